What follows belongs to an exercise in optimizing a design on an open flow for small area, a short achievable clock period and few clock cycles per item; a production flow would make more cautious choices. Where RTL was checked, it was by simulation tests only, not by an equivalence proof against the original. Order is by start time. A run may have started before the one above it ended, and the first run may already hold edits. Some runs may be left out. An edit can pass the tests and still lose a function that they never use. Only the layout flow was run in runs 1 to 4 and 9; the RTL was not checked for function there.

## flow/design.v

```verilog
module sa_coef_rom (
    input  wire [2:0]        bar,
    input  wire [5:0]        pos,
    output reg  signed [7:0] coef_sin,
    output reg  signed [7:0] coef_cos
);
    always @(*) begin
        case ({bar, pos})
            9'd0: begin coef_sin = 8'sd0; coef_cos = 8'sd0; end
            9'd1: begin coef_sin = 8'sd1; coef_cos = 8'sd6; end
            9'd2: begin coef_sin = 8'sd2; coef_cos = 8'sd12; end
            9'd3: begin coef_sin = 8'sd5; coef_cos = 8'sd18; end
            9'd4: begin coef_sin = 8'sd9; coef_cos = 8'sd23; end
            9'd5: begin coef_sin = 8'sd15; coef_cos = 8'sd27; end
            9'd6: begin coef_sin = 8'sd20; coef_cos = 8'sd31; end
            9'd7: begin coef_sin = 8'sd27; coef_cos = 8'sd33; end
            9'd8: begin coef_sin = 8'sd34; coef_cos = 8'sd34; end
            9'd9: begin coef_sin = 8'sd42; coef_cos = 8'sd34; end
            9'd10: begin coef_sin = 8'sd50; coef_cos = 8'sd33; end
            9'd11: begin coef_sin = 8'sd58; coef_cos = 8'sd31; end
            9'd12: begin coef_sin = 8'sd65; coef_cos = 8'sd27; end
            9'd13: begin coef_sin = 8'sd72; coef_cos = 8'sd22; end
            9'd14: begin coef_sin = 8'sd79; coef_cos = 8'sd16; end
            9'd15: begin coef_sin = 8'sd85; coef_cos = 8'sd8; end
            9'd16: begin coef_sin = 8'sd90; coef_cos = 8'sd0; end
            9'd17: begin coef_sin = 8'sd94; coef_cos = -8'sd9; end
            9'd18: begin coef_sin = 8'sd96; coef_cos = -8'sd19; end
            9'd19: begin coef_sin = 8'sd98; coef_cos = -8'sd30; end
            9'd20: begin coef_sin = 8'sd98; coef_cos = -8'sd40; end
            9'd21: begin coef_sin = 8'sd96; coef_cos = -8'sd51; end
            9'd22: begin coef_sin = 8'sd93; coef_cos = -8'sd62; end
            9'd23: begin coef_sin = 8'sd89; coef_cos = -8'sd73; end
            9'd24: begin coef_sin = 8'sd83; coef_cos = -8'sd83; end
            9'd25: begin coef_sin = 8'sd76; coef_cos = -8'sd92; end
            9'd26: begin coef_sin = 8'sd68; coef_cos = -8'sd101; end
            9'd27: begin coef_sin = 8'sd58; coef_cos = -8'sd109; end
            9'd28: begin coef_sin = 8'sd48; coef_cos = -8'sd115; end
            9'd29: begin coef_sin = 8'sd36; coef_cos = -8'sd120; end
            9'd30: begin coef_sin = 8'sd25; coef_cos = -8'sd124; end
            9'd31: begin coef_sin = 8'sd12; coef_cos = -8'sd126; end
            9'd32: begin coef_sin = 8'sd0; coef_cos = -8'sd127; end
            9'd33: begin coef_sin = -8'sd12; coef_cos = -8'sd126; end
            9'd34: begin coef_sin = -8'sd25; coef_cos = -8'sd124; end
            9'd35: begin coef_sin = -8'sd36; coef_cos = -8'sd120; end
            9'd36: begin coef_sin = -8'sd48; coef_cos = -8'sd115; end
            9'd37: begin coef_sin = -8'sd58; coef_cos = -8'sd109; end
            9'd38: begin coef_sin = -8'sd68; coef_cos = -8'sd101; end
            9'd39: begin coef_sin = -8'sd76; coef_cos = -8'sd92; end
            9'd40: begin coef_sin = -8'sd83; coef_cos = -8'sd83; end
            9'd41: begin coef_sin = -8'sd89; coef_cos = -8'sd73; end
            9'd42: begin coef_sin = -8'sd93; coef_cos = -8'sd62; end
            9'd43: begin coef_sin = -8'sd96; coef_cos = -8'sd51; end
            9'd44: begin coef_sin = -8'sd98; coef_cos = -8'sd40; end
            9'd45: begin coef_sin = -8'sd98; coef_cos = -8'sd30; end
            9'd46: begin coef_sin = -8'sd96; coef_cos = -8'sd19; end
            9'd47: begin coef_sin = -8'sd94; coef_cos = -8'sd9; end
            9'd48: begin coef_sin = -8'sd90; coef_cos = 8'sd0; end
            9'd49: begin coef_sin = -8'sd85; coef_cos = 8'sd8; end
            9'd50: begin coef_sin = -8'sd79; coef_cos = 8'sd16; end
            9'd51: begin coef_sin = -8'sd72; coef_cos = 8'sd22; end
            9'd52: begin coef_sin = -8'sd65; coef_cos = 8'sd27; end
            9'd53: begin coef_sin = -8'sd58; coef_cos = 8'sd31; end
            9'd54: begin coef_sin = -8'sd50; coef_cos = 8'sd33; end
            9'd55: begin coef_sin = -8'sd42; coef_cos = 8'sd34; end
            9'd56: begin coef_sin = -8'sd34; coef_cos = 8'sd34; end
            9'd57: begin coef_sin = -8'sd27; coef_cos = 8'sd33; end
            9'd58: begin coef_sin = -8'sd20; coef_cos = 8'sd31; end
            9'd59: begin coef_sin = -8'sd15; coef_cos = 8'sd27; end
            9'd60: begin coef_sin = -8'sd9; coef_cos = 8'sd23; end
            9'd61: begin coef_sin = -8'sd5; coef_cos = 8'sd18; end
            9'd62: begin coef_sin = -8'sd2; coef_cos = 8'sd12; end
            9'd63: begin coef_sin = -8'sd1; coef_cos = 8'sd6; end
            9'd64: begin coef_sin = 8'sd0; coef_cos = 8'sd0; end
            9'd65: begin coef_sin = 8'sd1; coef_cos = 8'sd6; end
            9'd66: begin coef_sin = 8'sd5; coef_cos = 8'sd12; end
            9'd67: begin coef_sin = 8'sd10; coef_cos = 8'sd15; end
            9'd68: begin coef_sin = 8'sd18; coef_cos = 8'sd18; end
            9'd69: begin coef_sin = 8'sd26; coef_cos = 8'sd17; end
            9'd70: begin coef_sin = 8'sd34; coef_cos = 8'sd14; end
            9'd71: begin coef_sin = 8'sd42; coef_cos = 8'sd8; end
            9'd72: begin coef_sin = 8'sd49; coef_cos = 8'sd0; end
            9'd73: begin coef_sin = 8'sd53; coef_cos = -8'sd11; end
            9'd74: begin coef_sin = 8'sd55; coef_cos = -8'sd23; end
            9'd75: begin coef_sin = 8'sd54; coef_cos = -8'sd36; end
            9'd76: begin coef_sin = 8'sd50; coef_cos = -8'sd50; end
            9'd77: begin coef_sin = 8'sd42; coef_cos = -8'sd63; end
            9'd78: begin coef_sin = 8'sd31; coef_cos = -8'sd74; end
            9'd79: begin coef_sin = 8'sd17; coef_cos = -8'sd84; end
            9'd80: begin coef_sin = 8'sd0; coef_cos = -8'sd90; end
            9'd81: begin coef_sin = -8'sd18; coef_cos = -8'sd92; end
            9'd82: begin coef_sin = -8'sd38; coef_cos = -8'sd91; end
            9'd83: begin coef_sin = -8'sd57; coef_cos = -8'sd85; end
            9'd84: begin coef_sin = -8'sd75; coef_cos = -8'sd75; end
            9'd85: begin coef_sin = -8'sd91; coef_cos = -8'sd61; end
            9'd86: begin coef_sin = -8'sd103; coef_cos = -8'sd43; end
            9'd87: begin coef_sin = -8'sd113; coef_cos = -8'sd22; end
            9'd88: begin coef_sin = -8'sd117; coef_cos = 8'sd0; end
            9'd89: begin coef_sin = -8'sd117; coef_cos = 8'sd23; end
            9'd90: begin coef_sin = -8'sd112; coef_cos = 8'sd47; end
            9'd91: begin coef_sin = -8'sd102; coef_cos = 8'sd68; end
            9'd92: begin coef_sin = -8'sd88; coef_cos = 8'sd88; end
            9'd93: begin coef_sin = -8'sd70; coef_cos = 8'sd104; end
            9'd94: begin coef_sin = -8'sd48; coef_cos = 8'sd117; end
            9'd95: begin coef_sin = -8'sd25; coef_cos = 8'sd124; end
            9'd96: begin coef_sin = 8'sd0; coef_cos = 8'sd127; end
            9'd97: begin coef_sin = 8'sd25; coef_cos = 8'sd124; end
            9'd98: begin coef_sin = 8'sd48; coef_cos = 8'sd117; end
            9'd99: begin coef_sin = 8'sd70; coef_cos = 8'sd104; end
            9'd100: begin coef_sin = 8'sd88; coef_cos = 8'sd88; end
            9'd101: begin coef_sin = 8'sd102; coef_cos = 8'sd68; end
            9'd102: begin coef_sin = 8'sd112; coef_cos = 8'sd47; end
            9'd103: begin coef_sin = 8'sd117; coef_cos = 8'sd23; end
            9'd104: begin coef_sin = 8'sd117; coef_cos = 8'sd0; end
            9'd105: begin coef_sin = 8'sd113; coef_cos = -8'sd22; end
            9'd106: begin coef_sin = 8'sd103; coef_cos = -8'sd43; end
            9'd107: begin coef_sin = 8'sd91; coef_cos = -8'sd61; end
            9'd108: begin coef_sin = 8'sd75; coef_cos = -8'sd75; end
            9'd109: begin coef_sin = 8'sd57; coef_cos = -8'sd85; end
            9'd110: begin coef_sin = 8'sd38; coef_cos = -8'sd91; end
            9'd111: begin coef_sin = 8'sd18; coef_cos = -8'sd92; end
            9'd112: begin coef_sin = 8'sd0; coef_cos = -8'sd90; end
            9'd113: begin coef_sin = -8'sd17; coef_cos = -8'sd84; end
            9'd114: begin coef_sin = -8'sd31; coef_cos = -8'sd74; end
            9'd115: begin coef_sin = -8'sd42; coef_cos = -8'sd63; end
            9'd116: begin coef_sin = -8'sd50; coef_cos = -8'sd50; end
            9'd117: begin coef_sin = -8'sd54; coef_cos = -8'sd36; end
            9'd118: begin coef_sin = -8'sd55; coef_cos = -8'sd23; end
            9'd119: begin coef_sin = -8'sd53; coef_cos = -8'sd11; end
            9'd120: begin coef_sin = -8'sd49; coef_cos = 8'sd0; end
            9'd121: begin coef_sin = -8'sd42; coef_cos = 8'sd8; end
            9'd122: begin coef_sin = -8'sd34; coef_cos = 8'sd14; end
            9'd123: begin coef_sin = -8'sd26; coef_cos = 8'sd17; end
            9'd124: begin coef_sin = -8'sd18; coef_cos = 8'sd18; end
            9'd125: begin coef_sin = -8'sd10; coef_cos = 8'sd15; end
            9'd126: begin coef_sin = -8'sd5; coef_cos = 8'sd12; end
            9'd127: begin coef_sin = -8'sd1; coef_cos = 8'sd6; end
            9'd128: begin coef_sin = 8'sd0; coef_cos = 8'sd0; end
            9'd129: begin coef_sin = 8'sd2; coef_cos = 8'sd6; end
            9'd130: begin coef_sin = 8'sd7; coef_cos = 8'sd10; end
            9'd131: begin coef_sin = 8'sd14; coef_cos = 8'sd12; end
            9'd132: begin coef_sin = 8'sd23; coef_cos = 8'sd9; end
            9'd133: begin coef_sin = 8'sd31; coef_cos = 8'sd3; end
            9'd134: begin coef_sin = 8'sd36; coef_cos = -8'sd7; end
            9'd135: begin coef_sin = 8'sd38; coef_cos = -8'sd20; end
            9'd136: begin coef_sin = 8'sd34; coef_cos = -8'sd34; end
            9'd137: begin coef_sin = 8'sd26; coef_cos = -8'sd48; end
            9'd138: begin coef_sin = 8'sd12; coef_cos = -8'sd59; end
            9'd139: begin coef_sin = -8'sd6; coef_cos = -8'sd65; end
            9'd140: begin coef_sin = -8'sd27; coef_cos = -8'sd65; end
            9'd141: begin coef_sin = -8'sd48; coef_cos = -8'sd58; end
            9'd142: begin coef_sin = -8'sd67; coef_cos = -8'sd45; end
            9'd143: begin coef_sin = -8'sd82; coef_cos = -8'sd25; end
            9'd144: begin coef_sin = -8'sd90; coef_cos = 8'sd0; end
            9'd145: begin coef_sin = -8'sd90; coef_cos = 8'sd27; end
            9'd146: begin coef_sin = -8'sd82; coef_cos = 8'sd55; end
            9'd147: begin coef_sin = -8'sd65; coef_cos = 8'sd79; end
            9'd148: begin coef_sin = -8'sd40; coef_cos = 8'sd98; end
            9'd149: begin coef_sin = -8'sd11; coef_cos = 8'sd108; end
            9'd150: begin coef_sin = 8'sd22; coef_cos = 8'sd110; end
            9'd151: begin coef_sin = 8'sd54; coef_cos = 8'sd101; end
            9'd152: begin coef_sin = 8'sd83; coef_cos = 8'sd83; end
            9'd153: begin coef_sin = 8'sd105; coef_cos = 8'sd56; end
            9'd154: begin coef_sin = 8'sd119; coef_cos = 8'sd24; end
            9'd155: begin coef_sin = 8'sd123; coef_cos = -8'sd12; end
            9'd156: begin coef_sin = 8'sd115; coef_cos = -8'sd48; end
            9'd157: begin coef_sin = 8'sd97; coef_cos = -8'sd80; end
            9'd158: begin coef_sin = 8'sd70; coef_cos = -8'sd105; end
            9'd159: begin coef_sin = 8'sd37; coef_cos = -8'sd121; end
            9'd160: begin coef_sin = 8'sd0; coef_cos = -8'sd127; end
            9'd161: begin coef_sin = -8'sd37; coef_cos = -8'sd121; end
            9'd162: begin coef_sin = -8'sd70; coef_cos = -8'sd105; end
            9'd163: begin coef_sin = -8'sd97; coef_cos = -8'sd80; end
            9'd164: begin coef_sin = -8'sd115; coef_cos = -8'sd48; end
            9'd165: begin coef_sin = -8'sd123; coef_cos = -8'sd12; end
            9'd166: begin coef_sin = -8'sd119; coef_cos = 8'sd24; end
            9'd167: begin coef_sin = -8'sd105; coef_cos = 8'sd56; end
            9'd168: begin coef_sin = -8'sd83; coef_cos = 8'sd83; end
            9'd169: begin coef_sin = -8'sd54; coef_cos = 8'sd101; end
            9'd170: begin coef_sin = -8'sd22; coef_cos = 8'sd110; end
            9'd171: begin coef_sin = 8'sd11; coef_cos = 8'sd108; end
            9'd172: begin coef_sin = 8'sd40; coef_cos = 8'sd98; end
            9'd173: begin coef_sin = 8'sd65; coef_cos = 8'sd79; end
            9'd174: begin coef_sin = 8'sd82; coef_cos = 8'sd55; end
            9'd175: begin coef_sin = 8'sd90; coef_cos = 8'sd27; end
            9'd176: begin coef_sin = 8'sd90; coef_cos = 8'sd0; end
            9'd177: begin coef_sin = 8'sd82; coef_cos = -8'sd25; end
            9'd178: begin coef_sin = 8'sd67; coef_cos = -8'sd45; end
            9'd179: begin coef_sin = 8'sd48; coef_cos = -8'sd58; end
            9'd180: begin coef_sin = 8'sd27; coef_cos = -8'sd65; end
            9'd181: begin coef_sin = 8'sd6; coef_cos = -8'sd65; end
            9'd182: begin coef_sin = -8'sd12; coef_cos = -8'sd59; end
            9'd183: begin coef_sin = -8'sd26; coef_cos = -8'sd48; end
            9'd184: begin coef_sin = -8'sd34; coef_cos = -8'sd34; end
            9'd185: begin coef_sin = -8'sd38; coef_cos = -8'sd20; end
            9'd186: begin coef_sin = -8'sd36; coef_cos = -8'sd7; end
            9'd187: begin coef_sin = -8'sd31; coef_cos = 8'sd3; end
            9'd188: begin coef_sin = -8'sd23; coef_cos = 8'sd9; end
            9'd189: begin coef_sin = -8'sd14; coef_cos = 8'sd12; end
            9'd190: begin coef_sin = -8'sd7; coef_cos = 8'sd10; end
            9'd191: begin coef_sin = -8'sd2; coef_cos = 8'sd6; end
            9'd192: begin coef_sin = 8'sd0; coef_cos = 8'sd0; end
            9'd193: begin coef_sin = 8'sd2; coef_cos = 8'sd6; end
            9'd194: begin coef_sin = 8'sd9; coef_cos = 8'sd9; end
            9'd195: begin coef_sin = 8'sd17; coef_cos = 8'sd7; end
            9'd196: begin coef_sin = 8'sd25; coef_cos = 8'sd0; end
            9'd197: begin coef_sin = 8'sd29; coef_cos = -8'sd12; end
            9'd198: begin coef_sin = 8'sd26; coef_cos = -8'sd26; end
            9'd199: begin coef_sin = 8'sd16; coef_cos = -8'sd40; end
            9'd200: begin coef_sin = 8'sd0; coef_cos = -8'sd49; end
            9'd201: begin coef_sin = -8'sd21; coef_cos = -8'sd50; end
            9'd202: begin coef_sin = -8'sd42; coef_cos = -8'sd42; end
            9'd203: begin coef_sin = -8'sd60; coef_cos = -8'sd25; end
            9'd204: begin coef_sin = -8'sd71; coef_cos = 8'sd0; end
            9'd205: begin coef_sin = -8'sd70; coef_cos = 8'sd29; end
            9'd206: begin coef_sin = -8'sd57; coef_cos = 8'sd57; end
            9'd207: begin coef_sin = -8'sd33; coef_cos = 8'sd79; end
            9'd208: begin coef_sin = 8'sd0; coef_cos = 8'sd90; end
            9'd209: begin coef_sin = 8'sd36; coef_cos = 8'sd87; end
            9'd210: begin coef_sin = 8'sd69; coef_cos = 8'sd69; end
            9'd211: begin coef_sin = 8'sd94; coef_cos = 8'sd39; end
            9'd212: begin coef_sin = 8'sd106; coef_cos = 8'sd0; end
            9'd213: begin coef_sin = 8'sd101; coef_cos = -8'sd42; end
            9'd214: begin coef_sin = 8'sd79; coef_cos = -8'sd79; end
            9'd215: begin coef_sin = 8'sd44; coef_cos = -8'sd106; end
            9'd216: begin coef_sin = 8'sd0; coef_cos = -8'sd117; end
            9'd217: begin coef_sin = -8'sd46; coef_cos = -8'sd110; end
            9'd218: begin coef_sin = -8'sd86; coef_cos = -8'sd86; end
            9'd219: begin coef_sin = -8'sd114; coef_cos = -8'sd47; end
            9'd220: begin coef_sin = -8'sd125; coef_cos = 8'sd0; end
            9'd221: begin coef_sin = -8'sd116; coef_cos = 8'sd48; end
            9'd222: begin coef_sin = -8'sd89; coef_cos = 8'sd89; end
            9'd223: begin coef_sin = -8'sd49; coef_cos = 8'sd117; end
            9'd224: begin coef_sin = 8'sd0; coef_cos = 8'sd127; end
            9'd225: begin coef_sin = 8'sd49; coef_cos = 8'sd117; end
            9'd226: begin coef_sin = 8'sd89; coef_cos = 8'sd89; end
            9'd227: begin coef_sin = 8'sd116; coef_cos = 8'sd48; end
            9'd228: begin coef_sin = 8'sd125; coef_cos = 8'sd0; end
            9'd229: begin coef_sin = 8'sd114; coef_cos = -8'sd47; end
            9'd230: begin coef_sin = 8'sd86; coef_cos = -8'sd86; end
            9'd231: begin coef_sin = 8'sd46; coef_cos = -8'sd110; end
            9'd232: begin coef_sin = 8'sd0; coef_cos = -8'sd117; end
            9'd233: begin coef_sin = -8'sd44; coef_cos = -8'sd106; end
            9'd234: begin coef_sin = -8'sd79; coef_cos = -8'sd79; end
            9'd235: begin coef_sin = -8'sd101; coef_cos = -8'sd42; end
            9'd236: begin coef_sin = -8'sd106; coef_cos = 8'sd0; end
            9'd237: begin coef_sin = -8'sd94; coef_cos = 8'sd39; end
            9'd238: begin coef_sin = -8'sd69; coef_cos = 8'sd69; end
            9'd239: begin coef_sin = -8'sd36; coef_cos = 8'sd87; end
            9'd240: begin coef_sin = 8'sd0; coef_cos = 8'sd90; end
            9'd241: begin coef_sin = 8'sd33; coef_cos = 8'sd79; end
            9'd242: begin coef_sin = 8'sd57; coef_cos = 8'sd57; end
            9'd243: begin coef_sin = 8'sd70; coef_cos = 8'sd29; end
            9'd244: begin coef_sin = 8'sd71; coef_cos = 8'sd0; end
            9'd245: begin coef_sin = 8'sd60; coef_cos = -8'sd25; end
            9'd246: begin coef_sin = 8'sd42; coef_cos = -8'sd42; end
            9'd247: begin coef_sin = 8'sd21; coef_cos = -8'sd50; end
            9'd248: begin coef_sin = 8'sd0; coef_cos = -8'sd49; end
            9'd249: begin coef_sin = -8'sd16; coef_cos = -8'sd40; end
            9'd250: begin coef_sin = -8'sd26; coef_cos = -8'sd26; end
            9'd251: begin coef_sin = -8'sd29; coef_cos = -8'sd12; end
            9'd252: begin coef_sin = -8'sd25; coef_cos = 8'sd0; end
            9'd253: begin coef_sin = -8'sd17; coef_cos = 8'sd7; end
            9'd254: begin coef_sin = -8'sd9; coef_cos = 8'sd9; end
            9'd255: begin coef_sin = -8'sd2; coef_cos = 8'sd6; end
            9'd256: begin coef_sin = 8'sd0; coef_cos = 8'sd0; end
            9'd257: begin coef_sin = 8'sd3; coef_cos = 8'sd5; end
            9'd258: begin coef_sin = 8'sd10; coef_cos = 8'sd7; end
            9'd259: begin coef_sin = 8'sd19; coef_cos = 8'sd2; end
            9'd260: begin coef_sin = 8'sd23; coef_cos = -8'sd9; end
            9'd261: begin coef_sin = 8'sd20; coef_cos = -8'sd24; end
            9'd262: begin coef_sin = 8'sd7; coef_cos = -8'sd36; end
            9'd263: begin coef_sin = -8'sd12; coef_cos = -8'sd41; end
            9'd264: begin coef_sin = -8'sd34; coef_cos = -8'sd34; end
            9'd265: begin coef_sin = -8'sd52; coef_cos = -8'sd16; end
            9'd266: begin coef_sin = -8'sd59; coef_cos = 8'sd12; end
            9'd267: begin coef_sin = -8'sd50; coef_cos = 8'sd41; end
            9'd268: begin coef_sin = -8'sd27; coef_cos = 8'sd65; end
            9'd269: begin coef_sin = 8'sd7; coef_cos = 8'sd75; end
            9'd270: begin coef_sin = 8'sd45; coef_cos = 8'sd67; end
            9'd271: begin coef_sin = 8'sd75; coef_cos = 8'sd40; end
            9'd272: begin coef_sin = 8'sd90; coef_cos = 8'sd0; end
            9'd273: begin coef_sin = 8'sd83; coef_cos = -8'sd44; end
            9'd274: begin coef_sin = 8'sd55; coef_cos = -8'sd82; end
            9'd275: begin coef_sin = 8'sd10; coef_cos = -8'sd102; end
            9'd276: begin coef_sin = -8'sd40; coef_cos = -8'sd98; end
            9'd277: begin coef_sin = -8'sd84; coef_cos = -8'sd69; end
            9'd278: begin coef_sin = -8'sd110; coef_cos = -8'sd22; end
            9'd279: begin coef_sin = -8'sd110; coef_cos = 8'sd33; end
            9'd280: begin coef_sin = -8'sd83; coef_cos = 8'sd83; end
            9'd281: begin coef_sin = -8'sd35; coef_cos = 8'sd114; end
            9'd282: begin coef_sin = 8'sd24; coef_cos = 8'sd119; end
            9'd283: begin coef_sin = 8'sd78; coef_cos = 8'sd95; end
            9'd284: begin coef_sin = 8'sd115; coef_cos = 8'sd48; end
            9'd285: begin coef_sin = 8'sd125; coef_cos = -8'sd12; end
            9'd286: begin coef_sin = 8'sd105; coef_cos = -8'sd70; end
            9'd287: begin coef_sin = 8'sd60; coef_cos = -8'sd112; end
            9'd288: begin coef_sin = 8'sd0; coef_cos = -8'sd127; end
            9'd289: begin coef_sin = -8'sd60; coef_cos = -8'sd112; end
            9'd290: begin coef_sin = -8'sd105; coef_cos = -8'sd70; end
            9'd291: begin coef_sin = -8'sd125; coef_cos = -8'sd12; end
            9'd292: begin coef_sin = -8'sd115; coef_cos = 8'sd48; end
            9'd293: begin coef_sin = -8'sd78; coef_cos = 8'sd95; end
            9'd294: begin coef_sin = -8'sd24; coef_cos = 8'sd119; end
            9'd295: begin coef_sin = 8'sd35; coef_cos = 8'sd114; end
            9'd296: begin coef_sin = 8'sd83; coef_cos = 8'sd83; end
            9'd297: begin coef_sin = 8'sd110; coef_cos = 8'sd33; end
            9'd298: begin coef_sin = 8'sd110; coef_cos = -8'sd22; end
            9'd299: begin coef_sin = 8'sd84; coef_cos = -8'sd69; end
            9'd300: begin coef_sin = 8'sd40; coef_cos = -8'sd98; end
            9'd301: begin coef_sin = -8'sd10; coef_cos = -8'sd102; end
            9'd302: begin coef_sin = -8'sd55; coef_cos = -8'sd82; end
            9'd303: begin coef_sin = -8'sd83; coef_cos = -8'sd44; end
            9'd304: begin coef_sin = -8'sd90; coef_cos = 8'sd0; end
            9'd305: begin coef_sin = -8'sd75; coef_cos = 8'sd40; end
            9'd306: begin coef_sin = -8'sd45; coef_cos = 8'sd67; end
            9'd307: begin coef_sin = -8'sd7; coef_cos = 8'sd75; end
            9'd308: begin coef_sin = 8'sd27; coef_cos = 8'sd65; end
            9'd309: begin coef_sin = 8'sd50; coef_cos = 8'sd41; end
            9'd310: begin coef_sin = 8'sd59; coef_cos = 8'sd12; end
            9'd311: begin coef_sin = 8'sd52; coef_cos = -8'sd16; end
            9'd312: begin coef_sin = 8'sd34; coef_cos = -8'sd34; end
            9'd313: begin coef_sin = 8'sd12; coef_cos = -8'sd41; end
            9'd314: begin coef_sin = -8'sd7; coef_cos = -8'sd36; end
            9'd315: begin coef_sin = -8'sd20; coef_cos = -8'sd24; end
            9'd316: begin coef_sin = -8'sd23; coef_cos = -8'sd9; end
            9'd317: begin coef_sin = -8'sd19; coef_cos = 8'sd2; end
            9'd318: begin coef_sin = -8'sd10; coef_cos = 8'sd7; end
            9'd319: begin coef_sin = -8'sd3; coef_cos = 8'sd5; end
            9'd320: begin coef_sin = 8'sd0; coef_cos = 8'sd0; end
            9'd321: begin coef_sin = 8'sd3; coef_cos = 8'sd5; end
            9'd322: begin coef_sin = 8'sd12; coef_cos = 8'sd5; end
            9'd323: begin coef_sin = 8'sd18; coef_cos = -8'sd4; end
            9'd324: begin coef_sin = 8'sd18; coef_cos = -8'sd18; end
            9'd325: begin coef_sin = 8'sd6; coef_cos = -8'sd30; end
            9'd326: begin coef_sin = -8'sd14; coef_cos = -8'sd34; end
            9'd327: begin coef_sin = -8'sd36; coef_cos = -8'sd24; end
            9'd328: begin coef_sin = -8'sd49; coef_cos = 8'sd0; end
            9'd329: begin coef_sin = -8'sd45; coef_cos = 8'sd30; end
            9'd330: begin coef_sin = -8'sd23; coef_cos = 8'sd55; end
            9'd331: begin coef_sin = 8'sd13; coef_cos = 8'sd64; end
            9'd332: begin coef_sin = 8'sd50; coef_cos = 8'sd50; end
            9'd333: begin coef_sin = 8'sd74; coef_cos = 8'sd15; end
            9'd334: begin coef_sin = 8'sd74; coef_cos = -8'sd31; end
            9'd335: begin coef_sin = 8'sd47; coef_cos = -8'sd71; end
            9'd336: begin coef_sin = 8'sd0; coef_cos = -8'sd90; end
            9'd337: begin coef_sin = -8'sd52; coef_cos = -8'sd78; end
            9'd338: begin coef_sin = -8'sd91; coef_cos = -8'sd38; end
            9'd339: begin coef_sin = -8'sd100; coef_cos = 8'sd20; end
            9'd340: begin coef_sin = -8'sd75; coef_cos = 8'sd75; end
            9'd341: begin coef_sin = -8'sd21; coef_cos = 8'sd107; end
            9'd342: begin coef_sin = 8'sd43; coef_cos = 8'sd103; end
            9'd343: begin coef_sin = 8'sd95; coef_cos = 8'sd64; end
            9'd344: begin coef_sin = 8'sd117; coef_cos = 8'sd0; end
            9'd345: begin coef_sin = 8'sd99; coef_cos = -8'sd66; end
            9'd346: begin coef_sin = 8'sd47; coef_cos = -8'sd112; end
            9'd347: begin coef_sin = -8'sd24; coef_cos = -8'sd121; end
            9'd348: begin coef_sin = -8'sd88; coef_cos = -8'sd88; end
            9'd349: begin coef_sin = -8'sd123; coef_cos = -8'sd25; end
            9'd350: begin coef_sin = -8'sd117; coef_cos = 8'sd48; end
            9'd351: begin coef_sin = -8'sd70; coef_cos = 8'sd105; end
            9'd352: begin coef_sin = 8'sd0; coef_cos = 8'sd127; end
            9'd353: begin coef_sin = 8'sd70; coef_cos = 8'sd105; end
            9'd354: begin coef_sin = 8'sd117; coef_cos = 8'sd48; end
            9'd355: begin coef_sin = 8'sd123; coef_cos = -8'sd25; end
            9'd356: begin coef_sin = 8'sd88; coef_cos = -8'sd88; end
            9'd357: begin coef_sin = 8'sd24; coef_cos = -8'sd121; end
            9'd358: begin coef_sin = -8'sd47; coef_cos = -8'sd112; end
            9'd359: begin coef_sin = -8'sd99; coef_cos = -8'sd66; end
            9'd360: begin coef_sin = -8'sd117; coef_cos = 8'sd0; end
            9'd361: begin coef_sin = -8'sd95; coef_cos = 8'sd64; end
            9'd362: begin coef_sin = -8'sd43; coef_cos = 8'sd103; end
            9'd363: begin coef_sin = 8'sd21; coef_cos = 8'sd107; end
            9'd364: begin coef_sin = 8'sd75; coef_cos = 8'sd75; end
            9'd365: begin coef_sin = 8'sd100; coef_cos = 8'sd20; end
            9'd366: begin coef_sin = 8'sd91; coef_cos = -8'sd38; end
            9'd367: begin coef_sin = 8'sd52; coef_cos = -8'sd78; end
            9'd368: begin coef_sin = 8'sd0; coef_cos = -8'sd90; end
            9'd369: begin coef_sin = -8'sd47; coef_cos = -8'sd71; end
            9'd370: begin coef_sin = -8'sd74; coef_cos = -8'sd31; end
            9'd371: begin coef_sin = -8'sd74; coef_cos = 8'sd15; end
            9'd372: begin coef_sin = -8'sd50; coef_cos = 8'sd50; end
            9'd373: begin coef_sin = -8'sd13; coef_cos = 8'sd64; end
            9'd374: begin coef_sin = 8'sd23; coef_cos = 8'sd55; end
            9'd375: begin coef_sin = 8'sd45; coef_cos = 8'sd30; end
            9'd376: begin coef_sin = 8'sd49; coef_cos = 8'sd0; end
            9'd377: begin coef_sin = 8'sd36; coef_cos = -8'sd24; end
            9'd378: begin coef_sin = 8'sd14; coef_cos = -8'sd34; end
            9'd379: begin coef_sin = -8'sd6; coef_cos = -8'sd30; end
            9'd380: begin coef_sin = -8'sd18; coef_cos = -8'sd18; end
            9'd381: begin coef_sin = -8'sd18; coef_cos = -8'sd4; end
            9'd382: begin coef_sin = -8'sd12; coef_cos = 8'sd5; end
            9'd383: begin coef_sin = -8'sd3; coef_cos = 8'sd5; end
            9'd384: begin coef_sin = 8'sd0; coef_cos = 8'sd0; end
            9'd385: begin coef_sin = 8'sd4; coef_cos = 8'sd5; end
            9'd386: begin coef_sin = 8'sd12; coef_cos = 8'sd2; end
            9'd387: begin coef_sin = 8'sd16; coef_cos = -8'sd9; end
            9'd388: begin coef_sin = 8'sd9; coef_cos = -8'sd23; end
            9'd389: begin coef_sin = -8'sd9; coef_cos = -8'sd30; end
            9'd390: begin coef_sin = -8'sd31; coef_cos = -8'sd20; end
            9'd391: begin coef_sin = -8'sd43; coef_cos = 8'sd4; end
            9'd392: begin coef_sin = -8'sd34; coef_cos = 8'sd34; end
            9'd393: begin coef_sin = -8'sd5; coef_cos = 8'sd54; end
            9'd394: begin coef_sin = 8'sd33; coef_cos = 8'sd50; end
            9'd395: begin coef_sin = 8'sd62; coef_cos = 8'sd19; end
            9'd396: begin coef_sin = 8'sd65; coef_cos = -8'sd27; end
            9'd397: begin coef_sin = 8'sd36; coef_cos = -8'sd67; end
            9'd398: begin coef_sin = -8'sd16; coef_cos = -8'sd79; end
            9'd399: begin coef_sin = -8'sd66; coef_cos = -8'sd54; end
            9'd400: begin coef_sin = -8'sd90; coef_cos = 8'sd0; end
            9'd401: begin coef_sin = -8'sd73; coef_cos = 8'sd60; end
            9'd402: begin coef_sin = -8'sd19; coef_cos = 8'sd96; end
            9'd403: begin coef_sin = 8'sd48; coef_cos = 8'sd90; end
            9'd404: begin coef_sin = 8'sd98; coef_cos = 8'sd40; end
            9'd405: begin coef_sin = 8'sd104; coef_cos = -8'sd32; end
            9'd406: begin coef_sin = 8'sd62; coef_cos = -8'sd93; end
            9'd407: begin coef_sin = -8'sd11; coef_cos = -8'sd114; end
            9'd408: begin coef_sin = -8'sd83; coef_cos = -8'sd83; end
            9'd409: begin coef_sin = -8'sd119; coef_cos = -8'sd12; end
            9'd410: begin coef_sin = -8'sd101; coef_cos = 8'sd68; end
            9'd411: begin coef_sin = -8'sd36; coef_cos = 8'sd118; end
            9'd412: begin coef_sin = 8'sd48; coef_cos = 8'sd115; end
            9'd413: begin coef_sin = 8'sd111; coef_cos = 8'sd59; end
            9'd414: begin coef_sin = 8'sd124; coef_cos = -8'sd25; end
            9'd415: begin coef_sin = 8'sd80; coef_cos = -8'sd98; end
            9'd416: begin coef_sin = 8'sd0; coef_cos = -8'sd127; end
            9'd417: begin coef_sin = -8'sd80; coef_cos = -8'sd98; end
            9'd418: begin coef_sin = -8'sd124; coef_cos = -8'sd25; end
            9'd419: begin coef_sin = -8'sd111; coef_cos = 8'sd59; end
            9'd420: begin coef_sin = -8'sd48; coef_cos = 8'sd115; end
            9'd421: begin coef_sin = 8'sd36; coef_cos = 8'sd118; end
            9'd422: begin coef_sin = 8'sd101; coef_cos = 8'sd68; end
            9'd423: begin coef_sin = 8'sd119; coef_cos = -8'sd12; end
            9'd424: begin coef_sin = 8'sd83; coef_cos = -8'sd83; end
            9'd425: begin coef_sin = 8'sd11; coef_cos = -8'sd114; end
            9'd426: begin coef_sin = -8'sd62; coef_cos = -8'sd93; end
            9'd427: begin coef_sin = -8'sd104; coef_cos = -8'sd32; end
            9'd428: begin coef_sin = -8'sd98; coef_cos = 8'sd40; end
            9'd429: begin coef_sin = -8'sd48; coef_cos = 8'sd90; end
            9'd430: begin coef_sin = 8'sd19; coef_cos = 8'sd96; end
            9'd431: begin coef_sin = 8'sd73; coef_cos = 8'sd60; end
            9'd432: begin coef_sin = 8'sd90; coef_cos = 8'sd0; end
            9'd433: begin coef_sin = 8'sd66; coef_cos = -8'sd54; end
            9'd434: begin coef_sin = 8'sd16; coef_cos = -8'sd79; end
            9'd435: begin coef_sin = -8'sd36; coef_cos = -8'sd67; end
            9'd436: begin coef_sin = -8'sd65; coef_cos = -8'sd27; end
            9'd437: begin coef_sin = -8'sd62; coef_cos = 8'sd19; end
            9'd438: begin coef_sin = -8'sd33; coef_cos = 8'sd50; end
            9'd439: begin coef_sin = 8'sd5; coef_cos = 8'sd54; end
            9'd440: begin coef_sin = 8'sd34; coef_cos = 8'sd34; end
            9'd441: begin coef_sin = 8'sd43; coef_cos = 8'sd4; end
            9'd442: begin coef_sin = 8'sd31; coef_cos = -8'sd20; end
            9'd443: begin coef_sin = 8'sd9; coef_cos = -8'sd30; end
            9'd444: begin coef_sin = -8'sd9; coef_cos = -8'sd23; end
            9'd445: begin coef_sin = -8'sd16; coef_cos = -8'sd9; end
            9'd446: begin coef_sin = -8'sd12; coef_cos = 8'sd2; end
            9'd447: begin coef_sin = -8'sd4; coef_cos = 8'sd5; end
            9'd448: begin coef_sin = 8'sd0; coef_cos = 8'sd0; end
            9'd449: begin coef_sin = 8'sd4; coef_cos = 8'sd4; end
            9'd450: begin coef_sin = 8'sd12; coef_cos = 8'sd0; end
            9'd451: begin coef_sin = 8'sd13; coef_cos = -8'sd13; end
            9'd452: begin coef_sin = 8'sd0; coef_cos = -8'sd25; end
            9'd453: begin coef_sin = -8'sd22; coef_cos = -8'sd22; end
            9'd454: begin coef_sin = -8'sd37; coef_cos = 8'sd0; end
            9'd455: begin coef_sin = -8'sd30; coef_cos = 8'sd30; end
            9'd456: begin coef_sin = 8'sd0; coef_cos = 8'sd49; end
            9'd457: begin coef_sin = 8'sd38; coef_cos = 8'sd38; end
            9'd458: begin coef_sin = 8'sd60; coef_cos = 8'sd0; end
            9'd459: begin coef_sin = 8'sd46; coef_cos = -8'sd46; end
            9'd460: begin coef_sin = 8'sd0; coef_cos = -8'sd71; end
            9'd461: begin coef_sin = -8'sd53; coef_cos = -8'sd53; end
            9'd462: begin coef_sin = -8'sd81; coef_cos = 8'sd0; end
            9'd463: begin coef_sin = -8'sd60; coef_cos = 8'sd60; end
            9'd464: begin coef_sin = 8'sd0; coef_cos = 8'sd90; end
            9'd465: begin coef_sin = 8'sd67; coef_cos = 8'sd67; end
            9'd466: begin coef_sin = 8'sd98; coef_cos = 8'sd0; end
            9'd467: begin coef_sin = 8'sd72; coef_cos = -8'sd72; end
            9'd468: begin coef_sin = 8'sd0; coef_cos = -8'sd106; end
            9'd469: begin coef_sin = -8'sd77; coef_cos = -8'sd77; end
            9'd470: begin coef_sin = -8'sd112; coef_cos = 8'sd0; end
            9'd471: begin coef_sin = -8'sd81; coef_cos = 8'sd81; end
            9'd472: begin coef_sin = 8'sd0; coef_cos = 8'sd117; end
            9'd473: begin coef_sin = 8'sd85; coef_cos = 8'sd85; end
            9'd474: begin coef_sin = 8'sd122; coef_cos = 8'sd0; end
            9'd475: begin coef_sin = 8'sd87; coef_cos = -8'sd87; end
            9'd476: begin coef_sin = 8'sd0; coef_cos = -8'sd125; end
            9'd477: begin coef_sin = -8'sd89; coef_cos = -8'sd89; end
            9'd478: begin coef_sin = -8'sd126; coef_cos = 8'sd0; end
            9'd479: begin coef_sin = -8'sd90; coef_cos = 8'sd90; end
            9'd480: begin coef_sin = 8'sd0; coef_cos = 8'sd127; end
            9'd481: begin coef_sin = 8'sd90; coef_cos = 8'sd90; end
            9'd482: begin coef_sin = 8'sd126; coef_cos = 8'sd0; end
            9'd483: begin coef_sin = 8'sd89; coef_cos = -8'sd89; end
            9'd484: begin coef_sin = 8'sd0; coef_cos = -8'sd125; end
            9'd485: begin coef_sin = -8'sd87; coef_cos = -8'sd87; end
            9'd486: begin coef_sin = -8'sd122; coef_cos = 8'sd0; end
            9'd487: begin coef_sin = -8'sd85; coef_cos = 8'sd85; end
            9'd488: begin coef_sin = 8'sd0; coef_cos = 8'sd117; end
            9'd489: begin coef_sin = 8'sd81; coef_cos = 8'sd81; end
            9'd490: begin coef_sin = 8'sd112; coef_cos = 8'sd0; end
            9'd491: begin coef_sin = 8'sd77; coef_cos = -8'sd77; end
            9'd492: begin coef_sin = 8'sd0; coef_cos = -8'sd106; end
            9'd493: begin coef_sin = -8'sd72; coef_cos = -8'sd72; end
            9'd494: begin coef_sin = -8'sd98; coef_cos = 8'sd0; end
            9'd495: begin coef_sin = -8'sd67; coef_cos = 8'sd67; end
            9'd496: begin coef_sin = 8'sd0; coef_cos = 8'sd90; end
            9'd497: begin coef_sin = 8'sd60; coef_cos = 8'sd60; end
            9'd498: begin coef_sin = 8'sd81; coef_cos = 8'sd0; end
            9'd499: begin coef_sin = 8'sd53; coef_cos = -8'sd53; end
            9'd500: begin coef_sin = 8'sd0; coef_cos = -8'sd71; end
            9'd501: begin coef_sin = -8'sd46; coef_cos = -8'sd46; end
            9'd502: begin coef_sin = -8'sd60; coef_cos = 8'sd0; end
            9'd503: begin coef_sin = -8'sd38; coef_cos = 8'sd38; end
            9'd504: begin coef_sin = 8'sd0; coef_cos = 8'sd49; end
            9'd505: begin coef_sin = 8'sd30; coef_cos = 8'sd30; end
            9'd506: begin coef_sin = 8'sd37; coef_cos = 8'sd0; end
            9'd507: begin coef_sin = 8'sd22; coef_cos = -8'sd22; end
            9'd508: begin coef_sin = 8'sd0; coef_cos = -8'sd25; end
            9'd509: begin coef_sin = -8'sd13; coef_cos = -8'sd13; end
            9'd510: begin coef_sin = -8'sd12; coef_cos = 8'sd0; end
            9'd511: begin coef_sin = -8'sd4; coef_cos = 8'sd4; end
            default: begin coef_sin = 8'sd0; coef_cos = 8'sd0; end
        endcase
    end
endmodule
module sa_transform (
    input  wire        clk,
    input  wire        rst,           
    input  wire        in_valid,
    output wire        in_ready,
    input  wire [7:0]  in_sample,     
    output wire        out_valid,
    input  wire        out_ready,
    output wire [2:0]  out_bar,
    output wire [33:0] out_mag
);
    localparam W = 64;
    localparam B = 8;
    localparam [1:0] S_COLLECT = 2'd0,
                     S_MAC     = 2'd1,
                     S_MAG     = 2'd2,
                     S_OUT     = 2'd3;
    reg [1:0]        state;
    reg [5:0]        pos;           
    reg [2:0]        bar;           
    reg signed [7:0] win [0:W-1];   
    reg signed [20:0] acc_a;
    reg signed [20:0] acc_b;
    reg [33:0]       mag;
    wire signed [7:0] coef_sin;
    wire signed [7:0] coef_cos;
    sa_coef_rom u_rom (
        .bar      (bar),
        .pos      (pos),
        .coef_sin (coef_sin),
        .coef_cos (coef_cos)
    );
    wire signed [7:0]  sample = win[pos];
    wire signed [15:0] prod_a = coef_sin * sample;
    wire signed [15:0] prod_b = coef_cos * sample;
    wire [20:0]        abs_a = acc_a[20] ? -acc_a : acc_a;
    wire [20:0]        abs_b = acc_b[20] ? -acc_b : acc_b;
    wire [16:0]        div_a = abs_a[20:4];    
    wire [16:0]        div_b = abs_b[20:4];    
    wire [33:0]        sq_a  = div_a * div_a;
    wire [33:0]        sq_b  = div_b * div_b;
    assign in_ready  = (state == S_COLLECT);
    assign out_valid = (state == S_OUT);
    assign out_bar   = bar;
    assign out_mag   = mag;
    always @(posedge clk) begin
        if (rst) begin
            state <= S_COLLECT;
            pos   <= 6'd0;
            bar   <= 3'd0;
            acc_a <= 21'sd0;
            acc_b <= 21'sd0;
            mag   <= 34'd0;
        end else begin
            case (state)
                S_COLLECT: begin
                    if (in_valid) begin
                        win[pos] <= in_sample;
                        pos      <= pos + 6'd1;
                        if (pos == W - 1) begin
                            state <= S_MAC;
                            bar   <= 3'd0;
                            acc_a <= 21'sd0;
                            acc_b <= 21'sd0;
                        end
                    end
                end
                S_MAC: begin
                    acc_a <= acc_a + prod_a;
                    acc_b <= acc_b + prod_b;
                    pos   <= pos + 6'd1;
                    if (pos == W - 1)
                        state <= S_MAG;
                end
                S_MAG: begin
                    mag   <= sq_a + sq_b;
                    state <= S_OUT;
                end
                S_OUT: begin
                    if (out_ready) begin
                        acc_a <= 21'sd0;
                        acc_b <= 21'sd0;
                        if (bar == B - 1) begin
                            bar   <= 3'd0;
                            state <= S_COLLECT;
                        end else begin
                            bar   <= bar + 3'd1;
                            state <= S_MAC;
                        end
                    end
                end
            endcase
        end
    end
endmodule
```

## flow/run.sh

```bash
#!/bin/bash
# synth_recipe.tcl (not shown) runs the flow's synth.tcl, then flattens the netlist and writes it again
# the make line also repeats each setting of config.mk as NAME=value (left out here)
make -C /OpenROAD-flow-scripts/flow DESIGN_CONFIG=/design/flow/config.mk WORK_HOME=/design/flow/orfs CLKGATE_MAP_FILE= SYNTH_SCRIPT=/design/flow/synth_recipe.tcl finish
```

## flow/config.mk

```make
export PLATFORM = sky130hd
export DESIGN_NAME = sa_transform
export DESIGN_NICKNAME = sa_transform
export VERILOG_FILES = /design/flow/design.v
export SDC_FILE = /design/flow/constraint.sdc
export NUM_CORES = 4
export LEC_CHECK = 0
export CAP_MARGIN = 20
export CORE_MARGIN = 2
export CORE_UTILIZATION = 40
export PLACE_DENSITY = 0.6
export SLEW_MARGIN = 20
export SYNTH_MEMORY_MAX_BITS = 16384
```

## flow/constraint.sdc

```tcl
create_clock -name core_clock -period 10.0 [get_ports {clk}]
set_input_delay 2.0000 -clock core_clock [delete_from_list [all_inputs] [get_ports {clk}]]
set_output_delay 2.0000 -clock core_clock [all_outputs]
set_load 0.01 [all_outputs]
```

==> impl_metrics.py, run 1 <==
metrics = {
    "status": {
        "run_status": "finished clean",
    },
    "cells_and_area": {
        "multi_input_area_um2": 34100,
        "drive_above_1_share_pct": 12.3,
        "final_nets": 6370,
        "final_area_um2": 61900,
        "area_delta_synth_final_pct": 11.8,
        "area.sequential_um2": 17300,
        "fill_cells": 13000,
    },
    "clock_tree": {
        "cts.sinks": 605,
        "worstSkewPairLatency_ps": 690,
        "clk_pin_slew_ps": 50,
        "htreeDepth": 3,
        "cts_inserted_buffers": 68,
        "cts_root_buf": "clkbuf_16",
        "clock_path_buffers": 3,
        "cts_tree": "done",
    },
    "sta": {
        "max_slew_margin_pct": 13.7,
        "max_clock_freq_mhz": 105,
        "fin_worst_skew_ps": 67.8,
        "slew_viol_final": 0,
        "rsz0062_at_grt": "no",
        "finalSetupTns_ps": 0,
        "period_share_pct": 94.9,
        "finalCriticalPeriod_ps": 9490,
        "holdWs_ps": 445,
        "worst_pin_slew_ps": 1290,
        "final_hold_viol_count": 0,
        "setup_viol": 0,
    },
    "route": {
        "drtAntennaViolNets": 0,
        "drc_errors": 0,
        "avgRoutedWirePerCell_um": 27.7,
        "dr.pass1.iters": 6,
        "drt_wl_total_mm": 201,
        "drt_iter0_drc": 4580,
        "vias": 41900,
        "avgViaCountPerCell": 5.78,
    },
    "die": {
        "core_um2": 137000,
        "chipWidth_um": 376,
        "die_area_um2": 141000,
        "ioPinCount": 51,
        "row_count": 136,
        "die-height_um": 376,
        "initial_core_util_pct": 40.3,
    },
    "global_routing": {
        "overflow": 0,
        "antenna_found_initial": 6,
        "grt_max_degree": 107,
        "grt_usage_pct": 28.6,
        "grt_pass1_vias": 43500,
        "grt_pass1_wl_mm": 297,
    },
    "min_path": {
        "whs_path_depth": 2,
        "holdCritPathClass": "reg2reg",
    },
    "placement": {
        "dp_hpwl_mm": 152,
        "io_buffers": 50,
        "placed_area_um2": 59600,
        "finalWeightedCongestion": 1.04,
    },
    "synthesis": {
        "seq_area_frac_synth_pct": 31.1,
        "synth.distinct_cells": 93,
        "synth-main-ff-cell": "edfxtp_1",
        "syn_inst": 5228,
        "synth.avg_cell_area_um2": 10.6,
        "async_flop_share_pct": 0,
        "ys_warn_count": 2,
        "synth_edf_count": 512,
        "ys_seq_elements": 605,
        "syn_area_um2": 55400,
    },
    "setup_path": {
        "worst-path-buf-inv": 6,
        "cp-start-kind": "flop",
        "crit_path_max_fanout": 7,
        "crit_required_ps": 10510,
        "crit_type": "reg2reg",
        "worst-r2r-cell-count": 32,
        "max_stage_delay_ps": 540,
        "arrival_ps": 10000,
        "worstSetupEndpointType": "flop",
        "cp.depth": 32,
        "crit_top_cell": "fa_1",
        "critPathTopFamily": "adder cells",
        "worst_path_max_delay_cell": "or4_4",
        "r2r_setup_slack_ps": 510,
    },
    "run": {
        "drv_cap": 0,
    },
}
==> state kept, by name, indices dropped and copies added (netlist names), named ones only <==
| name | cells |
|---|---|
| acc_a | 21 |
| win | 512 |
| bar | 3 |
| acc_b | 21 |
| mag | 34 |
| pos | 6 |
| state | 2 |
==> worst paths after layout <==
check,startpoint,end
max,acc_b[0]$_SDFFE_PP0P_,mag[33]$_SDFFE_PP0N_
min,mag[21]$_SDFFE_PP0N_,mag[21]$_SDFFE_PP0N_
max reg2reg,acc_b[0]$_SDFFE_PP0P_,mag[33]$_SDFFE_PP0N_
min reg2reg,mag[21]$_SDFFE_PP0N_,mag[21]$_SDFFE_PP0N_
==> worst register-to-register path: cells and delay by family (launching register included) <==
kind	cells	cell delay, ps
compound gates	7	1570
flops	1	320
buf+inv	6	570
simple gates	9	2670
xor+xnor	1	140
fa+ha+maj	9	4080
==> kinds of logic after synthesis <==
logic type                 synth area share [%]
AOI/OAI and AO/OA                          10.6
xor gates and xnor gates                   2.04
adders and majority gates                  30.1
buffers and inverters                      7.83
DFF                                        31.1
muxes                                      8.28
other                                    0.0136
and+or+nand+nor                            10.0
==> stage by stage <==
step	std cells	util (%)	setup WS [ps]
finish	7248	45.0	508
floorplan	5280	-	833
CTS	7244	44.9	39.8
global route	7246	45.0	4.09
detailed placement	7126	43.3	100
global placement	7126	43.3	214
==> what timing repair did <==
action / 4_1_cts / 5_1_grt
setup endpoints to repair: 0 / 9
gates resized for setup: 0 / 10
setup buffers: 0 / 2
hold buffers: 0 / 0
==> Yosys cell counts (all sizes together), types with 16 or more instances <==
library cell | count | area [um2]
o221ai | 19 | 166
a22oi | 18 | 140
fa | 629 | 12600
a21oi | 213 | 1070
xor2 | 33 | 315
o22ai | 39 | 244
a2111oi | 16 | 140
mux2i | 44 | 440
o21ai | 258 | 1290
clkbuf | 233 | 875
ha | 325 | 4070
buf | 60 | 268
nor3 | 71 | 355
a31oi | 42 | 263
nor2b | 42 | 263
a21o | 27 | 203
nand3 | 82 | 410
o311ai | 23 | 201
a211oi | 57 | 428
clkinv | 16 | 60.1
edfxtp | 512 | 15400
a311oi | 23 | 201
nand2b | 69 | 432
mux4 | 182 | 4100
a221oi | 17 | 149
or2 | 22 | 138
dfxtp | 93 | 1860
xnor2 | 92 | 813
o211ai | 27 | 203
and2 | 25 | 158
inv | 835 | 3130
nor2 | 453 | 1710
nand2 | 429 | 1630
==> metal layers <==
| metal | global-route usage, % | vias up | wire [um] |
|---|---|---|---|
| li1 | - | 18100 | - |
| met1 | 37.5 | 21200 | 80900 |
| met2 | 44.8 | 2029 | 90100 |
| met3 | 5.23 | 583 | 15900 |
| met4 | 16.0 | 6 | 13600 |
| met5 | 0 | - | 45 |
==> final cells by class <==
cell class	instances	share of cell area [%]
Multi-Input combinational cell	3531	55.1
Sequential cell	605	27.9
Inverter	851	5.16
Timing Repair Buffer	347	4.63
Tap cell	1794	3.63
Clock buffer	85	2.87
Clock inverter	33	0.730
Antenna cell	2	0.00809
==> placed cells by master, fill, tap and decap left out, types with 14 or more instances in the layout <==
cell type	instances
a221oi_1	17
a21oi_1	213
or3_1	14
o311ai_0	22
or2_2	22
mux4_2	182
o211ai_1	27
edfxtp_1	512
fa_1	629
clkbuf_1	16
clkbuf_16	68
mux2i_1	44
o22ai_1	39
o21a_1	15
nand2_1	423
a21o_1	27
nor2b_1	41
a22oi_1	17
o221ai_1	19
o21ai_0	253
a211oi_1	56
nor3_1	71
dfxtp_1	84
and2_1	24
clkdlybuf4s50_1	41
ha_1	321
inv_1	825
xnor2_1	88
nor2_1	447
a2111oi_0	15
nand3_1	82
xor2_1	31
a311oi_1	22
clkinv_1	25
conb_1	54
buf_4	291
nand2b_1	69
a31oi_1	42
o31ai_1	14
Power of run 1 is not shown: the default activity estimate is doubtful for this run.
==> run 2: changes to the inputs <==
==> flow/design.v (replaced) <==
module sa_coef_rom (
    input  wire [5:0]   pos,
    output reg  [127:0] coefs
);
    always @(*) begin
        case (pos)
            6'd0: coefs = 128'h00000000000000000000000000000000;
            6'd1: coefs = 128'h04040405030503050206020601060106;
            6'd2: coefs = 128'h0c000c020c050a070909070a050c020c;
            6'd3: coefs = 128'h0df310f712fc130211070e0c0a0f0512;
            6'd4: coefs = 128'h00e709e912ee17f71900170912120917;
            6'd5: coefs = 128'heaeaf7e206e214e81df41f031a110f1b;
            6'd6: coefs = 128'hdb00e1ecf2de07dc1ae624f9220e141f;
            6'd7: coefs = 128'he21ed504dce8f4d710d826ec2a081b21;
            6'd8: coefs = 128'h0031de22cf00dede00cf22de31002222;
            6'd9: coefs = 128'h2626fb36d31eccf0ebce1ad035f52a22;
            6'd10: coefs = 128'h3c002132e937c50cd6d60cc537e93221;
            6'd11: coefs = 128'h2ed23e130d40ce29c4e7fabf36dc3a1f;
            6'd12: coefs = 128'h00b941e53232e541b900e5bf32ce411b;
            6'd13: coefs = 128'hcbcb24bd4a0f074bba1dd0c62ac14816;
            6'd14: coefs = 128'haf00f0b14ae12d43c739bdd31fb64f10;
            6'd15: coefs = 128'hc43cbeca2fb94b28df4faee711ac5508;
            6'd16: coefs = 128'h005aa60000a65a00005aa60000a65a00;
            6'd17: coefs = 128'h4343b73cccb253d42457a61beea45ef7;
            6'd18: coefs = 128'h6200ed60a5da37ae4545ae37daa560ed;
            6'd19: coefs = 128'h48b8305a9c140a9a5e27bf4fc7ab62e2;
            6'd20: coefs = 128'h00966228b54bd89e6a00d862b5b562d8;
            6'd21: coefs = 128'hb3b368e0eb6bacbb65d6f56ca5c360cd;
            6'd22: coefs = 128'h90003ea32b6792ea4fb1166e99d55dc2;
            6'd23: coefs = 128'haf51f58e5f4092212c9636658fea59b7;
            6'd24: coefs = 128'h0075adad7500ad53008b53538b0053ad;
            6'd25: coefs = 128'h555589f463bedd72d29269388b174ca4;
            6'd26: coefs = 128'h7a009b442f901877aaaa7718902f449b;
            6'd27: coefs = 128'h57a9dc76e8874e5f8ed17bf49a443a93;
            6'd28: coefs = 128'h00833073a8a87330830073d0a858308d;
            6'd29: coefs = 128'ha7a76f3b85e77df48c3061b0ba682488;
            6'd30: coefs = 128'h82007ce78b3069baa7594697d0751984;
            6'd31: coefs = 128'ha65a509eba693c90cf752587e77c0c82;
            6'd32: coefs = 128'h007f0081007f0081007f0081007f0081;
            6'd33: coefs = 128'h5a5ab09e4669c4903175db87197cf482;
            6'd34: coefs = 128'h7e0084e7753097ba5959ba973075e784;
            6'd35: coefs = 128'h59a7913b7be783f474309fb04668dc88;
            6'd36: coefs = 128'h0083d07358a88d307d008dd05858d08d;
            6'd37: coefs = 128'ha9a924761887b25f72d185f46644c693;
            6'd38: coefs = 128'h86006544d190e87756aa8918702fbc9b;
            6'd39: coefs = 128'hab5577f49dbe23722e9297387517b4a4;
            6'd40: coefs = 128'h007553ad8b005353008bad537500adad;
            6'd41: coefs = 128'h51510b8ea1406e21d496ca6571eaa7b7;
            6'd42: coefs = 128'h7000c2a3d5676eeab1b1ea6e67d5a3c2;
            6'd43: coefs = 128'h4db398e0156b54bb9bd60b6c5bc3a0cd;
            6'd44: coefs = 128'h00969e284b4b289e960028624bb59ed8;
            6'd45: coefs = 128'hb8b8d05a6414f69aa227414f39ab9ee2;
            6'd46: coefs = 128'h9e0013605bdac9aebb45523726a5a0ed;
            6'd47: coefs = 128'hbd43493c34b2add4dc575a1b12a4a2f7;
            6'd48: coefs = 128'h005a5a0000a6a600005a5a0000a6a600;
            6'd49: coefs = 128'h3c3c42cad1b9b528214f52e7efacab08;
            6'd50: coefs = 128'h510010b1b6e1d343393943d3e1b6b110;
            6'd51: coefs = 128'h35cbdcbdb60ff94b461d30c6d6c1b816;
            6'd52: coefs = 128'h00b9bfe5ce321b4147001bbfcecebf1b;
            6'd53: coefs = 128'hd2d2c213f34032293ce706bfcadcc61f;
            6'd54: coefs = 128'hc400df3217373b0c2ad6f4c5c9e9ce21;
            6'd55: coefs = 128'hda2605362d1e34f015cee6d0cbf5d622;
            6'd56: coefs = 128'h00312222310022de00cfdedecf00de22;
            6'd57: coefs = 128'h1e1e2b0424e80cd7f0d8daecd608e521;
            6'd58: coefs = 128'h25001fec0edef9dce6e6dcf9de0eec1f;
            6'd59: coefs = 128'h16ea09e2fae2ece8e3f4e103e611f11b;
            6'd60: coefs = 128'h00e7f7e9eeeee9f7e700e909ee12f717;
            6'd61: coefs = 128'hf3f3f0f7eefced02ef07f20cf60ffb12;
            6'd62: coefs = 128'hf400f402f405f607f709f90afb0cfe0c;
            6'd63: coefs = 128'hfc04fc05fd05fd05fe06fe06ff06ff06;
            default: coefs = 128'h0;
        endcase
    end
endmodule
module sa_transform (
    input  wire        clk,
    input  wire        rst,           
    input  wire        in_valid,
    output wire        in_ready,
    input  wire [7:0]  in_sample,     
    output wire        out_valid,
    input  wire        out_ready,
    output wire [2:0]  out_bar,
    output wire [33:0] out_mag
);
    localparam W  = 64;
    localparam B  = 8;
    localparam AW = 20;               
    reg [5:0]   cnt;                  
    reg         d;                    
    reg [2:0]   dj;                   
    assign in_ready = !(cnt == 6'd1 && d);
    wire take = in_valid && in_ready;
    reg [7:0]   xm;                   
    reg         xclr;                 
    reg         xlast;                
    reg [127:0] creg;                 
    wire [127:0] coefs;
    sa_coef_rom u_rom (.pos(cnt), .coefs(coefs));
    always @(posedge clk) begin
        creg <= coefs;
        xm   <= take ? in_sample : 8'd0;
        xclr <= take && cnt == 6'd1;
        if (rst) begin
            cnt   <= 6'd0;
            xlast <= 1'b0;
        end else begin
            xlast <= take && cnt == W - 1;
            if (take)
                cnt <= cnt + 6'd1;
        end
    end
    wire [AW-1:0] s_a [0:B-1];
    wire [AW-1:0] c_a [0:B-1];
    wire [AW-1:0] s_b [0:B-1];
    wire [AW-1:0] c_b [0:B-1];
    sa_lane u_a0 (.clk(clk), .clr(xclr), .x(xm), .k(creg[15:8]), .s(s_a[0]), .c(c_a[0]));
    sa_lane u_b0 (.clk(clk), .clr(xclr), .x(xm), .k(creg[7:0]), .s(s_b[0]), .c(c_b[0]));
    sa_lane u_a1 (.clk(clk), .clr(xclr), .x(xm), .k(creg[31:24]), .s(s_a[1]), .c(c_a[1]));
    sa_lane u_b1 (.clk(clk), .clr(xclr), .x(xm), .k(creg[23:16]), .s(s_b[1]), .c(c_b[1]));
    sa_lane u_a2 (.clk(clk), .clr(xclr), .x(xm), .k(creg[47:40]), .s(s_a[2]), .c(c_a[2]));
    sa_lane u_b2 (.clk(clk), .clr(xclr), .x(xm), .k(creg[39:32]), .s(s_b[2]), .c(c_b[2]));
    sa_lane u_a3 (.clk(clk), .clr(xclr), .x(xm), .k(creg[63:56]), .s(s_a[3]), .c(c_a[3]));
    sa_lane u_b3 (.clk(clk), .clr(xclr), .x(xm), .k(creg[55:48]), .s(s_b[3]), .c(c_b[3]));
    sa_lane u_a4 (.clk(clk), .clr(xclr), .x(xm), .k(creg[79:72]), .s(s_a[4]), .c(c_a[4]));
    sa_lane u_b4 (.clk(clk), .clr(xclr), .x(xm), .k(creg[71:64]), .s(s_b[4]), .c(c_b[4]));
    sa_lane u_a5 (.clk(clk), .clr(xclr), .x(xm), .k(creg[95:88]), .s(s_a[5]), .c(c_a[5]));
    sa_lane u_b5 (.clk(clk), .clr(xclr), .x(xm), .k(creg[87:80]), .s(s_b[5]), .c(c_b[5]));
    sa_lane u_a6 (.clk(clk), .clr(xclr), .x(xm), .k(creg[111:104]), .s(s_a[6]), .c(c_a[6]));
    sa_lane u_b6 (.clk(clk), .clr(xclr), .x(xm), .k(creg[103:96]), .s(s_b[6]), .c(c_b[6]));
    sa_lane u_a7 (.clk(clk), .clr(xclr), .x(xm), .k(creg[127:120]), .s(s_a[7]), .c(c_a[7]));
    sa_lane u_b7 (.clk(clk), .clr(xclr), .x(xm), .k(creg[119:112]), .s(s_b[7]), .c(c_b[7]));
    reg            v1, v2, ov;
    reg [2:0]      b1, b2, obar;
    reg [AW-1:0]   ra, rb;            
    reg [14:0]     ua, ub;            
    reg [30:0]     omag;
    wire adv = !ov || out_ready;
    wire [AW-1:0] abs_a = ra[AW-1] ? -ra : ra;
    wire [AW-1:0] abs_b = rb[AW-1] ? -rb : rb;
    wire [30:0]   sq;
    sa_sqsum u_sq (.a(ua), .b(ub), .y(sq));
    always @(posedge clk) begin
        if (rst) begin
            d  <= 1'b0;
            dj <= 3'd0;
            v1 <= 1'b0;
            v2 <= 1'b0;
            ov <= 1'b0;
        end else begin
            if (adv) begin
                ov <= v2;
                v2 <= v1;
                v1 <= d;
                if (v2) begin
                    obar <= b2;
                    omag <= sq;
                end
                if (v1) begin
                    b2 <= b1;
                    ua <= abs_a[18:4];
                    ub <= abs_b[18:4];
                end
                if (d) begin
                    b1 <= dj;
                    ra <= s_a[dj] + c_a[dj];
                    rb <= s_b[dj] + c_b[dj];
                    dj <= dj + 3'd1;
                    if (dj == B - 1)
                        d <= 1'b0;
                end
            end
            if (xlast) begin
                d  <= 1'b1;
                dj <= 3'd0;
            end
        end
    end
    assign out_valid = ov;
    assign out_bar   = obar;
    assign out_mag   = {3'b000, omag};
endmodule
module sa_lane (
    input  wire        clk,
    input  wire        clr,
    input  wire [7:0]  x,
    input  wire [7:0]  k,
    output reg  [19:0] s,    
    output reg  [19:0] c     
);
    wire t_0 = (s[7] & ~clr) ^ (c[7] & ~clr);
    wire t_1 = (s[7] & ~clr) & (c[7] & ~clr);
    wire t_2 = (s[8] & ~clr) ^ (c[8] & ~clr) ^ ~(x[1] & k[7]);
    wire t_3 = ((s[8] & ~clr) & (c[8] & ~clr)) | ((s[8] & ~clr) & ~(x[1] & k[7])) | ((c[8] & ~clr) & ~(x[1] & k[7]));
    wire t_4 = (s[4] & ~clr) ^ (c[4] & ~clr);
    wire t_5 = (s[4] & ~clr) & (c[4] & ~clr);
    wire t_6 = (s[5] & ~clr) ^ (c[5] & ~clr) ^ (x[0] & k[5]);
    wire t_7 = ((s[5] & ~clr) & (c[5] & ~clr)) | ((s[5] & ~clr) & (x[0] & k[5])) | ((c[5] & ~clr) & (x[0] & k[5]));
    wire t_8 = (x[1] & k[4]) ^ (x[2] & k[3]);
    wire t_9 = (x[1] & k[4]) & (x[2] & k[3]);
    wire t_10 = (s[6] & ~clr) ^ (c[6] & ~clr) ^ (x[0] & k[6]);
    wire t_11 = ((s[6] & ~clr) & (c[6] & ~clr)) | ((s[6] & ~clr) & (x[0] & k[6])) | ((c[6] & ~clr) & (x[0] & k[6]));
    wire t_12 = (x[1] & k[5]) ^ (x[2] & k[4]) ^ (x[3] & k[3]);
    wire t_13 = ((x[1] & k[5]) & (x[2] & k[4])) | ((x[1] & k[5]) & (x[3] & k[3])) | ((x[2] & k[4]) & (x[3] & k[3]));
    wire t_14 = (x[4] & k[2]) ^ (x[5] & k[1]);
    wire t_15 = (x[4] & k[2]) & (x[5] & k[1]);
    wire t_16 = t_0 ^ ~(x[0] & k[7]) ^ (x[1] & k[6]);
    wire t_17 = (t_0 & ~(x[0] & k[7])) | (t_0 & (x[1] & k[6])) | (~(x[0] & k[7]) & (x[1] & k[6]));
    wire t_18 = (x[2] & k[5]) ^ (x[3] & k[4]) ^ (x[4] & k[3]);
    wire t_19 = ((x[2] & k[5]) & (x[3] & k[4])) | ((x[2] & k[5]) & (x[4] & k[3])) | ((x[3] & k[4]) & (x[4] & k[3]));
    wire t_20 = (x[5] & k[2]) ^ (x[6] & k[1]) ^ ~(x[7] & k[0]);
    wire t_21 = ((x[5] & k[2]) & (x[6] & k[1])) | ((x[5] & k[2]) & ~(x[7] & k[0])) | ((x[6] & k[1]) & ~(x[7] & k[0]));
    wire t_22 = t_2 ^ (x[2] & k[6]) ^ (x[3] & k[5]);
    wire t_23 = (t_2 & (x[2] & k[6])) | (t_2 & (x[3] & k[5])) | ((x[2] & k[6]) & (x[3] & k[5]));
    wire t_24 = (x[4] & k[4]) ^ (x[5] & k[3]) ^ (x[6] & k[2]);
    wire t_25 = ((x[4] & k[4]) & (x[5] & k[3])) | ((x[4] & k[4]) & (x[6] & k[2])) | ((x[5] & k[3]) & (x[6] & k[2]));
    wire t_26 = ~(x[7] & k[1]) ^ 1'b1 ^ t_1;
    wire t_27 = (~(x[7] & k[1]) & 1'b1) | (~(x[7] & k[1]) & t_1) | (1'b1 & t_1);
    wire t_28 = (s[9] & ~clr) ^ (c[9] & ~clr) ^ ~(x[2] & k[7]);
    wire t_29 = ((s[9] & ~clr) & (c[9] & ~clr)) | ((s[9] & ~clr) & ~(x[2] & k[7])) | ((c[9] & ~clr) & ~(x[2] & k[7]));
    wire t_30 = (x[3] & k[6]) ^ (x[4] & k[5]) ^ (x[5] & k[4]);
    wire t_31 = ((x[3] & k[6]) & (x[4] & k[5])) | ((x[3] & k[6]) & (x[5] & k[4])) | ((x[4] & k[5]) & (x[5] & k[4]));
    wire t_32 = (x[6] & k[3]) ^ ~(x[7] & k[2]) ^ t_3;
    wire t_33 = ((x[6] & k[3]) & ~(x[7] & k[2])) | ((x[6] & k[3]) & t_3) | (~(x[7] & k[2]) & t_3);
    wire t_34 = (s[10] & ~clr) ^ (c[10] & ~clr) ^ ~(x[3] & k[7]);
    wire t_35 = ((s[10] & ~clr) & (c[10] & ~clr)) | ((s[10] & ~clr) & ~(x[3] & k[7])) | ((c[10] & ~clr) & ~(x[3] & k[7]));
    wire t_36 = (x[4] & k[6]) ^ (x[5] & k[5]) ^ (x[6] & k[4]);
    wire t_37 = ((x[4] & k[6]) & (x[5] & k[5])) | ((x[4] & k[6]) & (x[6] & k[4])) | ((x[5] & k[5]) & (x[6] & k[4]));
    wire t_38 = (s[11] & ~clr) ^ (c[11] & ~clr) ^ ~(x[4] & k[7]);
    wire t_39 = ((s[11] & ~clr) & (c[11] & ~clr)) | ((s[11] & ~clr) & ~(x[4] & k[7])) | ((c[11] & ~clr) & ~(x[4] & k[7]));
    wire t_40 = (s[2] & ~clr) ^ (c[2] & ~clr);
    wire t_41 = (s[2] & ~clr) & (c[2] & ~clr);
    wire t_42 = (s[3] & ~clr) ^ (c[3] & ~clr) ^ (x[0] & k[3]);
    wire t_43 = ((s[3] & ~clr) & (c[3] & ~clr)) | ((s[3] & ~clr) & (x[0] & k[3])) | ((c[3] & ~clr) & (x[0] & k[3]));
    wire t_44 = (x[1] & k[2]) ^ (x[2] & k[1]);
    wire t_45 = (x[1] & k[2]) & (x[2] & k[1]);
    wire t_46 = t_4 ^ (x[0] & k[4]) ^ (x[1] & k[3]);
    wire t_47 = (t_4 & (x[0] & k[4])) | (t_4 & (x[1] & k[3])) | ((x[0] & k[4]) & (x[1] & k[3]));
    wire t_48 = (x[2] & k[2]) ^ (x[3] & k[1]) ^ (x[4] & k[0]);
    wire t_49 = ((x[2] & k[2]) & (x[3] & k[1])) | ((x[2] & k[2]) & (x[4] & k[0])) | ((x[3] & k[1]) & (x[4] & k[0]));
    wire t_50 = t_6 ^ t_8 ^ (x[3] & k[2]);
    wire t_51 = (t_6 & t_8) | (t_6 & (x[3] & k[2])) | (t_8 & (x[3] & k[2]));
    wire t_52 = (x[4] & k[1]) ^ (x[5] & k[0]) ^ t_5;
    wire t_53 = ((x[4] & k[1]) & (x[5] & k[0])) | ((x[4] & k[1]) & t_5) | ((x[5] & k[0]) & t_5);
    wire t_54 = t_10 ^ t_12 ^ t_14;
    wire t_55 = (t_10 & t_12) | (t_10 & t_14) | (t_12 & t_14);
    wire t_56 = (x[6] & k[0]) ^ t_7 ^ t_9;
    wire t_57 = ((x[6] & k[0]) & t_7) | ((x[6] & k[0]) & t_9) | (t_7 & t_9);
    wire t_58 = t_16 ^ t_18 ^ t_20;
    wire t_59 = (t_16 & t_18) | (t_16 & t_20) | (t_18 & t_20);
    wire t_60 = t_11 ^ t_13 ^ t_15;
    wire t_61 = (t_11 & t_13) | (t_11 & t_15) | (t_13 & t_15);
    wire t_62 = t_22 ^ t_24 ^ t_26;
    wire t_63 = (t_22 & t_24) | (t_22 & t_26) | (t_24 & t_26);
    wire t_64 = t_17 ^ t_19 ^ t_21;
    wire t_65 = (t_17 & t_19) | (t_17 & t_21) | (t_19 & t_21);
    wire t_66 = t_28 ^ t_30 ^ t_32;
    wire t_67 = (t_28 & t_30) | (t_28 & t_32) | (t_30 & t_32);
    wire t_68 = t_23 ^ t_25 ^ t_27;
    wire t_69 = (t_23 & t_25) | (t_23 & t_27) | (t_25 & t_27);
    wire t_70 = t_34 ^ t_36 ^ ~(x[7] & k[3]);
    wire t_71 = (t_34 & t_36) | (t_34 & ~(x[7] & k[3])) | (t_36 & ~(x[7] & k[3]));
    wire t_72 = t_29 ^ t_31 ^ t_33;
    wire t_73 = (t_29 & t_31) | (t_29 & t_33) | (t_31 & t_33);
    wire t_74 = t_38 ^ (x[5] & k[6]) ^ (x[6] & k[5]);
    wire t_75 = (t_38 & (x[5] & k[6])) | (t_38 & (x[6] & k[5])) | ((x[5] & k[6]) & (x[6] & k[5]));
    wire t_76 = ~(x[7] & k[4]) ^ t_35 ^ t_37;
    wire t_77 = (~(x[7] & k[4]) & t_35) | (~(x[7] & k[4]) & t_37) | (t_35 & t_37);
    wire t_78 = (s[12] & ~clr) ^ (c[12] & ~clr) ^ ~(x[5] & k[7]);
    wire t_79 = ((s[12] & ~clr) & (c[12] & ~clr)) | ((s[12] & ~clr) & ~(x[5] & k[7])) | ((c[12] & ~clr) & ~(x[5] & k[7]));
    wire t_80 = (x[6] & k[6]) ^ ~(x[7] & k[5]) ^ t_39;
    wire t_81 = ((x[6] & k[6]) & ~(x[7] & k[5])) | ((x[6] & k[6]) & t_39) | (~(x[7] & k[5]) & t_39);
    wire t_82 = (s[13] & ~clr) ^ (c[13] & ~clr) ^ ~(x[6] & k[7]);
    wire t_83 = ((s[13] & ~clr) & (c[13] & ~clr)) | ((s[13] & ~clr) & ~(x[6] & k[7])) | ((c[13] & ~clr) & ~(x[6] & k[7]));
    wire t_84 = (s[1] & ~clr) ^ (c[1] & ~clr);
    wire t_85 = (s[1] & ~clr) & (c[1] & ~clr);
    wire t_86 = t_40 ^ (x[0] & k[2]) ^ (x[1] & k[1]);
    wire t_87 = (t_40 & (x[0] & k[2])) | (t_40 & (x[1] & k[1])) | ((x[0] & k[2]) & (x[1] & k[1]));
    wire t_88 = t_42 ^ t_44 ^ (x[3] & k[0]);
    wire t_89 = (t_42 & t_44) | (t_42 & (x[3] & k[0])) | (t_44 & (x[3] & k[0]));
    wire t_90 = t_46 ^ t_48 ^ t_43;
    wire t_91 = (t_46 & t_48) | (t_46 & t_43) | (t_48 & t_43);
    wire t_92 = t_50 ^ t_52 ^ t_47;
    wire t_93 = (t_50 & t_52) | (t_50 & t_47) | (t_52 & t_47);
    wire t_94 = t_54 ^ t_56 ^ t_51;
    wire t_95 = (t_54 & t_56) | (t_54 & t_51) | (t_56 & t_51);
    wire t_96 = t_58 ^ t_60 ^ t_55;
    wire t_97 = (t_58 & t_60) | (t_58 & t_55) | (t_60 & t_55);
    wire t_98 = t_62 ^ t_64 ^ t_59;
    wire t_99 = (t_62 & t_64) | (t_62 & t_59) | (t_64 & t_59);
    wire t_100 = t_66 ^ t_68 ^ t_63;
    wire t_101 = (t_66 & t_68) | (t_66 & t_63) | (t_68 & t_63);
    wire t_102 = t_70 ^ t_72 ^ t_67;
    wire t_103 = (t_70 & t_72) | (t_70 & t_67) | (t_72 & t_67);
    wire t_104 = t_74 ^ t_76 ^ t_71;
    wire t_105 = (t_74 & t_76) | (t_74 & t_71) | (t_76 & t_71);
    wire t_106 = t_78 ^ t_80 ^ t_75;
    wire t_107 = (t_78 & t_80) | (t_78 & t_75) | (t_80 & t_75);
    wire t_108 = t_82 ^ ~(x[7] & k[6]) ^ t_79;
    wire t_109 = (t_82 & ~(x[7] & k[6])) | (t_82 & t_79) | (~(x[7] & k[6]) & t_79);
    wire t_110 = (s[14] & ~clr) ^ (c[14] & ~clr) ^ (x[7] & k[7]);
    wire t_111 = ((s[14] & ~clr) & (c[14] & ~clr)) | ((s[14] & ~clr) & (x[7] & k[7])) | ((c[14] & ~clr) & (x[7] & k[7]));
    wire t_112 = (s[15] & ~clr) ^ (c[15] & ~clr);
    wire t_113 = (s[15] & ~clr) & (c[15] & ~clr);
    wire t_114 = (s[16] & ~clr) ^ (c[16] & ~clr);
    wire t_115 = (s[16] & ~clr) & (c[16] & ~clr);
    wire t_116 = (s[17] & ~clr) ^ (c[17] & ~clr);
    wire t_117 = (s[17] & ~clr) & (c[17] & ~clr);
    wire t_118 = (s[18] & ~clr) ^ (c[18] & ~clr);
    wire t_119 = (s[18] & ~clr) & (c[18] & ~clr);
    wire t_120 = (s[19] & ~clr) ^ (c[19] & ~clr);
    wire t_121 = (s[19] & ~clr) & (c[19] & ~clr);
    wire t_122 = (s[0] & ~clr) ^ (c[0] & ~clr);
    wire t_123 = (s[0] & ~clr) & (c[0] & ~clr);
    wire t_124 = t_84 ^ (x[0] & k[1]) ^ (x[1] & k[0]);
    wire t_125 = (t_84 & (x[0] & k[1])) | (t_84 & (x[1] & k[0])) | ((x[0] & k[1]) & (x[1] & k[0]));
    wire t_126 = t_86 ^ (x[2] & k[0]) ^ t_85;
    wire t_127 = (t_86 & (x[2] & k[0])) | (t_86 & t_85) | ((x[2] & k[0]) & t_85);
    wire t_128 = t_88 ^ t_41 ^ t_87;
    wire t_129 = (t_88 & t_41) | (t_88 & t_87) | (t_41 & t_87);
    wire t_130 = t_90 ^ t_45 ^ t_89;
    wire t_131 = (t_90 & t_45) | (t_90 & t_89) | (t_45 & t_89);
    wire t_132 = t_92 ^ t_49 ^ t_91;
    wire t_133 = (t_92 & t_49) | (t_92 & t_91) | (t_49 & t_91);
    wire t_134 = t_94 ^ t_53 ^ t_93;
    wire t_135 = (t_94 & t_53) | (t_94 & t_93) | (t_53 & t_93);
    wire t_136 = t_96 ^ t_57 ^ t_95;
    wire t_137 = (t_96 & t_57) | (t_96 & t_95) | (t_57 & t_95);
    wire t_138 = t_98 ^ t_61 ^ t_97;
    wire t_139 = (t_98 & t_61) | (t_98 & t_97) | (t_61 & t_97);
    wire t_140 = t_100 ^ t_65 ^ t_99;
    wire t_141 = (t_100 & t_65) | (t_100 & t_99) | (t_65 & t_99);
    wire t_142 = t_102 ^ t_69 ^ t_101;
    wire t_143 = (t_102 & t_69) | (t_102 & t_101) | (t_69 & t_101);
    wire t_144 = t_104 ^ t_73 ^ t_103;
    wire t_145 = (t_104 & t_73) | (t_104 & t_103) | (t_73 & t_103);
    wire t_146 = t_106 ^ t_77 ^ t_105;
    wire t_147 = (t_106 & t_77) | (t_106 & t_105) | (t_77 & t_105);
    wire t_148 = t_108 ^ t_81 ^ t_107;
    wire t_149 = (t_108 & t_81) | (t_108 & t_107) | (t_81 & t_107);
    wire t_150 = t_110 ^ t_83 ^ t_109;
    wire t_151 = (t_110 & t_83) | (t_110 & t_109) | (t_83 & t_109);
    wire t_152 = t_112 ^ 1'b1 ^ t_111;
    wire t_153 = (t_112 & 1'b1) | (t_112 & t_111) | (1'b1 & t_111);
    wire t_154 = t_114 ^ 1'b1 ^ t_113;
    wire t_155 = (t_114 & 1'b1) | (t_114 & t_113) | (1'b1 & t_113);
    wire t_156 = t_116 ^ 1'b1 ^ t_115;
    wire t_157 = (t_116 & 1'b1) | (t_116 & t_115) | (1'b1 & t_115);
    wire t_158 = t_118 ^ 1'b1 ^ t_117;
    wire t_159 = (t_118 & 1'b1) | (t_118 & t_117) | (1'b1 & t_117);
    wire t_160 = t_120 ^ 1'b1 ^ t_119;
    wire t_161 = (t_120 & 1'b1) | (t_120 & t_119) | (1'b1 & t_119);
    always @(posedge clk) begin
        s <= {t_160, t_158, t_156, t_154, t_152, t_150, t_148, t_146, t_144, t_142, t_140, t_138, t_136, t_134, t_132, t_130, t_128, t_126, t_124, t_122};
        c <= {t_159, t_157, t_155, t_153, t_151, t_149, t_147, t_145, t_143, t_141, t_139, t_137, t_135, t_133, t_131, t_129, t_127, t_125, t_123, (x[0] & k[0])};
    end
endmodule
module sa_sqsum (
    input  wire [14:0] a,
    input  wire [14:0] b,
    output wire [30:0] y
);
    wire q_0 = (a[0] & a[11]) ^ (a[1] & a[10]);
    wire q_1 = (a[0] & a[11]) & (a[1] & a[10]);
    wire q_2 = (a[0] & a[13]) ^ (a[1] & a[12]) ^ (a[2] & a[11]);
    wire q_3 = ((a[0] & a[13]) & (a[1] & a[12])) | ((a[0] & a[13]) & (a[2] & a[11])) | ((a[1] & a[12]) & (a[2] & a[11]));
    wire q_4 = (a[3] & a[10]) ^ (a[4] & a[9]);
    wire q_5 = (a[3] & a[10]) & (a[4] & a[9]);
    wire q_6 = (a[0] & a[14]) ^ (a[1] & a[13]) ^ (a[2] & a[12]);
    wire q_7 = ((a[0] & a[14]) & (a[1] & a[13])) | ((a[0] & a[14]) & (a[2] & a[12])) | ((a[1] & a[13]) & (a[2] & a[12]));
    wire q_8 = (a[3] & a[11]) ^ (a[4] & a[10]);
    wire q_9 = (a[3] & a[11]) & (a[4] & a[10]);
    wire q_10 = (a[1] & a[14]) ^ (a[2] & a[13]) ^ (a[3] & a[12]);
    wire q_11 = ((a[1] & a[14]) & (a[2] & a[13])) | ((a[1] & a[14]) & (a[3] & a[12])) | ((a[2] & a[13]) & (a[3] & a[12]));
    wire q_12 = (a[4] & a[11]) ^ (a[5] & a[10]) ^ (a[6] & a[9]);
    wire q_13 = ((a[4] & a[11]) & (a[5] & a[10])) | ((a[4] & a[11]) & (a[6] & a[9])) | ((a[5] & a[10]) & (a[6] & a[9]));
    wire q_14 = (a[7] & a[8]) ^ a[8];
    wire q_15 = (a[7] & a[8]) & a[8];
    wire q_16 = (a[2] & a[14]) ^ (a[3] & a[13]) ^ (a[4] & a[12]);
    wire q_17 = ((a[2] & a[14]) & (a[3] & a[13])) | ((a[2] & a[14]) & (a[4] & a[12])) | ((a[3] & a[13]) & (a[4] & a[12]));
    wire q_18 = (a[3] & a[14]) ^ (a[4] & a[13]) ^ (a[5] & a[12]);
    wire q_19 = ((a[3] & a[14]) & (a[4] & a[13])) | ((a[3] & a[14]) & (a[5] & a[12])) | ((a[4] & a[13]) & (a[5] & a[12]));
    wire q_20 = (a[0] & a[7]) ^ (a[1] & a[6]);
    wire q_21 = (a[0] & a[7]) & (a[1] & a[6]);
    wire q_22 = (a[0] & a[9]) ^ (a[1] & a[8]) ^ (a[2] & a[7]);
    wire q_23 = ((a[0] & a[9]) & (a[1] & a[8])) | ((a[0] & a[9]) & (a[2] & a[7])) | ((a[1] & a[8]) & (a[2] & a[7]));
    wire q_24 = (a[3] & a[6]) ^ (a[4] & a[5]);
    wire q_25 = (a[3] & a[6]) & (a[4] & a[5]);
    wire q_26 = (a[0] & a[10]) ^ (a[1] & a[9]) ^ (a[2] & a[8]);
    wire q_27 = ((a[0] & a[10]) & (a[1] & a[9])) | ((a[0] & a[10]) & (a[2] & a[8])) | ((a[1] & a[9]) & (a[2] & a[8]));
    wire q_28 = (a[3] & a[7]) ^ (a[4] & a[6]);
    wire q_29 = (a[3] & a[7]) & (a[4] & a[6]);
    wire q_30 = q_0 ^ (a[2] & a[9]) ^ (a[3] & a[8]);
    wire q_31 = (q_0 & (a[2] & a[9])) | (q_0 & (a[3] & a[8])) | ((a[2] & a[9]) & (a[3] & a[8]));
    wire q_32 = (a[4] & a[7]) ^ (a[5] & a[6]) ^ a[6];
    wire q_33 = ((a[4] & a[7]) & (a[5] & a[6])) | ((a[4] & a[7]) & a[6]) | ((a[5] & a[6]) & a[6]);
    wire q_34 = (b[0] & b[11]) ^ (b[1] & b[10]) ^ (b[2] & b[9]);
    wire q_35 = ((b[0] & b[11]) & (b[1] & b[10])) | ((b[0] & b[11]) & (b[2] & b[9])) | ((b[1] & b[10]) & (b[2] & b[9]));
    wire q_36 = (a[0] & a[12]) ^ (a[1] & a[11]) ^ (a[2] & a[10]);
    wire q_37 = ((a[0] & a[12]) & (a[1] & a[11])) | ((a[0] & a[12]) & (a[2] & a[10])) | ((a[1] & a[11]) & (a[2] & a[10]));
    wire q_38 = (a[3] & a[9]) ^ (a[4] & a[8]) ^ (a[5] & a[7]);
    wire q_39 = ((a[3] & a[9]) & (a[4] & a[8])) | ((a[3] & a[9]) & (a[5] & a[7])) | ((a[4] & a[8]) & (a[5] & a[7]));
    wire q_40 = (b[0] & b[12]) ^ (b[1] & b[11]) ^ (b[2] & b[10]);
    wire q_41 = ((b[0] & b[12]) & (b[1] & b[11])) | ((b[0] & b[12]) & (b[2] & b[10])) | ((b[1] & b[11]) & (b[2] & b[10]));
    wire q_42 = (b[3] & b[9]) ^ (b[4] & b[8]);
    wire q_43 = (b[3] & b[9]) & (b[4] & b[8]);
    wire q_44 = q_2 ^ q_4 ^ (a[5] & a[8]);
    wire q_45 = (q_2 & q_4) | (q_2 & (a[5] & a[8])) | (q_4 & (a[5] & a[8]));
    wire q_46 = (a[6] & a[7]) ^ a[7] ^ (b[0] & b[13]);
    wire q_47 = ((a[6] & a[7]) & a[7]) | ((a[6] & a[7]) & (b[0] & b[13])) | (a[7] & (b[0] & b[13]));
    wire q_48 = (b[1] & b[12]) ^ (b[2] & b[11]) ^ (b[3] & b[10]);
    wire q_49 = ((b[1] & b[12]) & (b[2] & b[11])) | ((b[1] & b[12]) & (b[3] & b[10])) | ((b[2] & b[11]) & (b[3] & b[10]));
    wire q_50 = (b[4] & b[9]) ^ (b[5] & b[8]) ^ (b[6] & b[7]);
    wire q_51 = ((b[4] & b[9]) & (b[5] & b[8])) | ((b[4] & b[9]) & (b[6] & b[7])) | ((b[5] & b[8]) & (b[6] & b[7]));
    wire q_52 = q_6 ^ q_8 ^ (a[5] & a[9]);
    wire q_53 = (q_6 & q_8) | (q_6 & (a[5] & a[9])) | (q_8 & (a[5] & a[9]));
    wire q_54 = (a[6] & a[8]) ^ (b[0] & b[14]) ^ (b[1] & b[13]);
    wire q_55 = ((a[6] & a[8]) & (b[0] & b[14])) | ((a[6] & a[8]) & (b[1] & b[13])) | ((b[0] & b[14]) & (b[1] & b[13]));
    wire q_56 = (b[2] & b[12]) ^ (b[3] & b[11]) ^ (b[4] & b[10]);
    wire q_57 = ((b[2] & b[12]) & (b[3] & b[11])) | ((b[2] & b[12]) & (b[4] & b[10])) | ((b[3] & b[11]) & (b[4] & b[10]));
    wire q_58 = (b[5] & b[9]) ^ (b[6] & b[8]) ^ q_3;
    wire q_59 = ((b[5] & b[9]) & (b[6] & b[8])) | ((b[5] & b[9]) & q_3) | ((b[6] & b[8]) & q_3);
    wire q_60 = q_10 ^ q_12 ^ q_14;
    wire q_61 = (q_10 & q_12) | (q_10 & q_14) | (q_12 & q_14);
    wire q_62 = (b[1] & b[14]) ^ (b[2] & b[13]) ^ (b[3] & b[12]);
    wire q_63 = ((b[1] & b[14]) & (b[2] & b[13])) | ((b[1] & b[14]) & (b[3] & b[12])) | ((b[2] & b[13]) & (b[3] & b[12]));
    wire q_64 = (b[4] & b[11]) ^ (b[5] & b[10]) ^ (b[6] & b[9]);
    wire q_65 = ((b[4] & b[11]) & (b[5] & b[10])) | ((b[4] & b[11]) & (b[6] & b[9])) | ((b[5] & b[10]) & (b[6] & b[9]));
    wire q_66 = (b[7] & b[8]) ^ b[8] ^ q_7;
    wire q_67 = ((b[7] & b[8]) & b[8]) | ((b[7] & b[8]) & q_7) | (b[8] & q_7);
    wire q_68 = q_16 ^ (a[5] & a[11]) ^ (a[6] & a[10]);
    wire q_69 = (q_16 & (a[5] & a[11])) | (q_16 & (a[6] & a[10])) | ((a[5] & a[11]) & (a[6] & a[10]));
    wire q_70 = (a[7] & a[9]) ^ (b[2] & b[14]) ^ (b[3] & b[13]);
    wire q_71 = ((a[7] & a[9]) & (b[2] & b[14])) | ((a[7] & a[9]) & (b[3] & b[13])) | ((b[2] & b[14]) & (b[3] & b[13]));
    wire q_72 = (b[4] & b[12]) ^ (b[5] & b[11]) ^ (b[6] & b[10]);
    wire q_73 = ((b[4] & b[12]) & (b[5] & b[11])) | ((b[4] & b[12]) & (b[6] & b[10])) | ((b[5] & b[11]) & (b[6] & b[10]));
    wire q_74 = (b[7] & b[9]) ^ q_11 ^ q_13;
    wire q_75 = ((b[7] & b[9]) & q_11) | ((b[7] & b[9]) & q_13) | (q_11 & q_13);
    wire q_76 = q_18 ^ (a[6] & a[11]) ^ (a[7] & a[10]);
    wire q_77 = (q_18 & (a[6] & a[11])) | (q_18 & (a[7] & a[10])) | ((a[6] & a[11]) & (a[7] & a[10]));
    wire q_78 = (a[8] & a[9]) ^ a[9] ^ (b[3] & b[14]);
    wire q_79 = ((a[8] & a[9]) & a[9]) | ((a[8] & a[9]) & (b[3] & b[14])) | (a[9] & (b[3] & b[14]));
    wire q_80 = (b[4] & b[13]) ^ (b[5] & b[12]) ^ (b[6] & b[11]);
    wire q_81 = ((b[4] & b[13]) & (b[5] & b[12])) | ((b[4] & b[13]) & (b[6] & b[11])) | ((b[5] & b[12]) & (b[6] & b[11]));
    wire q_82 = (b[7] & b[10]) ^ (b[8] & b[9]) ^ b[9];
    wire q_83 = ((b[7] & b[10]) & (b[8] & b[9])) | ((b[7] & b[10]) & b[9]) | ((b[8] & b[9]) & b[9]);
    wire q_84 = (a[4] & a[14]) ^ (a[5] & a[13]) ^ (a[6] & a[12]);
    wire q_85 = ((a[4] & a[14]) & (a[5] & a[13])) | ((a[4] & a[14]) & (a[6] & a[12])) | ((a[5] & a[13]) & (a[6] & a[12]));
    wire q_86 = (a[7] & a[11]) ^ (a[8] & a[10]) ^ (b[4] & b[14]);
    wire q_87 = ((a[7] & a[11]) & (a[8] & a[10])) | ((a[7] & a[11]) & (b[4] & b[14])) | ((a[8] & a[10]) & (b[4] & b[14]));
    wire q_88 = (b[5] & b[13]) ^ (b[6] & b[12]) ^ (b[7] & b[11]);
    wire q_89 = ((b[5] & b[13]) & (b[6] & b[12])) | ((b[5] & b[13]) & (b[7] & b[11])) | ((b[6] & b[12]) & (b[7] & b[11]));
    wire q_90 = (a[5] & a[14]) ^ (a[6] & a[13]) ^ (a[7] & a[12]);
    wire q_91 = ((a[5] & a[14]) & (a[6] & a[13])) | ((a[5] & a[14]) & (a[7] & a[12])) | ((a[6] & a[13]) & (a[7] & a[12]));
    wire q_92 = (a[8] & a[11]) ^ (a[9] & a[10]) ^ a[10];
    wire q_93 = ((a[8] & a[11]) & (a[9] & a[10])) | ((a[8] & a[11]) & a[10]) | ((a[9] & a[10]) & a[10]);
    wire q_94 = (b[5] & b[14]) ^ (b[6] & b[13]) ^ (b[7] & b[12]);
    wire q_95 = ((b[5] & b[14]) & (b[6] & b[13])) | ((b[5] & b[14]) & (b[7] & b[12])) | ((b[6] & b[13]) & (b[7] & b[12]));
    wire q_96 = (a[6] & a[14]) ^ (a[7] & a[13]) ^ (a[8] & a[12]);
    wire q_97 = ((a[6] & a[14]) & (a[7] & a[13])) | ((a[6] & a[14]) & (a[8] & a[12])) | ((a[7] & a[13]) & (a[8] & a[12]));
    wire q_98 = (a[7] & a[14]) ^ (a[8] & a[13]) ^ (a[9] & a[12]);
    wire q_99 = ((a[7] & a[14]) & (a[8] & a[13])) | ((a[7] & a[14]) & (a[9] & a[12])) | ((a[8] & a[13]) & (a[9] & a[12]));
    wire q_100 = (a[0] & a[5]) ^ (a[1] & a[4]) ^ (a[2] & a[3]);
    wire q_101 = ((a[0] & a[5]) & (a[1] & a[4])) | ((a[0] & a[5]) & (a[2] & a[3])) | ((a[1] & a[4]) & (a[2] & a[3]));
    wire q_102 = (a[0] & a[6]) ^ (a[1] & a[5]);
    wire q_103 = (a[0] & a[6]) & (a[1] & a[5]);
    wire q_104 = q_20 ^ (a[2] & a[5]) ^ (a[3] & a[4]);
    wire q_105 = (q_20 & (a[2] & a[5])) | (q_20 & (a[3] & a[4])) | ((a[2] & a[5]) & (a[3] & a[4]));
    wire q_106 = a[4] ^ (b[0] & b[7]) ^ (b[1] & b[6]);
    wire q_107 = (a[4] & (b[0] & b[7])) | (a[4] & (b[1] & b[6])) | ((b[0] & b[7]) & (b[1] & b[6]));
    wire q_108 = (a[0] & a[8]) ^ (a[1] & a[7]) ^ (a[2] & a[6]);
    wire q_109 = ((a[0] & a[8]) & (a[1] & a[7])) | ((a[0] & a[8]) & (a[2] & a[6])) | ((a[1] & a[7]) & (a[2] & a[6]));
    wire q_110 = (a[3] & a[5]) ^ (b[0] & b[8]) ^ (b[1] & b[7]);
    wire q_111 = ((a[3] & a[5]) & (b[0] & b[8])) | ((a[3] & a[5]) & (b[1] & b[7])) | ((b[0] & b[8]) & (b[1] & b[7]));
    wire q_112 = (b[2] & b[6]) ^ (b[3] & b[5]);
    wire q_113 = (b[2] & b[6]) & (b[3] & b[5]);
    wire q_114 = q_22 ^ q_24 ^ a[5];
    wire q_115 = (q_22 & q_24) | (q_22 & a[5]) | (q_24 & a[5]);
    wire q_116 = (b[0] & b[9]) ^ (b[1] & b[8]) ^ (b[2] & b[7]);
    wire q_117 = ((b[0] & b[9]) & (b[1] & b[8])) | ((b[0] & b[9]) & (b[2] & b[7])) | ((b[1] & b[8]) & (b[2] & b[7]));
    wire q_118 = (b[3] & b[6]) ^ (b[4] & b[5]) ^ b[5];
    wire q_119 = ((b[3] & b[6]) & (b[4] & b[5])) | ((b[3] & b[6]) & b[5]) | ((b[4] & b[5]) & b[5]);
    wire q_120 = q_26 ^ q_28 ^ (b[0] & b[10]);
    wire q_121 = (q_26 & q_28) | (q_26 & (b[0] & b[10])) | (q_28 & (b[0] & b[10]));
    wire q_122 = (b[1] & b[9]) ^ (b[2] & b[8]) ^ (b[3] & b[7]);
    wire q_123 = ((b[1] & b[9]) & (b[2] & b[8])) | ((b[1] & b[9]) & (b[3] & b[7])) | ((b[2] & b[8]) & (b[3] & b[7]));
    wire q_124 = (b[4] & b[6]) ^ q_23 ^ q_25;
    wire q_125 = ((b[4] & b[6]) & q_23) | ((b[4] & b[6]) & q_25) | (q_23 & q_25);
    wire q_126 = q_30 ^ q_32 ^ q_34;
    wire q_127 = (q_30 & q_32) | (q_30 & q_34) | (q_32 & q_34);
    wire q_128 = (b[3] & b[8]) ^ (b[4] & b[7]) ^ (b[5] & b[6]);
    wire q_129 = ((b[3] & b[8]) & (b[4] & b[7])) | ((b[3] & b[8]) & (b[5] & b[6])) | ((b[4] & b[7]) & (b[5] & b[6]));
    wire q_130 = b[6] ^ q_27 ^ q_29;
    wire q_131 = (b[6] & q_27) | (b[6] & q_29) | (q_27 & q_29);
    wire q_132 = q_36 ^ q_38 ^ q_40;
    wire q_133 = (q_36 & q_38) | (q_36 & q_40) | (q_38 & q_40);
    wire q_134 = q_42 ^ (b[5] & b[7]) ^ q_1;
    wire q_135 = (q_42 & (b[5] & b[7])) | (q_42 & q_1) | ((b[5] & b[7]) & q_1);
    wire q_136 = q_31 ^ q_33 ^ q_35;
    wire q_137 = (q_31 & q_33) | (q_31 & q_35) | (q_33 & q_35);
    wire q_138 = q_44 ^ q_46 ^ q_48;
    wire q_139 = (q_44 & q_46) | (q_44 & q_48) | (q_46 & q_48);
    wire q_140 = q_50 ^ b[7] ^ q_37;
    wire q_141 = (q_50 & b[7]) | (q_50 & q_37) | (b[7] & q_37);
    wire q_142 = q_39 ^ q_41 ^ q_43;
    wire q_143 = (q_39 & q_41) | (q_39 & q_43) | (q_41 & q_43);
    wire q_144 = q_52 ^ q_54 ^ q_56;
    wire q_145 = (q_52 & q_54) | (q_52 & q_56) | (q_54 & q_56);
    wire q_146 = q_58 ^ q_5 ^ q_45;
    wire q_147 = (q_58 & q_5) | (q_58 & q_45) | (q_5 & q_45);
    wire q_148 = q_47 ^ q_49 ^ q_51;
    wire q_149 = (q_47 & q_49) | (q_47 & q_51) | (q_49 & q_51);
    wire q_150 = q_60 ^ q_62 ^ q_64;
    wire q_151 = (q_60 & q_62) | (q_60 & q_64) | (q_62 & q_64);
    wire q_152 = q_66 ^ q_9 ^ q_53;
    wire q_153 = (q_66 & q_9) | (q_66 & q_53) | (q_9 & q_53);
    wire q_154 = q_55 ^ q_57 ^ q_59;
    wire q_155 = (q_55 & q_57) | (q_55 & q_59) | (q_57 & q_59);
    wire q_156 = q_68 ^ q_70 ^ q_72;
    wire q_157 = (q_68 & q_70) | (q_68 & q_72) | (q_70 & q_72);
    wire q_158 = q_74 ^ q_15 ^ q_61;
    wire q_159 = (q_74 & q_15) | (q_74 & q_61) | (q_15 & q_61);
    wire q_160 = q_63 ^ q_65 ^ q_67;
    wire q_161 = (q_63 & q_65) | (q_63 & q_67) | (q_65 & q_67);
    wire q_162 = q_76 ^ q_78 ^ q_80;
    wire q_163 = (q_76 & q_78) | (q_76 & q_80) | (q_78 & q_80);
    wire q_164 = q_82 ^ q_17 ^ q_69;
    wire q_165 = (q_82 & q_17) | (q_82 & q_69) | (q_17 & q_69);
    wire q_166 = q_71 ^ q_73 ^ q_75;
    wire q_167 = (q_71 & q_73) | (q_71 & q_75) | (q_73 & q_75);
    wire q_168 = q_84 ^ q_86 ^ q_88;
    wire q_169 = (q_84 & q_86) | (q_84 & q_88) | (q_86 & q_88);
    wire q_170 = (b[8] & b[10]) ^ q_19 ^ q_77;
    wire q_171 = ((b[8] & b[10]) & q_19) | ((b[8] & b[10]) & q_77) | (q_19 & q_77);
    wire q_172 = q_79 ^ q_81 ^ q_83;
    wire q_173 = (q_79 & q_81) | (q_79 & q_83) | (q_81 & q_83);
    wire q_174 = q_90 ^ q_92 ^ q_94;
    wire q_175 = (q_90 & q_92) | (q_90 & q_94) | (q_92 & q_94);
    wire q_176 = (b[8] & b[11]) ^ (b[9] & b[10]) ^ b[10];
    wire q_177 = ((b[8] & b[11]) & (b[9] & b[10])) | ((b[8] & b[11]) & b[10]) | ((b[9] & b[10]) & b[10]);
    wire q_178 = q_85 ^ q_87 ^ q_89;
    wire q_179 = (q_85 & q_87) | (q_85 & q_89) | (q_87 & q_89);
    wire q_180 = q_96 ^ (a[9] & a[11]) ^ (b[6] & b[14]);
    wire q_181 = (q_96 & (a[9] & a[11])) | (q_96 & (b[6] & b[14])) | ((a[9] & a[11]) & (b[6] & b[14]));
    wire q_182 = (b[7] & b[13]) ^ (b[8] & b[12]) ^ (b[9] & b[11]);
    wire q_183 = ((b[7] & b[13]) & (b[8] & b[12])) | ((b[7] & b[13]) & (b[9] & b[11])) | ((b[8] & b[12]) & (b[9] & b[11]));
    wire q_184 = q_91 ^ q_93 ^ q_95;
    wire q_185 = (q_91 & q_93) | (q_91 & q_95) | (q_93 & q_95);
    wire q_186 = q_98 ^ (a[10] & a[11]) ^ a[11];
    wire q_187 = (q_98 & (a[10] & a[11])) | (q_98 & a[11]) | ((a[10] & a[11]) & a[11]);
    wire q_188 = (b[7] & b[14]) ^ (b[8] & b[13]) ^ (b[9] & b[12]);
    wire q_189 = ((b[7] & b[14]) & (b[8] & b[13])) | ((b[7] & b[14]) & (b[9] & b[12])) | ((b[8] & b[13]) & (b[9] & b[12]));
    wire q_190 = (b[10] & b[11]) ^ b[11] ^ q_97;
    wire q_191 = ((b[10] & b[11]) & b[11]) | ((b[10] & b[11]) & q_97) | (b[11] & q_97);
    wire q_192 = (a[8] & a[14]) ^ (a[9] & a[13]) ^ (a[10] & a[12]);
    wire q_193 = ((a[8] & a[14]) & (a[9] & a[13])) | ((a[8] & a[14]) & (a[10] & a[12])) | ((a[9] & a[13]) & (a[10] & a[12]));
    wire q_194 = (b[8] & b[14]) ^ (b[9] & b[13]) ^ (b[10] & b[12]);
    wire q_195 = ((b[8] & b[14]) & (b[9] & b[13])) | ((b[8] & b[14]) & (b[10] & b[12])) | ((b[9] & b[13]) & (b[10] & b[12]));
    wire q_196 = (a[9] & a[14]) ^ (a[10] & a[13]) ^ (a[11] & a[12]);
    wire q_197 = ((a[9] & a[14]) & (a[10] & a[13])) | ((a[9] & a[14]) & (a[11] & a[12])) | ((a[10] & a[13]) & (a[11] & a[12]));
    wire q_198 = a[12] ^ (b[9] & b[14]) ^ (b[10] & b[13]);
    wire q_199 = (a[12] & (b[9] & b[14])) | (a[12] & (b[10] & b[13])) | ((b[9] & b[14]) & (b[10] & b[13]));
    wire q_200 = (a[0] & a[3]) ^ (a[1] & a[2]) ^ a[2];
    wire q_201 = ((a[0] & a[3]) & (a[1] & a[2])) | ((a[0] & a[3]) & a[2]) | ((a[1] & a[2]) & a[2]);
    wire q_202 = (a[0] & a[4]) ^ (a[1] & a[3]);
    wire q_203 = (a[0] & a[4]) & (a[1] & a[3]);
    wire q_204 = q_100 ^ a[3] ^ (b[0] & b[5]);
    wire q_205 = (q_100 & a[3]) | (q_100 & (b[0] & b[5])) | (a[3] & (b[0] & b[5]));
    wire q_206 = (b[1] & b[4]) ^ (b[2] & b[3]);
    wire q_207 = (b[1] & b[4]) & (b[2] & b[3]);
    wire q_208 = q_102 ^ (a[2] & a[4]) ^ (b[0] & b[6]);
    wire q_209 = (q_102 & (a[2] & a[4])) | (q_102 & (b[0] & b[6])) | ((a[2] & a[4]) & (b[0] & b[6]));
    wire q_210 = (b[1] & b[5]) ^ (b[2] & b[4]) ^ q_101;
    wire q_211 = ((b[1] & b[5]) & (b[2] & b[4])) | ((b[1] & b[5]) & q_101) | ((b[2] & b[4]) & q_101);
    wire q_212 = q_104 ^ q_106 ^ (b[2] & b[5]);
    wire q_213 = (q_104 & q_106) | (q_104 & (b[2] & b[5])) | (q_106 & (b[2] & b[5]));
    wire q_214 = (b[3] & b[4]) ^ b[4] ^ q_103;
    wire q_215 = ((b[3] & b[4]) & b[4]) | ((b[3] & b[4]) & q_103) | (b[4] & q_103);
    wire q_216 = q_108 ^ q_110 ^ q_112;
    wire q_217 = (q_108 & q_110) | (q_108 & q_112) | (q_110 & q_112);
    wire q_218 = q_21 ^ q_105 ^ q_107;
    wire q_219 = (q_21 & q_105) | (q_21 & q_107) | (q_105 & q_107);
    wire q_220 = q_114 ^ q_116 ^ q_118;
    wire q_221 = (q_114 & q_116) | (q_114 & q_118) | (q_116 & q_118);
    wire q_222 = q_109 ^ q_111 ^ q_113;
    wire q_223 = (q_109 & q_111) | (q_109 & q_113) | (q_111 & q_113);
    wire q_224 = q_120 ^ q_122 ^ q_124;
    wire q_225 = (q_120 & q_122) | (q_120 & q_124) | (q_122 & q_124);
    wire q_226 = q_115 ^ q_117 ^ q_119;
    wire q_227 = (q_115 & q_117) | (q_115 & q_119) | (q_117 & q_119);
    wire q_228 = q_126 ^ q_128 ^ q_130;
    wire q_229 = (q_126 & q_128) | (q_126 & q_130) | (q_128 & q_130);
    wire q_230 = q_121 ^ q_123 ^ q_125;
    wire q_231 = (q_121 & q_123) | (q_121 & q_125) | (q_123 & q_125);
    wire q_232 = q_132 ^ q_134 ^ q_136;
    wire q_233 = (q_132 & q_134) | (q_132 & q_136) | (q_134 & q_136);
    wire q_234 = q_127 ^ q_129 ^ q_131;
    wire q_235 = (q_127 & q_129) | (q_127 & q_131) | (q_129 & q_131);
    wire q_236 = q_138 ^ q_140 ^ q_142;
    wire q_237 = (q_138 & q_140) | (q_138 & q_142) | (q_140 & q_142);
    wire q_238 = q_133 ^ q_135 ^ q_137;
    wire q_239 = (q_133 & q_135) | (q_133 & q_137) | (q_135 & q_137);
    wire q_240 = q_144 ^ q_146 ^ q_148;
    wire q_241 = (q_144 & q_146) | (q_144 & q_148) | (q_146 & q_148);
    wire q_242 = q_139 ^ q_141 ^ q_143;
    wire q_243 = (q_139 & q_141) | (q_139 & q_143) | (q_141 & q_143);
    wire q_244 = q_150 ^ q_152 ^ q_154;
    wire q_245 = (q_150 & q_152) | (q_150 & q_154) | (q_152 & q_154);
    wire q_246 = q_145 ^ q_147 ^ q_149;
    wire q_247 = (q_145 & q_147) | (q_145 & q_149) | (q_147 & q_149);
    wire q_248 = q_156 ^ q_158 ^ q_160;
    wire q_249 = (q_156 & q_158) | (q_156 & q_160) | (q_158 & q_160);
    wire q_250 = q_151 ^ q_153 ^ q_155;
    wire q_251 = (q_151 & q_153) | (q_151 & q_155) | (q_153 & q_155);
    wire q_252 = q_162 ^ q_164 ^ q_166;
    wire q_253 = (q_162 & q_164) | (q_162 & q_166) | (q_164 & q_166);
    wire q_254 = q_157 ^ q_159 ^ q_161;
    wire q_255 = (q_157 & q_159) | (q_157 & q_161) | (q_159 & q_161);
    wire q_256 = q_168 ^ q_170 ^ q_172;
    wire q_257 = (q_168 & q_170) | (q_168 & q_172) | (q_170 & q_172);
    wire q_258 = q_163 ^ q_165 ^ q_167;
    wire q_259 = (q_163 & q_165) | (q_163 & q_167) | (q_165 & q_167);
    wire q_260 = q_174 ^ q_176 ^ q_178;
    wire q_261 = (q_174 & q_176) | (q_174 & q_178) | (q_176 & q_178);
    wire q_262 = q_169 ^ q_171 ^ q_173;
    wire q_263 = (q_169 & q_171) | (q_169 & q_173) | (q_171 & q_173);
    wire q_264 = q_180 ^ q_182 ^ q_184;
    wire q_265 = (q_180 & q_182) | (q_180 & q_184) | (q_182 & q_184);
    wire q_266 = q_175 ^ q_177 ^ q_179;
    wire q_267 = (q_175 & q_177) | (q_175 & q_179) | (q_177 & q_179);
    wire q_268 = q_186 ^ q_188 ^ q_190;
    wire q_269 = (q_186 & q_188) | (q_186 & q_190) | (q_188 & q_190);
    wire q_270 = q_181 ^ q_183 ^ q_185;
    wire q_271 = (q_181 & q_183) | (q_181 & q_185) | (q_183 & q_185);
    wire q_272 = q_192 ^ q_194 ^ q_99;
    wire q_273 = (q_192 & q_194) | (q_192 & q_99) | (q_194 & q_99);
    wire q_274 = q_187 ^ q_189 ^ q_191;
    wire q_275 = (q_187 & q_189) | (q_187 & q_191) | (q_189 & q_191);
    wire q_276 = q_196 ^ q_198 ^ (b[11] & b[12]);
    wire q_277 = (q_196 & q_198) | (q_196 & (b[11] & b[12])) | (q_198 & (b[11] & b[12]));
    wire q_278 = b[12] ^ q_193 ^ q_195;
    wire q_279 = (b[12] & q_193) | (b[12] & q_195) | (q_193 & q_195);
    wire q_280 = (a[10] & a[14]) ^ (a[11] & a[13]) ^ (b[10] & b[14]);
    wire q_281 = ((a[10] & a[14]) & (a[11] & a[13])) | ((a[10] & a[14]) & (b[10] & b[14])) | ((a[11] & a[13]) & (b[10] & b[14]));
    wire q_282 = (b[11] & b[13]) ^ q_197 ^ q_199;
    wire q_283 = ((b[11] & b[13]) & q_197) | ((b[11] & b[13]) & q_199) | (q_197 & q_199);
    wire q_284 = (a[11] & a[14]) ^ (a[12] & a[13]) ^ a[13];
    wire q_285 = ((a[11] & a[14]) & (a[12] & a[13])) | ((a[11] & a[14]) & a[13]) | ((a[12] & a[13]) & a[13]);
    wire q_286 = (b[11] & b[14]) ^ (b[12] & b[13]) ^ b[13];
    wire q_287 = ((b[11] & b[14]) & (b[12] & b[13])) | ((b[11] & b[14]) & b[13]) | ((b[12] & b[13]) & b[13]);
    wire q_288 = (a[0] & a[1]) ^ a[1];
    wire q_289 = (a[0] & a[1]) & a[1];
    wire q_290 = q_200 ^ (b[0] & b[3]);
    wire q_291 = q_200 & (b[0] & b[3]);
    wire q_292 = q_202 ^ (b[0] & b[4]) ^ (b[1] & b[3]);
    wire q_293 = (q_202 & (b[0] & b[4])) | (q_202 & (b[1] & b[3])) | ((b[0] & b[4]) & (b[1] & b[3]));
    wire q_294 = q_204 ^ q_206 ^ b[3];
    wire q_295 = (q_204 & q_206) | (q_204 & b[3]) | (q_206 & b[3]);
    wire q_296 = q_208 ^ q_210 ^ q_205;
    wire q_297 = (q_208 & q_210) | (q_208 & q_205) | (q_210 & q_205);
    wire q_298 = q_212 ^ q_214 ^ q_209;
    wire q_299 = (q_212 & q_214) | (q_212 & q_209) | (q_214 & q_209);
    wire q_300 = q_216 ^ q_218 ^ q_213;
    wire q_301 = (q_216 & q_218) | (q_216 & q_213) | (q_218 & q_213);
    wire q_302 = q_220 ^ q_222 ^ q_217;
    wire q_303 = (q_220 & q_222) | (q_220 & q_217) | (q_222 & q_217);
    wire q_304 = q_224 ^ q_226 ^ q_221;
    wire q_305 = (q_224 & q_226) | (q_224 & q_221) | (q_226 & q_221);
    wire q_306 = q_228 ^ q_230 ^ q_225;
    wire q_307 = (q_228 & q_230) | (q_228 & q_225) | (q_230 & q_225);
    wire q_308 = q_232 ^ q_234 ^ q_229;
    wire q_309 = (q_232 & q_234) | (q_232 & q_229) | (q_234 & q_229);
    wire q_310 = q_236 ^ q_238 ^ q_233;
    wire q_311 = (q_236 & q_238) | (q_236 & q_233) | (q_238 & q_233);
    wire q_312 = q_240 ^ q_242 ^ q_237;
    wire q_313 = (q_240 & q_242) | (q_240 & q_237) | (q_242 & q_237);
    wire q_314 = q_244 ^ q_246 ^ q_241;
    wire q_315 = (q_244 & q_246) | (q_244 & q_241) | (q_246 & q_241);
    wire q_316 = q_248 ^ q_250 ^ q_245;
    wire q_317 = (q_248 & q_250) | (q_248 & q_245) | (q_250 & q_245);
    wire q_318 = q_252 ^ q_254 ^ q_249;
    wire q_319 = (q_252 & q_254) | (q_252 & q_249) | (q_254 & q_249);
    wire q_320 = q_256 ^ q_258 ^ q_253;
    wire q_321 = (q_256 & q_258) | (q_256 & q_253) | (q_258 & q_253);
    wire q_322 = q_260 ^ q_262 ^ q_257;
    wire q_323 = (q_260 & q_262) | (q_260 & q_257) | (q_262 & q_257);
    wire q_324 = q_264 ^ q_266 ^ q_261;
    wire q_325 = (q_264 & q_266) | (q_264 & q_261) | (q_266 & q_261);
    wire q_326 = q_268 ^ q_270 ^ q_265;
    wire q_327 = (q_268 & q_270) | (q_268 & q_265) | (q_270 & q_265);
    wire q_328 = q_272 ^ q_274 ^ q_269;
    wire q_329 = (q_272 & q_274) | (q_272 & q_269) | (q_274 & q_269);
    wire q_330 = q_276 ^ q_278 ^ q_273;
    wire q_331 = (q_276 & q_278) | (q_276 & q_273) | (q_278 & q_273);
    wire q_332 = q_280 ^ q_282 ^ q_277;
    wire q_333 = (q_280 & q_282) | (q_280 & q_277) | (q_282 & q_277);
    wire q_334 = q_284 ^ q_286 ^ q_281;
    wire q_335 = (q_284 & q_286) | (q_284 & q_281) | (q_286 & q_281);
    wire q_336 = (a[12] & a[14]) ^ (b[12] & b[14]) ^ q_285;
    wire q_337 = ((a[12] & a[14]) & (b[12] & b[14])) | ((a[12] & a[14]) & q_285) | ((b[12] & b[14]) & q_285);
    wire q_338 = (a[13] & a[14]) ^ a[14] ^ (b[13] & b[14]);
    wire q_339 = ((a[13] & a[14]) & a[14]) | ((a[13] & a[14]) & (b[13] & b[14])) | (a[14] & (b[13] & b[14]));
    wire q_340 = q_288 ^ (b[0] & b[1]);
    wire q_341 = q_288 & (b[0] & b[1]);
    wire q_342 = (a[0] & a[2]) ^ (b[0] & b[2]) ^ q_289;
    wire q_343 = ((a[0] & a[2]) & (b[0] & b[2])) | ((a[0] & a[2]) & q_289) | ((b[0] & b[2]) & q_289);
    wire q_344 = q_290 ^ (b[1] & b[2]) ^ b[2];
    wire q_345 = (q_290 & (b[1] & b[2])) | (q_290 & b[2]) | ((b[1] & b[2]) & b[2]);
    wire q_346 = q_292 ^ q_201 ^ q_291;
    wire q_347 = (q_292 & q_201) | (q_292 & q_291) | (q_201 & q_291);
    wire q_348 = q_294 ^ q_203 ^ q_293;
    wire q_349 = (q_294 & q_203) | (q_294 & q_293) | (q_203 & q_293);
    wire q_350 = q_296 ^ q_207 ^ q_295;
    wire q_351 = (q_296 & q_207) | (q_296 & q_295) | (q_207 & q_295);
    wire q_352 = q_298 ^ q_211 ^ q_297;
    wire q_353 = (q_298 & q_211) | (q_298 & q_297) | (q_211 & q_297);
    wire q_354 = q_300 ^ q_215 ^ q_299;
    wire q_355 = (q_300 & q_215) | (q_300 & q_299) | (q_215 & q_299);
    wire q_356 = q_302 ^ q_219 ^ q_301;
    wire q_357 = (q_302 & q_219) | (q_302 & q_301) | (q_219 & q_301);
    wire q_358 = q_304 ^ q_223 ^ q_303;
    wire q_359 = (q_304 & q_223) | (q_304 & q_303) | (q_223 & q_303);
    wire q_360 = q_306 ^ q_227 ^ q_305;
    wire q_361 = (q_306 & q_227) | (q_306 & q_305) | (q_227 & q_305);
    wire q_362 = q_308 ^ q_231 ^ q_307;
    wire q_363 = (q_308 & q_231) | (q_308 & q_307) | (q_231 & q_307);
    wire q_364 = q_310 ^ q_235 ^ q_309;
    wire q_365 = (q_310 & q_235) | (q_310 & q_309) | (q_235 & q_309);
    wire q_366 = q_312 ^ q_239 ^ q_311;
    wire q_367 = (q_312 & q_239) | (q_312 & q_311) | (q_239 & q_311);
    wire q_368 = q_314 ^ q_243 ^ q_313;
    wire q_369 = (q_314 & q_243) | (q_314 & q_313) | (q_243 & q_313);
    wire q_370 = q_316 ^ q_247 ^ q_315;
    wire q_371 = (q_316 & q_247) | (q_316 & q_315) | (q_247 & q_315);
    wire q_372 = q_318 ^ q_251 ^ q_317;
    wire q_373 = (q_318 & q_251) | (q_318 & q_317) | (q_251 & q_317);
    wire q_374 = q_320 ^ q_255 ^ q_319;
    wire q_375 = (q_320 & q_255) | (q_320 & q_319) | (q_255 & q_319);
    wire q_376 = q_322 ^ q_259 ^ q_321;
    wire q_377 = (q_322 & q_259) | (q_322 & q_321) | (q_259 & q_321);
    wire q_378 = q_324 ^ q_263 ^ q_323;
    wire q_379 = (q_324 & q_263) | (q_324 & q_323) | (q_263 & q_323);
    wire q_380 = q_326 ^ q_267 ^ q_325;
    wire q_381 = (q_326 & q_267) | (q_326 & q_325) | (q_267 & q_325);
    wire q_382 = q_328 ^ q_271 ^ q_327;
    wire q_383 = (q_328 & q_271) | (q_328 & q_327) | (q_271 & q_327);
    wire q_384 = q_330 ^ q_275 ^ q_329;
    wire q_385 = (q_330 & q_275) | (q_330 & q_329) | (q_275 & q_329);
    wire q_386 = q_332 ^ q_279 ^ q_331;
    wire q_387 = (q_332 & q_279) | (q_332 & q_331) | (q_279 & q_331);
    wire q_388 = q_334 ^ q_283 ^ q_333;
    wire q_389 = (q_334 & q_283) | (q_334 & q_333) | (q_283 & q_333);
    wire q_390 = q_336 ^ q_287 ^ q_335;
    wire q_391 = (q_336 & q_287) | (q_336 & q_335) | (q_287 & q_335);
    wire q_392 = q_338 ^ b[14] ^ q_337;
    wire q_393 = (q_338 & b[14]) | (q_338 & q_337) | (b[14] & q_337);
    wire [30:0] ra = {1'b0, q_339, q_392, q_390, q_388, q_386, q_384, q_382, q_380, q_378, q_376, q_374, q_372, q_370, q_368, q_366, q_364, q_362, q_360, q_358, q_356, q_354, q_352, q_350, q_348, q_346, q_344, q_342, q_340, 1'b0, a[0]};
    wire [30:0] rb = {1'b0, q_393, q_391, q_389, q_387, q_385, q_383, q_381, q_379, q_377, q_375, q_373, q_371, q_369, q_367, q_365, q_363, q_361, q_359, q_357, q_355, q_353, q_351, q_349, q_347, q_345, q_343, q_341, b[1], 1'b0, b[0]};
    assign y = ra + rb;
endmodule
==> impl_metrics.py, run 2 <==
metrics = {
    "setup_path": {
        "max_stage_delay_ps": 630,
        "worst-r2r-cell-count": 17,
        "critPathTopFamily": "adder cells",
        "crit_top_cell": "fa_1",
        "worstSetupEndpointType": "flop",
        "crit_path_max_fanout": 16,
        "cp-start-kind": "flop",
        "crit_type": "reg2reg",
        "r2r_setup_slack_ps": 3430,
        "worst_path_max_delay_cell": "edfxtp_1",
        "crit_required_ps": 10530,
        "crit_chain": "and2_1 > ha_1 > fa_1 > fa_1 > inv_1 > fa_1 > fa_1 > inv_1 > fa_1 > ha_1 > a21o_1 > a21o_1 > a2111oi_0 > o22a_1 > o31a_1 > o21ai_1 > a311o_1",
        "cp.depth": 17,
        "arrival_ps": 7100,
        "worst-path-buf-inv": 2,
    },
    "clock_tree": {
        "cts.sinks": 901,
        "cts_tree": "done",
        "cts_root_buf": "clkbuf_16",
        "cts_inserted_buffers": 109,
        "clock_path_buffers": 3,
        "cts_resized": 0,
        "htreeDepth": 3,
        "clk_pin_slew_ps": 60,
        "ctsHoldBuffers": 0,
        "postCtsSetupBuffers": 0,
        "worstSkewPairLatency_ps": 780,
    },
    "die": {
        "core_um2": 197000,
        "chipWidth_um": 449,
        "die-height_um": 449,
        "initial_core_util_pct": 40.2,
        "die_area_um2": 202000,
        "row_count": 163,
        "ioPinCount": 51,
    },
    "sta": {
        "setup_viol": 0,
        "slew_viol_final": 0,
        "max_slew_margin_pct": 15.6,
        "rsz0062_at_grt": "no",
        "fin_worst_skew_ps": 70.4,
        "worst_pin_slew_ps": 1250,
        "period_share_pct": 65.7,
        "max_clock_freq_mhz": 152,
        "final_hold_viol_count": 0,
        "finalSetupTns_ps": 0,
        "setup_ws_ps": 3430,
        "finalCriticalPeriod_ps": 6570,
    },
    "placement": {
        "dp.cells": 10700,
        "dp_hpwl_mm": 224,
        "finalWeightedCongestion": 1.08,
        "dp_worst_setup_slack_ps": 3410,
        "io_buffers": 47,
    },
    "route": {
        "highest_layer": "met5",
        "avgRoutedWirePerCell_um": 27.4,
        "wl_met3_mm": 26.1,
        "drt_wl_total_mm": 301,
        "drt_iter0_drc": 6053,
        "drc_errors": 0,
        "m1WireLength_mm": 127,
        "met2WireLength_mm": 130,
        "avgViaCountPerCell": 5.56,
        "dr.pass1.iters": 10,
        "drtAntennaViolNets": 0,
        "vias": 60900,
    },
    "cells_and_area": {
        "largest_register_ffs": 128,
        "final_common_cell": "inv_1",
        "final_nets": 9775,
        "drive_above_1_share_pct": 6.21,
        "top_regs": "creg x128, omag x31",
        "final_cell_mix": "1,251 x inv_1, 1,161 x fa_1, 934 x and2_1",
        "fin_cells": 11000,
        "area_delta_synth_final_pct": 8.78,
        "largest-register": "creg",
    },
    "synthesis": {
        "yosysMostFrequentCell": "inv_1",
        "async_flop_share_pct": 0,
        "ys_warn_count": 3,
        "syn_area_um2": 79200,
        "yosys-top-cells-area": "fa_1 29%, dfxtp_1 20%, and2_1 7.4%",
        "synth_edf_count": 110,
        "yosys-top-cells-count": "1,253 x inv_1, 1,161 x fa_1, 935 x and2_1",
        "netlist.area_leader.share_pct": 29.3,
        "ys_seq_elements": 901,
        "seq_area_frac_synth_pct": 24.2,
        "synth.avg_cell_area_um2": 9.43,
        "syn_inst": 8402,
        "synth-main-ff-cell": "dfxtp_1",
        "yosysTopAreaCell": "fa_1",
        "synth.distinct_cells": 78,
    },
    "global_routing": {
        "grt_pass1_vias": 64300,
        "antenna_found_initial": 24,
        "grt_usage_pct": 29.8,
        "grt_max_degree": 203,
        "overflow": 0,
        "grt_pass1_wl_mm": 443,
    },
    "run": {
        "drv_cap": 0,
    },
    "status": {
        "run_status": "finished clean",
    },
    "min_path": {
        "whs_path_depth": 0,
        "holdCritPathClass": "reg2reg",
    },
}
run 2: cell count changes in the layout (fill, tap and decap cells not counted), sizes merged, moves of 295 or more:
cell    delta
and2     +911
dfxtp    +698
edfxtp   -402
fa       +532
inv      +422
nand2    +295
nor2b    +401
run 2: area by class of cell:
cell class / count / area [um2]
timing repair buffer: 178 / 1570
inverter: 1258 / 4720
tap: 2640 / 3300
multi-input combinational: 5758 / 53600
clock inverter: 50 / 495
clock buffer: 154 / 3230
antenna: 15 / 37.5
fill: 19300 / 111000
sequential: 901 / 19200
run 2: final timing paths:
| kind | from | endpoint |
|---|---|---|
| setup / recovery | ua[0]$_DFFE_PP_ | omag[29]$_DFFE_PP_ |
| hold reg to reg | b2[2]$_DFFE_PP_ | obar[2]$_DFFE_PP_ |
| setup reg to reg | ua[0]$_DFFE_PP_ | omag[29]$_DFFE_PP_ |
| hold / removal | b2[2]$_DFFE_PP_ | obar[2]$_DFFE_PP_ |
run 2: cells by family after synthesis:
logic type                 after synthesis  synth area share [%]
AOI/OAI and AO/OA                     1083                  9.17
xor gates and xnor gates               143                  1.58
and+or+nand+nor                       2815                  18.9
buffers and inverters                 1745                  8.28
other                                    1               0.00473
adders and majority gates             1557                  35.6
muxes                                  157                  2.32
DFF                                    901                  24.2
run 2: worst register-to-register path: cells and delay by family (launching register included):
kind | cells | cell delay, ps
AO/OA/AOI/OAI | 7 | 2020
adder cells (fa/ha/maj) | 7 | 3290
buffers and inverters | 2 | 130
flip-flops | 1 | 630
AND/OR/NAND/NOR | 1 | 280
run 2: routing by layer:
metal / GRT usage, % / vias up
li1: - / 26200
met1: 40.3 / 31100
met2: 45.2 / 2879
met3: 6.25 / 733
met4: 15.1 / 16
met5: 0 / -
run 2: through the flow:
| step | utilization (%) | cell area (um2) | hold WS, ps |
|---|---|---|---|
| after floorplan | - | 79200 | 400 |
| after global placement | 41.8 | 82400 | 407 |
| after detailed placement | 41.8 | 82400 | 412 |
| after CTS | 43.7 | 86100 | 426 |
| after global routing | 43.7 | 86100 | 443 |
| final | 43.7 | 86200 | 423 |
Power of run 2 is not shown: the default activity estimate is doubtful for this run.
==> run 3: changes to the inputs <==
--- a/flow/design.v
+++ b/flow/design.v
@@ -1,73 +1,42 @@
 module sa_coef_rom (
-    input  wire [5:0]   pos,
+    input  wire [5:0]   pos,      
     output reg  [127:0] coefs
 );
     always @(*) begin
         case (pos)
             6'd0: coefs = 128'h00000000000000000000000000000000;
-            6'd1: coefs = 128'h04040405030503050206020601060106;
-            6'd2: coefs = 128'h0c000c020c050a070909070a050c020c;
-            6'd3: coefs = 128'h0df310f712fc130211070e0c0a0f0512;
-            6'd4: coefs = 128'h00e709e912ee17f71900170912120917;
-            6'd5: coefs = 128'heaeaf7e206e214e81df41f031a110f1b;
-            6'd6: coefs = 128'hdb00e1ecf2de07dc1ae624f9220e141f;
-            6'd7: coefs = 128'he21ed504dce8f4d710d826ec2a081b21;
-            6'd8: coefs = 128'h0031de22cf00dede00cf22de31002222;
-            6'd9: coefs = 128'h2626fb36d31eccf0ebce1ad035f52a22;
-            6'd10: coefs = 128'h3c002132e937c50cd6d60cc537e93221;
-            6'd11: coefs = 128'h2ed23e130d40ce29c4e7fabf36dc3a1f;
-            6'd12: coefs = 128'h00b941e53232e541b900e5bf32ce411b;
-            6'd13: coefs = 128'hcbcb24bd4a0f074bba1dd0c62ac14816;
-            6'd14: coefs = 128'haf00f0b14ae12d43c739bdd31fb64f10;
-            6'd15: coefs = 128'hc43cbeca2fb94b28df4faee711ac5508;
-            6'd16: coefs = 128'h005aa60000a65a00005aa60000a65a00;
-            6'd17: coefs = 128'h4343b73cccb253d42457a61beea45ef7;
-            6'd18: coefs = 128'h6200ed60a5da37ae4545ae37daa560ed;
-            6'd19: coefs = 128'h48b8305a9c140a9a5e27bf4fc7ab62e2;
-            6'd20: coefs = 128'h00966228b54bd89e6a00d862b5b562d8;
-            6'd21: coefs = 128'hb3b368e0eb6bacbb65d6f56ca5c360cd;
-            6'd22: coefs = 128'h90003ea32b6792ea4fb1166e99d55dc2;
-            6'd23: coefs = 128'haf51f58e5f4092212c9636658fea59b7;
-            6'd24: coefs = 128'h0075adad7500ad53008b53538b0053ad;
-            6'd25: coefs = 128'h555589f463bedd72d29269388b174ca4;
-            6'd26: coefs = 128'h7a009b442f901877aaaa7718902f449b;
-            6'd27: coefs = 128'h57a9dc76e8874e5f8ed17bf49a443a93;
-            6'd28: coefs = 128'h00833073a8a87330830073d0a858308d;
-            6'd29: coefs = 128'ha7a76f3b85e77df48c3061b0ba682488;
-            6'd30: coefs = 128'h82007ce78b3069baa7594697d0751984;
-            6'd31: coefs = 128'ha65a509eba693c90cf752587e77c0c82;
-            6'd32: coefs = 128'h007f0081007f0081007f0081007f0081;
-            6'd33: coefs = 128'h5a5ab09e4669c4903175db87197cf482;
-            6'd34: coefs = 128'h7e0084e7753097ba5959ba973075e784;
-            6'd35: coefs = 128'h59a7913b7be783f474309fb04668dc88;
-            6'd36: coefs = 128'h0083d07358a88d307d008dd05858d08d;
-            6'd37: coefs = 128'ha9a924761887b25f72d185f46644c693;
-            6'd38: coefs = 128'h86006544d190e87756aa8918702fbc9b;
-            6'd39: coefs = 128'hab5577f49dbe23722e9297387517b4a4;
-            6'd40: coefs = 128'h007553ad8b005353008bad537500adad;
-            6'd41: coefs = 128'h51510b8ea1406e21d496ca6571eaa7b7;
-            6'd42: coefs = 128'h7000c2a3d5676eeab1b1ea6e67d5a3c2;
-            6'd43: coefs = 128'h4db398e0156b54bb9bd60b6c5bc3a0cd;
-            6'd44: coefs = 128'h00969e284b4b289e960028624bb59ed8;
-            6'd45: coefs = 128'hb8b8d05a6414f69aa227414f39ab9ee2;
-            6'd46: coefs = 128'h9e0013605bdac9aebb45523726a5a0ed;
-            6'd47: coefs = 128'hbd43493c34b2add4dc575a1b12a4a2f7;
-            6'd48: coefs = 128'h005a5a0000a6a600005a5a0000a6a600;
-            6'd49: coefs = 128'h3c3c42cad1b9b528214f52e7efacab08;
-            6'd50: coefs = 128'h510010b1b6e1d343393943d3e1b6b110;
-            6'd51: coefs = 128'h35cbdcbdb60ff94b461d30c6d6c1b816;
-            6'd52: coefs = 128'h00b9bfe5ce321b4147001bbfcecebf1b;
-            6'd53: coefs = 128'hd2d2c213f34032293ce706bfcadcc61f;
-            6'd54: coefs = 128'hc400df3217373b0c2ad6f4c5c9e9ce21;
-            6'd55: coefs = 128'hda2605362d1e34f015cee6d0cbf5d622;
-            6'd56: coefs = 128'h00312222310022de00cfdedecf00de22;
-            6'd57: coefs = 128'h1e1e2b0424e80cd7f0d8daecd608e521;
-            6'd58: coefs = 128'h25001fec0edef9dce6e6dcf9de0eec1f;
-            6'd59: coefs = 128'h16ea09e2fae2ece8e3f4e103e611f11b;
-            6'd60: coefs = 128'h00e7f7e9eeeee9f7e700e909ee12f717;
-            6'd61: coefs = 128'hf3f3f0f7eefced02ef07f20cf60ffb12;
-            6'd62: coefs = 128'hf400f402f405f607f709f90afb0cfe0c;
-            6'd63: coefs = 128'hfc04fc05fd05fd05fe06fe06ff06ff06;
+            6'd1: coefs = 128'h84848485838583858286828681868186;
+            6'd2: coefs = 128'h8c808c828c858a878989878a858c828c;
+            6'd3: coefs = 128'h8d739077927c938291878e8c8a8f8592;
+            6'd4: coefs = 128'h80678969926e97779980978992928997;
+            6'd5: coefs = 128'h6a6a7762866294689d749f839a918f9b;
+            6'd6: coefs = 128'h5b80616c725e875c9a66a479a28e949f;
+            6'd7: coefs = 128'h629e55845c6874579058a66caa889ba1;
+            6'd8: coefs = 128'h80b15ea24f805e5e804fa25eb180a2a2;
+            6'd9: coefs = 128'ha6a67bb6539e4c706b4e9a50b575aaa2;
+            6'd10: coefs = 128'hbc80a1b269b7458c56568c45b769b2a1;
+            6'd11: coefs = 128'hae52be938dc04ea944677a3fb65cba9f;
+            6'd12: coefs = 128'h8039c165b2b265c13980653fb24ec19b;
+            6'd13: coefs = 128'h4b4ba43dca8f87cb3a9d5046aa41c896;
+            6'd14: coefs = 128'h2f807031ca61adc347b93d539f36cf90;
+            6'd15: coefs = 128'h44bc3e4aaf39cba85fcf2e67912cd588;
+            6'd16: coefs = 128'h80da26808026da8080da26808026da80;
+            6'd17: coefs = 128'hc3c337bc4c32d354a4d7269b6e24de77;
+            6'd18: coefs = 128'he2806de0255ab72ec5c52eb75a25e06d;
+            6'd19: coefs = 128'hc838b0da1c948a1adea73fcf472be262;
+            6'd20: coefs = 128'h8016e2a835cb581eea8058e23535e258;
+            6'd21: coefs = 128'h3333e8606beb2c3be55675ec2543e04d;
+            6'd22: coefs = 128'h1080be23abe7126acf3196ee1955dd42;
+            6'd23: coefs = 128'h2fd1750edfc012a1ac16b6e50f6ad937;
+            6'd24: coefs = 128'h80f52d2df5802dd3800bd3d30b80d32d;
+            6'd25: coefs = 128'hd5d50974e33e5df25212e9b80b97cc24;
+            6'd26: coefs = 128'hfa801bc4af1098f72a2af79810afc41b;
+            6'd27: coefs = 128'hd7295cf66807cedf0e51fb741ac4ba13;
+            6'd28: coefs = 128'h8003b0f32828f3b00380f35028d8b00d;
+            6'd29: coefs = 128'h2727efbb0567fd740cb0e1303ae8a408;
+            6'd30: coefs = 128'h0280fc670bb0e93a27d9c61750f59904;
+            6'd31: coefs = 128'h26dad01e3ae9bc104ff5a50767fc8c02;
+            6'd32: coefs = 128'h80ff800180ff800180ff800180ff8001;
             default: coefs = 128'h0;
         endcase
     end
@@ -89,72 +58,119 @@
     reg [5:0]   cnt;                  
     reg         d;                    
     reg [2:0]   dj;                   
-    assign in_ready = !(cnt == 6'd1 && d);
-    wire take = in_valid && in_ready;
-    reg [7:0]   xm;                   
+    reg         blk;                  
+    assign in_ready = !blk;
+    wire take = in_valid && !blk;
+    reg [7:0]   xu;                   
+    reg [9:0]   x3;                   
+    reg [7:0]   zu;                   
+    reg [9:0]   z3;                   
     reg         xclr;                 
+    reg         x0;                   
     reg         xlast;                
     reg [127:0] creg;                 
+    reg [12:0]  nx;                   
+    reg [12:0]  nz;                   
+    reg         v1, v2, v3, ov, sv;   
+    reg [2:0]   b1, b2, b3, obar, sbar;  
     wire [127:0] coefs;
-    sa_coef_rom u_rom (.pos(cnt), .coefs(coefs));
+    wire        back = cnt > 6'd32;   
+    wire [5:0]  fpos = back ? 6'd0 - cnt : cnt;
+    sa_coef_rom u_rom (.pos(fpos), .coefs(coefs));
+    wire [7:0] u_in = in_sample ^ 8'h80;
+    wire [7:0] z_in = back ? ~u_in : u_in;
+    wire       adv   = !sv;
+    wire       d_clr = adv && d && dj == B - 1;
+    wire       d_n   = xlast || (d && !d_clr);
+    wire [5:0] cnt_n = take ? cnt + 6'd1 : cnt;
     always @(posedge clk) begin
         creg <= coefs;
-        xm   <= take ? in_sample : 8'd0;
+        xu   <= take ? u_in : 8'd0;
+        x3   <= take ? {2'b00, u_in} + {1'b0, u_in, 1'b0} : 10'd0;
+        zu   <= take ? z_in : 8'd0;
+        z3   <= take ? {2'b00, z_in} + {1'b0, z_in, 1'b0} : 10'd0;
         xclr <= take && cnt == 6'd1;
+        x0   <= take && cnt == 6'd0;
+        nx   <= xclr ? -{5'd0, xu} : x0 ? nx : nx - {5'd0, xu};
+        nz   <= xclr ? -{5'd0, zu} : x0 ? nz : nz - {5'd0, zu};
         if (rst) begin
             cnt   <= 6'd0;
             xlast <= 1'b0;
+            d     <= 1'b0;
+            blk   <= 1'b0;
         end else begin
+            cnt   <= cnt_n;
             xlast <= take && cnt == W - 1;
-            if (take)
-                cnt <= cnt + 6'd1;
+            d     <= d_n;
+            blk   <= cnt_n == 6'd1 && d_n;
         end
     end
     wire [AW-1:0] s_a [0:B-1];
     wire [AW-1:0] c_a [0:B-1];
     wire [AW-1:0] s_b [0:B-1];
     wire [AW-1:0] c_b [0:B-1];
-    sa_lane u_a0 (.clk(clk), .clr(xclr), .x(xm), .k(creg[15:8]), .s(s_a[0]), .c(c_a[0]));
-    sa_lane u_b0 (.clk(clk), .clr(xclr), .x(xm), .k(creg[7:0]), .s(s_b[0]), .c(c_b[0]));
-    sa_lane u_a1 (.clk(clk), .clr(xclr), .x(xm), .k(creg[31:24]), .s(s_a[1]), .c(c_a[1]));
-    sa_lane u_b1 (.clk(clk), .clr(xclr), .x(xm), .k(creg[23:16]), .s(s_b[1]), .c(c_b[1]));
-    sa_lane u_a2 (.clk(clk), .clr(xclr), .x(xm), .k(creg[47:40]), .s(s_a[2]), .c(c_a[2]));
-    sa_lane u_b2 (.clk(clk), .clr(xclr), .x(xm), .k(creg[39:32]), .s(s_b[2]), .c(c_b[2]));
-    sa_lane u_a3 (.clk(clk), .clr(xclr), .x(xm), .k(creg[63:56]), .s(s_a[3]), .c(c_a[3]));
-    sa_lane u_b3 (.clk(clk), .clr(xclr), .x(xm), .k(creg[55:48]), .s(s_b[3]), .c(c_b[3]));
-    sa_lane u_a4 (.clk(clk), .clr(xclr), .x(xm), .k(creg[79:72]), .s(s_a[4]), .c(c_a[4]));
-    sa_lane u_b4 (.clk(clk), .clr(xclr), .x(xm), .k(creg[71:64]), .s(s_b[4]), .c(c_b[4]));
-    sa_lane u_a5 (.clk(clk), .clr(xclr), .x(xm), .k(creg[95:88]), .s(s_a[5]), .c(c_a[5]));
-    sa_lane u_b5 (.clk(clk), .clr(xclr), .x(xm), .k(creg[87:80]), .s(s_b[5]), .c(c_b[5]));
-    sa_lane u_a6 (.clk(clk), .clr(xclr), .x(xm), .k(creg[111:104]), .s(s_a[6]), .c(c_a[6]));
-    sa_lane u_b6 (.clk(clk), .clr(xclr), .x(xm), .k(creg[103:96]), .s(s_b[6]), .c(c_b[6]));
-    sa_lane u_a7 (.clk(clk), .clr(xclr), .x(xm), .k(creg[127:120]), .s(s_a[7]), .c(c_a[7]));
-    sa_lane u_b7 (.clk(clk), .clr(xclr), .x(xm), .k(creg[119:112]), .s(s_b[7]), .c(c_b[7]));
-    reg            v1, v2, ov;
-    reg [2:0]      b1, b2, obar;
+    sa_lane u_a0 (.clk(clk), .clr(xclr), .kinit(20'h94abc), .m1({2'b00, zu}), .m2({1'b0, zu, 1'b0}), .m3(z3), .v(creg[15:8]), .s(s_a[0]), .c(c_a[0]));
+    sa_lane u_b0 (.clk(clk), .clr(xclr), .kinit(20'h35e80), .m1({2'b00, xu}), .m2({1'b0, xu, 1'b0}), .m3(x3), .v(creg[7:0]), .s(s_b[0]), .c(c_b[0]));
+    sa_lane u_a1 (.clk(clk), .clr(xclr), .kinit(20'h2ac51), .m1({2'b00, zu}), .m2({1'b0, zu, 1'b0}), .m3(z3), .v(creg[31:24]), .s(s_a[1]), .c(c_a[1]));
+    sa_lane u_b1 (.clk(clk), .clr(xclr), .kinit(20'h0af80), .m1({2'b00, xu}), .m2({1'b0, xu, 1'b0}), .m3(x3), .v(creg[23:16]), .s(s_b[1]), .c(c_b[1]));
+    sa_lane u_a2 (.clk(clk), .clr(xclr), .kinit(20'he49b8), .m1({2'b00, zu}), .m2({1'b0, zu, 1'b0}), .m3(z3), .v(creg[47:40]), .s(s_a[2]), .c(c_a[2]));
+    sa_lane u_b2 (.clk(clk), .clr(xclr), .kinit(20'h04a80), .m1({2'b00, xu}), .m2({1'b0, xu, 1'b0}), .m3(x3), .v(creg[39:32]), .s(s_b[2]), .c(c_b[2]));
+    sa_lane u_a3 (.clk(clk), .clr(xclr), .kinit(20'h144ba), .m1({2'b00, zu}), .m2({1'b0, zu, 1'b0}), .m3(z3), .v(creg[63:56]), .s(s_a[3]), .c(c_a[3]));
+    sa_lane u_b3 (.clk(clk), .clr(xclr), .kinit(20'h02980), .m1({2'b00, xu}), .m2({1'b0, xu, 1'b0}), .m3(x3), .v(creg[55:48]), .s(s_b[3]), .c(c_b[3]));
+    sa_lane u_a4 (.clk(clk), .clr(xclr), .kinit(20'heff02), .m1({2'b00, zu}), .m2({1'b0, zu, 1'b0}), .m3(z3), .v(creg[79:72]), .s(s_a[4]), .c(c_a[4]));
+    sa_lane u_b4 (.clk(clk), .clr(xclr), .kinit(20'h01c80), .m1({2'b00, xu}), .m2({1'b0, xu, 1'b0}), .m3(x3), .v(creg[71:64]), .s(s_b[4]), .c(c_b[4]));
+    sa_lane u_a5 (.clk(clk), .clr(xclr), .kinit(20'h0d32c), .m1({2'b00, zu}), .m2({1'b0, zu, 1'b0}), .m3(z3), .v(creg[95:88]), .s(s_a[5]), .c(c_a[5]));
+    sa_lane u_b5 (.clk(clk), .clr(xclr), .kinit(20'h01480), .m1({2'b00, xu}), .m2({1'b0, xu, 1'b0}), .m3(x3), .v(creg[87:80]), .s(s_b[5]), .c(c_b[5]));
+    sa_lane u_a6 (.clk(clk), .clr(xclr), .kinit(20'hf50b0), .m1({2'b00, zu}), .m2({1'b0, zu, 1'b0}), .m3(z3), .v(creg[111:104]), .s(s_a[6]), .c(c_a[6]));
+    sa_lane u_b6 (.clk(clk), .clr(xclr), .kinit(20'h00f80), .m1({2'b00, xu}), .m2({1'b0, xu, 1'b0}), .m3(x3), .v(creg[103:96]), .s(s_b[6]), .c(c_b[6]));
+    sa_lane u_a7 (.clk(clk), .clr(xclr), .kinit(20'h09966), .m1({2'b00, zu}), .m2({1'b0, zu, 1'b0}), .m3(z3), .v(creg[127:120]), .s(s_a[7]), .c(c_a[7]));
+    sa_lane u_b7 (.clk(clk), .clr(xclr), .kinit(20'h00b80), .m1({2'b00, xu}), .m2({1'b0, xu, 1'b0}), .m3(x3), .v(creg[119:112]), .s(s_b[7]), .c(c_b[7]));
     reg [AW-1:0]   ra, rb;            
     reg [14:0]     ua, ub;            
+    reg [30:0]     qa, qb;            
     reg [30:0]     omag;
-    wire adv = !ov || out_ready;
+    reg [30:0]     smag;              
+    wire [AW-1:0] nxs   = {nx, 7'd0};
+    wire [AW-1:0] nzs   = {nz, 7'd0};
     wire [AW-1:0] abs_a = ra[AW-1] ? -ra : ra;
     wire [AW-1:0] abs_b = rb[AW-1] ? -rb : rb;
-    wire [30:0]   sq;
-    sa_sqsum u_sq (.a(ua), .b(ub), .y(sq));
+    wire [30:0]   sqa, sqb;
+    sa_sqsum u_sq (.a(ua), .b(ub), .ya(sqa), .yb(sqb));
+    wire          ofree = !ov || out_ready;
+    wire          push  = v3 && !sv;           
+    wire [30:0]   mag3  = qa + qb;
     always @(posedge clk) begin
         if (rst) begin
-            d  <= 1'b0;
             dj <= 3'd0;
             v1 <= 1'b0;
             v2 <= 1'b0;
+            v3 <= 1'b0;
             ov <= 1'b0;
+            sv <= 1'b0;
         end else begin
+            if (ofree) begin
+                ov <= sv || push;
+                sv <= 1'b0;
+                if (sv) begin
+                    obar <= sbar;
+                    omag <= smag;
+                end else if (push) begin
+                    obar <= b3;
+                    omag <= mag3;
+                end
+            end else if (push) begin
+                sv   <= 1'b1;
+                sbar <= b3;
+                smag <= mag3;
+            end
             if (adv) begin
-                ov <= v2;
+                v3 <= v2;
                 v2 <= v1;
                 v1 <= d;
                 if (v2) begin
-                    obar <= b2;
-                    omag <= sq;
+                    b3 <= b2;
+                    qa <= sqa;
+                    qb <= sqb;
                 end
                 if (v1) begin
                     b2 <= b1;
@@ -163,202 +179,144 @@
                 end
                 if (d) begin
                     b1 <= dj;
-                    ra <= s_a[dj] + c_a[dj];
-                    rb <= s_b[dj] + c_b[dj];
+                    ra <= s_a[dj] + c_a[dj] + nzs;
+                    rb <= s_b[dj] + c_b[dj] + nxs;
                     dj <= dj + 3'd1;
-                    if (dj == B - 1)
-                        d <= 1'b0;
                 end
             end
-            if (xlast) begin
-                d  <= 1'b1;
+            if (xlast)
                 dj <= 3'd0;
-            end
         end
     end
     assign out_valid = ov;
     assign out_bar   = obar;
     assign out_mag   = {3'b000, omag};
 endmodule
-module sa_lane (
-    input  wire        clk,
-    input  wire        clr,
-    input  wire [7:0]  x,
-    input  wire [7:0]  k,
-    output reg  [19:0] s,    
-    output reg  [19:0] c     
+module sa_lane #(parameter AW = 20) (
+    input  wire          clk,
+    input  wire          clr,
+    input  wire [AW-1:0] kinit,
+    input  wire [9:0]    m1,        
+    input  wire [9:0]    m2,        
+    input  wire [9:0]    m3,        
+    input  wire [7:0]    v,
+    output reg  [AW-1:0] s,         
+    output reg  [AW-1:0] c          
 );
-    wire t_0 = (s[7] & ~clr) ^ (c[7] & ~clr);
-    wire t_1 = (s[7] & ~clr) & (c[7] & ~clr);
-    wire t_2 = (s[8] & ~clr) ^ (c[8] & ~clr) ^ ~(x[1] & k[7]);
-    wire t_3 = ((s[8] & ~clr) & (c[8] & ~clr)) | ((s[8] & ~clr) & ~(x[1] & k[7])) | ((c[8] & ~clr) & ~(x[1] & k[7]));
-    wire t_4 = (s[4] & ~clr) ^ (c[4] & ~clr);
-    wire t_5 = (s[4] & ~clr) & (c[4] & ~clr);
-    wire t_6 = (s[5] & ~clr) ^ (c[5] & ~clr) ^ (x[0] & k[5]);
-    wire t_7 = ((s[5] & ~clr) & (c[5] & ~clr)) | ((s[5] & ~clr) & (x[0] & k[5])) | ((c[5] & ~clr) & (x[0] & k[5]));
-    wire t_8 = (x[1] & k[4]) ^ (x[2] & k[3]);
-    wire t_9 = (x[1] & k[4]) & (x[2] & k[3]);
-    wire t_10 = (s[6] & ~clr) ^ (c[6] & ~clr) ^ (x[0] & k[6]);
-    wire t_11 = ((s[6] & ~clr) & (c[6] & ~clr)) | ((s[6] & ~clr) & (x[0] & k[6])) | ((c[6] & ~clr) & (x[0] & k[6]));
-    wire t_12 = (x[1] & k[5]) ^ (x[2] & k[4]) ^ (x[3] & k[3]);
-    wire t_13 = ((x[1] & k[5]) & (x[2] & k[4])) | ((x[1] & k[5]) & (x[3] & k[3])) | ((x[2] & k[4]) & (x[3] & k[3]));
-    wire t_14 = (x[4] & k[2]) ^ (x[5] & k[1]);
-    wire t_15 = (x[4] & k[2]) & (x[5] & k[1]);
-    wire t_16 = t_0 ^ ~(x[0] & k[7]) ^ (x[1] & k[6]);
-    wire t_17 = (t_0 & ~(x[0] & k[7])) | (t_0 & (x[1] & k[6])) | (~(x[0] & k[7]) & (x[1] & k[6]));
-    wire t_18 = (x[2] & k[5]) ^ (x[3] & k[4]) ^ (x[4] & k[3]);
-    wire t_19 = ((x[2] & k[5]) & (x[3] & k[4])) | ((x[2] & k[5]) & (x[4] & k[3])) | ((x[3] & k[4]) & (x[4] & k[3]));
-    wire t_20 = (x[5] & k[2]) ^ (x[6] & k[1]) ^ ~(x[7] & k[0]);
-    wire t_21 = ((x[5] & k[2]) & (x[6] & k[1])) | ((x[5] & k[2]) & ~(x[7] & k[0])) | ((x[6] & k[1]) & ~(x[7] & k[0]));
-    wire t_22 = t_2 ^ (x[2] & k[6]) ^ (x[3] & k[5]);
-    wire t_23 = (t_2 & (x[2] & k[6])) | (t_2 & (x[3] & k[5])) | ((x[2] & k[6]) & (x[3] & k[5]));
-    wire t_24 = (x[4] & k[4]) ^ (x[5] & k[3]) ^ (x[6] & k[2]);
-    wire t_25 = ((x[4] & k[4]) & (x[5] & k[3])) | ((x[4] & k[4]) & (x[6] & k[2])) | ((x[5] & k[3]) & (x[6] & k[2]));
-    wire t_26 = ~(x[7] & k[1]) ^ 1'b1 ^ t_1;
-    wire t_27 = (~(x[7] & k[1]) & 1'b1) | (~(x[7] & k[1]) & t_1) | (1'b1 & t_1);
-    wire t_28 = (s[9] & ~clr) ^ (c[9] & ~clr) ^ ~(x[2] & k[7]);
-    wire t_29 = ((s[9] & ~clr) & (c[9] & ~clr)) | ((s[9] & ~clr) & ~(x[2] & k[7])) | ((c[9] & ~clr) & ~(x[2] & k[7]));
-    wire t_30 = (x[3] & k[6]) ^ (x[4] & k[5]) ^ (x[5] & k[4]);
-    wire t_31 = ((x[3] & k[6]) & (x[4] & k[5])) | ((x[3] & k[6]) & (x[5] & k[4])) | ((x[4] & k[5]) & (x[5] & k[4]));
-    wire t_32 = (x[6] & k[3]) ^ ~(x[7] & k[2]) ^ t_3;
-    wire t_33 = ((x[6] & k[3]) & ~(x[7] & k[2])) | ((x[6] & k[3]) & t_3) | (~(x[7] & k[2]) & t_3);
-    wire t_34 = (s[10] & ~clr) ^ (c[10] & ~clr) ^ ~(x[3] & k[7]);
-    wire t_35 = ((s[10] & ~clr) & (c[10] & ~clr)) | ((s[10] & ~clr) & ~(x[3] & k[7])) | ((c[10] & ~clr) & ~(x[3] & k[7]));
-    wire t_36 = (x[4] & k[6]) ^ (x[5] & k[5]) ^ (x[6] & k[4]);
-    wire t_37 = ((x[4] & k[6]) & (x[5] & k[5])) | ((x[4] & k[6]) & (x[6] & k[4])) | ((x[5] & k[5]) & (x[6] & k[4]));
-    wire t_38 = (s[11] & ~clr) ^ (c[11] & ~clr) ^ ~(x[4] & k[7]);
-    wire t_39 = ((s[11] & ~clr) & (c[11] & ~clr)) | ((s[11] & ~clr) & ~(x[4] & k[7])) | ((c[11] & ~clr) & ~(x[4] & k[7]));
-    wire t_40 = (s[2] & ~clr) ^ (c[2] & ~clr);
-    wire t_41 = (s[2] & ~clr) & (c[2] & ~clr);
-    wire t_42 = (s[3] & ~clr) ^ (c[3] & ~clr) ^ (x[0] & k[3]);
-    wire t_43 = ((s[3] & ~clr) & (c[3] & ~clr)) | ((s[3] & ~clr) & (x[0] & k[3])) | ((c[3] & ~clr) & (x[0] & k[3]));
-    wire t_44 = (x[1] & k[2]) ^ (x[2] & k[1]);
-    wire t_45 = (x[1] & k[2]) & (x[2] & k[1]);
-    wire t_46 = t_4 ^ (x[0] & k[4]) ^ (x[1] & k[3]);
-    wire t_47 = (t_4 & (x[0] & k[4])) | (t_4 & (x[1] & k[3])) | ((x[0] & k[4]) & (x[1] & k[3]));
-    wire t_48 = (x[2] & k[2]) ^ (x[3] & k[1]) ^ (x[4] & k[0]);
-    wire t_49 = ((x[2] & k[2]) & (x[3] & k[1])) | ((x[2] & k[2]) & (x[4] & k[0])) | ((x[3] & k[1]) & (x[4] & k[0]));
-    wire t_50 = t_6 ^ t_8 ^ (x[3] & k[2]);
-    wire t_51 = (t_6 & t_8) | (t_6 & (x[3] & k[2])) | (t_8 & (x[3] & k[2]));
-    wire t_52 = (x[4] & k[1]) ^ (x[5] & k[0]) ^ t_5;
-    wire t_53 = ((x[4] & k[1]) & (x[5] & k[0])) | ((x[4] & k[1]) & t_5) | ((x[5] & k[0]) & t_5);
-    wire t_54 = t_10 ^ t_12 ^ t_14;
-    wire t_55 = (t_10 & t_12) | (t_10 & t_14) | (t_12 & t_14);
-    wire t_56 = (x[6] & k[0]) ^ t_7 ^ t_9;
-    wire t_57 = ((x[6] & k[0]) & t_7) | ((x[6] & k[0]) & t_9) | (t_7 & t_9);
-    wire t_58 = t_16 ^ t_18 ^ t_20;
-    wire t_59 = (t_16 & t_18) | (t_16 & t_20) | (t_18 & t_20);
-    wire t_60 = t_11 ^ t_13 ^ t_15;
-    wire t_61 = (t_11 & t_13) | (t_11 & t_15) | (t_13 & t_15);
-    wire t_62 = t_22 ^ t_24 ^ t_26;
-    wire t_63 = (t_22 & t_24) | (t_22 & t_26) | (t_24 & t_26);
-    wire t_64 = t_17 ^ t_19 ^ t_21;
-    wire t_65 = (t_17 & t_19) | (t_17 & t_21) | (t_19 & t_21);
-    wire t_66 = t_28 ^ t_30 ^ t_32;
-    wire t_67 = (t_28 & t_30) | (t_28 & t_32) | (t_30 & t_32);
-    wire t_68 = t_23 ^ t_25 ^ t_27;
-    wire t_69 = (t_23 & t_25) | (t_23 & t_27) | (t_25 & t_27);
-    wire t_70 = t_34 ^ t_36 ^ ~(x[7] & k[3]);
-    wire t_71 = (t_34 & t_36) | (t_34 & ~(x[7] & k[3])) | (t_36 & ~(x[7] & k[3]));
-    wire t_72 = t_29 ^ t_31 ^ t_33;
-    wire t_73 = (t_29 & t_31) | (t_29 & t_33) | (t_31 & t_33);
-    wire t_74 = t_38 ^ (x[5] & k[6]) ^ (x[6] & k[5]);
-    wire t_75 = (t_38 & (x[5] & k[6])) | (t_38 & (x[6] & k[5])) | ((x[5] & k[6]) & (x[6] & k[5]));
-    wire t_76 = ~(x[7] & k[4]) ^ t_35 ^ t_37;
-    wire t_77 = (~(x[7] & k[4]) & t_35) | (~(x[7] & k[4]) & t_37) | (t_35 & t_37);
-    wire t_78 = (s[12] & ~clr) ^ (c[12] & ~clr) ^ ~(x[5] & k[7]);
-    wire t_79 = ((s[12] & ~clr) & (c[12] & ~clr)) | ((s[12] & ~clr) & ~(x[5] & k[7])) | ((c[12] & ~clr) & ~(x[5] & k[7]));
-    wire t_80 = (x[6] & k[6]) ^ ~(x[7] & k[5]) ^ t_39;
-    wire t_81 = ((x[6] & k[6]) & ~(x[7] & k[5])) | ((x[6] & k[6]) & t_39) | (~(x[7] & k[5]) & t_39);
-    wire t_82 = (s[13] & ~clr) ^ (c[13] & ~clr) ^ ~(x[6] & k[7]);
-    wire t_83 = ((s[13] & ~clr) & (c[13] & ~clr)) | ((s[13] & ~clr) & ~(x[6] & k[7])) | ((c[13] & ~clr) & ~(x[6] & k[7]));
-    wire t_84 = (s[1] & ~clr) ^ (c[1] & ~clr);
-    wire t_85 = (s[1] & ~clr) & (c[1] & ~clr);
-    wire t_86 = t_40 ^ (x[0] & k[2]) ^ (x[1] & k[1]);
-    wire t_87 = (t_40 & (x[0] & k[2])) | (t_40 & (x[1] & k[1])) | ((x[0] & k[2]) & (x[1] & k[1]));
-    wire t_88 = t_42 ^ t_44 ^ (x[3] & k[0]);
-    wire t_89 = (t_42 & t_44) | (t_42 & (x[3] & k[0])) | (t_44 & (x[3] & k[0]));
-    wire t_90 = t_46 ^ t_48 ^ t_43;
-    wire t_91 = (t_46 & t_48) | (t_46 & t_43) | (t_48 & t_43);
-    wire t_92 = t_50 ^ t_52 ^ t_47;
-    wire t_93 = (t_50 & t_52) | (t_50 & t_47) | (t_52 & t_47);
-    wire t_94 = t_54 ^ t_56 ^ t_51;
-    wire t_95 = (t_54 & t_56) | (t_54 & t_51) | (t_56 & t_51);
-    wire t_96 = t_58 ^ t_60 ^ t_55;
-    wire t_97 = (t_58 & t_60) | (t_58 & t_55) | (t_60 & t_55);
-    wire t_98 = t_62 ^ t_64 ^ t_59;
-    wire t_99 = (t_62 & t_64) | (t_62 & t_59) | (t_64 & t_59);
-    wire t_100 = t_66 ^ t_68 ^ t_63;
-    wire t_101 = (t_66 & t_68) | (t_66 & t_63) | (t_68 & t_63);
-    wire t_102 = t_70 ^ t_72 ^ t_67;
-    wire t_103 = (t_70 & t_72) | (t_70 & t_67) | (t_72 & t_67);
-    wire t_104 = t_74 ^ t_76 ^ t_71;
-    wire t_105 = (t_74 & t_76) | (t_74 & t_71) | (t_76 & t_71);
-    wire t_106 = t_78 ^ t_80 ^ t_75;
-    wire t_107 = (t_78 & t_80) | (t_78 & t_75) | (t_80 & t_75);
-    wire t_108 = t_82 ^ ~(x[7] & k[6]) ^ t_79;
-    wire t_109 = (t_82 & ~(x[7] & k[6])) | (t_82 & t_79) | (~(x[7] & k[6]) & t_79);
-    wire t_110 = (s[14] & ~clr) ^ (c[14] & ~clr) ^ (x[7] & k[7]);
-    wire t_111 = ((s[14] & ~clr) & (c[14] & ~clr)) | ((s[14] & ~clr) & (x[7] & k[7])) | ((c[14] & ~clr) & (x[7] & k[7]));
-    wire t_112 = (s[15] & ~clr) ^ (c[15] & ~clr);
-    wire t_113 = (s[15] & ~clr) & (c[15] & ~clr);
-    wire t_114 = (s[16] & ~clr) ^ (c[16] & ~clr);
-    wire t_115 = (s[16] & ~clr) & (c[16] & ~clr);
-    wire t_116 = (s[17] & ~clr) ^ (c[17] & ~clr);
-    wire t_117 = (s[17] & ~clr) & (c[17] & ~clr);
-    wire t_118 = (s[18] & ~clr) ^ (c[18] & ~clr);
-    wire t_119 = (s[18] & ~clr) & (c[18] & ~clr);
-    wire t_120 = (s[19] & ~clr) ^ (c[19] & ~clr);
-    wire t_121 = (s[19] & ~clr) & (c[19] & ~clr);
-    wire t_122 = (s[0] & ~clr) ^ (c[0] & ~clr);
-    wire t_123 = (s[0] & ~clr) & (c[0] & ~clr);
-    wire t_124 = t_84 ^ (x[0] & k[1]) ^ (x[1] & k[0]);
-    wire t_125 = (t_84 & (x[0] & k[1])) | (t_84 & (x[1] & k[0])) | ((x[0] & k[1]) & (x[1] & k[0]));
-    wire t_126 = t_86 ^ (x[2] & k[0]) ^ t_85;
-    wire t_127 = (t_86 & (x[2] & k[0])) | (t_86 & t_85) | ((x[2] & k[0]) & t_85);
-    wire t_128 = t_88 ^ t_41 ^ t_87;
-    wire t_129 = (t_88 & t_41) | (t_88 & t_87) | (t_41 & t_87);
-    wire t_130 = t_90 ^ t_45 ^ t_89;
-    wire t_131 = (t_90 & t_45) | (t_90 & t_89) | (t_45 & t_89);
-    wire t_132 = t_92 ^ t_49 ^ t_91;
-    wire t_133 = (t_92 & t_49) | (t_92 & t_91) | (t_49 & t_91);
-    wire t_134 = t_94 ^ t_53 ^ t_93;
-    wire t_135 = (t_94 & t_53) | (t_94 & t_93) | (t_53 & t_93);
-    wire t_136 = t_96 ^ t_57 ^ t_95;
-    wire t_137 = (t_96 & t_57) | (t_96 & t_95) | (t_57 & t_95);
-    wire t_138 = t_98 ^ t_61 ^ t_97;
-    wire t_139 = (t_98 & t_61) | (t_98 & t_97) | (t_61 & t_97);
-    wire t_140 = t_100 ^ t_65 ^ t_99;
-    wire t_141 = (t_100 & t_65) | (t_100 & t_99) | (t_65 & t_99);
-    wire t_142 = t_102 ^ t_69 ^ t_101;
-    wire t_143 = (t_102 & t_69) | (t_102 & t_101) | (t_69 & t_101);
-    wire t_144 = t_104 ^ t_73 ^ t_103;
-    wire t_145 = (t_104 & t_73) | (t_104 & t_103) | (t_73 & t_103);
-    wire t_146 = t_106 ^ t_77 ^ t_105;
-    wire t_147 = (t_106 & t_77) | (t_106 & t_105) | (t_77 & t_105);
-    wire t_148 = t_108 ^ t_81 ^ t_107;
-    wire t_149 = (t_108 & t_81) | (t_108 & t_107) | (t_81 & t_107);
-    wire t_150 = t_110 ^ t_83 ^ t_109;
-    wire t_151 = (t_110 & t_83) | (t_110 & t_109) | (t_83 & t_109);
-    wire t_152 = t_112 ^ 1'b1 ^ t_111;
-    wire t_153 = (t_112 & 1'b1) | (t_112 & t_111) | (1'b1 & t_111);
-    wire t_154 = t_114 ^ 1'b1 ^ t_113;
-    wire t_155 = (t_114 & 1'b1) | (t_114 & t_113) | (1'b1 & t_113);
-    wire t_156 = t_116 ^ 1'b1 ^ t_115;
-    wire t_157 = (t_116 & 1'b1) | (t_116 & t_115) | (1'b1 & t_115);
-    wire t_158 = t_118 ^ 1'b1 ^ t_117;
-    wire t_159 = (t_118 & 1'b1) | (t_118 & t_117) | (1'b1 & t_117);
-    wire t_160 = t_120 ^ 1'b1 ^ t_119;
-    wire t_161 = (t_120 & 1'b1) | (t_120 & t_119) | (1'b1 & t_119);
+    wire [9:0] r0 = v[1] ? (v[0] ? m3 : m2) : (v[0] ? m1 : 10'd0);
+    wire [9:0] r1 = v[3] ? (v[2] ? m3 : m2) : (v[2] ? m1 : 10'd0);
+    wire [9:0] r2 = v[5] ? (v[4] ? m3 : m2) : (v[4] ? m1 : 10'd0);
+    wire [9:0] r3 = v[7] ? (v[6] ? m3 : m2) : (v[6] ? m1 : 10'd0);
+    wire t_0 = (clr ? kinit[4] : s[4]) ^ (c[4] & ~clr);
+    wire t_1 = (clr ? kinit[4] : s[4]) & (c[4] & ~clr);
+    wire t_2 = (clr ? kinit[5] : s[5]) ^ (c[5] & ~clr) ^ r0[5];
+    wire t_3 = ((clr ? kinit[5] : s[5]) & (c[5] & ~clr)) | ((clr ? kinit[5] : s[5]) & r0[5]) | ((c[5] & ~clr) & r0[5]);
+    wire t_4 = (clr ? kinit[6] : s[6]) ^ (c[6] & ~clr) ^ r0[6];
+    wire t_5 = ((clr ? kinit[6] : s[6]) & (c[6] & ~clr)) | ((clr ? kinit[6] : s[6]) & r0[6]) | ((c[6] & ~clr) & r0[6]);
+    wire t_6 = r1[4] ^ r2[2];
+    wire t_7 = r1[4] & r2[2];
+    wire t_8 = (clr ? kinit[7] : s[7]) ^ (c[7] & ~clr) ^ r0[7];
+    wire t_9 = ((clr ? kinit[7] : s[7]) & (c[7] & ~clr)) | ((clr ? kinit[7] : s[7]) & r0[7]) | ((c[7] & ~clr) & r0[7]);
+    wire t_10 = r1[5] ^ r2[3] ^ r3[1];
+    wire t_11 = (r1[5] & r2[3]) | (r1[5] & r3[1]) | (r2[3] & r3[1]);
+    wire t_12 = (clr ? kinit[8] : s[8]) ^ (c[8] & ~clr) ^ r0[8];
+    wire t_13 = ((clr ? kinit[8] : s[8]) & (c[8] & ~clr)) | ((clr ? kinit[8] : s[8]) & r0[8]) | ((c[8] & ~clr) & r0[8]);
+    wire t_14 = r1[6] ^ r2[4] ^ r3[2];
+    wire t_15 = (r1[6] & r2[4]) | (r1[6] & r3[2]) | (r2[4] & r3[2]);
+    wire t_16 = (clr ? kinit[9] : s[9]) ^ (c[9] & ~clr) ^ r0[9];
+    wire t_17 = ((clr ? kinit[9] : s[9]) & (c[9] & ~clr)) | ((clr ? kinit[9] : s[9]) & r0[9]) | ((c[9] & ~clr) & r0[9]);
+    wire t_18 = r1[7] ^ r2[5] ^ r3[3];
+    wire t_19 = (r1[7] & r2[5]) | (r1[7] & r3[3]) | (r2[5] & r3[3]);
+    wire t_20 = (clr ? kinit[10] : s[10]) ^ (c[10] & ~clr) ^ r1[8];
+    wire t_21 = ((clr ? kinit[10] : s[10]) & (c[10] & ~clr)) | ((clr ? kinit[10] : s[10]) & r1[8]) | ((c[10] & ~clr) & r1[8]);
+    wire t_22 = r2[6] ^ r3[4];
+    wire t_23 = r2[6] & r3[4];
+    wire t_24 = (clr ? kinit[11] : s[11]) ^ (c[11] & ~clr) ^ r1[9];
+    wire t_25 = ((clr ? kinit[11] : s[11]) & (c[11] & ~clr)) | ((clr ? kinit[11] : s[11]) & r1[9]) | ((c[11] & ~clr) & r1[9]);
+    wire t_26 = r2[7] ^ r3[5];
+    wire t_27 = r2[7] & r3[5];
+    wire t_28 = (clr ? kinit[12] : s[12]) ^ (c[12] & ~clr) ^ r2[8];
+    wire t_29 = ((clr ? kinit[12] : s[12]) & (c[12] & ~clr)) | ((clr ? kinit[12] : s[12]) & r2[8]) | ((c[12] & ~clr) & r2[8]);
+    wire t_30 = (clr ? kinit[13] : s[13]) ^ (c[13] & ~clr);
+    wire t_31 = (clr ? kinit[13] : s[13]) & (c[13] & ~clr);
+    wire t_32 = (clr ? kinit[2] : s[2]) ^ (c[2] & ~clr);
+    wire t_33 = (clr ? kinit[2] : s[2]) & (c[2] & ~clr);
+    wire t_34 = (clr ? kinit[3] : s[3]) ^ (c[3] & ~clr) ^ r0[3];
+    wire t_35 = ((clr ? kinit[3] : s[3]) & (c[3] & ~clr)) | ((clr ? kinit[3] : s[3]) & r0[3]) | ((c[3] & ~clr) & r0[3]);
+    wire t_36 = t_0 ^ r0[4] ^ r1[2];
+    wire t_37 = (t_0 & r0[4]) | (t_0 & r1[2]) | (r0[4] & r1[2]);
+    wire t_38 = t_2 ^ r1[3] ^ r2[1];
+    wire t_39 = (t_2 & r1[3]) | (t_2 & r2[1]) | (r1[3] & r2[1]);
+    wire t_40 = t_4 ^ t_6 ^ r3[0];
+    wire t_41 = (t_4 & t_6) | (t_4 & r3[0]) | (t_6 & r3[0]);
+    wire t_42 = t_8 ^ t_10 ^ t_5;
+    wire t_43 = (t_8 & t_10) | (t_8 & t_5) | (t_10 & t_5);
+    wire t_44 = t_12 ^ t_14 ^ t_9;
+    wire t_45 = (t_12 & t_14) | (t_12 & t_9) | (t_14 & t_9);
+    wire t_46 = t_16 ^ t_18 ^ t_13;
+    wire t_47 = (t_16 & t_18) | (t_16 & t_13) | (t_18 & t_13);
+    wire t_48 = t_20 ^ t_22 ^ t_17;
+    wire t_49 = (t_20 & t_22) | (t_20 & t_17) | (t_22 & t_17);
+    wire t_50 = t_24 ^ t_26 ^ t_21;
+    wire t_51 = (t_24 & t_26) | (t_24 & t_21) | (t_26 & t_21);
+    wire t_52 = t_28 ^ r3[6] ^ t_25;
+    wire t_53 = (t_28 & r3[6]) | (t_28 & t_25) | (r3[6] & t_25);
+    wire t_54 = t_30 ^ r2[9] ^ r3[7];
+    wire t_55 = (t_30 & r2[9]) | (t_30 & r3[7]) | (r2[9] & r3[7]);
+    wire t_56 = (clr ? kinit[14] : s[14]) ^ (c[14] & ~clr) ^ r3[8];
+    wire t_57 = ((clr ? kinit[14] : s[14]) & (c[14] & ~clr)) | ((clr ? kinit[14] : s[14]) & r3[8]) | ((c[14] & ~clr) & r3[8]);
+    wire t_58 = (clr ? kinit[15] : s[15]) ^ (c[15] & ~clr);
+    wire t_59 = (clr ? kinit[15] : s[15]) & (c[15] & ~clr);
+    wire t_60 = (clr ? kinit[0] : s[0]) ^ (c[0] & ~clr);
+    wire t_61 = (clr ? kinit[0] : s[0]) & (c[0] & ~clr);
+    wire t_62 = (clr ? kinit[1] : s[1]) ^ (c[1] & ~clr) ^ r0[1];
+    wire t_63 = ((clr ? kinit[1] : s[1]) & (c[1] & ~clr)) | ((clr ? kinit[1] : s[1]) & r0[1]) | ((c[1] & ~clr) & r0[1]);
+    wire t_64 = t_32 ^ r0[2] ^ r1[0];
+    wire t_65 = (t_32 & r0[2]) | (t_32 & r1[0]) | (r0[2] & r1[0]);
+    wire t_66 = t_34 ^ r1[1] ^ t_33;
+    wire t_67 = (t_34 & r1[1]) | (t_34 & t_33) | (r1[1] & t_33);
+    wire t_68 = t_36 ^ r2[0] ^ t_35;
+    wire t_69 = (t_36 & r2[0]) | (t_36 & t_35) | (r2[0] & t_35);
+    wire t_70 = t_38 ^ t_1 ^ t_37;
+    wire t_71 = (t_38 & t_1) | (t_38 & t_37) | (t_1 & t_37);
+    wire t_72 = t_40 ^ t_3 ^ t_39;
+    wire t_73 = (t_40 & t_3) | (t_40 & t_39) | (t_3 & t_39);
+    wire t_74 = t_42 ^ t_7 ^ t_41;
+    wire t_75 = (t_42 & t_7) | (t_42 & t_41) | (t_7 & t_41);
+    wire t_76 = t_44 ^ t_11 ^ t_43;
+    wire t_77 = (t_44 & t_11) | (t_44 & t_43) | (t_11 & t_43);
+    wire t_78 = t_46 ^ t_15 ^ t_45;
+    wire t_79 = (t_46 & t_15) | (t_46 & t_45) | (t_15 & t_45);
+    wire t_80 = t_48 ^ t_19 ^ t_47;
+    wire t_81 = (t_48 & t_19) | (t_48 & t_47) | (t_19 & t_47);
+    wire t_82 = t_50 ^ t_23 ^ t_49;
+    wire t_83 = (t_50 & t_23) | (t_50 & t_49) | (t_23 & t_49);
+    wire t_84 = t_52 ^ t_27 ^ t_51;
+    wire t_85 = (t_52 & t_27) | (t_52 & t_51) | (t_27 & t_51);
+    wire t_86 = t_54 ^ t_29 ^ t_53;
+    wire t_87 = (t_54 & t_29) | (t_54 & t_53) | (t_29 & t_53);
+    wire t_88 = t_56 ^ t_31 ^ t_55;
+    wire t_89 = (t_56 & t_31) | (t_56 & t_55) | (t_31 & t_55);
+    wire t_90 = t_58 ^ r3[9] ^ t_57;
+    wire t_91 = (t_58 & r3[9]) | (t_58 & t_57) | (r3[9] & t_57);
+    wire t_92 = (clr ? kinit[16] : s[16]) ^ (c[16] & ~clr) ^ t_59;
+    wire t_93 = ((clr ? kinit[16] : s[16]) & (c[16] & ~clr)) | ((clr ? kinit[16] : s[16]) & t_59) | ((c[16] & ~clr) & t_59);
+    wire t_94 = (clr ? kinit[17] : s[17]) ^ (c[17] & ~clr);
+    wire t_95 = (clr ? kinit[17] : s[17]) & (c[17] & ~clr);
+    wire t_96 = (clr ? kinit[18] : s[18]) ^ (c[18] & ~clr);
+    wire t_97 = (clr ? kinit[18] : s[18]) & (c[18] & ~clr);
+    wire t_98 = (clr ? kinit[19] : s[19]) ^ (c[19] & ~clr);
+    wire t_99 = (clr ? kinit[19] : s[19]) & (c[19] & ~clr);
     always @(posedge clk) begin
-        s <= {t_160, t_158, t_156, t_154, t_152, t_150, t_148, t_146, t_144, t_142, t_140, t_138, t_136, t_134, t_132, t_130, t_128, t_126, t_124, t_122};
-        c <= {t_159, t_157, t_155, t_153, t_151, t_149, t_147, t_145, t_143, t_141, t_139, t_137, t_135, t_133, t_131, t_129, t_127, t_125, t_123, (x[0] & k[0])};
+        s <= {t_98, t_96, t_94, t_92, t_90, t_88, t_86, t_84, t_82, t_80, t_78, t_76, t_74, t_72, t_70, t_68, t_66, t_64, t_62, t_60};
+        c <= {t_97, t_95, t_93, t_91, t_89, t_87, t_85, t_83, t_81, t_79, t_77, t_75, t_73, t_71, t_69, t_67, t_65, t_63, t_61, r0[0]};
     end
 endmodule
 module sa_sqsum (
     input  wire [14:0] a,
     input  wire [14:0] b,
-    output wire [30:0] y
+    output wire [30:0] ya,
+    output wire [30:0] yb
 );
     wire q_0 = (a[0] & a[11]) ^ (a[1] & a[10]);
     wire q_1 = (a[0] & a[11]) & (a[1] & a[10]);
@@ -754,7 +712,6 @@
     wire q_391 = (q_336 & q_287) | (q_336 & q_335) | (q_287 & q_335);
     wire q_392 = q_338 ^ b[14] ^ q_337;
     wire q_393 = (q_338 & b[14]) | (q_338 & q_337) | (b[14] & q_337);
-    wire [30:0] ra = {1'b0, q_339, q_392, q_390, q_388, q_386, q_384, q_382, q_380, q_378, q_376, q_374, q_372, q_370, q_368, q_366, q_364, q_362, q_360, q_358, q_356, q_354, q_352, q_350, q_348, q_346, q_344, q_342, q_340, 1'b0, a[0]};
-    wire [30:0] rb = {1'b0, q_393, q_391, q_389, q_387, q_385, q_383, q_381, q_379, q_377, q_375, q_373, q_371, q_369, q_367, q_365, q_363, q_361, q_359, q_357, q_355, q_353, q_351, q_349, q_347, q_345, q_343, q_341, b[1], 1'b0, b[0]};
-    assign y = ra + rb;
+    assign ya = {1'b0, q_339, q_392, q_390, q_388, q_386, q_384, q_382, q_380, q_378, q_376, q_374, q_372, q_370, q_368, q_366, q_364, q_362, q_360, q_358, q_356, q_354, q_352, q_350, q_348, q_346, q_344, q_342, q_340, 1'b0, a[0]};
+    assign yb = {1'b0, q_393, q_391, q_389, q_387, q_385, q_383, q_381, q_379, q_377, q_375, q_373, q_371, q_369, q_367, q_365, q_363, q_361, q_359, q_357, q_355, q_353, q_351, q_349, q_347, q_345, q_343, q_341, b[1], 1'b0, b[0]};
 endmodule
==> impl_metrics.py, run 3 <==
metrics = {
    "sta": {
        "max_slew_margin_pct": 25.9,
        "finalSetupTns_ps": 0,
        "rsz0062_at_grt": "no",
        "fin_worst_skew_ps": 56.8,
        "final_hold_viol_count": 0,
        "worst_pin_slew_ps": 1110,
        "holdWs_ps": 421,
        "setup_viol": 0,
        "slew_viol_final": 0,
        "period_share_pct": 62.2,
        "setup_ws_ps": 3780,
        "finalCriticalPeriod_ps": 6220,
        "max_clock_freq_mhz": 161,
    },
    "cells_and_area": {
        "final_cell_mix": "934 x nand2_1, 820 x fa_1, 812 x dfxtp_1",
        "top_regs": "creg x128, omag x31, smag x31",
        "area.sequential_um2": 23400,
        "area_delta_synth_final_pct": 8.28,
        "multi_input_area_um2": 48400,
        "drive_above_1_share_pct": 7.66,
        "fill_cells": 18400,
        "largest-register": "creg",
        "final_common_cell": "nand2_1",
        "final_nets": 9097,
        "largest_register_ffs": 128,
        "final_util_pct": 43.5,
    },
    "synthesis": {
        "synth.avg_cell_area_um2": 9.24,
        "yosys-top-cells-count": "935 x nand2_1, 820 x dfxtp_1, 820 x fa_1",
        "netlist.area_leader.share_pct": 21.3,
        "synth_edf_count": 231,
        "syn_area_um2": 77100,
        "ys_seq_elements": 1051,
        "async_flop_share_pct": 0,
        "synth-main-ff-cell": "dfxtp_1",
        "yosysTopAreaCell": "dfxtp_1",
        "synth.distinct_cells": 80,
        "yosys-top-cells-area": "dfxtp_1 21%, fa_1 21%, edfxtp_1 9.0%",
        "yosysMostFrequentCell": "nand2_1",
        "seq_area_frac_synth_pct": 30.3,
        "ys_warn_count": 3,
        "syn_inst": 8346,
    },
    "route": {
        "drtAntennaViolNets": 0,
        "avgRoutedWirePerCell_um": 25.3,
        "drc_errors": 0,
        "avgViaCountPerCell": 5.80,
        "vias": 61300,
        "drt_iter0_drc": 6709,
        "drt_wl_total_mm": 268,
        "dr.pass1.iters": 7,
    },
    "clock_tree": {
        "clk_pin_slew_ps": 60,
        "cts.sinks": 1051,
        "ctsHoldBuffers": 0,
        "postCtsSetupBuffers": 0,
        "clock_path_buffers": 3,
        "cts_tree": "done",
        "htreeDepth": 3,
        "cts_inserted_buffers": 120,
        "cts_root_buf": "clkbuf_16",
        "worstSkewPairLatency_ps": 800,
        "cts_resized": 0,
    },
    "status": {
        "run_status": "finished clean",
    },
    "min_path": {
        "whs_path_depth": 0,
        "holdCritPathClass": "reg2reg",
    },
    "setup_path": {
        "worstSetupEndpointType": "flop",
        "worst_path_max_delay_cell": "dfxtp_4",
        "worst-r2r-cell-count": 15,
        "max_stage_delay_ps": 880,
        "cp-start-kind": "flop",
        "crit_type": "reg2reg",
        "crit_chain": "and2_4 > nor3_1 > nand2_4 > buf_4 > nor2_1 > a41oi_1 > ha_1 > ha_1 > a2111oi_0 > o21ai_0 > a31o_2 > a211o_1 > a221o_1 > a21oi_1 > xnor2_1",
        "crit_top_cell": "ha_1",
        "crit_path_max_fanout": 64,
        "arrival_ps": 6730,
        "crit_required_ps": 10520,
    },
    "global_routing": {
        "grt_pass1_vias": 62200,
        "use_met2_pct": 39.8,
        "grt_busiest_layer": "met2",
        "grt_use_met1_pct": 37.9,
        "grt_max_degree": 181,
        "use_met3_pct": 6.72,
        "antenna_found_initial": 16,
        "grt_usage_pct": 26.9,
        "grt_pass1_wl_mm": 401,
        "overflow": 0,
    },
    "die": {
        "die-height_um": 443,
        "ioPinCount": 51,
        "die_area_um2": 196000,
        "chipWidth_um": 443,
        "initial_core_util_pct": 40.2,
        "row_count": 161,
        "core_um2": 192000,
    },
    "placement": {
        "finalWeightedCongestion": 0.980,
        "io_buffers": 47,
        "dp_hpwl_mm": 186,
        "dp_worst_setup_slack_ps": 3780,
    },
    "run": {
        "drv_cap": 0,
    },
}
[run 3: cell count changes after synthesis, sizes merged, moves of 74 or more]
cell,delta
nor2,+74
ha,-83
and2,-688
clkbuf,+239
inv,-475
o21ai,+430
fa,-341
nand2,+211
edfxtp,+121
a22o,+150
a22oi,+258
[run 3: routing by layer]
metal / up-vias / share of wire, %
li1: 27000 / -
met1: 30400 / 43
met2: 3264 / 43
met3: 655 / 11
met4: 12 / 3.7
met5: - / 0.034
[run 3: cell type report]
class                   count  area share, %
clock inverters            61          0.918
well taps                2526           3.78
multi-input cells        5813           57.9
flip-flops and latches   1051           28.0
repair buffers            186           1.83
clock buffers             163           4.07
diodes                      3        0.00899
inverters                 780           3.51
[run 3: per-stage QoR]
stage	cells	cell area (um2)
floorplan	8348	77100
CTS	10600	83500
detailed placement	10400	79300
global placement	10400	79300
finish	10600	83500
global route	10600	83500
[run 3: cells by family (layout without fill, tap and decap cells)]
family	after synthesis	in the layout	synth area share (%)
other	1	6	0.00486
DFF	1051	1051	30.3
buffers and inverters	1484	1190	7.24
xor gates and xnor gates	150	150	1.70
AOI/OAI and AO/OA	1784	1784	15.1
muxes	221	221	3.17
adders and majority gates	1133	1133	26.4
and+or+nand+nor	2522	2522	16.1
[run 3: path summary, 6_finish.rpt]
check                                        start                to  slack, ps
worst max register to register  dj[2]$_SDFFE_PP0P_  ra[18]$_DFFE_PP_       3780
worst max-delay path            dj[2]$_SDFFE_PP0P_  ra[18]$_DFFE_PP_       3780
worst min-delay path               b1[0]$_DFFE_PP_   b2[0]$_DFFE_PP_        420
worst min register to register     b1[0]$_DFFE_PP_   b2[0]$_DFFE_PP_        420
[run 3: worst max-delay path, delay by kind of cell (launching register included)]
family / cells / cell delay [ps]
xor+xnor: 1 / 90
buf+inv: 1 / 560
compound gates: 7 / 2500
simple gates: 4 / 1420
flops: 1 / 880
fa+ha+maj: 2 / 480
Power of run 3 is not shown: the default activity estimate is doubtful for this run.
==> run 4: changes to the inputs <==
--- a/flow/config.mk
+++ b/flow/config.mk
@@ -7,7 +7,6 @@
 export LEC_CHECK = 0
 export CAP_MARGIN = 20
 export CORE_MARGIN = 2
-export CORE_UTILIZATION = 40
-export PLACE_DENSITY = 0.6
+export CORE_UTILIZATION = 55
+export PLACE_DENSITY = 0.7
 export SLEW_MARGIN = 20
-export SYNTH_MEMORY_MAX_BITS = 16384
==> impl_metrics.py, run 4 <==
metrics = {
    "status": {
        "run_status": "stopped before the end",
        "haltStage": "synthesis",
        "error": "ERROR: TCL interpreter returned an error: Source files actually used in the design:",
    },
    "synthesis": {
        "ys_warn_count": 3,
    },
}
==> run 5: changes to the inputs <==
==> flow/design.v (replaced) <==
module sa_coef_rom (
    input  wire [5:0]   pos,      
    output reg  [127:0] coefs
);
    always @(*) begin
        case (pos)
            6'd0: coefs = 128'h00000000000000000000000000000000;
            6'd1: coefs = 128'h04040405030503050206020601060106;
            6'd2: coefs = 128'h0c000c020c050a070909070a050c020c;
            6'd3: coefs = 128'h0df310f712fc130211070e0c0a0f0512;
            6'd4: coefs = 128'h00e709e912ee17f71900170912120917;
            6'd5: coefs = 128'heaeaf7e206e214e81df41f031a110f1b;
            6'd6: coefs = 128'hdb00e1ecf2de07dc1ae624f9220e141f;
            6'd7: coefs = 128'he21ed504dce8f4d710d826ec2a081b21;
            6'd8: coefs = 128'h0031de22cf00dede00cf22de31002222;
            6'd9: coefs = 128'h2626fb36d31eccf0ebce1ad035f52a22;
            6'd10: coefs = 128'h3c002132e937c50cd6d60cc537e93221;
            6'd11: coefs = 128'h2ed23e130d40ce29c4e7fabf36dc3a1f;
            6'd12: coefs = 128'h00b941e53232e541b900e5bf32ce411b;
            6'd13: coefs = 128'hcbcb24bd4a0f074bba1dd0c62ac14816;
            6'd14: coefs = 128'haf00f0b14ae12d43c739bdd31fb64f10;
            6'd15: coefs = 128'hc43cbeca2fb94b28df4faee711ac5508;
            6'd16: coefs = 128'h005aa60000a65a00005aa60000a65a00;
            6'd17: coefs = 128'h4343b73cccb253d42457a61beea45ef7;
            6'd18: coefs = 128'h6200ed60a5da37ae4545ae37daa560ed;
            6'd19: coefs = 128'h48b8305a9c140a9a5e27bf4fc7ab62e2;
            6'd20: coefs = 128'h00966228b54bd89e6a00d862b5b562d8;
            6'd21: coefs = 128'hb3b368e0eb6bacbb65d6f56ca5c360cd;
            6'd22: coefs = 128'h90003ea32b6792ea4fb1166e99d55dc2;
            6'd23: coefs = 128'haf51f58e5f4092212c9636658fea59b7;
            6'd24: coefs = 128'h0075adad7500ad53008b53538b0053ad;
            6'd25: coefs = 128'h555589f463bedd72d29269388b174ca4;
            6'd26: coefs = 128'h7a009b442f901877aaaa7718902f449b;
            6'd27: coefs = 128'h57a9dc76e8874e5f8ed17bf49a443a93;
            6'd28: coefs = 128'h00833073a8a87330830073d0a858308d;
            6'd29: coefs = 128'ha7a76f3b85e77df48c3061b0ba682488;
            6'd30: coefs = 128'h82007ce78b3069baa7594697d0751984;
            6'd31: coefs = 128'ha65a509eba693c90cf752587e77c0c82;
            6'd32: coefs = 128'h007f0081007f0081007f0081007f0081;
            default: coefs = 128'h0;
        endcase
    end
endmodule
module sa_transform (
    input  wire        clk,
    input  wire        rst,           
    input  wire        in_valid,
    output wire        in_ready,
    input  wire [7:0]  in_sample,     
    output wire        out_valid,
    input  wire        out_ready,
    output wire [2:0]  out_bar,
    output wire [33:0] out_mag
);
    localparam W  = 64;
    localparam B  = 8;
    localparam AW = 20;               
    reg [5:0]   cnt;                  
    reg [5:0]   fpos;                 
    reg         d;                    
    reg [2:0]   dj;                   
    reg [7:0]   dsel;                 
    reg [7:0]   clrv;                 
    reg         blk;                  
    reg [7:0]   xu;                   
    reg [9:0]   x3;                   
    reg [9:0]   xn;                   
    reg [7:0]   zu;                   
    reg [9:0]   z3;                   
    reg [9:0]   zn;                   
    reg         xlast;                
    reg [127:0] creg;                 
    reg         v1, v2, ov, sv;       
    reg [2:0]   b1, b2, obar, sbar;   
    assign in_ready = !blk;
    wire take = in_valid && !blk && !rst;
    wire       ofree = !ov || out_ready;
    wire       adv   = !sv;                      
    wire       push  = v2 && adv;                
    wire       sv_n  = !ofree && (sv || push);
    wire       cap   = d && adv;                 
    wire       d_n   = xlast || (d && !(cap && dj == B - 1));
    wire [2:0] dj_n  = xlast ? 3'd0 : cap ? dj + 3'd1 : dj;
    wire       cap_n = d_n && !sv_n;             
    wire [5:0] cnt_n = take ? cnt + 6'd1 : cnt;
    wire [5:0] fpos_n = cnt_n > 6'd32 ? 6'd0 - cnt_n : cnt_n;
    wire [7:0] u_in = in_sample ^ 8'h80;
    wire [7:0] z_in = cnt > 6'd32 ? ~u_in : u_in;
    wire [127:0] coefs;
    sa_coef_rom u_rom (.pos(fpos), .coefs(coefs));
    integer i;
    always @(posedge clk) begin
        creg <= coefs;
        xu   <= take ? u_in : 8'd0;
        x3   <= take ? {2'b00, u_in} + {1'b0, u_in, 1'b0} : 10'd0;
        xn   <= take ? 10'd0 - {2'b00, u_in} : 10'd0;
        zu   <= take ? z_in : 8'd0;
        z3   <= take ? {2'b00, z_in} + {1'b0, z_in, 1'b0} : 10'd0;
        zn   <= take ? 10'd0 - {2'b00, z_in} : 10'd0;
        for (i = 0; i < B; i = i + 1) begin
            dsel[i] <= d_n && dj_n == i;
            clrv[i] <= rst || (cap_n && dj_n == i);
        end
        if (rst) begin
            cnt   <= 6'd0;
            fpos  <= 6'd0;
            xlast <= 1'b0;
            d     <= 1'b0;
            dj    <= 3'd0;
            blk   <= 1'b0;
        end else begin
            cnt   <= cnt_n;
            fpos  <= fpos_n;
            xlast <= take && cnt == W - 1;
            d     <= d_n;
            dj    <= dj_n;
            blk   <= cnt_n == 6'd1 && d_n && !(cap_n && dj_n == B - 1);
        end
    end
    wire [AW-1:0] s_a [0:B-1];
    wire [AW-1:0] c_a [0:B-1];
    wire [AW-1:0] s_b [0:B-1];
    wire [AW-1:0] c_b [0:B-1];
    sa_lane u_a0 (.clk(clk), .clr(clrv[0]), .kinit(20'h94abc), .m1({2'b00, zu}), .m3(z3), .n1(zn), .k(creg[15:8]), .s(s_a[0]), .c(c_a[0]));
    sa_lane u_b0 (.clk(clk), .clr(clrv[0]), .kinit(20'h35e80), .m1({2'b00, xu}), .m3(x3), .n1(xn), .k(creg[7:0]), .s(s_b[0]), .c(c_b[0]));
    sa_lane u_a1 (.clk(clk), .clr(clrv[1]), .kinit(20'h2ac51), .m1({2'b00, zu}), .m3(z3), .n1(zn), .k(creg[31:24]), .s(s_a[1]), .c(c_a[1]));
    sa_lane u_b1 (.clk(clk), .clr(clrv[1]), .kinit(20'h0af80), .m1({2'b00, xu}), .m3(x3), .n1(xn), .k(creg[23:16]), .s(s_b[1]), .c(c_b[1]));
    sa_lane u_a2 (.clk(clk), .clr(clrv[2]), .kinit(20'he49b8), .m1({2'b00, zu}), .m3(z3), .n1(zn), .k(creg[47:40]), .s(s_a[2]), .c(c_a[2]));
    sa_lane u_b2 (.clk(clk), .clr(clrv[2]), .kinit(20'h04a80), .m1({2'b00, xu}), .m3(x3), .n1(xn), .k(creg[39:32]), .s(s_b[2]), .c(c_b[2]));
    sa_lane u_a3 (.clk(clk), .clr(clrv[3]), .kinit(20'h144ba), .m1({2'b00, zu}), .m3(z3), .n1(zn), .k(creg[63:56]), .s(s_a[3]), .c(c_a[3]));
    sa_lane u_b3 (.clk(clk), .clr(clrv[3]), .kinit(20'h02980), .m1({2'b00, xu}), .m3(x3), .n1(xn), .k(creg[55:48]), .s(s_b[3]), .c(c_b[3]));
    sa_lane u_a4 (.clk(clk), .clr(clrv[4]), .kinit(20'heff02), .m1({2'b00, zu}), .m3(z3), .n1(zn), .k(creg[79:72]), .s(s_a[4]), .c(c_a[4]));
    sa_lane u_b4 (.clk(clk), .clr(clrv[4]), .kinit(20'h01c80), .m1({2'b00, xu}), .m3(x3), .n1(xn), .k(creg[71:64]), .s(s_b[4]), .c(c_b[4]));
    sa_lane u_a5 (.clk(clk), .clr(clrv[5]), .kinit(20'h0d32c), .m1({2'b00, zu}), .m3(z3), .n1(zn), .k(creg[95:88]), .s(s_a[5]), .c(c_a[5]));
    sa_lane u_b5 (.clk(clk), .clr(clrv[5]), .kinit(20'h01480), .m1({2'b00, xu}), .m3(x3), .n1(xn), .k(creg[87:80]), .s(s_b[5]), .c(c_b[5]));
    sa_lane u_a6 (.clk(clk), .clr(clrv[6]), .kinit(20'hf50b0), .m1({2'b00, zu}), .m3(z3), .n1(zn), .k(creg[111:104]), .s(s_a[6]), .c(c_a[6]));
    sa_lane u_b6 (.clk(clk), .clr(clrv[6]), .kinit(20'h00f80), .m1({2'b00, xu}), .m3(x3), .n1(xn), .k(creg[103:96]), .s(s_b[6]), .c(c_b[6]));
    sa_lane u_a7 (.clk(clk), .clr(clrv[7]), .kinit(20'h09966), .m1({2'b00, zu}), .m3(z3), .n1(zn), .k(creg[127:120]), .s(s_a[7]), .c(c_a[7]));
    sa_lane u_b7 (.clk(clk), .clr(clrv[7]), .kinit(20'h00b80), .m1({2'b00, xu}), .m3(x3), .n1(xn), .k(creg[119:112]), .s(s_b[7]), .c(c_b[7]));
    reg [AW-1:0] sa_m, ca_m, sb_m, cb_m;
    always @(*) begin
        sa_m = {AW{1'b0}};
        ca_m = {AW{1'b0}};
        sb_m = {AW{1'b0}};
        cb_m = {AW{1'b0}};
        for (i = 0; i < B; i = i + 1) begin
            sa_m = sa_m | ({AW{dsel[i]}} & s_a[i]);
            ca_m = ca_m | ({AW{dsel[i]}} & c_a[i]);
            sb_m = sb_m | ({AW{dsel[i]}} & s_b[i]);
            cb_m = cb_m | ({AW{dsel[i]}} & c_b[i]);
        end
    end
    wire [AW-1:0] va = sa_m + ca_m;              
    wire [AW-1:0] vb = sb_m + cb_m;              
    reg [14:0]   wa, wb;
    reg          ea, eb;
    reg [123:0] q;                              
    reg [30:0]   omag;
    reg [30:0]   smag;                           
    wire [123:0] q_n;
    wire [30:0]   mag2;
    sa_sq1 u_sq1 (.wa(wa), .ea(ea), .wb(wb), .eb(eb), .y(q_n));
    sa_sq2 u_sq2 (.y(q), .z(mag2));
    always @(posedge clk) begin
        if (rst) begin
            v1 <= 1'b0;
            v2 <= 1'b0;
            ov <= 1'b0;
            sv <= 1'b0;
        end else begin
            sv <= sv_n;
            if (ofree)
                ov <= sv || push;
            if (adv) begin
                v1 <= d;
                v2 <= v1;
            end
        end
        if (ofree) begin
            if (sv) begin
                obar <= sbar;
                omag <= smag;
            end else if (push) begin
                obar <= b2;
                omag <= mag2;
            end
        end else if (push) begin
            sbar <= b2;
            smag <= mag2;
        end
        if (adv && v1) begin
            b2 <= b1;
            q  <= q_n;
        end
        if (cap) begin
            b1 <= dj;
            wa <= va[18:4] ^ {15{va[19]}};
            ea <= va[19] && va[3:0] == 4'd0;
            wb <= vb[18:4] ^ {15{vb[19]}};
            eb <= vb[19] && vb[3:0] == 4'd0;
        end
    end
    assign out_valid = ov;
    assign out_bar   = obar;
    assign out_mag   = {3'b000, omag};
endmodule
module sa_lane #(parameter AW = 20) (
    input  wire          clk,
    input  wire          clr,
    input  wire [AW-1:0] kinit,
    input  wire [9:0]    m1,        
    input  wire [9:0]    m3,        
    input  wire [9:0]    n1,        
    input  wire [7:0]    k,         
    output reg  [AW-1:0] s,         
    output reg  [AW-1:0] c          
);
    wire [9:0] m2 = {m1[8:0], 1'b0};
    wire [9:0] n2 = {n1[8:0], 1'b0};
    wire [9:0] r0 = k[1] ? (k[0] ? m3 : m2) : (k[0] ? m1 : 10'd0);
    wire [9:0] r1 = k[3] ? (k[2] ? m3 : m2) : (k[2] ? m1 : 10'd0);
    wire [9:0] r2 = k[5] ? (k[4] ? m3 : m2) : (k[4] ? m1 : 10'd0);
    wire [9:0] r3 = k[7] ? (k[6] ? n1 : n2) : (k[6] ? m1 : 10'd0);
    wire t_0 = (clr ? kinit[4] : s[4]) ^ (c[4] & ~clr);
    wire t_1 = (clr ? kinit[4] : s[4]) & (c[4] & ~clr);
    wire t_2 = (clr ? kinit[5] : s[5]) ^ (c[5] & ~clr) ^ r0[5];
    wire t_3 = ((clr ? kinit[5] : s[5]) & (c[5] & ~clr)) | ((clr ? kinit[5] : s[5]) & r0[5]) | ((c[5] & ~clr) & r0[5]);
    wire t_4 = (clr ? kinit[6] : s[6]) ^ (c[6] & ~clr) ^ r0[6];
    wire t_5 = ((clr ? kinit[6] : s[6]) & (c[6] & ~clr)) | ((clr ? kinit[6] : s[6]) & r0[6]) | ((c[6] & ~clr) & r0[6]);
    wire t_6 = r1[4] ^ r2[2];
    wire t_7 = r1[4] & r2[2];
    wire t_8 = (clr ? kinit[7] : s[7]) ^ (c[7] & ~clr) ^ r0[7];
    wire t_9 = ((clr ? kinit[7] : s[7]) & (c[7] & ~clr)) | ((clr ? kinit[7] : s[7]) & r0[7]) | ((c[7] & ~clr) & r0[7]);
    wire t_10 = r1[5] ^ r2[3] ^ r3[1];
    wire t_11 = (r1[5] & r2[3]) | (r1[5] & r3[1]) | (r2[3] & r3[1]);
    wire t_12 = (clr ? kinit[8] : s[8]) ^ (c[8] & ~clr) ^ r0[8];
    wire t_13 = ((clr ? kinit[8] : s[8]) & (c[8] & ~clr)) | ((clr ? kinit[8] : s[8]) & r0[8]) | ((c[8] & ~clr) & r0[8]);
    wire t_14 = r1[6] ^ r2[4] ^ r3[2];
    wire t_15 = (r1[6] & r2[4]) | (r1[6] & r3[2]) | (r2[4] & r3[2]);
    wire t_16 = (clr ? kinit[9] : s[9]) ^ (c[9] & ~clr) ^ r0[9];
    wire t_17 = ((clr ? kinit[9] : s[9]) & (c[9] & ~clr)) | ((clr ? kinit[9] : s[9]) & r0[9]) | ((c[9] & ~clr) & r0[9]);
    wire t_18 = r1[7] ^ r2[5] ^ r3[3];
    wire t_19 = (r1[7] & r2[5]) | (r1[7] & r3[3]) | (r2[5] & r3[3]);
    wire t_20 = (clr ? kinit[10] : s[10]) ^ (c[10] & ~clr) ^ r1[8];
    wire t_21 = ((clr ? kinit[10] : s[10]) & (c[10] & ~clr)) | ((clr ? kinit[10] : s[10]) & r1[8]) | ((c[10] & ~clr) & r1[8]);
    wire t_22 = r2[6] ^ r3[4];
    wire t_23 = r2[6] & r3[4];
    wire t_24 = (clr ? kinit[11] : s[11]) ^ (c[11] & ~clr) ^ r1[9];
    wire t_25 = ((clr ? kinit[11] : s[11]) & (c[11] & ~clr)) | ((clr ? kinit[11] : s[11]) & r1[9]) | ((c[11] & ~clr) & r1[9]);
    wire t_26 = r2[7] ^ r3[5];
    wire t_27 = r2[7] & r3[5];
    wire t_28 = (clr ? kinit[12] : s[12]) ^ (c[12] & ~clr) ^ r2[8];
    wire t_29 = ((clr ? kinit[12] : s[12]) & (c[12] & ~clr)) | ((clr ? kinit[12] : s[12]) & r2[8]) | ((c[12] & ~clr) & r2[8]);
    wire t_30 = (clr ? kinit[13] : s[13]) ^ (c[13] & ~clr);
    wire t_31 = (clr ? kinit[13] : s[13]) & (c[13] & ~clr);
    wire t_32 = (clr ? kinit[2] : s[2]) ^ (c[2] & ~clr);
    wire t_33 = (clr ? kinit[2] : s[2]) & (c[2] & ~clr);
    wire t_34 = (clr ? kinit[3] : s[3]) ^ (c[3] & ~clr) ^ r0[3];
    wire t_35 = ((clr ? kinit[3] : s[3]) & (c[3] & ~clr)) | ((clr ? kinit[3] : s[3]) & r0[3]) | ((c[3] & ~clr) & r0[3]);
    wire t_36 = t_0 ^ r0[4] ^ r1[2];
    wire t_37 = (t_0 & r0[4]) | (t_0 & r1[2]) | (r0[4] & r1[2]);
    wire t_38 = t_2 ^ r1[3] ^ r2[1];
    wire t_39 = (t_2 & r1[3]) | (t_2 & r2[1]) | (r1[3] & r2[1]);
    wire t_40 = t_4 ^ t_6 ^ r3[0];
    wire t_41 = (t_4 & t_6) | (t_4 & r3[0]) | (t_6 & r3[0]);
    wire t_42 = t_8 ^ t_10 ^ t_5;
    wire t_43 = (t_8 & t_10) | (t_8 & t_5) | (t_10 & t_5);
    wire t_44 = t_12 ^ t_14 ^ t_9;
    wire t_45 = (t_12 & t_14) | (t_12 & t_9) | (t_14 & t_9);
    wire t_46 = t_16 ^ t_18 ^ t_13;
    wire t_47 = (t_16 & t_18) | (t_16 & t_13) | (t_18 & t_13);
    wire t_48 = t_20 ^ t_22 ^ t_17;
    wire t_49 = (t_20 & t_22) | (t_20 & t_17) | (t_22 & t_17);
    wire t_50 = t_24 ^ t_26 ^ t_21;
    wire t_51 = (t_24 & t_26) | (t_24 & t_21) | (t_26 & t_21);
    wire t_52 = t_28 ^ r3[6] ^ t_25;
    wire t_53 = (t_28 & r3[6]) | (t_28 & t_25) | (r3[6] & t_25);
    wire t_54 = t_30 ^ r2[9] ^ r3[7];
    wire t_55 = (t_30 & r2[9]) | (t_30 & r3[7]) | (r2[9] & r3[7]);
    wire t_56 = (clr ? kinit[14] : s[14]) ^ (c[14] & ~clr) ^ r3[8];
    wire t_57 = ((clr ? kinit[14] : s[14]) & (c[14] & ~clr)) | ((clr ? kinit[14] : s[14]) & r3[8]) | ((c[14] & ~clr) & r3[8]);
    wire t_58 = (clr ? kinit[15] : s[15]) ^ (c[15] & ~clr) ^ ~r3[9];
    wire t_59 = ((clr ? kinit[15] : s[15]) & (c[15] & ~clr)) | ((clr ? kinit[15] : s[15]) & ~r3[9]) | ((c[15] & ~clr) & ~r3[9]);
    wire t_60 = (clr ? kinit[16] : s[16]) ^ (c[16] & ~clr);
    wire t_61 = (clr ? kinit[16] : s[16]) & (c[16] & ~clr);
    wire t_62 = (clr ? kinit[17] : s[17]) ^ (c[17] & ~clr);
    wire t_63 = (clr ? kinit[17] : s[17]) & (c[17] & ~clr);
    wire t_64 = (clr ? kinit[18] : s[18]) ^ (c[18] & ~clr);
    wire t_65 = (clr ? kinit[18] : s[18]) & (c[18] & ~clr);
    wire t_66 = (clr ? kinit[19] : s[19]) ^ (c[19] & ~clr);
    wire t_67 = (clr ? kinit[19] : s[19]) & (c[19] & ~clr);
    wire t_68 = (clr ? kinit[0] : s[0]) ^ (c[0] & ~clr);
    wire t_69 = (clr ? kinit[0] : s[0]) & (c[0] & ~clr);
    wire t_70 = (clr ? kinit[1] : s[1]) ^ (c[1] & ~clr) ^ r0[1];
    wire t_71 = ((clr ? kinit[1] : s[1]) & (c[1] & ~clr)) | ((clr ? kinit[1] : s[1]) & r0[1]) | ((c[1] & ~clr) & r0[1]);
    wire t_72 = t_32 ^ r0[2] ^ r1[0];
    wire t_73 = (t_32 & r0[2]) | (t_32 & r1[0]) | (r0[2] & r1[0]);
    wire t_74 = t_34 ^ r1[1] ^ t_33;
    wire t_75 = (t_34 & r1[1]) | (t_34 & t_33) | (r1[1] & t_33);
    wire t_76 = t_36 ^ r2[0] ^ t_35;
    wire t_77 = (t_36 & r2[0]) | (t_36 & t_35) | (r2[0] & t_35);
    wire t_78 = t_38 ^ t_1 ^ t_37;
    wire t_79 = (t_38 & t_1) | (t_38 & t_37) | (t_1 & t_37);
    wire t_80 = t_40 ^ t_3 ^ t_39;
    wire t_81 = (t_40 & t_3) | (t_40 & t_39) | (t_3 & t_39);
    wire t_82 = t_42 ^ t_7 ^ t_41;
    wire t_83 = (t_42 & t_7) | (t_42 & t_41) | (t_7 & t_41);
    wire t_84 = t_44 ^ t_11 ^ t_43;
    wire t_85 = (t_44 & t_11) | (t_44 & t_43) | (t_11 & t_43);
    wire t_86 = t_46 ^ t_15 ^ t_45;
    wire t_87 = (t_46 & t_15) | (t_46 & t_45) | (t_15 & t_45);
    wire t_88 = t_48 ^ t_19 ^ t_47;
    wire t_89 = (t_48 & t_19) | (t_48 & t_47) | (t_19 & t_47);
    wire t_90 = t_50 ^ t_23 ^ t_49;
    wire t_91 = (t_50 & t_23) | (t_50 & t_49) | (t_23 & t_49);
    wire t_92 = t_52 ^ t_27 ^ t_51;
    wire t_93 = (t_52 & t_27) | (t_52 & t_51) | (t_27 & t_51);
    wire t_94 = t_54 ^ t_29 ^ t_53;
    wire t_95 = (t_54 & t_29) | (t_54 & t_53) | (t_29 & t_53);
    wire t_96 = t_56 ^ t_31 ^ t_55;
    wire t_97 = (t_56 & t_31) | (t_56 & t_55) | (t_31 & t_55);
    wire t_98 = t_58 ^ 1'b1 ^ t_57;
    wire t_99 = (t_58 & 1'b1) | (t_58 & t_57) | (1'b1 & t_57);
    wire t_100 = t_60 ^ 1'b1 ^ t_59;
    wire t_101 = (t_60 & 1'b1) | (t_60 & t_59) | (1'b1 & t_59);
    wire t_102 = t_62 ^ 1'b1 ^ t_61;
    wire t_103 = (t_62 & 1'b1) | (t_62 & t_61) | (1'b1 & t_61);
    wire t_104 = t_64 ^ 1'b1 ^ t_63;
    wire t_105 = (t_64 & 1'b1) | (t_64 & t_63) | (1'b1 & t_63);
    wire t_106 = t_66 ^ 1'b1 ^ t_65;
    wire t_107 = (t_66 & 1'b1) | (t_66 & t_65) | (1'b1 & t_65);
    always @(posedge clk) begin
        s <= {t_106, t_104, t_102, t_100, t_98, t_96, t_94, t_92, t_90, t_88, t_86, t_84, t_82, t_80, t_78, t_76, t_74, t_72, t_70, t_68};
        c <= {t_105, t_103, t_101, t_99, t_97, t_95, t_93, t_91, t_89, t_87, t_85, t_83, t_81, t_79, t_77, t_75, t_73, t_71, t_69, r0[0]};
    end
endmodule
module sa_sq1 (
    input  wire [14:0] wa,
    input  wire        ea,
    input  wire [14:0] wb,
    input  wire        eb,
    output wire [123:0] y
);
    wire q_0 = (wa[0] & wa[9]) ^ (wa[1] & wa[8]);
    wire q_1 = (wa[0] & wa[9]) & (wa[1] & wa[8]);
    wire q_2 = (wa[0] & wa[11]) ^ (wa[1] & wa[10]) ^ (wa[2] & wa[9]);
    wire q_3 = ((wa[0] & wa[11]) & (wa[1] & wa[10])) | ((wa[0] & wa[11]) & (wa[2] & wa[9])) | ((wa[1] & wa[10]) & (wa[2] & wa[9]));
    wire q_4 = (wa[3] & wa[8]) ^ (wa[4] & wa[7]);
    wire q_5 = (wa[3] & wa[8]) & (wa[4] & wa[7]);
    wire q_6 = (wa[0] & wa[12]) ^ (wa[1] & wa[11]) ^ (wa[2] & wa[10]);
    wire q_7 = ((wa[0] & wa[12]) & (wa[1] & wa[11])) | ((wa[0] & wa[12]) & (wa[2] & wa[10])) | ((wa[1] & wa[11]) & (wa[2] & wa[10]));
    wire q_8 = (wa[3] & wa[9]) ^ (wa[4] & wa[8]);
    wire q_9 = (wa[3] & wa[9]) & (wa[4] & wa[8]);
    wire q_10 = (wa[0] & wa[13]) ^ (wa[1] & wa[12]) ^ (wa[2] & wa[11]);
    wire q_11 = ((wa[0] & wa[13]) & (wa[1] & wa[12])) | ((wa[0] & wa[13]) & (wa[2] & wa[11])) | ((wa[1] & wa[12]) & (wa[2] & wa[11]));
    wire q_12 = (wa[3] & wa[10]) ^ (wa[4] & wa[9]) ^ (wa[5] & wa[8]);
    wire q_13 = ((wa[3] & wa[10]) & (wa[4] & wa[9])) | ((wa[3] & wa[10]) & (wa[5] & wa[8])) | ((wa[4] & wa[9]) & (wa[5] & wa[8]));
    wire q_14 = (wa[6] & wa[7]) ^ wa[7] ^ (ea & wa[13]);
    wire q_15 = ((wa[6] & wa[7]) & wa[7]) | ((wa[6] & wa[7]) & (ea & wa[13])) | (wa[7] & (ea & wa[13]));
    wire q_16 = (wb[0] & wb[13]) ^ (wb[1] & wb[12]);
    wire q_17 = (wb[0] & wb[13]) & (wb[1] & wb[12]);
    wire q_18 = (wa[0] & wa[14]) ^ (wa[1] & wa[13]) ^ (wa[2] & wa[12]);
    wire q_19 = ((wa[0] & wa[14]) & (wa[1] & wa[13])) | ((wa[0] & wa[14]) & (wa[2] & wa[12])) | ((wa[1] & wa[13]) & (wa[2] & wa[12]));
    wire q_20 = (wa[3] & wa[11]) ^ (wa[4] & wa[10]) ^ (wa[5] & wa[9]);
    wire q_21 = ((wa[3] & wa[11]) & (wa[4] & wa[10])) | ((wa[3] & wa[11]) & (wa[5] & wa[9])) | ((wa[4] & wa[10]) & (wa[5] & wa[9]));
    wire q_22 = (wa[6] & wa[8]) ^ (ea & wa[14]) ^ (wb[0] & wb[14]);
    wire q_23 = ((wa[6] & wa[8]) & (ea & wa[14])) | ((wa[6] & wa[8]) & (wb[0] & wb[14])) | ((ea & wa[14]) & (wb[0] & wb[14]));
    wire q_24 = (wb[1] & wb[13]) ^ (wb[2] & wb[12]);
    wire q_25 = (wb[1] & wb[13]) & (wb[2] & wb[12]);
    wire q_26 = (wa[1] & wa[14]) ^ (wa[2] & wa[13]) ^ (wa[3] & wa[12]);
    wire q_27 = ((wa[1] & wa[14]) & (wa[2] & wa[13])) | ((wa[1] & wa[14]) & (wa[3] & wa[12])) | ((wa[2] & wa[13]) & (wa[3] & wa[12]));
    wire q_28 = (wa[4] & wa[11]) ^ (wa[5] & wa[10]) ^ (wa[6] & wa[9]);
    wire q_29 = ((wa[4] & wa[11]) & (wa[5] & wa[10])) | ((wa[4] & wa[11]) & (wa[6] & wa[9])) | ((wa[5] & wa[10]) & (wa[6] & wa[9]));
    wire q_30 = (wa[7] & wa[8]) ^ wa[8] ^ (wb[1] & wb[14]);
    wire q_31 = ((wa[7] & wa[8]) & wa[8]) | ((wa[7] & wa[8]) & (wb[1] & wb[14])) | (wa[8] & (wb[1] & wb[14]));
    wire q_32 = (wb[2] & wb[13]) ^ (wb[3] & wb[12]);
    wire q_33 = (wb[2] & wb[13]) & (wb[3] & wb[12]);
    wire q_34 = (wa[2] & wa[14]) ^ (wa[3] & wa[13]) ^ (wa[4] & wa[12]);
    wire q_35 = ((wa[2] & wa[14]) & (wa[3] & wa[13])) | ((wa[2] & wa[14]) & (wa[4] & wa[12])) | ((wa[3] & wa[13]) & (wa[4] & wa[12]));
    wire q_36 = (wa[5] & wa[11]) ^ (wa[6] & wa[10]);
    wire q_37 = (wa[5] & wa[11]) & (wa[6] & wa[10]);
    wire q_38 = (wa[3] & wa[14]) ^ (wa[4] & wa[13]) ^ (wa[5] & wa[12]);
    wire q_39 = ((wa[3] & wa[14]) & (wa[4] & wa[13])) | ((wa[3] & wa[14]) & (wa[5] & wa[12])) | ((wa[4] & wa[13]) & (wa[5] & wa[12]));
    wire q_40 = (wa[6] & wa[11]) ^ (wa[7] & wa[10]);
    wire q_41 = (wa[6] & wa[11]) & (wa[7] & wa[10]);
    wire q_42 = (wa[0] & wa[5]) ^ (wa[1] & wa[4]);
    wire q_43 = (wa[0] & wa[5]) & (wa[1] & wa[4]);
    wire q_44 = (wa[0] & wa[7]) ^ (wa[1] & wa[6]) ^ (wa[2] & wa[5]);
    wire q_45 = ((wa[0] & wa[7]) & (wa[1] & wa[6])) | ((wa[0] & wa[7]) & (wa[2] & wa[5])) | ((wa[1] & wa[6]) & (wa[2] & wa[5]));
    wire q_46 = (wa[3] & wa[4]) ^ wa[4];
    wire q_47 = (wa[3] & wa[4]) & wa[4];
    wire q_48 = (wa[0] & wa[8]) ^ (wa[1] & wa[7]) ^ (wa[2] & wa[6]);
    wire q_49 = ((wa[0] & wa[8]) & (wa[1] & wa[7])) | ((wa[0] & wa[8]) & (wa[2] & wa[6])) | ((wa[1] & wa[7]) & (wa[2] & wa[6]));
    wire q_50 = (wa[3] & wa[5]) ^ (ea & wa[8]);
    wire q_51 = (wa[3] & wa[5]) & (ea & wa[8]);
    wire q_52 = q_0 ^ (wa[2] & wa[7]) ^ (wa[3] & wa[6]);
    wire q_53 = (q_0 & (wa[2] & wa[7])) | (q_0 & (wa[3] & wa[6])) | ((wa[2] & wa[7]) & (wa[3] & wa[6]));
    wire q_54 = (wa[4] & wa[5]) ^ wa[5] ^ (ea & wa[9]);
    wire q_55 = ((wa[4] & wa[5]) & wa[5]) | ((wa[4] & wa[5]) & (ea & wa[9])) | (wa[5] & (ea & wa[9]));
    wire q_56 = (wb[0] & wb[9]) ^ (wb[1] & wb[8]) ^ (wb[2] & wb[7]);
    wire q_57 = ((wb[0] & wb[9]) & (wb[1] & wb[8])) | ((wb[0] & wb[9]) & (wb[2] & wb[7])) | ((wb[1] & wb[8]) & (wb[2] & wb[7]));
    wire q_58 = (wa[0] & wa[10]) ^ (wa[1] & wa[9]) ^ (wa[2] & wa[8]);
    wire q_59 = ((wa[0] & wa[10]) & (wa[1] & wa[9])) | ((wa[0] & wa[10]) & (wa[2] & wa[8])) | ((wa[1] & wa[9]) & (wa[2] & wa[8]));
    wire q_60 = (wa[3] & wa[7]) ^ (wa[4] & wa[6]) ^ (ea & wa[10]);
    wire q_61 = ((wa[3] & wa[7]) & (wa[4] & wa[6])) | ((wa[3] & wa[7]) & (ea & wa[10])) | ((wa[4] & wa[6]) & (ea & wa[10]));
    wire q_62 = (wb[0] & wb[10]) ^ (wb[1] & wb[9]) ^ (wb[2] & wb[8]);
    wire q_63 = ((wb[0] & wb[10]) & (wb[1] & wb[9])) | ((wb[0] & wb[10]) & (wb[2] & wb[8])) | ((wb[1] & wb[9]) & (wb[2] & wb[8]));
    wire q_64 = (wb[3] & wb[7]) ^ (wb[4] & wb[6]);
    wire q_65 = (wb[3] & wb[7]) & (wb[4] & wb[6]);
    wire q_66 = q_2 ^ q_4 ^ (wa[5] & wa[6]);
    wire q_67 = (q_2 & q_4) | (q_2 & (wa[5] & wa[6])) | (q_4 & (wa[5] & wa[6]));
    wire q_68 = wa[6] ^ (ea & wa[11]) ^ (wb[0] & wb[11]);
    wire q_69 = (wa[6] & (ea & wa[11])) | (wa[6] & (wb[0] & wb[11])) | ((ea & wa[11]) & (wb[0] & wb[11]));
    wire q_70 = (wb[1] & wb[10]) ^ (wb[2] & wb[9]) ^ (wb[3] & wb[8]);
    wire q_71 = ((wb[1] & wb[10]) & (wb[2] & wb[9])) | ((wb[1] & wb[10]) & (wb[3] & wb[8])) | ((wb[2] & wb[9]) & (wb[3] & wb[8]));
    wire q_72 = (wb[4] & wb[7]) ^ (wb[5] & wb[6]) ^ wb[6];
    wire q_73 = ((wb[4] & wb[7]) & (wb[5] & wb[6])) | ((wb[4] & wb[7]) & wb[6]) | ((wb[5] & wb[6]) & wb[6]);
    wire q_74 = q_6 ^ q_8 ^ (wa[5] & wa[7]);
    wire q_75 = (q_6 & q_8) | (q_6 & (wa[5] & wa[7])) | (q_8 & (wa[5] & wa[7]));
    wire q_76 = (ea & wa[12]) ^ (wb[0] & wb[12]) ^ (wb[1] & wb[11]);
    wire q_77 = ((ea & wa[12]) & (wb[0] & wb[12])) | ((ea & wa[12]) & (wb[1] & wb[11])) | ((wb[0] & wb[12]) & (wb[1] & wb[11]));
    wire q_78 = (wb[2] & wb[10]) ^ (wb[3] & wb[9]) ^ (wb[4] & wb[8]);
    wire q_79 = ((wb[2] & wb[10]) & (wb[3] & wb[9])) | ((wb[2] & wb[10]) & (wb[4] & wb[8])) | ((wb[3] & wb[9]) & (wb[4] & wb[8]));
    wire q_80 = (wb[5] & wb[7]) ^ (eb & wb[12]) ^ q_3;
    wire q_81 = ((wb[5] & wb[7]) & (eb & wb[12])) | ((wb[5] & wb[7]) & q_3) | ((eb & wb[12]) & q_3);
    wire q_82 = q_10 ^ q_12 ^ q_14;
    wire q_83 = (q_10 & q_12) | (q_10 & q_14) | (q_12 & q_14);
    wire q_84 = q_16 ^ (wb[2] & wb[11]) ^ (wb[3] & wb[10]);
    wire q_85 = (q_16 & (wb[2] & wb[11])) | (q_16 & (wb[3] & wb[10])) | ((wb[2] & wb[11]) & (wb[3] & wb[10]));
    wire q_86 = (wb[4] & wb[9]) ^ (wb[5] & wb[8]) ^ (wb[6] & wb[7]);
    wire q_87 = ((wb[4] & wb[9]) & (wb[5] & wb[8])) | ((wb[4] & wb[9]) & (wb[6] & wb[7])) | ((wb[5] & wb[8]) & (wb[6] & wb[7]));
    wire q_88 = wb[7] ^ (eb & wb[13]) ^ q_7;
    wire q_89 = (wb[7] & (eb & wb[13])) | (wb[7] & q_7) | ((eb & wb[13]) & q_7);
    wire q_90 = q_18 ^ q_20 ^ q_22;
    wire q_91 = (q_18 & q_20) | (q_18 & q_22) | (q_20 & q_22);
    wire q_92 = q_24 ^ (wb[3] & wb[11]) ^ (wb[4] & wb[10]);
    wire q_93 = (q_24 & (wb[3] & wb[11])) | (q_24 & (wb[4] & wb[10])) | ((wb[3] & wb[11]) & (wb[4] & wb[10]));
    wire q_94 = (wb[5] & wb[9]) ^ (wb[6] & wb[8]) ^ (eb & wb[14]);
    wire q_95 = ((wb[5] & wb[9]) & (wb[6] & wb[8])) | ((wb[5] & wb[9]) & (eb & wb[14])) | ((wb[6] & wb[8]) & (eb & wb[14]));
    wire q_96 = q_11 ^ q_13 ^ q_15;
    wire q_97 = (q_11 & q_13) | (q_11 & q_15) | (q_13 & q_15);
    wire q_98 = q_26 ^ q_28 ^ q_30;
    wire q_99 = (q_26 & q_28) | (q_26 & q_30) | (q_28 & q_30);
    wire q_100 = q_32 ^ (wb[4] & wb[11]) ^ (wb[5] & wb[10]);
    wire q_101 = (q_32 & (wb[4] & wb[11])) | (q_32 & (wb[5] & wb[10])) | ((wb[4] & wb[11]) & (wb[5] & wb[10]));
    wire q_102 = (wb[6] & wb[9]) ^ (wb[7] & wb[8]) ^ wb[8];
    wire q_103 = ((wb[6] & wb[9]) & (wb[7] & wb[8])) | ((wb[6] & wb[9]) & wb[8]) | ((wb[7] & wb[8]) & wb[8]);
    wire q_104 = q_19 ^ q_21 ^ q_23;
    wire q_105 = (q_19 & q_21) | (q_19 & q_23) | (q_21 & q_23);
    wire q_106 = q_34 ^ q_36 ^ (wa[7] & wa[9]);
    wire q_107 = (q_34 & q_36) | (q_34 & (wa[7] & wa[9])) | (q_36 & (wa[7] & wa[9]));
    wire q_108 = (wb[2] & wb[14]) ^ (wb[3] & wb[13]) ^ (wb[4] & wb[12]);
    wire q_109 = ((wb[2] & wb[14]) & (wb[3] & wb[13])) | ((wb[2] & wb[14]) & (wb[4] & wb[12])) | ((wb[3] & wb[13]) & (wb[4] & wb[12]));
    wire q_110 = (wb[5] & wb[11]) ^ (wb[6] & wb[10]) ^ (wb[7] & wb[9]);
    wire q_111 = ((wb[5] & wb[11]) & (wb[6] & wb[10])) | ((wb[5] & wb[11]) & (wb[7] & wb[9])) | ((wb[6] & wb[10]) & (wb[7] & wb[9]));
    wire q_112 = q_27 ^ q_29 ^ q_31;
    wire q_113 = (q_27 & q_29) | (q_27 & q_31) | (q_29 & q_31);
    wire q_114 = q_38 ^ q_40 ^ (wa[8] & wa[9]);
    wire q_115 = (q_38 & q_40) | (q_38 & (wa[8] & wa[9])) | (q_40 & (wa[8] & wa[9]));
    wire q_116 = wa[9] ^ (wb[3] & wb[14]) ^ (wb[4] & wb[13]);
    wire q_117 = (wa[9] & (wb[3] & wb[14])) | (wa[9] & (wb[4] & wb[13])) | ((wb[3] & wb[14]) & (wb[4] & wb[13]));
    wire q_118 = (wb[5] & wb[12]) ^ (wb[6] & wb[11]) ^ (wb[7] & wb[10]);
    wire q_119 = ((wb[5] & wb[12]) & (wb[6] & wb[11])) | ((wb[5] & wb[12]) & (wb[7] & wb[10])) | ((wb[6] & wb[11]) & (wb[7] & wb[10]));
    wire q_120 = (wb[8] & wb[9]) ^ wb[9] ^ q_35;
    wire q_121 = ((wb[8] & wb[9]) & wb[9]) | ((wb[8] & wb[9]) & q_35) | (wb[9] & q_35);
    wire q_122 = (wa[4] & wa[14]) ^ (wa[5] & wa[13]) ^ (wa[6] & wa[12]);
    wire q_123 = ((wa[4] & wa[14]) & (wa[5] & wa[13])) | ((wa[4] & wa[14]) & (wa[6] & wa[12])) | ((wa[5] & wa[13]) & (wa[6] & wa[12]));
    wire q_124 = (wa[7] & wa[11]) ^ (wa[8] & wa[10]) ^ (wb[4] & wb[14]);
    wire q_125 = ((wa[7] & wa[11]) & (wa[8] & wa[10])) | ((wa[7] & wa[11]) & (wb[4] & wb[14])) | ((wa[8] & wa[10]) & (wb[4] & wb[14]));
    wire q_126 = (wb[5] & wb[13]) ^ (wb[6] & wb[12]) ^ (wb[7] & wb[11]);
    wire q_127 = ((wb[5] & wb[13]) & (wb[6] & wb[12])) | ((wb[5] & wb[13]) & (wb[7] & wb[11])) | ((wb[6] & wb[12]) & (wb[7] & wb[11]));
    wire q_128 = (wb[8] & wb[10]) ^ q_39;
    wire q_129 = (wb[8] & wb[10]) & q_39;
    wire q_130 = (wa[5] & wa[14]) ^ (wa[6] & wa[13]) ^ (wa[7] & wa[12]);
    wire q_131 = ((wa[5] & wa[14]) & (wa[6] & wa[13])) | ((wa[5] & wa[14]) & (wa[7] & wa[12])) | ((wa[6] & wa[13]) & (wa[7] & wa[12]));
    wire q_132 = (wa[8] & wa[11]) ^ (wa[9] & wa[10]) ^ wa[10];
    wire q_133 = ((wa[8] & wa[11]) & (wa[9] & wa[10])) | ((wa[8] & wa[11]) & wa[10]) | ((wa[9] & wa[10]) & wa[10]);
    wire q_134 = (wb[5] & wb[14]) ^ (wb[6] & wb[13]) ^ (wb[7] & wb[12]);
    wire q_135 = ((wb[5] & wb[14]) & (wb[6] & wb[13])) | ((wb[5] & wb[14]) & (wb[7] & wb[12])) | ((wb[6] & wb[13]) & (wb[7] & wb[12]));
    wire q_136 = (wb[8] & wb[11]) ^ (wb[9] & wb[10]);
    wire q_137 = (wb[8] & wb[11]) & (wb[9] & wb[10]);
    wire q_138 = (wa[6] & wa[14]) ^ (wa[7] & wa[13]) ^ (wa[8] & wa[12]);
    wire q_139 = ((wa[6] & wa[14]) & (wa[7] & wa[13])) | ((wa[6] & wa[14]) & (wa[8] & wa[12])) | ((wa[7] & wa[13]) & (wa[8] & wa[12]));
    wire q_140 = (wa[9] & wa[11]) ^ (wb[6] & wb[14]);
    wire q_141 = (wa[9] & wa[11]) & (wb[6] & wb[14]);
    wire q_142 = (wa[7] & wa[14]) ^ (wa[8] & wa[13]) ^ (wa[9] & wa[12]);
    wire q_143 = ((wa[7] & wa[14]) & (wa[8] & wa[13])) | ((wa[7] & wa[14]) & (wa[9] & wa[12])) | ((wa[8] & wa[13]) & (wa[9] & wa[12]));
    wire q_144 = (wa[10] & wa[11]) ^ wa[11];
    wire q_145 = (wa[10] & wa[11]) & wa[11];
    wire q_146 = (wa[0] & wa[3]) ^ (wa[1] & wa[2]) ^ wa[2];
    wire q_147 = ((wa[0] & wa[3]) & (wa[1] & wa[2])) | ((wa[0] & wa[3]) & wa[2]) | ((wa[1] & wa[2]) & wa[2]);
    wire q_148 = (wa[0] & wa[4]) ^ (wa[1] & wa[3]);
    wire q_149 = (wa[0] & wa[4]) & (wa[1] & wa[3]);
    wire q_150 = q_42 ^ (wa[2] & wa[3]) ^ wa[3];
    wire q_151 = (q_42 & (wa[2] & wa[3])) | (q_42 & wa[3]) | ((wa[2] & wa[3]) & wa[3]);
    wire q_152 = (ea & wa[5]) ^ (wb[0] & wb[5]) ^ (wb[1] & wb[4]);
    wire q_153 = ((ea & wa[5]) & (wb[0] & wb[5])) | ((ea & wa[5]) & (wb[1] & wb[4])) | ((wb[0] & wb[5]) & (wb[1] & wb[4]));
    wire q_154 = (wa[0] & wa[6]) ^ (wa[1] & wa[5]) ^ (wa[2] & wa[4]);
    wire q_155 = ((wa[0] & wa[6]) & (wa[1] & wa[5])) | ((wa[0] & wa[6]) & (wa[2] & wa[4])) | ((wa[1] & wa[5]) & (wa[2] & wa[4]));
    wire q_156 = (ea & wa[6]) ^ (wb[0] & wb[6]) ^ (wb[1] & wb[5]);
    wire q_157 = ((ea & wa[6]) & (wb[0] & wb[6])) | ((ea & wa[6]) & (wb[1] & wb[5])) | ((wb[0] & wb[6]) & (wb[1] & wb[5]));
    wire q_158 = (wb[2] & wb[4]) ^ (eb & wb[6]);
    wire q_159 = (wb[2] & wb[4]) & (eb & wb[6]);
    wire q_160 = q_44 ^ q_46 ^ (ea & wa[7]);
    wire q_161 = (q_44 & q_46) | (q_44 & (ea & wa[7])) | (q_46 & (ea & wa[7]));
    wire q_162 = (wb[0] & wb[7]) ^ (wb[1] & wb[6]) ^ (wb[2] & wb[5]);
    wire q_163 = ((wb[0] & wb[7]) & (wb[1] & wb[6])) | ((wb[0] & wb[7]) & (wb[2] & wb[5])) | ((wb[1] & wb[6]) & (wb[2] & wb[5]));
    wire q_164 = (wb[3] & wb[4]) ^ wb[4] ^ (eb & wb[7]);
    wire q_165 = ((wb[3] & wb[4]) & wb[4]) | ((wb[3] & wb[4]) & (eb & wb[7])) | (wb[4] & (eb & wb[7]));
    wire q_166 = q_48 ^ q_50 ^ (wb[0] & wb[8]);
    wire q_167 = (q_48 & q_50) | (q_48 & (wb[0] & wb[8])) | (q_50 & (wb[0] & wb[8]));
    wire q_168 = (wb[1] & wb[7]) ^ (wb[2] & wb[6]) ^ (wb[3] & wb[5]);
    wire q_169 = ((wb[1] & wb[7]) & (wb[2] & wb[6])) | ((wb[1] & wb[7]) & (wb[3] & wb[5])) | ((wb[2] & wb[6]) & (wb[3] & wb[5]));
    wire q_170 = (eb & wb[8]) ^ q_45 ^ q_47;
    wire q_171 = ((eb & wb[8]) & q_45) | ((eb & wb[8]) & q_47) | (q_45 & q_47);
    wire q_172 = q_52 ^ q_54 ^ q_56;
    wire q_173 = (q_52 & q_54) | (q_52 & q_56) | (q_54 & q_56);
    wire q_174 = (wb[3] & wb[6]) ^ (wb[4] & wb[5]) ^ wb[5];
    wire q_175 = ((wb[3] & wb[6]) & (wb[4] & wb[5])) | ((wb[3] & wb[6]) & wb[5]) | ((wb[4] & wb[5]) & wb[5]);
    wire q_176 = (eb & wb[9]) ^ q_49 ^ q_51;
    wire q_177 = ((eb & wb[9]) & q_49) | ((eb & wb[9]) & q_51) | (q_49 & q_51);
    wire q_178 = q_58 ^ q_60 ^ q_62;
    wire q_179 = (q_58 & q_60) | (q_58 & q_62) | (q_60 & q_62);
    wire q_180 = q_64 ^ (eb & wb[10]) ^ q_1;
    wire q_181 = (q_64 & (eb & wb[10])) | (q_64 & q_1) | ((eb & wb[10]) & q_1);
    wire q_182 = q_53 ^ q_55 ^ q_57;
    wire q_183 = (q_53 & q_55) | (q_53 & q_57) | (q_55 & q_57);
    wire q_184 = q_66 ^ q_68 ^ q_70;
    wire q_185 = (q_66 & q_68) | (q_66 & q_70) | (q_68 & q_70);
    wire q_186 = q_72 ^ (eb & wb[11]) ^ q_59;
    wire q_187 = (q_72 & (eb & wb[11])) | (q_72 & q_59) | ((eb & wb[11]) & q_59);
    wire q_188 = q_61 ^ q_63 ^ q_65;
    wire q_189 = (q_61 & q_63) | (q_61 & q_65) | (q_63 & q_65);
    wire q_190 = q_74 ^ q_76 ^ q_78;
    wire q_191 = (q_74 & q_76) | (q_74 & q_78) | (q_76 & q_78);
    wire q_192 = q_80 ^ q_5 ^ q_67;
    wire q_193 = (q_80 & q_5) | (q_80 & q_67) | (q_5 & q_67);
    wire q_194 = q_69 ^ q_71 ^ q_73;
    wire q_195 = (q_69 & q_71) | (q_69 & q_73) | (q_71 & q_73);
    wire q_196 = q_82 ^ q_84 ^ q_86;
    wire q_197 = (q_82 & q_84) | (q_82 & q_86) | (q_84 & q_86);
    wire q_198 = q_88 ^ q_9 ^ q_75;
    wire q_199 = (q_88 & q_9) | (q_88 & q_75) | (q_9 & q_75);
    wire q_200 = q_77 ^ q_79 ^ q_81;
    wire q_201 = (q_77 & q_79) | (q_77 & q_81) | (q_79 & q_81);
    wire q_202 = q_90 ^ q_92 ^ q_94;
    wire q_203 = (q_90 & q_92) | (q_90 & q_94) | (q_92 & q_94);
    wire q_204 = q_96 ^ q_17 ^ q_83;
    wire q_205 = (q_96 & q_17) | (q_96 & q_83) | (q_17 & q_83);
    wire q_206 = q_85 ^ q_87 ^ q_89;
    wire q_207 = (q_85 & q_87) | (q_85 & q_89) | (q_87 & q_89);
    wire q_208 = q_98 ^ q_100 ^ q_102;
    wire q_209 = (q_98 & q_100) | (q_98 & q_102) | (q_100 & q_102);
    wire q_210 = q_104 ^ q_25 ^ q_91;
    wire q_211 = (q_104 & q_25) | (q_104 & q_91) | (q_25 & q_91);
    wire q_212 = q_93 ^ q_95 ^ q_97;
    wire q_213 = (q_93 & q_95) | (q_93 & q_97) | (q_95 & q_97);
    wire q_214 = q_106 ^ q_108 ^ q_110;
    wire q_215 = (q_106 & q_108) | (q_106 & q_110) | (q_108 & q_110);
    wire q_216 = q_112 ^ q_33 ^ q_99;
    wire q_217 = (q_112 & q_33) | (q_112 & q_99) | (q_33 & q_99);
    wire q_218 = q_101 ^ q_103 ^ q_105;
    wire q_219 = (q_101 & q_103) | (q_101 & q_105) | (q_103 & q_105);
    wire q_220 = q_114 ^ q_116 ^ q_118;
    wire q_221 = (q_114 & q_116) | (q_114 & q_118) | (q_116 & q_118);
    wire q_222 = q_120 ^ q_37 ^ q_107;
    wire q_223 = (q_120 & q_37) | (q_120 & q_107) | (q_37 & q_107);
    wire q_224 = q_109 ^ q_111 ^ q_113;
    wire q_225 = (q_109 & q_111) | (q_109 & q_113) | (q_111 & q_113);
    wire q_226 = q_122 ^ q_124 ^ q_126;
    wire q_227 = (q_122 & q_124) | (q_122 & q_126) | (q_124 & q_126);
    wire q_228 = q_128 ^ q_41 ^ q_115;
    wire q_229 = (q_128 & q_41) | (q_128 & q_115) | (q_41 & q_115);
    wire q_230 = q_117 ^ q_119 ^ q_121;
    wire q_231 = (q_117 & q_119) | (q_117 & q_121) | (q_119 & q_121);
    wire q_232 = q_130 ^ q_132 ^ q_134;
    wire q_233 = (q_130 & q_132) | (q_130 & q_134) | (q_132 & q_134);
    wire q_234 = q_136 ^ wb[10] ^ q_123;
    wire q_235 = (q_136 & wb[10]) | (q_136 & q_123) | (wb[10] & q_123);
    wire q_236 = q_125 ^ q_127 ^ q_129;
    wire q_237 = (q_125 & q_127) | (q_125 & q_129) | (q_127 & q_129);
    wire q_238 = q_138 ^ q_140 ^ (wb[7] & wb[13]);
    wire q_239 = (q_138 & q_140) | (q_138 & (wb[7] & wb[13])) | (q_140 & (wb[7] & wb[13]));
    wire q_240 = (wb[8] & wb[12]) ^ (wb[9] & wb[11]) ^ q_131;
    wire q_241 = ((wb[8] & wb[12]) & (wb[9] & wb[11])) | ((wb[8] & wb[12]) & q_131) | ((wb[9] & wb[11]) & q_131);
    wire q_242 = q_133 ^ q_135 ^ q_137;
    wire q_243 = (q_133 & q_135) | (q_133 & q_137) | (q_135 & q_137);
    wire q_244 = q_142 ^ q_144 ^ (wb[7] & wb[14]);
    wire q_245 = (q_142 & q_144) | (q_142 & (wb[7] & wb[14])) | (q_144 & (wb[7] & wb[14]));
    wire q_246 = (wb[8] & wb[13]) ^ (wb[9] & wb[12]) ^ (wb[10] & wb[11]);
    wire q_247 = ((wb[8] & wb[13]) & (wb[9] & wb[12])) | ((wb[8] & wb[13]) & (wb[10] & wb[11])) | ((wb[9] & wb[12]) & (wb[10] & wb[11]));
    wire q_248 = wb[11] ^ q_139 ^ q_141;
    wire q_249 = (wb[11] & q_139) | (wb[11] & q_141) | (q_139 & q_141);
    wire q_250 = (wa[8] & wa[14]) ^ (wa[9] & wa[13]) ^ (wa[10] & wa[12]);
    wire q_251 = ((wa[8] & wa[14]) & (wa[9] & wa[13])) | ((wa[8] & wa[14]) & (wa[10] & wa[12])) | ((wa[9] & wa[13]) & (wa[10] & wa[12]));
    wire q_252 = (wb[8] & wb[14]) ^ (wb[9] & wb[13]) ^ (wb[10] & wb[12]);
    wire q_253 = ((wb[8] & wb[14]) & (wb[9] & wb[13])) | ((wb[8] & wb[14]) & (wb[10] & wb[12])) | ((wb[9] & wb[13]) & (wb[10] & wb[12]));
    wire q_254 = q_143 ^ q_145;
    wire q_255 = q_143 & q_145;
    wire q_256 = (wa[9] & wa[14]) ^ (wa[10] & wa[13]) ^ (wa[11] & wa[12]);
    wire q_257 = ((wa[9] & wa[14]) & (wa[10] & wa[13])) | ((wa[9] & wa[14]) & (wa[11] & wa[12])) | ((wa[10] & wa[13]) & (wa[11] & wa[12]));
    wire q_258 = wa[12] ^ (wb[9] & wb[14]) ^ (wb[10] & wb[13]);
    wire q_259 = (wa[12] & (wb[9] & wb[14])) | (wa[12] & (wb[10] & wb[13])) | ((wb[9] & wb[14]) & (wb[10] & wb[13]));
    wire q_260 = (wb[11] & wb[12]) ^ wb[12];
    wire q_261 = (wb[11] & wb[12]) & wb[12];
    wire q_262 = (wa[10] & wa[14]) ^ (wa[11] & wa[13]);
    wire q_263 = (wa[10] & wa[14]) & (wa[11] & wa[13]);
    wire q_264 = (wa[11] & wa[14]) ^ (wa[12] & wa[13]);
    wire q_265 = (wa[11] & wa[14]) & (wa[12] & wa[13]);
    wire q_266 = (wa[0] & wa[1]) ^ wa[1] ^ (ea & wa[1]);
    wire q_267 = ((wa[0] & wa[1]) & wa[1]) | ((wa[0] & wa[1]) & (ea & wa[1])) | (wa[1] & (ea & wa[1]));
    wire q_268 = (wa[0] & wa[2]) ^ (ea & wa[2]);
    wire q_269 = (wa[0] & wa[2]) & (ea & wa[2]);
    wire q_270 = q_146 ^ (ea & wa[3]) ^ (wb[0] & wb[3]);
    wire q_271 = (q_146 & (ea & wa[3])) | (q_146 & (wb[0] & wb[3])) | ((ea & wa[3]) & (wb[0] & wb[3]));
    wire q_272 = (wb[1] & wb[2]) ^ wb[2];
    wire q_273 = (wb[1] & wb[2]) & wb[2];
    wire q_274 = q_148 ^ (ea & wa[4]) ^ (wb[0] & wb[4]);
    wire q_275 = (q_148 & (ea & wa[4])) | (q_148 & (wb[0] & wb[4])) | ((ea & wa[4]) & (wb[0] & wb[4]));
    wire q_276 = (wb[1] & wb[3]) ^ (eb & wb[4]) ^ q_147;
    wire q_277 = ((wb[1] & wb[3]) & (eb & wb[4])) | ((wb[1] & wb[3]) & q_147) | ((eb & wb[4]) & q_147);
    wire q_278 = q_150 ^ q_152 ^ (wb[2] & wb[3]);
    wire q_279 = (q_150 & q_152) | (q_150 & (wb[2] & wb[3])) | (q_152 & (wb[2] & wb[3]));
    wire q_280 = wb[3] ^ (eb & wb[5]) ^ q_149;
    wire q_281 = (wb[3] & (eb & wb[5])) | (wb[3] & q_149) | ((eb & wb[5]) & q_149);
    wire q_282 = q_154 ^ q_156 ^ q_158;
    wire q_283 = (q_154 & q_156) | (q_154 & q_158) | (q_156 & q_158);
    wire q_284 = q_43 ^ q_151 ^ q_153;
    wire q_285 = (q_43 & q_151) | (q_43 & q_153) | (q_151 & q_153);
    wire q_286 = q_160 ^ q_162 ^ q_164;
    wire q_287 = (q_160 & q_162) | (q_160 & q_164) | (q_162 & q_164);
    wire q_288 = q_155 ^ q_157 ^ q_159;
    wire q_289 = (q_155 & q_157) | (q_155 & q_159) | (q_157 & q_159);
    wire q_290 = q_166 ^ q_168 ^ q_170;
    wire q_291 = (q_166 & q_168) | (q_166 & q_170) | (q_168 & q_170);
    wire q_292 = q_161 ^ q_163 ^ q_165;
    wire q_293 = (q_161 & q_163) | (q_161 & q_165) | (q_163 & q_165);
    wire q_294 = q_172 ^ q_174 ^ q_176;
    wire q_295 = (q_172 & q_174) | (q_172 & q_176) | (q_174 & q_176);
    wire q_296 = q_167 ^ q_169 ^ q_171;
    wire q_297 = (q_167 & q_169) | (q_167 & q_171) | (q_169 & q_171);
    wire q_298 = q_178 ^ q_180 ^ q_182;
    wire q_299 = (q_178 & q_180) | (q_178 & q_182) | (q_180 & q_182);
    wire q_300 = q_173 ^ q_175 ^ q_177;
    wire q_301 = (q_173 & q_175) | (q_173 & q_177) | (q_175 & q_177);
    wire q_302 = q_184 ^ q_186 ^ q_188;
    wire q_303 = (q_184 & q_186) | (q_184 & q_188) | (q_186 & q_188);
    wire q_304 = q_179 ^ q_181 ^ q_183;
    wire q_305 = (q_179 & q_181) | (q_179 & q_183) | (q_181 & q_183);
    wire q_306 = q_190 ^ q_192 ^ q_194;
    wire q_307 = (q_190 & q_192) | (q_190 & q_194) | (q_192 & q_194);
    wire q_308 = q_185 ^ q_187 ^ q_189;
    wire q_309 = (q_185 & q_187) | (q_185 & q_189) | (q_187 & q_189);
    wire q_310 = q_196 ^ q_198 ^ q_200;
    wire q_311 = (q_196 & q_198) | (q_196 & q_200) | (q_198 & q_200);
    wire q_312 = q_191 ^ q_193 ^ q_195;
    wire q_313 = (q_191 & q_193) | (q_191 & q_195) | (q_193 & q_195);
    wire q_314 = q_202 ^ q_204 ^ q_206;
    wire q_315 = (q_202 & q_204) | (q_202 & q_206) | (q_204 & q_206);
    wire q_316 = q_197 ^ q_199 ^ q_201;
    wire q_317 = (q_197 & q_199) | (q_197 & q_201) | (q_199 & q_201);
    wire q_318 = q_208 ^ q_210 ^ q_212;
    wire q_319 = (q_208 & q_210) | (q_208 & q_212) | (q_210 & q_212);
    wire q_320 = q_203 ^ q_205 ^ q_207;
    wire q_321 = (q_203 & q_205) | (q_203 & q_207) | (q_205 & q_207);
    wire q_322 = q_214 ^ q_216 ^ q_218;
    wire q_323 = (q_214 & q_216) | (q_214 & q_218) | (q_216 & q_218);
    wire q_324 = q_209 ^ q_211 ^ q_213;
    wire q_325 = (q_209 & q_211) | (q_209 & q_213) | (q_211 & q_213);
    wire q_326 = q_220 ^ q_222 ^ q_224;
    wire q_327 = (q_220 & q_222) | (q_220 & q_224) | (q_222 & q_224);
    wire q_328 = q_215 ^ q_217 ^ q_219;
    wire q_329 = (q_215 & q_217) | (q_215 & q_219) | (q_217 & q_219);
    wire q_330 = q_226 ^ q_228 ^ q_230;
    wire q_331 = (q_226 & q_228) | (q_226 & q_230) | (q_228 & q_230);
    wire q_332 = q_221 ^ q_223 ^ q_225;
    wire q_333 = (q_221 & q_223) | (q_221 & q_225) | (q_223 & q_225);
    wire q_334 = q_232 ^ q_234 ^ q_236;
    wire q_335 = (q_232 & q_234) | (q_232 & q_236) | (q_234 & q_236);
    wire q_336 = q_227 ^ q_229 ^ q_231;
    wire q_337 = (q_227 & q_229) | (q_227 & q_231) | (q_229 & q_231);
    wire q_338 = q_238 ^ q_240 ^ q_242;
    wire q_339 = (q_238 & q_240) | (q_238 & q_242) | (q_240 & q_242);
    wire q_340 = q_233 ^ q_235 ^ q_237;
    wire q_341 = (q_233 & q_235) | (q_233 & q_237) | (q_235 & q_237);
    wire q_342 = q_244 ^ q_246 ^ q_248;
    wire q_343 = (q_244 & q_246) | (q_244 & q_248) | (q_246 & q_248);
    wire q_344 = q_239 ^ q_241 ^ q_243;
    wire q_345 = (q_239 & q_241) | (q_239 & q_243) | (q_241 & q_243);
    wire q_346 = q_250 ^ q_252 ^ q_254;
    wire q_347 = (q_250 & q_252) | (q_250 & q_254) | (q_252 & q_254);
    wire q_348 = q_245 ^ q_247 ^ q_249;
    wire q_349 = (q_245 & q_247) | (q_245 & q_249) | (q_247 & q_249);
    wire q_350 = q_256 ^ q_258 ^ q_260;
    wire q_351 = (q_256 & q_258) | (q_256 & q_260) | (q_258 & q_260);
    wire q_352 = q_251 ^ q_253 ^ q_255;
    wire q_353 = (q_251 & q_253) | (q_251 & q_255) | (q_253 & q_255);
    wire q_354 = q_262 ^ (wb[10] & wb[14]) ^ (wb[11] & wb[13]);
    wire q_355 = (q_262 & (wb[10] & wb[14])) | (q_262 & (wb[11] & wb[13])) | ((wb[10] & wb[14]) & (wb[11] & wb[13]));
    wire q_356 = q_257 ^ q_259 ^ q_261;
    wire q_357 = (q_257 & q_259) | (q_257 & q_261) | (q_259 & q_261);
    wire q_358 = q_264 ^ wa[13] ^ (wb[11] & wb[14]);
    wire q_359 = (q_264 & wa[13]) | (q_264 & (wb[11] & wb[14])) | (wa[13] & (wb[11] & wb[14]));
    wire q_360 = (wb[12] & wb[13]) ^ wb[13] ^ q_263;
    wire q_361 = ((wb[12] & wb[13]) & wb[13]) | ((wb[12] & wb[13]) & q_263) | (wb[13] & q_263);
    wire q_362 = (wa[12] & wa[14]) ^ (wb[12] & wb[14]);
    wire q_363 = (wa[12] & wa[14]) & (wb[12] & wb[14]);
    wire q_364 = (wa[13] & wa[14]) ^ wa[14];
    wire q_365 = (wa[13] & wa[14]) & wa[14];
    assign y[30:0] = {1'b0, q_365, q_364, q_362, q_358, q_354, q_350, q_346, q_342, q_338, q_334, q_330, q_326, q_322, q_318, q_314, q_310, q_306, q_302, q_298, q_294, q_290, q_286, q_282, q_278, q_274, q_270, q_268, q_266, (ea & wa[0]), wa[0]};
    assign y[61:31] = {1'b0, 1'b0, (wb[13] & wb[14]), q_265, q_360, q_356, q_352, q_348, q_344, q_340, q_336, q_332, q_328, q_324, q_320, q_316, q_312, q_308, q_304, q_300, q_296, q_292, q_288, q_284, q_280, q_276, q_272, (wb[0] & wb[2]), (wb[0] & wb[1]), (eb & wb[0]), ea};
    assign y[92:62] = {1'b0, 1'b0, wb[14], q_359, q_355, q_351, q_347, q_343, q_339, q_335, q_331, q_327, q_323, q_319, q_315, q_311, q_307, q_303, q_299, q_295, q_291, q_287, q_283, q_279, q_275, q_271, (eb & wb[3]), (eb & wb[2]), wb[1], 1'b0, wb[0]};
    assign y[123:93] = {1'b0, 1'b0, q_363, q_361, q_357, q_353, q_349, q_345, q_341, q_337, q_333, q_329, q_325, q_321, q_317, q_313, q_309, q_305, q_301, q_297, q_293, q_289, q_285, q_281, q_277, q_273, q_269, q_267, (eb & wb[1]), 1'b0, eb};
endmodule
module sa_sq2 (
    input  wire [123:0] y,
    output wire [30:0] z
);
    wire p_0 = y[0] ^ y[31];
    wire p_1 = y[0] & y[31];
    wire p_2 = y[2] ^ y[33];
    wire p_3 = y[2] & y[33];
    wire p_4 = y[3] ^ y[34] ^ y[65];
    wire p_5 = (y[3] & y[34]) | (y[3] & y[65]) | (y[34] & y[65]);
    wire p_6 = y[4] ^ y[35] ^ y[66];
    wire p_7 = (y[4] & y[35]) | (y[4] & y[66]) | (y[35] & y[66]);
    wire p_8 = y[5] ^ y[36] ^ y[67];
    wire p_9 = (y[5] & y[36]) | (y[5] & y[67]) | (y[36] & y[67]);
    wire p_10 = y[6] ^ y[37] ^ y[68];
    wire p_11 = (y[6] & y[37]) | (y[6] & y[68]) | (y[37] & y[68]);
    wire p_12 = y[7] ^ y[38] ^ y[69];
    wire p_13 = (y[7] & y[38]) | (y[7] & y[69]) | (y[38] & y[69]);
    wire p_14 = y[8] ^ y[39] ^ y[70];
    wire p_15 = (y[8] & y[39]) | (y[8] & y[70]) | (y[39] & y[70]);
    wire p_16 = y[9] ^ y[40] ^ y[71];
    wire p_17 = (y[9] & y[40]) | (y[9] & y[71]) | (y[40] & y[71]);
    wire p_18 = y[10] ^ y[41] ^ y[72];
    wire p_19 = (y[10] & y[41]) | (y[10] & y[72]) | (y[41] & y[72]);
    wire p_20 = y[11] ^ y[42] ^ y[73];
    wire p_21 = (y[11] & y[42]) | (y[11] & y[73]) | (y[42] & y[73]);
    wire p_22 = y[12] ^ y[43] ^ y[74];
    wire p_23 = (y[12] & y[43]) | (y[12] & y[74]) | (y[43] & y[74]);
    wire p_24 = y[13] ^ y[44] ^ y[75];
    wire p_25 = (y[13] & y[44]) | (y[13] & y[75]) | (y[44] & y[75]);
    wire p_26 = y[14] ^ y[45] ^ y[76];
    wire p_27 = (y[14] & y[45]) | (y[14] & y[76]) | (y[45] & y[76]);
    wire p_28 = y[15] ^ y[46] ^ y[77];
    wire p_29 = (y[15] & y[46]) | (y[15] & y[77]) | (y[46] & y[77]);
    wire p_30 = y[16] ^ y[47] ^ y[78];
    wire p_31 = (y[16] & y[47]) | (y[16] & y[78]) | (y[47] & y[78]);
    wire p_32 = y[17] ^ y[48] ^ y[79];
    wire p_33 = (y[17] & y[48]) | (y[17] & y[79]) | (y[48] & y[79]);
    wire p_34 = y[18] ^ y[49] ^ y[80];
    wire p_35 = (y[18] & y[49]) | (y[18] & y[80]) | (y[49] & y[80]);
    wire p_36 = y[19] ^ y[50] ^ y[81];
    wire p_37 = (y[19] & y[50]) | (y[19] & y[81]) | (y[50] & y[81]);
    wire p_38 = y[20] ^ y[51] ^ y[82];
    wire p_39 = (y[20] & y[51]) | (y[20] & y[82]) | (y[51] & y[82]);
    wire p_40 = y[21] ^ y[52] ^ y[83];
    wire p_41 = (y[21] & y[52]) | (y[21] & y[83]) | (y[52] & y[83]);
    wire p_42 = y[22] ^ y[53] ^ y[84];
    wire p_43 = (y[22] & y[53]) | (y[22] & y[84]) | (y[53] & y[84]);
    wire p_44 = y[23] ^ y[54] ^ y[85];
    wire p_45 = (y[23] & y[54]) | (y[23] & y[85]) | (y[54] & y[85]);
    wire p_46 = y[24] ^ y[55] ^ y[86];
    wire p_47 = (y[24] & y[55]) | (y[24] & y[86]) | (y[55] & y[86]);
    wire p_48 = y[25] ^ y[56] ^ y[87];
    wire p_49 = (y[25] & y[56]) | (y[25] & y[87]) | (y[56] & y[87]);
    wire p_50 = y[26] ^ y[57] ^ y[88];
    wire p_51 = (y[26] & y[57]) | (y[26] & y[88]) | (y[57] & y[88]);
    wire p_52 = y[27] ^ y[58] ^ y[89];
    wire p_53 = (y[27] & y[58]) | (y[27] & y[89]) | (y[58] & y[89]);
    wire p_54 = y[28] ^ y[59] ^ y[90];
    wire p_55 = (y[28] & y[59]) | (y[28] & y[90]) | (y[59] & y[90]);
    wire p_56 = p_0 ^ y[62];
    wire p_57 = p_0 & y[62];
    wire p_58 = y[1] ^ y[32] ^ p_1;
    wire p_59 = (y[1] & y[32]) | (y[1] & p_1) | (y[32] & p_1);
    wire p_60 = p_2 ^ y[64] ^ y[95];
    wire p_61 = (p_2 & y[64]) | (p_2 & y[95]) | (y[64] & y[95]);
    wire p_62 = p_4 ^ y[96] ^ p_3;
    wire p_63 = (p_4 & y[96]) | (p_4 & p_3) | (y[96] & p_3);
    wire p_64 = p_6 ^ y[97] ^ p_5;
    wire p_65 = (p_6 & y[97]) | (p_6 & p_5) | (y[97] & p_5);
    wire p_66 = p_8 ^ y[98] ^ p_7;
    wire p_67 = (p_8 & y[98]) | (p_8 & p_7) | (y[98] & p_7);
    wire p_68 = p_10 ^ y[99] ^ p_9;
    wire p_69 = (p_10 & y[99]) | (p_10 & p_9) | (y[99] & p_9);
    wire p_70 = p_12 ^ y[100] ^ p_11;
    wire p_71 = (p_12 & y[100]) | (p_12 & p_11) | (y[100] & p_11);
    wire p_72 = p_14 ^ y[101] ^ p_13;
    wire p_73 = (p_14 & y[101]) | (p_14 & p_13) | (y[101] & p_13);
    wire p_74 = p_16 ^ y[102] ^ p_15;
    wire p_75 = (p_16 & y[102]) | (p_16 & p_15) | (y[102] & p_15);
    wire p_76 = p_18 ^ y[103] ^ p_17;
    wire p_77 = (p_18 & y[103]) | (p_18 & p_17) | (y[103] & p_17);
    wire p_78 = p_20 ^ y[104] ^ p_19;
    wire p_79 = (p_20 & y[104]) | (p_20 & p_19) | (y[104] & p_19);
    wire p_80 = p_22 ^ y[105] ^ p_21;
    wire p_81 = (p_22 & y[105]) | (p_22 & p_21) | (y[105] & p_21);
    wire p_82 = p_24 ^ y[106] ^ p_23;
    wire p_83 = (p_24 & y[106]) | (p_24 & p_23) | (y[106] & p_23);
    wire p_84 = p_26 ^ y[107] ^ p_25;
    wire p_85 = (p_26 & y[107]) | (p_26 & p_25) | (y[107] & p_25);
    wire p_86 = p_28 ^ y[108] ^ p_27;
    wire p_87 = (p_28 & y[108]) | (p_28 & p_27) | (y[108] & p_27);
    wire p_88 = p_30 ^ y[109] ^ p_29;
    wire p_89 = (p_30 & y[109]) | (p_30 & p_29) | (y[109] & p_29);
    wire p_90 = p_32 ^ y[110] ^ p_31;
    wire p_91 = (p_32 & y[110]) | (p_32 & p_31) | (y[110] & p_31);
    wire p_92 = p_34 ^ y[111] ^ p_33;
    wire p_93 = (p_34 & y[111]) | (p_34 & p_33) | (y[111] & p_33);
    wire p_94 = p_36 ^ y[112] ^ p_35;
    wire p_95 = (p_36 & y[112]) | (p_36 & p_35) | (y[112] & p_35);
    wire p_96 = p_38 ^ y[113] ^ p_37;
    wire p_97 = (p_38 & y[113]) | (p_38 & p_37) | (y[113] & p_37);
    wire p_98 = p_40 ^ y[114] ^ p_39;
    wire p_99 = (p_40 & y[114]) | (p_40 & p_39) | (y[114] & p_39);
    wire p_100 = p_42 ^ y[115] ^ p_41;
    wire p_101 = (p_42 & y[115]) | (p_42 & p_41) | (y[115] & p_41);
    wire p_102 = p_44 ^ y[116] ^ p_43;
    wire p_103 = (p_44 & y[116]) | (p_44 & p_43) | (y[116] & p_43);
    wire p_104 = p_46 ^ y[117] ^ p_45;
    wire p_105 = (p_46 & y[117]) | (p_46 & p_45) | (y[117] & p_45);
    wire p_106 = p_48 ^ y[118] ^ p_47;
    wire p_107 = (p_48 & y[118]) | (p_48 & p_47) | (y[118] & p_47);
    wire p_108 = p_50 ^ y[119] ^ p_49;
    wire p_109 = (p_50 & y[119]) | (p_50 & p_49) | (y[119] & p_49);
    wire p_110 = p_52 ^ y[120] ^ p_51;
    wire p_111 = (p_52 & y[120]) | (p_52 & p_51) | (y[120] & p_51);
    wire p_112 = p_54 ^ y[121] ^ p_53;
    wire p_113 = (p_54 & y[121]) | (p_54 & p_53) | (y[121] & p_53);
    wire p_114 = y[29] ^ p_55;
    wire p_115 = y[29] & p_55;
    wire [30:0] za = {p_115, p_114, p_112, p_110, p_108, p_106, p_104, p_102, p_100, p_98, p_96, p_94, p_92, p_90, p_88, p_86, p_84, p_82, p_80, p_78, p_76, p_74, p_72, p_70, p_68, p_66, p_64, p_62, p_60, p_58, p_56};
    wire [30:0] zb = {1'b0, p_113, p_111, p_109, p_107, p_105, p_103, p_101, p_99, p_97, p_95, p_93, p_91, p_89, p_87, p_85, p_83, p_81, p_79, p_77, p_75, p_73, p_71, p_69, p_67, p_65, p_63, p_61, p_59, p_57, y[93]};
    assign z = za + zb;
endmodule
--- a/flow/config.mk
+++ b/flow/config.mk
@@ -7,6 +7,7 @@
 export LEC_CHECK = 0
 export CAP_MARGIN = 20
 export CORE_MARGIN = 2
-export CORE_UTILIZATION = 55
-export PLACE_DENSITY = 0.7
+export CORE_UTILIZATION = 40
+export PLACE_DENSITY = 0.6
 export SLEW_MARGIN = 20
+export SYNTH_MEMORY_MAX_BITS = 16384
==> impl_metrics.py, run 5 <==
metrics = {
    "status": {
        "run_status": "finished clean",
    },
    "clock_tree": {
        "worstSkewPairLatency_ps": 810,
        "cts_resized": 0,
        "ctsHoldBuffers": 0,
        "cts_tree": "done",
        "clk_pin_slew_ps": 60,
        "cts.sinks": 1072,
        "clock_path_buffers": 3,
        "htreeDepth": 4,
        "postCtsSetupBuffers": 0,
        "cts_root_buf": "clkbuf_16",
        "cts_inserted_buffers": 131,
    },
    "global_routing": {
        "grt_usage_pct": 26.8,
        "grt_pass1_wl_mm": 398,
        "grt_pass1_vias": 61100,
        "grt_max_degree": 95,
        "use_met2_pct": 41.3,
        "grt_busiest_layer": "met2",
        "use_met3_pct": 7.43,
        "grt_use_met1_pct": 36.4,
        "overflow": 0,
        "antenna_found_initial": 12,
    },
    "setup_path": {
        "crit_required_ps": 10530,
        "startpoint": "dsel[5]$_DFF_P_",
        "worst-r2r-cell-count": 12,
        "arrival_ps": 5390,
        "r2r_end": "wa[14]$_DFFE_PP_",
        "r2r_start": "dsel[5]$_DFF_P_",
        "crit_path_max_fanout": 41,
        "crit_type": "reg2reg",
        "worstSetupEndpointType": "flop",
        "cp-start-kind": "flop",
        "r2r_setup_slack_ps": 5130,
    },
    "synthesis": {
        "synth-main-ff-cell": "dfxtp_1",
        "syn_inst": 7899,
        "syn_area_um2": 77700,
        "yosysTopAreaCell": "dfxtp_1",
        "async_flop_share_pct": 0,
        "yosys-top-cells-area": "dfxtp_1 22%, fa_1 21%, edfxtp_1 8.5%",
        "synth_edf_count": 221,
        "synth.distinct_cells": 77,
        "seq_area_frac_synth_pct": 30.5,
        "yosys-top-cells-count": "873 x inv_1, 851 x dfxtp_1, 808 x fa_1",
        "yosysMostFrequentCell": "inv_1",
        "synth.avg_cell_area_um2": 9.84,
        "ys_seq_elements": 1072,
        "ys_warn_count": 3,
        "netlist.area_leader.share_pct": 21.9,
    },
    "sta": {
        "finalCriticalPeriod_ps": 4870,
        "slew_viol_final": 0,
        "final_hold_viol_count": 0,
        "worst_pin_slew_ps": 1220,
        "period_share_pct": 48.7,
        "fin_worst_skew_ps": 33.4,
        "rsz0062_at_grt": "no",
        "setup_viol": 0,
        "max_clock_freq_mhz": 206,
        "max_slew_margin_pct": 17.8,
        "finalSetupTns_ps": 0,
    },
    "route": {
        "drc_errors": 0,
        "drtAntennaViolNets": 0,
        "avgRoutedWirePerCell_um": 26.2,
        "drt_wl_total_mm": 267,
        "vias": 58600,
        "dr.pass1.iters": 6,
        "drt_iter0_drc": 5547,
        "avgViaCountPerCell": 5.76,
    },
    "cells_and_area": {
        "top_regs": "creg x127, q x115",
        "final_common_cell": "inv_1",
        "drive_above_1_share_pct": 11.2,
        "multi_input_area_um2": 48300,
        "final_nets": 8718,
        "final_cell_mix": "871 x inv_1, 808 x fa_1, 801 x dfxtp_1",
        "largest_register_ffs": 127,
        "largest-register": "creg",
        "area.sequential_um2": 23800,
        "area_delta_synth_final_pct": 8.36,
        "fill_cells": 18300,
    },
    "die": {
        "row_count": 161,
        "die-height_um": 445,
        "chipWidth_um": 445,
        "core_um2": 193000,
        "initial_core_util_pct": 40.3,
        "die_area_um2": 198000,
        "ioPinCount": 51,
    },
    "placement": {
        "dp_hpwl_mm": 192,
        "io_buffers": 47,
        "finalWeightedCongestion": 0.973,
    },
    "run": {
        "drv_cap": 0,
    },
    "min_path": {
        "whs_endpoint": "b2[0]$_DFFE_PP_",
        "whs_path_depth": 0,
        "holdCritPathClass": "reg2reg",
        "worstHoldStart": "b1[0]$_DFFE_PP_",
    },
}
run 5: metal layers:
metal / vias up / routed length, um
met3: 500 / 26800
met4: 4 / 8190
li1: 25600 / -
met5: - / 26
met2: 2597 / 118000
met1: 29800 / 114000
run 5: worst max-delay path by stage:
stage / endpoint / slack [ps] / cells after the start
after global placement: z3[8]$_SDFF_PN0_ / 4640 / 11
after detailed placement: z3[8]$_SDFF_PN0_ / 4730 / 11
final: wa[14]$_DFFE_PP_ / 5130 / 12
after floorplan: b2[0]$_DFFE_PP_ / 3670 / 2
after CTS: wa[14]$_DFFE_PP_ / 5140 / 12
after global routing: wa[14]$_DFFE_PP_ / 4950 / 12
run 5: cells by family (layout without fill, tap and decap cells):
| family | count (synthesis) | count (layout) | share of synthesized area (%) |
|---|---|---|---|
| AND/OR/NAND/NOR | 2044 | 2044 | 13.9 |
| buffers and inverters | 1524 | 1259 | 7.39 |
| AO/OA/AOI/OAI | 1456 | 1456 | 13.0 |
| adder cells (fa/ha/maj) | 1176 | 1176 | 26.7 |
| flip-flops | 1072 | 1072 | 30.5 |
| multiplexers | 467 | 467 | 6.70 |
| XOR/XNOR | 159 | 159 | 1.80 |
| other | 1 | 7 | 0.00483 |
run 5: through the flow:
| stage | worst slack (ps) | hold slack (ps) | util [%] | instances | instance area, um2 |
|---|---|---|---|---|---|
| after floorplan | 3670 | 400 | - | 7901 | 77700 |
| after global placement | 4640 | 403 | 41.4 | 9923 | 79700 |
| after detailed placement | 4730 | 408 | 41.4 | 9923 | 79700 |
| after CTS | 5140 | 434 | 43.7 | 10200 | 84200 |
| after global routing | 4950 | 446 | 43.7 | 10200 | 84200 |
| final | 5130 | 426 | 43.7 | 10200 | 84200 |
run 5: layout make-up:
cell class / instances / share of cell area (%)
Tap cell: 2526 / 3.75
Antenna cell: 4 / 0.0119
Clock buffer: 181 / 4.46
Timing Repair Buffer: 143 / 1.41
Clock inverter: 58 / 0.807
Sequential cell: 1072 / 28.3
Multi-Input combinational cell: 5305 / 57.4
Inverter: 877 / 3.91
run 5: worst max-delay path, stage by stage (launching register included):
cell and delay [ps]:
dfxtp_4 830, buf_4 610, a22oi_1 180, nand4_1 200, ha_1 270, a211oi_1 300
o21a_1 230, o31ai_2 110, a21oi_1 390, o211ai_1 210, xnor2_2 820, xor2_1 190
xnor2_1 180
Testbench counts for the RTL of run 5, summed over its fixed seeds: cycles 6,856, windows 96.
Power of run 5 is not shown: the default activity estimate is doubtful for this run.
==> run 6: changes to the inputs <==
--- a/flow/design.v
+++ b/flow/design.v
@@ -56,12 +56,17 @@
     localparam B  = 8;
     localparam AW = 20;               
     reg [5:0]   cnt;                  
-    reg [5:0]   fpos;                 
     reg         d;                    
     reg [2:0]   dj;                   
     reg [7:0]   dsel;                 
     reg [7:0]   clrv;                 
     reg         blk;                  
+    reg         xv;                   
+    reg [7:0]   xin;                  
+    reg         xp1;                  
+    reg         xpl;                  
+    reg [5:0]   fpos;                 
+    reg         xbk;                  
     reg [7:0]   xu;                   
     reg [9:0]   x3;                   
     reg [9:0]   xn;                   
@@ -82,39 +87,48 @@
     wire       d_n   = xlast || (d && !(cap && dj == B - 1));
     wire [2:0] dj_n  = xlast ? 3'd0 : cap ? dj + 3'd1 : dj;
     wire       cap_n = d_n && !sv_n;             
-    wire [5:0] cnt_n = take ? cnt + 6'd1 : cnt;
-    wire [5:0] fpos_n = cnt_n > 6'd32 ? 6'd0 - cnt_n : cnt_n;
-    wire [7:0] u_in = in_sample ^ 8'h80;
-    wire [7:0] z_in = cnt > 6'd32 ? ~u_in : u_in;
+    wire       mv    = xv && !rst && !(xp1 && d && !(cap && dj == B - 1));
+    wire       xv_n  = take || (xv && !mv);
+    wire       xp1_n = take ? cnt == 6'd1 : xp1;
+    wire [7:0] u_x = xin ^ 8'h80;
+    wire [7:0] z_x = xbk ? ~u_x : u_x;
     wire [127:0] coefs;
     sa_coef_rom u_rom (.pos(fpos), .coefs(coefs));
     integer i;
     always @(posedge clk) begin
         creg <= coefs;
-        xu   <= take ? u_in : 8'd0;
-        x3   <= take ? {2'b00, u_in} + {1'b0, u_in, 1'b0} : 10'd0;
-        xn   <= take ? 10'd0 - {2'b00, u_in} : 10'd0;
-        zu   <= take ? z_in : 8'd0;
-        z3   <= take ? {2'b00, z_in} + {1'b0, z_in, 1'b0} : 10'd0;
-        zn   <= take ? 10'd0 - {2'b00, z_in} : 10'd0;
+        xu   <= mv ? u_x : 8'd0;
+        x3   <= mv ? {2'b00, u_x} + {1'b0, u_x, 1'b0} : 10'd0;
+        xn   <= mv ? 10'd0 - {2'b00, u_x} : 10'd0;
+        zu   <= mv ? z_x : 8'd0;
+        z3   <= mv ? {2'b00, z_x} + {1'b0, z_x, 1'b0} : 10'd0;
+        zn   <= mv ? 10'd0 - {2'b00, z_x} : 10'd0;
+        if (take) begin
+            xin  <= in_sample;
+            xp1  <= cnt == 6'd1;
+            xpl  <= cnt == W - 1;
+            fpos <= cnt > 6'd32 ? 6'd0 - cnt : cnt;
+            xbk  <= cnt > 6'd32;
+        end
         for (i = 0; i < B; i = i + 1) begin
             dsel[i] <= d_n && dj_n == i;
             clrv[i] <= rst || (cap_n && dj_n == i);
         end
         if (rst) begin
             cnt   <= 6'd0;
-            fpos  <= 6'd0;
+            xv    <= 1'b0;
             xlast <= 1'b0;
             d     <= 1'b0;
             dj    <= 3'd0;
             blk   <= 1'b0;
         end else begin
-            cnt   <= cnt_n;
-            fpos  <= fpos_n;
-            xlast <= take && cnt == W - 1;
+            if (take)
+                cnt <= cnt + 6'd1;
+            xv    <= xv_n;
+            xlast <= mv && xpl;
             d     <= d_n;
             dj    <= dj_n;
-            blk   <= cnt_n == 6'd1 && d_n && !(cap_n && dj_n == B - 1);
+            blk   <= xv_n && xp1_n && d_n && !(cap_n && dj_n == B - 1);
         end
     end
     wire [AW-1:0] s_a [0:B-1];
==> flow/flow/run.sh (new file) <==
#!/bin/bash
set -euo pipefail
bash standard.sh SETUP_SLACK_MARGIN=6.5 finish > standard.log 2>&1
==> flow/standard.sh (new file) <==
#!/bin/bash
# synth_recipe.tcl (not shown) runs the flow's synth.tcl, then flattens the netlist and writes it again
# the make line also repeats each setting of config.mk as NAME=value (left out here)
make -C /OpenROAD-flow-scripts/flow DESIGN_CONFIG=/design/flow/config.mk WORK_HOME=/design/flow/orfs CLKGATE_MAP_FILE= SYNTH_SCRIPT=/design/flow/synth_recipe.tcl "${@:-finish}"
--- a/flow/config.mk
+++ b/flow/config.mk
@@ -7,7 +7,7 @@
 export LEC_CHECK = 0
 export CAP_MARGIN = 20
 export CORE_MARGIN = 2
-export CORE_UTILIZATION = 40
-export PLACE_DENSITY = 0.6
+export CORE_UTILIZATION = 55
+export PLACE_DENSITY = 0.7
 export SLEW_MARGIN = 20
 export SYNTH_MEMORY_MAX_BITS = 16384
removed: flow/run.sh
==> impl_metrics.py, run 6 <==
metrics = {
    "synthesis": {
        "seq_area_frac_synth_pct": 30.9,
        "synth.distinct_cells": 89,
        "yosysMostFrequentCell": "inv_1",
        "yosys-top-cells-count": "869 x inv_1, 848 x dfxtp_1, 808 x fa_1",
        "synth-main-ff-cell": "dfxtp_1",
        "syn_inst": 7907,
        "synth.avg_cell_area_um2": 9.88,
        "synth_edf_count": 237,
        "netlist.area_leader.share_pct": 21.7,
        "yosysTopAreaCell": "dfxtp_1",
        "ys_warn_count": 3,
        "yosys-top-cells-area": "dfxtp_1 22%, fa_1 21%, edfxtp_1 9.1%",
        "ys_seq_elements": 1085,
        "syn_area_um2": 78100,
        "async_flop_share_pct": 0,
    },
    "placement": {
        "dp_worst_setup_slack_ps": 5120,
        "io_buffers": 47,
        "dp.cells": 9315,
        "dp_hpwl_mm": 190,
        "finalWeightedCongestion": 1.01,
    },
    "cells_and_area": {
        "final_nets": 8877,
        "final_common_cell": "inv_1",
        "fill_cells": 11600,
        "area_delta_synth_final_pct": 10.9,
        "final_cell_mix": "863 x inv_1, 814 x dfxtp_1, 804 x fa_1",
        "area.sequential_um2": 24200,
        "drive_above_1_share_pct": 15.1,
        "top_regs": "creg x127, q x115",
        "fin_cells": 9685,
        "largest-register": "creg",
        "multi_input_area_um2": 49600,
        "largest_register_ffs": 127,
    },
    "sta": {
        "period_share_pct": 39.5,
        "final_hold_viol_count": 0,
        "worst_pin_slew_ps": 1170,
        "setup_ws_ps": 6050,
        "max_slew_margin_pct": 21.4,
        "finalSetupTns_ps": 0,
        "holdWs_ps": 422,
        "fin_worst_skew_ps": 52.4,
        "finalCriticalPeriod_ps": 3950,
        "slew_viol_final": 0,
        "setup_viol": 0,
        "max_clock_freq_mhz": 253,
        "rsz0062_at_grt": "yes",
    },
    "setup_path": {
        "worstSetupEndpointType": "flop",
        "crit_top_cell": "fa_1",
        "r2r_setup_slack_ps": 6050,
        "crit_chain": "fa_1 > fa_1 > ha_4 > a211oi_4 > o21a_1 > nor2_2 > o211ai_1 > a21oi_2 > a221oi_2 > xnor2_1 > mux2_4",
        "arrival_ps": 4450,
        "crit_required_ps": 10500,
        "critPathTopFamily": "compound AO/OA/AOI/OAI gates",
        "worst_path_max_delay_cell": "fa_1",
        "crit_type": "reg2reg",
        "max_stage_delay_ps": 560,
        "crit_path_max_fanout": 4,
        "worst-path-buf-inv": 0,
        "cp-start-kind": "flop",
    },
    "clock_tree": {
        "htreeDepth": 3,
        "cts_inserted_buffers": 121,
        "clock_path_buffers": 3,
        "cts_root_buf": "clkbuf_16",
        "worstSkewPairLatency_ps": 760,
        "cts.sinks": 1085,
        "clk_pin_slew_ps": 60,
        "ctsHoldBuffers": 0,
        "cts_tree": "done",
    },
    "route": {
        "drt_iter0_drc": 6598,
        "avgViaCountPerCell": 6.26,
        "drc_errors": 0,
        "drtAntennaViolNets": 0,
        "drt_wl_total_mm": 270,
        "dr.pass1.iters": 8,
        "avgRoutedWirePerCell_um": 27.9,
        "vias": 60600,
    },
    "die": {
        "die_area_um2": 145000,
        "ioPinCount": 51,
        "row_count": 138,
        "chipWidth_um": 381,
        "die-height_um": 381,
        "initial_core_util_pct": 55.3,
        "core_um2": 141000,
    },
    "global_routing": {
        "grt_pass1_wl_mm": 399,
        "grt_max_degree": 181,
        "grt_pass1_vias": 62500,
        "antenna_found_initial": 12,
        "overflow": 0,
        "grt_usage_pct": 36.6,
    },
    "run": {
        "drv_cap": 0,
    },
    "status": {
        "run_status": "finished clean",
    },
    "min_path": {
        "holdCritPathClass": "reg2reg",
    },
}
run 6: cell types whose count changed in the layout (fill, tap and decap cells not counted), moves of 36 or more:
cell             change
buf_4               +94
a22oi_1             -45
a22oi_2             +40
clkdlybuf4s50_1     -36
run 6: cell families after synthesis:
| logic type | Yosys count | synth area share [%] |
|---|---|---|
| buf+inv | 1517 | 7.33 |
| xor+xnor | 161 | 1.86 |
| mux | 466 | 6.65 |
| fa+ha+maj | 1179 | 26.7 |
| compound gates | 1460 | 12.9 |
| other cells | 1 | 0.00480 |
| flops | 1085 | 30.9 |
| simple gates | 2038 | 13.7 |
run 6: layout make-up:
cell class	count	share of cell area, %
tap	1890	2.73
timing repair buffer	298	3.52
clock inverter	49	0.655
antenna	8	0.0231
multi-input combinational	5307	57.2
clock buffer	175	4.13
sequential	1085	27.9
inverter	873	3.79
run 6: what timing repair did:
item                                    in CTS  in global routing
setup buffers                               70                 54
endpoints found under the setup margin     126                112
gates cloned                                 7                  6
gates resized for setup                    181                140
pin swaps                                   87                 90
run 6: metrics by stage:
stage / util, % / cell area [um2]
after CTS: 60.3 / 85200
after global placement: 56.3 / 79500
after floorplan: - / 78200
final: 61.3 / 86600
after detailed placement: 56.3 / 79500
after global routing: 61.3 / 86600
run 6: worst reg2reg max path: stages, from the launching register on:
cell and delay, ps:
edfxtp_1 390, fa_1 560, fa_1 450, ha_4 290, a211oi_4 220, o21a_1 220
nor2_2 70, o211ai_1 550, a21oi_2 180, a221oi_2 370, xnor2_1 140, mux2_4 270
run 6: metal layers:
layer	global-route usage, %	routed length, um	part of all wire, %
met1	47.8	106000	39
met4	15.6	12100	4.5
met5	0	48	0.018
met3	14.2	36200	13
met2	54.1	116000	43
run 6: worst paths after layout:
| check | start | end | cells past startpoint |
|---|---|---|---|
| worst max-delay path | q[68]$_DFFE_PP_ | omag[25]$_DFFE_PP_ | 11 |
| worst max register to register | q[68]$_DFFE_PP_ | omag[25]$_DFFE_PP_ | 11 |
| worst min-delay path | b1[2]$_DFFE_PP_ | b2[2]$_DFFE_PP_ | 0 |
| worst min register to register | b1[2]$_DFFE_PP_ | b2[2]$_DFFE_PP_ | 0 |
Testbench counts for the RTL of run 6, summed over its fixed seeds: cycles 6,864, windows 96.
Power of run 6 is not shown: the default activity estimate is doubtful for this run.
==> run 7: changes to the inputs <==
==> flow/flow/run.sh (replaced) <==
#!/bin/bash
set -euo pipefail
bash standard.sh SETUP_SLACK_MARGIN=7.0 finish > standard.log 2>&1
==> impl_metrics.py, run 7 <==
metrics = {
    "global_routing": {
        "use_met2_pct": 56.0,
        "grt_pass1_wl_mm": 414,
        "antenna_found_initial": 12,
        "grt_use_met1_pct": 50.3,
        "grt_busiest_layer": "met2",
        "grt_usage_pct": 38.3,
        "grt_pass1_vias": 63200,
        "use_met3_pct": 13.4,
        "overflow": 0,
        "grt_max_degree": 183,
    },
    "clock_tree": {
        "cts.sinks": 1085,
        "worstSkewPairLatency_ps": 800,
        "clk_pin_slew_ps": 60,
        "htreeDepth": 4,
        "clock_path_buffers": 3,
        "cts_tree": "done",
        "cts_root_buf": "clkbuf_16",
        "cts_inserted_buffers": 130,
    },
    "sta": {
        "max_clock_freq_mhz": 268,
        "slew_viol_final": 0,
        "max_slew_margin_pct": 31.4,
        "final_hold_viol_count": 0,
        "rsz0062_at_grt": "yes",
        "finalCriticalPeriod_ps": 3720,
        "worst_pin_slew_ps": 1020,
        "finalSetupTns_ps": 0,
        "setup_viol": 0,
        "period_share_pct": 37.2,
        "fin_worst_skew_ps": 31.5,
    },
    "setup_path": {
        "crit_required_ps": 10520,
        "crit_chain": "fa_1 > fa_1 > ha_4 > and3_4 > o211a_1 > and4_4 > buf_6 > buf_6 > o21a_1 > a221o_1 > a21oi_2 > xnor2_1 > mux2_2",
        "arrival_ps": 4240,
        "max_stage_delay_ps": 560,
        "worst-r2r-cell-count": 13,
        "worstSetupEndpointType": "flop",
        "r2r_setup_slack_ps": 6280,
        "crit_type": "reg2reg",
        "r2r_start": "q[68]$_DFFE_PP_",
        "worst_path_max_delay_cell": "fa_1",
        "startpoint": "q[68]$_DFFE_PP_",
        "cp-start-kind": "flop",
        "r2r_end": "omag[15]$_DFFE_PP_",
        "crit_path_max_fanout": 4,
    },
    "placement": {
        "finalWeightedCongestion": 1.03,
        "io_buffers": 47,
        "dp_hpwl_mm": 190,
    },
    "synthesis": {
        "synth_edf_count": 237,
        "seq_area_frac_synth_pct": 30.9,
        "syn_area_um2": 78100,
        "ys_seq_elements": 1085,
        "synth-main-ff-cell": "dfxtp_1",
        "async_flop_share_pct": 0,
        "netlist.area_leader.share_pct": 21.7,
        "synth.avg_cell_area_um2": 9.88,
        "yosys-top-cells-area": "dfxtp_1 22%, fa_1 21%, edfxtp_1 9.1%",
        "yosysMostFrequentCell": "inv_1",
        "synth.distinct_cells": 89,
        "syn_inst": 7907,
        "ys_warn_count": 3,
        "yosys-top-cells-count": "869 x inv_1, 848 x dfxtp_1, 808 x fa_1",
        "yosysTopAreaCell": "dfxtp_1",
    },
    "cells_and_area": {
        "final_cell_mix": "855 x inv_1, 790 x fa_1, 747 x dfxtp_1",
        "area_delta_synth_final_pct": 14.1,
        "largest_register_ffs": 127,
        "largest-register": "creg",
        "final_nets": 9007,
        "drive_above_1_share_pct": 19.4,
        "final_common_cell": "inv_1",
        "fill_cells": 11300,
        "top_regs": "creg x127, q x115",
    },
    "min_path": {
        "whs_path_depth": 0,
        "holdCritPathClass": "reg2reg",
        "worstHoldStart": "b1[2]$_DFFE_PP_",
        "whs_endpoint": "b2[2]$_DFFE_PP_",
    },
    "die": {
        "initial_core_util_pct": 55.3,
        "chipWidth_um": 381,
        "core_um2": 141000,
        "die-height_um": 381,
        "ioPinCount": 51,
        "die_area_um2": 145000,
        "row_count": 138,
    },
    "route": {
        "vias": 62000,
        "avgRoutedWirePerCell_um": 29.0,
        "drt_iter0_drc": 7027,
        "drtAntennaViolNets": 0,
        "avgViaCountPerCell": 6.31,
        "drc_errors": 0,
        "drt_wl_total_mm": 285,
        "dr.pass1.iters": 8,
    },
    "run": {
        "drv_cap": 0,
    },
    "status": {
        "run_status": "finished clean",
    },
}
==> run 7: what timing repair did <==
item / in CTS / in global routing
resized for setup: 494 / 212
cloned: 13 / 8
endpoints found under the setup margin: 453 / 306
pin swaps: 133 / 109
setup buffers: 176 / 53
hold buffers: 0 / 0
==> run 7: routing by layer <==
layer | up-vias | routed length, um
li1 | 26200 | -
met1 | 30700 | 109000
met2 | 4123 | 121000
met3 | 914 | 37000
met4 | 8 | 17000
met5 | - | 54
==> run 7: worst max-delay path by stage <==
stage                     cells after the start  slack, ps            endpoint
final                                        13       6280  omag[15]$_DFFE_PP_
after global routing                         11       6140  omag[25]$_DFFE_PP_
after CTS                                    11       6300  omag[25]$_DFFE_PP_
after detailed placement                     12       5420    wa[11]$_DFFE_PP_
after global placement                       12       5460     wa[9]$_DFFE_PP_
after floorplan                               2       6490   sbar[0]$_DFFE_PP_
==> run 7: final cells by class <==
type | instances | area (um2) | area share [%]
Sequential cell | 1085 | 24300 | 27.3
Antenna cell | 12 | 30.0 | 0.0337
Clock inverter | 66 | 881 | 0.988
Inverter | 873 | 3290 | 3.69
Multi-Input combinational cell | 5307 | 50100 | 56.3
Clock buffer | 167 | 3680 | 4.13
Tap cell | 1890 | 2360 | 2.65
Timing Repair Buffer | 419 | 4450 | 4.99
==> run 7: cells by family (layout without fill, tap and decap cells) <==
family          count (synthesis)  count (layout)  share of synthesized area, %
simple gates                 2038            2038                          13.7
buf+inv                      1517            1525                          7.33
compound gates               1460            1460                          12.9
fa+ha+maj                    1179            1179                          26.7
flops                        1085            1085                          30.9
mux                           466             466                          6.65
xor+xnor                      161             161                          1.86
other cells                     1              15                       0.00480
==> run 7: worst max-delay path, delay by kind of cell (launching register included) <==
family / cells / cell delay, ps
AOI/OAI and AO/OA: 4 / 830
muxes: 1 / 260
DFF: 1 / 390
xor gates and xnor gates: 1 / 100
and+or+nand+nor: 2 / 370
adders and majority gates: 3 / 1290
buffers and inverters: 2 / 220
==> run 7: stage by stage <==
stage	instance area (um2)	cells	setup slack, ps	util (%)	hold WS [ps]
finish	89100	9819	6280	63.1	425
global route	89100	9807	6140	63.1	441
CTS	87600	9746	6300	62.1	427
detailed placement	79900	9324	5420	56.5	413
global placement	79900	9324	5460	56.5	404
floorplan	78900	7909	6490	-	400
Power of run 7 is not shown: the default activity estimate is doubtful for this run.
==> run 8: changes to the inputs <==
==> flow/design.v: back to that of run 5 <==
==> flow/flow/run.sh (replaced) <==
#!/bin/bash
set -euo pipefail
bash standard.sh SETUP_SLACK_MARGIN=6.5 finish > standard.log 2>&1
==> impl_metrics.py, run 8 <==
metrics = {
    "route": {
        "vias": 60200,
        "drtAntennaViolNets": 0,
        "dr.pass1.iters": 6,
        "avgRoutedWirePerCell_um": 28.0,
        "drt_iter0_drc": 7018,
        "drt_wl_total_mm": 268,
        "drc_errors": 0,
        "avgViaCountPerCell": 6.28,
    },
    "synthesis": {
        "ys_warn_count": 3,
        "yosysMostFrequentCell": "inv_1",
        "synth.distinct_cells": 77,
        "synth_edf_count": 221,
        "async_flop_share_pct": 0,
        "synth-main-ff-cell": "dfxtp_1",
        "syn_inst": 7899,
        "yosysTopAreaCell": "dfxtp_1",
        "synth.avg_cell_area_um2": 9.84,
        "seq_area_frac_synth_pct": 30.5,
        "yosys-top-cells-count": "873 x inv_1, 851 x dfxtp_1, 808 x fa_1",
        "ys_seq_elements": 1072,
        "yosys-top-cells-area": "dfxtp_1 22%, fa_1 21%, edfxtp_1 8.5%",
        "syn_area_um2": 77700,
        "netlist.area_leader.share_pct": 21.9,
    },
    "global_routing": {
        "overflow": 0,
        "grt_usage_pct": 36.7,
        "antenna_found_initial": 17,
        "grt_max_degree": 178,
        "grt_pass1_vias": 62100,
        "grt_pass1_wl_mm": 398,
    },
    "sta": {
        "worst_pin_slew_ps": 1340,
        "finalSetupTns_ps": 0,
        "setup_viol": 0,
        "max_slew_margin_pct": 10.2,
        "period_share_pct": 36.1,
        "final_hold_viol_count": 0,
        "max_clock_freq_mhz": 277,
        "slew_viol_final": 0,
        "holdWs_ps": 427,
        "finalCriticalPeriod_ps": 3610,
        "fin_worst_skew_ps": 56.8,
        "rsz0062_at_grt": "yes",
    },
    "die": {
        "die_area_um2": 144000,
        "core_um2": 140000,
        "ioPinCount": 51,
        "chipWidth_um": 380,
        "row_count": 137,
        "initial_core_util_pct": 55.5,
        "die-height_um": 380,
    },
    "min_path": {
        "whs_path_depth": 0,
        "worstHoldStart": "b1[1]$_DFFE_PP_",
        "holdCritPathClass": "reg2reg",
        "whs_endpoint": "b2[1]$_DFFE_PP_",
    },
    "placement": {
        "dp_hpwl_mm": 187,
        "finalWeightedCongestion": 1.01,
        "io_buffers": 47,
        "placed_area_um2": 79000,
    },
    "setup_path": {
        "crit_top_cell": "fa_1",
        "crit_chain": "fa_1 > fa_1 > ha_4 > a21o_1 > a21oi_2 > nor2b_2 > o41a_1 > o21a_4 > o21bai_4 > nand2_1 > xor2_1",
        "worst-path-buf-inv": 0,
        "crit_path_max_fanout": 7,
        "r2r_setup_slack_ps": 6390,
        "worst-r2r-cell-count": 11,
        "crit_type": "reg2reg",
        "cp-start-kind": "flop",
        "max_stage_delay_ps": 570,
        "critPathTopFamily": "compound AO/OA/AOI/OAI gates",
        "arrival_ps": 4080,
        "crit_required_ps": 10480,
        "r2r_end": "smag[21]$_DFFE_PP_",
        "worstSetupEndpointType": "flop",
        "r2r_start": "q[6]$_DFFE_PP_",
        "worst_path_max_delay_cell": "fa_1",
    },
    "cells_and_area": {
        "final_util_pct": 60.9,
        "final_nets": 8797,
        "largest-register": "creg",
        "final_cell_mix": "864 x inv_1, 808 x fa_1, 807 x dfxtp_1",
        "area_delta_synth_final_pct": 9.58,
        "largest_register_ffs": 127,
        "final_area_um2": 85100,
        "final_common_cell": "inv_1",
        "top_regs": "creg x127, q x115",
        "drive_above_1_share_pct": 13.9,
    },
    "clock_tree": {
        "cts_tree": "done",
        "worstSkewPairLatency_ps": 770,
        "clk_pin_slew_ps": 60,
        "clock_path_buffers": 3,
        "htreeDepth": 3,
        "ctsHoldBuffers": 0,
        "cts.sinks": 1072,
        "cts_root_buf": "clkbuf_16",
        "cts_inserted_buffers": 119,
    },
    "run": {
        "drv_cap": 0,
    },
    "status": {
        "run_status": "finished clean",
    },
}
## run 8: cell count changes after synthesis, moves of 6 or more
cell | previous run | this run
clkbuf_1 | 574 | 586
a31oi_1 | 33 | 25
a21oi_1 | 231 | 237
nand3_1 | 70 | 103
edfxtp_1 | 237 | 221
nor2_1 | 355 | 341
o22ai_1 | 10 | 17
o21ai_0 | 238 | 215
nor2b_1 | 506 | 517
and3_1 | 22 | 30
a311oi_1 | 18 | 24
nand2_1 | 413 | 393
buf_1 | 62 | 55
or3_1 | 13 | 7
## run 8: routing by layer
layer | global-route usage (%) | part of all wire, %
met1 | 48.2 | 39
met2 | 54.8 | 43
met3 | 12.4 | 13
met4 | 16.3 | 4.8
met5 | 0 | 0.035
## run 8: logic make-up after synthesis
group,synth area share (%)
simple gates,13.9
compound gates,13.0
mux,6.70
other cells,0.00483
flops,30.5
fa+ha+maj,26.7
buf+inv,7.39
xor+xnor,1.80
## run 8: how the worst max path moves through the flow
stage,slack (ps),end,start,depth (start not counted)
global route,6250,omag[15]$_DFFE_PP_,q[6]$_DFFE_PP_,11
CTS,6330,omag[28]$_DFFE_PP_,q[21]$_DFFE_PP_,11
global placement,4890,fpos[1]$_SDFF_PP0_,rst,9
floorplan,6190,z3[7]$_SDFF_PN0_,in_sample[2],11
detailed placement,4910,fpos[1]$_SDFF_PP0_,rst,9
finish,6390,smag[21]$_DFFE_PP_,q[6]$_DFFE_PP_,11
## run 8: area by class of cell
class	instances	area, um2
Clock inverter	53	603
Inverter	877	3330
Multi-Input combinational cell	5307	49300
Fill cell	11500	54700
Timing Repair Buffer	232	2310
Antenna cell	5	12.5
Sequential cell	1072	23800
Tap cell	1876	2350
Clock buffer	168	3480
## run 8: per-stage QoR
| stage | setup slack, ps | std cells |
|---|---|---|
| finish | 6390 | 9590 |
| global route | 6250 | 9585 |
| CTS | 6330 | 9534 |
| detailed placement | 4910 | 9266 |
| global placement | 4890 | 9265 |
| floorplan | 6190 | 7901 |
## run 8: repair_timing
item                       4_1_cts  5_1_grt
setup buffers                   45       45
pin swaps                       36       57
cloned                           2        6
setup endpoints to repair      170      143
gates resized for setup        175      121
Testbench counts for the RTL of run 8, summed over its fixed seeds: cycles 6,856, windows 96.
Power of run 8 is not shown: the default activity estimate is doubtful for this run.
==> run 9: changes to the inputs <==
--- a/flow/design.v
+++ b/flow/design.v
@@ -56,12 +56,17 @@
     localparam B  = 8;
     localparam AW = 20;               
     reg [5:0]   cnt;                  
-    reg [5:0]   fpos;                 
     reg         d;                    
     reg [2:0]   dj;                   
     reg [7:0]   dsel;                 
     reg [7:0]   clrv;                 
     reg         blk;                  
+    reg         xv;                   
+    reg [7:0]   xin;                  
+    reg         xp1;                  
+    reg         xpl;                  
+    reg [5:0]   fpos;                 
+    reg         xbk;                  
     reg [7:0]   xu;                   
     reg [9:0]   x3;                   
     reg [9:0]   xn;                   
@@ -70,51 +75,60 @@
     reg [9:0]   zn;                   
     reg         xlast;                
     reg [127:0] creg;                 
-    reg         v1, v2, ov, sv;       
-    reg [2:0]   b1, b2, obar, sbar;   
+    reg         v1, v2, v3, ov, sv;   
+    reg [2:0]   b1, b2, b3, obar, sbar;  
     assign in_ready = !blk;
     wire take = in_valid && !blk && !rst;
     wire       ofree = !ov || out_ready;
     wire       adv   = !sv;                      
-    wire       push  = v2 && adv;                
+    wire       push  = v3 && adv;                
     wire       sv_n  = !ofree && (sv || push);
     wire       cap   = d && adv;                 
     wire       d_n   = xlast || (d && !(cap && dj == B - 1));
     wire [2:0] dj_n  = xlast ? 3'd0 : cap ? dj + 3'd1 : dj;
     wire       cap_n = d_n && !sv_n;             
-    wire [5:0] cnt_n = take ? cnt + 6'd1 : cnt;
-    wire [5:0] fpos_n = cnt_n > 6'd32 ? 6'd0 - cnt_n : cnt_n;
-    wire [7:0] u_in = in_sample ^ 8'h80;
-    wire [7:0] z_in = cnt > 6'd32 ? ~u_in : u_in;
+    wire       mv    = xv && !rst && !(xp1 && d && !(cap && dj == B - 1));
+    wire       xv_n  = take || (xv && !mv);
+    wire       xp1_n = take ? cnt == 6'd1 : xp1;
+    wire [7:0] u_x = xin ^ 8'h80;
+    wire [7:0] z_x = xbk ? ~u_x : u_x;
     wire [127:0] coefs;
     sa_coef_rom u_rom (.pos(fpos), .coefs(coefs));
     integer i;
     always @(posedge clk) begin
         creg <= coefs;
-        xu   <= take ? u_in : 8'd0;
-        x3   <= take ? {2'b00, u_in} + {1'b0, u_in, 1'b0} : 10'd0;
-        xn   <= take ? 10'd0 - {2'b00, u_in} : 10'd0;
-        zu   <= take ? z_in : 8'd0;
-        z3   <= take ? {2'b00, z_in} + {1'b0, z_in, 1'b0} : 10'd0;
-        zn   <= take ? 10'd0 - {2'b00, z_in} : 10'd0;
+        xu   <= mv ? u_x : 8'd0;
+        x3   <= mv ? {2'b00, u_x} + {1'b0, u_x, 1'b0} : 10'd0;
+        xn   <= mv ? 10'd0 - {2'b00, u_x} : 10'd0;
+        zu   <= mv ? z_x : 8'd0;
+        z3   <= mv ? {2'b00, z_x} + {1'b0, z_x, 1'b0} : 10'd0;
+        zn   <= mv ? 10'd0 - {2'b00, z_x} : 10'd0;
+        if (take) begin
+            xin  <= in_sample;
+            xp1  <= cnt == 6'd1;
+            xpl  <= cnt == W - 1;
+            fpos <= cnt > 6'd32 ? 6'd0 - cnt : cnt;
+            xbk  <= cnt > 6'd32;
+        end
         for (i = 0; i < B; i = i + 1) begin
             dsel[i] <= d_n && dj_n == i;
             clrv[i] <= rst || (cap_n && dj_n == i);
         end
         if (rst) begin
             cnt   <= 6'd0;
-            fpos  <= 6'd0;
+            xv    <= 1'b0;
             xlast <= 1'b0;
             d     <= 1'b0;
             dj    <= 3'd0;
             blk   <= 1'b0;
         end else begin
-            cnt   <= cnt_n;
-            fpos  <= fpos_n;
-            xlast <= take && cnt == W - 1;
+            if (take)
+                cnt <= cnt + 6'd1;
+            xv    <= xv_n;
+            xlast <= mv && xpl;
             d     <= d_n;
             dj    <= dj_n;
-            blk   <= cnt_n == 6'd1 && d_n && !(cap_n && dj_n == B - 1);
+            blk   <= xv_n && xp1_n && d_n && !(cap_n && dj_n == B - 1);
         end
     end
     wire [AW-1:0] s_a [0:B-1];
@@ -152,19 +166,24 @@
     end
     wire [AW-1:0] va = sa_m + ca_m;              
     wire [AW-1:0] vb = sb_m + cb_m;              
-    reg [14:0]   wa, wb;
-    reg          ea, eb;
+    reg [AW-1:0] ra, rb;                         
+    wire [14:0]  wa2 = ra[18:4] ^ {15{ra[19]}};
+    wire         ea2 = ra[19] && ra[3:0] == 4'd0;
+    wire [14:0]  wb2 = rb[18:4] ^ {15{rb[19]}};
+    wire         eb2 = rb[19] && rb[3:0] == 4'd0;
     reg [123:0] q;                              
+    reg [30:0]   m3;                             
     reg [30:0]   omag;
     reg [30:0]   smag;                           
     wire [123:0] q_n;
     wire [30:0]   mag2;
-    sa_sq1 u_sq1 (.wa(wa), .ea(ea), .wb(wb), .eb(eb), .y(q_n));
+    sa_sq1 u_sq1 (.wa(wa2), .ea(ea2), .wb(wb2), .eb(eb2), .y(q_n));
     sa_sq2 u_sq2 (.y(q), .z(mag2));
     always @(posedge clk) begin
         if (rst) begin
             v1 <= 1'b0;
             v2 <= 1'b0;
+            v3 <= 1'b0;
             ov <= 1'b0;
             sv <= 1'b0;
         end else begin
@@ -174,6 +193,7 @@
             if (adv) begin
                 v1 <= d;
                 v2 <= v1;
+                v3 <= v2;
             end
         end
         if (ofree) begin
@@ -181,12 +201,16 @@
                 obar <= sbar;
                 omag <= smag;
             end else if (push) begin
-                obar <= b2;
-                omag <= mag2;
+                obar <= b3;
+                omag <= m3;
             end
         end else if (push) begin
-            sbar <= b2;
-            smag <= mag2;
+            sbar <= b3;
+            smag <= m3;
+        end
+        if (adv && v2) begin
+            b3 <= b2;
+            m3 <= mag2;
         end
         if (adv && v1) begin
             b2 <= b1;
@@ -194,10 +218,8 @@
         end
         if (cap) begin
             b1 <= dj;
-            wa <= va[18:4] ^ {15{va[19]}};
-            ea <= va[19] && va[3:0] == 4'd0;
-            wb <= vb[18:4] ^ {15{vb[19]}};
-            eb <= vb[19] && vb[3:0] == 4'd0;
+            ra <= va;
+            rb <= vb;
         end
     end
     assign out_valid = ov;
==> impl_metrics.py, run 9 <==
metrics = {
    "route": {
        "dr.pass1.iters": 6,
        "drtAntennaViolNets": 0,
        "avgViaCountPerCell": 6.24,
        "drt_wl_total_mm": 267,
        "avgRoutedWirePerCell_um": 27.5,
        "drt_iter0_drc": 6995,
        "drc_errors": 0,
        "vias": 60600,
    },
    "setup_path": {
        "crit_required_ps": 10540,
        "arrival_ps": 4140,
        "crit_type": "reg2reg",
        "worstSetupEndpointType": "flop",
        "crit_path_max_fanout": 7,
        "cp-start-kind": "flop",
    },
    "die": {
        "row_count": 138,
        "ioPinCount": 51,
        "core_um2": 142000,
        "chipWidth_um": 382,
        "die-height_um": 382,
        "initial_core_util_pct": 55.5,
        "die_area_um2": 146000,
    },
    "synthesis": {
        "syn_inst": 7952,
        "netlist.area_leader.share_pct": 21.6,
        "synth-simple-area-share_pct": 13.0,
        "synthMuxAreaShare_pct": 6.78,
        "seq_area_frac_synth_pct": 32.2,
        "synth.distinct_cells": 71,
        "yosysTopAreaCell": "dfxtp_1",
        "ys_seq_elements": 1128,
        "synth_comb_area_leader": "adder cells",
        "yosys-top-cells-count": "872 x inv_1, 849 x dfxtp_1, 808 x fa_1",
        "ys_warn_count": 3,
        "yosys-top-cells-area": "dfxtp_1 22%, fa_1 21%, edfxtp_1 11%",
        "async_flop_share_pct": 0,
        "yosysMostFrequentCell": "inv_1",
        "yosys.area_share.adder_pct": 26.4,
        "synth_edf_count": 279,
        "synth_xor_xnor_area_share_pct": 1.89,
        "syn_area_um2": 78800,
        "synth-compound-area-share_pct": 12.5,
        "synth.avg_cell_area_um2": 9.91,
        "synth-main-ff-cell": "dfxtp_1",
    },
    "cells_and_area": {
        "final_nets": 8898,
        "top_regs": "creg x127, q x115",
        "final_common_cell": "inv_1",
        "largest-register": "creg",
        "area_delta_synth_final_pct": 10.0,
        "largest_register_ffs": 127,
        "drive_above_1_share_pct": 14.1,
        "final_cell_mix": "865 x inv_1, 814 x dfxtp_1, 791 x fa_1",
    },
    "clock_tree": {
        "cts_inserted_buffers": 131,
        "ctsHoldBuffers": 0,
        "cts.sinks": 1128,
        "worstSkewPairLatency_ps": 800,
        "htreeDepth": 4,
        "clk_pin_slew_ps": 70,
        "cts_tree": "done",
        "cts_root_buf": "clkbuf_16",
        "clock_path_buffers": 3,
    },
    "global_routing": {
        "grt_pass1_vias": 62700,
        "antenna_found_initial": 11,
        "grt_busiest_layer": "met2",
        "grt_use_met1_pct": 46.9,
        "overflow": 0,
        "grt_max_degree": 180,
        "use_met3_pct": 12.9,
        "grt_usage_pct": 36.4,
        "use_met2_pct": 54.8,
        "grt_pass1_wl_mm": 397,
    },
    "status": {
        "run_status": "finished clean",
    },
    "sta": {
        "setup_viol": 0,
        "max_slew_margin_pct": 17.2,
        "period_share_pct": 36.0,
        "slew_viol_final": 0,
        "rsz0062_at_grt": "yes",
        "fin_worst_skew_ps": 55.7,
        "final_hold_viol_count": 0,
        "finalCriticalPeriod_ps": 3600,
        "finalSetupTns_ps": 0,
        "worst_pin_slew_ps": 1240,
        "max_clock_freq_mhz": 278,
    },
    "placement": {
        "dp_hpwl_mm": 188,
        "io_buffers": 47,
        "finalWeightedCongestion": 1.01,
    },
    "run": {
        "drv_cap": 0,
    },
    "min_path": {
        "holdCritPathClass": "reg2reg",
    },
}
==> run 9: final timing paths <==
kind | startpoint | end | slack [ps] | cells after the start
worst max-delay path | ra[19]$_DFFE_PP_ | q[14]$_DFFE_PP_ | 6400 | 10
worst min-delay path | b2[2]$_DFFE_PP_ | b3[2]$_DFFE_PP_ | 420 | 0
worst max register to register | ra[19]$_DFFE_PP_ | q[14]$_DFFE_PP_ | 6400 | 10
worst min register to register | b2[2]$_DFFE_PP_ | b3[2]$_DFFE_PP_ | 420 | 0
==> run 9: layer usage <==
metal  vias up  routed length [um]
li1      26000                   -
met1     30200              102000
met2      3629              116000
met3       757               34200
met4        20               13300
met5         -                 368
==> run 9: logic make-up (layout without fill, tap and decap cells) <==
logic type      Yosys count  count (layout)
compound gates         1430            1430
xor+xnor                170             170
fa+ha+maj              1179            1179
buf+inv                1520            1379
flops                  1128            1128
mux                     479             479
other cells               1               7
simple gates           2045            2045
==> run 9: metrics by stage <==
| step | cells | setup WS (ps) | hold WS [ps] | util (%) | instance area, um2 |
|---|---|---|---|---|---|
| final | 9707 | 6400 | 418 | 61.1 | 86700 |
| after global routing | 9703 | 6270 | 429 | 61.1 | 86700 |
| after CTS | 9644 | 6460 | 422 | 60.4 | 85700 |
| after detailed placement | 9353 | 5720 | 407 | 56.6 | 80300 |
| after global placement | 9353 | 5860 | 402 | 56.6 | 80300 |
| after floorplan | 7954 | 6430 | 400 | - | 79100 |
==> run 9: what timing repair did <==
| action | 4_1_cts | 5_1_grt |
|---|---|---|
| endpoints found under the setup margin | 140 | 89 |
| resized for setup | 140 | 120 |
| gates cloned | 2 | 4 |
| pin swaps | 29 | 70 |
| setup buffers | 50 | 54 |
==> run 9: area by class of cell <==
class,instances,area (um2)
Fill cell,11600,55200
Multi-Input combinational cell,5306,48600
Sequential cell,1128,25500
Clock buffer,181,3690
Inverter,877,3290
Timing Repair Buffer,263,2550
Tap cell,1890,2360
Clock inverter,58,763
Antenna cell,4,10.0
==> run 9: critical path: stages, from the launching register on <==
cell and delay [ps]:
edfxtp_1 470, buf_6 170, clkbuf_16 170, xnor2_4 310, buf_6 150, buf_6 80, nor2_1 40, fa_1 460
fa_1 520, fa_2 580, fa_2 420
Power of run 9 is not shown: the default activity estimate is doubtful for this run.
==> run 10: changes to the inputs <==
==> flow/design.v: back to that of run 5 <==
--- a/flow/config.mk
+++ b/flow/config.mk
@@ -8,6 +8,8 @@
 export CAP_MARGIN = 20
 export CORE_MARGIN = 2
 export CORE_UTILIZATION = 55
+export CTS_CLUSTER_DIAMETER = 100
+export CTS_CLUSTER_SIZE = 22
 export PLACE_DENSITY = 0.7
 export SLEW_MARGIN = 20
 export SYNTH_MEMORY_MAX_BITS = 16384
==> impl_metrics.py, run 10 <==
metrics = {
    "placement": {
        "io_buffers": 47,
        "placed_area_um2": 79000,
        "finalWeightedCongestion": 1.01,
        "dp_hpwl_mm": 187,
    },
    "setup_path": {
        "cp-start-kind": "flop",
        "crit_path_max_fanout": 4,
        "max_stage_delay_ps": 580,
        "r2r_setup_slack_ps": 6340,
        "crit_type": "reg2reg",
        "worstSetupEndpointType": "flop",
        "arrival_ps": 4150,
        "worst_path_max_delay_cell": "fa_1",
        "crit_top_cell": "a21o_1",
        "crit_required_ps": 10490,
        "crit_chain": "fa_1 > fa_1 > ha_4 > a21o_1 > a21o_1 > a21o_1 > a21oi_4 > nand4b_1 > buf_6 > a31oi_4 > xnor2_2 > mux2_4",
    },
    "route": {
        "avgViaCountPerCell": 6.28,
        "drt_iter0_drc": 6922,
        "drc_errors": 0,
        "drt_wl_total_mm": 268,
        "avgRoutedWirePerCell_um": 28.2,
        "dr.pass1.iters": 7,
        "vias": 59500,
        "drtAntennaViolNets": 0,
    },
    "clock_tree": {
        "worstSkewPairLatency_ps": 750,
        "cts.sinks": 1072,
        "cts_root_buf": "clkbuf_16",
        "cts_inserted_buffers": 58,
        "clk_pin_slew_ps": 90,
        "cts_tree": "done",
        "htreeDepth": 2,
        "clock_path_buffers": 3,
    },
    "die": {
        "die_area_um2": 144000,
        "row_count": 137,
        "ioPinCount": 51,
        "initial_core_util_pct": 55.5,
        "core_um2": 140000,
        "die-height_um": 380,
        "chipWidth_um": 380,
    },
    "sta": {
        "period_share_pct": 36.6,
        "max_clock_freq_mhz": 273,
        "fin_worst_skew_ps": 30.6,
        "max_slew_margin_pct": 9.98,
        "worst_pin_slew_ps": 1350,
        "rsz0062_at_grt": "yes",
        "setup_viol": 0,
        "finalSetupTns_ps": 0,
        "finalCriticalPeriod_ps": 3660,
        "slew_viol_final": 0,
        "final_hold_viol_count": 0,
    },
    "run": {
        "drv_cap": 0,
    },
    "synthesis": {
        "ys_warn_count": 3,
        "synth_comb_area_leader": "adder cells",
        "yosys-top-cells-count": "873 x inv_1, 851 x dfxtp_1, 808 x fa_1",
        "synth_xor_xnor_area_share_pct": 1.80,
        "synthMuxAreaShare_pct": 6.70,
        "ys_seq_elements": 1072,
        "syn_inst": 7899,
        "async_flop_share_pct": 0,
        "syn_area_um2": 77700,
        "yosys.area_share.adder_pct": 26.7,
        "yosysMostFrequentCell": "inv_1",
        "seq_area_frac_synth_pct": 30.5,
        "yosysTopAreaCell": "dfxtp_1",
        "synth.distinct_cells": 77,
        "synth.avg_cell_area_um2": 9.84,
        "netlist.area_leader.share_pct": 21.9,
        "synth-simple-area-share_pct": 13.9,
        "yosys-top-cells-area": "dfxtp_1 22%, fa_1 21%, edfxtp_1 8.5%",
        "synth-main-ff-cell": "dfxtp_1",
        "synth_edf_count": 221,
        "synth-compound-area-share_pct": 13.0,
    },
    "cells_and_area": {
        "final_cell_mix": "864 x inv_1, 807 x fa_1, 806 x dfxtp_1",
        "drive_above_1_share_pct": 13.1,
        "multi_input_area_um2": 49500,
        "final_util_pct": 59.5,
        "area.sequential_um2": 23800,
        "fill_cells": 11800,
        "final_area_um2": 83200,
        "final_nets": 8750,
        "final_common_cell": "inv_1",
        "area_delta_synth_final_pct": 7.13,
        "top_regs": "creg x127, q x115",
        "largest-register": "creg",
        "largest_register_ffs": 127,
    },
    "global_routing": {
        "use_met2_pct": 54.5,
        "grt_pass1_vias": 61200,
        "grt_max_degree": 178,
        "overflow": 0,
        "grt_pass1_wl_mm": 395,
        "grt_use_met1_pct": 48.6,
        "grt_busiest_layer": "met2",
        "grt_usage_pct": 36.3,
        "antenna_found_initial": 14,
        "use_met3_pct": 11.3,
    },
    "min_path": {
        "holdCritPathClass": "reg2reg",
    },
    "status": {
        "run_status": "finished clean",
    },
}
run 10: cell types whose count changed after synthesis, sizes merged, moves of 14 or more:
cell | previous run | this run
and2 | 85 | 279
edfxtp | 279 | 221
nand3 | 84 | 103
nor2 | 579 | 341
nor2b | 503 | 517
o21ai | 234 | 215
or2 | 68 | 48
xnor2 | 129 | 113
run 10: path summary, 6_finish.rpt:
kind,start,endpoint,depth (start not counted)
setup / recovery,q[69]$_DFFE_PP_,omag[28]$_DFFE_PP_,12
hold / removal,b1[0]$_DFFE_PP_,b2[0]$_DFFE_PP_,0
setup reg to reg,q[69]$_DFFE_PP_,omag[28]$_DFFE_PP_,12
hold reg to reg,b1[0]$_DFFE_PP_,b2[0]$_DFFE_PP_,0
run 10: cell type report:
cell class,instances,share of cell area [%]
Clock inverter,14,0.260
Timing Repair Buffer,246,2.99
Antenna cell,4,0.0120
Tap cell,1876,2.82
Clock buffer,78,1.87
Multi-Input combinational cell,5307,59.5
Sequential cell,1072,28.6
Inverter,877,4.00
run 10: worst max-delay path, delay by kind of cell (launching register included):
| family | cells | cell delay, ps |
|---|---|---|
| compound gates | 5 | 1020 |
| flops | 1 | 410 |
| xor+xnor | 1 | 80 |
| mux | 1 | 250 |
| simple gates | 1 | 140 |
| buf+inv | 1 | 160 |
| fa+ha+maj | 3 | 1350 |
run 10: logic make-up after synthesis:
kind of cell / count (synthesis)
AND/OR/NAND/NOR: 2044
adder cells (fa/ha/maj): 1176
XOR/XNOR: 159
multiplexers: 467
AO/OA/AOI/OAI: 1456
flip-flops: 1072
other: 1
buffers and inverters: 1524
run 10: per-layer routing:
layer  share of wire (%)  vias to the layer above  wire length (um)
met4                 4.8                       16             12800
met1                  39                    29800            105000
met3                  13                      654             33800
li1                    -                    25700                 -
met2                  43                     3374            116000
met5               0.045                        -               121
run 10: what timing repair did:
item                                    4_1_cts  5_1_grt
hold buffers                                  0        0
gates resized for setup                     185      164
endpoints found under the setup margin      173      138
setup buffers                                47       55
pin swaps                                    40       67
cloned                                        2        8
run 10: through the flow:
step           std cells  worst slack (ps)  hold WS (ps)
6_report            9474              6340           435
5_1_grt             9470              6260           457
4_1_cts             9407              6300           436
3_5_place_dp        9266              4910           413
3_3_place_gp        9265              4890           409
2_1_floorplan       7901              6190           400
Testbench counts for the RTL of run 10, summed over its fixed seeds: cycles 6,856, windows 96.
Power of run 10 is not shown: the default activity estimate is doubtful for this run.

==> port drivers added, routing unchanged <==
Ports are ideal in the flow. The routed layouts listed here were re-timed in OpenROAD. Step 1 (the two cells are an assumption about what drives the block):
set clk [get_ports {clk}]
set_driving_cell -lib_cell sky130_fd_sc_hd__clkbuf_16 $clk
set_driving_cell -lib_cell sky130_fd_sc_hd__buf_2 [delete_from_list [all_inputs] $clk]
Step 2 also shifts input and output timing later by t, the mid clock arrival at the registers, as if the neighbouring blocks saw the same clock. Three values: ideal, step 1, step 2; two values: the first two.
run | t (ns) | setup WS [ns] | worst setup path at the end
run 1 | 0.718 | 0.508 / 0.508 / 0.508 | register to register
run 2 | 0.846 | 3.428 / 3.428 / 3.428 | register to register
run 3 | 0.857 | 3.783 / 3.783 / 3.783 | register to register
run 5 | 0.881 | 5.134 / 5.134 / 4.728 | input to register
run 6 | 0.820 | 6.053 / 6.053 / 6.053 | register to register
run 7 | 0.867 | 6.276 / 6.276 / 6.138 | input to register
run 8 | 0.837 | 6.392 / 6.392 / 5.888 | input to register
run 9 | 0.859 | 6.403 / 6.403 / 6.048 | input to register
run 10 | 0.816 | 6.340 / 6.340 / 5.857 | input to register
After both steps setup and hold are still met in every run listed. For run 8, which loses most, drivers alone change the setup slack by 0.000 ns; drivers and shift together by -0.504 ns.
